Source: an optimization exercise on an open RTL-to-GDS flow (aim: small area, a short achievable clock period and few clock cycles per item). Production flows keep margins and buffers that such runs may drop.
RTL that was checked went through simulation tests only; none was proved equivalent to the original.
Order is by start time. A run may have started before the one above it ended, and the first run may already hold edits.
Some runs may be left out. An edit can pass the tests and still lose a function that they never use.
Function not checked in runs 3 to 8: the RTL went through the layout flow alone.
No driver is modelled on the clock port, so clocking that relies on it looks cheaper here than on a real chip.
Power is estimated from default activity; no workload was simulated.

## design/flow/constraint.sdc

```tcl
create_clock -name core_clock -period 10.0 [get_ports {clk}]
set_input_delay 2.0000 -clock core_clock [delete_from_list [all_inputs] [get_ports {clk}]]
set_output_delay 2.0000 -clock core_clock [all_outputs]
set_load 0.01 [all_outputs]
```

## design/flow/config.mk

```make
export PLATFORM = sky130hd
export DESIGN_NAME = wsio_scaler
export DESIGN_NICKNAME = wsio_scaler
export VERILOG_FILES = /design/flow/design.v
export SDC_FILE = /design/flow/constraint.sdc
export NUM_CORES = 4
export LEC_CHECK = 0
export CAP_MARGIN = 20
export CORE_MARGIN = 2
export CORE_UTILIZATION = 40
export SLEW_MARGIN = 20
```

## design/flow/design.v

```verilog
module wsio_scaler (
    input  wire        clk,
    input  wire        rst,         
    input  wire        in_valid,
    output wire        in_ready,
    input  wire        in_op,       
    input  wire [63:0] in_data,
    output wire        out_valid,
    input  wire        out_ready,
    output wire [63:0] out_data,
    output wire        out_err
);
    localparam [2:0] S_IDLE = 3'd0,
                     S_DIV  = 3'd1,
                     S_RND  = 3'd2,
                     S_MUL  = 3'd3,
                     S_SCL  = 3'd4,
                     S_DONE = 3'd5;
    localparam integer DIV_STEPS = 73;   
    reg  [2:0]  state;
    reg  [63:0] x_reg;        
    reg  [59:0] prod_reg;     
    reg  [72:0] dvd;          
    reg  [9:0]  rem;          
    reg  [63:0] quo;          
    reg  [6:0]  cnt;          
    reg  [3:0]  lz_reg;       
    reg  [63:0] res_data;
    reg         res_err;
    assign in_ready  = (state == S_IDLE);
    assign out_valid = (state == S_DONE);
    assign out_data  = res_data;
    assign out_err   = res_err;
    wire [15:0] raw_in = in_data[15:0];
    reg  [3:0]  lz;
    integer i;
    always @(*) begin
        lz = 4'd0;
        for (i = 0; i < 16; i = i + 1)
            if (raw_in[i]) lz = 4'd15 - i[3:0];
    end
    wire [15:0] raw_norm = raw_in << lz;
    wire [10:0] rem_sh  = {rem, dvd[72]};
    wire        q_bit   = (rem_sh >= 11'd1000);
    wire [10:0] rem_sub = rem_sh - 11'd1000;
    wire [9:0]  rem_nxt = q_bit ? rem_sub[9:0] : rem_sh[9:0];
    wire        e_hi     = quo[63];
    wire [52:0] e_mant   = e_hi ? quo[63:11] : quo[62:10];
    wire        e_guard  = e_hi ? quo[10] : quo[9];
    wire        e_sticky = (|quo[8:0]) | (e_hi & quo[9]) | (rem != 10'd0);
    wire        e_up     = e_guard & (e_sticky | e_mant[0]);
    wire [53:0] e_mr     = {1'b0, e_mant} + {53'd0, e_up};
    wire [10:0] e_exp    = 11'd1028 - {7'd0, lz_reg} + {10'd0, e_hi} + {10'd0, e_mr[53]};
    wire [51:0] e_frac   = e_mr[53] ? 52'd0 : e_mr[51:0];
    wire [63:0] e_result = {1'b0, e_exp, e_frac};
    wire        x_sign = x_reg[63];
    wire [10:0] x_exp  = x_reg[62:52];
    wire [51:0] x_frac = x_reg[51:0];
    wire        x_nan_inf = (x_exp == 11'h7FF);
    wire [52:0] x_mant = {(x_exp != 11'd0), x_frac};
    wire [10:0] x_eeff = (x_exp == 11'd0) ? 11'd1 : x_exp;
    wire [59:0] prod_mul = x_mant * 7'd125;
    wire [59:0] prod     = prod_reg;
    reg  [5:0]  p_lead;
    always @(*) begin
        p_lead = 6'd0;
        for (i = 0; i < 60; i = i + 1)
            if (prod[i]) p_lead = i[5:0];
    end
    wire [5:0]  p_shift = p_lead - 6'd52;
    reg  [60:0] prod_rnd;
    reg  [2:0]  k;
    reg  [59:0] p_trunc;
    reg         p_guard, p_sticky;
    always @(*) begin
        prod_rnd = {1'b0, prod};
        k        = 3'd0;
        p_trunc  = 60'd0;
        p_guard  = 1'b0;
        p_sticky = 1'b0;
        if (p_lead > 6'd52) begin
            k        = p_shift[2:0];           
            p_trunc  = prod >> k;
            p_guard  = prod[k - 3'd1];
            p_sticky = |(prod & ((60'd1 << (k - 3'd1)) - 60'd1));
            prod_rnd = ({1'b0, p_trunc} + {60'd0, p_guard & (p_sticky | p_trunc[0])}) << k;
        end
    end
    reg  [60:0] r_int;
    reg         r_big;
    always @(*) begin
        r_int = 61'd0;
        r_big = 1'b0;
        if (x_eeff >= 11'd1072)
            r_big = (prod_rnd != 61'd0);
        else if ((11'd1072 - x_eeff) < 11'd61)
            r_int = prod_rnd >> (11'd1072 - x_eeff);
    end
    wire        r_err    = x_nan_inf | r_big |
                           (x_sign ? (r_int != 61'd0) : (r_int > 61'd65535));
    wire [15:0] r_value  = x_sign ? 16'd0 : r_int[15:0];
    wire [63:0] r_result = r_err ? 64'd0 : {48'd0, r_value};
    always @(posedge clk) begin
        if (rst) begin
            state    <= S_IDLE;
            res_data <= 64'd0;
            res_err  <= 1'b0;
        end else begin
            case (state)
                S_IDLE:
                    if (in_valid) begin
                        if (in_op) begin
                            x_reg <= in_data;
                            state <= S_MUL;
                        end else if (raw_in == 16'd0) begin
                            res_data <= 64'd0;
                            res_err  <= 1'b0;
                            state    <= S_DONE;
                        end else begin
                            lz_reg <= lz;
                            dvd    <= {raw_norm, 57'd0};
                            rem    <= 10'd0;
                            quo    <= 64'd0;
                            cnt    <= DIV_STEPS[6:0];
                            state  <= S_DIV;
                        end
                    end
                S_DIV: begin
                    rem <= rem_nxt;
                    quo <= {quo[62:0], q_bit};
                    dvd <= {dvd[71:0], 1'b0};
                    cnt <= cnt - 7'd1;
                    if (cnt == 7'd1)
                        state <= S_RND;
                end
                S_RND: begin
                    res_data <= e_result;
                    res_err  <= 1'b0;
                    state    <= S_DONE;
                end
                S_MUL: begin
                    prod_reg <= prod_mul;
                    state    <= S_SCL;
                end
                S_SCL: begin
                    res_data <= r_result;
                    res_err  <= r_err;
                    state    <= S_DONE;
                end
                S_DONE:
                    if (out_ready)
                        state <= S_IDLE;
                default:
                    state <= S_IDLE;
            endcase
        end
    end
endmodule
```

## design/flow/run.sh

```bash
#!/bin/bash
# synth_recipe.tcl (not shown) runs the flow's synth.tcl, then flattens the netlist and writes it again
# the make line also repeats each setting of config.mk as NAME=value (left out here)
make -C /OpenROAD-flow-scripts/flow DESIGN_CONFIG=/design/flow/config.mk WORK_HOME=/design/flow/orfs CLKGATE_MAP_FILE= SYNTH_SCRIPT=/design/flow/synth_recipe.tcl finish
```

==> qor.yml, run 1 <==
run_status:
  status: "finished clean"
setup_path:
  worstReg2RegStart: "prod_reg[21]"
  r2r_setup_slack_ns: 0.56
  crit_family: "compound AO/OA/AOI/OAI gates"
  endpoint_kind: "flop"
  cp.required_ns: 10.49
  crit_slowest_cell: "a2111o_1"
  crit_fanout: 23
  cp-startpoint: "prod_reg[21]"
  slowest_delay_ns: 0.66
  cp-start-kind: "flop"
  crit_buf_inv: 4
  criticalPathCategory: "reg2reg"
  arrival_ns: 9.93
cts:
  cts_buffer_depth: 3
  hold_buffers: 0
  postCtsResizedCells: 0
  h-tree-depth: 2
  cts_buffers: 36
  clock_sinks: 289
  post_cts_buffers: 0
  clockRootBuffer: "clkbuf_16"
  cts_tree: "done"
  path_clk_slew_ns: 0.05
  insertion_delay_ns: 0.58
logic_synthesis:
  async_flop_share_pct: 0
  synth_seq_cells: 289
  synth_comb_area_leader: "compound AO/OA/AOI/OAI gates"
  syn-num-nets: 4574
  yosysWarningCount: 1
  netlist_instances: 4152
  synthAdderAreaFrac_pct: 16.87
  ys.flop_type: "edfxtp_1"
  synthSimpleGateAreaFrac_pct: 21.05
  synth_edf_count: 225
  synth_cell_types: 104
  synth.area.mux_share_pct: 6.188
  yosys.area_share.xor_xnor_pct: 4.793
  netlist_area_sq_um: 35260
  yosysSeqAreaShare_pct: 22.79
  synth_compound_area_share_pct: 23.73
  syn_area_per_cell_sq_um: 8.493
sta:
  slew_headroom_pct: 28.09
  finClkSkew_ns: 0.03801
  period_minus_slack_ns: 9.442
  finalHoldViolCount: 0
  tightest_slew_ns: 1.079
  drv_slew: 0
  setup_violations: 0
  fin_crit_sh_pct: 94.42
  fmax_mhz: 105.9
  finalSetupTns_ns: 0
  rsz0062_at_grt: "no"
  setup_ws_ns: 0.5578
drt:
  final_antenna_net_count: 0
  routed_via_density: 6.449
  drt-initial-drc-count: 4321
  drc_errors: 0
  vias: 34700
  wire_per_inst_um: 24.23
  routed_wl_mm: 130.4
  drt-pass1-iter-count: 7
final_layout:
  area_growth_pct: 12.15
  n_antenna_cell: 0
  drive_above_1_share_pct: 8.116
  mostFrequentLayoutCells: "401 x nor2_1, 373 x nand2_1, 234 x a21oi_1, 225 x edfxtp_1, 204 x fa_1"
  instances_no_fill: 5381
  fin_nets: 4620
  layout_commonest_cell: "nor2_1"
floorplan:
  core-area_sq_um: 87020
  rows: 108
  die_area_sq_um: 90550
  die_height_um: 300.9
  pin_count: 136
  initial_core_util_pct: 40.52
  die_w_um: 300.9
power_and_ir_drop:
  p_clk_share_pct: 21.2
  p_int_w: 0.003791
  swShare_pct: 40.96
  p_leak_nw: 14.61
  peakVddDrop_uv: 143.9
  comb_power_share_pct: 51.8
  p_per_area_nw_per_um2: 162.4
  p_seq_share_pct: 27.0
  p_sw_w: 0.002630
  power_w: 0.006421
grt:
  antenna_found_initial: 9
  grt_max_degree: 120
  grt_remaining_overflow: 0
  grt_pass1_wl_mm: 201.2
  track_usage_pct: 28.24
  grt_pass1_vias: 33200
placed_design:
  port_buffers: 134
  dp_hpwl_mm: 99.15
  place.gp.congestion: 1.020
  place_ws_ns: 0.6732
  numPlacedInstances: 5314
flow_run:
  max_cap_violations: 0
hold_path:
  hold_start: "res_data[49]"
  hp-class: "reg2reg"
routing by layer:
layer  wire, um  up-vias  GRT usage (%)
met4       6174       18          12.46
li1           -    15790              -
met3      11790      353          5.823
met5        124        -              0
met1      56230    16770          39.04
met2      56060     1774          42.52
layout make-up:
cell class                 count  area [sq um]
tap                         1155          1445
clock buffer                  45         934.6
clock inverter                21         277.8
fill                        8561         47480
multi-input combinational   3457         25800
inverter                     116         437.9
sequential                   289          8039
timing repair buffer         298          2610
cell usage after synthesis, types with 27 or more instances:
master,instances,area [sq um]
a211oi_1,82,615.6
a21o_1,32,240.2
a21oi_1,236,1181
a221oi_1,32,280.3
a22oi_1,88,660.6
a31oi_1,38,237.7
and2_1,29,181.4
and3_1,108,675.7
buf_1,27,101.4
clkbuf_1,227,852.1
dfxtp_1,64,1281
edfxtp_1,225,6756
fa_1,204,4084
ha_1,149,1864
inv_1,109,409.1
mux2_2,35,394.1
mux2i_1,166,1662
nand2_1,376,1411
nand2b_1,36,225.2
nand3_1,110,550.5
nand4_1,44,275.3
nor2_1,402,1509
nor2b_1,31,193.9
nor3_1,140,700.7
nor4_1,69,431.7
o211ai_1,49,367.9
o21a_1,37,277.8
o21ai_0,194,970.9
o221ai_1,37,324.1
o22ai_1,50,312.8
o31ai_1,27,202.7
or3_1,35,219.0
or4_1,31,232.7
xnor2_1,117,1025
xor2_1,76,665.6
kinds of logic (layout without fill, tap and decap cells):
group | count (synthesis) | count (layout)
DFF | 289 | 289
muxes | 207 | 207
and+or+nand+nor | 1511 | 1511
xor gates and xnor gates | 193 | 193
AOI/OAI and AO/OA | 1192 | 1192
other | 1 | 1
buffers and inverters | 406 | 480
adders and majority gates | 353 | 353
worst min-delay path, cell delays in order (launching register included):
cell	delay, ns
dfxtp_1	0.31
nand2_1	0.05
a21oi_1	0.05
worst paths after layout:
check,endpoint,cells after the start
worst max-delay path,res_data[12],27
worst max register to register,res_data[12],27
worst min register to register,res_data[49],2
worst min-delay path,res_data[49],2
stage by stage:
| step | area (sq um) | hold slack [ns] | util [%] |
|---|---|---|---|
| after floorplan | 35300 | 0.4805 | - |
| after global placement | 38300 | 0.4487 | 44.02 |
| after detailed placement | 38310 | 0.4505 | 44.03 |
| after CTS | 39530 | 0.4580 | 45.42 |
| after global routing | 39550 | 0.4768 | 45.45 |
| final | 39550 | 0.4568 | 45.45 |
power groups by stage:
stage	logic (W)	clock network (W)	registers, W
4_1_cts	0.00331	0.00139	0.00173
2_1_floorplan	0.00247	0	0.00170
5_1_grt	0.00372	0.00144	0.00175
6_report	0.00333	0.00136	0.00173
3_5_place_dp	0.00329	0	0.00175
3_3_place_gp	0.00326	0	0.00175
Testbench counts, summed over its fixed seeds: cycles 159,784, items 4,000.
==> run 2, diff against run 1 <==
==> design/flow/design.v (replaced) <==
module wsio_scaler (
    input  wire        clk,
    input  wire        rst,         
    input  wire        in_valid,
    output wire        in_ready,
    input  wire        in_op,       
    input  wire [63:0] in_data,
    output wire        out_valid,
    input  wire        out_ready,
    output wire [63:0] out_data,
    output wire        out_err
);
    wire [15:0] raw = in_data[15:0];
    reg  [3:0]  lz;
    integer i;
    always @(*) begin
        lz = 4'd0;
        for (i = 0; i < 16; i = i + 1)
            if (raw[i]) lz = 4'd15 - i[3:0];
    end
    wire [15:0] rn     = raw << lz;
    wire        e_hi   = (rn >= 16'd64000);
    wire [16:0] r17    = e_hi ? {1'b0, rn} : {rn, 1'b0};
    wire        e_zero = (raw == 16'd0);
    wire        x_sign = in_data[63];
    wire [10:0] x_exp  = in_data[62:52];
    wire [52:0] x_mant = {1'b1, in_data[51:0]};
    wire        p_top  = (in_data[51:0] >= 52'd108086391056892);
    wire [59:0] p_rnd  = {x_mant, 7'd0} - {6'd0, x_mant, 1'b0} - {7'd0, x_mant}
                         + (p_top ? 60'd64 : 60'd32);
    wire        x_big  = (x_exp > 11'd1029);             
    wire        x_in   = (x_exp >= 11'd1013) && !x_big;
    wire [4:0]  x_d    = x_exp[4:0] - 5'd21;             
    reg         s1_valid, s1_op;
    reg  [16:0] s1_v;       
    reg  [4:0]  s1_n;       
    reg  [2:0]  s1_f;       
    reg         o_valid;
    reg  [62:0] o_data;
    reg         o_err;
    wire en2 = !o_valid || out_ready;
    assign in_ready  = !s1_valid || en2;
    assign out_valid = o_valid;
    assign out_data  = {1'b0, o_data};
    assign out_err   = o_err;
    wire [16:0] e_r17  = s1_v;
    wire [16:0] e_r17n = ~s1_v;
    wire [76:0] e_q = 77'h1f7ff73bc28211800000
                    + {56'd0, e_r17[16:12], 16'd0}
                    + {54'd0, e_r17n[16:10], 16'd0}
                    + {49'd0, e_r17n[16:5], 16'd0}
                    + {42'd0, e_r17[16:0], 18'd0}
                    + {40'd0, e_r17[16:0], 20'd0}
                    + {38'd0, e_r17[16:0], 22'd0}
                    + {36'd0, e_r17n[16:0], 24'd0}
                    + {34'd0, e_r17[16:0], 26'd0}
                    + {31'd0, e_r17n[16:0], 29'd0}
                    + {27'd0, e_r17n[16:0], 33'd0}
                    + {25'd0, e_r17[16:0], 35'd0}
                    + {23'd0, e_r17[16:0], 37'd0}
                    + {21'd0, e_r17n[16:0], 39'd0}
                    + {18'd0, e_r17n[16:0], 42'd0}
                    + {15'd0, e_r17[16:0], 45'd0}
                    + {13'd0, e_r17[16:0], 47'd0}
                    + {10'd0, e_r17[16:0], 50'd0}
                    + {6'd0, e_r17n[16:0], 54'd0}
                    + {4'd0, e_r17[16:0], 56'd0}
                    + {e_r17[15:0], 61'd0}
                    ;
    wire [3:0]  e_lz   = s1_n[3:0];
    wire [10:0] e_exp  = 11'd1028 - {7'd0, e_lz} + {10'd0, s1_n[4]};
    wire [62:0] e_res  = s1_f[0] ? 63'd0 : {e_exp, e_q[76:25]};
    wire [16:0] r_t    = s1_v >> (5'd16 - s1_n);
    wire        r_sign = s1_f[2];
    wire        r_in   = s1_f[1];
    wire        r_err  = s1_f[0] | (r_in & (r_sign ? (r_t != 17'd0) : r_t[16]));
    wire [15:0] r_val  = (r_err | r_sign | !r_in) ? 16'd0 : r_t[15:0];
    always @(posedge clk) begin
        if (rst) begin
            s1_valid <= 1'b0;
            o_valid  <= 1'b0;
        end else begin
            if (in_ready)
                s1_valid <= in_valid;
            if (en2)
                o_valid <= s1_valid;
        end
        if (in_ready) begin
            s1_op <= in_op;
            if (in_op) begin
                s1_v <= p_rnd[59:43];
                s1_n <= x_d;
                s1_f <= {x_sign, x_in, x_big};
            end else begin
                s1_v <= r17;
                s1_n <= {e_hi, lz};
                s1_f <= {2'b00, e_zero};
            end
        end
        if (en2) begin
            if (s1_op) begin
                o_data <= {47'd0, r_val};
                o_err  <= r_err;
            end else begin
                o_data <= e_res;
                o_err  <= 1'b0;
            end
        end
    end
endmodule
==> qor.yml, run 2 <==
run_status:
  status: "finished clean"
sta:
  slew_headroom_pct: 28.45  # +0.36 points
  tightest_slew_ns: 1.066  # -0.01251 ns
  setup_ws_ns: 2.219  # +1.661 ns
  drv_slew: 0  # unchanged
  finalHoldViolCount: 0  # unchanged
  fin_crit_sh_pct: 77.81  # -17 points
  rsz0062_at_grt: "no"
  whs_ns: 0.5229  # +0.06606 ns
  finClkSkew_ns: 0.01435  # -0.02366 ns
  setup_violations: 0  # unchanged
  period_minus_slack_ns: 7.781  # -1.661 ns
  finalSetupTns_ns: 0  # unchanged
  fmax_mhz: 128.5  # +21%
final_layout:
  drive_above_1_share_pct: 3.333  # -4.8 points
  final_cell_area_sq_um: 20500  # -48%
  mostFrequentLayoutCells: "326 x inv_1, 265 x ha_1, 242 x fa_1, 134 x clkdlybuf4s50_1, 131 x a21oi_1"
  registers.top_by_ff_count: "o_data"
  fin_nets: 2611  # -43%
  layout_commonest_cell: "inv_1"
  fillers: 4364  # -49%
  n_antenna_cell: 0  # unchanged
  largest_reg_flops: 60
  area_growth_pct: 12.77
setup_path:
  crit_slowest_cell: "edfxtp_1"
  cp-startpoint: "s1_v[8]"
  cp-start-kind: "flop"
  crit_path_cell_trace: "inv_1, fa_1, inv_1, fa_1, fa_1, inv_1, fa_1, inv_1, ha_1, a21oi_1, a21boi_1, o311ai_1, a211oi_1, a211oi_1, a21o_1, o21bai_1, a2111oi_0, or3_1, a21oi_1"
  worstReg2RegStart: "s1_v[8]"
  cp.required_ns: 10.12  # -0.37 ns
  slowest_delay_ns: 0.80  # +0.14 ns
  crit_fanout: 13  # -43%
  endpoint_kind: "flop"
  criticalPathCategory: "reg2reg"
  arrival_ns: 7.90  # -2.03 ns
grt:
  grt_max_degree: 62  # -48%
  grt_pass1_vias: 14940  # -55%
  track_usage_pct: 21.68  # -6.6 points
  grt_pass1_wl_mm: 79.94  # -60%
  antenna_found_initial: 1  # -8
  grt_remaining_overflow: 0  # unchanged
floorplan:
  pin_count: 136  # unchanged
  rows: 78  # -28%
  die_w_um: 217.2  # -28%
  initial_core_util_pct: 40.31  # -0.21 points
  die_area_sq_um: 47160  # -48%
  die_height_um: 217.2  # -28%
  core-area_sq_um: 45090  # -48%
cts:
  clockRootBuffer: "clkbuf_16"
  path_clk_slew_ns: 0.08  # +0.03 ns
  clock_sinks: 89  # -69%
  cts_tree: "done"
  cts_buffer_depth: 2  # -1
  postCtsResizedCells: 0  # unchanged
  h-tree-depth: 3  # +1
  post_cts_buffers: 0  # unchanged
  cts_buffers: 9  # -75%
  insertion_delay_ns: 0.38  # -0.20 ns
  hold_buffers: 0  # unchanged
logic_synthesis:
  synth_top_cell_area_share_pct: 26.65  # +7.5 points
  synth_edf_count: 87  # -61%
  syn_area_per_cell_sq_um: 9.482  # +12%
  synth.area.mux_share_pct: 2.010  # -4.2 points
  synthTopCellsByCount: "327 x inv_1, 265 x ha_1, 242 x fa_1"
  yosysSeqAreaShare_pct: 14.59  # -8.2 points
  ys.flop_type: "edfxtp_1"
  synth_compound_area_share_pct: 16.55  # -7.2 points
  syn-num-nets: 2493  # -45%
  synth_cell_types: 85  # -18%
  synth_seq_cells: 89  # -69%
  synthAdderAreaFrac_pct: 44.90  # +28 points
  synthTopCellsByArea: "fa_1 27%, ha_1 18%, edfxtp_1 14%"
  async_flop_share_pct: 0  # unchanged
  yosys.area_share.xor_xnor_pct: 3.277  # -1.5 points
  yosysWarningCount: 1  # unchanged
  yosysMostFrequentCell: "inv_1"
  netlist_instances: 1917  # -54%
  synthSimpleGateAreaFrac_pct: 10.72  # -10 points
  synth_comb_area_leader: "adder cells"
  synth_top_area_cell: "fa_1"
  netlist_area_sq_um: 18180  # -48%
hold_path:
  hp-class: "reg2reg"
  hold_start: "s1_valid"
drt:
  routed_wl_mm: 50.50  # -61%
  drc_errors: 0  # unchanged
  wire_per_inst_um: 19.13  # -21%
  drt-initial-drc-count: 1070  # -75%
  final_antenna_net_count: 0  # unchanged
  drt-pass1-iter-count: 5  # -2
  routed_via_density: 5.543  # -14%
  vias: 14630  # -58%
placed_design:
  dpl_cell_area_sq_um: 20180  # -47%
  place.gp.congestion: 0.9159  # -10%
  dp_hpwl_mm: 40.99  # -59%
  port_buffers: 134  # unchanged
  place_ws_ns: 1.896  # +1.223 ns
flow_run:
  max_cap_violations: 0  # unchanged
[run 2: final timing paths]
| check | end | slack, ns | cells past startpoint |
|---|---|---|---|
| setup / recovery | o_data[45] | 2.22 | 19 |
| setup reg to reg | o_data[45] | 2.22 | 19 |
| hold / removal | o_valid | 0.52 | 2 |
| hold reg to reg | o_valid | 0.52 | 2 |
[run 2: cell type report]
class | instances | area [sq um] | area share (%)
Clock buffer | 9 | 225.2 | 1.099
Clock inverter | 7 | 88.84 | 0.4334
Inverter | 331 | 1242 | 6.062
Multi-Input combinational cell | 1455 | 14080 | 68.71
Sequential cell | 89 | 2653 | 12.94
Tap cell | 600 | 750.7 | 3.663
Timing Repair Buffer | 149 | 1454 | 7.093
[run 2: metrics by stage]
stage | cells | util [%]
after global routing | 2640 | 45.46
after CTS | 2640 | 45.45
after floorplan | 1917 | -
after global placement | 2624 | 44.76
after detailed placement | 2624 | 44.76
final | 2640 | 45.46
[run 2: cells by family (layout without fill, tap and decap cells)]
kind of cell / count (synthesis) / in the layout
adders and majority gates: 507 / 507
AOI/OAI and AO/OA: 458 / 458
and+or+nand+nor: 390 / 390
buffers and inverters: 373 / 496
DFF: 89 / 89
xor gates and xnor gates: 68 / 68
muxes: 31 / 31
other: 1 / 1
[run 2: metal layers]
| metal | global-route usage (%) | share of wire (%) | up-vias |
|---|---|---|---|
| met5 | 0 | 0 | - |
| met4 | 7.397 | 2.9 | 0 |
| met3 | 2.725 | 4.8 | 77 |
| met2 | 37.24 | 49 | 426 |
| met1 | 28.21 | 43 | 7262 |
| li1 | - | - | 6868 |
[run 2: worst max-delay path: cells and delay by family, from the launching register on]
kind	cells	cell delay, ns
flip-flops	1	0.80
adder cells (fa/ha/maj)	5	2.65
buffers and inverters	4	0.81
AND/OR/NAND/NOR	1	0.20
AO/OA/AOI/OAI	9	3.04
Testbench counts for the RTL of run 2, summed over its fixed seeds: cycles 4,008, items 4,000.
Power of run 2 is not shown: default switching activity piles up to over one toggle a cycle in this logic, so the estimate is an artifact.
==> run 3, diff against run 2 <==
==> design/flow/design.v (replaced) <==
module wsio_scaler (
    input  wire        clk,
    input  wire        rst,         
    input  wire        in_valid,
    output wire        in_ready,
    input  wire        in_op,       
    input  wire [63:0] in_data,
    output wire        out_valid,
    input  wire        out_ready,
    output wire [63:0] out_data,
    output wire        out_err
);
    wire [15:0] raw = in_data[15:0];
    reg  [3:0]  lz;
    integer i;
    always @(*) begin
        lz = 4'd0;
        for (i = 0; i < 16; i = i + 1)
            if (raw[i]) lz = 4'd15 - i[3:0];
    end
    wire [15:0] rn     = raw << lz;
    wire        e_hi   = (rn >= 16'd64000);
    wire [16:0] r17    = e_hi ? {1'b0, rn} : {rn, 1'b0};
    wire        e_zero = (raw == 16'd0);
    wire        x_sign = in_data[63];
    wire [10:0] x_exp  = in_data[62:52];
    wire [52:0] x_mant = {1'b1, in_data[51:0]};
    wire        p_top  = (in_data[51:0] >= 52'd108086391056892);
    wire [59:0] p_rnd  = {x_mant, 7'd0} - {6'd0, x_mant, 1'b0} - {7'd0, x_mant}
                         + (p_top ? 60'd64 : 60'd32);
    wire        x_big  = (x_exp > 11'd1029);             
    wire        x_in   = (x_exp >= 11'd1013) && !x_big;
    wire [4:0]  x_d    = x_exp[4:0] - 5'd21;             
    wire [25:0] s1_in = in_op ? {1'b1, p_rnd[59:43], x_d, x_sign, x_in, x_big}
                              : {1'b0, r17, e_hi, lz, 2'b00, e_zero};
    reg         a_valid;
    reg  [25:0] a_d;
    reg         o_valid;
    reg  [62:0] o_data;
    reg         o_err;
    wire en2    = !o_valid || out_ready;        
    wire a_load = en2 || !a_valid;              
    assign in_ready = a_load;
    always @(posedge clk) begin
        if (rst)
            a_valid <= 1'b0;
        else if (a_load)
            a_valid <= in_valid;
        if (a_load)
            a_d <= s1_in;
    end
    assign out_valid = o_valid;
    assign out_data  = {1'b0, o_data};
    assign out_err   = o_err;
    wire        s_op   = a_d[25];
    wire [16:0] s_v    = a_d[24:8];
    wire [4:0]  s_n    = a_d[7:3];
    wire [2:0]  s_f    = a_d[2:0];
    wire [16:0] e_r17  = s_v;
    wire [16:0] e_r17n = ~s_v;
    wire ts1 = e_r17[15] ^ e_r17[13] ^ e_r17[11];
    wire tc2 = (e_r17[15] & e_r17[13]) | (e_r17[11] & (e_r17[15] ^ e_r17[13]));
    wire ts3 = e_r17[16] ^ e_r17[14] ^ e_r17[12];
    wire tc4 = (e_r17[16] & e_r17[14]) | (e_r17[12] & (e_r17[16] ^ e_r17[14]));
    wire ts5 = e_r17[15] ^ e_r17[13] ^ e_r17n[11];
    wire tc6 = (e_r17[15] & e_r17[13]) | (e_r17n[11] & (e_r17[15] ^ e_r17[13]));
    wire ts7 = e_r17[16] ^ e_r17[14] ^ e_r17n[12];
    wire tc8 = (e_r17[16] & e_r17[14]) | (e_r17n[12] & (e_r17[16] ^ e_r17[14]));
    wire ts9 = e_r17[15] ^ e_r17n[13] ^ e_r17[11];
    wire tc10 = (e_r17[15] & e_r17n[13]) | (e_r17[11] & (e_r17[15] ^ e_r17n[13]));
    wire ts11 = e_r17[16] ^ e_r17n[14] ^ e_r17[12];
    wire tc12 = (e_r17[16] & e_r17n[14]) | (e_r17[12] & (e_r17[16] ^ e_r17n[14]));
    wire ts13 = e_r17n[15] ^ e_r17[13] ^ e_r17n[10];
    wire tc14 = (e_r17n[15] & e_r17[13]) | (e_r17n[10] & (e_r17n[15] ^ e_r17[13]));
    wire ts15 = e_r17n[6] ^ e_r17[4];
    wire tc16 = e_r17n[6] & e_r17[4];
    wire ts17 = e_r17n[16] ^ e_r17[14] ^ e_r17n[11];
    wire tc18 = (e_r17n[16] & e_r17[14]) | (e_r17n[11] & (e_r17n[16] ^ e_r17[14]));
    wire ts19 = e_r17n[7] ^ e_r17[5];
    wire tc20 = e_r17n[7] & e_r17[5];
    wire ts21 = e_r17[15] ^ e_r17n[12] ^ e_r17n[8];
    wire tc22 = (e_r17[15] & e_r17n[12]) | (e_r17n[8] & (e_r17[15] ^ e_r17n[12]));
    wire ts23 = e_r17[6] ^ e_r17[4];
    wire tc24 = e_r17[6] & e_r17[4];
    wire ts25 = e_r17[16] ^ e_r17n[13] ^ e_r17n[9];
    wire tc26 = (e_r17[16] & e_r17n[13]) | (e_r17n[9] & (e_r17[16] ^ e_r17n[13]));
    wire ts27 = e_r17[7] ^ e_r17[5];
    wire tc28 = e_r17[7] & e_r17[5];
    wire ts29 = e_r17n[14] ^ e_r17n[10] ^ e_r17[8];
    wire tc30 = (e_r17n[14] & e_r17n[10]) | (e_r17[8] & (e_r17n[14] ^ e_r17n[10]));
    wire ts31 = e_r17n[15] ^ e_r17n[11];
    wire tc32 = e_r17n[15] & e_r17n[11];
    wire ts33 = e_r17n[16] ^ e_r17n[12] ^ e_r17[10];
    wire tc34 = (e_r17n[16] & e_r17n[12]) | (e_r17[10] & (e_r17n[16] ^ e_r17n[12]));
    wire ts35 = e_r17n[13] ^ e_r17[11] ^ e_r17[9];
    wire tc36 = (e_r17n[13] & e_r17[11]) | (e_r17[9] & (e_r17n[13] ^ e_r17[11]));
    wire ts37 = e_r17n[14] ^ e_r17[12] ^ e_r17[10];
    wire tc38 = (e_r17n[14] & e_r17[12]) | (e_r17[10] & (e_r17n[14] ^ e_r17[12]));
    wire ts39 = e_r17n[8] ^ e_r17n[5];
    wire tc40 = e_r17n[8] & e_r17n[5];
    wire ts41 = e_r17n[15] ^ e_r17[13] ^ e_r17[11];
    wire tc42 = (e_r17n[15] & e_r17[13]) | (e_r17[11] & (e_r17n[15] ^ e_r17[13]));
    wire ts43 = e_r17n[9] ^ e_r17n[6] ^ e_r17[3];
    wire tc44 = (e_r17n[9] & e_r17n[6]) | (e_r17[3] & (e_r17n[9] ^ e_r17n[6]));
    wire ts45 = e_r17n[16] ^ e_r17[14] ^ e_r17[12];
    wire tc46 = (e_r17n[16] & e_r17[14]) | (e_r17[12] & (e_r17n[16] ^ e_r17[14]));
    wire ts47 = e_r17n[10] ^ e_r17n[7] ^ e_r17[4];
    wire tc48 = (e_r17n[10] & e_r17n[7]) | (e_r17[4] & (e_r17n[10] ^ e_r17n[7]));
    wire ts49 = e_r17[15] ^ e_r17[13] ^ e_r17n[11];
    wire tc50 = (e_r17[15] & e_r17[13]) | (e_r17n[11] & (e_r17[15] ^ e_r17[13]));
    wire ts51 = e_r17n[8] ^ e_r17[5];
    wire tc52 = e_r17n[8] & e_r17[5];
    wire ts53 = e_r17[16] ^ e_r17[14] ^ e_r17n[12];
    wire tc54 = (e_r17[16] & e_r17[14]) | (e_r17n[12] & (e_r17[16] ^ e_r17[14]));
    wire ts55 = e_r17n[9] ^ e_r17[6] ^ e_r17[4];
    wire tc56 = (e_r17n[9] & e_r17[6]) | (e_r17[4] & (e_r17n[9] ^ e_r17[6]));
    wire ts57 = e_r17[15] ^ e_r17n[13] ^ e_r17n[10];
    wire tc58 = (e_r17[15] & e_r17n[13]) | (e_r17n[10] & (e_r17[15] ^ e_r17n[13]));
    wire ts59 = e_r17[7] ^ e_r17[5];
    wire tc60 = e_r17[7] & e_r17[5];
    wire ts61 = e_r17[16] ^ e_r17n[14] ^ e_r17n[11];
    wire tc62 = (e_r17[16] & e_r17n[14]) | (e_r17n[11] & (e_r17[16] ^ e_r17n[14]));
    wire ts63 = e_r17[8] ^ e_r17[6];
    wire tc64 = e_r17[8] & e_r17[6];
    wire ts65 = e_r17n[15] ^ e_r17n[12] ^ e_r17[9];
    wire tc66 = (e_r17n[15] & e_r17n[12]) | (e_r17[9] & (e_r17n[15] ^ e_r17n[12]));
    wire ts67 = e_r17n[16] ^ e_r17n[13];
    wire tc68 = e_r17n[16] & e_r17n[13];
    wire ts69 = e_r17n[14] ^ e_r17[11] ^ e_r17[9];
    wire tc70 = (e_r17n[14] & e_r17[11]) | (e_r17[9] & (e_r17n[14] ^ e_r17[11]));
    wire ts71 = e_r17n[15] ^ e_r17[12] ^ e_r17[10];
    wire tc72 = (e_r17n[15] & e_r17[12]) | (e_r17[10] & (e_r17n[15] ^ e_r17[12]));
    wire ts73 = e_r17n[16] ^ e_r17[13] ^ e_r17[11];
    wire tc74 = (e_r17n[16] & e_r17[13]) | (e_r17[11] & (e_r17n[16] ^ e_r17[13]));
    wire ts75 = e_r17[16] ^ e_r17[14];
    wire tc76 = e_r17[16] & e_r17[14];
    wire ts77 = e_r17[15] ^ e_r17[12];
    wire tc78 = e_r17[15] & e_r17[12];
    wire ts79 = e_r17[16] ^ e_r17[13];
    wire tc80 = e_r17[16] & e_r17[13];
    wire ts81 = e_r17[16] ^ e_r17n[14];
    wire tc82 = e_r17[16] & e_r17n[14];
    wire ts83 = e_r17n[15] ^ e_r17n[10];
    wire tc84 = e_r17n[15] & e_r17n[10];
    wire ts85 = e_r17n[16] ^ e_r17n[11] ^ e_r17[4];
    wire tc86 = (e_r17n[16] & e_r17n[11]) | (e_r17[4] & (e_r17n[16] ^ e_r17n[11]));
    wire ts87 = e_r17n[12] ^ e_r17[5] ^ e_r17[3];
    wire tc88 = (e_r17n[12] & e_r17[5]) | (e_r17[3] & (e_r17n[12] ^ e_r17[5]));
    wire ts89 = e_r17n[13] ^ e_r17[6] ^ e_r17[4];
    wire tc90 = (e_r17n[13] & e_r17[6]) | (e_r17[4] & (e_r17n[13] ^ e_r17[6]));
    wire ts91 = e_r17[2] ^ e_r17n[0];
    wire tc92 = e_r17[2] & e_r17n[0];
    wire ts93 = e_r17n[14] ^ e_r17[7] ^ e_r17[5];
    wire tc94 = (e_r17n[14] & e_r17[7]) | (e_r17[5] & (e_r17n[14] ^ e_r17[7]));
    wire ts95 = e_r17[3] ^ e_r17n[1];
    wire tc96 = e_r17[3] & e_r17n[1];
    wire ts97 = e_r17n[15] ^ e_r17[8] ^ e_r17[6];
    wire tc98 = (e_r17n[15] & e_r17[8]) | (e_r17[6] & (e_r17n[15] ^ e_r17[8]));
    wire ts99 = e_r17[4] ^ e_r17n[2] ^ e_r17[0];
    wire tc100 = (e_r17[4] & e_r17n[2]) | (e_r17[0] & (e_r17[4] ^ e_r17n[2]));
    wire ts101 = e_r17n[16] ^ e_r17[9] ^ e_r17[7];
    wire tc102 = (e_r17n[16] & e_r17[9]) | (e_r17[7] & (e_r17n[16] ^ e_r17[9]));
    wire ts103 = e_r17[5] ^ e_r17n[3] ^ e_r17[1];
    wire tc104 = (e_r17[5] & e_r17n[3]) | (e_r17[1] & (e_r17[5] ^ e_r17n[3]));
    wire ts105 = e_r17[10] ^ e_r17[8] ^ e_r17[6];
    wire tc106 = (e_r17[10] & e_r17[8]) | (e_r17[6] & (e_r17[10] ^ e_r17[8]));
    wire ts107 = e_r17n[4] ^ e_r17[2] ^ 1'b1;
    wire tc108 = (e_r17n[4] & e_r17[2]) | (1'b1 & (e_r17n[4] ^ e_r17[2]));
    wire ts109 = e_r17[11] ^ e_r17[9] ^ e_r17[7];
    wire tc110 = (e_r17[11] & e_r17[9]) | (e_r17[7] & (e_r17[11] ^ e_r17[9]));
    wire ts111 = e_r17n[5] ^ e_r17[3] ^ e_r17n[0];
    wire tc112 = (e_r17n[5] & e_r17[3]) | (e_r17n[0] & (e_r17n[5] ^ e_r17[3]));
    wire ts113 = e_r17[12] ^ e_r17[10] ^ e_r17[8];
    wire tc114 = (e_r17[12] & e_r17[10]) | (e_r17[8] & (e_r17[12] ^ e_r17[10]));
    wire ts115 = e_r17n[6] ^ e_r17[4] ^ e_r17n[1];
    wire tc116 = (e_r17n[6] & e_r17[4]) | (e_r17n[1] & (e_r17n[6] ^ e_r17[4]));
    wire ts117 = e_r17[13] ^ e_r17[11] ^ e_r17[9];
    wire tc118 = (e_r17[13] & e_r17[11]) | (e_r17[9] & (e_r17[13] ^ e_r17[11]));
    wire ts119 = e_r17n[7] ^ e_r17[5] ^ e_r17n[2];
    wire tc120 = (e_r17n[7] & e_r17[5]) | (e_r17n[2] & (e_r17n[7] ^ e_r17[5]));
    wire ts121 = e_r17[14] ^ e_r17[12] ^ e_r17[10];
    wire tc122 = (e_r17[14] & e_r17[12]) | (e_r17[10] & (e_r17[14] ^ e_r17[12]));
    wire ts123 = e_r17n[8] ^ e_r17[6] ^ e_r17n[3];
    wire tc124 = (e_r17n[8] & e_r17[6]) | (e_r17n[3] & (e_r17n[8] ^ e_r17[6]));
    wire ts125 = e_r17n[9] ^ e_r17[7] ^ e_r17n[4];
    wire tc126 = (e_r17n[9] & e_r17[7]) | (e_r17n[4] & (e_r17n[9] ^ e_r17[7]));
    wire ts127 = e_r17n[0] ^ 1'b1 ^ ts1;
    wire tc128 = (e_r17n[0] & 1'b1) | (ts1 & (e_r17n[0] ^ 1'b1));
    wire ts129 = e_r17n[10] ^ e_r17[8] ^ e_r17n[5];
    wire tc130 = (e_r17n[10] & e_r17[8]) | (e_r17n[5] & (e_r17n[10] ^ e_r17[8]));
    wire ts131 = e_r17n[1] ^ ts3 ^ tc2;
    wire tc132 = (e_r17n[1] & ts3) | (tc2 & (e_r17n[1] ^ ts3));
    wire ts133 = e_r17[9] ^ e_r17n[6] ^ e_r17n[2];
    wire tc134 = (e_r17[9] & e_r17n[6]) | (e_r17n[2] & (e_r17[9] ^ e_r17n[6]));
    wire ts135 = e_r17[0] ^ ts5 ^ tc4;
    wire tc136 = (e_r17[0] & ts5) | (tc4 & (e_r17[0] ^ ts5));
    wire ts137 = e_r17[10] ^ e_r17n[7] ^ e_r17n[3];
    wire tc138 = (e_r17[10] & e_r17n[7]) | (e_r17n[3] & (e_r17[10] ^ e_r17n[7]));
    wire ts139 = e_r17[1] ^ ts7 ^ tc6;
    wire tc140 = (e_r17[1] & ts7) | (tc6 & (e_r17[1] ^ ts7));
    wire ts141 = e_r17n[8] ^ e_r17n[4] ^ e_r17[2];
    wire tc142 = (e_r17n[8] & e_r17n[4]) | (e_r17[2] & (e_r17n[8] ^ e_r17n[4]));
    wire ts143 = e_r17[0] ^ ts9 ^ tc8;
    wire tc144 = (e_r17[0] & ts9) | (tc8 & (e_r17[0] ^ ts9));
    wire ts145 = e_r17n[9] ^ e_r17n[5] ^ e_r17[3];
    wire tc146 = (e_r17n[9] & e_r17n[5]) | (e_r17[3] & (e_r17n[9] ^ e_r17n[5]));
    wire ts147 = e_r17[1] ^ ts11 ^ tc10;
    wire tc148 = (e_r17[1] & ts11) | (tc10 & (e_r17[1] ^ ts11));
    wire ts149 = e_r17[2] ^ e_r17n[0] ^ 1'b1;
    wire tc150 = (e_r17[2] & e_r17n[0]) | (1'b1 & (e_r17[2] ^ e_r17n[0]));
    wire ts151 = ts13 ^ ts15 ^ tc12;
    wire tc152 = (ts13 & ts15) | (tc12 & (ts13 ^ ts15));
    wire ts153 = e_r17[3] ^ e_r17n[1] ^ ts17;
    wire tc154 = (e_r17[3] & e_r17n[1]) | (ts17 & (e_r17[3] ^ e_r17n[1]));
    wire ts155 = ts19 ^ tc14 ^ tc16;
    wire tc156 = (ts19 & tc14) | (tc16 & (ts19 ^ tc14));
    wire ts157 = e_r17n[2] ^ 1'b1 ^ ts21;
    wire tc158 = (e_r17n[2] & 1'b1) | (ts21 & (e_r17n[2] ^ 1'b1));
    wire ts159 = ts23 ^ tc18 ^ tc20;
    wire tc160 = (ts23 & tc18) | (tc20 & (ts23 ^ tc18));
    wire ts161 = e_r17n[3] ^ e_r17n[0] ^ ts25;
    wire tc162 = (e_r17n[3] & e_r17n[0]) | (ts25 & (e_r17n[3] ^ e_r17n[0]));
    wire ts163 = ts27 ^ tc22 ^ tc24;
    wire tc164 = (ts27 & tc22) | (tc24 & (ts27 ^ tc22));
    wire ts165 = e_r17[6] ^ e_r17n[4] ^ e_r17n[1];
    wire tc166 = (e_r17[6] & e_r17n[4]) | (e_r17n[1] & (e_r17[6] ^ e_r17n[4]));
    wire ts167 = ts29 ^ tc26 ^ tc28;
    wire tc168 = (ts29 & tc26) | (tc28 & (ts29 ^ tc26));
    wire ts169 = e_r17[9] ^ e_r17[7] ^ e_r17n[5];
    wire tc170 = (e_r17[9] & e_r17[7]) | (e_r17n[5] & (e_r17[9] ^ e_r17[7]));
    wire ts171 = e_r17n[2] ^ ts31 ^ tc30;
    wire tc172 = (e_r17n[2] & ts31) | (tc30 & (e_r17n[2] ^ ts31));
    wire ts173 = e_r17[8] ^ e_r17n[6] ^ e_r17n[3];
    wire tc174 = (e_r17[8] & e_r17n[6]) | (e_r17n[3] & (e_r17[8] ^ e_r17n[6]));
    wire ts175 = e_r17[0] ^ ts33 ^ tc32;
    wire tc176 = (e_r17[0] & ts33) | (tc32 & (e_r17[0] ^ ts33));
    wire ts177 = e_r17n[7] ^ e_r17n[4] ^ e_r17[1];
    wire tc178 = (e_r17n[7] & e_r17n[4]) | (e_r17[1] & (e_r17n[7] ^ e_r17n[4]));
    wire ts179 = 1'b1 ^ ts35 ^ tc34;
    wire tc180 = (1'b1 & ts35) | (tc34 & (1'b1 ^ ts35));
    wire ts181 = e_r17[2] ^ e_r17[0] ^ 1'b1;
    wire tc182 = (e_r17[2] & e_r17[0]) | (1'b1 & (e_r17[2] ^ e_r17[0]));
    wire ts183 = ts37 ^ ts39 ^ tc36;
    wire tc184 = (ts37 & ts39) | (tc36 & (ts37 ^ ts39));
    wire ts185 = e_r17[1] ^ 1'b1 ^ ts41;
    wire tc186 = (e_r17[1] & 1'b1) | (ts41 & (e_r17[1] ^ 1'b1));
    wire ts187 = ts43 ^ tc38 ^ tc40;
    wire tc188 = (ts43 & tc38) | (tc40 & (ts43 ^ tc38));
    wire ts189 = e_r17[2] ^ 1'b1 ^ ts45;
    wire tc190 = (e_r17[2] & 1'b1) | (ts45 & (e_r17[2] ^ 1'b1));
    wire ts191 = ts47 ^ tc42 ^ tc44;
    wire tc192 = (ts47 & tc42) | (tc44 & (ts47 ^ tc42));
    wire ts193 = e_r17[3] ^ e_r17[0] ^ ts49;
    wire tc194 = (e_r17[3] & e_r17[0]) | (ts49 & (e_r17[3] ^ e_r17[0]));
    wire ts195 = ts51 ^ tc46 ^ tc48;
    wire tc196 = (ts51 & tc46) | (tc48 & (ts51 ^ tc46));
    wire ts197 = e_r17[1] ^ 1'b1 ^ ts53;
    wire tc198 = (e_r17[1] & 1'b1) | (ts53 & (e_r17[1] ^ 1'b1));
    wire ts199 = ts55 ^ tc50 ^ tc52;
    wire tc200 = (ts55 & tc50) | (tc52 & (ts55 ^ tc50));
    wire ts201 = e_r17[2] ^ 1'b1 ^ ts57;
    wire tc202 = (e_r17[2] & 1'b1) | (ts57 & (e_r17[2] ^ 1'b1));
    wire ts203 = ts59 ^ tc54 ^ tc56;
    wire tc204 = (ts59 & tc54) | (tc56 & (ts59 ^ tc54));
    wire ts205 = e_r17[3] ^ 1'b1 ^ ts61;
    wire tc206 = (e_r17[3] & 1'b1) | (ts61 & (e_r17[3] ^ 1'b1));
    wire ts207 = ts63 ^ tc58 ^ tc60;
    wire tc208 = (ts63 & tc58) | (tc60 & (ts63 ^ tc58));
    wire ts209 = e_r17[7] ^ e_r17[4] ^ e_r17n[0];
    wire tc210 = (e_r17[7] & e_r17[4]) | (e_r17n[0] & (e_r17[7] ^ e_r17[4]));
    wire ts211 = ts65 ^ tc62 ^ tc64;
    wire tc212 = (ts65 & tc62) | (tc64 & (ts65 ^ tc62));
    wire ts213 = e_r17[10] ^ e_r17[8] ^ e_r17[5];
    wire tc214 = (e_r17[10] & e_r17[8]) | (e_r17[5] & (e_r17[10] ^ e_r17[8]));
    wire ts215 = e_r17n[1] ^ ts67 ^ tc66;
    wire tc216 = (e_r17n[1] & ts67) | (tc66 & (e_r17n[1] ^ ts67));
    wire ts217 = e_r17[6] ^ e_r17n[2] ^ e_r17[0];
    wire tc218 = (e_r17[6] & e_r17n[2]) | (e_r17[0] & (e_r17[6] ^ e_r17n[2]));
    wire ts219 = 1'b1 ^ ts69 ^ tc68;
    wire tc220 = (1'b1 & ts69) | (tc68 & (1'b1 ^ ts69));
    wire ts221 = e_r17[7] ^ e_r17n[3] ^ e_r17[1];
    wire tc222 = (e_r17[7] & e_r17n[3]) | (e_r17[1] & (e_r17[7] ^ e_r17n[3]));
    wire ts223 = 1'b1 ^ ts71 ^ tc70;
    wire tc224 = (1'b1 & ts71) | (tc70 & (1'b1 ^ ts71));
    wire ts225 = e_r17[8] ^ e_r17n[4] ^ e_r17[2];
    wire tc226 = (e_r17[8] & e_r17n[4]) | (e_r17[2] & (e_r17[8] ^ e_r17n[4]));
    wire ts227 = 1'b1 ^ ts73 ^ tc72;
    wire tc228 = (1'b1 & ts73) | (tc72 & (1'b1 ^ ts73));
    wire ts229 = e_r17[14] ^ e_r17[12] ^ e_r17[9];
    wire tc230 = (e_r17[14] & e_r17[12]) | (e_r17[9] & (e_r17[14] ^ e_r17[12]));
    wire ts231 = e_r17n[5] ^ e_r17[3] ^ tc74;
    wire tc232 = (e_r17n[5] & e_r17[3]) | (tc74 & (e_r17n[5] ^ e_r17[3]));
    wire ts233 = e_r17[15] ^ e_r17[13] ^ e_r17[10];
    wire tc234 = (e_r17[15] & e_r17[13]) | (e_r17[10] & (e_r17[15] ^ e_r17[13]));
    wire ts235 = e_r17n[6] ^ e_r17[4] ^ 1'b1;
    wire tc236 = (e_r17n[6] & e_r17[4]) | (1'b1 & (e_r17n[6] ^ e_r17[4]));
    wire ts237 = e_r17[11] ^ e_r17n[7] ^ e_r17[5];
    wire tc238 = (e_r17[11] & e_r17n[7]) | (e_r17[5] & (e_r17[11] ^ e_r17n[7]));
    wire ts239 = e_r17[0] ^ 1'b1 ^ ts75;
    wire tc240 = (e_r17[0] & 1'b1) | (ts75 & (e_r17[0] ^ 1'b1));
    wire ts241 = e_r17n[8] ^ e_r17[6] ^ e_r17[1];
    wire tc242 = (e_r17n[8] & e_r17[6]) | (e_r17[1] & (e_r17n[8] ^ e_r17[6]));
    wire ts243 = 1'b1 ^ ts77 ^ tc76;
    wire tc244 = (1'b1 & ts77) | (tc76 & (1'b1 ^ ts77));
    wire ts245 = e_r17n[9] ^ e_r17[7] ^ e_r17[2];
    wire tc246 = (e_r17n[9] & e_r17[7]) | (e_r17[2] & (e_r17n[9] ^ e_r17[7]));
    wire ts247 = 1'b1 ^ ts79 ^ tc78;
    wire tc248 = (1'b1 & ts79) | (tc78 & (1'b1 ^ ts79));
    wire ts249 = e_r17[14] ^ e_r17n[10] ^ e_r17[8];
    wire tc250 = (e_r17[14] & e_r17n[10]) | (e_r17[8] & (e_r17[14] ^ e_r17n[10]));
    wire ts251 = e_r17[3] ^ 1'b1 ^ tc80;
    wire tc252 = (e_r17[3] & 1'b1) | (tc80 & (e_r17[3] ^ 1'b1));
    wire ts253 = e_r17[15] ^ e_r17n[11] ^ e_r17[9];
    wire tc254 = (e_r17[15] & e_r17n[11]) | (e_r17[9] & (e_r17[15] ^ e_r17n[11]));
    wire ts255 = e_r17[4] ^ 1'b1;
    wire tc256 = e_r17[4] & 1'b1;
    wire ts257 = e_r17[16] ^ e_r17n[12] ^ e_r17[10];
    wire tc258 = (e_r17[16] & e_r17n[12]) | (e_r17[10] & (e_r17[16] ^ e_r17n[12]));
    wire ts259 = e_r17[5] ^ 1'b1;
    wire tc260 = e_r17[5] & 1'b1;
    wire ts261 = e_r17n[13] ^ e_r17[11] ^ e_r17[6];
    wire tc262 = (e_r17n[13] & e_r17[11]) | (e_r17[6] & (e_r17n[13] ^ e_r17[11]));
    wire ts263 = e_r17n[14] ^ e_r17[12];
    wire tc264 = e_r17n[14] & e_r17[12];
    wire ts265 = e_r17n[15] ^ e_r17[13];
    wire tc266 = e_r17n[15] & e_r17[13];
    wire ts267 = e_r17n[16] ^ e_r17[14];
    wire tc268 = e_r17n[16] & e_r17[14];
    wire ts269 = e_r17[14] ^ e_r17n[12];
    wire tc270 = e_r17[14] & e_r17n[12];
    wire ts271 = e_r17[15] ^ e_r17n[13] ^ e_r17n[8];
    wire tc272 = (e_r17[15] & e_r17n[13]) | (e_r17n[8] & (e_r17[15] ^ e_r17n[13]));
    wire ts273 = e_r17n[9] ^ e_r17[2] ^ e_r17[0];
    wire tc274 = (e_r17n[9] & e_r17[2]) | (e_r17[0] & (e_r17n[9] ^ e_r17[2]));
    wire ts275 = e_r17[3] ^ e_r17[1] ^ ts83;
    wire tc276 = (e_r17[3] & e_r17[1]) | (ts83 & (e_r17[3] ^ e_r17[1]));
    wire ts277 = e_r17[2] ^ e_r17[0] ^ ts85;
    wire tc278 = (e_r17[2] & e_r17[0]) | (ts85 & (e_r17[2] ^ e_r17[0]));
    wire ts279 = e_r17[1] ^ 1'b1 ^ ts87;
    wire tc280 = (e_r17[1] & 1'b1) | (ts87 & (e_r17[1] ^ 1'b1));
    wire ts281 = 1'b1 ^ ts89 ^ ts91;
    wire tc282 = (1'b1 & ts89) | (ts91 & (1'b1 ^ ts89));
    wire ts283 = ts93 ^ ts95 ^ tc90;
    wire tc284 = (ts93 & ts95) | (tc90 & (ts93 ^ ts95));
    wire ts285 = ts97 ^ ts99 ^ tc94;
    wire tc286 = (ts97 & ts99) | (tc94 & (ts97 ^ ts99));
    wire ts287 = ts101 ^ ts103 ^ tc98;
    wire tc288 = (ts101 & ts103) | (tc98 & (ts101 ^ ts103));
    wire ts289 = ts105 ^ ts107 ^ tc102;
    wire tc290 = (ts105 & ts107) | (tc102 & (ts105 ^ ts107));
    wire ts291 = ts109 ^ ts111 ^ tc106;
    wire tc292 = (ts109 & ts111) | (tc106 & (ts109 ^ ts111));
    wire ts293 = ts113 ^ ts115 ^ tc110;
    wire tc294 = (ts113 & ts115) | (tc110 & (ts113 ^ ts115));
    wire ts295 = ts117 ^ ts119 ^ tc114;
    wire tc296 = (ts117 & ts119) | (tc114 & (ts117 ^ ts119));
    wire ts297 = ts121 ^ ts123 ^ tc118;
    wire tc298 = (ts121 & ts123) | (tc118 & (ts121 ^ ts123));
    wire ts299 = ts125 ^ ts127 ^ tc122;
    wire tc300 = (ts125 & ts127) | (tc122 & (ts125 ^ ts127));
    wire ts301 = ts129 ^ ts131 ^ tc126;
    wire tc302 = (ts129 & ts131) | (tc126 & (ts129 ^ ts131));
    wire ts303 = ts133 ^ ts135 ^ tc130;
    wire tc304 = (ts133 & ts135) | (tc130 & (ts133 ^ ts135));
    wire ts305 = ts137 ^ ts139 ^ tc134;
    wire tc306 = (ts137 & ts139) | (tc134 & (ts137 ^ ts139));
    wire ts307 = ts141 ^ ts143 ^ tc138;
    wire tc308 = (ts141 & ts143) | (tc138 & (ts141 ^ ts143));
    wire ts309 = ts145 ^ ts147 ^ tc142;
    wire tc310 = (ts145 & ts147) | (tc142 & (ts145 ^ ts147));
    wire ts311 = ts149 ^ ts151 ^ tc146;
    wire tc312 = (ts149 & ts151) | (tc146 & (ts149 ^ ts151));
    wire ts313 = ts153 ^ ts155 ^ tc150;
    wire tc314 = (ts153 & ts155) | (tc150 & (ts153 ^ ts155));
    wire ts315 = ts157 ^ ts159 ^ tc154;
    wire tc316 = (ts157 & ts159) | (tc154 & (ts157 ^ ts159));
    wire ts317 = ts161 ^ ts163 ^ tc158;
    wire tc318 = (ts161 & ts163) | (tc158 & (ts161 ^ ts163));
    wire ts319 = ts165 ^ ts167 ^ tc162;
    wire tc320 = (ts165 & ts167) | (tc162 & (ts165 ^ ts167));
    wire ts321 = ts169 ^ ts171 ^ tc166;
    wire tc322 = (ts169 & ts171) | (tc166 & (ts169 ^ ts171));
    wire ts323 = ts173 ^ ts175 ^ tc170;
    wire tc324 = (ts173 & ts175) | (tc170 & (ts173 ^ ts175));
    wire ts325 = ts177 ^ ts179 ^ tc174;
    wire tc326 = (ts177 & ts179) | (tc174 & (ts177 ^ ts179));
    wire ts327 = ts181 ^ ts183 ^ tc178;
    wire tc328 = (ts181 & ts183) | (tc178 & (ts181 ^ ts183));
    wire ts329 = ts185 ^ ts187 ^ tc182;
    wire tc330 = (ts185 & ts187) | (tc182 & (ts185 ^ ts187));
    wire ts331 = ts189 ^ ts191 ^ tc186;
    wire tc332 = (ts189 & ts191) | (tc186 & (ts189 ^ ts191));
    wire ts333 = ts193 ^ ts195 ^ tc190;
    wire tc334 = (ts193 & ts195) | (tc190 & (ts193 ^ ts195));
    wire ts335 = ts197 ^ ts199 ^ tc194;
    wire tc336 = (ts197 & ts199) | (tc194 & (ts197 ^ ts199));
    wire ts337 = ts201 ^ ts203 ^ tc198;
    wire tc338 = (ts201 & ts203) | (tc198 & (ts201 ^ ts203));
    wire ts339 = ts205 ^ ts207 ^ tc202;
    wire tc340 = (ts205 & ts207) | (tc202 & (ts205 ^ ts207));
    wire ts341 = ts209 ^ ts211 ^ tc206;
    wire tc342 = (ts209 & ts211) | (tc206 & (ts209 ^ ts211));
    wire ts343 = ts213 ^ ts215 ^ tc210;
    wire tc344 = (ts213 & ts215) | (tc210 & (ts213 ^ ts215));
    wire ts345 = ts217 ^ ts219 ^ tc214;
    wire tc346 = (ts217 & ts219) | (tc214 & (ts217 ^ ts219));
    wire ts347 = ts221 ^ ts223 ^ tc218;
    wire tc348 = (ts221 & ts223) | (tc218 & (ts221 ^ ts223));
    wire ts349 = ts225 ^ ts227 ^ tc222;
    wire tc350 = (ts225 & ts227) | (tc222 & (ts225 ^ ts227));
    wire ts351 = ts229 ^ ts231 ^ tc226;
    wire tc352 = (ts229 & ts231) | (tc226 & (ts229 ^ ts231));
    wire ts353 = ts233 ^ ts235 ^ tc230;
    wire tc354 = (ts233 & ts235) | (tc230 & (ts233 ^ ts235));
    wire ts355 = ts237 ^ ts239 ^ tc234;
    wire tc356 = (ts237 & ts239) | (tc234 & (ts237 ^ ts239));
    wire ts357 = ts241 ^ ts243 ^ tc238;
    wire tc358 = (ts241 & ts243) | (tc238 & (ts241 ^ ts243));
    wire ts359 = ts245 ^ ts247 ^ tc242;
    wire tc360 = (ts245 & ts247) | (tc242 & (ts245 ^ ts247));
    wire ts361 = ts249 ^ ts251 ^ tc246;
    wire tc362 = (ts249 & ts251) | (tc246 & (ts249 ^ ts251));
    wire ts363 = ts253 ^ ts255 ^ tc250;
    wire tc364 = (ts253 & ts255) | (tc250 & (ts253 ^ ts255));
    wire ts365 = ts257 ^ ts259 ^ tc254;
    wire tc366 = (ts257 & ts259) | (tc254 & (ts257 ^ ts259));
    wire ts367 = 1'b1 ^ ts261 ^ tc258;
    wire tc368 = (1'b1 & ts261) | (tc258 & (1'b1 ^ ts261));
    wire ts369 = e_r17[7] ^ 1'b1 ^ ts263;
    wire tc370 = (e_r17[7] & 1'b1) | (ts263 & (e_r17[7] ^ 1'b1));
    wire ts371 = e_r17[8] ^ 1'b1 ^ ts265;
    wire tc372 = (e_r17[8] & 1'b1) | (ts265 & (e_r17[8] ^ 1'b1));
    wire ts373 = e_r17[9] ^ 1'b1 ^ ts267;
    wire tc374 = (e_r17[9] & 1'b1) | (ts267 & (e_r17[9] ^ 1'b1));
    wire ts375 = e_r17[15] ^ e_r17[10];
    wire tc376 = e_r17[15] & e_r17[10];
    wire ts377 = e_r17[16] ^ e_r17[11];
    wire tc378 = e_r17[16] & e_r17[11];
    wire ts379 = e_r17[12] ^ e_r17n[10];
    wire tc380 = e_r17[12] & e_r17n[10];
    wire ts381 = e_r17[13] ^ e_r17n[11] ^ e_r17n[6];
    wire tc382 = (e_r17[13] & e_r17n[11]) | (e_r17n[6] & (e_r17[13] ^ e_r17n[11]));
    wire ts383 = e_r17n[7] ^ e_r17[0] ^ ts269;
    wire tc384 = (e_r17n[7] & e_r17[0]) | (ts269 & (e_r17n[7] ^ e_r17[0]));
    wire ts385 = e_r17[1] ^ ts271 ^ tc270;
    wire tc386 = (e_r17[1] & ts271) | (tc270 & (e_r17[1] ^ ts271));
    wire ts387 = ts81 ^ ts273 ^ tc272;
    wire tc388 = (ts81 & ts273) | (tc272 & (ts81 ^ ts273));
    wire ts389 = tc82 ^ ts275 ^ tc274;
    wire tc390 = (tc82 & ts275) | (tc274 & (tc82 ^ ts275));
    wire ts391 = tc84 ^ ts277 ^ tc276;
    wire tc392 = (tc84 & ts277) | (tc276 & (tc84 ^ ts277));
    wire ts393 = tc86 ^ ts279 ^ tc278;
    wire tc394 = (tc86 & ts279) | (tc278 & (tc86 ^ ts279));
    wire ts395 = tc88 ^ ts281 ^ tc280;
    wire tc396 = (tc88 & ts281) | (tc280 & (tc88 ^ ts281));
    wire ts397 = tc92 ^ ts283 ^ tc282;
    wire tc398 = (tc92 & ts283) | (tc282 & (tc92 ^ ts283));
    wire ts399 = tc96 ^ ts285 ^ tc284;
    wire tc400 = (tc96 & ts285) | (tc284 & (tc96 ^ ts285));
    wire ts401 = tc100 ^ ts287 ^ tc286;
    wire tc402 = (tc100 & ts287) | (tc286 & (tc100 ^ ts287));
    wire ts403 = tc104 ^ ts289 ^ tc288;
    wire tc404 = (tc104 & ts289) | (tc288 & (tc104 ^ ts289));
    wire ts405 = tc108 ^ ts291 ^ tc290;
    wire tc406 = (tc108 & ts291) | (tc290 & (tc108 ^ ts291));
    wire ts407 = tc112 ^ ts293 ^ tc292;
    wire tc408 = (tc112 & ts293) | (tc292 & (tc112 ^ ts293));
    wire ts409 = tc116 ^ ts295 ^ tc294;
    wire tc410 = (tc116 & ts295) | (tc294 & (tc116 ^ ts295));
    wire ts411 = tc120 ^ ts297 ^ tc296;
    wire tc412 = (tc120 & ts297) | (tc296 & (tc120 ^ ts297));
    wire ts413 = tc124 ^ ts299 ^ tc298;
    wire tc414 = (tc124 & ts299) | (tc298 & (tc124 ^ ts299));
    wire ts415 = tc128 ^ ts301 ^ tc300;
    wire tc416 = (tc128 & ts301) | (tc300 & (tc128 ^ ts301));
    wire ts417 = tc132 ^ ts303 ^ tc302;
    wire tc418 = (tc132 & ts303) | (tc302 & (tc132 ^ ts303));
    wire ts419 = tc136 ^ ts305 ^ tc304;
    wire tc420 = (tc136 & ts305) | (tc304 & (tc136 ^ ts305));
    wire ts421 = tc140 ^ ts307 ^ tc306;
    wire tc422 = (tc140 & ts307) | (tc306 & (tc140 ^ ts307));
    wire ts423 = tc144 ^ ts309 ^ tc308;
    wire tc424 = (tc144 & ts309) | (tc308 & (tc144 ^ ts309));
    wire ts425 = tc148 ^ ts311 ^ tc310;
    wire tc426 = (tc148 & ts311) | (tc310 & (tc148 ^ ts311));
    wire ts427 = tc152 ^ ts313 ^ tc312;
    wire tc428 = (tc152 & ts313) | (tc312 & (tc152 ^ ts313));
    wire ts429 = tc156 ^ ts315 ^ tc314;
    wire tc430 = (tc156 & ts315) | (tc314 & (tc156 ^ ts315));
    wire ts431 = tc160 ^ ts317 ^ tc316;
    wire tc432 = (tc160 & ts317) | (tc316 & (tc160 ^ ts317));
    wire ts433 = tc164 ^ ts319 ^ tc318;
    wire tc434 = (tc164 & ts319) | (tc318 & (tc164 ^ ts319));
    wire ts435 = tc168 ^ ts321 ^ tc320;
    wire tc436 = (tc168 & ts321) | (tc320 & (tc168 ^ ts321));
    wire ts437 = tc172 ^ ts323 ^ tc322;
    wire tc438 = (tc172 & ts323) | (tc322 & (tc172 ^ ts323));
    wire ts439 = tc176 ^ ts325 ^ tc324;
    wire tc440 = (tc176 & ts325) | (tc324 & (tc176 ^ ts325));
    wire ts441 = tc180 ^ ts327 ^ tc326;
    wire tc442 = (tc180 & ts327) | (tc326 & (tc180 ^ ts327));
    wire ts443 = tc184 ^ ts329 ^ tc328;
    wire tc444 = (tc184 & ts329) | (tc328 & (tc184 ^ ts329));
    wire ts445 = tc188 ^ ts331 ^ tc330;
    wire tc446 = (tc188 & ts331) | (tc330 & (tc188 ^ ts331));
    wire ts447 = tc192 ^ ts333 ^ tc332;
    wire tc448 = (tc192 & ts333) | (tc332 & (tc192 ^ ts333));
    wire ts449 = tc196 ^ ts335 ^ tc334;
    wire tc450 = (tc196 & ts335) | (tc334 & (tc196 ^ ts335));
    wire ts451 = tc200 ^ ts337 ^ tc336;
    wire tc452 = (tc200 & ts337) | (tc336 & (tc200 ^ ts337));
    wire ts453 = tc204 ^ ts339 ^ tc338;
    wire tc454 = (tc204 & ts339) | (tc338 & (tc204 ^ ts339));
    wire ts455 = tc208 ^ ts341 ^ tc340;
    wire tc456 = (tc208 & ts341) | (tc340 & (tc208 ^ ts341));
    wire ts457 = tc212 ^ ts343 ^ tc342;
    wire tc458 = (tc212 & ts343) | (tc342 & (tc212 ^ ts343));
    wire ts459 = tc216 ^ ts345 ^ tc344;
    wire tc460 = (tc216 & ts345) | (tc344 & (tc216 ^ ts345));
    wire ts461 = tc220 ^ ts347 ^ tc346;
    wire tc462 = (tc220 & ts347) | (tc346 & (tc220 ^ ts347));
    wire ts463 = tc224 ^ ts349 ^ tc348;
    wire tc464 = (tc224 & ts349) | (tc348 & (tc224 ^ ts349));
    wire ts465 = tc228 ^ ts351 ^ tc350;
    wire tc466 = (tc228 & ts351) | (tc350 & (tc228 ^ ts351));
    wire ts467 = tc232 ^ ts353 ^ tc352;
    wire tc468 = (tc232 & ts353) | (tc352 & (tc232 ^ ts353));
    wire ts469 = tc236 ^ ts355 ^ tc354;
    wire tc470 = (tc236 & ts355) | (tc354 & (tc236 ^ ts355));
    wire ts471 = tc240 ^ ts357 ^ tc356;
    wire tc472 = (tc240 & ts357) | (tc356 & (tc240 ^ ts357));
    wire ts473 = tc244 ^ ts359 ^ tc358;
    wire tc474 = (tc244 & ts359) | (tc358 & (tc244 ^ ts359));
    wire ts475 = tc248 ^ ts361 ^ tc360;
    wire tc476 = (tc248 & ts361) | (tc360 & (tc248 ^ ts361));
    wire ts477 = tc252 ^ ts363 ^ tc362;
    wire tc478 = (tc252 & ts363) | (tc362 & (tc252 ^ ts363));
    wire ts479 = tc256 ^ ts365 ^ tc364;
    wire tc480 = (tc256 & ts365) | (tc364 & (tc256 ^ ts365));
    wire ts481 = tc260 ^ ts367 ^ tc366;
    wire tc482 = (tc260 & ts367) | (tc366 & (tc260 ^ ts367));
    wire ts483 = tc262 ^ ts369 ^ tc368;
    wire tc484 = (tc262 & ts369) | (tc368 & (tc262 ^ ts369));
    wire ts485 = tc264 ^ ts371 ^ tc370;
    wire tc486 = (tc264 & ts371) | (tc370 & (tc264 ^ ts371));
    wire ts487 = tc266 ^ ts373 ^ tc372;
    wire tc488 = (tc266 & ts373) | (tc372 & (tc266 ^ ts373));
    wire ts489 = tc268 ^ ts375 ^ tc374;
    wire tc490 = (tc268 & ts375) | (tc374 & (tc268 ^ ts375));
    wire ts491 = 1'b1 ^ ts377 ^ tc376;
    wire tc492 = (1'b1 & ts377) | (tc376 & (1'b1 ^ ts377));
    wire ts493 = e_r17[12] ^ 1'b1 ^ tc378;
    wire tc494 = (e_r17[12] & 1'b1) | (tc378 & (e_r17[12] ^ 1'b1));
    wire ts495 = e_r17[13] ^ 1'b1;
    wire tc496 = e_r17[13] & 1'b1;
    wire ts497 = e_r17[14] ^ 1'b1;
    wire tc498 = e_r17[14] & 1'b1;
    wire ts499 = e_r17[15] ^ 1'b1;
    wire tc500 = e_r17[15] & 1'b1;
    wire [60:0] e_sa = {ts499, ts497, ts495, ts493, ts491, ts489, ts487, ts485, ts483, ts481, ts479, ts477, ts475, ts473, ts471, ts469, ts467, ts465, ts463, ts461, ts459, ts457, ts455, ts453, ts451, ts449, ts447, ts445, ts443, ts441, ts439, ts437, ts435, ts433, ts431, ts429, ts427, ts425, ts423, ts421, ts419, ts417, ts415, ts413, ts411, ts409, ts407, ts405, ts403, ts401, ts399, ts397, ts395, ts393, ts391, ts389, ts387, ts385, ts383, ts381, e_r17n[5]};
    wire [60:0] e_sb = {tc498, tc496, tc494, tc492, tc490, tc488, tc486, tc484, tc482, tc480, tc478, tc476, tc474, tc472, tc470, tc468, tc466, tc464, tc462, tc460, tc458, tc456, tc454, tc452, tc450, tc448, tc446, tc444, tc442, tc440, tc438, tc436, tc434, tc432, tc430, tc428, tc426, tc424, tc422, tc420, tc418, tc416, tc414, tc412, tc410, tc408, tc406, tc404, tc402, tc400, tc398, tc396, tc394, tc392, tc390, tc388, tc386, tc384, tc382, tc380, ts379};
    wire [60:0] e_sum = e_sa + e_sb;
    wire [51:0] e_frac = e_sum[60:9];
    wire [10:0] e_exp  = 11'd1028 - {7'd0, s_n[3:0]} + {10'd0, s_n[4]};
    wire [62:0] e_res  = s_f[0] ? 63'd0 : {e_exp, e_frac};
    wire [16:0] r_t    = s_v >> (5'd16 - s_n);
    wire        r_sign = s_f[2];
    wire        r_in   = s_f[1];
    wire        r_err  = s_f[0] | (r_in & (r_sign ? (r_t != 17'd0) : r_t[16]));
    wire [15:0] r_val  = (r_err | r_sign | !r_in) ? 16'd0 : r_t[15:0];
    always @(posedge clk) begin
        if (rst)
            o_valid <= 1'b0;
        else if (en2)
            o_valid <= a_valid;
        if (en2) begin
            o_data <= s_op ? {47'd0, r_val} : e_res;
            o_err  <= s_op & r_err;
        end
    end
endmodule
--- a/design/flow/config.mk
+++ b/design/flow/config.mk
@@ -10,2 +10,3 @@
 export CORE_UTILIZATION = 40
+export SETUP_SLACK_MARGIN = 5
 export SLEW_MARGIN = 20
==> qor.yml, run 3 <==
run_status:
  status: "finished clean"
drt:
  drt-pass1-iter-count: 5  # unchanged
  vias: 15520  # +6.1%
  drt-initial-drc-count: 1091  # +2.0%
  drc_errors: 0  # unchanged
  wire_per_inst_um: 20.74  # +8.4%
  routed_via_density: 5.614  # +1.3%
  final_antenna_net_count: 0  # unchanged
  routed_wl_mm: 57.34  # +14%
grt:
  grt_pass1_vias: 15850  # +6.1%
  grt_pass1_wl_mm: 89.94  # +13%
  grt_remaining_overflow: 0  # unchanged
  grt_max_degree: 62  # unchanged
  antenna_found_initial: 0  # -1
  track_usage_pct: 24.75  # +3.1 points
final_layout:
  final_cell_area_sq_um: 23190  # +13%
  registers.top_by_ff_count: "o_data"
  final_core_util_pct: 52.55  # +7.1 points
  fin_nets: 2697  # +3.3%
  fillers: 4009  # -8.1%
  area_growth_pct: 29.88
  drive_above_1_share_pct: 21.81  # +18 points
  largest_reg_flops: 60  # unchanged
  layout_commonest_cell: "inv_1"
  n_antenna_cell: 0  # unchanged
  mostFrequentLayoutCells: "291 x inv_1, 219 x fa_1, 181 x ha_1, 125 x buf_4, 111 x clkdlybuf4s50_1"
sta:
  setup_ws_ns: 3.703  # +1.484 ns
  setup_violations: 0  # unchanged
  finalHoldViolCount: 0  # unchanged
  fmax_mhz: 158.8  # +24%
  slew_headroom_pct: 40.62  # +12 points
  fin_crit_sh_pct: 62.97  # -15 points
  tightest_slew_ns: 0.8907  # -0.1754 ns
  period_minus_slack_ns: 6.297  # -1.484 ns
  finalSetupTns_ns: 0  # unchanged
  drv_slew: 0  # unchanged
  finClkSkew_ns: 0.01859  # +0.004239 ns
  rsz0062_at_grt: "yes"
cts:
  h-tree-depth: 3  # unchanged
  clockRootBuffer: "clkbuf_16"
  hold_buffers: 0  # unchanged
  path_clk_slew_ns: 0.07  # about the same
  clock_sinks: 89  # unchanged
  cts_buffers: 9  # unchanged
  cts_tree: "done"
  cts_buffer_depth: 2  # unchanged
  insertion_delay_ns: 0.38  # about the same
setup_path:
  arrival_ns: 6.41  # -1.49 ns
  crit_fanout: 4  # -9
  crit_buf_inv: 4  # unchanged
  endpoint_kind: "flop"
  cp.required_ns: 10.12  # about the same
  crit_slowest_cell: "fa_1"
  criticalPathCategory: "in2reg"
  slowest_delay_ns: 0.60  # -0.20 ns
  cp-start-kind: "input port"
  cpMostUsedCell: "buf_6"
  crit_family: "compound AO/OA/AOI/OAI gates"
logic_synthesis:
  netlist_area_sq_um: 17850  # -1.8%
  ys.flop_type: "edfxtp_1"
  yosysMostFrequentCell: "inv_1"
  syn_area_per_cell_sq_um: 9.382  # -1.0%
  synth_top_area_cell: "fa_1"
  synthTopCellsByCount: "337 x inv_1, 239 x fa_1, 221 x ha_1"
  syn-num-nets: 2432  # -2.4%
  yosysWarningCount: 1  # unchanged
  netlist_instances: 1903  # -0.73%
  synth_cell_types: 78  # -8.2%
  synthTopCellsByArea: "fa_1 27%, ha_1 15%, edfxtp_1 15%"
  synth_top_cell_area_share_pct: 26.80  # +0.14 points
  async_flop_share_pct: 0  # unchanged
  synth_edf_count: 87  # unchanged
  synth_seq_cells: 89  # unchanged
  yosysSeqAreaShare_pct: 14.86  # +0.26 points
floorplan:
  pin_count: 136  # unchanged
  die_w_um: 215.3  # -0.87%
  die_area_sq_um: 46340  # -1.7%
  die_height_um: 215.3  # -0.87%
  initial_core_util_pct: 40.46  # +0.15 points
  core-area_sq_um: 44120  # -2.1%
  rows: 77  # -1.3%
hold_path:
  hp-class: "reg2reg"
placed_design:
  port_buffers: 134  # unchanged
  dp_hpwl_mm: 43.26  # +5.5%
  place_ws_ns: 2.392  # +0.4955 ns
  dpl_cell_area_sq_um: 20140  # -0.20%
  place.gp.congestion: 0.9353  # +2.1%
flow_run:
  max_cap_violations: 0  # unchanged
-- run 3: logic make-up after synthesis --
group,count (synthesis),share of synthesized area (%)
AOI/OAI and AO/OA,464,17.23
xor gates and xnor gates,57,2.796
adders and majority gates,460,42.28
buffers and inverters,387,8.325
DFF,89,14.86
muxes,51,3.525
other,1,0.02100
and+or+nand+nor,394,10.96
-- run 3: layout make-up --
class / instances / area [sq um] / share of cell area, %
Tap cell: 592 / 740.7 / 3.194
Multi-Input combinational cell: 1428 / 15200 / 65.56
Timing Repair Buffer: 302 / 2944 / 12.70
Clock buffer: 9 / 225.2 / 0.9712
Clock inverter: 7 / 85.08 / 0.3669
Inverter: 338 / 1340 / 5.779
Sequential cell: 89 / 2653 / 11.44
-- run 3: timing repair --
action                                 in CTS  in global routing
endpoints found under the hold margin       0                  0
cloned                                      1                  0
setup buffers                             109                 37
pin swaps                                  71                 75
gates resized for setup                   326                108
setup endpoints to repair                  68                 54
-- run 3: worst paths after layout --
check             startpoint         end  slack (ns)  cells past startpoint
setup / recovery  in_data[2]     a_d[23]        3.70                     25
hold / removal       a_valid     o_valid        0.66                      2
setup reg to reg     a_d[19]  o_data[40]        4.57                     23
hold reg to reg      a_valid     o_valid        0.66                      2
-- run 3: worst register-to-register path, cell delays in order, from the launching register on --
cell and delay [ns]:
edfxtp_1 0.38, buf_12 0.13, clkinvlp_4 0.08, buf_6 0.14
fa_1 0.54, inv_2 0.05, fa_1 0.46, fa_2 0.55
inv_2 0.04, fa_2 0.56, ha_4 0.21, buf_4 0.14
nand2_1 0.10, o21ai_1 0.11, a221oi_2 0.26, o21ai_1 0.12
a21oi_2 0.20, o22a_1 0.18, o211ai_1 0.13, buf_4 0.21
buf_6 0.14, a31oi_4 0.14, xor2_2 0.22, nor2_1 0.06
-- run 3: per-layer routing --
layer	routed length, um	part of all wire [%]	GRT usage (%)
met5	0	0	0
met4	2131	3.7	8.391
met3	3245	5.7	3.793
met2	27510	48	41.71
met1	24440	43	32.46
-- run 3: metrics by stage --
step	instances	hold WS (ns)
floorplan	1903	0.4631
global placement	2602	0.4759
detailed placement	2602	0.5069
CTS	2728	0.6750
global route	2765	0.7042
finish	2765	0.6641
Power of run 3 is left out for the same reason.
==> run 4, diff against run 3 <==
--- a/design/flow/design.v
+++ b/design/flow/design.v
@@ -42,10 +42,19 @@
     wire a_load = en2 || !a_valid;              
-    assign in_ready = a_load;
+    reg         b_valid;
+    reg  [25:0] b_d;
+    assign in_ready = !b_valid;
     always @(posedge clk) begin
-        if (rst)
+        if (rst) begin
             a_valid <= 1'b0;
-        else if (a_load)
-            a_valid <= in_valid;
+            b_valid <= 1'b0;
+        end else if (a_load) begin
+            a_valid <= b_valid || in_valid;
+            b_valid <= 1'b0;
+        end else if (!b_valid) begin
+            b_valid <= in_valid;
+        end
+        if (!b_valid)
+            b_d <= s1_in;
         if (a_load)
-            a_d <= s1_in;
+            a_d <= b_valid ? b_d : s1_in;
     end
==> qor.yml, run 4 <==
run_status:
  status: "finished clean"
logic_synthesis:
  synth_edf_count: 87  # unchanged
  synthTopCellsByCount: "309 x inv_1, 240 x fa_1, 221 x ha_1"
  synth.area.mux_share_pct: 2.898  # -0.63 points
  synth_top_cell_area_share_pct: 25.12  # -1.7 points
  synth_compound_area_share_pct: 17.71  # +0.47 points
  synthAdderAreaFrac_pct: 39.57  # -2.7 points
  ys.flop_type: "edfxtp_1"
  yosysMostFrequentCell: "inv_1"
  synth_comb_area_leader: "adder cells"
  synthSimpleGateAreaFrac_pct: 12.53  # +1.6 points
  synth_cell_types: 95  # +22%
  synth_seq_cells: 116  # +30%
  netlist_instances: 2034  # +6.9%
  netlist_area_sq_um: 19130  # +7.1%
  synth_top_area_cell: "fa_1"
  yosysSeqAreaShare_pct: 16.69  # +1.8 points
  syn_area_per_cell_sq_um: 9.404  # +0.23%
  async_flop_share_pct: 0  # unchanged
  syn-num-nets: 2564  # +5.4%
  yosysWarningCount: 1  # unchanged
  synthTopCellsByArea: "fa_1 25%, ha_1 14%, edfxtp_1 14%"
  yosys.area_share.xor_xnor_pct: 3.114  # +0.32 points
sta:
  slew_headroom_pct: 32.82  # -7.8 points
  period_minus_slack_ns: 6.545  # +0.2476 ns
  finClkSkew_ns: 0.01891  # +0.0003147 ns
  fin_crit_sh_pct: 65.45  # +2.5 points
  fmax_mhz: 152.8  # -3.8%
  setup_violations: 0  # unchanged
  rsz0062_at_grt: "yes"
  finalSetupTns_ns: 0  # unchanged
  drv_slew: 0  # unchanged
  tightest_slew_ns: 1.000  # +0.1098 ns
  finalHoldViolCount: 0  # unchanged
floorplan:
  rows: 80  # +3.9%
  die_w_um: 222.7  # +3.4%
  die_height_um: 222.7  # +3.4%
  core-area_sq_um: 47450  # +7.5%
  pin_count: 136  # unchanged
  initial_core_util_pct: 40.32  # -0.15 points
  die_area_sq_um: 49590  # +7.0%
drt:
  drc_errors: 0  # unchanged
  wire_per_inst_um: 21.10  # +1.8%
  final_antenna_net_count: 0  # unchanged
  routed_via_density: 5.627  # +0.23%
  drt-pass1-iter-count: 6  # +1
  routed_wl_mm: 62.18  # +8.5%
  vias: 16580  # +6.8%
  drt-initial-drc-count: 1184  # +8.5%
final_layout:
  layout_commonest_cell: "inv_1"
  fillers: 4262  # +6.3%
  drive_above_1_share_pct: 22.21  # +0.40 points
  instances_no_fill: 2947  # +6.6%
  area_growth_pct: 30.46
  final-seq-area_sq_um: 3193  # +20%
  registers.top_by_ff_count: "o_data"
  multi_input_area_sq_um: 16080  # +5.8%
  fin_nets: 2850  # +5.7%
  final_core_util_pct: 52.60  # about the same
  n_antenna_cell: 0  # unchanged
  largest_reg_flops: 60  # unchanged
  mostFrequentLayoutCells: "276 x inv_1, 221 x fa_1, 183 x ha_1, 141 x buf_4, 135 x nand2_1"
placed_design:
  place.gp.congestion: 0.9176  # -1.9%
  port_buffers: 134  # unchanged
  numPlacedInstances: 2743  # +5.4%
  dp_hpwl_mm: 45.42  # +5.0%
grt:
  grt_remaining_overflow: 0  # unchanged
  antenna_found_initial: 0  # unchanged
  grt_pass1_wl_mm: 96.78  # +7.6%
  grt_max_degree: 56  # -9.7%
  grt_pass1_vias: 17100  # +7.9%
  track_usage_pct: 25.08  # +0.33 points
cts:
  clockRootBuffer: "clkbuf_16"
  insertion_delay_ns: 0.46  # +0.08 ns
  cts_buffer_depth: 2  # unchanged
  cts_tree: "done"
  cts_buffers: 17  # +8
  h-tree-depth: 4  # +1
  hold_buffers: 0  # unchanged
  path_clk_slew_ns: 0.05  # -0.02 ns
  clock_sinks: 116  # +30%
setup_path:
  crit_slowest_cell: "fa_2"
  worstReg2RegStart: "a_d[19]"
  endpoint_kind: "flop"
  arrival_ns: 6.70  # +0.29 ns
  crit_buf_inv: 2  # -2
  cpMostUsedCell: "a21o_1"
  cp-startpoint: "in_data[2]"
  cp-start-kind: "input port"
  slowest_delay_ns: 0.51  # -0.09 ns
  cp.required_ns: 10.15  # +0.03 ns
  criticalPathCategory: "in2reg"
  crit_family: "compound AO/OA/AOI/OAI gates"
  crit_fanout: 8  # +4
hold_path:
  hp-class: "reg2reg"
  hold_start: "b_d[25]"
flow_run:
  max_cap_violations: 0  # unchanged
==> run 4: cell count changes after synthesis, moves of 14 or more <==
cell and change:
nor3_1 -16, inv_1 -28, mux2i_1 -19, nand2_1 +60, o21ai_0 +21, nor2_1 +14
dfxtp_1 +27
==> run 4: cells by family (layout without fill, tap and decap cells) <==
kind of cell | after synthesis | after routing
AOI/OAI and AO/OA | 497 | 497
xor gates and xnor gates | 68 | 68
adders and majority gates | 461 | 461
buffers and inverters | 367 | 665
DFF | 116 | 116
muxes | 39 | 39
other | 1 | 1
and+or+nand+nor | 485 | 485
==> run 4: area by class of cell <==
type / instances / area share (%)
inverter: 311 / 4.944
timing repair buffer: 323 / 12.40
clock inverter: 11 / 0.5465
tap: 615 / 3.083
multi-input combinational: 1551 / 64.44
clock buffer: 20 / 1.790
sequential: 116 / 12.80
==> run 4: path summary, 6_finish.rpt <==
| check | end | slack (ns) | cells after the start |
|---|---|---|---|
| max reg2reg | o_data[50] | 4.47 | 20 |
| min reg2reg | b_d[25] | 0.45 | 2 |
| min | b_d[25] | 0.45 | 2 |
| max | a_d[13] | 3.46 | 25 |
==> run 4: through the flow <==
| stage | hold slack, ns | setup WS, ns | instance area [sq um] |
|---|---|---|---|
| after floorplan | 0.4197 | 3.445 | 19500 |
| after global placement | 0.4308 | 1.916 | 21430 |
| after detailed placement | 0.4388 | 1.858 | 21440 |
| after CTS | 0.4551 | 3.479 | 24200 |
| after global routing | 0.4750 | 3.295 | 24960 |
| final | 0.4525 | 3.455 | 24960 |
==> run 4: worst register-to-register path: cells and delay by family, from the launching register on <==
kind,cells,cell delay [ns]
fa+ha+maj,5,2.29
compound gates,7,1.81
buf+inv,5,0.51
flops,1,0.40
simple gates,3,0.38
==> run 4: metal layers <==
| layer | track usage [%] | vias up | wire (um) |
|---|---|---|---|
| met3 | 3.901 | 128 | 3081 |
| met2 | 44.26 | 500 | 31390 |
| met4 | 9.223 | 0 | 2247 |
| li1 | - | 7637 | - |
| met1 | 30.91 | 8317 | 25460 |
| met5 | 0 | - | 0 |
==> run 4: what timing repair did <==
item,CTS,global route
setup endpoints to repair,88,69
resized for setup,329,100
pin swaps,105,92
setup buffers,126,46
gates cloned,1,0
Power of run 4 is left out for the same reason.
==> run 5, diff against run 4 <==
--- a/design/flow/design.v
+++ b/design/flow/design.v
@@ -27,5 +27,4 @@
     wire [52:0] x_mant = {1'b1, in_data[51:0]};
-    wire        p_top  = (in_data[51:0] >= 52'd108086391056892);
-    wire [59:0] p_rnd  = {x_mant, 7'd0} - {6'd0, x_mant, 1'b0} - {7'd0, x_mant}
-                         + (p_top ? 60'd64 : 60'd32);
+    wire [59:0] p_s    = {x_mant, 7'd0} - {6'd0, x_mant, 1'b0} - {7'd0, x_mant} + 60'd32;
+    wire        p_c    = p_s[59] & (&p_s[42:5]);
     wire        x_big  = (x_exp > 11'd1029);             
@@ -33,6 +32,6 @@
     wire [4:0]  x_d    = x_exp[4:0] - 5'd21;             
-    wire [25:0] s1_in = in_op ? {1'b1, p_rnd[59:43], x_d, x_sign, x_in, x_big}
-                              : {1'b0, r17, e_hi, lz, 2'b00, e_zero};
+    wire [26:0] s1_in = in_op ? {1'b1, p_c, p_s[59:43], x_d, x_sign, x_in, x_big}
+                              : {1'b0, 1'b0, r17, e_hi, lz, 2'b00, e_zero};
     reg         a_valid;
-    reg  [25:0] a_d;
+    reg  [26:0] a_d;
     reg         o_valid;
@@ -42,19 +41,10 @@
     wire a_load = en2 || !a_valid;              
-    reg         b_valid;
-    reg  [25:0] b_d;
-    assign in_ready = !b_valid;
+    assign in_ready = a_load;
     always @(posedge clk) begin
-        if (rst) begin
+        if (rst)
             a_valid <= 1'b0;
-            b_valid <= 1'b0;
-        end else if (a_load) begin
-            a_valid <= b_valid || in_valid;
-            b_valid <= 1'b0;
-        end else if (!b_valid) begin
-            b_valid <= in_valid;
-        end
-        if (!b_valid)
-            b_d <= s1_in;
+        else if (a_load)
+            a_valid <= in_valid;
         if (a_load)
-            a_d <= b_valid ? b_d : s1_in;
+            a_d <= s1_in;
     end
@@ -63,3 +53,4 @@
     assign out_err   = o_err;
-    wire        s_op   = a_d[25];
+    wire        s_op   = a_d[26];
+    wire        s_c    = a_d[25];
     wire [16:0] s_v    = a_d[24:8];
@@ -575,3 +566,4 @@
     wire [62:0] e_res  = s_f[0] ? 63'd0 : {e_exp, e_frac};
-    wire [16:0] r_t    = s_v >> (5'd16 - s_n);
+    wire [16:0] r_p    = s_v + {16'd0, s_c};            
+    wire [16:0] r_t    = r_p >> (5'd16 - s_n);
     wire        r_sign = s_f[2];
--- a/design/flow/config.mk
+++ b/design/flow/config.mk
@@ -7,2 +7,3 @@
 export LEC_CHECK = 0
+export ABC_AREA = 1
 export CAP_MARGIN = 20
==> qor.yml, run 5 <==
logic_synthesis:
  syn-num-nets: 3121  # +22%
  synthTopCellsByCount: "552 x inv_1, 447 x nand2_1, 237 x fa_1"
  synth_top_cell_area_share_pct: 24.30  # -0.81 points
  netlist_instances: 2622  # +29%
  yosysSeqAreaShare_pct: 13.74  # -3.0 points
  netlist_area_sq_um: 19520  # +2.1%
  yosysWarningCount: 1  # unchanged
  synth_top_area_cell: "fa_1"
  synthTopCellsByArea: "fa_1 24%, edfxtp_1 14%, ha_1 12%"
  synth_edf_count: 88  # +1.1%
  syn_area_per_cell_sq_um: 7.445  # -21%
  yosysMostFrequentCell: "inv_1"
  synth_seq_cells: 90  # -22%
  synth_cell_types: 55  # -42%
  async_flop_share_pct: 0  # unchanged
  ys.flop_type: "edfxtp_1"
cts:
  insertion_delay_ns: 0.38  # -0.08 ns
  clockRootBuffer: "clkbuf_16"
  h-tree-depth: 3  # -1
  cts_tree: "done"
  clock_sinks: 90  # -22%
  path_clk_slew_ns: 0.08  # +0.03 ns
  cts_buffer_depth: 2  # unchanged
  cts_buffers: 9  # -8
final_layout:
  area_growth_pct: 28.56
  fin_nets: 3389  # +19%
  largest_reg_flops: 60  # unchanged
  n_antenna_cell: 0  # unchanged
  drive_above_1_share_pct: 19.86  # -2.4 points
  mostFrequentLayoutCells: "498 x inv_1, 421 x nand2_1, 220 x fa_1, 182 x nor2_1, 168 x nand3_1"
  layout_commonest_cell: "inv_1"
  registers.top_by_ff_count: "o_data"
  final-seq-area_sq_um: 2683  # -16%
  fillers: 4632  # +8.7%
  instances_no_fill: 3510  # +19%
  multi_input_area_sq_um: 16400  # +2.0%
grt:
  grt_pass1_wl_mm: 106.8  # +10%
  grt_pass1_vias: 19580  # +14%
  antenna_found_initial: 0  # unchanged
  gr-usage-met1_pct: 33.52  # +2.6 points
  grt_max_degree: 63  # +13%
  grt_most_used_layer: "met2"
  use_met3_pct: 2.764  # -1.1 points
  met2_usage_pct: 48.39  # +4.1 points
  track_usage_pct: 27.42  # +2.3 points
  grt_remaining_overflow: 0  # unchanged
floorplan:
  core-area_sq_um: 47950  # +1.1%
  rows: 80  # unchanged
  die_height_um: 224.9  # +1.0%
  die_area_sq_um: 50590  # +2.0%
  pin_count: 136  # unchanged
  initial_core_util_pct: 40.72  # +0.40 points
  die_w_um: 224.9  # +1.0%
flow_run:
  max_cap_violations: 0  # unchanged
sta:
  setup_violations: 0  # unchanged
  slew_headroom_pct: 42.47  # +9.7 points
  fin_crit_sh_pct: 51.52  # -14 points
  rsz0062_at_grt: "yes"
  fmax_mhz: 194.1  # +27%
  tightest_slew_ns: 0.8629  # -0.1376 ns
  finalSetupTns_ns: 0  # unchanged
  drv_slew: 0  # unchanged
  period_minus_slack_ns: 5.152  # -1.393 ns
  finalHoldViolCount: 0  # unchanged
  finClkSkew_ns: 0.02075  # +0.001844 ns
drt:
  wire_per_inst_um: 19.84  # -6.0%
  drt-pass1-iter-count: 7  # +1
  final_antenna_net_count: 0  # unchanged
  routed_via_density: 5.430  # -3.5%
  drt-initial-drc-count: 1108  # -6.4%
  routed_wl_mm: 69.65  # +12%
  vias: 19060  # +15%
  drc_errors: 0  # unchanged
setup_path:
  criticalPathCategory: "reg2reg"
  crit_buf_inv: 7  # +5
  cp-start-kind: "flop"
  crit_slowest_cell: "fa_1"
  endpoint_kind: "flop"
  cp.required_ns: 10.23  # +0.08 ns
  timing.rr.end: "o_data[44]"
  crit_family: "adder cells"
  crit_fanout: 6  # -2
  arrival_ns: 5.38  # -1.32 ns
  r2r_setup_slack_ns: 4.85  # +0.38 ns
  worstReg2RegStart: "a_d[19]"
  slowest_delay_ns: 0.53  # +0.02 ns
  r2r_cells: 21  # +5.0%
  crit_path_cell_trace: "buf_12, clkinvlp_4, buf_12, fa_2, fa_1, inv_2, fa_1, inv_2, fa_1, ha_4, a21oi_4, o21a_1, inv_2, a21oi_2, nor2_2, a2111oi_4, o211ai_1, buf_4, a31oi_4, o21ai_0, a21oi_1"
placed_design:
  numPlacedInstances: 3353  # +22%
  port_buffers: 134  # unchanged
  place.gp.congestion: 0.9997  # +8.9%
  dp_hpwl_mm: 56.26  # +24%
hold_path:
  hp-class: "reg2reg"
  whs_endpoint: "o_valid"
  hold_start: "a_valid"
  holdPathStages: 2  # unchanged
run_status:
  status: "finished clean"
-- run 5: cell types whose count changed after synthesis, moves of 27 or more --
cell     change
nand2_1    +304
inv_1      +243
nand3_1    +123
nor2_1     +110
a21oi_1    +102
a21o_1      -69
o21ai_0     +38
a31oi_1     +33
ha_1        -28
dfxtp_1     -27
-- run 5: stage by stage --
stage          util (%)  hold slack (ns)  setup WS [ns]  cell area, sq um
6_report          52.34           0.4571          4.848             25100
5_1_grt           52.34           0.4825          4.756             25100
4_1_cts           49.28           0.4602          4.844             23630
3_5_place_dp      45.24           0.4472          3.184             21690
3_3_place_gp      45.22           0.4336          3.087             21680
2_1_floorplan         -           0.4242          4.759             19620
-- run 5: timing repair --
item | CTS | global route
resized for setup | 281 | 318
setup buffers | 77 | 64
hold endpoints to repair | 0 | 0
setup endpoints to repair | 69 | 55
hold buffers | 0 | 0
pin swaps | 54 | 124
-- run 5: worst register-to-register path: stages (launching register included) --
cell	delay [ns]
edfxtp_1	0.42
buf_12	0.17
clkinvlp_4	0.11
buf_12	0.13
fa_2	0.48
fa_1	0.54
inv_2	0.04
fa_1	0.51
inv_2	0.04
fa_1	0.49
ha_4	0.31
a21oi_4	0.20
o21a_1	0.16
inv_2	0.04
a21oi_2	0.14
nor2_2	0.07
a2111oi_4	0.40
o211ai_1	0.14
buf_4	0.19
a31oi_4	0.19
o21ai_0	0.09
a21oi_1	0.15
-- run 5: cell type report --
type	count	area share, %
Clock buffer	9	0.8974
Sequential cell	90	10.69
Timing Repair Buffer	293	11.08
Multi-Input combinational cell	1937	65.34
Clock inverter	7	0.3041
Tap cell	615	3.066
Inverter	559	8.625
-- run 5: worst max path at each step --
stage | depth (start not counted) | start | slack, ns | to
after floorplan | 24 | a_d[20] | 4.76 | o_data[43]
after global placement | 18 | a_d[21] | 3.09 | o_data[44]
after detailed placement | 18 | a_d[21] | 3.18 | o_data[44]
after CTS | 21 | a_d[24] | 4.84 | o_data[36]
after global routing | 21 | a_d[19] | 4.76 | o_data[44]
final | 21 | a_d[19] | 4.85 | o_data[44]
-- run 5: cells by family after synthesis --
kind of cell,Yosys count,synth area share (%)
fa+ha+maj,430,36.67
compound gates,515,15.23
other cells,1,0.01921
simple gates,942,20.44
flops,90,13.74
buf+inv,595,11.70
xor+xnor,49,2.198
-- run 5: per-layer routing --
layer | share of wire, % | vias to the layer above | wire length (um)
met5 | 0 | - | 0
met4 | 5.0 | 0 | 3488
li1 | - | 9066 | -
met3 | 5.4 | 173 | 3758
met2 | 50 | 666 | 34520
met1 | 40 | 9153 | 27880
Power of run 5 is left out for the same reason.
==> run 6, diff against run 5 <==
--- a/design/flow/config.mk
+++ b/design/flow/config.mk
@@ -7,3 +7,2 @@
 export LEC_CHECK = 0
-export ABC_AREA = 1
 export CAP_MARGIN = 20
==> qor.yml, run 6 <==
flow_run:
  max_cap_violations: 0  # unchanged
setup_path:
  worstReg2RegStart: "a_d[22]"
  r2r_cells: 22  # +4.8%
  cp-start-kind: "flop"
  r2r_setup_slack_ns: 4.27  # -0.58 ns
  cp.required_ns: 10.13  # -0.10 ns
  endpoint_kind: "flop"
  cp-startpoint: "a_d[22]"
  timing.rr.end: "o_data[34]"
  criticalPathCategory: "reg2reg"
  arrival_ns: 5.86  # +0.48 ns
  crit_fanout: 4  # -2
sta:
  period_minus_slack_ns: 5.733  # +0.5814 ns
  setup_violations: 0  # unchanged
  rsz0062_at_grt: "yes"
  drv_slew: 0  # unchanged
  fmax_mhz: 174.4  # -10%
  tightest_slew_ns: 1.056  # +0.1926 ns
  finClkSkew_ns: 0.02847  # +0.007719 ns
  slew_headroom_pct: 29.13  # -13 points
  finalSetupTns_ns: 0  # unchanged
  fin_crit_sh_pct: 57.33  # +5.8 points
  whs_ns: 0.6727  # +0.2155 ns
  finalHoldViolCount: 0  # unchanged
floorplan:
  rows: 79  # -1.3%
  die_area_sq_um: 48570  # -4.0%
  core-area_sq_um: 46360  # -3.3%
  die_w_um: 220.4  # -2.0%
  initial_core_util_pct: 40.40  # -0.31 points
  die_height_um: 220.4  # -2.0%
  pin_count: 136  # unchanged
drt:
  wl_met3_mm: 3.941  # +4.9%
  routed_via_density: 5.749  # +5.9%
  vias: 17820  # -6.5%
  routed_wl_mm: 67.70  # -2.8%
  dr_wl_met2_mm: 34.42  # -0.30%
  final_antenna_net_count: 0  # unchanged
  drt-pass1-iter-count: 6  # -1
  highest_layer: "met4"
  wire_per_inst_um: 21.84  # +10%
  drc_errors: 0  # unchanged
  wirelength_met1_mm: 25.74  # -7.7%
  drt-initial-drc-count: 1490  # +34%
final_layout:
  final_cell_area_sq_um: 25980  # +3.5%
  layout_commonest_cell: "inv_1"
  registers.top_by_ff_count: "o_data"
  area_growth_pct: 38.70
  largest_reg_flops: 60  # unchanged
  mostFrequentLayoutCells: "275 x inv_1, 242 x buf_4, 221 x fa_1, 140 x nor2_1, 124 x ha_1"
  fin_nets: 2986  # -12%
  drive_above_1_share_pct: 29.86  # +10 points
cts:
  insertion_delay_ns: 0.40  # +0.02 ns
  h-tree-depth: 3  # unchanged
  cts_buffers: 9  # unchanged
  cts_tree: "done"
  path_clk_slew_ns: 0.08  # about the same
  clock_sinks: 90  # unchanged
  hold_buffers: 0  # unchanged
  clockRootBuffer: "clkbuf_16"
  cts_buffer_depth: 2  # unchanged
logic_synthesis:
  synth_top_area_cell: "fa_1"
  yosysSeqAreaShare_pct: 14.32  # +0.58 points
  async_flop_share_pct: 0  # unchanged
  synthTopCellsByCount: "340 x inv_1, 237 x fa_1, 193 x ha_1"
  syn_area_per_cell_sq_um: 8.826  # +19%
  yosysWarningCount: 1  # unchanged
  netlist_area_sq_um: 18730  # -4.1%
  synth_top_cell_area_share_pct: 25.33  # +1.0 points
  synth_edf_count: 88  # unchanged
  yosysMostFrequentCell: "inv_1"
  netlist_instances: 2122  # -19%
  synth_cell_types: 94  # +71%
  syn-num-nets: 2621  # -16%
  ys.flop_type: "edfxtp_1"
  synth_seq_cells: 90  # unchanged
  synthTopCellsByArea: "fa_1 25%, edfxtp_1 14%, ha_1 13%"
grt:
  grt_max_degree: 62  # -1.6%
  track_usage_pct: 27.56  # +0.15 points
  antenna_found_initial: 0  # unchanged
  grt_remaining_overflow: 0  # unchanged
  grt_pass1_wl_mm: 101.6  # -4.8%
  grt_pass1_vias: 17920  # -8.5%
hold_path:
  holdPathStages: 2  # unchanged
  hp-class: "reg2reg"
  hold_start: "a_valid"
  whs_endpoint: "o_valid"
run_status:
  status: "finished clean"
placed_design:
  place.gp.congestion: 0.9246  # -7.5%
  port_buffers: 134  # unchanged
  dp_hpwl_mm: 48.13  # -14%
  dpl_cell_area_sq_um: 21140  # -2.5%
==> run 6: cells by family after synthesis <==
| family | after synthesis | share of synthesized area (%) |
|---|---|---|
| AO/OA/AOI/OAI | 518 | 18.18 |
| AND/OR/NAND/NOR | 514 | 13.29 |
| adder cells (fa/ha/maj) | 430 | 38.23 |
| buffers and inverters | 422 | 8.731 |
| XOR/XNOR | 108 | 5.050 |
| flip-flops | 90 | 14.32 |
| multiplexers | 39 | 2.171 |
| other | 1 | 0.02002 |
==> run 6: per-layer routing <==
layer / vias to the layer above / global-route usage, %
met5: - / 0
met4: 0 / 13.04
met3: 206 / 3.670
met2: 716 / 49.57
met1: 8880 / 32.41
li1: 8019 / -
==> run 6: what timing repair did <==
action                                  4_1_cts  5_1_grt
endpoints found under the setup margin       71       62
gates cloned                                  1        1
resized for setup                           592      138
pin swaps                                   195      111
setup buffers                               212       62
==> run 6: cell type report <==
cell class | instances | area, sq um
inverters | 341 | 1409
fillers | 4015 | 20380
clock buffers | 9 | 225.2
repair buffers | 433 | 4041
multi-input cells | 1612 | 16760
clock inverters | 7 | 95.09
diodes | 1 | 2.502
well taps | 607 | 759.5
flip-flops and latches | 90 | 2683
==> run 6: worst max path at each step <==
stage / endpoint / slack, ns / depth (start not counted)
2_1_floorplan: o_data[34] / 3.95 / 23
3_3_place_gp: a_d[10] / 2.70 / 13
3_5_place_dp: a_d[11] / 2.71 / 13
4_1_cts: a_d[25] / 4.28 / 17
5_1_grt: o_data[34] / 4.10 / 22
6_report: o_data[34] / 4.27 / 22
==> run 6: worst max-delay path: stages (launching register included) <==
cell and delay, ns:
edfxtp_1 0.38, buf_12 0.13, clkinvlp_4 0.19, fa_2 0.66
inv_2 0.05, fa_1 0.47, inv_1 0.05, fa_2 0.53
fa_2 0.46, ha_4 0.28, buf_4 0.14, a21oi_2 0.13
nor3_1 0.07, o21ai_1 0.18, nand2_2 0.12, a311o_1 0.35
a31oi_2 0.21, o21ai_2 0.10, a21o_1 0.23, a221o_1 0.38
a21oi_2 0.15, xor2_1 0.15, nor2_1 0.05
==> run 6: metrics by stage <==
stage          cells  utilization (%)  worst slack, ns
3_5_place_dp    2807            45.60            2.709
5_1_grt         3099            56.03            4.101
4_1_cts         3036            53.79            4.281
3_3_place_gp    2807            45.60            2.703
2_1_floorplan   2122                -            3.945
6_report        3100            56.04            4.267
Power of run 6 is left out for the same reason.
==> run 7, diff against run 6 <==
==> design/flow/design.v (replaced) <==
module wsio_scaler (
    input  wire        clk,
    input  wire        rst,         
    input  wire        in_valid,
    output wire        in_ready,
    input  wire        in_op,       
    input  wire [63:0] in_data,
    output wire        out_valid,
    input  wire        out_ready,
    output wire [63:0] out_data,
    output wire        out_err
);
    wire [15:0] raw = in_data[15:0];
    reg  [3:0]  lz;
    integer i;
    always @(*) begin
        lz = 4'd0;
        for (i = 0; i < 16; i = i + 1)
            if (raw[i]) lz = 4'd15 - i[3:0];
    end
    wire [15:0] rn     = raw << lz;
    wire        e_hi   = (rn >= 16'd64000);
    wire [16:0] r17    = e_hi ? {1'b0, rn} : {rn, 1'b0};
    wire [18:0] r51    = {2'b00, r17} + {1'b0, r17, 1'b0};    
    wire        e_zero = (raw == 16'd0);
    wire        x_sign = in_data[63];
    wire [10:0] x_exp  = in_data[62:52];
    wire [52:0] x_mant = {1'b1, in_data[51:0]};
    wire [59:0] p_s    = {x_mant, 7'd0} - {6'd0, x_mant, 1'b0} - {7'd0, x_mant} + 60'd32;
    wire        p_c    = p_s[59] & (&p_s[42:5]);
    wire        x_big  = (x_exp > 11'd1029);             
    wire        x_in   = (x_exp >= 11'd1013) && !x_big;
    wire [4:0]  x_d    = x_exp[4:0] - 5'd21;             
    wire [45:0] s1_in = in_op ? {19'd0, 1'b1, p_c, p_s[59:43], x_d, x_sign, x_in, x_big}
                              : {r51, 1'b0, 1'b0, r17, e_hi, lz, 2'b00, e_zero};
    reg         a_valid;
    reg  [45:0] a_d;
    reg         o_valid;
    reg  [62:0] o_data;
    reg         o_err;
    wire en2    = !o_valid || out_ready;        
    wire a_load = en2 || !a_valid;              
    assign in_ready = a_load;
    always @(posedge clk) begin
        if (rst)
            a_valid <= 1'b0;
        else if (a_load)
            a_valid <= in_valid;
        if (a_load)
            a_d <= s1_in;
    end
    assign out_valid = o_valid;
    assign out_data  = {1'b0, o_data};
    assign out_err   = o_err;
    wire        s_op   = a_d[26];
    wire        s_c    = a_d[25];
    wire [16:0] s_v    = a_d[24:8];
    wire [4:0]  s_n    = a_d[7:3];
    wire [2:0]  s_f    = a_d[2:0];
    wire [16:0] e_r17  = s_v;
    wire [16:0] e_r17n = ~s_v;
    wire [18:0] e_r51  = a_d[45:27];
    wire [18:0] e_r51n = ~a_d[45:27];
    wire ts1 = e_r51[17] ^ e_r51n[13];
    wire tc2 = e_r51[17] & e_r51n[13];
    wire ts3 = e_r51[18] ^ e_r51n[14] ^ e_r17[9];
    wire tc4 = (e_r51[18] & e_r51n[14]) | (e_r17[9] & (e_r51[18] ^ e_r51n[14]));
    wire ts5 = e_r51n[15] ^ e_r17[10];
    wire tc6 = e_r51n[15] & e_r17[10];
    wire ts7 = e_r51n[16] ^ e_r17[11];
    wire tc8 = e_r51n[16] & e_r17[11];
    wire ts9 = e_r51n[17] ^ e_r17[12] ^ e_r51[11];
    wire tc10 = (e_r51n[17] & e_r17[12]) | (e_r51[11] & (e_r51n[17] ^ e_r17[12]));
    wire ts11 = e_r51n[18] ^ e_r17[13] ^ e_r51[12];
    wire tc12 = (e_r51n[18] & e_r17[13]) | (e_r51[12] & (e_r51n[18] ^ e_r17[13]));
    wire ts13 = e_r51n[15] ^ e_r51[12];
    wire tc14 = e_r51n[15] & e_r51[12];
    wire ts15 = e_r51n[16] ^ e_r51[13] ^ e_r51[10];
    wire tc16 = (e_r51n[16] & e_r51[13]) | (e_r51[10] & (e_r51n[16] ^ e_r51[13]));
    wire ts17 = e_r51n[17] ^ e_r51[14] ^ e_r51[11];
    wire tc18 = (e_r51n[17] & e_r51[14]) | (e_r51[11] & (e_r51n[17] ^ e_r51[14]));
    wire ts19 = e_r51n[18] ^ e_r51[15] ^ e_r51[12];
    wire tc20 = (e_r51n[18] & e_r51[15]) | (e_r51[12] & (e_r51n[18] ^ e_r51[15]));
    wire ts21 = e_r51[16] ^ e_r51[13] ^ e_r17n[8];
    wire tc22 = (e_r51[16] & e_r51[13]) | (e_r17n[8] & (e_r51[16] ^ e_r51[13]));
    wire ts23 = e_r51[17] ^ e_r51[14] ^ e_r17n[9];
    wire tc24 = (e_r51[17] & e_r51[14]) | (e_r17n[9] & (e_r51[17] ^ e_r51[14]));
    wire ts25 = e_r51[18] ^ e_r51[15] ^ e_r17n[10];
    wire tc26 = (e_r51[18] & e_r51[15]) | (e_r17n[10] & (e_r51[18] ^ e_r51[15]));
    wire ts27 = e_r51[16] ^ e_r17n[11];
    wire tc28 = e_r51[16] & e_r17n[11];
    wire ts29 = e_r51[17] ^ e_r17n[12];
    wire tc30 = e_r51[17] & e_r17n[12];
    wire ts31 = e_r51[18] ^ e_r17n[13] ^ e_r51[9];
    wire tc32 = (e_r51[18] & e_r17n[13]) | (e_r51[9] & (e_r51[18] ^ e_r17n[13]));
    wire ts33 = e_r17n[14] ^ e_r51[10] ^ e_r51n[6];
    wire tc34 = (e_r17n[14] & e_r51[10]) | (e_r51n[6] & (e_r17n[14] ^ e_r51[10]));
    wire ts35 = e_r17n[15] ^ e_r51[11] ^ e_r51n[7];
    wire tc36 = (e_r17n[15] & e_r51[11]) | (e_r51n[7] & (e_r17n[15] ^ e_r51[11]));
    wire ts37 = e_r17n[16] ^ e_r51[12] ^ e_r51n[8];
    wire tc38 = (e_r17n[16] & e_r51[12]) | (e_r51n[8] & (e_r17n[16] ^ e_r51[12]));
    wire ts39 = e_r51[13] ^ e_r51n[9] ^ e_r17[4];
    wire tc40 = (e_r51[13] & e_r51n[9]) | (e_r17[4] & (e_r51[13] ^ e_r51n[9]));
    wire ts41 = e_r51[14] ^ e_r51n[10] ^ e_r17[5];
    wire tc42 = (e_r51[14] & e_r51n[10]) | (e_r17[5] & (e_r51[14] ^ e_r51n[10]));
    wire ts43 = e_r51[4] ^ e_r17[0];
    wire tc44 = e_r51[4] & e_r17[0];
    wire ts45 = e_r51[15] ^ e_r51n[11] ^ e_r17[6];
    wire tc46 = (e_r51[15] & e_r51n[11]) | (e_r17[6] & (e_r51[15] ^ e_r51n[11]));
    wire ts47 = e_r51[5] ^ e_r17[1] ^ 1'b1;
    wire tc48 = (e_r51[5] & e_r17[1]) | (1'b1 & (e_r51[5] ^ e_r17[1]));
    wire ts49 = e_r51[16] ^ e_r51n[12] ^ e_r17[7];
    wire tc50 = (e_r51[16] & e_r51n[12]) | (e_r17[7] & (e_r51[16] ^ e_r51n[12]));
    wire ts51 = e_r51[6] ^ e_r17[2] ^ 1'b1;
    wire tc52 = (e_r51[6] & e_r17[2]) | (1'b1 & (e_r51[6] ^ e_r17[2]));
    wire ts53 = e_r17[8] ^ e_r51[7] ^ e_r17[3];
    wire tc54 = (e_r17[8] & e_r51[7]) | (e_r17[3] & (e_r17[8] ^ e_r51[7]));
    wire ts55 = e_r17[0] ^ 1'b1 ^ ts1;
    wire tc56 = (e_r17[0] & 1'b1) | (ts1 & (e_r17[0] ^ 1'b1));
    wire ts57 = e_r51[8] ^ e_r17[4] ^ e_r17[1];
    wire tc58 = (e_r51[8] & e_r17[4]) | (e_r17[1] & (e_r51[8] ^ e_r17[4]));
    wire ts59 = 1'b1 ^ ts3 ^ tc2;
    wire tc60 = (1'b1 & ts3) | (tc2 & (1'b1 ^ ts3));
    wire ts61 = e_r51[9] ^ e_r17[5] ^ e_r17[2];
    wire tc62 = (e_r51[9] & e_r17[5]) | (e_r17[2] & (e_r51[9] ^ e_r17[5]));
    wire ts63 = 1'b1 ^ ts5 ^ tc4;
    wire tc64 = (1'b1 & ts5) | (tc4 & (1'b1 ^ ts5));
    wire ts65 = e_r51[10] ^ e_r17[6] ^ e_r17[3];
    wire tc66 = (e_r51[10] & e_r17[6]) | (e_r17[3] & (e_r51[10] ^ e_r17[6]));
    wire ts67 = 1'b1 ^ ts7 ^ tc6;
    wire tc68 = (1'b1 & ts7) | (tc6 & (1'b1 ^ ts7));
    wire ts69 = e_r17[7] ^ e_r17[4] ^ e_r51[0];
    wire tc70 = (e_r17[7] & e_r17[4]) | (e_r51[0] & (e_r17[7] ^ e_r17[4]));
    wire ts71 = 1'b1 ^ ts9 ^ tc8;
    wire tc72 = (1'b1 & ts9) | (tc8 & (1'b1 ^ ts9));
    wire ts73 = e_r17[8] ^ e_r17[5] ^ e_r51[1];
    wire tc74 = (e_r17[8] & e_r17[5]) | (e_r51[1] & (e_r17[8] ^ e_r17[5]));
    wire ts75 = 1'b1 ^ ts11 ^ tc10;
    wire tc76 = (1'b1 & ts11) | (tc10 & (1'b1 ^ ts11));
    wire ts77 = e_r17[14] ^ e_r51[13] ^ e_r17[9];
    wire tc78 = (e_r17[14] & e_r51[13]) | (e_r17[9] & (e_r17[14] ^ e_r51[13]));
    wire ts79 = e_r17[6] ^ e_r51[2] ^ tc12;
    wire tc80 = (e_r17[6] & e_r51[2]) | (tc12 & (e_r17[6] ^ e_r51[2]));
    wire ts81 = e_r17[15] ^ e_r51[14] ^ e_r17[10];
    wire tc82 = (e_r17[15] & e_r51[14]) | (e_r17[10] & (e_r17[15] ^ e_r51[14]));
    wire ts83 = e_r17[7] ^ e_r51[3] ^ 1'b1;
    wire tc84 = (e_r17[7] & e_r51[3]) | (1'b1 & (e_r17[7] ^ e_r51[3]));
    wire ts85 = e_r17[16] ^ e_r51[15] ^ e_r17[11];
    wire tc86 = (e_r17[16] & e_r51[15]) | (e_r17[11] & (e_r17[16] ^ e_r51[15]));
    wire ts87 = e_r17[8] ^ e_r51[4] ^ 1'b1;
    wire tc88 = (e_r17[8] & e_r51[4]) | (1'b1 & (e_r17[8] ^ e_r51[4]));
    wire ts89 = e_r51[16] ^ e_r17[12] ^ e_r17[9];
    wire tc90 = (e_r51[16] & e_r17[12]) | (e_r17[9] & (e_r51[16] ^ e_r17[12]));
    wire ts91 = e_r51[5] ^ 1'b1;
    wire tc92 = e_r51[5] & 1'b1;
    wire ts93 = e_r51[17] ^ e_r17[13] ^ e_r17[10];
    wire tc94 = (e_r51[17] & e_r17[13]) | (e_r17[10] & (e_r51[17] ^ e_r17[13]));
    wire ts95 = e_r51[6] ^ 1'b1;
    wire tc96 = e_r51[6] & 1'b1;
    wire ts97 = e_r51[18] ^ e_r17[14] ^ e_r17[11];
    wire tc98 = (e_r51[18] & e_r17[14]) | (e_r17[11] & (e_r51[18] ^ e_r17[14]));
    wire ts99 = e_r51[7] ^ e_r17[0] ^ 1'b1;
    wire tc100 = (e_r51[7] & e_r17[0]) | (1'b1 & (e_r51[7] ^ e_r17[0]));
    wire ts101 = e_r17[15] ^ e_r17[12] ^ e_r51[8];
    wire tc102 = (e_r17[15] & e_r17[12]) | (e_r51[8] & (e_r17[15] ^ e_r17[12]));
    wire ts103 = e_r17[1] ^ 1'b1;
    wire tc104 = e_r17[1] & 1'b1;
    wire ts105 = e_r17[16] ^ e_r17[13] ^ e_r51[9];
    wire tc106 = (e_r17[16] & e_r17[13]) | (e_r51[9] & (e_r17[16] ^ e_r17[13]));
    wire ts107 = e_r17[2] ^ 1'b1;
    wire tc108 = e_r17[2] & 1'b1;
    wire ts109 = e_r17[14] ^ e_r51[10] ^ e_r17[3];
    wire tc110 = (e_r17[14] & e_r51[10]) | (e_r17[3] & (e_r17[14] ^ e_r51[10]));
    wire ts111 = e_r17[15] ^ e_r51[11];
    wire tc112 = e_r17[15] & e_r51[11];
    wire ts113 = e_r17[16] ^ e_r51[12];
    wire tc114 = e_r17[16] & e_r51[12];
    wire ts115 = e_r51n[17] ^ e_r17n[10];
    wire tc116 = e_r51n[17] & e_r17n[10];
    wire ts117 = e_r51n[18] ^ e_r17n[11] ^ e_r51n[4];
    wire tc118 = (e_r51n[18] & e_r17n[11]) | (e_r51n[4] & (e_r51n[18] ^ e_r17n[11]));
    wire ts119 = e_r17n[12] ^ e_r51n[5] ^ e_r51[2];
    wire tc120 = (e_r17n[12] & e_r51n[5]) | (e_r51[2] & (e_r17n[12] ^ e_r51n[5]));
    wire ts121 = e_r17n[13] ^ e_r51n[6] ^ e_r51[3];
    wire tc122 = (e_r17n[13] & e_r51n[6]) | (e_r51[3] & (e_r17n[13] ^ e_r51n[6]));
    wire ts123 = e_r17n[14] ^ e_r51n[7] ^ e_r51[4];
    wire tc124 = (e_r17n[14] & e_r51n[7]) | (e_r51[4] & (e_r17n[14] ^ e_r51n[7]));
    wire ts125 = e_r17n[15] ^ e_r51n[8] ^ e_r51[5];
    wire tc126 = (e_r17n[15] & e_r51n[8]) | (e_r51[5] & (e_r17n[15] ^ e_r51n[8]));
    wire ts127 = e_r17n[16] ^ e_r51n[9] ^ e_r51[6];
    wire tc128 = (e_r17n[16] & e_r51n[9]) | (e_r51[6] & (e_r17n[16] ^ e_r51n[9]));
    wire ts129 = e_r51n[10] ^ e_r51[7] ^ e_r51[4];
    wire tc130 = (e_r51n[10] & e_r51[7]) | (e_r51[4] & (e_r51n[10] ^ e_r51[7]));
    wire ts131 = e_r51n[11] ^ e_r51[8] ^ e_r51[5];
    wire tc132 = (e_r51n[11] & e_r51[8]) | (e_r51[5] & (e_r51n[11] ^ e_r51[8]));
    wire ts133 = e_r51n[12] ^ e_r51[9] ^ e_r51[6];
    wire tc134 = (e_r51n[12] & e_r51[9]) | (e_r51[6] & (e_r51n[12] ^ e_r51[9]));
    wire ts135 = e_r51n[13] ^ e_r51[10] ^ e_r51[7];
    wire tc136 = (e_r51n[13] & e_r51[10]) | (e_r51[7] & (e_r51n[13] ^ e_r51[10]));
    wire ts137 = e_r51n[14] ^ e_r51[11] ^ e_r51[8];
    wire tc138 = (e_r51n[14] & e_r51[11]) | (e_r51[8] & (e_r51n[14] ^ e_r51[11]));
    wire ts139 = e_r51[9] ^ e_r17n[4] ^ e_r51[0];
    wire tc140 = (e_r51[9] & e_r17n[4]) | (e_r51[0] & (e_r51[9] ^ e_r17n[4]));
    wire ts141 = e_r17n[5] ^ e_r51[1] ^ ts15;
    wire tc142 = (e_r17n[5] & e_r51[1]) | (ts15 & (e_r17n[5] ^ e_r51[1]));
    wire ts143 = e_r17n[6] ^ e_r51[2] ^ ts17;
    wire tc144 = (e_r17n[6] & e_r51[2]) | (ts17 & (e_r17n[6] ^ e_r51[2]));
    wire ts145 = e_r17n[7] ^ e_r51[3] ^ ts19;
    wire tc146 = (e_r17n[7] & e_r51[3]) | (ts19 & (e_r17n[7] ^ e_r51[3]));
    wire ts147 = e_r51[4] ^ e_r51n[0] ^ ts21;
    wire tc148 = (e_r51[4] & e_r51n[0]) | (ts21 & (e_r51[4] ^ e_r51n[0]));
    wire ts149 = e_r51[5] ^ e_r51n[1] ^ ts23;
    wire tc150 = (e_r51[5] & e_r51n[1]) | (ts23 & (e_r51[5] ^ e_r51n[1]));
    wire ts151 = e_r51[6] ^ e_r51n[2] ^ ts25;
    wire tc152 = (e_r51[6] & e_r51n[2]) | (ts25 & (e_r51[6] ^ e_r51n[2]));
    wire ts153 = e_r51[7] ^ e_r51n[3] ^ ts27;
    wire tc154 = (e_r51[7] & e_r51n[3]) | (ts27 & (e_r51[7] ^ e_r51n[3]));
    wire ts155 = e_r51[8] ^ e_r51n[4] ^ ts29;
    wire tc156 = (e_r51[8] & e_r51n[4]) | (ts29 & (e_r51[8] ^ e_r51n[4]));
    wire ts157 = e_r51n[5] ^ e_r17[0] ^ ts31;
    wire tc158 = (e_r51n[5] & e_r17[0]) | (ts31 & (e_r51n[5] ^ e_r17[0]));
    wire ts159 = e_r17[1] ^ e_r51[0] ^ ts33;
    wire tc160 = (e_r17[1] & e_r51[0]) | (ts33 & (e_r17[1] ^ e_r51[0]));
    wire ts161 = e_r17[2] ^ e_r51[1] ^ ts35;
    wire tc162 = (e_r17[2] & e_r51[1]) | (ts35 & (e_r17[2] ^ e_r51[1]));
    wire ts163 = e_r17[3] ^ e_r51[2] ^ ts37;
    wire tc164 = (e_r17[3] & e_r51[2]) | (ts37 & (e_r17[3] ^ e_r51[2]));
    wire ts165 = e_r51[3] ^ 1'b1 ^ ts39;
    wire tc166 = (e_r51[3] & 1'b1) | (ts39 & (e_r51[3] ^ 1'b1));
    wire ts167 = 1'b1 ^ ts41 ^ ts43;
    wire tc168 = (1'b1 & ts41) | (ts43 & (1'b1 ^ ts41));
    wire ts169 = ts45 ^ ts47 ^ tc42;
    wire tc170 = (ts45 & ts47) | (tc42 & (ts45 ^ ts47));
    wire ts171 = ts49 ^ ts51 ^ tc46;
    wire tc172 = (ts49 & ts51) | (tc46 & (ts49 ^ ts51));
    wire ts173 = ts53 ^ ts55 ^ tc50;
    wire tc174 = (ts53 & ts55) | (tc50 & (ts53 ^ ts55));
    wire ts175 = ts57 ^ ts59 ^ tc54;
    wire tc176 = (ts57 & ts59) | (tc54 & (ts57 ^ ts59));
    wire ts177 = ts61 ^ ts63 ^ tc58;
    wire tc178 = (ts61 & ts63) | (tc58 & (ts61 ^ ts63));
    wire ts179 = ts65 ^ ts67 ^ tc62;
    wire tc180 = (ts65 & ts67) | (tc62 & (ts65 ^ ts67));
    wire ts181 = ts69 ^ ts71 ^ tc66;
    wire tc182 = (ts69 & ts71) | (tc66 & (ts69 ^ ts71));
    wire ts183 = ts73 ^ ts75 ^ tc70;
    wire tc184 = (ts73 & ts75) | (tc70 & (ts73 ^ ts75));
    wire ts185 = ts77 ^ ts79 ^ tc74;
    wire tc186 = (ts77 & ts79) | (tc74 & (ts77 ^ ts79));
    wire ts187 = ts81 ^ ts83 ^ tc78;
    wire tc188 = (ts81 & ts83) | (tc78 & (ts81 ^ ts83));
    wire ts189 = ts85 ^ ts87 ^ tc82;
    wire tc190 = (ts85 & ts87) | (tc82 & (ts85 ^ ts87));
    wire ts191 = ts89 ^ ts91 ^ tc86;
    wire tc192 = (ts89 & ts91) | (tc86 & (ts89 ^ ts91));
    wire ts193 = ts93 ^ ts95 ^ tc90;
    wire tc194 = (ts93 & ts95) | (tc90 & (ts93 ^ ts95));
    wire ts195 = ts97 ^ ts99 ^ tc94;
    wire tc196 = (ts97 & ts99) | (tc94 & (ts97 ^ ts99));
    wire ts197 = ts101 ^ ts103 ^ tc98;
    wire tc198 = (ts101 & ts103) | (tc98 & (ts101 ^ ts103));
    wire ts199 = ts105 ^ ts107 ^ tc102;
    wire tc200 = (ts105 & ts107) | (tc102 & (ts105 ^ ts107));
    wire ts201 = 1'b1 ^ ts109 ^ tc106;
    wire tc202 = (1'b1 & ts109) | (tc106 & (1'b1 ^ ts109));
    wire ts203 = e_r17[4] ^ 1'b1 ^ ts111;
    wire tc204 = (e_r17[4] & 1'b1) | (ts111 & (e_r17[4] ^ 1'b1));
    wire ts205 = e_r17[5] ^ 1'b1 ^ ts113;
    wire tc206 = (e_r17[5] & 1'b1) | (ts113 & (e_r17[5] ^ 1'b1));
    wire ts207 = e_r51[13] ^ e_r17[6] ^ 1'b1;
    wire tc208 = (e_r51[13] & e_r17[6]) | (1'b1 & (e_r51[13] ^ e_r17[6]));
    wire ts209 = e_r51[14] ^ e_r17[7];
    wire tc210 = e_r51[14] & e_r17[7];
    wire ts211 = e_r51[15] ^ e_r17[8];
    wire tc212 = e_r51[15] & e_r17[8];
    wire ts213 = e_r51[16] ^ e_r17[9];
    wire tc214 = e_r51[16] & e_r17[9];
    wire ts215 = e_r51[17] ^ e_r17[10];
    wire tc216 = e_r51[17] & e_r17[10];
    wire ts217 = e_r51[18] ^ e_r17[11];
    wire tc218 = e_r51[18] & e_r17[11];
    wire ts219 = e_r51n[13] ^ e_r17n[6];
    wire tc220 = e_r51n[13] & e_r17n[6];
    wire ts221 = e_r51n[14] ^ e_r17n[7] ^ e_r51n[0];
    wire tc222 = (e_r51n[14] & e_r17n[7]) | (e_r51n[0] & (e_r51n[14] ^ e_r17n[7]));
    wire ts223 = e_r51n[15] ^ e_r17n[8] ^ e_r51n[1];
    wire tc224 = (e_r51n[15] & e_r17n[8]) | (e_r51n[1] & (e_r51n[15] ^ e_r17n[8]));
    wire ts225 = e_r51n[16] ^ e_r17n[9] ^ e_r51n[2];
    wire tc226 = (e_r51n[16] & e_r17n[9]) | (e_r51n[2] & (e_r51n[16] ^ e_r17n[9]));
    wire ts227 = e_r51n[3] ^ e_r51[0] ^ ts115;
    wire tc228 = (e_r51n[3] & e_r51[0]) | (ts115 & (e_r51n[3] ^ e_r51[0]));
    wire ts229 = e_r51[1] ^ ts117 ^ tc116;
    wire tc230 = (e_r51[1] & ts117) | (tc116 & (e_r51[1] ^ ts117));
    wire ts231 = 1'b1 ^ ts119 ^ tc118;
    wire tc232 = (1'b1 & ts119) | (tc118 & (1'b1 ^ ts119));
    wire ts233 = e_r51[0] ^ ts121 ^ tc120;
    wire tc234 = (e_r51[0] & ts121) | (tc120 & (e_r51[0] ^ ts121));
    wire ts235 = e_r51[1] ^ ts123 ^ tc122;
    wire tc236 = (e_r51[1] & ts123) | (tc122 & (e_r51[1] ^ ts123));
    wire ts237 = e_r51[2] ^ ts125 ^ tc124;
    wire tc238 = (e_r51[2] & ts125) | (tc124 & (e_r51[2] ^ ts125));
    wire ts239 = e_r51[3] ^ ts127 ^ tc126;
    wire tc240 = (e_r51[3] & ts127) | (tc126 & (e_r51[3] ^ ts127));
    wire ts241 = 1'b1 ^ ts129 ^ tc128;
    wire tc242 = (1'b1 & ts129) | (tc128 & (1'b1 ^ ts129));
    wire ts243 = e_r17n[0] ^ ts131 ^ tc130;
    wire tc244 = (e_r17n[0] & ts131) | (tc130 & (e_r17n[0] ^ ts131));
    wire ts245 = e_r17n[1] ^ ts133 ^ tc132;
    wire tc246 = (e_r17n[1] & ts133) | (tc132 & (e_r17n[1] ^ ts133));
    wire ts247 = e_r17n[2] ^ ts135 ^ tc134;
    wire tc248 = (e_r17n[2] & ts135) | (tc134 & (e_r17n[2] ^ ts135));
    wire ts249 = e_r17n[3] ^ ts137 ^ tc136;
    wire tc250 = (e_r17n[3] & ts137) | (tc136 & (e_r17n[3] ^ ts137));
    wire ts251 = ts13 ^ ts139 ^ tc138;
    wire tc252 = (ts13 & ts139) | (tc138 & (ts13 ^ ts139));
    wire ts253 = tc14 ^ ts141 ^ tc140;
    wire tc254 = (tc14 & ts141) | (tc140 & (tc14 ^ ts141));
    wire ts255 = tc16 ^ ts143 ^ tc142;
    wire tc256 = (tc16 & ts143) | (tc142 & (tc16 ^ ts143));
    wire ts257 = tc18 ^ ts145 ^ tc144;
    wire tc258 = (tc18 & ts145) | (tc144 & (tc18 ^ ts145));
    wire ts259 = tc20 ^ ts147 ^ tc146;
    wire tc260 = (tc20 & ts147) | (tc146 & (tc20 ^ ts147));
    wire ts261 = tc22 ^ ts149 ^ tc148;
    wire tc262 = (tc22 & ts149) | (tc148 & (tc22 ^ ts149));
    wire ts263 = tc24 ^ ts151 ^ tc150;
    wire tc264 = (tc24 & ts151) | (tc150 & (tc24 ^ ts151));
    wire ts265 = tc26 ^ ts153 ^ tc152;
    wire tc266 = (tc26 & ts153) | (tc152 & (tc26 ^ ts153));
    wire ts267 = tc28 ^ ts155 ^ tc154;
    wire tc268 = (tc28 & ts155) | (tc154 & (tc28 ^ ts155));
    wire ts269 = tc30 ^ ts157 ^ tc156;
    wire tc270 = (tc30 & ts157) | (tc156 & (tc30 ^ ts157));
    wire ts271 = tc32 ^ ts159 ^ tc158;
    wire tc272 = (tc32 & ts159) | (tc158 & (tc32 ^ ts159));
    wire ts273 = tc34 ^ ts161 ^ tc160;
    wire tc274 = (tc34 & ts161) | (tc160 & (tc34 ^ ts161));
    wire ts275 = tc36 ^ ts163 ^ tc162;
    wire tc276 = (tc36 & ts163) | (tc162 & (tc36 ^ ts163));
    wire ts277 = tc38 ^ ts165 ^ tc164;
    wire tc278 = (tc38 & ts165) | (tc164 & (tc38 ^ ts165));
    wire ts279 = tc40 ^ ts167 ^ tc166;
    wire tc280 = (tc40 & ts167) | (tc166 & (tc40 ^ ts167));
    wire ts281 = tc44 ^ ts169 ^ tc168;
    wire tc282 = (tc44 & ts169) | (tc168 & (tc44 ^ ts169));
    wire ts283 = tc48 ^ ts171 ^ tc170;
    wire tc284 = (tc48 & ts171) | (tc170 & (tc48 ^ ts171));
    wire ts285 = tc52 ^ ts173 ^ tc172;
    wire tc286 = (tc52 & ts173) | (tc172 & (tc52 ^ ts173));
    wire ts287 = tc56 ^ ts175 ^ tc174;
    wire tc288 = (tc56 & ts175) | (tc174 & (tc56 ^ ts175));
    wire ts289 = tc60 ^ ts177 ^ tc176;
    wire tc290 = (tc60 & ts177) | (tc176 & (tc60 ^ ts177));
    wire ts291 = tc64 ^ ts179 ^ tc178;
    wire tc292 = (tc64 & ts179) | (tc178 & (tc64 ^ ts179));
    wire ts293 = tc68 ^ ts181 ^ tc180;
    wire tc294 = (tc68 & ts181) | (tc180 & (tc68 ^ ts181));
    wire ts295 = tc72 ^ ts183 ^ tc182;
    wire tc296 = (tc72 & ts183) | (tc182 & (tc72 ^ ts183));
    wire ts297 = tc76 ^ ts185 ^ tc184;
    wire tc298 = (tc76 & ts185) | (tc184 & (tc76 ^ ts185));
    wire ts299 = tc80 ^ ts187 ^ tc186;
    wire tc300 = (tc80 & ts187) | (tc186 & (tc80 ^ ts187));
    wire ts301 = tc84 ^ ts189 ^ tc188;
    wire tc302 = (tc84 & ts189) | (tc188 & (tc84 ^ ts189));
    wire ts303 = tc88 ^ ts191 ^ tc190;
    wire tc304 = (tc88 & ts191) | (tc190 & (tc88 ^ ts191));
    wire ts305 = tc92 ^ ts193 ^ tc192;
    wire tc306 = (tc92 & ts193) | (tc192 & (tc92 ^ ts193));
    wire ts307 = tc96 ^ ts195 ^ tc194;
    wire tc308 = (tc96 & ts195) | (tc194 & (tc96 ^ ts195));
    wire ts309 = tc100 ^ ts197 ^ tc196;
    wire tc310 = (tc100 & ts197) | (tc196 & (tc100 ^ ts197));
    wire ts311 = tc104 ^ ts199 ^ tc198;
    wire tc312 = (tc104 & ts199) | (tc198 & (tc104 ^ ts199));
    wire ts313 = tc108 ^ ts201 ^ tc200;
    wire tc314 = (tc108 & ts201) | (tc200 & (tc108 ^ ts201));
    wire ts315 = tc110 ^ ts203 ^ tc202;
    wire tc316 = (tc110 & ts203) | (tc202 & (tc110 ^ ts203));
    wire ts317 = tc112 ^ ts205 ^ tc204;
    wire tc318 = (tc112 & ts205) | (tc204 & (tc112 ^ ts205));
    wire ts319 = tc114 ^ ts207 ^ tc206;
    wire tc320 = (tc114 & ts207) | (tc206 & (tc114 ^ ts207));
    wire ts321 = 1'b1 ^ ts209 ^ tc208;
    wire tc322 = (1'b1 & ts209) | (tc208 & (1'b1 ^ ts209));
    wire ts323 = 1'b1 ^ ts211 ^ tc210;
    wire tc324 = (1'b1 & ts211) | (tc210 & (1'b1 ^ ts211));
    wire ts325 = 1'b1 ^ ts213 ^ tc212;
    wire tc326 = (1'b1 & ts213) | (tc212 & (1'b1 ^ ts213));
    wire ts327 = 1'b1 ^ ts215 ^ tc214;
    wire tc328 = (1'b1 & ts215) | (tc214 & (1'b1 ^ ts215));
    wire ts329 = 1'b1 ^ ts217 ^ tc216;
    wire tc330 = (1'b1 & ts217) | (tc216 & (1'b1 ^ ts217));
    wire ts331 = e_r17[12] ^ 1'b1 ^ tc218;
    wire tc332 = (e_r17[12] & 1'b1) | (tc218 & (e_r17[12] ^ 1'b1));
    wire ts333 = e_r17[13] ^ 1'b1;
    wire tc334 = e_r17[13] & 1'b1;
    wire ts335 = e_r17[14] ^ 1'b1;
    wire tc336 = e_r17[14] & 1'b1;
    wire ts337 = e_r17[15] ^ 1'b1;
    wire tc338 = e_r17[15] & 1'b1;
    wire [60:0] e_sa = {ts337, ts335, ts333, ts331, ts329, ts327, ts325, ts323, ts321, ts319, ts317, ts315, ts313, ts311, ts309, ts307, ts305, ts303, ts301, ts299, ts297, ts295, ts293, ts291, ts289, ts287, ts285, ts283, ts281, ts279, ts277, ts275, ts273, ts271, ts269, ts267, ts265, ts263, ts261, ts259, ts257, ts255, ts253, ts251, ts249, ts247, ts245, ts243, ts241, ts239, ts237, ts235, ts233, ts231, ts229, ts227, ts225, ts223, ts221, 1'b1, e_r51n[12]};
    wire [60:0] e_sb = {tc336, tc334, tc332, tc330, tc328, tc326, tc324, tc322, tc320, tc318, tc316, tc314, tc312, tc310, tc308, tc306, tc304, tc302, tc300, tc298, tc296, tc294, tc292, tc290, tc288, tc286, tc284, tc282, tc280, tc278, tc276, tc274, tc272, tc270, tc268, tc266, tc264, tc262, tc260, tc258, tc256, tc254, tc252, tc250, tc248, tc246, tc244, tc242, tc240, tc238, tc236, tc234, tc232, tc230, tc228, tc226, tc224, tc222, tc220, ts219, e_r17n[5]};
    wire [60:0] e_sum = e_sa + e_sb;
    wire [51:0] e_frac = e_sum[60:9];
    wire [10:0] e_exp  = 11'd1028 - {7'd0, s_n[3:0]} + {10'd0, s_n[4]};
    wire [62:0] e_res  = s_f[0] ? 63'd0 : {e_exp, e_frac};
    wire [16:0] r_p    = s_v + {16'd0, s_c};            
    wire [16:0] r_t    = r_p >> (5'd16 - s_n);
    wire        r_sign = s_f[2];
    wire        r_in   = s_f[1];
    wire        r_err  = s_f[0] | (r_in & (r_sign ? (r_t != 17'd0) : r_t[16]));
    wire [15:0] r_val  = (r_err | r_sign | !r_in) ? 16'd0 : r_t[15:0];
    always @(posedge clk) begin
        if (rst)
            o_valid <= 1'b0;
        else if (en2)
            o_valid <= a_valid;
        if (en2) begin
            o_data <= s_op ? {47'd0, r_val} : e_res;
            o_err  <= s_op & r_err;
        end
    end
endmodule
--- a/design/flow/config.mk
+++ b/design/flow/config.mk
@@ -7,2 +7,3 @@
 export LEC_CHECK = 0
+export ABC_AREA = 1
 export CAP_MARGIN = 20
==> qor.yml, run 7 <==
placed_design:
  port_buffers: 134  # unchanged
  place.gp.congestion: 0.9573  # +3.5%
  dp_hpwl_mm: 50.67  # +5.3%
cts:
  path_clk_slew_ns: 0.09  # about the same
  clock_sinks: 109  # +21%
  cts_buffers: 9  # unchanged
  cts_tree: "done"
  h-tree-depth: 3  # unchanged
  insertion_delay_ns: 0.38  # -0.02 ns
  cts_buffer_depth: 2  # unchanged
  clockRootBuffer: "clkbuf_16"
drt:
  vias: 18800  # +5.5%
  final_antenna_net_count: 0  # unchanged
  routed_wl_mm: 64.64  # -4.5%
  drt-pass1-iter-count: 6  # unchanged
  drc_errors: 0  # unchanged
  routed_via_density: 5.406  # -6.0%
  drt-initial-drc-count: 1445  # -3.0%
  wire_per_inst_um: 18.59  # -15%
setup_path:
  crit_slowest_cell: "ha_4"
  cp.required_ns: 10.13  # about the same
  endpoint_kind: "flop"
  slowest_delay_ns: 0.23  # -0.43 ns
  criticalPathCategory: "in2reg"
  crit_fanout: 7  # +3
  arrival_ns: 5.52  # -0.34 ns
  cp-start-kind: "input port"
  cpMostUsedCell: "nand2_1"
grt:
  track_usage_pct: 26.62  # -0.95 points
  grt_max_degree: 63  # +1.6%
  grt_pass1_wl_mm: 100.3  # -1.3%
  antenna_found_initial: 0  # unchanged
  grt_remaining_overflow: 0  # unchanged
  grt_pass1_vias: 18560  # +3.5%
logic_synthesis:
  yosysWarningCount: 1  # unchanged
  yosys.area_share.xor_xnor_pct: 2.065  # -3.0 points
  netlist_instances: 2537  # +20%
  synth_comb_area_leader: "adder cells"
  synth_compound_area_share_pct: 17.32  # -0.86 points
  syn_area_per_cell_sq_um: 7.356  # -17%
  synthTopCellsByArea: "fa_1 18%, edfxtp_1 17%, ha_1 13%"
  synth_edf_count: 107  # +22%
  synthAdderAreaFrac_pct: 31.39  # -6.8 points
  synth_seq_cells: 109  # +21%
  synth_top_cell_area_share_pct: 17.91  # -7.4 points
  synthSimpleGateAreaFrac_pct: 20.74  # +7.5 points
  netlist_area_sq_um: 18660  # -0.36%
  syn-num-nets: 2974  # +13%
  ys.flop_type: "edfxtp_1"
  async_flop_share_pct: 0  # unchanged
  yosysSeqAreaShare_pct: 17.43  # +3.1 points
  synth_top_area_cell: "fa_1"
  yosysMostFrequentCell: "inv_1"
  synth.area.mux_share_pct: 0.05364  # -2.1 points
  synthTopCellsByCount: "495 x inv_1, 451 x nand2_1, 246 x a21oi_1"
  synth_cell_types: 58  # -38%
sta:
  finalHoldViolCount: 0  # unchanged
  rsz0062_at_grt: "yes"
  finalSetupTns_ns: 0  # unchanged
  fin_crit_sh_pct: 53.85  # -3.5 points
  setup_violations: 0  # unchanged
  fmax_mhz: 185.7  # +6.5%
  finClkSkew_ns: 0.01007  # -0.01839 ns
  period_minus_slack_ns: 5.385  # -0.3481 ns
  drv_slew: 0  # unchanged
  tightest_slew_ns: 0.9987  # -0.05686 ns
  slew_headroom_pct: 33.22  # +4.1 points
run_status:
  status: "finished clean"
hold_path:
  hp-class: "reg2reg"
final_layout:
  mostFrequentLayoutCells: "456 x inv_1, 393 x nand2_1, 201 x a21oi_1, 199 x nor2_1, 188 x buf_4"
  largest_reg_flops: 60  # unchanged
  fin_nets: 3301  # +11%
  drive_above_1_share_pct: 21.51  # -8.3 points
  registers.top_by_ff_count: "o_data"
  area_growth_pct: 31.67
  layout_commonest_cell: "inv_1"
floorplan:
  die_height_um: 220.0  # -0.18%
  die_w_um: 220.0  # -0.18%
  initial_core_util_pct: 40.34  # -0.060 points
  die_area_sq_um: 48400  # -0.35%
  pin_count: 136  # unchanged
  rows: 79  # unchanged
  core-area_sq_um: 46260  # -0.21%
flow_run:
  max_cap_violations: 0  # unchanged
run 7: worst max-delay path, delay by kind of cell:
family	cells	cell delay (ns)
adders and majority gates	1	0.23
and+or+nand+nor	25	1.92
buffers and inverters	5	0.49
AOI/OAI and AO/OA	6	0.81
run 7: area by class of cell:
cell class                      instances  area (sq um)
Tap cell                              607         759.5
Timing Repair Buffer                  345          3067
Fill cell                            4455         21690
Multi-Input combinational cell       1894         15200
Inverter                              503          1967
Sequential cell                       109          3253
Antenna cell                            1         2.502
Timing Repair inverter                  2         11.26
Clock buffer                            9         225.2
Clock inverter                          7         88.84
run 7: path summary, 6_finish.rpt:
| kind | startpoint | to | slack [ns] | cells past startpoint |
|---|---|---|---|---|
| max reg2reg | a_d[41] | o_data[51] | 5.03 | 20 |
| min reg2reg | a_valid | o_valid | 0.47 | 2 |
| max | in_data[2] | a_d[45] | 4.61 | 37 |
| min | a_valid | o_valid | 0.47 | 2 |
run 7: per-stage QoR:
step / setup WS (ns) / instance area, sq um / util [%] / std cells / hold slack [ns]
after global routing: 4.365 / 24570 / 53.11 / 3476 / 0.5007
after floorplan: 4.479 / 18930 / - / 2537 / 0.4363
after global placement: 3.151 / 20900 / 45.19 / 3249 / 0.4513
final: 4.615 / 24570 / 53.12 / 3477 / 0.4724
after CTS: 4.711 / 23490 / 50.78 / 3414 / 0.4785
after detailed placement: 2.931 / 20900 / 45.19 / 3249 / 0.4629
run 7: logic make-up (layout without fill, tap and decap cells):
| family | after synthesis | after routing |
|---|---|---|
| simple gates | 908 | 911 |
| other cells | 1 | 2 |
| flops | 109 | 109 |
| fa+ha+maj | 368 | 368 |
| buf+inv | 537 | 866 |
| xor+xnor | 44 | 44 |
| compound gates | 569 | 569 |
| mux | 1 | 1 |
run 7: what timing repair did:
item / in CTS / in global routing
hold buffers: 0 / 0
cloned: 6 / 0
pin swaps: 114 / 94
gates resized for setup: 388 / 147
endpoints found under the setup margin: 64 / 54
endpoints found under the hold margin: 0 / 0
setup buffers: 143 / 62
run 7: layer usage:
| layer | wire [um] | global-route usage [%] |
|---|---|---|
| met1 | 27250 | 33.73 |
| met2 | 32170 | 47.71 |
| met3 | 3127 | 2.581 |
| met4 | 2090 | 7.942 |
| met5 | 0 | 0 |
Power of run 7 is left out for the same reason.
==> run 8, diff against run 7 <==
--- a/design/flow/design.v
+++ b/design/flow/design.v
@@ -23,3 +23,5 @@
     wire [16:0] r17    = e_hi ? {1'b0, rn} : {rn, 1'b0};
-    wire [18:0] r51    = {2'b00, r17} + {1'b0, r17, 1'b0};    
+    wire [17:0] raw3   = {2'b00, raw} + {1'b0, raw, 1'b0};    
+    wire [17:0] rn3    = raw3 << lz;
+    wire [18:0] r51    = e_hi ? {1'b0, rn3} : {rn3, 1'b0};     
     wire        e_zero = (raw == 16'd0);
==> qor.yml, run 8 <==
run_status:
  status: "finished clean"
cts:
  cts_buffers: 9  # unchanged
  hold_buffers: 0  # unchanged
  cts_buffer_depth: 2  # unchanged
  insertion_delay_ns: 0.41  # +0.03 ns
  clock_sinks: 109  # unchanged
  h-tree-depth: 3  # unchanged
  cts_tree: "done"
  path_clk_slew_ns: 0.08  # about the same
  clockRootBuffer: "clkbuf_16"
drt:
  drt-pass1-iter-count: 7  # +1
  wire_per_inst_um: 20.05  # +7.8%
  final_antenna_net_count: 0  # unchanged
  vias: 20040  # +6.6%
  drt-initial-drc-count: 1822  # +26%
  routed_via_density: 5.523  # +2.2%
  drc_errors: 0  # unchanged
  routed_wl_mm: 72.76  # +13%
floorplan:
  die_area_sq_um: 51110  # +5.6%
  core-area_sq_um: 48850  # +5.6%
  die_w_um: 226.1  # +2.8%
  initial_core_util_pct: 40.39  # +0.046 points
  rows: 81  # +2.5%
  pin_count: 136  # unchanged
  die_height_um: 226.1  # +2.8%
logic_synthesis:
  netlist_area_sq_um: 19730  # +5.7%
  synth_cell_types: 56  # -3.4%
  synth_seq_cells: 109  # unchanged
  async_flop_share_pct: 0  # unchanged
  yosysMostFrequentCell: "nand2_1"
  ys.flop_type: "edfxtp_1"
  synth_edf_count: 107  # unchanged
  synth_top_cell_area_share_pct: 16.95  # -0.97 points
  yosysSeqAreaShare_pct: 16.49  # -0.94 points
  yosysWarningCount: 1  # unchanged
  netlist_instances: 2757  # +8.7%
  syn-num-nets: 3201  # +7.6%
  synth_top_area_cell: "fa_1"
  synthTopCellsByArea: "fa_1 17%, edfxtp_1 16%, ha_1 13%"
  syn_area_per_cell_sq_um: 7.156  # -2.7%
  synthTopCellsByCount: "550 x nand2_1, 455 x inv_1, 257 x a21oi_1"
setup_path:
  arrival_ns: 2.92  # -2.60 ns
  crit_slowest_cell: "clkdlybuf4s50_1"
  crit_path_cell_trace: "clkdlybuf4s50_1, inv_2, nand3_4, buf_12, clkdlybuf4s15_1"
  crit_buf_inv: 4  # -1
  r2r_cells: 19  # -5.0%
  crit_family: "buffers and inverters"
  cp-startpoint: "out_ready"
  worstReg2RegStart: "a_d[41]"
  r2r_setup_slack_ns: 5.17  # +0.14 ns
  cp-start-kind: "input port"
  slowest_delay_ns: 0.41  # +0.18 ns
  cp.required_ns: 8.00  # -2.13 ns
  crit_fanout: 2  # -5
  setup.worst_path.end: "in_ready"
  critical_path_depth: 5  # -86%
  criticalPathCategory: "in2out"
  endpoint_kind: "output pin"
  timing.rr.end: "o_data[47]"
placed_design:
  dp_hpwl_mm: 58.49  # +15%
  port_buffers: 134  # unchanged
  place.gp.congestion: 1.000  # +4.5%
grt:
  grt_pass1_vias: 19440  # +4.7%
  grt_remaining_overflow: 0  # unchanged
  grt_pass1_wl_mm: 110.1  # +9.8%
  grt_max_degree: 63  # unchanged
  track_usage_pct: 28.23  # +1.6 points
  antenna_found_initial: 0  # unchanged
sta:
  setup_violations: 0  # unchanged
  fmax_mhz: 203.3  # +9.5%
  finalHoldViolCount: 0  # unchanged
  tightest_slew_ns: 0.8487  # -0.1499 ns
  rsz0062_at_grt: "yes"
  finClkSkew_ns: 0.01434  # +0.004267 ns
  period_minus_slack_ns: 4.918  # -0.4675 ns
  drv_slew: 0  # unchanged
  slew_headroom_pct: 43.28  # +10 points
  finalSetupTns_ns: 0  # unchanged
  fin_crit_sh_pct: 49.18  # -4.7 points
final_layout:
  layout_commonest_cell: "nand2_1"
  n_antenna_cell: 0  # -1
  area_growth_pct: 21.40
  registers.top_by_ff_count: "o_data"
  fin_nets: 3404  # +3.1%
  final_core_util_pct: 49.03  # -4.1 points
  mostFrequentLayoutCells: "521 x nand2_1, 425 x inv_1, 218 x a21oi_1, 212 x nor2_1, 211 x nand3_1"
  largest_reg_flops: 60  # unchanged
  drive_above_1_share_pct: 12.95  # -8.6 points
hold_path:
  hp-class: "reg2reg"
flow_run:
  max_cap_violations: 0  # unchanged
-- run 8: cell count changes in the layout (fill, tap and decap cells not counted), sizes merged, moves of 11 or more --
cell           delta
nand2            +79
xor2             +15
nand3            +94
o21ai            +32
dlymetal6s2s     +15
clkdlybuf4s50    -12
a21oi            +11
inv              -41
a31oi            -13
nor2             +18
buf             -118
-- run 8: cells by family (layout without fill, tap and decap cells) --
group           Yosys count  count (layout)  share of synthesized area [%]
flops                   109             109                          16.49
buf+inv                 515             715                          10.13
xor+xnor                 62              62                          2.752
fa+ha+maj               375             375                          30.14
simple gates           1100            1107                          23.64
compound gates          592             593                          16.68
other cells               1               1                        0.01901
mux                       3               3                         0.1522
-- run 8: metrics by stage --
step	area (sq um)	hold WS [ns]	setup WS [ns]	instances
final	23950	0.5010	5.082	3629
after global routing	23950	0.5356	4.944	3629
after CTS	22970	0.4985	5.000	3576
after detailed placement	21720	0.4646	3.125	3511
after global placement	21720	0.4488	3.305	3510
after floorplan	19730	0.4363	5.070	2757
-- run 8: layout make-up --
class,instances,area (sq um)
Sequential cell,109,3253
Multi-Input combinational cell,2141,15560
Timing Repair inverter,1,5.005
Clock buffer,9,225.2
Tap cell,664,830.8
Inverter,461,1800
Clock inverter,7,101.3
Timing Repair Buffer,237,2177
Fill cell,4960,24900
-- run 8: worst min-delay path by stage --
stage,startpoint,end,slack (ns),cells after the start
after floorplan,a_valid,o_valid,0.44,2
after global placement,a_valid,o_valid,0.45,2
after detailed placement,a_valid,o_valid,0.46,2
after CTS,a_valid,o_valid,0.50,2
after global routing,a_valid,o_valid,0.54,2
final,a_valid,o_valid,0.50,2
-- run 8: repair_timing --
| action | in CTS | in global routing |
|---|---|---|
| gates resized for setup | 213 | 196 |
| setup buffers | 40 | 51 |
| gates cloned | 9 | 2 |
| pin swaps | 34 | 47 |
| setup endpoints to repair | 67 | 60 |
-- run 8: metal layers --
layer,share of wire (%),GRT usage (%),vias to the layer above
met4,4.1,10.59,0
met3,5.7,2.667,159
met2,49,49.99,760
met5,0,0,-
met1,41,35.55,9590
li1,-,-,9535
-- run 8: worst register-to-register path, delay by kind of cell, from the launching register on --
kind / cells / cell delay, ns
flops: 1 / 0.51
fa+ha+maj: 5 / 2.17
buf+inv: 4 / 0.42
simple gates: 2 / 0.25
compound gates: 8 / 1.22
Power of run 8 is not shown: the default activity estimate is doubtful for this run.
==> run 9, diff against run 8 <==
--- a/design/flow/design.v
+++ b/design/flow/design.v
@@ -35,8 +35,15 @@
     wire [4:0]  x_d    = x_exp[4:0] - 5'd21;             
-    wire [45:0] s1_in = in_op ? {19'd0, 1'b1, p_c, p_s[59:43], x_d, x_sign, x_in, x_big}
-                              : {r51, 1'b0, 1'b0, r17, e_hi, lz, 2'b00, e_zero};
+    wire [42:0] s1_in = {in_op,
+                         in_op ? {p_c, x_sign, x_in, x_big} : r51[18:15],
+                         r51[14:0],
+                         in_op ? p_s[59:43] : r17,
+                         in_op ? x_d : {e_hi, lz},
+                         e_zero};
     reg         a_valid;
-    reg  [45:0] a_d;
+    reg  [42:0] a_d;
     reg         o_valid;
-    reg  [62:0] o_data;
+    reg  [51:0] o_data;
+    reg         o_e10;      
+    reg         o_e9;       
+    reg  [4:0]  o_e4;       
     reg         o_err;
@@ -54,13 +61,13 @@
     assign out_valid = o_valid;
-    assign out_data  = {1'b0, o_data};
+    assign out_data  = {1'b0, o_e10, {5{o_e9}}, o_e4, o_data};
     assign out_err   = o_err;
-    wire        s_op   = a_d[26];
-    wire        s_c    = a_d[25];
-    wire [16:0] s_v    = a_d[24:8];
-    wire [4:0]  s_n    = a_d[7:3];
-    wire [2:0]  s_f    = a_d[2:0];
+    wire        s_op   = a_d[42];
+    wire [18:0] s_w    = a_d[41:23];
+    wire [16:0] s_v    = a_d[22:6];
+    wire [4:0]  s_n    = a_d[5:1];
+    wire        s_z    = a_d[0];
     wire [16:0] e_r17  = s_v;
     wire [16:0] e_r17n = ~s_v;
-    wire [18:0] e_r51  = a_d[45:27];
-    wire [18:0] e_r51n = ~a_d[45:27];
+    wire [18:0] e_r51  = s_w;
+    wire [18:0] e_r51n = ~s_w;
     wire ts1 = e_r51[17] ^ e_r51n[13];
@@ -408,8 +415,9 @@
     wire [10:0] e_exp  = 11'd1028 - {7'd0, s_n[3:0]} + {10'd0, s_n[4]};
-    wire [62:0] e_res  = s_f[0] ? 63'd0 : {e_exp, e_frac};
+    wire [51:0] e_res  = s_z ? 52'd0 : e_frac;
     wire [16:0] r_p    = s_v + {16'd0, s_c};            
     wire [16:0] r_t    = r_p >> (5'd16 - s_n);
-    wire        r_sign = s_f[2];
-    wire        r_in   = s_f[1];
-    wire        r_err  = s_f[0] | (r_in & (r_sign ? (r_t != 17'd0) : r_t[16]));
+    wire        s_c    = s_w[18];
+    wire        r_sign = s_w[17];
+    wire        r_in   = s_w[16];
+    wire        r_err  = s_w[15] | (r_in & (r_sign ? (r_t != 17'd0) : r_t[16]));
     wire [15:0] r_val  = (r_err | r_sign | !r_in) ? 16'd0 : r_t[15:0];
@@ -421,3 +429,6 @@
         if (en2) begin
-            o_data <= s_op ? {47'd0, r_val} : e_res;
+            o_data <= s_op ? {36'd0, r_val} : e_res;
+            o_e10  <= !s_op && !s_z && e_exp[10];
+            o_e9   <= !s_op && !s_z && !e_exp[10];
+            o_e4   <= (s_op || s_z) ? 5'd0 : e_exp[4:0];
             o_err  <= s_op & r_err;
==> qor.yml, run 9 <==
cts:
  h-tree-depth: 3  # unchanged
  path_clk_slew_ns: 0.08  # about the same
  cts_buffer_depth: 2  # unchanged
  clock_sinks: 105  # -3.7%
  insertion_delay_ns: 0.41  # about the same
  clockRootBuffer: "clkbuf_16"
  cts_buffers: 9  # unchanged
  hold_buffers: 0  # unchanged
  cts_tree: "done"
logic_synthesis:
  synth_cell_types: 55  # -1.8%
  synth_seq_cells: 105  # -3.7%
  netlist_instances: 2867  # +4.0%
  synth_edf_count: 103  # -3.7%
  syn_area_per_cell_sq_um: 7.007  # -2.1%
  syn-num-nets: 3310  # +3.4%
  netlist_area_sq_um: 20090  # +1.8%
  yosysSeqAreaShare_pct: 15.60  # -0.89 points
  yosysMostFrequentCell: "nand2_1"
  synthTopCellsByCount: "580 x nand2_1, 501 x inv_1, 257 x a21oi_1"
  synthTopCellsByArea: "fa_1 17%, edfxtp_1 15%, ha_1 13%"
  synth_top_area_cell: "fa_1"
  async_flop_share_pct: 0  # unchanged
  synth_top_cell_area_share_pct: 16.64  # -0.30 points
  ys.flop_type: "edfxtp_1"
  yosysWarningCount: 1  # unchanged
setup_path:
  r2r_cells: 18  # -1
  cp.required_ns: 8.00  # about the same
  timing.rr.end: "o_data[41]"
  crit_fanout: 4  # +2
  arrival_ns: 2.98  # +0.06 ns
  crit_path_cell_trace: "clkdlybuf4s50_1, inv_2, nand3_4, dlygate4sd2_1"
  worstReg2RegStart: "a_d[15]"
  r2r_setup_slack_ns: 5.07  # -0.10 ns
  slowest_delay_ns: 0.42  # about the same
  crit_slowest_cell: "clkdlybuf4s50_1"
  crit_buf_inv: 3  # -1
  crit_family: "buffers and inverters"
  endpoint_kind: "output pin"
  criticalPathCategory: "in2out"
  cp-start-kind: "input port"
sta:
  setup_ws_ns: 5.022  # -0.06066 ns
  finalHoldViolCount: 0  # unchanged
  tightest_slew_ns: 0.8437  # -0.004988 ns
  fin_crit_sh_pct: 49.78  # +0.61 points
  period_minus_slack_ns: 4.978  # +0.06066 ns
  drv_slew: 0  # unchanged
  finClkSkew_ns: 0.01631  # +0.001971 ns
  rsz0062_at_grt: "yes"
  slew_headroom_pct: 43.75  # +0.47 points
  setup_violations: 0  # unchanged
  fmax_mhz: 200.9  # -1.2%
  finalSetupTns_ns: 0  # unchanged
hold_path:
  hp-class: "reg2reg"
  holdPathStages: 2  # unchanged
  hold_start: "a_valid"
  whs_endpoint: "o_valid"
flow_run:
  max_cap_violations: 0  # unchanged
floorplan:
  die_height_um: 228.1  # +0.89%
  die_w_um: 228.1  # +0.89%
  core-area_sq_um: 49860  # +2.1%
  rows: 82  # +1.2%
  die_area_sq_um: 52030  # +1.8%
  pin_count: 136  # unchanged
  initial_core_util_pct: 40.29  # -0.098 points
drt:
  routed_via_density: 5.543  # +0.36%
  wire_per_inst_um: 19.53  # -2.6%
  drc_errors: 0  # unchanged
  drt-pass1-iter-count: 6  # -1
  final_antenna_net_count: 0  # unchanged
  drt-initial-drc-count: 1961  # +7.6%
  vias: 20620  # +2.9%
  routed_wl_mm: 72.64  # -0.16%
final_layout:
  registers.top_by_ff_count: "o_data"
  area_growth_pct: 18.97
  fin_nets: 3486  # +2.4%
  fillers: 5142  # +3.7%
  drive_above_1_share_pct: 10.50  # -2.5 points
  n_antenna_cell: 0  # unchanged
  final-seq-area_sq_um: 3133  # -3.7%
  largest_reg_flops: 52  # -13%
  mostFrequentLayoutCells: "567 x nand2_1, 468 x inv_1, 245 x nand3_1, 230 x nor2_1, 229 x a21oi_1"
  layout_commonest_cell: "nand2_1"
  multi_input_area_sq_um: 15640  # +0.50%
placed_design:
  port_buffers: 134  # unchanged
  dp_hpwl_mm: 58.55  # +0.11%
  place_ws_ns: 3.564  # +0.4384 ns
  place.gp.congestion: 0.9696  # -3.1%
run_status:
  status: "finished clean"
grt:
  track_usage_pct: 27.17  # -1.1 points
  grt_pass1_vias: 19690  # +1.3%
  grt_max_degree: 62  # -1.6%
  grt_remaining_overflow: 0  # unchanged
  antenna_found_initial: 0  # unchanged
  grt_pass1_wl_mm: 112.0  # +1.7%
run 9: cell count changes after synthesis, sizes merged, moves of 12 or more:
cell / delta
inv: +45
nand2: +31
nand3: +30
o21ai: -26
nand4: +16
nor2: +14
a31oi: +12
xnor2: +12
run 9: layout make-up:
class / instances / share of cell area [%]
flip-flops and latches: 105 / 13.11
multi-input cells: 2199 / 65.42
repair buffers: 217 / 8.203
repair inverters: 1 / 0.02094
clock inverters: 7 / 0.4031
well taps: 672 / 3.518
inverters: 510 / 8.381
clock buffers: 9 / 0.9423
run 9: routing by layer:
metal  vias to the layer above  track usage, %  wire (um)
li1                       9824               -          -
met1                      9813           35.30      30460
met2                       819           45.90      34710
met3                       165           3.550       4347
met4                         0           10.62       3128
met5                         -               0          0
run 9: worst max path at each step:
stage          startpoint         end  cells after the start
6_report        out_ready    in_ready                      4
5_1_grt           a_d[28]  o_data[30]                     22
4_1_cts         out_ready    in_ready                      4
3_5_place_dp   in_data[1]      a_d[5]                     16
3_3_place_gp   in_data[1]      a_d[5]                     16
2_1_floorplan  in_data[0]     a_d[15]                     21
run 9: cell families after synthesis:
family | Yosys count | synth area share (%)
muxes | 2 | 0.09966
AOI/OAI and AO/OA | 565 | 15.52
and+or+nand+nor | 1188 | 25.40
buffers and inverters | 568 | 11.04
xor gates and xnor gates | 64 | 2.790
other | 1 | 0.01867
adders and majority gates | 374 | 29.53
DFF | 105 | 15.60
run 9: what timing repair did:
item                                   4_1_cts  5_1_grt
setup buffers                               35       40
endpoints found under the hold margin        0        0
gates resized for setup                    148      197
gates cloned                                 4        2
pin swaps                                    9       32
setup endpoints to repair                   61       52
run 9: tightest hold or removal path, delay by kind of cell, from the launching register on:
kind	cells	cell delay, ns
compound gates	1	0.06
buf+inv	1	0.09
flops	1	0.43
run 9: per-stage QoR:
step | area [sq um] | utilization, % | hold slack (ns) | cells
final | 23900 | 47.93 | 0.6171 | 3720
after global routing | 23900 | 47.93 | 0.6403 | 3720
after CTS | 22990 | 46.10 | 0.6264 | 3678
after detailed placement | 22040 | 44.21 | 0.4599 | 3623
after global placement | 22040 | 44.21 | 0.4492 | 3623
after floorplan | 20090 | - | 0.4363 | 2867
Testbench counts for the RTL of run 9, summed over its fixed seeds: cycles 4,008, items 4,000.
Power of run 9 is left out: the tool's default activity adds up to more than one toggle a clock period on the data nets, which glitch-free logic cannot reach.
==> run 10, diff against run 9 <==
--- a/design/flow/design.v
+++ b/design/flow/design.v
@@ -30,4 +30,165 @@
     wire [52:0] x_mant = {1'b1, in_data[51:0]};
-    wire [59:0] p_s    = {x_mant, 7'd0} - {6'd0, x_mant, 1'b0} - {7'd0, x_mant} + 60'd32;
-    wire        p_c    = p_s[59] & (&p_s[42:5]);
+    wire [59:0] r_x1   = {x_mant, 7'd34};
+    wire [59:0] r_x2   = ~{6'd0, x_mant, 1'b0};
+    wire [59:0] r_x3   = ~{7'd0, x_mant};
+    wire [59:0] ra     = r_x1 ^ r_x2 ^ r_x3;
+    wire [59:0] rb     = {(r_x1[58:0] & r_x2[58:0]) | (r_x3[58:0] & (r_x1[58:0] ^ r_x2[58:0])), 1'b0};
+    wire [42:0] rg     = ra[42:0] & rb[42:0];
+    wire [42:0] rp     = ra[42:0] ^ rb[42:0];
+    wire rG1 = rg[42] | (rp[42] & rg[41]);
+    wire rP1 = rp[42] & rp[41];
+    wire rG2 = rG1 | (rP1 & rg[40]);
+    wire rP2 = rP1 & rp[40];
+    wire rG3 = rg[39] | (rp[39] & rg[38]);
+    wire rP3 = rp[39] & rp[38];
+    wire rG4 = rG2 | (rP2 & rG3);
+    wire rP4 = rP2 & rP3;
+    wire rG5 = rg[37] | (rp[37] & rg[36]);
+    wire rP5 = rp[37] & rp[36];
+    wire rG6 = rG5 | (rP5 & rg[35]);
+    wire rP6 = rP5 & rp[35];
+    wire rG7 = rg[34] | (rp[34] & rg[33]);
+    wire rP7 = rp[34] & rp[33];
+    wire rG8 = rG6 | (rP6 & rG7);
+    wire rP8 = rP6 & rP7;
+    wire rG9 = rG4 | (rP4 & rG8);
+    wire rP9 = rP4 & rP8;
+    wire rG10 = rg[32] | (rp[32] & rg[31]);
+    wire rP10 = rp[32] & rp[31];
+    wire rG11 = rG10 | (rP10 & rg[30]);
+    wire rP11 = rP10 & rp[30];
+    wire rG12 = rg[29] | (rp[29] & rg[28]);
+    wire rP12 = rp[29] & rp[28];
+    wire rG13 = rG11 | (rP11 & rG12);
+    wire rP13 = rP11 & rP12;
+    wire rG14 = rg[27] | (rp[27] & rg[26]);
+    wire rP14 = rp[27] & rp[26];
+    wire rG15 = rg[25] | (rp[25] & rg[24]);
+    wire rP15 = rp[25] & rp[24];
+    wire rG16 = rG14 | (rP14 & rG15);
+    wire rP16 = rP14 & rP15;
+    wire rG17 = rG13 | (rP13 & rG16);
+    wire rP17 = rP13 & rP16;
+    wire rG18 = rG9 | (rP9 & rG17);
+    wire rP18 = rP9 & rP17;
+    wire rG19 = rg[23] | (rp[23] & rg[22]);
+    wire rP19 = rp[23] & rp[22];
+    wire rG20 = rG19 | (rP19 & rg[21]);
+    wire rP20 = rP19 & rp[21];
+    wire rG21 = rg[20] | (rp[20] & rg[19]);
+    wire rP21 = rp[20] & rp[19];
+    wire rG22 = rG20 | (rP20 & rG21);
+    wire rP22 = rP20 & rP21;
+    wire rG23 = rg[18] | (rp[18] & rg[17]);
+    wire rP23 = rp[18] & rp[17];
+    wire rG24 = rG23 | (rP23 & rg[16]);
+    wire rP24 = rP23 & rp[16];
+    wire rG25 = rg[15] | (rp[15] & rg[14]);
+    wire rP25 = rp[15] & rp[14];
+    wire rG26 = rG24 | (rP24 & rG25);
+    wire rP26 = rP24 & rP25;
+    wire rG27 = rG22 | (rP22 & rG26);
+    wire rP27 = rP22 & rP26;
+    wire rG28 = rg[13] | (rp[13] & rg[12]);
+    wire rP28 = rp[13] & rp[12];
+    wire rG29 = rG28 | (rP28 & rg[11]);
+    wire rP29 = rP28 & rp[11];
+    wire rG30 = rg[10] | (rp[10] & rg[9]);
+    wire rP30 = rp[10] & rp[9];
+    wire rG31 = rG29 | (rP29 & rG30);
+    wire rP31 = rP29 & rP30;
+    wire rG32 = rg[8] | (rp[8] & rg[7]);
+    wire rP32 = rp[8] & rp[7];
+    wire rG33 = rg[6] | (rp[6] & rg[5]);
+    wire rP33 = rp[6] & rp[5];
+    wire rG34 = rG32 | (rP32 & rG33);
+    wire rP34 = rP32 & rP33;
+    wire rG35 = rG31 | (rP31 & rG34);
+    wire rP35 = rP31 & rP34;
+    wire rG36 = rG27 | (rP27 & rG35);
+    wire rP36 = rP27 & rP35;
+    wire rG37 = rG18 | (rP18 & rG36);
+    wire rP37 = rP18 & rP36;
+    wire rG38 = rg[4] | (rp[4] & rg[3]);
+    wire rP38 = rp[4] & rp[3];
+    wire rG39 = rG38 | (rP38 & rg[2]);
+    wire rP39 = rP38 & rp[2];
+    wire rG40 = rg[1] | (rp[1] & rg[0]);
+    wire rP40 = rp[1] & rp[0];
+    wire rG41 = rG39 | (rP39 & rG40);
+    wire rP41 = rP39 & rP40;
+    wire r_c5  = rG41;
+    wire r_c43 = rG37 | (rP37 & r_c5);
+    wire [37:0] r_one = ~rp[42:5] ^ {rg[41:5], r_c5};
+    wire        r_all = ~|r_one;
+    wire [16:0] rhg0 = ra[59:43] & rb[59:43];
+    wire [16:0] rhp0 = ra[59:43] ^ rb[59:43];
+    wire rhG1 = rhg0[1] | (rhp0[1] & rhg0[0]);
+    wire rhP1 = rhp0[1] & rhp0[0];
+    wire rhG2 = rhg0[3] | (rhp0[3] & rhg0[2]);
+    wire rhP2 = rhp0[3] & rhp0[2];
+    wire rhG3 = rhg0[5] | (rhp0[5] & rhg0[4]);
+    wire rhP3 = rhp0[5] & rhp0[4];
+    wire rhG4 = rhg0[7] | (rhp0[7] & rhg0[6]);
+    wire rhP4 = rhp0[7] & rhp0[6];
+    wire rhG5 = rhg0[9] | (rhp0[9] & rhg0[8]);
+    wire rhP5 = rhp0[9] & rhp0[8];
+    wire rhG6 = rhg0[11] | (rhp0[11] & rhg0[10]);
+    wire rhP6 = rhp0[11] & rhp0[10];
+    wire rhG7 = rhg0[13] | (rhp0[13] & rhg0[12]);
+    wire rhP7 = rhp0[13] & rhp0[12];
+    wire rhG8 = rhg0[15] | (rhp0[15] & rhg0[14]);
+    wire rhP8 = rhp0[15] & rhp0[14];
+    wire rhG9 = rhg0[2] | (rhp0[2] & rhG1);
+    wire rhP9 = rhp0[2] & rhP1;
+    wire rhG10 = rhG2 | (rhP2 & rhG1);
+    wire rhP10 = rhP2 & rhP1;
+    wire rhG11 = rhg0[6] | (rhp0[6] & rhG3);
+    wire rhP11 = rhp0[6] & rhP3;
+    wire rhG12 = rhG4 | (rhP4 & rhG3);
+    wire rhP12 = rhP4 & rhP3;
+    wire rhG13 = rhg0[10] | (rhp0[10] & rhG5);
+    wire rhP13 = rhp0[10] & rhP5;
+    wire rhG14 = rhG6 | (rhP6 & rhG5);
+    wire rhP14 = rhP6 & rhP5;
+    wire rhG15 = rhg0[14] | (rhp0[14] & rhG7);
+    wire rhP15 = rhp0[14] & rhP7;
+    wire rhG16 = rhG8 | (rhP8 & rhG7);
+    wire rhP16 = rhP8 & rhP7;
+    wire rhG17 = rhg0[4] | (rhp0[4] & rhG10);
+    wire rhP17 = rhp0[4] & rhP10;
+    wire rhG18 = rhG3 | (rhP3 & rhG10);
+    wire rhP18 = rhP3 & rhP10;
+    wire rhG19 = rhG11 | (rhP11 & rhG10);
+    wire rhP19 = rhP11 & rhP10;
+    wire rhG20 = rhG12 | (rhP12 & rhG10);
+    wire rhP20 = rhP12 & rhP10;
+    wire rhG21 = rhg0[12] | (rhp0[12] & rhG14);
+    wire rhP21 = rhp0[12] & rhP14;
+    wire rhG22 = rhG7 | (rhP7 & rhG14);
+    wire rhP22 = rhP7 & rhP14;
+    wire rhG23 = rhG15 | (rhP15 & rhG14);
+    wire rhP23 = rhP15 & rhP14;
+    wire rhG24 = rhG16 | (rhP16 & rhG14);
+    wire rhP24 = rhP16 & rhP14;
+    wire rhG25 = rhg0[8] | (rhp0[8] & rhG20);
+    wire rhP25 = rhp0[8] & rhP20;
+    wire rhG26 = rhG5 | (rhP5 & rhG20);
+    wire rhP26 = rhP5 & rhP20;
+    wire rhG27 = rhG13 | (rhP13 & rhG20);
+    wire rhP27 = rhP13 & rhP20;
+    wire rhG28 = rhG14 | (rhP14 & rhG20);
+    wire rhP28 = rhP14 & rhP20;
+    wire rhG29 = rhG21 | (rhP21 & rhG20);
+    wire rhP29 = rhP21 & rhP20;
+    wire rhG30 = rhG22 | (rhP22 & rhG20);
+    wire rhP30 = rhP22 & rhP20;
+    wire rhG31 = rhG23 | (rhP23 & rhG20);
+    wire rhP31 = rhP23 & rhP20;
+    wire rhG32 = rhG24 | (rhP24 & rhG20);
+    wire rhP32 = rhP24 & rhP20;
+    wire rhG33 = rhg0[16] | (rhp0[16] & rhG32);
+    wire rhP33 = rhp0[16] & rhP32;
+    wire [59:43] p_s  = rhp0 ^ {(rhG32 | (rhP32 & r_c43)), (rhG31 | (rhP31 & r_c43)), (rhG30 | (rhP30 & r_c43)), (rhG29 | (rhP29 & r_c43)), (rhG28 | (rhP28 & r_c43)), (rhG27 | (rhP27 & r_c43)), (rhG26 | (rhP26 & r_c43)), (rhG25 | (rhP25 & r_c43)), (rhG20 | (rhP20 & r_c43)), (rhG19 | (rhP19 & r_c43)), (rhG18 | (rhP18 & r_c43)), (rhG17 | (rhP17 & r_c43)), (rhG10 | (rhP10 & r_c43)), (rhG9 | (rhP9 & r_c43)), (rhG1 | (rhP1 & r_c43)), (rhg0[0] | (rhp0[0] & r_c43)), r_c43};
+    wire        p_c    = p_s[59] & r_all;
     wire        x_big  = (x_exp > 11'd1029);             
@@ -412,3 +573,357 @@
     wire [60:0] e_sb = {tc336, tc334, tc332, tc330, tc328, tc326, tc324, tc322, tc320, tc318, tc316, tc314, tc312, tc310, tc308, tc306, tc304, tc302, tc300, tc298, tc296, tc294, tc292, tc290, tc288, tc286, tc284, tc282, tc280, tc278, tc276, tc274, tc272, tc270, tc268, tc266, tc264, tc262, tc260, tc258, tc256, tc254, tc252, tc250, tc248, tc246, tc244, tc242, tc240, tc238, tc236, tc234, tc232, tc230, tc228, tc226, tc224, tc222, tc220, ts219, e_r17n[5]};
-    wire [60:0] e_sum = e_sa + e_sb;
+    wire [60:0] e_sum_g0 = e_sa & e_sb;
+    wire [60:0] e_sum_p0 = e_sa ^ e_sb;
+    wire e_sum_G1 = e_sum_g0[1] | (e_sum_p0[1] & e_sum_g0[0]);
+    wire e_sum_P1 = e_sum_p0[1] & e_sum_p0[0];
+    wire e_sum_G2 = e_sum_g0[3] | (e_sum_p0[3] & e_sum_g0[2]);
+    wire e_sum_P2 = e_sum_p0[3] & e_sum_p0[2];
+    wire e_sum_G3 = e_sum_g0[5] | (e_sum_p0[5] & e_sum_g0[4]);
+    wire e_sum_P3 = e_sum_p0[5] & e_sum_p0[4];
+    wire e_sum_G4 = e_sum_g0[7] | (e_sum_p0[7] & e_sum_g0[6]);
+    wire e_sum_P4 = e_sum_p0[7] & e_sum_p0[6];
+    wire e_sum_G5 = e_sum_g0[9] | (e_sum_p0[9] & e_sum_g0[8]);
+    wire e_sum_P5 = e_sum_p0[9] & e_sum_p0[8];
+    wire e_sum_G6 = e_sum_g0[11] | (e_sum_p0[11] & e_sum_g0[10]);
+    wire e_sum_P6 = e_sum_p0[11] & e_sum_p0[10];
+    wire e_sum_G7 = e_sum_g0[13] | (e_sum_p0[13] & e_sum_g0[12]);
+    wire e_sum_P7 = e_sum_p0[13] & e_sum_p0[12];
+    wire e_sum_G8 = e_sum_g0[15] | (e_sum_p0[15] & e_sum_g0[14]);
+    wire e_sum_P8 = e_sum_p0[15] & e_sum_p0[14];
+    wire e_sum_G9 = e_sum_g0[17] | (e_sum_p0[17] & e_sum_g0[16]);
+    wire e_sum_P9 = e_sum_p0[17] & e_sum_p0[16];
+    wire e_sum_G10 = e_sum_g0[19] | (e_sum_p0[19] & e_sum_g0[18]);
+    wire e_sum_P10 = e_sum_p0[19] & e_sum_p0[18];
+    wire e_sum_G11 = e_sum_g0[21] | (e_sum_p0[21] & e_sum_g0[20]);
+    wire e_sum_P11 = e_sum_p0[21] & e_sum_p0[20];
+    wire e_sum_G12 = e_sum_g0[23] | (e_sum_p0[23] & e_sum_g0[22]);
+    wire e_sum_P12 = e_sum_p0[23] & e_sum_p0[22];
+    wire e_sum_G13 = e_sum_g0[25] | (e_sum_p0[25] & e_sum_g0[24]);
+    wire e_sum_P13 = e_sum_p0[25] & e_sum_p0[24];
+    wire e_sum_G14 = e_sum_g0[27] | (e_sum_p0[27] & e_sum_g0[26]);
+    wire e_sum_P14 = e_sum_p0[27] & e_sum_p0[26];
+    wire e_sum_G15 = e_sum_g0[29] | (e_sum_p0[29] & e_sum_g0[28]);
+    wire e_sum_P15 = e_sum_p0[29] & e_sum_p0[28];
+    wire e_sum_G16 = e_sum_g0[31] | (e_sum_p0[31] & e_sum_g0[30]);
+    wire e_sum_P16 = e_sum_p0[31] & e_sum_p0[30];
+    wire e_sum_G17 = e_sum_g0[33] | (e_sum_p0[33] & e_sum_g0[32]);
+    wire e_sum_P17 = e_sum_p0[33] & e_sum_p0[32];
+    wire e_sum_G18 = e_sum_g0[35] | (e_sum_p0[35] & e_sum_g0[34]);
+    wire e_sum_P18 = e_sum_p0[35] & e_sum_p0[34];
+    wire e_sum_G19 = e_sum_g0[37] | (e_sum_p0[37] & e_sum_g0[36]);
+    wire e_sum_P19 = e_sum_p0[37] & e_sum_p0[36];
+    wire e_sum_G20 = e_sum_g0[39] | (e_sum_p0[39] & e_sum_g0[38]);
+    wire e_sum_P20 = e_sum_p0[39] & e_sum_p0[38];
+    wire e_sum_G21 = e_sum_g0[41] | (e_sum_p0[41] & e_sum_g0[40]);
+    wire e_sum_P21 = e_sum_p0[41] & e_sum_p0[40];
+    wire e_sum_G22 = e_sum_g0[43] | (e_sum_p0[43] & e_sum_g0[42]);
+    wire e_sum_P22 = e_sum_p0[43] & e_sum_p0[42];
+    wire e_sum_G23 = e_sum_g0[45] | (e_sum_p0[45] & e_sum_g0[44]);
+    wire e_sum_P23 = e_sum_p0[45] & e_sum_p0[44];
+    wire e_sum_G24 = e_sum_g0[47] | (e_sum_p0[47] & e_sum_g0[46]);
+    wire e_sum_P24 = e_sum_p0[47] & e_sum_p0[46];
+    wire e_sum_G25 = e_sum_g0[49] | (e_sum_p0[49] & e_sum_g0[48]);
+    wire e_sum_P25 = e_sum_p0[49] & e_sum_p0[48];
+    wire e_sum_G26 = e_sum_g0[51] | (e_sum_p0[51] & e_sum_g0[50]);
+    wire e_sum_P26 = e_sum_p0[51] & e_sum_p0[50];
+    wire e_sum_G27 = e_sum_g0[53] | (e_sum_p0[53] & e_sum_g0[52]);
+    wire e_sum_P27 = e_sum_p0[53] & e_sum_p0[52];
+    wire e_sum_G28 = e_sum_g0[55] | (e_sum_p0[55] & e_sum_g0[54]);
+    wire e_sum_P28 = e_sum_p0[55] & e_sum_p0[54];
+    wire e_sum_G29 = e_sum_g0[57] | (e_sum_p0[57] & e_sum_g0[56]);
+    wire e_sum_P29 = e_sum_p0[57] & e_sum_p0[56];
+    wire e_sum_G30 = e_sum_g0[59] | (e_sum_p0[59] & e_sum_g0[58]);
+    wire e_sum_P30 = e_sum_p0[59] & e_sum_p0[58];
+    wire e_sum_G31 = e_sum_g0[2] | (e_sum_p0[2] & e_sum_G1);
+    wire e_sum_P31 = e_sum_p0[2] & e_sum_P1;
+    wire e_sum_G32 = e_sum_G2 | (e_sum_P2 & e_sum_G1);
+    wire e_sum_P32 = e_sum_P2 & e_sum_P1;
+    wire e_sum_G33 = e_sum_g0[6] | (e_sum_p0[6] & e_sum_G3);
+    wire e_sum_P33 = e_sum_p0[6] & e_sum_P3;
+    wire e_sum_G34 = e_sum_G4 | (e_sum_P4 & e_sum_G3);
+    wire e_sum_P34 = e_sum_P4 & e_sum_P3;
+    wire e_sum_G35 = e_sum_g0[10] | (e_sum_p0[10] & e_sum_G5);
+    wire e_sum_P35 = e_sum_p0[10] & e_sum_P5;
+    wire e_sum_G36 = e_sum_G6 | (e_sum_P6 & e_sum_G5);
+    wire e_sum_P36 = e_sum_P6 & e_sum_P5;
+    wire e_sum_G37 = e_sum_g0[14] | (e_sum_p0[14] & e_sum_G7);
+    wire e_sum_P37 = e_sum_p0[14] & e_sum_P7;
+    wire e_sum_G38 = e_sum_G8 | (e_sum_P8 & e_sum_G7);
+    wire e_sum_P38 = e_sum_P8 & e_sum_P7;
+    wire e_sum_G39 = e_sum_g0[18] | (e_sum_p0[18] & e_sum_G9);
+    wire e_sum_P39 = e_sum_p0[18] & e_sum_P9;
+    wire e_sum_G40 = e_sum_G10 | (e_sum_P10 & e_sum_G9);
+    wire e_sum_P40 = e_sum_P10 & e_sum_P9;
+    wire e_sum_G41 = e_sum_g0[22] | (e_sum_p0[22] & e_sum_G11);
+    wire e_sum_P41 = e_sum_p0[22] & e_sum_P11;
+    wire e_sum_G42 = e_sum_G12 | (e_sum_P12 & e_sum_G11);
+    wire e_sum_P42 = e_sum_P12 & e_sum_P11;
+    wire e_sum_G43 = e_sum_g0[26] | (e_sum_p0[26] & e_sum_G13);
+    wire e_sum_P43 = e_sum_p0[26] & e_sum_P13;
+    wire e_sum_G44 = e_sum_G14 | (e_sum_P14 & e_sum_G13);
+    wire e_sum_P44 = e_sum_P14 & e_sum_P13;
+    wire e_sum_G45 = e_sum_g0[30] | (e_sum_p0[30] & e_sum_G15);
+    wire e_sum_P45 = e_sum_p0[30] & e_sum_P15;
+    wire e_sum_G46 = e_sum_G16 | (e_sum_P16 & e_sum_G15);
+    wire e_sum_P46 = e_sum_P16 & e_sum_P15;
+    wire e_sum_G47 = e_sum_g0[34] | (e_sum_p0[34] & e_sum_G17);
+    wire e_sum_P47 = e_sum_p0[34] & e_sum_P17;
+    wire e_sum_G48 = e_sum_G18 | (e_sum_P18 & e_sum_G17);
+    wire e_sum_P48 = e_sum_P18 & e_sum_P17;
+    wire e_sum_G49 = e_sum_g0[38] | (e_sum_p0[38] & e_sum_G19);
+    wire e_sum_P49 = e_sum_p0[38] & e_sum_P19;
+    wire e_sum_G50 = e_sum_G20 | (e_sum_P20 & e_sum_G19);
+    wire e_sum_P50 = e_sum_P20 & e_sum_P19;
+    wire e_sum_G51 = e_sum_g0[42] | (e_sum_p0[42] & e_sum_G21);
+    wire e_sum_P51 = e_sum_p0[42] & e_sum_P21;
+    wire e_sum_G52 = e_sum_G22 | (e_sum_P22 & e_sum_G21);
+    wire e_sum_P52 = e_sum_P22 & e_sum_P21;
+    wire e_sum_G53 = e_sum_g0[46] | (e_sum_p0[46] & e_sum_G23);
+    wire e_sum_P53 = e_sum_p0[46] & e_sum_P23;
+    wire e_sum_G54 = e_sum_G24 | (e_sum_P24 & e_sum_G23);
+    wire e_sum_P54 = e_sum_P24 & e_sum_P23;
+    wire e_sum_G55 = e_sum_g0[50] | (e_sum_p0[50] & e_sum_G25);
+    wire e_sum_P55 = e_sum_p0[50] & e_sum_P25;
+    wire e_sum_G56 = e_sum_G26 | (e_sum_P26 & e_sum_G25);
+    wire e_sum_P56 = e_sum_P26 & e_sum_P25;
+    wire e_sum_G57 = e_sum_g0[54] | (e_sum_p0[54] & e_sum_G27);
+    wire e_sum_P57 = e_sum_p0[54] & e_sum_P27;
+    wire e_sum_G58 = e_sum_G28 | (e_sum_P28 & e_sum_G27);
+    wire e_sum_P58 = e_sum_P28 & e_sum_P27;
+    wire e_sum_G59 = e_sum_g0[58] | (e_sum_p0[58] & e_sum_G29);
+    wire e_sum_P59 = e_sum_p0[58] & e_sum_P29;
+    wire e_sum_G60 = e_sum_G30 | (e_sum_P30 & e_sum_G29);
+    wire e_sum_P60 = e_sum_P30 & e_sum_P29;
+    wire e_sum_G61 = e_sum_g0[4] | (e_sum_p0[4] & e_sum_G32);
+    wire e_sum_P61 = e_sum_p0[4] & e_sum_P32;
+    wire e_sum_G62 = e_sum_G3 | (e_sum_P3 & e_sum_G32);
+    wire e_sum_P62 = e_sum_P3 & e_sum_P32;
+    wire e_sum_G63 = e_sum_G33 | (e_sum_P33 & e_sum_G32);
+    wire e_sum_P63 = e_sum_P33 & e_sum_P32;
+    wire e_sum_G64 = e_sum_G34 | (e_sum_P34 & e_sum_G32);
+    wire e_sum_P64 = e_sum_P34 & e_sum_P32;
+    wire e_sum_G65 = e_sum_g0[12] | (e_sum_p0[12] & e_sum_G36);
+    wire e_sum_P65 = e_sum_p0[12] & e_sum_P36;
+    wire e_sum_G66 = e_sum_G7 | (e_sum_P7 & e_sum_G36);
+    wire e_sum_P66 = e_sum_P7 & e_sum_P36;
+    wire e_sum_G67 = e_sum_G37 | (e_sum_P37 & e_sum_G36);
+    wire e_sum_P67 = e_sum_P37 & e_sum_P36;
+    wire e_sum_G68 = e_sum_G38 | (e_sum_P38 & e_sum_G36);
+    wire e_sum_P68 = e_sum_P38 & e_sum_P36;
+    wire e_sum_G69 = e_sum_g0[20] | (e_sum_p0[20] & e_sum_G40);
+    wire e_sum_P69 = e_sum_p0[20] & e_sum_P40;
+    wire e_sum_G70 = e_sum_G11 | (e_sum_P11 & e_sum_G40);
+    wire e_sum_P70 = e_sum_P11 & e_sum_P40;
+    wire e_sum_G71 = e_sum_G41 | (e_sum_P41 & e_sum_G40);
+    wire e_sum_P71 = e_sum_P41 & e_sum_P40;
+    wire e_sum_G72 = e_sum_G42 | (e_sum_P42 & e_sum_G40);
+    wire e_sum_P72 = e_sum_P42 & e_sum_P40;
+    wire e_sum_G73 = e_sum_g0[28] | (e_sum_p0[28] & e_sum_G44);
+    wire e_sum_P73 = e_sum_p0[28] & e_sum_P44;
+    wire e_sum_G74 = e_sum_G15 | (e_sum_P15 & e_sum_G44);
+    wire e_sum_P74 = e_sum_P15 & e_sum_P44;
+    wire e_sum_G75 = e_sum_G45 | (e_sum_P45 & e_sum_G44);
+    wire e_sum_P75 = e_sum_P45 & e_sum_P44;
+    wire e_sum_G76 = e_sum_G46 | (e_sum_P46 & e_sum_G44);
+    wire e_sum_P76 = e_sum_P46 & e_sum_P44;
+    wire e_sum_G77 = e_sum_g0[36] | (e_sum_p0[36] & e_sum_G48);
+    wire e_sum_P77 = e_sum_p0[36] & e_sum_P48;
+    wire e_sum_G78 = e_sum_G19 | (e_sum_P19 & e_sum_G48);
+    wire e_sum_P78 = e_sum_P19 & e_sum_P48;
+    wire e_sum_G79 = e_sum_G49 | (e_sum_P49 & e_sum_G48);
+    wire e_sum_P79 = e_sum_P49 & e_sum_P48;
+    wire e_sum_G80 = e_sum_G50 | (e_sum_P50 & e_sum_G48);
+    wire e_sum_P80 = e_sum_P50 & e_sum_P48;
+    wire e_sum_G81 = e_sum_g0[44] | (e_sum_p0[44] & e_sum_G52);
+    wire e_sum_P81 = e_sum_p0[44] & e_sum_P52;
+    wire e_sum_G82 = e_sum_G23 | (e_sum_P23 & e_sum_G52);
+    wire e_sum_P82 = e_sum_P23 & e_sum_P52;
+    wire e_sum_G83 = e_sum_G53 | (e_sum_P53 & e_sum_G52);
+    wire e_sum_P83 = e_sum_P53 & e_sum_P52;
+    wire e_sum_G84 = e_sum_G54 | (e_sum_P54 & e_sum_G52);
+    wire e_sum_P84 = e_sum_P54 & e_sum_P52;
+    wire e_sum_G85 = e_sum_g0[52] | (e_sum_p0[52] & e_sum_G56);
+    wire e_sum_P85 = e_sum_p0[52] & e_sum_P56;
+    wire e_sum_G86 = e_sum_G27 | (e_sum_P27 & e_sum_G56);
+    wire e_sum_P86 = e_sum_P27 & e_sum_P56;
+    wire e_sum_G87 = e_sum_G57 | (e_sum_P57 & e_sum_G56);
+    wire e_sum_P87 = e_sum_P57 & e_sum_P56;
+    wire e_sum_G88 = e_sum_G58 | (e_sum_P58 & e_sum_G56);
+    wire e_sum_P88 = e_sum_P58 & e_sum_P56;
+    wire e_sum_G89 = e_sum_g0[60] | (e_sum_p0[60] & e_sum_G60);
+    wire e_sum_P89 = e_sum_p0[60] & e_sum_P60;
+    wire e_sum_G90 = e_sum_g0[8] | (e_sum_p0[8] & e_sum_G64);
+    wire e_sum_P90 = e_sum_p0[8] & e_sum_P64;
+    wire e_sum_G91 = e_sum_G5 | (e_sum_P5 & e_sum_G64);
+    wire e_sum_P91 = e_sum_P5 & e_sum_P64;
+    wire e_sum_G92 = e_sum_G35 | (e_sum_P35 & e_sum_G64);
+    wire e_sum_P92 = e_sum_P35 & e_sum_P64;
+    wire e_sum_G93 = e_sum_G36 | (e_sum_P36 & e_sum_G64);
+    wire e_sum_P93 = e_sum_P36 & e_sum_P64;
+    wire e_sum_G94 = e_sum_G65 | (e_sum_P65 & e_sum_G64);
+    wire e_sum_P94 = e_sum_P65 & e_sum_P64;
+    wire e_sum_G95 = e_sum_G66 | (e_sum_P66 & e_sum_G64);
+    wire e_sum_P95 = e_sum_P66 & e_sum_P64;
+    wire e_sum_G96 = e_sum_G67 | (e_sum_P67 & e_sum_G64);
+    wire e_sum_P96 = e_sum_P67 & e_sum_P64;
+    wire e_sum_G97 = e_sum_G68 | (e_sum_P68 & e_sum_G64);
+    wire e_sum_P97 = e_sum_P68 & e_sum_P64;
+    wire e_sum_G98 = e_sum_g0[24] | (e_sum_p0[24] & e_sum_G72);
+    wire e_sum_P98 = e_sum_p0[24] & e_sum_P72;
+    wire e_sum_G99 = e_sum_G13 | (e_sum_P13 & e_sum_G72);
+    wire e_sum_P99 = e_sum_P13 & e_sum_P72;
+    wire e_sum_G100 = e_sum_G43 | (e_sum_P43 & e_sum_G72);
+    wire e_sum_P100 = e_sum_P43 & e_sum_P72;
+    wire e_sum_G101 = e_sum_G44 | (e_sum_P44 & e_sum_G72);
+    wire e_sum_P101 = e_sum_P44 & e_sum_P72;
+    wire e_sum_G102 = e_sum_G73 | (e_sum_P73 & e_sum_G72);
+    wire e_sum_P102 = e_sum_P73 & e_sum_P72;
+    wire e_sum_G103 = e_sum_G74 | (e_sum_P74 & e_sum_G72);
+    wire e_sum_P103 = e_sum_P74 & e_sum_P72;
+    wire e_sum_G104 = e_sum_G75 | (e_sum_P75 & e_sum_G72);
+    wire e_sum_P104 = e_sum_P75 & e_sum_P72;
+    wire e_sum_G105 = e_sum_G76 | (e_sum_P76 & e_sum_G72);
+    wire e_sum_P105 = e_sum_P76 & e_sum_P72;
+    wire e_sum_G106 = e_sum_g0[40] | (e_sum_p0[40] & e_sum_G80);
+    wire e_sum_P106 = e_sum_p0[40] & e_sum_P80;
+    wire e_sum_G107 = e_sum_G21 | (e_sum_P21 & e_sum_G80);
+    wire e_sum_P107 = e_sum_P21 & e_sum_P80;
+    wire e_sum_G108 = e_sum_G51 | (e_sum_P51 & e_sum_G80);
+    wire e_sum_P108 = e_sum_P51 & e_sum_P80;
+    wire e_sum_G109 = e_sum_G52 | (e_sum_P52 & e_sum_G80);
+    wire e_sum_P109 = e_sum_P52 & e_sum_P80;
+    wire e_sum_G110 = e_sum_G81 | (e_sum_P81 & e_sum_G80);
+    wire e_sum_P110 = e_sum_P81 & e_sum_P80;
+    wire e_sum_G111 = e_sum_G82 | (e_sum_P82 & e_sum_G80);
+    wire e_sum_P111 = e_sum_P82 & e_sum_P80;
+    wire e_sum_G112 = e_sum_G83 | (e_sum_P83 & e_sum_G80);
+    wire e_sum_P112 = e_sum_P83 & e_sum_P80;
+    wire e_sum_G113 = e_sum_G84 | (e_sum_P84 & e_sum_G80);
+    wire e_sum_P113 = e_sum_P84 & e_sum_P80;
+    wire e_sum_G114 = e_sum_g0[56] | (e_sum_p0[56] & e_sum_G88);
+    wire e_sum_P114 = e_sum_p0[56] & e_sum_P88;
+    wire e_sum_G115 = e_sum_G29 | (e_sum_P29 & e_sum_G88);
+    wire e_sum_P115 = e_sum_P29 & e_sum_P88;
+    wire e_sum_G116 = e_sum_G59 | (e_sum_P59 & e_sum_G88);
+    wire e_sum_P116 = e_sum_P59 & e_sum_P88;
+    wire e_sum_G117 = e_sum_G60 | (e_sum_P60 & e_sum_G88);
+    wire e_sum_P117 = e_sum_P60 & e_sum_P88;
+    wire e_sum_G118 = e_sum_G89 | (e_sum_P89 & e_sum_G88);
+    wire e_sum_P118 = e_sum_P89 & e_sum_P88;
+    wire e_sum_G119 = e_sum_g0[16] | (e_sum_p0[16] & e_sum_G97);
+    wire e_sum_P119 = e_sum_p0[16] & e_sum_P97;
+    wire e_sum_G120 = e_sum_G9 | (e_sum_P9 & e_sum_G97);
+    wire e_sum_P120 = e_sum_P9 & e_sum_P97;
+    wire e_sum_G121 = e_sum_G39 | (e_sum_P39 & e_sum_G97);
+    wire e_sum_P121 = e_sum_P39 & e_sum_P97;
+    wire e_sum_G122 = e_sum_G40 | (e_sum_P40 & e_sum_G97);
+    wire e_sum_P122 = e_sum_P40 & e_sum_P97;
+    wire e_sum_G123 = e_sum_G69 | (e_sum_P69 & e_sum_G97);
+    wire e_sum_P123 = e_sum_P69 & e_sum_P97;
+    wire e_sum_G124 = e_sum_G70 | (e_sum_P70 & e_sum_G97);
+    wire e_sum_P124 = e_sum_P70 & e_sum_P97;
+    wire e_sum_G125 = e_sum_G71 | (e_sum_P71 & e_sum_G97);
+    wire e_sum_P125 = e_sum_P71 & e_sum_P97;
+    wire e_sum_G126 = e_sum_G72 | (e_sum_P72 & e_sum_G97);
+    wire e_sum_P126 = e_sum_P72 & e_sum_P97;
+    wire e_sum_G127 = e_sum_G98 | (e_sum_P98 & e_sum_G97);
+    wire e_sum_P127 = e_sum_P98 & e_sum_P97;
+    wire e_sum_G128 = e_sum_G99 | (e_sum_P99 & e_sum_G97);
+    wire e_sum_P128 = e_sum_P99 & e_sum_P97;
+    wire e_sum_G129 = e_sum_G100 | (e_sum_P100 & e_sum_G97);
+    wire e_sum_P129 = e_sum_P100 & e_sum_P97;
+    wire e_sum_G130 = e_sum_G101 | (e_sum_P101 & e_sum_G97);
+    wire e_sum_P130 = e_sum_P101 & e_sum_P97;
+    wire e_sum_G131 = e_sum_G102 | (e_sum_P102 & e_sum_G97);
+    wire e_sum_P131 = e_sum_P102 & e_sum_P97;
+    wire e_sum_G132 = e_sum_G103 | (e_sum_P103 & e_sum_G97);
+    wire e_sum_P132 = e_sum_P103 & e_sum_P97;
+    wire e_sum_G133 = e_sum_G104 | (e_sum_P104 & e_sum_G97);
+    wire e_sum_P133 = e_sum_P104 & e_sum_P97;
+    wire e_sum_G134 = e_sum_G105 | (e_sum_P105 & e_sum_G97);
+    wire e_sum_P134 = e_sum_P105 & e_sum_P97;
+    wire e_sum_G135 = e_sum_g0[48] | (e_sum_p0[48] & e_sum_G113);
+    wire e_sum_P135 = e_sum_p0[48] & e_sum_P113;
+    wire e_sum_G136 = e_sum_G25 | (e_sum_P25 & e_sum_G113);
+    wire e_sum_P136 = e_sum_P25 & e_sum_P113;
+    wire e_sum_G137 = e_sum_G55 | (e_sum_P55 & e_sum_G113);
+    wire e_sum_P137 = e_sum_P55 & e_sum_P113;
+    wire e_sum_G138 = e_sum_G56 | (e_sum_P56 & e_sum_G113);
+    wire e_sum_P138 = e_sum_P56 & e_sum_P113;
+    wire e_sum_G139 = e_sum_G85 | (e_sum_P85 & e_sum_G113);
+    wire e_sum_P139 = e_sum_P85 & e_sum_P113;
+    wire e_sum_G140 = e_sum_G86 | (e_sum_P86 & e_sum_G113);
+    wire e_sum_P140 = e_sum_P86 & e_sum_P113;
+    wire e_sum_G141 = e_sum_G87 | (e_sum_P87 & e_sum_G113);
+    wire e_sum_P141 = e_sum_P87 & e_sum_P113;
+    wire e_sum_G142 = e_sum_G88 | (e_sum_P88 & e_sum_G113);
+    wire e_sum_P142 = e_sum_P88 & e_sum_P113;
+    wire e_sum_G143 = e_sum_G114 | (e_sum_P114 & e_sum_G113);
+    wire e_sum_P143 = e_sum_P114 & e_sum_P113;
+    wire e_sum_G144 = e_sum_G115 | (e_sum_P115 & e_sum_G113);
+    wire e_sum_P144 = e_sum_P115 & e_sum_P113;
+    wire e_sum_G145 = e_sum_G116 | (e_sum_P116 & e_sum_G113);
+    wire e_sum_P145 = e_sum_P116 & e_sum_P113;
+    wire e_sum_G146 = e_sum_G117 | (e_sum_P117 & e_sum_G113);
+    wire e_sum_P146 = e_sum_P117 & e_sum_P113;
+    wire e_sum_G147 = e_sum_G118 | (e_sum_P118 & e_sum_G113);
+    wire e_sum_P147 = e_sum_P118 & e_sum_P113;
+    wire e_sum_G148 = e_sum_g0[32] | (e_sum_p0[32] & e_sum_G134);
+    wire e_sum_P148 = e_sum_p0[32] & e_sum_P134;
+    wire e_sum_G149 = e_sum_G17 | (e_sum_P17 & e_sum_G134);
+    wire e_sum_P149 = e_sum_P17 & e_sum_P134;
+    wire e_sum_G150 = e_sum_G47 | (e_sum_P47 & e_sum_G134);
+    wire e_sum_P150 = e_sum_P47 & e_sum_P134;
+    wire e_sum_G151 = e_sum_G48 | (e_sum_P48 & e_sum_G134);
+    wire e_sum_P151 = e_sum_P48 & e_sum_P134;
+    wire e_sum_G152 = e_sum_G77 | (e_sum_P77 & e_sum_G134);
+    wire e_sum_P152 = e_sum_P77 & e_sum_P134;
+    wire e_sum_G153 = e_sum_G78 | (e_sum_P78 & e_sum_G134);
+    wire e_sum_P153 = e_sum_P78 & e_sum_P134;
+    wire e_sum_G154 = e_sum_G79 | (e_sum_P79 & e_sum_G134);
+    wire e_sum_P154 = e_sum_P79 & e_sum_P134;
+    wire e_sum_G155 = e_sum_G80 | (e_sum_P80 & e_sum_G134);
+    wire e_sum_P155 = e_sum_P80 & e_sum_P134;
+    wire e_sum_G156 = e_sum_G106 | (e_sum_P106 & e_sum_G134);
+    wire e_sum_P156 = e_sum_P106 & e_sum_P134;
+    wire e_sum_G157 = e_sum_G107 | (e_sum_P107 & e_sum_G134);
+    wire e_sum_P157 = e_sum_P107 & e_sum_P134;
+    wire e_sum_G158 = e_sum_G108 | (e_sum_P108 & e_sum_G134);
+    wire e_sum_P158 = e_sum_P108 & e_sum_P134;
+    wire e_sum_G159 = e_sum_G109 | (e_sum_P109 & e_sum_G134);
+    wire e_sum_P159 = e_sum_P109 & e_sum_P134;
+    wire e_sum_G160 = e_sum_G110 | (e_sum_P110 & e_sum_G134);
+    wire e_sum_P160 = e_sum_P110 & e_sum_P134;
+    wire e_sum_G161 = e_sum_G111 | (e_sum_P111 & e_sum_G134);
+    wire e_sum_P161 = e_sum_P111 & e_sum_P134;
+    wire e_sum_G162 = e_sum_G112 | (e_sum_P112 & e_sum_G134);
+    wire e_sum_P162 = e_sum_P112 & e_sum_P134;
+    wire e_sum_G163 = e_sum_G113 | (e_sum_P113 & e_sum_G134);
+    wire e_sum_P163 = e_sum_P113 & e_sum_P134;
+    wire e_sum_G164 = e_sum_G135 | (e_sum_P135 & e_sum_G134);
+    wire e_sum_P164 = e_sum_P135 & e_sum_P134;
+    wire e_sum_G165 = e_sum_G136 | (e_sum_P136 & e_sum_G134);
+    wire e_sum_P165 = e_sum_P136 & e_sum_P134;
+    wire e_sum_G166 = e_sum_G137 | (e_sum_P137 & e_sum_G134);
+    wire e_sum_P166 = e_sum_P137 & e_sum_P134;
+    wire e_sum_G167 = e_sum_G138 | (e_sum_P138 & e_sum_G134);
+    wire e_sum_P167 = e_sum_P138 & e_sum_P134;
+    wire e_sum_G168 = e_sum_G139 | (e_sum_P139 & e_sum_G134);
+    wire e_sum_P168 = e_sum_P139 & e_sum_P134;
+    wire e_sum_G169 = e_sum_G140 | (e_sum_P140 & e_sum_G134);
+    wire e_sum_P169 = e_sum_P140 & e_sum_P134;
+    wire e_sum_G170 = e_sum_G141 | (e_sum_P141 & e_sum_G134);
+    wire e_sum_P170 = e_sum_P141 & e_sum_P134;
+    wire e_sum_G171 = e_sum_G142 | (e_sum_P142 & e_sum_G134);
+    wire e_sum_P171 = e_sum_P142 & e_sum_P134;
+    wire e_sum_G172 = e_sum_G143 | (e_sum_P143 & e_sum_G134);
+    wire e_sum_P172 = e_sum_P143 & e_sum_P134;
+    wire e_sum_G173 = e_sum_G144 | (e_sum_P144 & e_sum_G134);
+    wire e_sum_P173 = e_sum_P144 & e_sum_P134;
+    wire e_sum_G174 = e_sum_G145 | (e_sum_P145 & e_sum_G134);
+    wire e_sum_P174 = e_sum_P145 & e_sum_P134;
+    wire e_sum_G175 = e_sum_G146 | (e_sum_P146 & e_sum_G134);
+    wire e_sum_P175 = e_sum_P146 & e_sum_P134;
+    wire e_sum_G176 = e_sum_G147 | (e_sum_P147 & e_sum_G134);
+    wire e_sum_P176 = e_sum_P147 & e_sum_P134;
+    wire [60:0] e_sum = e_sum_p0 ^ {e_sum_G175, e_sum_G174, e_sum_G173, e_sum_G172, e_sum_G171, e_sum_G170, e_sum_G169, e_sum_G168, e_sum_G167, e_sum_G166, e_sum_G165, e_sum_G164, e_sum_G163, e_sum_G162, e_sum_G161, e_sum_G160, e_sum_G159, e_sum_G158, e_sum_G157, e_sum_G156, e_sum_G155, e_sum_G154, e_sum_G153, e_sum_G152, e_sum_G151, e_sum_G150, e_sum_G149, e_sum_G148, e_sum_G134, e_sum_G133, e_sum_G132, e_sum_G131, e_sum_G130, e_sum_G129, e_sum_G128, e_sum_G127, e_sum_G126, e_sum_G125, e_sum_G124, e_sum_G123, e_sum_G122, e_sum_G121, e_sum_G120, e_sum_G119, e_sum_G97, e_sum_G96, e_sum_G95, e_sum_G94, e_sum_G93, e_sum_G92, e_sum_G91, e_sum_G90, e_sum_G64, e_sum_G63, e_sum_G62, e_sum_G61, e_sum_G32, e_sum_G31, e_sum_G1, e_sum_g0[0], 1'b0};
     wire [51:0] e_frac = e_sum[60:9];
==> qor.yml, run 10 <==
run_status:
  status: "finished clean"
placed_design:
  port_buffers: 134  # unchanged
  dp_hpwl_mm: 43.98  # -25%
  place.gp.congestion: 0.9777  # +0.84%
setup_path:
  criticalPathCategory: "in2out"
  cp.required_ns: 8.00  # about the same
  cp-start-kind: "input port"
  endpoint_kind: "output pin"
  arrival_ns: 2.88  # -0.10 ns
  r2r_cells: 23  # +5
  crit_fanout: 2  # -2
sta:
  finalHoldViolCount: 0  # unchanged
  setup_violations: 0  # unchanged
  rsz0062_at_grt: "yes"
  drv_slew: 0  # unchanged
  finClkSkew_ns: 0.009457  # -0.006855 ns
  tightest_slew_ns: 0.9666  # +0.1229 ns
  fmax_mhz: 204.8  # +2.0%
  fin_crit_sh_pct: 48.82  # -0.96 points
  period_minus_slack_ns: 4.882  # -0.09633 ns
  slew_headroom_pct: 35.16  # -8.6 points
  finalSetupTns_ns: 0  # unchanged
drt:
  drt-pass1-iter-count: 5  # -1
  final_antenna_net_count: 0  # unchanged
  drc_errors: 0  # unchanged
  routed_wl_mm: 54.72  # -25%
  wire_per_inst_um: 18.33  # -6.1%
  routed_via_density: 5.296  # -4.5%
  drt-initial-drc-count: 1065  # -46%
  vias: 15810  # -23%
logic_synthesis:
  synthTopCellsByArea: "fa_1 21%, edfxtp_1 18%, ha_1 14%"
  syn_area_per_cell_sq_um: 7.782  # +11%
  synth_top_cell_area_share_pct: 21.39  # +4.7 points
  synthSimpleGateAreaFrac_pct: 23.75  # -1.6 points
  netlist_instances: 2237  # -22%
  synth_edf_count: 103  # unchanged
  yosysSeqAreaShare_pct: 18.00  # +2.4 points
  netlist_area_sq_um: 17410  # -13%
  synth_top_area_cell: "fa_1"
  syn-num-nets: 2689  # -19%
  async_flop_share_pct: 0  # unchanged
  synthAdderAreaFrac_pct: 35.55  # +6.0 points
  synthTopCellsByCount: "429 x nand2_1, 385 x inv_1, 282 x nand3_1"
  synth_compound_area_share_pct: 10.36  # -5.2 points
  yosys.area_share.xor_xnor_pct: 1.912  # -0.88 points
  synth_comb_area_leader: "adder cells"
  synth_seq_cells: 105  # unchanged
  synth.area.mux_share_pct: 0.05750  # -0.042 points
  ys.flop_type: "edfxtp_1"
  synth_cell_types: 56  # +1.8%
  yosysMostFrequentCell: "nand2_1"
  yosysWarningCount: 1  # unchanged
final_layout:
  fillers: 4320  # -16%
  registers.top_by_ff_count: "o_data"
  largest_reg_flops: 52  # unchanged
  drive_above_1_share_pct: 9.042  # -1.5 points
  multi_input_area_sq_um: 12820  # -18%
  final-seq-area_sq_um: 3133  # unchanged
  n_antenna_cell: 0  # unchanged
  mostFrequentLayoutCells: "422 x nand2_1, 356 x inv_1, 279 x nand3_1, 193 x ha_1, 182 x fa_1"
  fin_nets: 2847  # -18%
  area_growth_pct: 17.29
  layout_commonest_cell: "nand2_1"
cts:
  clockRootBuffer: "clkbuf_16"
  cts_buffer_depth: 2  # unchanged
  cts_tree: "done"
  h-tree-depth: 3  # unchanged
  cts_buffers: 9  # unchanged
  insertion_delay_ns: 0.38  # -0.03 ns
  clock_sinks: 105  # unchanged
  hold_buffers: 0  # unchanged
  path_clk_slew_ns: 0.08  # about the same
floorplan:
  core-area_sq_um: 42980  # -14%
  die_height_um: 212.6  # -6.8%
  initial_core_util_pct: 40.50  # +0.21 points
  die_w_um: 212.6  # -6.8%
  die_area_sq_um: 45210  # -13%
  rows: 76  # -7.3%
  pin_count: 136  # unchanged
grt:
  grt_max_degree: 62  # unchanged
  grt_pass1_vias: 15550  # -21%
  antenna_found_initial: 1  # +1
  track_usage_pct: 24.38  # -2.8 points
  grt_remaining_overflow: 0  # unchanged
  grt_pass1_wl_mm: 84.91  # -24%
hold_path:
  holdPathStages: 2  # unchanged
  hp-class: "reg2reg"
flow_run:
  max_cap_violations: 0  # unchanged
## run 10: worst max-delay path: stages
cell and delay, ns:
clkdlybuf4s50_1 0.40, inv_1 0.12, nand3_4 0.07, dlygate4sd2_1 0.29
## run 10: per-layer routing
metal	part of all wire, %	track usage (%)	vias up
met5	0.015	0	-
met3	3.8	2.378	111
met4	4.2	9.983	2
met2	49	41.94	423
met1	43	31.41	7585
li1	-	-	7689
## run 10: cell type report
| class | count | area share (%) |
|---|---|---|
| clock buffer | 9 | 1.103 |
| inverter | 396 | 7.574 |
| timing repair buffer | 201 | 9.088 |
| clock inverter | 7 | 0.4657 |
| sequential | 105 | 15.34 |
| multi-input combinational | 1680 | 62.79 |
| timing repair inverter | 2 | 0.04902 |
| tap | 585 | 3.585 |
## run 10: worst paths after layout
| path | end | from | slack, ns |
|---|---|---|---|
| min reg2reg | o_valid | a_valid | 0.50 |
| min | o_valid | a_valid | 0.50 |
| max reg2reg | o_data[24] | a_d[18] | 5.26 |
| max | in_ready | out_ready | 5.12 |
## run 10: cells by family after synthesis
kind of cell	Yosys count
buf+inv	454
compound gates	309
xor+xnor	38
mux	1
other cells	1
fa+ha+maj	383
simple gates	946
flops	105
## run 10: timing repair
| action | 4_1_cts | 5_1_grt |
|---|---|---|
| endpoints found under the setup margin | 67 | 66 |
| setup buffers | 21 | 37 |
| cloned | 3 | 1 |
| pin swaps | 7 | 14 |
| resized for setup | 126 | 98 |
## run 10: stage by stage
stage | setup WS, ns | utilization, % | instance area (sq um) | instances | hold WS [ns]
3_5_place_dp | 3.625 | 44.82 | 19260 | 2907 | 0.4706
4_1_cts | 5.004 | 46.32 | 19910 | 2947 | 0.5020
2_1_floorplan | 5.087 | - | 17420 | 2237 | 0.4363
6_report | 5.118 | 47.51 | 20420 | 2985 | 0.4989
3_3_place_gp | 3.758 | 44.77 | 19240 | 2906 | 0.4474
5_1_grt | 4.928 | 47.51 | 20420 | 2985 | 0.5287
Testbench counts for the RTL of run 10, summed over its fixed seeds: cycles 4,008, items 4,000.
Power of run 10 is not shown: the default activity estimate is doubtful for this run.
==> run 11, diff against run 10 <==
==> design/flow/flow/run.sh (new file) <==
#!/bin/bash
# The standard layout (standard.sh), with plain buf_1 cells as the port buffers and a
# setup-repair target of 6 ns of slack. Each tool's full output goes to standard.log.
set -euo pipefail
bash standard.sh 'BUFFER_PORTS_ARGS=-buffer_cell sky130_fd_sc_hd__buf_1' SETUP_SLACK_MARGIN=6  finish > standard.log 2>&1
==> design/flow/standard.sh (new file) <==
#!/bin/bash
# synth_recipe.tcl (not shown) runs the flow's synth.tcl, then flattens the netlist and writes it again
# the make line also repeats each setting of config.mk as NAME=value (left out here)
make -C /OpenROAD-flow-scripts/flow DESIGN_CONFIG=/design/flow/config.mk WORK_HOME=/design/flow/orfs CLKGATE_MAP_FILE= SYNTH_SCRIPT=/design/flow/synth_recipe.tcl "${@:-finish}"
removed: design/flow/run.sh
==> qor.yml, run 11 <==
logic_synthesis:
  synthTopCellsByCount: "429 x nand2_1, 385 x inv_1, 282 x nand3_1"
  ys.flop_type: "edfxtp_1"
  netlist_instances: 2237  # unchanged
  yosysWarningCount: 1  # unchanged
  synth_edf_count: 103  # unchanged
  synth_top_area_cell: "fa_1"
  yosysSeqAreaShare_pct: 18.00  # unchanged
  syn_area_per_cell_sq_um: 7.782  # unchanged
  synth_top_cell_area_share_pct: 21.39  # unchanged
  yosysMostFrequentCell: "nand2_1"
  syn-num-nets: 2689  # unchanged
  async_flop_share_pct: 0  # unchanged
  synth_cell_types: 56  # unchanged
  synthTopCellsByArea: "fa_1 21%, edfxtp_1 18%, ha_1 14%"
  synth_seq_cells: 105  # unchanged
  netlist_area_sq_um: 17410  # unchanged
floorplan:
  die_height_um: 212.6  # unchanged
  die_area_sq_um: 45210  # unchanged
  rows: 76  # unchanged
  pin_count: 136  # unchanged
  die_w_um: 212.6  # unchanged
  core-area_sq_um: 42980  # unchanged
  initial_core_util_pct: 40.50  # unchanged
final_layout:
  area_growth_pct: 30.79
  registers.top_by_ff_count: "o_data"
  drive_above_1_share_pct: 25.60  # +17 points
  n_antenna_cell: 0  # unchanged
  fin_nets: 2990  # +5.0%
  layout_commonest_cell: "nand2_1"
  largest_reg_flops: 52  # unchanged
  fillers: 4074  # -5.7%
  final_core_util_pct: 52.97  # +5.5 points
  final_cell_area_sq_um: 22770  # +12%
  mostFrequentLayoutCells: "361 x nand2_1, 334 x inv_1, 230 x nand3_1, 168 x fa_1, 160 x ha_1"
sta:
  finalSetupTns_ns: 0  # unchanged
  period_minus_slack_ns: 4.706  # -0.1764 ns
  tightest_slew_ns: 1.041  # +0.07452 ns
  rsz0062_at_grt: "yes"
  fmax_mhz: 212.5  # +3.7%
  fin_crit_sh_pct: 47.06  # -1.8 points
  drv_slew: 0  # unchanged
  whs_ns: 0.6165  # +0.1176 ns
  finalHoldViolCount: 0  # unchanged
  slew_headroom_pct: 30.16  # -5.0 points
  finClkSkew_ns: 0.01155  # +0.002089 ns
  setup_violations: 0  # unchanged
hold_path:
  hold_start: "a_valid"
  hp-class: "reg2reg"
grt:
  grt_pass1_vias: 16450  # +5.8%
  antenna_found_initial: 0  # -1
  grt_remaining_overflow: 0  # unchanged
  grt_pass1_wl_mm: 91.43  # +7.7%
  track_usage_pct: 26.38  # +2.0 points
  grt_max_degree: 62  # unchanged
cts:
  insertion_delay_ns: 0.38  # about the same
  cts_tree: "done"
  h-tree-depth: 3  # unchanged
  cts_buffer_depth: 2  # unchanged
  clockRootBuffer: "clkbuf_16"
  clock_sinks: 105  # unchanged
  path_clk_slew_ns: 0.08  # about the same
  cts_buffers: 9  # unchanged
placed_design:
  place.gp.congestion: 0.9638  # -1.4%
  dpl_cell_area_sq_um: 18680  # -3.0%
  dp_hpwl_mm: 43.21  # -1.7%
  port_buffers: 134  # unchanged
setup_path:
  cp.required_ns: 10.26  # +2.26 ns
  criticalPathCategory: "in2reg"
  endpoint_kind: "flop"
  cp-startpoint: "in_data[14]"
  cp-start-kind: "input port"
  worstReg2RegStart: "a_d[41]"
  arrival_ns: 4.97  # +2.09 ns
  crit_fanout: 4  # +2
drt:
  vias: 16910  # +6.9%
  drt-initial-drc-count: 1201  # +13%
  routed_via_density: 5.405  # +2.1%
  routed_wl_mm: 59.95  # +9.6%
  drc_errors: 0  # unchanged
  final_antenna_net_count: 0  # unchanged
  wire_per_inst_um: 19.17  # +4.6%
  drt-pass1-iter-count: 6  # +1
run_status:
  status: "finished clean"
flow_run:
  max_cap_violations: 0  # unchanged
[run 11: cell counts after synthesis]
Identical to the previous run, type by type.
[run 11: final cells by class]
type / instances / area [sq um] / share of cell area [%]
multi-input combinational: 1691 / 14530 / 63.83
sequential: 105 / 3133 / 13.76
timing repair buffer: 330 / 2415 / 10.61
inverter: 396 / 1624 / 7.133
tap: 585 / 732.0 / 3.215
clock buffer: 9 / 225.2 / 0.9892
clock inverter: 7 / 67.56 / 0.2968
timing repair inverter: 5 / 37.54 / 0.1649
[run 11: per-stage QoR]
| step | instances | worst slack (ns) |
|---|---|---|
| detailed placement | 2906 | 4.060 |
| global placement | 2906 | 4.107 |
| global route | 3128 | 5.164 |
| floorplan | 2237 | 5.263 |
| CTS | 3075 | 5.345 |
| finish | 3128 | 5.294 |
[run 11: repair_timing]
action / in CTS / in global routing
endpoints found under the setup margin: 88 / 92
setup buffers: 133 / 53
hold buffers: 0 / 0
gates cloned: 20 / 0
pin swaps: 67 / 106
resized for setup: 301 / 231
[run 11: path summary, 6_finish.rpt]
path	to	slack, ns	cells past startpoint
worst max-delay path	a_d[6]	5.29	15
worst min-delay path	o_valid	0.62	2
worst max register to register	o_data[51]	5.42	19
worst min register to register	o_valid	0.62	2
[run 11: cells by family (layout without fill, tap and decap cells)]
logic type | Yosys count | after routing | share of synthesized area, %
AO/OA/AOI/OAI | 309 | 309 | 10.36
XOR/XNOR | 38 | 38 | 1.912
adder cells (fa/ha/maj) | 383 | 383 | 35.55
buffers and inverters | 454 | 747 | 10.35
flip-flops | 105 | 105 | 18.00
multiplexers | 1 | 1 | 0.05750
other | 1 | 1 | 0.02154
AND/OR/NAND/NOR | 946 | 959 | 23.75
[run 11: routing by layer]
metal	vias up	GRT usage [%]	share of wire [%]
li1	8008	-	-
met1	8219	32.42	41
met2	528	45.71	50
met3	153	3.427	4.4
met4	0	12.73	5.1
met5	-	0	0
[run 11: critical path, cell delays in order]
cell      delay, ns
buf_6          0.09
buf_6          0.13
buf_4          0.14
fa_1           0.43
ha_2           0.20
fa_1           0.41
o21bai_1       0.19
a221oi_2       0.18
o21ai_1        0.10
nand2_1        0.08
nand2_2        0.08
a21oi_4        0.21
fa_1           0.45
or2_4          0.24
nand2_2        0.05
Power of run 11 is not shown: the default activity estimate is doubtful for this run.
==> run 12, diff against run 11 <==
==> design/flow/flow/run.sh (replaced) <==
#!/bin/bash
# The standard layout (standard.sh), with plain buf_1 cells as the port buffers and a
# setup-repair target of 5 ns of slack. Each tool's full output goes to standard.log.
set -euo pipefail
bash standard.sh 'BUFFER_PORTS_ARGS=-buffer_cell sky130_fd_sc_hd__buf_1' SETUP_SLACK_MARGIN=5  finish > standard.log 2>&1
==> qor.yml, run 12 <==
setup_path:
  endpoint_kind: "flop"
  cp-start-kind: "input port"
  cp.required_ns: 10.12  # -0.14 ns
  arrival_ns: 4.98  # about the same
  criticalPathCategory: "in2reg"
  crit_fanout: 5  # +1
  r2r_cells: 22  # +3
floorplan:
  initial_core_util_pct: 40.50  # unchanged
  die_height_um: 212.6  # unchanged
  pin_count: 136  # unchanged
  rows: 76  # unchanged
  die_w_um: 212.6  # unchanged
  die_area_sq_um: 45210  # unchanged
  core-area_sq_um: 42980  # unchanged
logic_synthesis:
  netlist_area_sq_um: 17410  # unchanged
  netlist_instances: 2237  # unchanged
  syn_area_per_cell_sq_um: 7.782  # unchanged
  yosysWarningCount: 1  # unchanged
  async_flop_share_pct: 0  # unchanged
  syn-num-nets: 2689  # unchanged
  yosysSeqAreaShare_pct: 18.00  # unchanged
  synth_seq_cells: 105  # unchanged
  synth_top_area_cell: "fa_1"
  ys.flop_type: "edfxtp_1"
  synth_cell_types: 56  # unchanged
  synth_edf_count: 103  # unchanged
  synth_top_cell_area_share_pct: 21.39  # unchanged
  synthTopCellsByCount: "429 x nand2_1, 385 x inv_1, 282 x nand3_1"
  synthTopCellsByArea: "fa_1 21%, edfxtp_1 18%, ha_1 14%"
  yosysMostFrequentCell: "nand2_1"
final_layout:
  fin_nets: 2841  # -5.0%
  largest_reg_flops: 52  # unchanged
  area_growth_pct: 11.66
  registers.top_by_ff_count: "o_data"
  n_antenna_cell: 0  # unchanged
  drive_above_1_share_pct: 7.644  # -18 points
  final_cell_area_sq_um: 19440  # -15%
  mostFrequentLayoutCells: "424 x nand2_1, 366 x inv_1, 279 x nand3_1, 197 x ha_1, 185 x fa_1"
  layout_commonest_cell: "nand2_1"
sta:
  fmax_mhz: 205.9  # -3.1%
  slew_headroom_pct: 37.02  # +6.9 points
  finalHoldViolCount: 0  # unchanged
  fin_crit_sh_pct: 48.57  # +1.5 points
  rsz0062_at_grt: "no"
  finClkSkew_ns: 0.01437  # +0.002823 ns
  tightest_slew_ns: 0.9446  # -0.09652 ns
  setup_violations: 0  # unchanged
  drv_slew: 0  # unchanged
  finalSetupTns_ns: 0  # unchanged
  period_minus_slack_ns: 4.857  # +0.1514 ns
drt:
  final_antenna_net_count: 0  # unchanged
  routed_wl_mm: 53.60  # -11%
  wire_per_inst_um: 17.99  # -6.1%
  drt-initial-drc-count: 1106  # -7.9%
  vias: 15850  # -6.3%
  routed_via_density: 5.321  # -1.6%
  drc_errors: 0  # unchanged
  drt-pass1-iter-count: 6  # unchanged
grt:
  track_usage_pct: 23.67  # -2.7 points
  grt_pass1_wl_mm: 82.94  # -9.3%
  antenna_found_initial: 0  # unchanged
  grt_pass1_vias: 15260  # -7.2%
  grt_remaining_overflow: 0  # unchanged
  grt_max_degree: 62  # unchanged
cts:
  path_clk_slew_ns: 0.08  # about the same
  cts_buffer_depth: 2  # unchanged
  clock_sinks: 105  # unchanged
  cts_buffers: 9  # unchanged
  clockRootBuffer: "clkbuf_16"
  insertion_delay_ns: 0.38  # about the same
  h-tree-depth: 3  # unchanged
  cts_tree: "done"
placed_design:
  dpl_cell_area_sq_um: 18410  # -1.4%
  port_buffers: 134  # unchanged
  place.gp.congestion: 0.9848  # +2.2%
  dp_hpwl_mm: 43.08  # -0.30%
flow_run:
  max_cap_violations: 0  # unchanged
hold_path:
  hp-class: "reg2reg"
  holdPathStages: 2  # unchanged
run_status:
  status: "finished clean"
==> run 12: repair_timing <==
item,4_1_cts,5_1_grt
resized for setup,36,66
cloned,1,4
setup endpoints to repair,65,59
hold buffers,0,0
setup buffers,12,39
pin swaps,1,7
==> run 12: final timing paths <==
check | from | end | slack [ns]
max | in_data[1] | a_d[36] | 5.14
min reg2reg | a_valid | o_valid | 0.55
min | a_valid | o_valid | 0.55
max reg2reg | a_d[18] | o_data[51] | 5.16
==> run 12: layer usage <==
layer	track usage, %	vias to the layer above	wire, um
met5	0	-	0
met1	30.85	7567	22720
met3	2.629	117	2619
met2	40.02	500	25940
li1	-	7667	-
met4	9.718	0	2313
==> run 12: worst max-delay path, cell delays in order <==
cell and delay [ns]:
clkbuf_4 0.17, clkinvlp_4 0.13, buf_4 0.15, fa_1 0.49
o21ai_2 0.25, a21oi_1 0.14, o21ai_0 0.21, xor2_1 0.30
inv_1 0.07, nand2_1 0.09, nand3_1 0.08, o21ai_0 0.12
nor2_1 0.06, o21ai_0 0.29, o21ai_0 0.25, nand2_1 0.11
o21ai_1 0.06
==> run 12: layout make-up <==
cell class	instances	area, sq um
Sequential cell	105	3133
Multi-Input combinational cell	1682	12710
Fill cell	4341	23540
Tap cell	585	732.0
Clock buffer	9	225.2
Timing Repair Buffer	194	1006
Timing Repair inverter	1	5.005
Inverter	396	1554
Clock inverter	7	70.07
==> run 12: cell families after synthesis <==
family,synth area share (%)
compound gates,10.36
xor+xnor,1.912
fa+ha+maj,35.55
buf+inv,10.35
flops,18.00
mux,0.05750
other cells,0.02154
simple gates,23.75
==> run 12: through the flow <==
stage	setup WS, ns	cells	hold WS, ns	util, %
finish	5.143	2979	0.5547	45.22
global route	4.969	2979	0.5892	45.22
CTS	5.019	2936	0.5031	43.97
detailed placement	4.035	2907	0.4689	42.84
global placement	4.109	2907	0.4466	42.84
floorplan	5.087	2237	0.4363	-
Power of run 12 is not shown: the default activity estimate is doubtful for this run.
==> run 13, diff against run 12 <==
==> design/flow/flow/run.sh (replaced) <==
#!/bin/bash
# The standard layout (standard.sh), with plain buf_1 cells as the port buffers and a
# setup-repair target of 4.5 ns of slack. Each tool's full output goes to standard.log.
set -euo pipefail
bash standard.sh 'BUFFER_PORTS_ARGS=-buffer_cell sky130_fd_sc_hd__buf_1' SETUP_SLACK_MARGIN=4.5  finish > standard.log 2>&1
==> qor.yml, run 13 <==
run_status:
  status: "finished clean"
sta:
  rsz0062_at_grt: "no"
  finalHoldViolCount: 0  # unchanged
  setup_violations: 0  # unchanged
  finalSetupTns_ns: 0  # unchanged
  fin_crit_sh_pct: 53.38  # +4.8 points
  drv_slew: 0  # unchanged
  finClkSkew_ns: 0.01051  # -0.003858 ns
  slew_headroom_pct: 38.24  # +1.2 points
  tightest_slew_ns: 0.9207  # -0.02397 ns
  fmax_mhz: 187.3  # -9.0%
  period_minus_slack_ns: 5.338  # +0.4813 ns
cts:
  cts_buffers: 9  # unchanged
  h-tree-depth: 3  # unchanged
  cts_buffer_depth: 2  # unchanged
  insertion_delay_ns: 0.38  # about the same
  clock_sinks: 105  # unchanged
  clockRootBuffer: "clkbuf_16"
  path_clk_slew_ns: 0.08  # about the same
  cts_tree: "done"
logic_synthesis:
  synth_edf_count: 103  # unchanged
  synthTopCellsByCount: "429 x nand2_1, 385 x inv_1, 282 x nand3_1"
  synth_top_area_cell: "fa_1"
  yosysSeqAreaShare_pct: 18.00  # unchanged
  synth_cell_types: 56  # unchanged
  synth_seq_cells: 105  # unchanged
  netlist_area_sq_um: 17410  # unchanged
  syn_area_per_cell_sq_um: 7.782  # unchanged
  synth_top_cell_area_share_pct: 21.39  # unchanged
  ys.flop_type: "edfxtp_1"
  synthTopCellsByArea: "fa_1 21%, edfxtp_1 18%, ha_1 14%"
  yosysWarningCount: 1  # unchanged
  syn-num-nets: 2689  # unchanged
  netlist_instances: 2237  # unchanged
  async_flop_share_pct: 0  # unchanged
  yosysMostFrequentCell: "nand2_1"
drt:
  wire_per_inst_um: 17.85  # -0.79%
  drt-pass1-iter-count: 8  # +2
  drt-initial-drc-count: 1211  # +9.5%
  final_antenna_net_count: 0  # unchanged
  routed_wl_mm: 52.35  # -2.3%
  routed_via_density: 5.319  # about the same
  vias: 15600  # -1.6%
  drc_errors: 0  # unchanged
floorplan:
  die_w_um: 212.6  # unchanged
  pin_count: 136  # unchanged
  initial_core_util_pct: 40.50  # unchanged
  die_height_um: 212.6  # unchanged
  die_area_sq_um: 45210  # unchanged
  core-area_sq_um: 42980  # unchanged
  rows: 76  # unchanged
setup_path:
  crit_family: "adder cells"
  crit_buf_inv: 2  # -2
  crit_path_cell_trace: "buf_1, inv_1, fa_1, ha_1, fa_1, a21oi_1, nand3_1, a41oi_1, o21ai_0, nand2_1, nand2_1, a21oi_4, fa_1, or2_2, nand2_1"
  arrival_ns: 5.59  # +0.61 ns
  crit_fanout: 7  # +2
  cp-start-kind: "input port"
  slowest_delay_ns: 0.51  # +0.02 ns
  criticalPathCategory: "in2reg"
  endpoint_kind: "flop"
  crit_slowest_cell: "fa_1"
  cp.required_ns: 10.26  # +0.14 ns
grt:
  grt_remaining_overflow: 0  # unchanged
  antenna_found_initial: 0  # unchanged
  grt_max_degree: 62  # unchanged
  track_usage_pct: 23.55  # -0.12 points
  grt_pass1_wl_mm: 83.08  # +0.17%
  grt_pass1_vias: 15450  # +1.3%
placed_design:
  port_buffers: 134  # unchanged
  place.gp.congestion: 1.021  # +3.6%
  dp_hpwl_mm: 43.21  # +0.30%
  dpl_cell_area_sq_um: 18420  # about the same
final_layout:
  fin_nets: 2795  # -1.6%
  final_cell_area_sq_um: 18840  # -3.1%
  largest_reg_flops: 52  # unchanged
  n_antenna_cell: 0  # unchanged
  registers.top_by_ff_count: "o_data"
  drive_above_1_share_pct: 3.535  # -4.1 points
  layout_commonest_cell: "nand2_1"
  area_growth_pct: 8.222
  mostFrequentLayoutCells: "427 x nand2_1, 383 x inv_1, 281 x nand3_1, 197 x ha_1, 186 x fa_1"
hold_path:
  hp-class: "reg2reg"
flow_run:
  max_cap_violations: 0  # unchanged
## run 13: cell counts after synthesis
Identical to the previous run, type by type.
## run 13: path summary, 6_finish.rpt
path / start / endpoint / slack, ns / cells past startpoint
max: in_data[8] / a_d[6] / 4.66 / 15
min: a_valid / o_valid / 0.49 / 2
max reg2reg: a_d[16] / o_data[51] / 4.93 / 19
min reg2reg: a_valid / o_valid / 0.49 / 2
## run 13: metrics by stage
stage | setup slack, ns | instances | hold WS [ns] | utilization, %
2_1_floorplan | 4.884 | 2237 | 0.4242 | -
3_3_place_gp | 4.137 | 2909 | 0.4476 | 42.86
3_5_place_dp | 4.028 | 2909 | 0.4559 | 42.86
4_1_cts | 4.543 | 2926 | 0.4701 | 43.59
5_1_grt | 4.500 | 2933 | 0.5177 | 43.83
6_report | 4.662 | 2933 | 0.4881 | 43.83
## run 13: metal layers
metal,GRT usage (%),vias up,wire (um)
li1,-,7574,-
met2,39.87,482,25440
met5,0,-,0
met3,2.851,101,2458
met1,30.75,7443,22550
met4,9.067,0,1903
## run 13: timing repair
action                                  4_1_cts  5_1_grt
pin swaps                                     0        0
endpoints found under the setup margin        6       47
cloned                                        0        1
resized for setup                             1       16
hold buffers                                  0        0
setup buffers                                 1        6
## run 13: logic make-up after synthesis
| family | count (synthesis) | synth area share, % |
|---|---|---|
| mux | 1 | 0.05750 |
| fa+ha+maj | 383 | 35.55 |
| simple gates | 946 | 23.75 |
| compound gates | 309 | 10.36 |
| flops | 105 | 18.00 |
| xor+xnor | 38 | 1.912 |
| buf+inv | 454 | 10.35 |
| other cells | 1 | 0.02154 |
## run 13: layout make-up
class / count / area, sq um
clock inverter: 7 / 75.07
timing repair inverter: 1 / 5.005
inverter: 396 / 1504
fill: 4374 / 24140
tap: 585 / 732.0
sequential: 105 / 3133
clock buffer: 9 / 225.2
timing repair buffer: 152 / 641.9
multi-input combinational: 1678 / 12520
## run 13: worst register-to-register path: stages (launching register included)
cell and delay, ns:
edfxtp_1 0.67, inv_1 0.30, fa_1 0.60, inv_1 0.06
fa_1 0.56, fa_1 0.43, ha_1 0.35, a21oi_1 0.24
o21bai_1 0.12, a21oi_1 0.17, o21bai_1 0.11, a21oi_1 0.20
o21bai_1 0.12, a21oi_1 0.16, o21ai_2 0.14, and2_1 0.16
a211oi_1 0.23, nand3_1 0.10, nand2_1 0.07, nor2_1 0.04
Power of run 13 is not shown: the default activity estimate is doubtful for this run.
==> run 14, diff against run 13 <==
==> design/flow/flow/run.sh (replaced) <==
#!/bin/bash
# The standard layout (standard.sh), with plain buf_1 cells as the port buffers and a
# setup-repair target of 5 ns of slack. Each tool's full output goes to standard.log.
set -euo pipefail
bash standard.sh 'BUFFER_PORTS_ARGS=-buffer_cell sky130_fd_sc_hd__buf_1' SETUP_SLACK_MARGIN=5 RECOVER_POWER=100 finish > standard.log 2>&1
==> qor.yml, run 14 <==
setup_path:
  crit_family: "buffers and inverters"
  arrival_ns: 6.61  # +1.02 ns
  r2r_cells: 19  # unchanged
  critical_path_depth: 23  # +8
  criticalPathCategory: "in2reg"
  worstReg2RegStart: "a_d[15]"
  timing.rr.end: "o_data[39]"
  cp-start-kind: "input port"
  crit_path_cell_trace: "clkbuf_1, inv_1, ha_1, inv_1, nand3_1, nand3_1, nand3_1, nand3_1, nand3_1, nand3_1, nand3_1, clkbuf_1, inv_16, nand2_1, nand2_1, nand2_1, nand3_1, nand2_1, nand2_1, nor2_1, nand2_1, inv_8, o21ai_0"
  slowest_delay_ns: 1.29  # +0.78 ns
  crit_fanout: 34  # +27
  crit_slowest_cell: "clkbuf_1"
  endpoint_kind: "flop"
  cp-startpoint: "in_data[0]"
  setup.worst_path.end: "a_d[28]"
  cpMostUsedCell: "nand3_1"
  crit_buf_inv: 6  # +4
  cp.required_ns: 10.12  # -0.14 ns
  r2r_setup_slack_ns: 4.83  # -0.10 ns
logic_synthesis:
  synthTopCellsByCount: "429 x nand2_1, 385 x inv_1, 282 x nand3_1"
  yosysMostFrequentCell: "nand2_1"
  async_flop_share_pct: 0  # unchanged
  ys.flop_type: "edfxtp_1"
  synthTopCellsByArea: "fa_1 21%, edfxtp_1 18%, ha_1 14%"
  synth_top_cell_area_share_pct: 21.39  # unchanged
  syn-num-nets: 2689  # unchanged
  netlist_area_sq_um: 17410  # unchanged
  synth_top_area_cell: "fa_1"
  netlist_instances: 2237  # unchanged
  yosysSeqAreaShare_pct: 18.00  # unchanged
  synth_cell_types: 56  # unchanged
  syn_area_per_cell_sq_um: 7.782  # unchanged
  yosysWarningCount: 1  # unchanged
  synth_edf_count: 103  # unchanged
  synth_seq_cells: 105  # unchanged
floorplan:
  rows: 76  # unchanged
  die_height_um: 212.6  # unchanged
  initial_core_util_pct: 40.50  # unchanged
  die_area_sq_um: 45210  # unchanged
  core-area_sq_um: 42980  # unchanged
  pin_count: 136  # unchanged
  die_w_um: 212.6  # unchanged
grt:
  antenna_found_initial: 0  # unchanged
  grt_remaining_overflow: 0  # unchanged
  track_usage_pct: 23.67  # +0.12 points
  use_met3_pct: 2.629  # -0.22 points
  met2_usage_pct: 40.02  # +0.15 points
  grt_pass1_wl_mm: 82.94  # -0.17%
  grt_most_used_layer: "met2"
  grt_pass1_vias: 15260  # -1.2%
  gr-usage-met1_pct: 30.85  # +0.11 points
  grt_max_degree: 62  # unchanged
sta:
  fin_crit_sh_pct: 64.90  # +12 points
  finalHoldViolCount: 0  # unchanged
  finalSetupTns_ns: 0  # unchanged
  finClkSkew_ns: 0.01601  # +0.005500 ns
  fmax_mhz: 154.1  # -18%
  drv_slew: 131  # +131
  rsz0062_at_grt: "no"
  period_minus_slack_ns: 6.490  # +1.152 ns
  tightest_slew_ns: 3.268  # +2.347 ns
  setup_violations: 0  # unchanged
  slew_headroom_pct: -117.8  # -160 points
hold_path:
  hp-class: "reg2reg"
placed_design:
  port_buffers: 134  # unchanged
  place.gp.congestion: 0.9848  # -3.5%
  dp_hpwl_mm: 43.08  # -0.30%
final_layout:
  registers.top_by_ff_count: "o_data"
  n_antenna_cell: 0  # unchanged
  fin_nets: 2841  # +1.6%
  layout_commonest_cell: "nand2_1"
  mostFrequentLayoutCells: "430 x nand2_1, 367 x inv_1, 282 x nand3_1, 197 x ha_1, 185 x fa_1"
  drive_above_1_share_pct: 6.600  # +3.1 points
  largest_reg_flops: 52  # unchanged
  area_growth_pct: 10.87
cts:
  clockRootBuffer: "clkbuf_16"
  insertion_delay_ns: 0.38  # about the same
  h-tree-depth: 3  # unchanged
  hold_buffers: 0  # unchanged
  cts_buffers: 9  # unchanged
  cts_buffer_depth: 2  # unchanged
  cts_tree: "done"
  clock_sinks: 105  # unchanged
  path_clk_slew_ns: 0.08  # about the same
drt:
  drc_errors: 0  # unchanged
  drt-initial-drc-count: 1161  # -4.1%
  routed_via_density: 5.321  # about the same
  wire_per_inst_um: 18.01  # +0.87%
  final_antenna_net_count: 0  # unchanged
  drt-pass1-iter-count: 6  # -2
  vias: 15850  # +1.6%
  routed_wl_mm: 53.64  # +2.5%
run_status:
  violations: "max-capacitance violations, max-slew violations"
  status: "finished with violations"
flow_run:
  max_cap_violations: 3  # +3
## run 14: cell count changes in the layout (fill, tap and decap cells not counted), sizes merged
cell	before	now
nand2b	1	2
nand2	437	439
inv	392	386
buf	149	175
nand3	282	283
clkinv	9	8
clkinvlp	3	10
clkbuf	12	28
## run 14: repair_timing
| action | in CTS | in global routing |
|---|---|---|
| gates resized for setup | 36 | 66 |
| gates cloned | 1 | 4 |
| pin swaps | 1 | 7 |
| setup endpoints to repair | 65 | 59 |
| setup buffers | 12 | 39 |
## run 14: area by class of cell
class | instances | area, sq um
Fill cell | 4365 | 23680
Multi-Input combinational cell | 1682 | 12620
Sequential cell | 105 | 3133
Inverter | 396 | 1551
Timing Repair Buffer | 194 | 965.9
Tap cell | 585 | 732.0
Clock buffer | 9 | 225.2
Clock inverter | 7 | 70.07
Timing Repair inverter | 1 | 5.005
## run 14: worst min path at each step
stage                     startpoint  endpoint  slack, ns  cells after the start
after floorplan              a_valid   o_valid       0.44                      2
after global placement       a_valid   o_valid       0.45                      2
after detailed placement     a_valid   o_valid       0.47                      2
after CTS                    a_valid   o_valid       0.50                      2
after global routing         a_valid   o_valid       0.55                      2
final                        a_valid   o_valid       0.51                      2
## run 14: worst min-delay path: cells and delay by family, from the launching register on
family,cells,cell delay [ns]
AO/OA/AOI/OAI,1,0.06
buffers and inverters,1,0.06
flip-flops,1,0.35
## run 14: through the flow
| step | area, sq um | std cells | hold WS [ns] | util (%) | worst slack, ns |
|---|---|---|---|---|---|
| final | 19300 | 2979 | 0.5136 | 44.90 | 3.510 |
| after global routing | 19300 | 2979 | 0.5516 | 44.90 | 3.137 |
| after CTS | 18900 | 2936 | 0.5031 | 43.97 | 5.019 |
| after detailed placement | 18410 | 2907 | 0.4689 | 42.84 | 4.035 |
| after global placement | 18410 | 2907 | 0.4466 | 42.84 | 4.109 |
| after floorplan | 17420 | 2237 | 0.4363 | - | 5.087 |
## run 14: routing by layer
metal  vias up  share of wire (%)
li1       7670                  -
met1      7565                 42
met2       507                 48
met3       110                5.2
met4         0                4.3
met5         -                  0
## run 14: kinds of logic after synthesis
logic type	Yosys count	share of synthesized area (%)
flops	105	18.00
xor+xnor	38	1.912
simple gates	946	23.75
fa+ha+maj	383	35.55
mux	1	0.05750
buf+inv	454	10.35
other cells	1	0.02154
compound gates	309	10.36
Power of run 14 is not shown: the default activity estimate is doubtful for this run.
==> run 15, diff against run 14 <==
==> design/flow/flow/run.sh (replaced) <==
#!/bin/bash
# The standard layout (standard.sh), with plain buf_1 cells as the port buffers and a
# setup-repair target of 5.3 ns of slack. Each tool's full output goes to standard.log.
set -euo pipefail
bash standard.sh 'BUFFER_PORTS_ARGS=-buffer_cell sky130_fd_sc_hd__buf_1' SETUP_SLACK_MARGIN=5.3  finish > standard.log 2>&1
==> qor.yml, run 15 <==
run_status:
  status: "finished clean"
logic_synthesis:
  yosysWarningCount: 1  # unchanged
  syn_area_per_cell_sq_um: 7.782  # unchanged
  synth_cell_types: 56  # unchanged
  synth_seq_cells: 105  # unchanged
  yosysMostFrequentCell: "nand2_1"
  synthTopCellsByArea: "fa_1 21%, edfxtp_1 18%, ha_1 14%"
  syn-num-nets: 2689  # unchanged
  netlist_instances: 2237  # unchanged
  synthTopCellsByCount: "429 x nand2_1, 385 x inv_1, 282 x nand3_1"
  ys.flop_type: "edfxtp_1"
  synth_top_area_cell: "fa_1"
  async_flop_share_pct: 0  # unchanged
  netlist_area_sq_um: 17410  # unchanged
  yosysSeqAreaShare_pct: 18.00  # unchanged
  synth_top_cell_area_share_pct: 21.39  # unchanged
  synth_edf_count: 103  # unchanged
placed_design:
  dp_hpwl_mm: 42.77  # -0.72%
  place.gp.congestion: 0.9608  # -2.4%
  port_buffers: 134  # unchanged
setup_path:
  crit_path_cell_trace: "buf_4, clkinvlp_4, fa_1, ha_2, fa_2, o21ai_1, nand3_1, a41oi_2, o21ai_1, nand2_1, nand2_2, a21oi_4, fa_1, or2_4, nand2_2"
  endpoint_kind: "flop"
  cp.required_ns: 10.27  # +0.15 ns
  slowest_delay_ns: 0.50  # -0.79 ns
  cp-start-kind: "input port"
  criticalPathCategory: "in2reg"
  crit_slowest_cell: "fa_1"
  arrival_ns: 4.99  # -1.62 ns
  crit_fanout: 6  # -82%
  r2r_setup_slack_ns: 5.36  # +0.53 ns
cts:
  cts_tree: "done"
  clock_sinks: 105  # unchanged
  clockRootBuffer: "clkbuf_16"
  path_clk_slew_ns: 0.09  # about the same
  hold_buffers: 0  # unchanged
  cts_buffers: 9  # unchanged
  h-tree-depth: 3  # unchanged
  cts_buffer_depth: 2  # unchanged
  insertion_delay_ns: 0.39  # about the same
floorplan:
  die_w_um: 212.6  # unchanged
  die_height_um: 212.6  # unchanged
  initial_core_util_pct: 40.50  # unchanged
  pin_count: 136  # unchanged
  core-area_sq_um: 42980  # unchanged
  rows: 76  # unchanged
  die_area_sq_um: 45210  # unchanged
grt:
  grt_max_degree: 62  # unchanged
  grt_pass1_vias: 15770  # +3.3%
  grt_pass1_wl_mm: 84.78  # +2.2%
  grt_remaining_overflow: 0  # unchanged
  antenna_found_initial: 0  # unchanged
  track_usage_pct: 24.24  # +0.57 points
final_layout:
  n_antenna_cell: 0  # unchanged
  layout_commonest_cell: "nand2_1"
  registers.top_by_ff_count: "o_data"
  drive_above_1_share_pct: 13.78  # +7.2 points
  mostFrequentLayoutCells: "407 x nand2_1, 359 x inv_1, 270 x nand3_1, 178 x ha_1, 170 x fa_1"
  area_growth_pct: 17.95
  largest_reg_flops: 52  # unchanged
  fillers: 4329  # -0.82%
  fin_nets: 2900  # +2.1%
sta:
  fin_crit_sh_pct: 47.18  # -18 points
  rsz0062_at_grt: "yes"
  finalHoldViolCount: 0  # unchanged
  tightest_slew_ns: 1.010  # -2.258 ns
  finalSetupTns_ns: 0  # unchanged
  setup_violations: 0  # unchanged
  period_minus_slack_ns: 4.718  # -1.772 ns
  fmax_mhz: 211.9  # +38%
  finClkSkew_ns: 0.01513  # -0.0008809 ns
  slew_headroom_pct: 32.67  # +150 points
  drv_slew: 0  # -100%
flow_run:
  max_cap_violations: 0  # -3
drt:
  wire_per_inst_um: 18.24  # +1.3%
  routed_wl_mm: 55.42  # +3.3%
  drt-initial-drc-count: 1286  # +11%
  drc_errors: 0  # unchanged
  routed_via_density: 5.359  # +0.71%
  final_antenna_net_count: 0  # unchanged
  vias: 16280  # +2.7%
  drt-pass1-iter-count: 5  # -1
hold_path:
  hp-class: "reg2reg"
## run 15: cell families after synthesis
logic type	share of synthesized area [%]
muxes	0.05750
and+or+nand+nor	23.75
adders and majority gates	35.55
buffers and inverters	10.35
AOI/OAI and AO/OA	10.36
other	0.02154
xor gates and xnor gates	1.912
DFF	18.00
## run 15: area by class of cell
| cell class | instances | area (sq um) | area share (%) |
|---|---|---|---|
| multi-input cells | 1686 | 13230 | 64.43 |
| repair inverters | 3 | 20.02 | 0.09750 |
| inverters | 396 | 1579 | 7.690 |
| flip-flops and latches | 105 | 3133 | 15.26 |
| well taps | 585 | 732.0 | 3.565 |
| clock buffers | 9 | 225.2 | 1.097 |
| repair buffers | 247 | 1525 | 7.428 |
| clock inverters | 7 | 88.84 | 0.4326 |
## run 15: per-stage QoR
stage / area [sq um] / cells / setup slack, ns / utilization (%) / hold WS [ns]
2_1_floorplan: 17480 / 2237 / 5.263 / - / 0.4363
3_3_place_gp: 18480 / 2908 / 4.135 / 43.00 / 0.4475
3_5_place_dp: 18480 / 2908 / 4.076 / 43.00 / 0.4597
4_1_cts: 19480 / 2978 / 5.301 / 45.32 / 0.6246
5_1_grt: 20530 / 3038 / 5.095 / 47.77 / 0.6367
6_report: 20530 / 3038 / 5.282 / 47.77 / 0.6219
## run 15: critical path, delay by kind of cell
| kind | cells | cell delay, ns |
|---|---|---|
| buffers and inverters | 2 | 0.32 |
| AND/OR/NAND/NOR | 5 | 0.55 |
| AO/OA/AOI/OAI | 4 | 0.66 |
| adder cells (fa/ha/maj) | 4 | 1.46 |
## run 15: worst paths after layout
kind	startpoint	endpoint	cells after the start
max reg2reg	a_d[41]	o_data[23]	19
min	a_valid	o_valid	2
max	in_data[6]	a_d[6]	15
min reg2reg	a_valid	o_valid	2
## run 15: timing repair
action	in CTS	in global routing
gates resized for setup	84	135
cloned	6	8
pin swaps	12	39
endpoints found under the setup margin	67	60
setup buffers	48	52
## run 15: routing by layer
metal	wire length (um)	GRT usage [%]	up-vias	part of all wire (%)
met5	0	0	-	0
met4	2516	10.90	0	4.5
met3	2663	2.792	143	4.8
met2	27250	41.45	543	49
met1	22980	30.78	7793	41
li1	-	-	7802	-
Power of run 15 is not shown: the default activity estimate is doubtful for this run.
==> run 16, diff against run 15 <==
==> design/flow/flow/run.sh (replaced) <==
#!/bin/bash
# The standard layout (standard.sh), with plain buf_1 cells as the port buffers and a
# setup-repair target of 5 ns of slack. Each tool's full output goes to standard.log.
set -euo pipefail
bash standard.sh 'BUFFER_PORTS_ARGS=-buffer_cell sky130_fd_sc_hd__buf_1' SETUP_SLACK_MARGIN=5  finish > standard.log 2>&1
--- a/design/flow/config.mk
+++ b/design/flow/config.mk
@@ -10,3 +10,3 @@
 export CORE_MARGIN = 2
-export CORE_UTILIZATION = 40
+export CORE_UTILIZATION = 60
 export SETUP_SLACK_MARGIN = 5
==> qor.yml, run 16 <==
run_status:
  status: "finished clean"
cts:
  clockRootBuffer: "clkbuf_16"
  cts_tree: "done"
  h-tree-depth: 3  # unchanged
  insertion_delay_ns: 0.38  # about the same
  hold_buffers: 0  # unchanged
  cts_buffers: 9  # unchanged
  path_clk_slew_ns: 0.08  # about the same
  cts_buffer_depth: 2  # unchanged
  clock_sinks: 105  # unchanged
drt:
  vias: 16130  # -0.92%
  wirelength_met1_mm: 19.65  # -15%
  routed_wl_mm: 51.70  # -6.7%
  wl_met3_mm: 3.232  # +21%
  final_antenna_net_count: 0  # unchanged
  drt-pass1-iter-count: 6  # +1
  dr_wl_met2_mm: 25.82  # -5.3%
  wire_per_inst_um: 18.65  # +2.2%
  drc_errors: 0  # unchanged
  highest_layer: "met4"
  routed_via_density: 5.819  # +8.6%
  drt-initial-drc-count: 1234  # -4.0%
floorplan:
  pin_count: 136  # unchanged
  core-area_sq_um: 28630  # -33%
  initial_core_util_pct: 60.81  # +20 points
  die_area_sq_um: 30390  # -33%
  rows: 62  # -18%
  die_height_um: 174.3  # -18%
  die_w_um: 174.3  # -18%
logic_synthesis:
  yosysMostFrequentCell: "nand2_1"
  yosysSeqAreaShare_pct: 18.00  # unchanged
  ys.flop_type: "edfxtp_1"
  synth_cell_types: 56  # unchanged
  synth_seq_cells: 105  # unchanged
  netlist_area_sq_um: 17410  # unchanged
  async_flop_share_pct: 0  # unchanged
  syn_area_per_cell_sq_um: 7.782  # unchanged
  synthTopCellsByCount: "429 x nand2_1, 385 x inv_1, 282 x nand3_1"
  synth_edf_count: 103  # unchanged
  synth_top_area_cell: "fa_1"
  synth_top_cell_area_share_pct: 21.39  # unchanged
  yosysWarningCount: 1  # unchanged
  netlist_instances: 2237  # unchanged
  synthTopCellsByArea: "fa_1 21%, edfxtp_1 18%, ha_1 14%"
  syn-num-nets: 2689  # unchanged
placed_design:
  place_ws_ns: 3.908  # -0.1683 ns
  dp_hpwl_mm: 41.09  # -3.9%
  place.gp.congestion: 0.9765  # +1.6%
  port_buffers: 134  # unchanged
final_layout:
  fillers: 2516  # -42%
  mostFrequentLayoutCells: "424 x nand2_1, 363 x inv_1, 280 x nand3_1, 194 x ha_1, 186 x fa_1"
  n_antenna_cell: 0  # unchanged
  fin_nets: 2835  # -2.2%
  registers.top_by_ff_count: "o_data"
  layout_commonest_cell: "nand2_1"
  area_growth_pct: 10.04
  largest_reg_flops: 52  # unchanged
  drive_above_1_share_pct: 7.454  # -6.3 points
sta:
  tightest_slew_ns: 0.9854  # -0.02450 ns
  rsz0062_at_grt: "yes"
  fin_crit_sh_pct: 48.50  # +1.3 points
  finalHoldViolCount: 0  # unchanged
  finClkSkew_ns: 0.01268  # -0.002448 ns
  period_minus_slack_ns: 4.850  # +0.1322 ns
  finalSetupTns_ns: 0  # unchanged
  setup_ws_ns: 5.150  # -0.1322 ns
  drv_slew: 0  # unchanged
  slew_headroom_pct: 34.31  # +1.6 points
  setup_violations: 0  # unchanged
  fmax_mhz: 206.2  # -2.7%
setup_path:
  r2r_cells: 14  # -5
  cp-startpoint: "in_data[11]"
  r2r_setup_slack_ns: 5.21  # -0.15 ns
  setup.worst_path.end: "a_d[6]"
  arrival_ns: 5.10  # +0.11 ns
  criticalPathCategory: "in2reg"
  endpoint_kind: "flop"
  cp-start-kind: "input port"
  slowest_delay_ns: 0.47  # -0.03 ns
  cp.required_ns: 10.25  # -0.02 ns
  timing.rr.end: "o_data[24]"
  crit_slowest_cell: "fa_1"
  crit_fanout: 7  # +1
  crit_path_cell_trace: "clkbuf_4, inv_4, fa_1, ha_1, fa_1, a21oi_1, nand3_1, a41oi_2, o21ai_1, nand2_1, nand2_2, a21oi_4, fa_1, or2_2, nand2_1"
  cpMostUsedCell: "fa_1"
  worstReg2RegStart: "a_d[10]"
grt:
  grt_pass1_vias: 15710  # -0.36%
  grt_max_degree: 62  # unchanged
  antenna_found_initial: 0  # unchanged
  grt_remaining_overflow: 0  # unchanged
  track_usage_pct: 33.94  # +9.7 points
  grt_pass1_wl_mm: 80.98  # -4.5%
hold_path:
  hp-class: "reg2reg"
flow_run:
  max_cap_violations: 0  # unchanged
## run 16: stage by stage
stage	utilization [%]	area (sq um)	instances	hold slack, ns
after CTS	65.13	18640	2732	0.5093
after floorplan	-	17420	2237	0.4363
after detailed placement	63.39	18140	2704	0.4755
after global routing	66.92	19160	2772	0.6138
final	66.92	19160	2772	0.5852
after global placement	63.39	18140	2704	0.4487
## run 16: worst max-delay path: cells and delay by family
family                   cells  cell delay [ns]
adder cells (fa/ha/maj)      4             1.52
AND/OR/NAND/NOR              5             0.62
buffers and inverters        2             0.25
AO/OA/AOI/OAI                4             0.68
## run 16: worst min-delay path by stage
stage,startpoint,end,slack [ns],cells after the start
2_1_floorplan,a_valid,o_valid,0.44,2
3_3_place_gp,a_valid,o_valid,0.45,2
3_5_place_dp,a_valid,o_valid,0.48,2
4_1_cts,a_valid,o_valid,0.51,2
5_1_grt,a_valid,o_valid,0.61,2
6_report,a_valid,o_valid,0.59,2
## run 16: layout make-up
| type | count | area [sq um] | share of cell area, % |
|---|---|---|---|
| clock buffer | 9 | 225.2 | 1.176 |
| multi-input combinational | 1682 | 12710 | 66.35 |
| timing repair inverter | 2 | 10.01 | 0.05225 |
| inverter | 396 | 1549 | 8.086 |
| clock inverter | 7 | 83.83 | 0.4376 |
| sequential | 105 | 3133 | 16.36 |
| timing repair buffer | 187 | 964.7 | 5.036 |
| tap | 384 | 480.5 | 2.508 |
## run 16: cell families (layout without fill, tap and decap cells)
logic type / count (synthesis) / in the layout / synth area share, %
other cells: 1 / 1 / 0.02154
mux: 1 / 1 / 0.05750
flops: 105 / 105 / 18.00
simple gates: 946 / 950 / 23.75
buf+inv: 454 / 601 / 10.35
compound gates: 309 / 309 / 10.36
xor+xnor: 38 / 38 / 1.912
fa+ha+maj: 383 / 383 / 35.55
## run 16: routing by layer
layer | vias to the layer above | GRT usage, %
met5 | - | 0
met4 | 0 | 17.23
met3 | 182 | 4.462
met2 | 685 | 60.09
met1 | 7582 | 40.44
li1 | 7682 | -
## run 16: timing repair
action / in CTS / in global routing
cloned: 2 / 4
pin swaps: 2 / 5
hold endpoints to repair: 0 / 0
setup buffers: 10 / 36
setup endpoints to repair: 67 / 66
gates resized for setup: 49 / 66
Power of run 16 is not shown: the default activity estimate is doubtful for this run.
==> run 17, diff against run 16 <==
--- a/design/flow/design.v
+++ b/design/flow/design.v
@@ -26,3 +26,2 @@
     wire [18:0] r51    = e_hi ? {1'b0, rn3} : {rn3, 1'b0};     
-    wire        e_zero = (raw == 16'd0);
     wire        x_sign = in_data[63];
@@ -195,4 +194,4 @@
     wire        x_in   = (x_exp >= 11'd1013) && !x_big;
-    wire [4:0]  x_d    = x_exp[4:0] - 5'd21;             
-    wire [42:0] s1_in = {in_op,
+    wire [4:0]  x_sh   = 5'd5 - x_exp[4:0];              
+    wire [41:0] s1_in = {in_op,
                          in_op ? {p_c, x_sign, x_in, x_big} : r51[18:15],
@@ -200,6 +199,5 @@
                          in_op ? p_s[59:43] : r17,
-                         in_op ? x_d : {e_hi, lz},
-                         e_zero};
+                         in_op ? x_sh : {e_hi, lz}};
     reg         a_valid;
-    reg  [42:0] a_d;
+    reg  [41:0] a_d;
     reg         o_valid;
@@ -224,7 +222,7 @@
     assign out_err   = o_err;
-    wire        s_op   = a_d[42];
-    wire [18:0] s_w    = a_d[41:23];
-    wire [16:0] s_v    = a_d[22:6];
-    wire [4:0]  s_n    = a_d[5:1];
-    wire        s_z    = a_d[0];
+    wire        s_op   = a_d[41];
+    wire [18:0] s_w    = a_d[40:22];
+    wire [16:0] s_v    = a_d[21:5];
+    wire [4:0]  s_n    = a_d[4:0];
+    wire        s_z    = ~(s_v[16] | s_v[15]);           
     wire [16:0] e_r17  = s_v;
@@ -930,5 +928,5 @@
     wire [10:0] e_exp  = 11'd1028 - {7'd0, s_n[3:0]} + {10'd0, s_n[4]};
-    wire [51:0] e_res  = s_z ? 52'd0 : e_frac;
+    wire [51:0] e_res  = e_frac;
     wire [16:0] r_p    = s_v + {16'd0, s_c};            
-    wire [16:0] r_t    = r_p >> (5'd16 - s_n);
+    wire [16:0] r_t    = r_p >> s_n;
     wire        s_c    = s_w[18];
--- a/design/flow/config.mk
+++ b/design/flow/config.mk
@@ -11,2 +11,3 @@
 export CORE_UTILIZATION = 60
+export GPL_TIMING_DRIVEN = 0
 export SETUP_SLACK_MARGIN = 5
==> qor.yml, run 17 <==
setup_path:
  endpoint_kind: "flop"
  crit_family: "simple AND/OR/NAND/NOR gates"
  cp-start-kind: "input port"
  slowest_delay_ns: 0.48  # about the same
  crit_path_cell_trace: "clkbuf_2, inv_2, fa_1, ha_1, nand3_2, nor2_2, nand4_1, nor4_4, nand4_1, nand3_2, nand2_1, o21ai_2, inv_2, o21ai_2, a21oi_1, o21ai_2, nand3_2"
  cp.required_ns: 10.12  # -0.13 ns
  crit_buf_inv: 3  # +1
  criticalPathCategory: "in2reg"
  crit_fanout: 5  # -2
  crit_slowest_cell: "fa_1"
  arrival_ns: 5.16  # +0.06 ns
logic_synthesis:
  synth_edf_count: 102  # -0.97%
  netlist_instances: 2159  # -3.5%
  yosysSeqAreaShare_pct: 18.41  # +0.42 points
  yosysWarningCount: 1  # unchanged
  synth_top_cell_area_share_pct: 22.10  # +0.71 points
  synthTopCellsByCount: "442 x nand2_1, 385 x inv_1, 216 x nand3_1"
  ys.flop_type: "edfxtp_1"
  yosysMostFrequentCell: "nand2_1"
  syn_area_per_cell_sq_um: 7.806  # +0.31%
  synth_top_area_cell: "fa_1"
  synthTopCellsByArea: "fa_1 22%, edfxtp_1 18%, ha_1 14%"
  netlist_area_sq_um: 16850  # -3.2%
  synth_cell_types: 49  # -13%
  async_flop_share_pct: 0  # unchanged
  syn-num-nets: 2605  # -3.1%
  synth_seq_cells: 104  # -0.95%
drt:
  routed_via_density: 5.741  # -1.4%
  drc_errors: 0  # unchanged
  drt-initial-drc-count: 1264  # +2.4%
  vias: 15910  # -1.4%
  wire_per_inst_um: 18.73  # +0.44%
  routed_wl_mm: 51.90  # +0.40%
  drt-pass1-iter-count: 5  # -1
  final_antenna_net_count: 0  # unchanged
final_layout:
  fin_nets: 2834  # -0.035%
  area_growth_pct: 14.11
  largest_reg_flops: 52  # unchanged
  registers.top_by_ff_count: "o_data"
  layout_commonest_cell: "nand2_1"
  mostFrequentLayoutCells: "435 x nand2_1, 357 x inv_1, 211 x nand3_1, 184 x fa_1, 179 x ha_1"
  n_antenna_cell: 0  # unchanged
  multi_input_area_sq_um: 12330  # -3.0%
  fillers: 2303  # -8.5%
  drive_above_1_share_pct: 10.82  # +3.4 points
  final-seq-area_sq_um: 3103  # -0.96%
cts:
  clockRootBuffer: "clkbuf_16"
  h-tree-depth: 3  # unchanged
  cts_buffer_depth: 2  # unchanged
  path_clk_slew_ns: 0.07  # about the same
  insertion_delay_ns: 0.37  # about the same
  cts_tree: "done"
  clock_sinks: 104  # -0.95%
  cts_buffers: 9  # unchanged
grt:
  grt_pass1_wl_mm: 77.99  # -3.7%
  antenna_found_initial: 0  # unchanged
  grt_pass1_vias: 15230  # -3.0%
  grt_remaining_overflow: 0  # unchanged
  track_usage_pct: 34.77  # +0.83 points
  grt_max_degree: 61  # -1.6%
hold_path:
  hp-class: "reg2reg"
sta:
  period_minus_slack_ns: 5.031  # +0.1809 ns
  fmax_mhz: 198.8  # -3.6%
  fin_crit_sh_pct: 50.31  # +1.8 points
  setup_violations: 0  # unchanged
  finClkSkew_ns: 0.008001  # -0.004680 ns
  tightest_slew_ns: 0.8450  # -0.1404 ns
  drv_slew: 0  # unchanged
  finalSetupTns_ns: 0  # unchanged
  slew_headroom_pct: 43.67  # +9.4 points
  rsz0062_at_grt: "yes"
  finalHoldViolCount: 0  # unchanged
floorplan:
  rows: 61  # -1.6%
  die_area_sq_um: 29440  # -3.1%
  pin_count: 136  # unchanged
  die_height_um: 171.6  # -1.6%
  die_w_um: 171.6  # -1.6%
  core-area_sq_um: 27710  # -3.2%
  initial_core_util_pct: 60.83  # about the same
run_status:
  status: "finished clean"
flow_run:
  max_cap_violations: 0  # unchanged
placed_design:
  port_buffers: 134  # unchanged
  place.gp.congestion: 1.004  # +2.8%
  dp_hpwl_mm: 41.41  # +0.77%
[run 17: worst paths after layout]
kind                             startpoint         end  slack (ns)  depth (start not counted)
worst max-delay path            in_data[42]     a_d[12]        4.97                         17
worst min register to register      a_valid     o_valid        0.56                          2
worst min-delay path                a_valid     o_valid        0.56                          2
worst max register to register      a_d[37]  o_data[32]        5.05                         21
[run 17: metal layers]
| layer | global-route usage (%) | routed length, um |
|---|---|---|
| met1 | 41.53 | 20010 |
| met4 | 19.79 | 2989 |
| met2 | 60.36 | 25700 |
| met3 | 4.602 | 3205 |
| met5 | 0 | 0 |
[run 17: final cells by class]
class	count	area share [%]
Clock inverter	7	0.2733
Tap cell	378	2.459
Multi-Input combinational cell	1604	64.11
Timing Repair Buffer	217	6.331
Buffer	56	1.529
Clock buffer	9	1.171
Sequential cell	104	16.14
Inverter	396	7.990
[run 17: cells by family (layout without fill, tap and decap cells)]
kind of cell,after synthesis,in the layout,share of synthesized area (%)
adder cells (fa/ha/maj),377,377,36.28
multiplexers,2,2,0.1188
AND/OR/NAND/NOR,882,883,22.58
other,1,1,0.02225
flip-flops,104,104,18.41
AO/OA/AOI/OAI,304,304,10.14
buffers and inverters,452,685,10.53
XOR/XNOR,37,37,1.923
[run 17: worst reg2reg max path, delay by kind of cell (launching register included)]
family                   cells  cell delay [ns]
flip-flops                   1             0.42
buffers and inverters        4             0.88
adder cells (fa/ha/maj)      4             1.57
AND/OR/NAND/NOR              5             0.48
AO/OA/AOI/OAI                8             1.34
[run 17: timing repair]
action / in CTS / in global routing
setup buffers: 24 / 58
setup endpoints to repair: 41 / 57
gates resized for setup: 28 / 110
endpoints found under the hold margin: 0 / 0
gates cloned: 0 / 1
pin swaps: 0 / 29
hold buffers: 0 / 0
[run 17: through the flow]
| step | utilization, % | cells | cell area [sq um] | hold slack (ns) | setup slack (ns) |
|---|---|---|---|---|---|
| 2_1_floorplan | - | 2159 | 16860 | 0.4363 | 5.251 |
| 3_3_place_gp | 64.37 | 2671 | 17830 | 0.4467 | 4.074 |
| 3_5_place_dp | 64.49 | 2672 | 17870 | 0.4627 | 4.060 |
| 4_1_cts | 66.40 | 2712 | 18400 | 0.4973 | 4.925 |
| 5_1_grt | 69.41 | 2771 | 19230 | 0.5983 | 4.856 |
| 6_report | 69.41 | 2771 | 19230 | 0.5569 | 4.969 |
Testbench counts for the RTL of run 17, summed over its fixed seeds: cycles 4,008, items 4,000.
Power of run 17 is not shown: the default activity estimate is doubtful for this run.
==> run 18, diff against run 17 <==
--- a/design/flow/config.mk
+++ b/design/flow/config.mk
@@ -11,3 +11,2 @@
 export CORE_UTILIZATION = 60
-export GPL_TIMING_DRIVEN = 0
 export SETUP_SLACK_MARGIN = 5
==> qor.yml, run 18 <==
setup_path:
  criticalPathCategory: "in2reg"
  arrival_ns: 5.01  # -0.15 ns
  worstReg2RegStart: "a_d[18]"
  r2r_cells: 20  # -4.8%
  timing.rr.end: "o_data[41]"
  cp-start-kind: "input port"
  r2r_setup_slack_ns: 5.14  # +0.09 ns
  crit_fanout: 6  # +1
  cp.required_ns: 10.12  # about the same
  endpoint_kind: "flop"
hold_path:
  hp-class: "reg2reg"
  holdPathStages: 2  # unchanged
  hold_start: "a_valid"
  whs_endpoint: "o_valid"
logic_synthesis:
  yosysWarningCount: 1  # unchanged
  synth_seq_cells: 104  # unchanged
  syn-num-nets: 2605  # unchanged
  netlist_area_sq_um: 16850  # unchanged
  synthTopCellsByArea: "fa_1 22%, edfxtp_1 18%, ha_1 14%"
  syn_area_per_cell_sq_um: 7.806  # unchanged
  synthTopCellsByCount: "442 x nand2_1, 385 x inv_1, 216 x nand3_1"
  yosysMostFrequentCell: "nand2_1"
  synth_top_cell_area_share_pct: 22.10  # unchanged
  yosysSeqAreaShare_pct: 18.41  # unchanged
  netlist_instances: 2159  # unchanged
  synth_cell_types: 49  # unchanged
  synth_top_area_cell: "fa_1"
  ys.flop_type: "edfxtp_1"
  synth_edf_count: 102  # unchanged
  async_flop_share_pct: 0  # unchanged
flow_run:
  max_cap_violations: 0  # unchanged
floorplan:
  core-area_sq_um: 27710  # unchanged
  initial_core_util_pct: 60.83  # unchanged
  pin_count: 136  # unchanged
  rows: 61  # unchanged
  die_w_um: 171.6  # unchanged
  die_height_um: 171.6  # unchanged
  die_area_sq_um: 29440  # unchanged
placed_design:
  dp_hpwl_mm: 38.87  # -6.1%
  numPlacedInstances: 2621  # -1.9%
  place.gp.congestion: 0.9770  # -2.7%
  port_buffers: 134  # unchanged
final_layout:
  area_growth_pct: 13.09
  largest_reg_flops: 52  # unchanged
  fillers: 2357  # +2.3%
  registers.top_by_ff_count: "o_data"
  n_antenna_cell: 0  # unchanged
  fin_nets: 2789  # -1.6%
  final-seq-area_sq_um: 3103  # unchanged
  mostFrequentLayoutCells: "430 x nand2_1, 359 x inv_1, 210 x nand3_1, 184 x fa_1, 181 x ha_1"
  layout_commonest_cell: "nand2_1"
  multi_input_area_sq_um: 12370  # +0.35%
  instances_no_fill: 2726  # -1.6%
  drive_above_1_share_pct: 10.78  # -0.048 points
sta:
  tightest_slew_ns: 0.7854  # -0.05963 ns
  setup_violations: 0  # unchanged
  slew_headroom_pct: 47.64  # +4.0 points
  finClkSkew_ns: 0.01100  # +0.002995 ns
  fin_crit_sh_pct: 48.96  # -1.4 points
  finalSetupTns_ns: 0  # unchanged
  period_minus_slack_ns: 4.896  # -0.1354 ns
  finalHoldViolCount: 0  # unchanged
  fmax_mhz: 204.3  # +2.8%
  drv_slew: 0  # unchanged
  rsz0062_at_grt: "yes"
grt:
  antenna_found_initial: 0  # unchanged
  grt_remaining_overflow: 0  # unchanged
  track_usage_pct: 33.24  # -1.5 points
  grt_max_degree: 62  # +1.6%
  grt_pass1_wl_mm: 75.67  # -3.0%
  grt_pass1_vias: 14740  # -3.2%
drt:
  routed_wl_mm: 49.18  # -5.2%
  vias: 15490  # -2.6%
  drc_errors: 0  # unchanged
  routed_via_density: 5.683  # -1.0%
  drt-initial-drc-count: 1310  # +3.6%
  wire_per_inst_um: 18.04  # -3.7%
  drt-pass1-iter-count: 8  # +3
  final_antenna_net_count: 0  # unchanged
cts:
  clock_sinks: 104  # unchanged
  h-tree-depth: 3  # unchanged
  cts_buffers: 9  # unchanged
  clockRootBuffer: "clkbuf_16"
  cts_tree: "done"
  path_clk_slew_ns: 0.07  # about the same
  insertion_delay_ns: 0.37  # about the same
  hold_buffers: 0  # unchanged
  cts_buffer_depth: 2  # unchanged
run_status:
  status: "finished clean"
-- run 18: how the worst max path moves through the flow --
stage,from,endpoint,slack [ns]
detailed placement,in_data[1],a_d[33],3.26
global route,in_data[41],a_d[12],4.93
finish,in_data[41],a_d[12],5.10
global placement,in_data[1],a_d[33],3.38
floorplan,in_data[6],a_d[40],5.25
CTS,a_d[18],o_data[48],4.95
-- run 18: worst max-delay path, stage by stage --
cell,delay [ns]
clkbuf_2,0.12
inv_2,0.06
fa_1,0.51
ha_4,0.31
nand3_1,0.12
nor2_2,0.17
nand4_1,0.18
nor4_4,0.36
nand4_1,0.15
nand3_2,0.17
nand2_1,0.09
o21ai_2,0.19
inv_1,0.09
o21ai_2,0.15
a21oi_1,0.08
o21ai_1,0.16
nand3_1,0.10
-- run 18: cells by family after synthesis --
kind of cell / count (synthesis) / synth area share (%)
other cells: 1 / 0.02225
xor+xnor: 37 / 1.923
flops: 104 / 18.41
mux: 2 / 0.1188
compound gates: 304 / 10.14
simple gates: 882 / 22.58
fa+ha+maj: 377 / 36.28
buf+inv: 452 / 10.53
-- run 18: per-stage QoR --
step | cell area, sq um | hold slack [ns] | util, % | setup slack, ns
3_5_place_dp | 17590 | 0.4600 | 63.50 | 3.256
5_1_grt | 19060 | 0.5922 | 68.79 | 4.927
4_1_cts | 18240 | 0.4897 | 65.85 | 4.949
6_report | 19060 | 0.5503 | 68.79 | 5.104
2_1_floorplan | 16860 | 0.4363 | - | 5.251
3_3_place_gp | 17590 | 0.4495 | 63.50 | 3.376
-- run 18: area by class of cell --
| cell class | instances | area share (%) |
|---|---|---|
| multi-input combinational | 1607 | 64.92 |
| sequential | 104 | 16.28 |
| inverter | 396 | 8.147 |
| timing repair buffer | 225 | 6.716 |
| tap | 378 | 2.482 |
| clock buffer | 10 | 1.201 |
| clock inverter | 6 | 0.2560 |
-- run 18: layer usage --
| metal | global-route usage, % | part of all wire (%) | vias to the layer above |
|---|---|---|---|
| li1 | - | - | 7413 |
| met1 | 41.29 | 39 | 7344 |
| met2 | 58.41 | 50 | 592 |
| met3 | 4.004 | 6.1 | 143 |
| met4 | 14.11 | 4.6 | 0 |
| met5 | 0 | 0 | - |
-- run 18: timing repair --
item,in CTS,in global routing
pin swaps,3,34
hold endpoints to repair,0,0
setup buffers,29,56
gates resized for setup,48,110
gates cloned,0,4
endpoints found under the setup margin,60,62
Power of run 18 is not shown: the default activity estimate is doubtful for this run.
==> run 19, diff against run 18 <==
--- a/design/flow/config.mk
+++ b/design/flow/config.mk
@@ -13 +13,2 @@
 export SLEW_MARGIN = 20
+export TNS_END_PERCENT = 0
==> qor.yml, run 19 <==
run_status:
  status: "finished clean"
sta:
  slew_headroom_pct: 47.69  # +0.051 points
  rsz0062_at_grt: "yes"
  finClkSkew_ns: 0.01109  # +0.00009490 ns
  fmax_mhz: 200.9  # -1.7%
  drv_slew: 0  # unchanged
  finalHoldViolCount: 0  # unchanged
  fin_crit_sh_pct: 49.78  # +0.83 points
  period_minus_slack_ns: 4.978  # +0.08260 ns
  finalSetupTns_ns: 0  # unchanged
  setup_violations: 0  # unchanged
  tightest_slew_ns: 0.7846  # -0.0007614 ns
cts:
  path_clk_slew_ns: 0.08  # about the same
  clock_sinks: 104  # unchanged
  insertion_delay_ns: 0.37  # about the same
  cts_buffers: 9  # unchanged
  cts_buffer_depth: 2  # unchanged
  clockRootBuffer: "clkbuf_16"
  cts_tree: "done"
  h-tree-depth: 3  # unchanged
logic_synthesis:
  netlist_area_sq_um: 16850  # unchanged
  synth_cell_types: 49  # unchanged
  yosysWarningCount: 1  # unchanged
  synth_edf_count: 102  # unchanged
  synthTopCellsByCount: "442 x nand2_1, 385 x inv_1, 216 x nand3_1"
  yosysSeqAreaShare_pct: 18.41  # unchanged
  netlist_instances: 2159  # unchanged
  ys.flop_type: "edfxtp_1"
  syn_area_per_cell_sq_um: 7.806  # unchanged
  async_flop_share_pct: 0  # unchanged
  synthTopCellsByArea: "fa_1 22%, edfxtp_1 18%, ha_1 14%"
  yosysMostFrequentCell: "nand2_1"
  syn-num-nets: 2605  # unchanged
  synth_top_area_cell: "fa_1"
  synth_seq_cells: 104  # unchanged
  synth_top_cell_area_share_pct: 22.10  # unchanged
drt:
  routed_wl_mm: 48.22  # -2.0%
  wire_per_inst_um: 17.80  # -1.3%
  final_antenna_net_count: 0  # unchanged
  drt-initial-drc-count: 1317  # +0.53%
  vias: 15490  # -0.045%
  routed_via_density: 5.716  # +0.58%
  drc_errors: 0  # unchanged
  drt-pass1-iter-count: 6  # -2
setup_path:
  criticalPathCategory: "reg2reg"
  crit_fanout: 7  # +1
  cp-startpoint: "a_d[18]"
  cp-start-kind: "flop"
  worstReg2RegStart: "a_d[18]"
  r2r_cells: 20  # unchanged
  endpoint_kind: "flop"
  cp.required_ns: 10.21  # +0.09 ns
  arrival_ns: 5.19  # +0.18 ns
  r2r_setup_slack_ns: 5.02  # -0.12 ns
final_layout:
  area_growth_pct: 11.19
  fin_nets: 2772  # -0.61%
  n_antenna_cell: 0  # unchanged
  fillers: 2406  # +2.1%
  registers.top_by_ff_count: "o_data"
  drive_above_1_share_pct: 7.722  # -3.1 points
  largest_reg_flops: 52  # unchanged
  mostFrequentLayoutCells: "435 x nand2_1, 374 x inv_1, 213 x nand3_1, 187 x ha_1, 186 x fa_1"
  layout_commonest_cell: "nand2_1"
placed_design:
  place.gp.congestion: 0.9770  # unchanged
  dp_hpwl_mm: 38.87  # unchanged
  port_buffers: 134  # unchanged
grt:
  track_usage_pct: 32.86  # -0.38 points
  grt_max_degree: 62  # unchanged
  grt_pass1_vias: 14530  # -1.4%
  met2_usage_pct: 58.13  # -0.28 points
  use_met3_pct: 3.843  # -0.16 points
  grt_most_used_layer: "met2"
  antenna_found_initial: 0  # unchanged
  grt_remaining_overflow: 0  # unchanged
  grt_pass1_wl_mm: 74.78  # -1.2%
  gr-usage-met1_pct: 41.05  # -0.24 points
floorplan:
  rows: 61  # unchanged
  die_area_sq_um: 29440  # unchanged
  pin_count: 136  # unchanged
  initial_core_util_pct: 60.83  # unchanged
  die_w_um: 171.6  # unchanged
  core-area_sq_um: 27710  # unchanged
  die_height_um: 171.6  # unchanged
hold_path:
  hold_start: "a_valid"
  holdPathStages: 2  # unchanged
  hp-class: "reg2reg"
flow_run:
  max_cap_violations: 0  # unchanged
run 19: cell types whose count changed in the layout (fill, tap and decap cells not counted), sizes merged:
cell,delta
buf,+3
clkbuf,-18
nand3,-1
nand2,-1
inv,+1
clkinvlp,-1
run 19: routing by layer:
metal,wire (um),vias to the layer above
li1,-,7387
met1,18820,7355
met2,24740,616
met3,2892,127
met4,1763,0
met5,0,-
run 19: worst max-delay path, stage by stage (launching register included):
cell and delay, ns:
edfxtp_1 0.51, buf_4 0.21, fa_1 0.41, fa_1 0.47, fa_1 0.55, fa_1 0.44, ha_1 0.25, a21o_1 0.20
nand2_1 0.09, nand2_1 0.10, a21oi_2 0.20, o21bai_2 0.10, a21oi_2 0.17, o21bai_1 0.09, a21oi_2 0.20, o21bai_2 0.12
o21bai_4 0.22, buf_4 0.17, nand3_1 0.09, nand3_1 0.07, a21oi_1 0.15
run 19: worst paths after layout:
check | to
setup / recovery | o_data[41]
hold / removal | o_valid
setup reg to reg | o_data[41]
hold reg to reg | o_valid
run 19: stage by stage:
step / setup slack (ns) / util [%] / hold slack [ns] / instances / cell area (sq um)
finish: 5.022 / 67.63 / 0.4862 / 2709 / 18740
detailed placement: 3.256 / 63.50 / 0.4600 / 2621 / 17590
CTS: 4.696 / 64.88 / 0.4897 / 2641 / 17980
floorplan: 5.251 / - / 0.4363 / 2159 / 16860
global placement: 3.376 / 63.50 / 0.4495 / 2621 / 17590
global route: 4.795 / 67.63 / 0.5182 / 2709 / 18740
run 19: area by class of cell:
cell class                 count  area, sq um  share of cell area (%)
multi-input combinational   1605        12220                   65.19
sequential                   104         3103                   16.56
inverter                     396         1541                   8.226
timing repair buffer         210         1127                   6.016
tap                          378        473.0                   2.524
clock buffer                  10        229.0                   1.222
clock inverter                 6        48.80                  0.2604
run 19: cell families after synthesis:
group,share of synthesized area [%]
buffers and inverters,10.53
AO/OA/AOI/OAI,10.14
other,0.02225
XOR/XNOR,1.923
adder cells (fa/ha/maj),36.28
flip-flops,18.41
AND/OR/NAND/NOR,22.58
multiplexers,0.1188
run 19: timing repair:
item,4_1_cts,5_1_grt
pin swaps,0,17
gates cloned,0,2
hold buffers,0,0
gates resized for setup,23,67
setup endpoints to repair,60,68
setup buffers,4,66
Power of run 19 is not shown: the default activity estimate is doubtful for this run.
==> run 20, diff against run 19 <==
--- a/design/flow/config.mk
+++ b/design/flow/config.mk
@@ -13,2 +13,2 @@
 export SLEW_MARGIN = 20
-export TNS_END_PERCENT = 0
+export TNS_END_PERCENT = 20
==> qor.yml, run 20 <==
run_status:
  status: "finished clean"
floorplan:
  core-area_sq_um: 27710  # unchanged
  die_w_um: 171.6  # unchanged
  die_height_um: 171.6  # unchanged
  pin_count: 136  # unchanged
  rows: 61  # unchanged
  initial_core_util_pct: 60.83  # unchanged
  die_area_sq_um: 29440  # unchanged
cts:
  clockRootBuffer: "clkbuf_16"
  clock_sinks: 104  # unchanged
  insertion_delay_ns: 0.37  # about the same
  path_clk_slew_ns: 0.08  # about the same
  hold_buffers: 0  # unchanged
  cts_buffer_depth: 2  # unchanged
  h-tree-depth: 3  # unchanged
  cts_buffers: 9  # unchanged
  cts_tree: "done"
logic_synthesis:
  synthTopCellsByArea: "fa_1 22%, edfxtp_1 18%, ha_1 14%"
  syn_area_per_cell_sq_um: 7.806  # unchanged
  yosysSeqAreaShare_pct: 18.41  # unchanged
  synth_top_cell_area_share_pct: 22.10  # unchanged
  async_flop_share_pct: 0  # unchanged
  syn-num-nets: 2605  # unchanged
  netlist_instances: 2159  # unchanged
  ys.flop_type: "edfxtp_1"
  synth_cell_types: 49  # unchanged
  synth_top_area_cell: "fa_1"
  yosysMostFrequentCell: "nand2_1"
  synthTopCellsByCount: "442 x nand2_1, 385 x inv_1, 216 x nand3_1"
  netlist_area_sq_um: 16850  # unchanged
  synth_edf_count: 102  # unchanged
  yosysWarningCount: 1  # unchanged
  synth_seq_cells: 104  # unchanged
drt:
  vias: 15620  # +0.85%
  drt-initial-drc-count: 1285  # -2.4%
  drt-pass1-iter-count: 6  # unchanged
  routed_wl_mm: 48.83  # +1.3%
  wire_per_inst_um: 17.88  # +0.45%
  final_antenna_net_count: 0  # unchanged
  routed_via_density: 5.718  # about the same
  drc_errors: 0  # unchanged
placed_design:
  dp_hpwl_mm: 38.87  # unchanged
  port_buffers: 134  # unchanged
  place.gp.congestion: 0.9770  # unchanged
final_layout:
  fin_nets: 2794  # +0.79%
  layout_commonest_cell: "nand2_1"
  area_growth_pct: 12.61
  drive_above_1_share_pct: 9.477  # +1.8 points
  registers.top_by_ff_count: "o_data"
  fillers: 2365  # -1.7%
  mostFrequentLayoutCells: "435 x nand2_1, 366 x inv_1, 213 x nand3_1, 185 x fa_1, 184 x ha_1"
  largest_reg_flops: 52  # unchanged
  n_antenna_cell: 0  # unchanged
setup_path:
  cp-startpoint: "a_d[18]"
  r2r_cells: 20  # unchanged
  timing.rr.end: "o_data[41]"
  cp.required_ns: 10.21  # about the same
  crit_fanout: 7  # unchanged
  criticalPathCategory: "reg2reg"
  r2r_setup_slack_ns: 5.05  # +0.03 ns
  worstReg2RegStart: "a_d[18]"
  cp-start-kind: "flop"
  endpoint_kind: "flop"
  arrival_ns: 5.16  # -0.03 ns
sta:
  period_minus_slack_ns: 4.948  # -0.03067 ns
  fmax_mhz: 202.1  # +0.62%
  drv_slew: 0  # unchanged
  finalSetupTns_ns: 0  # unchanged
  slew_headroom_pct: 47.90  # +0.21 points
  fin_crit_sh_pct: 49.48  # -0.31 points
  setup_violations: 0  # unchanged
  tightest_slew_ns: 0.7815  # -0.003120 ns
  rsz0062_at_grt: "yes"
  finClkSkew_ns: 0.01117  # +0.00007730 ns
  finalHoldViolCount: 0  # unchanged
grt:
  grt_pass1_wl_mm: 74.87  # +0.11%
  grt_max_degree: 62  # unchanged
  grt_pass1_vias: 14590  # +0.39%
  track_usage_pct: 32.89  # +0.035 points
  grt_remaining_overflow: 0  # unchanged
  antenna_found_initial: 0  # unchanged
hold_path:
  hold_start: "a_valid"
  whs_endpoint: "o_valid"
  hp-class: "reg2reg"
  holdPathStages: 2  # unchanged
flow_run:
  max_cap_violations: 0  # unchanged
[run 20: metrics by stage]
stage | hold slack, ns | area (sq um) | setup WS, ns | instances | util [%]
after floorplan | 0.4363 | 16860 | 5.251 | 2159 | -
after global placement | 0.4495 | 17590 | 3.376 | 2621 | 63.50
after detailed placement | 0.4600 | 17590 | 3.256 | 2621 | 63.50
after CTS | 0.4897 | 18030 | 4.696 | 2644 | 65.06
after global routing | 0.5182 | 18980 | 4.835 | 2731 | 68.50
final | 0.4855 | 18980 | 5.052 | 2731 | 68.50
[run 20: worst max-delay path by stage]
stage / to / slack, ns / cells past startpoint
after floorplan: a_d[40] / 5.25 / 20
after global placement: a_d[33] / 3.38 / 21
after detailed placement: a_d[33] / 3.26 / 21
after CTS: o_data[48] / 4.70 / 22
after global routing: o_data[41] / 4.84 / 20
final: o_data[41] / 5.05 / 20
[run 20: routing by layer]
metal | up-vias | share of wire [%] | track usage, % | routed length, um
li1 | 7435 | - | - | -
met1 | 7382 | 39 | 40.94 | 19020
met2 | 647 | 50 | 57.76 | 24560
met3 | 152 | 6.1 | 3.958 | 2977
met4 | 0 | 4.7 | 13.85 | 2273
met5 | - | 0 | 0 | 0
[run 20: cell type report]
cell class                      count  area (sq um)  area share (%)
Multi-Input combinational cell   1606         12290           64.75
Sequential cell                   104          3103           16.35
Inverter                          396          1554           8.189
Timing Repair Buffer              231          1282           6.758
Tap cell                          378         473.0           2.492
Clock buffer                       10         229.0           1.207
Clock inverter                      6         48.80          0.2571
[run 20: what timing repair did]
action / in CTS / in global routing
resized for setup: 28 / 91
gates cloned: 0 / 3
setup buffers: 7 / 84
endpoints found under the setup margin: 60 / 68
pin swaps: 2 / 21
[run 20: logic make-up (layout without fill, tap and decap cells)]
group | after synthesis | in the layout | share of synthesized area, %
AOI/OAI and AO/OA | 304 | 304 | 10.14
xor gates and xnor gates | 37 | 37 | 1.923
adders and majority gates | 377 | 377 | 36.28
buffers and inverters | 452 | 643 | 10.53
DFF | 104 | 104 | 18.41
muxes | 2 | 2 | 0.1188
other | 1 | 1 | 0.02225
and+or+nand+nor | 882 | 885 | 22.58
[run 20: worst max-delay path, stage by stage, from the launching register on]
cell and delay [ns]:
edfxtp_1 0.47, buf_4 0.20, fa_1 0.41, fa_1 0.47, fa_1 0.55, fa_1 0.44, ha_1 0.25, a21o_1 0.20
nand2_1 0.09, nand2_1 0.10, a21oi_2 0.21, o21bai_2 0.10, a21oi_2 0.17, o21bai_1 0.09, a21oi_2 0.20, o21bai_2 0.12
o21bai_4 0.22, buf_4 0.17, nand3_1 0.09, nand3_1 0.07, a21oi_1 0.15
Power of run 20 is not shown: the default activity estimate is doubtful for this run.
==> run 21, diff against run 20 <==
--- a/design/flow/config.mk
+++ b/design/flow/config.mk
@@ -11,4 +11,4 @@
 export CORE_UTILIZATION = 60
+export CTS_BUF_LIST = sky130_fd_sc_hd__clkbuf_8
 export SETUP_SLACK_MARGIN = 5
 export SLEW_MARGIN = 20
-export TNS_END_PERCENT = 20
==> qor.yml, run 21 <==
run_status:
  status: "finished clean"
setup_path:
  endpoint_kind: "flop"
  cp.required_ns: 10.18  # -0.03 ns
  cp-start-kind: "input port"
  arrival_ns: 5.08  # -0.08 ns
  criticalPathCategory: "in2reg"
  crit_fanout: 6  # -1
  cp-startpoint: "in_data[30]"
  worstReg2RegStart: "a_d[17]"
logic_synthesis:
  yosysSeqAreaShare_pct: 18.41  # unchanged
  netlist_instances: 2159  # unchanged
  netlist_area_sq_um: 16850  # unchanged
  async_flop_share_pct: 0  # unchanged
  ys.flop_type: "edfxtp_1"
  synthTopCellsByArea: "fa_1 22%, edfxtp_1 18%, ha_1 14%"
  synth_edf_count: 102  # unchanged
  synth_seq_cells: 104  # unchanged
  synth_top_cell_area_share_pct: 22.10  # unchanged
  syn_area_per_cell_sq_um: 7.806  # unchanged
  yosysMostFrequentCell: "nand2_1"
  syn-num-nets: 2605  # unchanged
  synthTopCellsByCount: "442 x nand2_1, 385 x inv_1, 216 x nand3_1"
  synth_top_area_cell: "fa_1"
  yosysWarningCount: 1  # unchanged
  synth_cell_types: 49  # unchanged
placed_design:
  dp_hpwl_mm: 38.87  # unchanged
  numPlacedInstances: 2621  # unchanged
  place_ws_ns: 3.256  # unchanged
  place.gp.congestion: 0.9770  # unchanged
  port_buffers: 134  # unchanged
drt:
  drt-pass1-iter-count: 5  # -1
  drt-initial-drc-count: 1318  # +2.6%
  routed_wl_mm: 49.00  # +0.34%
  routed_via_density: 5.708  # -0.18%
  vias: 15540  # -0.51%
  final_antenna_net_count: 0  # unchanged
  drc_errors: 0  # unchanged
  wire_per_inst_um: 18.00  # +0.67%
final_layout:
  instances_no_fill: 2722  # -0.33%
  layout_commonest_cell: "nand2_1"
  mostFrequentLayoutCells: "434 x nand2_1, 368 x inv_1, 211 x nand3_1, 184 x fa_1, 183 x ha_1"
  largest_reg_flops: 52  # unchanged
  registers.top_by_ff_count: "o_data"
  fin_nets: 2785  # -0.32%
  area_growth_pct: 11.94
  final_core_util_pct: 68.09  # -0.41 points
  drive_above_1_share_pct: 9.642  # +0.16 points
  n_antenna_cell: 0  # unchanged
floorplan:
  rows: 61  # unchanged
  die_height_um: 171.6  # unchanged
  die_w_um: 171.6  # unchanged
  pin_count: 136  # unchanged
  core-area_sq_um: 27710  # unchanged
  die_area_sq_um: 29440  # unchanged
  initial_core_util_pct: 60.83  # unchanged
grt:
  grt_remaining_overflow: 0  # unchanged
  grt_pass1_vias: 14730  # +0.97%
  track_usage_pct: 33.28  # +0.39 points
  grt_pass1_wl_mm: 75.64  # +1.0%
  grt_max_degree: 62  # unchanged
  antenna_found_initial: 0  # unchanged
cts:
  cts_buffers: 9  # unchanged
  clock_sinks: 104  # unchanged
  cts_tree: "done"
  insertion_delay_ns: 0.41  # +0.04 ns
  path_clk_slew_ns: 0.11  # +0.03 ns
  cts_buffer_depth: 2  # unchanged
  hold_buffers: 0  # unchanged
  h-tree-depth: 3  # unchanged
  clockRootBuffer: "clkbuf_8"
hold_path:
  hp-class: "reg2reg"
  hold_start: "a_valid"
sta:
  setup_ws_ns: 5.098  # +0.04537 ns
  rsz0062_at_grt: "yes"
  finClkSkew_ns: 0.009572  # -0.001597 ns
  fmax_mhz: 204.0  # +0.93%
  finalHoldViolCount: 0  # unchanged
  drv_slew: 0  # unchanged
  fin_crit_sh_pct: 49.02  # -0.45 points
  period_minus_slack_ns: 4.902  # -0.04537 ns
  setup_violations: 0  # unchanged
  slew_headroom_pct: 47.43  # -0.47 points
  tightest_slew_ns: 0.7885  # +0.007049 ns
  finalSetupTns_ns: 0  # unchanged
flow_run:
  max_cap_violations: 0  # unchanged
-- run 21: kinds of logic after synthesis --
logic type	after synthesis	share of synthesized area [%]
flops	104	18.41
compound gates	304	10.14
mux	2	0.1188
fa+ha+maj	377	36.28
simple gates	882	22.58
xor+xnor	37	1.923
buf+inv	452	10.53
other cells	1	0.02225
-- run 21: worst paths after layout --
| path | endpoint | slack [ns] | cells after the start |
|---|---|---|---|
| max | a_d[21] | 5.10 | 17 |
| max reg2reg | o_data[48] | 5.11 | 23 |
| min reg2reg | o_valid | 0.57 | 2 |
| min | o_valid | 0.57 | 2 |
-- run 21: final cells by class --
type                    count  area [sq um]
clock buffers               9         123.9
fillers                  2391          8841
flip-flops and latches    104          3103
repair buffers            221          1201
multi-input cells        1607         12360
well taps                 378         473.0
inverters                 396          1555
clock inverters             7         52.55
-- run 21: layer usage --
metal / vias up / GRT usage, % / part of all wire (%)
met5: - / 0 / 0
met4: 0 / 13.60 / 4.4
met3: 145 / 4.533 / 6.0
met2: 629 / 58.36 / 51
met1: 7350 / 41.33 / 39
li1: 7412 / - / -
-- run 21: what timing repair did --
action / 4_1_cts / 5_1_grt
cloned: 0 / 4
setup endpoints to repair: 60 / 62
pin swaps: 3 / 30
setup buffers: 27 / 54
gates resized for setup: 43 / 90
-- run 21: per-stage QoR --
step           hold WS [ns]  area (sq um)
2_1_floorplan        0.4363         16860
3_5_place_dp         0.4600         17590
4_1_cts              0.4942         18110
6_report             0.5665         18860
5_1_grt              0.5882         18860
3_3_place_gp         0.4495         17590
-- run 21: critical path, stage by stage --
cell and delay [ns]:
buf_1 0.16, inv_1 0.11, fa_1 0.51, ha_4 0.18
fa_1 0.40, a21oi_1 0.15, a31oi_1 0.13, a211oi_2 0.29
nand3_2 0.19, nand3_1 0.11, nand2_1 0.07, nand2_1 0.10
nand2_1 0.10, nor2_4 0.13, nand4_1 0.20, nand2_2 0.16
nand2_1 0.07
Power of run 21 is not shown: the default activity estimate is doubtful for this run.
==> run 22, diff against run 21 <==
--- a/design/flow/config.mk
+++ b/design/flow/config.mk
@@ -11,3 +11,4 @@
 export CORE_UTILIZATION = 60
-export CTS_BUF_LIST = sky130_fd_sc_hd__clkbuf_8
+export CTS_BUF_LIST = sky130_fd_sc_hd__clkbuf_4 sky130_fd_sc_hd__clkbuf_8
+export CTS_CLUSTER_SIZE = 30
 export SETUP_SLACK_MARGIN = 5
==> qor.yml, run 22 <==
run_status:
  status: "finished clean"
logic_synthesis:
  synth_cell_types: 49  # unchanged
  syn_area_per_cell_sq_um: 7.806  # unchanged
  synth_edf_count: 102  # unchanged
  synth_top_cell_area_share_pct: 22.10  # unchanged
  synth_top_area_cell: "fa_1"
  netlist_instances: 2159  # unchanged
  yosysWarningCount: 1  # unchanged
  ys.flop_type: "edfxtp_1"
  yosysSeqAreaShare_pct: 18.41  # unchanged
  yosysMostFrequentCell: "nand2_1"
  synthTopCellsByArea: "fa_1 22%, edfxtp_1 18%, ha_1 14%"
  synth_seq_cells: 104  # unchanged
  async_flop_share_pct: 0  # unchanged
  syn-num-nets: 2605  # unchanged
  synthTopCellsByCount: "442 x nand2_1, 385 x inv_1, 216 x nand3_1"
  netlist_area_sq_um: 16850  # unchanged
sta:
  slew_headroom_pct: 47.47  # about the same
  finalSetupTns_ns: 0  # unchanged
  fin_crit_sh_pct: 48.97  # -0.053 points
  fmax_mhz: 204.2  # +0.11%
  setup_violations: 0  # unchanged
  finClkSkew_ns: 0.01205  # +0.002483 ns
  rsz0062_at_grt: "yes"
  period_minus_slack_ns: 4.897  # -0.005280 ns
  tightest_slew_ns: 0.7880  # -0.0005406 ns
  drv_slew: 0  # unchanged
  finalHoldViolCount: 0  # unchanged
grt:
  grt_remaining_overflow: 0  # unchanged
  met2_usage_pct: 58.36  # unchanged
  grt_max_degree: 62  # unchanged
  use_met3_pct: 4.533  # unchanged
  grt_pass1_vias: 14730  # unchanged
  track_usage_pct: 33.28  # unchanged
  grt_pass1_wl_mm: 75.64  # unchanged
  antenna_found_initial: 0  # unchanged
  gr-usage-met1_pct: 41.33  # unchanged
  grt_most_used_layer: "met2"
final_layout:
  largest_reg_flops: 52  # unchanged
  area_growth_pct: 11.96  # about the same
  fillers: 2389  # -0.084%
  mostFrequentLayoutCells: "434 x nand2_1, 367 x inv_1, 211 x nand3_1, 184 x fa_1, 183 x ha_1"
  registers.top_by_ff_count: "o_data"
  fin_nets: 2785  # unchanged
  layout_commonest_cell: "nand2_1"
  n_antenna_cell: 0  # unchanged
  drive_above_1_share_pct: 9.684  # +0.043 points
drt:
  drt-initial-drc-count: 1318  # unchanged
  final_antenna_net_count: 0  # unchanged
  drt-pass1-iter-count: 7  # +2
  routed_via_density: 5.713  # about the same
  routed_wl_mm: 49.03  # about the same
  drc_errors: 0  # unchanged
  vias: 15550  # +0.090%
  wire_per_inst_um: 18.01  # about the same
setup_path:
  crit_slowest_cell: "fa_1"
  cpMostUsedCell: "nand2_1"
  crit_family: "simple AND/OR/NAND/NOR gates"
  arrival_ns: 5.08  # about the same
  criticalPathCategory: "in2reg"
  cp-start-kind: "input port"
  crit_fanout: 6  # unchanged
  endpoint_kind: "flop"
  cp.required_ns: 10.18  # about the same
  crit_path_cell_trace: "buf_1, inv_1, fa_1, ha_4, fa_1, a21oi_1, a31oi_1, a211oi_2, nand3_2, nand3_1, nand2_1, nand2_1, nand2_1, nor2_4, nand4_1, nand2_2, nand2_1"
  crit_buf_inv: 2  # unchanged
  slowest_delay_ns: 0.51  # about the same
floorplan:
  die_w_um: 171.6  # unchanged
  core-area_sq_um: 27710  # unchanged
  initial_core_util_pct: 60.83  # unchanged
  die_area_sq_um: 29440  # unchanged
  pin_count: 136  # unchanged
  die_height_um: 171.6  # unchanged
  rows: 61  # unchanged
cts:
  h-tree-depth: 3  # unchanged
  insertion_delay_ns: 0.42  # about the same
  cts_buffers: 9  # unchanged
  cts_tree: "done"
  clock_sinks: 104  # unchanged
  path_clk_slew_ns: 0.11  # about the same
  cts_buffer_depth: 2  # unchanged
  clockRootBuffer: "clkbuf_8"
flow_run:
  max_cap_violations: 0  # unchanged
hold_path:
  hp-class: "reg2reg"
placed_design:
  port_buffers: 134  # unchanged
  dp_hpwl_mm: 38.87  # unchanged
  place.gp.congestion: 0.9770  # unchanged
-- run 22: cell counts after synthesis --
Identical to the previous run, type by type.
-- run 22: cell type report --
cell class,count,area [sq um],share of cell area [%]
tap,378,473.0,2.507
inverter,396,1555,8.243
timing repair buffer,221,1201,6.366
clock buffer,10,131.4,0.6963
clock inverter,6,48.80,0.2586
sequential,104,3103,16.45
multi-input combinational,1607,12360,65.48
-- run 22: worst paths after layout --
kind	start	endpoint	slack, ns	depth (start not counted)
max	in_data[30]	a_d[21]	5.10	17
min	a_valid	o_valid	0.57	2
max reg2reg	a_d[17]	o_data[48]	5.11	23
min reg2reg	a_valid	o_valid	0.57	2
-- run 22: logic make-up (layout without fill, tap and decap cells) --
logic type | after synthesis | after routing | synth area share [%]
simple gates | 882 | 885 | 22.58
buf+inv | 452 | 633 | 10.53
fa+ha+maj | 377 | 377 | 36.28
compound gates | 304 | 305 | 10.14
flops | 104 | 104 | 18.41
xor+xnor | 37 | 37 | 1.923
mux | 2 | 2 | 0.1188
other cells | 1 | 1 | 0.02225
-- run 22: timing repair --
item | in CTS | in global routing
setup buffers | 27 | 54
pin swaps | 3 | 30
hold buffers | 0 | 0
gates cloned | 0 | 4
setup endpoints to repair | 60 | 62
gates resized for setup | 43 | 90
-- run 22: metal layers --
metal | share of wire [%] | vias up
li1 | - | 7410
met1 | 39 | 7353
met2 | 51 | 638
met3 | 5.9 | 149
met4 | 4.4 | 0
met5 | 0 | -
-- run 22: stage by stage --
step / utilization [%] / std cells / setup slack (ns) / area (sq um) / hold slack [ns]
final: 68.10 / 2722 / 5.103 / 18870 / 0.5685
after detailed placement: 63.50 / 2621 / 3.256 / 17590 / 0.4600
after floorplan: - / 2159 / 5.251 / 16860 / 0.4363
after global placement: 63.50 / 2621 / 3.376 / 17590 / 0.4495
after CTS: 65.39 / 2664 / 4.941 / 18120 / 0.4942
after global routing: 68.10 / 2722 / 4.890 / 18870 / 0.5882
-- run 22: worst register-to-register path: cells and delay by family, from the launching register on --
kind / cells / cell delay, ns
AO/OA/AOI/OAI: 9 / 1.40
adder cells (fa/ha/maj): 5 / 1.88
buffers and inverters: 3 / 0.46
flip-flops: 1 / 0.44
AND/OR/NAND/NOR: 6 / 0.48
Power of run 22 is not shown: the default activity estimate is doubtful for this run.
==> run 23, diff against run 22 <==
==> design/flow/flow/run.sh (replaced) <==
#!/bin/bash
# The standard layout (standard.sh) with plain buf_1 port buffers, a setup-repair target of
# 5 ns of slack, and, after clock tree synthesis, flow/skew.tcl, which delays the clock of the
# output registers. Each tool's full output goes to standard.log.
set -euo pipefail
export POST_CTS_TCL=$(pwd)/flow/skew.tcl
export SKEW_DLY_CELL=sky130_fd_sc_hd__clkdlybuf4s50_1
bash standard.sh 'BUFFER_PORTS_ARGS=-buffer_cell sky130_fd_sc_hd__buf_1' SETUP_SLACK_MARGIN=5 finish > standard.log 2>&1
==> design/flow/flow/skew.tcl (new file) <==
# Post-CTS step: delay the clock of the output registers (o_data, o_e*, o_err) by a chain
# of a delay cell and a clock buffer per leaf clock net. Only the paths into these registers
# (from the stage-1 register inside the design) gain time; the paths from them to the output
# ports lose it.
set block [ord::get_db_block]
set dly_master [[ord::get_db] findMaster $::env(SKEW_DLY_CELL)]
set buf_master [[ord::get_db] findMaster sky130_fd_sc_hd__clkbuf_8]
set max_group 10
set groups [dict create]
foreach inst [$block getInsts] {
  set name [$inst getName]
  if {![regexp {^o_(data|e10|e9|e4|err)} $name]} { continue }
  set ck [$inst findITerm CLK]
  if {$ck eq "NULL" || $ck eq ""} { continue }
  set net [$ck getNet]
  dict lappend groups [$net getName] $inst
}
set k 0
set chunks {}
foreach netname [dict keys $groups] {
  set all [dict get $groups $netname]
  # split a leaf's registers into groups of at most max_group, by x position
  set all [lsort -command {apply {{a b} {expr {[[$a getBBox] xMin] - [[$b getBBox] xMin]}}}} $all]
  set n [llength $all]
  set parts [expr {($n + $max_group - 1) / $max_group}]
  set per [expr {($n + $parts - 1) / $parts}]
  for {set i 0} {$i < $n} {incr i $per} {
    lappend chunks [list $netname [lrange $all $i [expr {$i + $per - 1}]]]
  }
}
foreach chunk $chunks {
  set netname [lindex $chunk 0]
  set net [$block findNet $netname]
  set insts [lindex $chunk 1]
  set sx 0; set sy 0
  foreach inst $insts {
    set b [$inst getBBox]
    set sx [expr {$sx + [$b xMin]}]; set sy [expr {$sy + [$b yMin]}]
  }
  set n [llength $insts]
  set cx [expr {$sx / $n}]; set cy [expr {$sy / $n}]
  set n1 [odb::dbNet_create $block "skew_net_a_$k"]
  set n2 [odb::dbNet_create $block "skew_net_b_$k"]
  $n1 setSigType CLOCK
  $n2 setSigType CLOCK
  set d [odb::dbInst_create $block $dly_master "skew_dly_$k"]
  set bb [odb::dbInst_create $block $buf_master "skew_buf_$k"]
  [$d findITerm A] connect $net
  [$d findITerm X] connect $n1
  [$bb findITerm A] connect $n1
  [$bb findITerm X] connect $n2
  foreach inst $insts {
    set ck [$inst findITerm CLK]
    $ck disconnect
    $ck connect $n2
  }
  $d setLocation $cx $cy
  $d setPlacementStatus PLACED
  $bb setLocation $cx $cy
  $bb setPlacementStatus PLACED
  puts "skew: net $netname, $n registers, delay cell skew_dly_$k"
  incr k
}
detailed_placement
estimate_parasitics -placement
report_clock_skew
==> qor.yml, run 23 <==
logic_synthesis:
  synth_cell_types: 49  # unchanged
  synthSimpleGateAreaFrac_pct: 22.58  # unchanged
  synth_top_area_cell: "fa_1"
  ys.flop_type: "edfxtp_1"
  synth_top_cell_area_share_pct: 22.10  # unchanged
  synthAdderAreaFrac_pct: 36.28  # unchanged
  syn_area_per_cell_sq_um: 7.806  # unchanged
  synthTopCellsByCount: "442 x nand2_1, 385 x inv_1, 216 x nand3_1"
  synth_compound_area_share_pct: 10.14  # unchanged
  synthTopCellsByArea: "fa_1 22%, edfxtp_1 18%, ha_1 14%"
  syn-num-nets: 2605  # unchanged
  yosysSeqAreaShare_pct: 18.41  # unchanged
  netlist_instances: 2159  # unchanged
  yosys.area_share.xor_xnor_pct: 1.923  # unchanged
  yosysWarningCount: 1  # unchanged
  async_flop_share_pct: 0  # unchanged
  synth_edf_count: 102  # unchanged
  netlist_area_sq_um: 16850  # unchanged
  yosysMostFrequentCell: "nand2_1"
  synth.area.mux_share_pct: 0.1188  # unchanged
  synth_comb_area_leader: "adder cells"
  synth_seq_cells: 104  # unchanged
setup_path:
  critical_path_depth: 17  # unchanged
  crit_buf_inv: 2  # unchanged
  crit_slowest_cell: "fa_1"
  criticalPathCategory: "in2reg"
  r2r_cells: 21  # -8.7%
  endpoint_kind: "flop"
  slowest_delay_ns: 0.51  # about the same
  cpMostUsedCell: "nand2_1"
  cp-start-kind: "input port"
  cp.required_ns: 10.19  # about the same
  crit_fanout: 6  # unchanged
  arrival_ns: 5.06  # -0.02 ns
  crit_family: "simple AND/OR/NAND/NOR gates"
  crit_path_cell_trace: "buf_1, inv_1, fa_1, ha_4, fa_1, a21oi_1, a31oi_1, a211oi_2, nand3_2, nand3_1, nand2_1, nand2_1, nand2_1, nor2_4, nand4_1, nand2_2, nand2_1"
placed_design:
  place.gp.congestion: 0.9770  # unchanged
  port_buffers: 134  # unchanged
  dp_hpwl_mm: 38.87  # unchanged
  place_ws_ns: 3.256  # unchanged
sta:
  period_minus_slack_ns: 4.872  # -0.02516 ns
  setup_ws_ns: 5.128  # +0.02516 ns
  rsz0062_at_grt: "yes"
  finalHoldViolCount: 0  # unchanged
  fin_crit_sh_pct: 48.72  # -0.25 points
  fmax_mhz: 205.3  # +0.52%
  slew_headroom_pct: 47.21  # -0.25 points
  finalSetupTns_ns: 0  # unchanged
  setup_violations: 0  # unchanged
  tightest_slew_ns: 0.7918  # +0.003813 ns
  finClkSkew_ns: 0.6854  # +0.6734 ns
  drv_slew: 0  # unchanged
floorplan:
  pin_count: 136  # unchanged
  initial_core_util_pct: 60.83  # unchanged
  rows: 61  # unchanged
  die_w_um: 171.6  # unchanged
  die_area_sq_um: 29440  # unchanged
  die_height_um: 171.6  # unchanged
  core-area_sq_um: 27710  # unchanged
grt:
  grt_max_degree: 62  # unchanged
  antenna_found_initial: 0  # unchanged
  track_usage_pct: 33.53  # +0.24 points
  grt_remaining_overflow: 0  # unchanged
  grt_pass1_vias: 14890  # +1.1%
  grt_pass1_wl_mm: 76.14  # +0.66%
drt:
  drt-pass1-iter-count: 5  # -2
  routed_via_density: 5.708  # about the same
  routed_wl_mm: 48.64  # -0.80%
  final_antenna_net_count: 0  # unchanged
  drt-initial-drc-count: 1150  # -13%
  vias: 15430  # -0.78%
  wire_per_inst_um: 17.99  # -0.11%
  drc_errors: 0  # unchanged
final_layout:
  n_antenna_cell: 0  # unchanged
  registers.top_by_ff_count: "o_data"
  mostFrequentLayoutCells: "437 x nand2_1, 372 x inv_1, 212 x nand3_1, 186 x ha_1, 185 x fa_1"
  layout_commonest_cell: "nand2_1"
  drive_above_1_share_pct: 7.441  # -2.2 points
  fin_nets: 2766  # -0.68%
  largest_reg_flops: 52  # unchanged
  area_growth_pct: 10.72
run_status:
  status: "finished clean"
cts:
  cts_tree: "done"
  insertion_delay_ns: 1.07  # +0.65 ns
  path_clk_slew_ns: 0.11  # about the same
  clock_sinks: 104  # unchanged
hold_path:
  holdPathStages: 2  # unchanged
  hp-class: "reg2reg"
flow_run:
  max_cap_violations: 0  # unchanged
run 23: worst paths after layout:
check	startpoint	end	slack, ns
max	in_data[30]	a_d[21]	5.13
min	a_d[41]	o_data[35]	0.27
max reg2reg	a_d[18]	o_data[48]	5.44
min reg2reg	a_d[41]	o_data[35]	0.27
run 23: kinds of logic after synthesis:
kind of cell	Yosys count
DFF	104
muxes	2
buffers and inverters	452
adders and majority gates	377
and+or+nand+nor	882
AOI/OAI and AO/OA	304
other	1
xor gates and xnor gates	37
run 23: routing by layer:
layer | GRT usage [%] | part of all wire (%)
met1 | 41.21 | 39
met2 | 58.55 | 50
met3 | 5.200 | 5.9
met4 | 14.22 | 4.2
met5 | 0 | 0
run 23: worst min-delay path, stage by stage, from the launching register on:
cell and delay [ns]:
edfxtp_1 0.36, buf_4 0.25, a21oi_1 0.17
run 23: area by class of cell, clock buffers not listed:
class	count	area (sq um)
Multi-Input combinational cell	1606	12220
Fill cell	2432	9046
Sequential cell	104	3103
Inverter	396	1541
Timing Repair Buffer	185	927.1
Tap cell	378	473.0
Buffer	18	214.0
Clock inverter	6	48.80
run 23: per-stage QoR:
stage	util, %	hold WS, ns	instance area, sq um	cells
3_5_place_dp	63.50	0.4600	17590	2621
3_3_place_gp	63.50	0.4495	17590	2621
6_report	67.35	0.2729	18660	2703
5_1_grt	67.35	0.3169	18660	2703
2_1_floorplan	-	0.4363	16860	2159
Power of run 23 is not shown: the default activity estimate is doubtful for this run.
==> run 24, diff against run 23 <==
--- a/design/flow/flow/run.sh
+++ b/design/flow/flow/run.sh
@@ -7,2 +7,2 @@
 export SKEW_DLY_CELL=sky130_fd_sc_hd__clkdlybuf4s50_1
-bash standard.sh 'BUFFER_PORTS_ARGS=-buffer_cell sky130_fd_sc_hd__buf_1' SETUP_SLACK_MARGIN=5 finish > standard.log 2>&1
+bash standard.sh 'BUFFER_PORTS_ARGS=-buffer_cell sky130_fd_sc_hd__buf_1' SETUP_SLACK_MARGIN=4.8 finish > standard.log 2>&1
==> qor.yml, run 24 <==
logic_synthesis:
  synth_top_area_cell: "fa_1"
  synth_top_cell_area_share_pct: 22.10  # unchanged
  synth_edf_count: 102  # unchanged
  netlist_instances: 2159  # unchanged
  netlist_area_sq_um: 16850  # unchanged
  synth_seq_cells: 104  # unchanged
  synth_cell_types: 49  # unchanged
  synthTopCellsByArea: "fa_1 22%, edfxtp_1 18%, ha_1 14%"
  yosysSeqAreaShare_pct: 18.41  # unchanged
  async_flop_share_pct: 0  # unchanged
  yosysMostFrequentCell: "nand2_1"
  yosysWarningCount: 1  # unchanged
  synthTopCellsByCount: "442 x nand2_1, 385 x inv_1, 216 x nand3_1"
  syn-num-nets: 2605  # unchanged
  ys.flop_type: "edfxtp_1"
  syn_area_per_cell_sq_um: 7.806  # unchanged
sta:
  fin_crit_sh_pct: 49.81  # +1.1 points
  fmax_mhz: 200.8  # -2.2%
  finalSetupTns_ns: 0  # unchanged
  drv_slew: 0  # unchanged
  finalHoldViolCount: 0  # unchanged
  tightest_slew_ns: 1.070  # +0.2780 ns
  rsz0062_at_grt: "no"
  period_minus_slack_ns: 4.981  # +0.1091 ns
  setup_violations: 0  # unchanged
  slew_headroom_pct: 28.68  # -19 points
  finClkSkew_ns: 0.6621  # -0.02331 ns
placed_design:
  dp_hpwl_mm: 39.03  # +0.43%
  place.gp.congestion: 0.9795  # +0.26%
  port_buffers: 134  # unchanged
final_layout:
  fin_nets: 2749  # -0.61%
  layout_commonest_cell: "nand2_1"
  area_growth_pct: 9.147
  largest_reg_flops: 52  # unchanged
  drive_above_1_share_pct: 5.115  # -2.3 points
  n_antenna_cell: 0  # unchanged
  registers.top_by_ff_count: "o_data"
  mostFrequentLayoutCells: "439 x nand2_1, 380 x inv_1, 213 x nand3_1, 190 x ha_1, 186 x fa_1"
cts:
  clock_sinks: 104  # unchanged
  insertion_delay_ns: 1.04  # -0.03 ns
  cts_tree: "done"
  path_clk_slew_ns: 0.10  # about the same
grt:
  grt_pass1_wl_mm: 74.75  # -1.8%
  antenna_found_initial: 0  # unchanged
  track_usage_pct: 33.06  # -0.47 points
  grt_pass1_vias: 14570  # -2.2%
  grt_remaining_overflow: 0  # unchanged
  grt_max_degree: 62  # unchanged
setup_path:
  arrival_ns: 5.15  # +0.09 ns
  cp.required_ns: 10.17  # -0.02 ns
  endpoint_kind: "flop"
  cp-start-kind: "input port"
  criticalPathCategory: "in2reg"
  crit_fanout: 8  # +2
  cp-startpoint: "in_data[14]"
  worstReg2RegStart: "a_d[18]"
drt:
  vias: 15160  # -1.7%
  routed_wl_mm: 47.85  # -1.6%
  routed_via_density: 5.647  # -1.1%
  wire_per_inst_um: 17.82  # -0.96%
  final_antenna_net_count: 0  # unchanged
  drc_errors: 0  # unchanged
  drt-pass1-iter-count: 6  # +1
  drt-initial-drc-count: 1064  # -7.5%
floorplan:
  pin_count: 136  # unchanged
  die_height_um: 171.6  # unchanged
  rows: 61  # unchanged
  initial_core_util_pct: 60.83  # unchanged
  die_w_um: 171.6  # unchanged
  core-area_sq_um: 27710  # unchanged
  die_area_sq_um: 29440  # unchanged
run_status:
  status: "finished clean"
hold_path:
  hp-class: "reg2reg"
  hold_start: "a_d[2]"
flow_run:
  max_cap_violations: 0  # unchanged
-- run 24: cell counts after synthesis --
No cell type changed its count.
-- run 24: cell families (layout without fill, tap and decap cells) --
| logic type | after synthesis | after routing | synth area share (%) |
|---|---|---|---|
| mux | 2 | 2 | 0.1188 |
| simple gates | 882 | 884 | 22.58 |
| buf+inv | 452 | 598 | 10.53 |
| fa+ha+maj | 377 | 377 | 36.28 |
| other cells | 1 | 1 | 0.02225 |
| flops | 104 | 104 | 18.41 |
| xor+xnor | 37 | 37 | 1.923 |
| compound gates | 304 | 304 | 10.14 |
-- run 24: area by class of cell, clock buffers not listed --
cell class,instances,area (sq um)
clock inverters,6,68.82
fillers,2438,9311
flip-flops and latches,104,3103
inverters,396,1525
plain buffers,18,214.0
multi-input cells,1605,12100
well taps,378,473.0
repair buffers,169,783.3
-- run 24: per-layer routing --
layer / vias up / track usage [%] / share of wire [%]
li1: 7336 / - / -
met1: 7178 / 40.03 / 40
met2: 535 / 59.00 / 51
met3: 114 / 4.004 / 5.4
met4: 0 / 14.66 / 3.8
met5: - / 0 / 0
-- run 24: critical path, stage by stage --
cell	delay [ns]
buf_2	0.18
inv_1	0.34
fa_1	0.49
ha_1	0.24
fa_1	0.42
nand2_1	0.07
a31oi_1	0.07
nor2_1	0.10
nand2_1	0.06
nand2_1	0.06
nand3_2	0.15
nand3_1	0.12
nand2_1	0.07
nand2_1	0.11
nand2_1	0.09
nor2_2	0.16
nand4_1	0.18
nand2_2	0.13
nand2_1	0.09
-- run 24: worst paths after layout --
path / end / cells past startpoint / slack (ns)
hold / removal: o_e4[2] / 3 / 0.31
setup / recovery: a_d[21] / 19 / 5.02
hold reg to reg: o_e4[2] / 3 / 0.31
setup reg to reg: o_data[35] / 23 / 5.38
-- run 24: per-stage QoR --
step           util [%]  area, sq um  instances  hold WS, ns  setup WS (ns)
5_1_grt           66.39        18390       2685       0.3062          4.778
2_1_floorplan         -        16850       2159       0.4242          4.906
6_report          66.39        18390       2685       0.3090          5.019
3_5_place_dp      63.47        17590       2620       0.4547          3.235
3_3_place_gp      63.47        17590       2620       0.4490          3.377
Power of run 24 is not shown: the default activity estimate is doubtful for this run.
==> run 25, diff against run 24 <==
--- a/design/flow/flow/run.sh
+++ b/design/flow/flow/run.sh
@@ -7,2 +7,2 @@
 export SKEW_DLY_CELL=sky130_fd_sc_hd__clkdlybuf4s50_1
-bash standard.sh 'BUFFER_PORTS_ARGS=-buffer_cell sky130_fd_sc_hd__buf_1' SETUP_SLACK_MARGIN=4.8 finish > standard.log 2>&1
+bash standard.sh 'BUFFER_PORTS_ARGS=-buffer_cell sky130_fd_sc_hd__buf_1' SETUP_SLACK_MARGIN=5.4 finish > standard.log 2>&1
==> qor.yml, run 25 <==
sta:
  setup_violations: 0  # unchanged
  fin_crit_sh_pct: 45.79  # -4.0 points
  tightest_slew_ns: 0.8109  # -0.2589 ns
  rsz0062_at_grt: "yes"
  finClkSkew_ns: 0.6479  # -0.01418 ns
  finalSetupTns_ns: 0  # unchanged
  slew_headroom_pct: 45.81  # +17 points
  fmax_mhz: 218.4  # +8.8%
  drv_slew: 0  # unchanged
  period_minus_slack_ns: 4.579  # -0.4018 ns
  whs_ns: 0.09974  # -0.2092 ns
  finalHoldViolCount: 0  # unchanged
cts:
  insertion_delay_ns: 1.02  # -0.02 ns
  clock_sinks: 104  # unchanged
  cts_tree: "done"
  path_clk_slew_ns: 0.10  # about the same
hold_path:
  hold_start: "o_valid"
  hp-class: "reg2reg"
drt:
  wire_per_inst_um: 19.05  # +6.9%
  drc_errors: 0  # unchanged
  drt-initial-drc-count: 1383  # +30%
  final_antenna_net_count: 0  # unchanged
  routed_wl_mm: 52.61  # +9.9%
  vias: 16040  # +5.8%
  routed_via_density: 5.811  # +2.9%
  drt-pass1-iter-count: 8  # +2
final_layout:
  area_growth_pct: 18.52
  n_antenna_cell: 0  # unchanged
  fin_nets: 2825  # +2.8%
  registers.top_by_ff_count: "o_data"
  drive_above_1_share_pct: 16.66  # +12 points
  final_core_util_pct: 72.09  # +5.7 points
  mostFrequentLayoutCells: "413 x nand2_1, 337 x inv_1, 195 x nand3_1, 167 x fa_1, 160 x ha_1"
  largest_reg_flops: 52  # unchanged
  layout_commonest_cell: "nand2_1"
grt:
  grt_remaining_overflow: 0  # unchanged
  grt_pass1_wl_mm: 79.58  # +6.5%
  track_usage_pct: 35.43  # +2.4 points
  grt_pass1_vias: 15490  # +6.4%
  grt_max_degree: 59  # -4.8%
  antenna_found_initial: 0  # unchanged
logic_synthesis:
  synth_top_area_cell: "fa_1"
  synth_edf_count: 102  # unchanged
  synth_compound_area_share_pct: 10.14  # unchanged
  synthAdderAreaFrac_pct: 36.28  # unchanged
  synth_comb_area_leader: "adder cells"
  synth_top_cell_area_share_pct: 22.10  # unchanged
  yosys.area_share.xor_xnor_pct: 1.923  # unchanged
  synth_cell_types: 49  # unchanged
  yosysMostFrequentCell: "nand2_1"
  yosysWarningCount: 1  # unchanged
  synth.area.mux_share_pct: 0.1188  # unchanged
  synthSimpleGateAreaFrac_pct: 22.58  # unchanged
  netlist_area_sq_um: 16850  # unchanged
  synthTopCellsByCount: "442 x nand2_1, 385 x inv_1, 216 x nand3_1"
  syn_area_per_cell_sq_um: 7.806  # unchanged
  async_flop_share_pct: 0  # unchanged
  syn-num-nets: 2605  # unchanged
  yosysSeqAreaShare_pct: 18.41  # unchanged
  ys.flop_type: "edfxtp_1"
  netlist_instances: 2159  # unchanged
  synthTopCellsByArea: "fa_1 22%, edfxtp_1 18%, ha_1 14%"
  synth_seq_cells: 104  # unchanged
setup_path:
  worstReg2RegStart: "a_d[18]"
  r2r_setup_slack_ns: 5.87  # +0.49 ns
  cp-startpoint: "in_data[30]"
  crit_fanout: 5  # -3
  slowest_delay_ns: 0.50  # about the same
  crit_family: "adder cells"
  endpoint_kind: "flop"
  cp.required_ns: 10.18  # about the same
  cp-start-kind: "input port"
  crit_path_cell_trace: "buf_2, inv_2, fa_1, ha_4, fa_2, a21oi_2, a31oi_2, a211oi_2, nand3_4, nand3_2, nand2_2, nand2_2, nand2_2, nor2_4, nand4_1, nand2_2, o21ai_2"
  arrival_ns: 4.75  # -0.40 ns
  cpMostUsedCell: "nand2_2"
  crit_slowest_cell: "fa_1"
  criticalPathCategory: "in2reg"
  crit_buf_inv: 2  # unchanged
flow_run:
  max_cap_violations: 0  # unchanged
floorplan:
  die_height_um: 171.6  # unchanged
  rows: 61  # unchanged
  die_area_sq_um: 29440  # unchanged
  core-area_sq_um: 27710  # unchanged
  pin_count: 136  # unchanged
  initial_core_util_pct: 60.83  # unchanged
  die_w_um: 171.6  # unchanged
placed_design:
  dp_hpwl_mm: 39.57  # +1.4%
  place.gp.congestion: 0.9851  # +0.57%
  port_buffers: 134  # unchanged
run_status:
  status: "finished clean"
[run 25: cell counts after synthesis]
Identical to the previous run, type by type.
[run 25: kinds of logic after synthesis]
logic type | after synthesis
adders and majority gates | 377
other | 1
xor gates and xnor gates | 37
muxes | 2
DFF | 104
AOI/OAI and AO/OA | 304
buffers and inverters | 452
and+or+nand+nor | 882
[run 25: path summary, 6_finish.rpt]
| path | endpoint | cells past startpoint |
|---|---|---|
| max reg2reg | o_data[48] | 22 |
| min reg2reg | o_e4[1] | 1 |
| min | o_e4[1] | 1 |
| max | a_d[40] | 17 |
[run 25: final cells by class, clock buffers not listed]
cell class                      instances  area (sq um)
Multi-Input combinational cell       1609         12870
Fill cell                            2240          7732
Sequential cell                       104          3103
Inverter                              396          1598
Timing Repair Buffer                  241          1519
Tap cell                              378         473.0
Buffer                                 18         214.0
Clock inverter                          6         68.82
[run 25: metal layers]
metal / track usage, % / share of wire [%] / vias to the layer above
li1: - / - / 7516
met1: 41.09 / 37 / 7510
met2: 62.56 / 50 / 789
met3: 5.752 / 6.7 / 229
met4: 19.27 / 6.0 / 0
met5: 0 / 0 / -
[run 25: through the flow]
step | area (sq um) | std cells | setup slack (ns)
2_1_floorplan | 16900 | 2159 | 5.402
3_3_place_gp | 17650 | 2622 | 3.620
3_5_place_dp | 17650 | 2622 | 3.471
5_1_grt | 19970 | 2761 | 5.314
6_report | 19970 | 2761 | 5.421
Power of run 25 is not shown: the default activity estimate is doubtful for this run.
==> run 26, diff against run 25 <==
--- a/design/flow/flow/run.sh
+++ b/design/flow/flow/run.sh
@@ -7,2 +7,2 @@
 export SKEW_DLY_CELL=sky130_fd_sc_hd__clkdlybuf4s50_1
-bash standard.sh 'BUFFER_PORTS_ARGS=-buffer_cell sky130_fd_sc_hd__buf_1' SETUP_SLACK_MARGIN=5.4 finish > standard.log 2>&1
+bash standard.sh 'BUFFER_PORTS_ARGS=-buffer_cell sky130_fd_sc_hd__buf_1' SETUP_SLACK_MARGIN=5.6 finish > standard.log 2>&1
==> qor.yml, run 26 <==
logic_synthesis:
  yosysMostFrequentCell: "nand2_1"
  async_flop_share_pct: 0  # unchanged
  synth_seq_cells: 104  # unchanged
  synth_top_cell_area_share_pct: 22.10  # unchanged
  yosysSeqAreaShare_pct: 18.41  # unchanged
  synth_top_area_cell: "fa_1"
  synth_edf_count: 102  # unchanged
  syn_area_per_cell_sq_um: 7.806  # unchanged
  yosysWarningCount: 1  # unchanged
  syn-num-nets: 2605  # unchanged
  ys.flop_type: "edfxtp_1"
  synth_cell_types: 49  # unchanged
  synthTopCellsByArea: "fa_1 22%, edfxtp_1 18%, ha_1 14%"
  netlist_area_sq_um: 16850  # unchanged
  netlist_instances: 2159  # unchanged
  synthTopCellsByCount: "442 x nand2_1, 385 x inv_1, 216 x nand3_1"
cts:
  cts_tree: "done"
  path_clk_slew_ns: 0.11  # about the same
  clock_sinks: 104  # unchanged
  insertion_delay_ns: 1.05  # +0.03 ns
sta:
  setup_ws_ns: 5.340  # -0.08101 ns
  tightest_slew_ns: 0.8217  # +0.01086 ns
  rsz0062_at_grt: "yes"
  finalHoldViolCount: 0  # unchanged
  finalSetupTns_ns: 0  # unchanged
  drv_slew: 0  # unchanged
  period_minus_slack_ns: 4.660  # +0.08101 ns
  finClkSkew_ns: 0.6674  # +0.01951 ns
  fin_crit_sh_pct: 46.60  # +0.81 points
  whs_ns: 0.2877  # +0.1880 ns
  fmax_mhz: 214.6  # -1.7%
  slew_headroom_pct: 45.22  # -0.59 points
  setup_violations: 0  # unchanged
grt:
  grt_pass1_wl_mm: 81.91  # +2.9%
  grt_remaining_overflow: 0  # unchanged
  antenna_found_initial: 0  # unchanged
  track_usage_pct: 36.29  # +0.86 points
  grt_max_degree: 62  # +5.1%
  grt_pass1_vias: 16130  # +4.1%
drt:
  wire_per_inst_um: 19.37  # +1.7%
  drt-initial-drc-count: 1317  # -4.8%
  final_antenna_net_count: 0  # unchanged
  routed_via_density: 5.884  # +1.3%
  drc_errors: 0  # unchanged
  vias: 16570  # +3.3%
  routed_wl_mm: 54.56  # +3.7%
  drt-pass1-iter-count: 7  # -1
run_status:
  status: "finished clean"
floorplan:
  die_height_um: 171.6  # unchanged
  initial_core_util_pct: 60.83  # unchanged
  die_area_sq_um: 29440  # unchanged
  pin_count: 136  # unchanged
  core-area_sq_um: 27710  # unchanged
  die_w_um: 171.6  # unchanged
  rows: 61  # unchanged
final_layout:
  layout_commonest_cell: "nand2_1"
  drive_above_1_share_pct: 22.44  # +5.8 points
  n_antenna_cell: 0  # unchanged
  registers.top_by_ff_count: "o_data"
  largest_reg_flops: 52  # unchanged
  area_growth_pct: 25.54
  mostFrequentLayoutCells: "390 x nand2_1, 325 x inv_1, 170 x nand3_1, 160 x fa_1, 159 x ha_1"
  fillers: 2047  # -8.6%
  fin_nets: 2879  # +1.9%
setup_path:
  endpoint_kind: "flop"
  crit_fanout: 4  # -1
  cp.required_ns: 10.17  # about the same
  criticalPathCategory: "in2reg"
  cp-start-kind: "input port"
  arrival_ns: 4.83  # +0.08 ns
placed_design:
  dp_hpwl_mm: 39.05  # -1.3%
  port_buffers: 134  # unchanged
  place.gp.congestion: 0.9797  # -0.55%
  place_ws_ns: 3.243  # -0.2285 ns
hold_path:
  hp-class: "reg2reg"
flow_run:
  max_cap_violations: 0  # unchanged
-- run 26: layout make-up, clock buffers not listed --
type                    count  area [sq um]  area share (%)
clock inverters             7         86.33          0.4081
plain buffers              18         214.0           1.011
repair buffers            290          2083           9.847
well taps                 378         473.0           2.236
multi-input cells        1612         13420           63.43
repair inverters            2         17.52         0.08280
flip-flops and latches    104          3103           14.67
inverters                 396          1637           7.736
-- run 26: worst paths after layout --
path | from | to | slack [ns] | cells past startpoint
max | in_data[31] | a_d[17] | 5.34 | 17
max reg2reg | a_d[17] | o_data[48] | 5.88 | 24
min reg2reg | a_d[2] | o_e4[2] | 0.29 | 3
min | a_d[2] | o_e4[2] | 0.29 | 3
-- run 26: cell families after synthesis --
| kind of cell | after synthesis | synth area share [%] |
|---|---|---|
| AO/OA/AOI/OAI | 304 | 10.14 |
| XOR/XNOR | 37 | 1.923 |
| adder cells (fa/ha/maj) | 377 | 36.28 |
| buffers and inverters | 452 | 10.53 |
| flip-flops | 104 | 18.41 |
| multiplexers | 2 | 0.1188 |
| other | 1 | 0.02225 |
| AND/OR/NAND/NOR | 882 | 22.58 |
-- run 26: per-layer routing --
layer	GRT usage, %	up-vias	share of wire, %	routed length, um
met4	19.75	0	6.8	3704
li1	-	7626	-	-
met3	5.315	262	6.6	3617
met5	0	-	0	0
met2	64.96	798	50	27400
met1	41.72	7884	36	19840
-- run 26: critical path, cell delays in order --
cell and delay (ns):
buf_2 0.13, fa_1 0.56, ha_4 0.33, nand2_4 0.06
nor2_4 0.12, nand4_1 0.21, nor4_4 0.26, nand4_1 0.19
nand3_4 0.18, nand3_2 0.08, nand2_2 0.09, nand2_2 0.08
nand2_4 0.09, nor2_4 0.05, buf_4 0.14, o21ai_2 0.15
nand2_1 0.10
-- run 26: per-stage QoR --
stage                     util (%)  area, sq um  cells
after floorplan                  -        17000   2159
after global placement       63.98        17730   2620
after detailed placement     63.98        17730   2620
after global routing         76.36        21160   2816
final                        76.36        21160   2816
Power of run 26 is not shown: the default activity estimate is doubtful for this run.
==> run 27, diff against run 26 <==
--- a/design/flow/flow/run.sh
+++ b/design/flow/flow/run.sh
@@ -7,2 +7,2 @@
 export SKEW_DLY_CELL=sky130_fd_sc_hd__clkdlybuf4s50_1
-bash standard.sh 'BUFFER_PORTS_ARGS=-buffer_cell sky130_fd_sc_hd__buf_1' SETUP_SLACK_MARGIN=5.6 finish > standard.log 2>&1
+bash standard.sh 'BUFFER_PORTS_ARGS=-buffer_cell sky130_fd_sc_hd__buf_1' SETUP_SLACK_MARGIN=5.2 finish > standard.log 2>&1
==> qor.yml, run 27 <==
logic_synthesis:
  yosysMostFrequentCell: "nand2_1"
  netlist_instances: 2159  # unchanged
  netlist_area_sq_um: 16850  # unchanged
  synth_top_cell_area_share_pct: 22.10  # unchanged
  synth_edf_count: 102  # unchanged
  yosysSeqAreaShare_pct: 18.41  # unchanged
  synth_cell_types: 49  # unchanged
  synth_seq_cells: 104  # unchanged
  async_flop_share_pct: 0  # unchanged
  synthTopCellsByArea: "fa_1 22%, edfxtp_1 18%, ha_1 14%"
  syn_area_per_cell_sq_um: 7.806  # unchanged
  synth_top_area_cell: "fa_1"
  syn-num-nets: 2605  # unchanged
  yosysWarningCount: 1  # unchanged
  synthTopCellsByCount: "442 x nand2_1, 385 x inv_1, 216 x nand3_1"
  ys.flop_type: "edfxtp_1"
setup_path:
  crit_buf_inv: 3  # +1
  crit_family: "buffers and inverters"
  cpMostUsedCell: "buf_1"
  slowest_delay_ns: 0.23  # -0.33 ns
  crit_slowest_cell: "inv_1"
  cp.required_ns: 8.00  # -2.17 ns
  arrival_ns: 2.73  # -2.10 ns
  worstReg2RegStart: "a_d[40]"
  criticalPathCategory: "in2out"
  endpoint_kind: "output pin"
  crit_path_cell_trace: "buf_1, inv_1, nand3_4, buf_1"
  cp-start-kind: "input port"
  cp-startpoint: "out_ready"
  crit_fanout: 11  # +7
final_layout:
  final_core_util_pct: 68.97  # -7.4 points
  largest_reg_flops: 52  # unchanged
  fillers: 2390  # +17%
  final_cell_area_sq_um: 19110  # -9.7%
  mostFrequentLayoutCells: "433 x nand2_1, 361 x inv_1, 207 x nand3_1, 179 x fa_1, 179 x ha_1"
  drive_above_1_share_pct: 10.94  # -12 points
  multi_input_area_sq_um: 12410  # -7.5%
  n_antenna_cell: 0  # unchanged
  layout_commonest_cell: "nand2_1"
  fin_nets: 2791  # -3.1%
  instances_no_fill: 2728  # -3.1%
  area_growth_pct: 13.39
  final-seq-area_sq_um: 3103  # unchanged
  registers.top_by_ff_count: "o_data"
cts:
  insertion_delay_ns: 1.04  # about the same
  cts_tree: "done"
  path_clk_slew_ns: 0.08  # -0.03 ns
  clock_sinks: 104  # unchanged
floorplan:
  initial_core_util_pct: 60.83  # unchanged
  die_height_um: 171.6  # unchanged
  core-area_sq_um: 27710  # unchanged
  die_w_um: 171.6  # unchanged
  die_area_sq_um: 29440  # unchanged
  pin_count: 136  # unchanged
  rows: 61  # unchanged
sta:
  fmax_mhz: 211.3  # -1.5%
  tightest_slew_ns: 0.7849  # -0.03682 ns
  finalHoldViolCount: 0  # unchanged
  finalSetupTns_ns: 0  # unchanged
  drv_slew: 0  # unchanged
  slew_headroom_pct: 47.67  # +2.5 points
  finClkSkew_ns: 0.6590  # -0.008467 ns
  fin_crit_sh_pct: 47.32  # +0.72 points
  setup_violations: 0  # unchanged
  rsz0062_at_grt: "no"
  period_minus_slack_ns: 4.732  # +0.07207 ns
drt:
  drt-pass1-iter-count: 7  # unchanged
  wire_per_inst_um: 18.24  # -5.9%
  drc_errors: 0  # unchanged
  routed_via_density: 5.753  # -2.2%
  vias: 15690  # -5.3%
  drt-initial-drc-count: 1227  # -6.8%
  routed_wl_mm: 49.76  # -8.8%
  final_antenna_net_count: 0  # unchanged
placed_design:
  dp_hpwl_mm: 38.87  # -0.48%
  port_buffers: 134  # unchanged
  place.gp.congestion: 0.9770  # -0.28%
  dpl_cell_area_sq_um: 17590  # -0.75%
  numPlacedInstances: 2621  # +0.038%
flow_run:
  max_cap_violations: 0  # unchanged
hold_path:
  hold_start: "a_d[2]"
  hp-class: "reg2reg"
grt:
  grt_max_degree: 62  # unchanged
  grt_pass1_wl_mm: 77.73  # -5.1%
  track_usage_pct: 34.28  # -2.0 points
  antenna_found_initial: 0  # unchanged
  grt_pass1_vias: 15130  # -6.2%
  grt_remaining_overflow: 0  # unchanged
run_status:
  status: "finished clean"
==> run 27: cell counts after synthesis <==
No cell type changed its count.
==> run 27: area by class of cell, clock buffers not listed <==
| cell class | count | share of cell area [%] |
|---|---|---|
| multi-input combinational | 1610 | 64.92 |
| sequential | 104 | 16.24 |
| inverter | 396 | 8.132 |
| timing repair buffer | 206 | 6.168 |
| tap | 378 | 2.475 |
| buffer | 18 | 1.120 |
| clock inverter | 6 | 0.2554 |
==> run 27: kinds of logic after synthesis <==
group                    after synthesis  share of synthesized area (%)
AND/OR/NAND/NOR                      882                          22.58
buffers and inverters                452                          10.53
adder cells (fa/ha/maj)              377                          36.28
AO/OA/AOI/OAI                        304                          10.14
flip-flops                           104                          18.41
XOR/XNOR                              37                          1.923
multiplexers                           2                         0.1188
other                                  1                        0.02225
==> run 27: path summary, 6_finish.rpt <==
path	cells past startpoint	slack, ns	to
worst max-delay path	4	5.27	in_ready
worst min-delay path	3	0.30	o_e4[2]
worst max register to register	19	5.68	o_data[48]
worst min register to register	3	0.30	o_e4[2]
==> run 27: worst min-delay path, stage by stage (launching register included) <==
cell	delay (ns)
edfxtp_1	0.56
nor2_1	0.15
o21ai_0	0.07
inv_1	0.05
==> run 27: metal layers <==
layer	global-route usage, %	up-vias	part of all wire [%]	wire (um)
li1	-	7415	-	-
met1	41.68	7402	38	18850
met2	60.03	697	50	25030
met3	5.315	180	6.8	3365
met4	15.36	0	5.0	2510
met5	0	-	0	0
==> run 27: per-stage QoR <==
step                      hold WS [ns]  setup WS (ns)
after global placement          0.4495          3.376
after floorplan                 0.4363          5.251
final                           0.3017          5.268
after global routing            0.3228          5.160
after detailed placement        0.4600          3.256
Power of run 27 is not shown: the default activity estimate is doubtful for this run.

## afterwards: timing with drivers on the ports
How much do the figures lean on ideal ports? The routed layouts below were timed once more, with nothing changed but the port constraints.
Step 1: set_driving_cell puts a clkbuf_16 on clk and a buf_2 on each other input, an assumption about the parent block.
Step 2, shift: input delay + t, output delay - t, t = (earliest + latest rising clock arrival at the registers) / 2. This alone moves slack from input paths to output paths.
a / b / c = ideal / step 1 / step 2; a / b = the first two.
| run | t, ns | setup WS [ns] | hold slack, ns | clock arrival spread, ns | worst register clock-pin slew, ns |
|---|---|---|---|---|---|
| run 1 | 0.633 | 0.558 / 0.558 / 0.558 | 0.457 / 0.457 / 0.457 | 0.039 / 0.039 | 0.06 / 0.06 |
| run 2 | 0.426 | 2.219 / 2.219 / 1.842 | 0.523 / 0.523 / 0.523 | 0.015 / 0.015 | 0.08 / 0.08 |
| run 3 | 0.424 | 3.703 / 3.703 / 3.278 | 0.664 / 0.664 / 0.664 | 0.019 / 0.019 | 0.08 / 0.08 |
| run 4 | 0.504 | 3.455 / 3.452 / 2.949 | 0.453 / 0.453 / 0.453 | 0.023 / 0.023 | 0.06 / 0.06 |
| run 5 | 0.421 | 4.848 / 4.848 / 4.694 | 0.457 / 0.457 / 0.457 | 0.021 / 0.021 | 0.09 / 0.09 |
| run 6 | 0.442 | 4.267 / 4.267 / 3.936 | 0.673 / 0.673 / 0.673 | 0.029 / 0.029 | 0.09 / 0.09 |
| run 7 | 0.430 | 4.615 / 4.592 / 4.162 | 0.472 / 0.472 / 0.472 | 0.010 / 0.010 | 0.09 / 0.09 |
| run 8 | 0.454 | 5.082 / 5.060 / 4.723 | 0.501 / 0.501 / 0.501 | 0.015 / 0.014 | 0.10 / 0.10 |
| run 9 | 0.454 | 5.022 / 4.991 / 4.707 | 0.617 / 0.617 / 0.617 | 0.017 / 0.016 | 0.10 / 0.10 |
| run 10 | 0.429 | 5.118 / 5.092 / 4.722 | 0.499 / 0.499 / 0.499 | 0.010 / 0.010 | 0.08 / 0.08 |
| run 11 | 0.430 | 5.294 / 5.306 / 4.876 | 0.616 / 0.617 / 0.617 | 0.012 / 0.011 | 0.08 / 0.08 |
| run 12 | 0.427 | 5.143 / 5.157 / 4.743 | 0.555 / 0.555 / 0.555 | 0.014 / 0.015 | 0.08 / 0.08 |
| run 13 | 0.424 | 4.662 / 4.687 / 4.262 | 0.488 / 0.488 / 0.488 | 0.011 / 0.011 | 0.08 / 0.08 |
| run 14 | 0.426 | 3.510 / 3.539 / 3.113 | 0.514 / 0.514 / 0.514 | 0.016 / 0.016 | 0.08 / 0.08 |
| run 15 | 0.435 | 5.282 / 5.308 / 4.872 | 0.622 / 0.622 / 0.622 | 0.015 / 0.015 | 0.09 / 0.09 |
| run 16 | 0.423 | 5.150 / 5.140 / 4.754 | 0.585 / 0.585 / 0.585 | 0.013 / 0.013 | 0.09 / 0.09 |
| run 17 | 0.417 | 4.969 / 4.990 / 4.573 | 0.557 / 0.557 / 0.557 | 0.009 / 0.008 | 0.07 / 0.07 |
| run 18 | 0.418 | 5.104 / 5.131 / 4.713 | 0.550 / 0.550 / 0.550 | 0.011 / 0.011 | 0.08 / 0.08 |
| run 19 | 0.416 | 5.022 / 5.022 / 4.657 | 0.486 / 0.486 / 0.486 | 0.011 / 0.011 | 0.08 / 0.08 |
| run 20 | 0.415 | 5.052 / 5.052 / 4.683 | 0.485 / 0.485 / 0.485 | 0.011 / 0.011 | 0.08 / 0.08 |
| run 21 | 0.453 | 5.098 / 5.111 / 4.667 | 0.567 / 0.567 / 0.567 | 0.009 / 0.010 | 0.11 / 0.11 |
| run 22 | 0.456 | 5.103 / 5.107 / 4.669 | 0.568 / 0.568 / 0.568 | 0.012 / 0.012 | 0.11 / 0.11 |
| run 23 | 0.770 | 5.128 / 5.149 / 4.379 | 0.273 / 0.273 / 0.273 | 0.686 / 0.685 | 0.11 / 0.11 |
| run 24 | 0.749 | 5.019 / 5.039 / 4.290 | 0.309 / 0.309 / 0.309 | 0.663 / 0.663 | 0.10 / 0.10 |
| run 25 | 0.748 | 5.421 / 5.442 / 4.694 | 0.100 / 0.100 / 0.100 | 0.655 / 0.656 | 0.10 / 0.10 |
| run 26 | 0.766 | 5.340 / 5.367 / 4.601 | 0.288 / 0.288 / 0.288 | 0.667 / 0.668 | 0.11 / 0.11 |
| run 27 | 0.753 | 5.268 / 5.248 / 4.573 | 0.302 / 0.302 / 0.302 | 0.659 / 0.659 | 0.11 / 0.11 |
Clock arrivals are far apart in 5 of these runs, so t is only a midpoint there and step 2 fits no single register. The setup slack of run 23, which loses most, moves by +0.021 ns with the drivers and by -0.749 ns with both steps.
